Context: an optimization exercise on an open-source flow, tuned for small area and a short achievable clock period. The choices shown serve that exercise and are no tape-out recipe. Where RTL was checked, it was by simulation tests only, not by an equivalence proof against the original. Runs are listed by start time; runs that overlapped did not see each other's results, and the first one shown may already differ from the original design. Some runs may be left out. An edit can pass the tests and still lose a function that they never use. Only the layout flow was run in runs 3 to 10, 26, 28 and 34; the RTL was not checked for function there.

[flow/design.v]
module hpf (
    input  wire        clk,
    input  wire        rst,           
    input  wire        op_valid,
    output wire        op_ready,
    input  wire [3:0]  op_sel,
    input  wire [7:0]  op_cmd,        
    input  wire [7:0]  op_plen,       
    input  wire [8:0]  op_flen,       
    input  wire [15:0] op_alg,        
    input  wire        pl_valid,
    input  wire [7:0]  pl_data,
    output wire        pl_ready,
    output wire        tx_valid,
    output wire [7:0]  tx_data,
    input  wire        tx_ready,
    input  wire        rx_valid,
    input  wire        rx_timeout,
    input  wire [7:0]  rx_data,
    output wire        rx_ready,
    output reg         done,
    output wire        busy,
    output reg  [2:0]  session,
    output reg  [15:0] mode,
    output reg         mode_valid,
    output reg  [2:0]  res_kind,
    output reg         fb_valid,
    output reg  [8:0]  fb_len,
    output reg         info_valid,
    output reg  [7:0]  info_n,
    output reg  [15:0] info_pkt,
    output reg  [15:0] info_id,
    output reg  [7:0]  det_count,
    output reg  [3:0]  err_cause,
    output reg  [8:0]  err_len,
    output reg         close_strobe,
    output wire        det_valid,
    output wire [7:0]  det_kind,
    output wire [15:0] det_ax,
    output wire [15:0] det_ay,
    output wire [15:0] det_bx,
    output wire [15:0] det_by
);
    localparam [3:0] OP_OPEN = 4'h1, OP_SEND = 4'h2, OP_READ_FRAME = 4'h3,
                     OP_READ_RESP = 4'h4, OP_KNOCK = 4'h5, OP_SET_MODE = 4'h6,
                     OP_POLL = 4'h7, OP_CLOSE = 4'h8;
    localparam [2:0] SS_UNINIT = 3'd0, SS_CONN = 3'd1, SS_MODESET = 3'd2,
                     SS_POLLING = 3'd3, SS_CLOSED = 3'd4;
    localparam [2:0] RK_NONE = 3'd0, RK_DONE = 3'd1, RK_FRAME = 3'd2,
                     RK_ACK = 3'd3, RK_SINGLE = 3'd4, RK_DET = 3'd5;
    localparam [3:0] E_TIMEOUT = 4'd1, E_BAD_PREFIX = 4'd2, E_BAD_CSUM = 4'd3,
                     E_ACK_MISMATCH = 4'd4, E_UNKNOWN_CMD = 4'd5,
                     E_UNEXPECTED_CMD = 4'd8, E_BAD_STATE = 4'd9, E_CONTRACT = 4'd10;
    localparam [7:0] C_REQUEST = 8'h20, C_INFO = 8'h29, C_BLOCK = 8'h2A,
                     C_ARROW = 8'h2B, C_KNOCK = 8'h2C, C_SET_ALG = 8'h2D,
                     C_OK = 8'h2E;
    localparam [2:0] ST_IDLE = 3'd0, ST_ADMIT = 3'd1, ST_TX = 3'd2,
                     ST_RX = 3'd3, ST_CHECK = 3'd4;
    reg [2:0]  state;
    reg [3:0]  cur_op;
    reg [7:0]  arg_cmd;
    reg [7:0]  arg_plen;
    reg [8:0]  arg_flen;
    reg [15:0] arg_alg;
    reg [8:0]  tx_idx;
    reg [7:0]  tx_sum;
    reg [8:0]  rx_idx;
    reg [8:0]  rx_len;
    reg [7:0]  rx_sum;
    reg        rx_pfx_ok;
    reg        rx_sum_ok;
    reg [7:0]  fb [0:15];           
    reg        rsp_more;            
    reg [7:0]  remain;
    reg        adm_reserved;
    reg        adm_state_ok;
    reg        adm_args_ok;
    always @* begin
        adm_reserved = (cur_op == 4'h0) || (cur_op > OP_CLOSE);
        case (cur_op)
            OP_OPEN:      adm_state_ok = (session == SS_UNINIT);
            OP_POLL:      adm_state_ok = (session == SS_MODESET) || (session == SS_POLLING);
            default:      adm_state_ok = (session == SS_CONN) || (session == SS_MODESET) ||
                                         (session == SS_POLLING);
        endcase
        case (cur_op)
            OP_READ_FRAME: adm_args_ok = (arg_flen >= 9'd6) && (arg_flen <= 9'd261);
            OP_SET_MODE:   adm_args_ok = (arg_alg <= 16'd6);
            default:       adm_args_ok = 1'b1;
        endcase
    end
    reg  [7:0] tx_plen;
    reg  [7:0] tx_cmd;
    reg  [7:0] tx_byte;
    reg        tx_from_host;        
    wire [8:0] tx_last_idx = {1'b0, tx_plen} + 9'd5;
    always @* begin
        case (cur_op)
            OP_SEND:     begin tx_plen = arg_plen; tx_cmd = arg_cmd;   end
            OP_KNOCK:    begin tx_plen = 8'd0;     tx_cmd = C_KNOCK;   end
            OP_SET_MODE: begin tx_plen = 8'd2;     tx_cmd = C_SET_ALG; end
            default:     begin tx_plen = 8'd0;     tx_cmd = C_REQUEST; end
        endcase
        tx_from_host = 1'b0;
        if (tx_idx == 9'd0)
            tx_byte = 8'h55;
        else if (tx_idx == 9'd1)
            tx_byte = 8'hAA;
        else if (tx_idx == 9'd2)
            tx_byte = 8'h11;
        else if (tx_idx == 9'd3)
            tx_byte = tx_plen;
        else if (tx_idx == 9'd4)
            tx_byte = tx_cmd;
        else if (tx_idx == tx_last_idx)
            tx_byte = tx_sum;
        else if (cur_op == OP_SET_MODE)
            tx_byte = (tx_idx == 9'd5) ? arg_alg[7:0] : arg_alg[15:8];
        else begin
            tx_byte = pl_data;
            tx_from_host = 1'b1;
        end
    end
    assign tx_valid = (state == ST_TX) && (!tx_from_host || pl_valid);
    assign tx_data  = tx_byte;
    assign pl_ready = (state == ST_TX) && tx_from_host && tx_ready;
    wire   tx_fire  = tx_valid && tx_ready;
    assign rx_ready = (state == ST_RX);
    wire   rx_fire  = rx_valid && rx_ready;
    assign op_ready = (state == ST_IDLE);
    assign busy     = (state != ST_IDLE);
    wire [7:0] f_cmd     = fb[4];
    wire       is_ack    = (fb[3] == 8'h00) && (fb[4] == C_OK);
    wire       known_cmd = (f_cmd == C_REQUEST) || (f_cmd == C_INFO) || (f_cmd == C_BLOCK) ||
                           (f_cmd == C_ARROW) || (f_cmd == C_KNOCK) || (f_cmd == C_SET_ALG) ||
                           (f_cmd == C_OK);
    wire       det_cmd   = (f_cmd == C_BLOCK) || (f_cmd == C_ARROW);
    wire       frame_ok  = rx_pfx_ok && rx_sum_ok;
    assign det_valid = (state == ST_CHECK) && rsp_more && frame_ok && det_cmd;
    assign det_kind  = fb[4];
    assign det_ax    = {fb[6],  fb[5]};
    assign det_ay    = {fb[8],  fb[7]};
    assign det_bx    = {fb[10], fb[9]};
    assign det_by    = {fb[12], fb[11]};
    reg [7:0] pfx_byte;
    always @* begin
        case (rx_idx[1:0])
            2'd0:    pfx_byte = 8'h55;
            2'd1:    pfx_byte = 8'hAA;
            default: pfx_byte = 8'h11;
        endcase
    end
    always @(posedge clk) begin
        if (rst) begin
            state        <= ST_IDLE;
            done         <= 1'b0;
            session      <= SS_UNINIT;
            mode_valid   <= 1'b0;
            res_kind     <= RK_NONE;
            fb_valid     <= 1'b0;
            info_valid   <= 1'b0;
            det_count    <= 8'd0;
            err_cause    <= 4'd0;
            err_len      <= 9'd0;
            close_strobe <= 1'b0;
            tx_idx       <= 9'd0;
            tx_sum       <= 8'd0;
            rx_idx       <= 9'd0;
            rx_sum       <= 8'd0;
            rx_pfx_ok    <= 1'b0;
            rsp_more     <= 1'b0;
            remain       <= 8'd0;
        end else begin
            done         <= 1'b0;
            close_strobe <= 1'b0;
            case (state)
                ST_IDLE: begin
                    if (op_valid) begin
                        cur_op    <= op_sel;
                        arg_cmd   <= op_cmd;
                        arg_plen  <= op_plen;
                        arg_flen  <= op_flen;
                        arg_alg   <= op_alg;
                        res_kind  <= RK_NONE;
                        err_cause <= 4'd0;
                        err_len   <= 9'd0;
                        state     <= ST_ADMIT;
                    end
                end
                ST_ADMIT: begin
                    if (adm_reserved || !adm_state_ok || !adm_args_ok) begin
                        err_cause <= (adm_reserved || adm_state_ok) ? E_CONTRACT : E_BAD_STATE;
                        fb_valid  <= 1'b0;
                        det_count <= 8'd0;
                        state     <= ST_IDLE;
                        done      <= 1'b1;
                    end else begin
                        case (cur_op)
                            OP_OPEN: begin
                                session  <= SS_CONN;
                                res_kind <= RK_DONE;
                                state    <= ST_IDLE;
                                done     <= 1'b1;
                            end
                            OP_CLOSE: begin
                                session      <= SS_CLOSED;
                                close_strobe <= 1'b1;
                                res_kind     <= RK_DONE;
                                state        <= ST_IDLE;
                                done         <= 1'b1;
                            end
                            OP_READ_FRAME: begin
                                rx_len    <= arg_flen;
                                rx_idx    <= 9'd0;
                                rx_sum    <= 8'd0;
                                rx_pfx_ok <= 1'b1;
                                fb_valid  <= 1'b0;
                                state     <= ST_RX;
                            end
                            OP_READ_RESP: begin
                                det_count  <= 8'd0;
                                info_valid <= 1'b0;
                                remain     <= 8'd0;
                                rsp_more   <= 1'b0;
                                rx_len     <= 9'd16;
                                rx_idx     <= 9'd0;
                                rx_sum     <= 8'd0;
                                rx_pfx_ok  <= 1'b1;
                                fb_valid   <= 1'b0;
                                state      <= ST_RX;
                            end
                            default: begin   
                                if (cur_op == OP_POLL)
                                    session <= SS_POLLING;
                                tx_idx <= 9'd0;
                                tx_sum <= 8'd0;
                                state  <= ST_TX;
                            end
                        endcase
                    end
                end
                ST_TX: begin
                    if (tx_fire) begin
                        tx_sum <= tx_sum + tx_byte;
                        tx_idx <= tx_idx + 9'd1;
                        if (tx_idx == tx_last_idx) begin
                            case (cur_op)
                                OP_SEND: begin
                                    res_kind <= RK_DONE;
                                    state    <= ST_IDLE;
                                    done     <= 1'b1;
                                end
                                OP_POLL: begin
                                    det_count  <= 8'd0;
                                    info_valid <= 1'b0;
                                    remain     <= 8'd0;
                                    rsp_more   <= 1'b0;
                                    rx_len     <= 9'd16;
                                    rx_idx     <= 9'd0;
                                    rx_sum     <= 8'd0;
                                    rx_pfx_ok  <= 1'b1;
                                    fb_valid   <= 1'b0;
                                    state      <= ST_RX;
                                end
                                default: begin   
                                    rx_len    <= 9'd6;
                                    rx_idx    <= 9'd0;
                                    rx_sum    <= 8'd0;
                                    rx_pfx_ok <= 1'b1;
                                    fb_valid  <= 1'b0;
                                    state     <= ST_RX;
                                end
                            endcase
                        end
                    end
                end
                ST_RX: begin
                    if (rx_fire) begin
                        if (rx_timeout) begin
                            err_cause <= E_TIMEOUT;
                            err_len   <= 9'd0;
                            fb_valid  <= 1'b0;
                            det_count <= 8'd0;
                            remain    <= 8'd0;
                            rsp_more  <= 1'b0;
                            state     <= ST_IDLE;
                            done      <= 1'b1;
                        end else begin
                            if (rx_idx < 9'd16)
                                fb[rx_idx[3:0]] <= rx_data;
                            if (rx_idx <= 9'd2 && rx_data != pfx_byte)
                                rx_pfx_ok <= 1'b0;
                            rx_idx <= rx_idx + 9'd1;
                            if (rx_idx == rx_len - 9'd1) begin
                                rx_sum_ok <= (rx_data == rx_sum);
                                state     <= ST_CHECK;
                            end else begin
                                rx_sum <= rx_sum + rx_data;
                            end
                        end
                    end
                end
                ST_CHECK: begin
                    if (!frame_ok) begin
                        err_cause <= rx_pfx_ok ? E_BAD_CSUM : E_BAD_PREFIX;
                        err_len   <= rx_len;
                        fb_valid  <= 1'b0;
                        det_count <= 8'd0;
                        remain    <= 8'd0;
                        rsp_more  <= 1'b0;
                        state     <= ST_IDLE;
                        done      <= 1'b1;
                    end else begin
                        fb_valid <= 1'b1;
                        fb_len   <= rx_len;
                        case (cur_op)
                            OP_READ_FRAME: begin
                                res_kind <= RK_FRAME;
                                state    <= ST_IDLE;
                                done     <= 1'b1;
                            end
                            OP_KNOCK, OP_SET_MODE: begin
                                if (!is_ack) begin
                                    err_cause <= E_ACK_MISMATCH;
                                    err_len   <= 9'd6;
                                    fb_valid  <= 1'b0;
                                    det_count <= 8'd0;
                                end else begin
                                    if (cur_op == OP_SET_MODE) begin
                                        mode       <= arg_alg;
                                        mode_valid <= 1'b1;
                                        session    <= SS_MODESET;
                                    end
                                    res_kind <= RK_DONE;
                                end
                                state <= ST_IDLE;
                                done  <= 1'b1;
                            end
                            default: begin   
                                if (!rsp_more) begin
                                    if (f_cmd == C_OK) begin
                                        res_kind <= RK_ACK;
                                        state    <= ST_IDLE;
                                        done     <= 1'b1;
                                    end else if (f_cmd == C_INFO) begin
                                        info_n     <= fb[5];
                                        info_pkt   <= {fb[6], fb[5]};
                                        info_id    <= {fb[8], fb[7]};
                                        info_valid <= 1'b1;
                                        remain     <= fb[5];
                                        if (fb[5] == 8'd0) begin
                                            res_kind <= RK_DET;
                                            state    <= ST_IDLE;
                                            done     <= 1'b1;
                                        end else begin
                                            rsp_more  <= 1'b1;
                                            rx_idx    <= 9'd0;
                                            rx_sum    <= 8'd0;
                                            rx_pfx_ok <= 1'b1;
                                            fb_valid  <= 1'b0;
                                            state     <= ST_RX;
                                        end
                                    end else if (known_cmd) begin
                                        res_kind <= RK_SINGLE;
                                        state    <= ST_IDLE;
                                        done     <= 1'b1;
                                    end else begin
                                        err_cause <= E_UNKNOWN_CMD;
                                        err_len   <= 9'd16;
                                        fb_valid  <= 1'b0;
                                        det_count <= 8'd0;
                                        state     <= ST_IDLE;
                                        done      <= 1'b1;
                                    end
                                end else begin
                                    if (!det_cmd) begin
                                        err_cause <= known_cmd ? E_UNEXPECTED_CMD : E_UNKNOWN_CMD;
                                        err_len   <= 9'd16;
                                        fb_valid  <= 1'b0;
                                        det_count <= 8'd0;
                                        remain    <= 8'd0;
                                        rsp_more  <= 1'b0;
                                        state     <= ST_IDLE;
                                        done      <= 1'b1;
                                    end else begin
                                        det_count <= det_count + 8'd1;
                                        remain    <= remain - 8'd1;
                                        if (remain == 8'd1) begin
                                            rsp_more <= 1'b0;
                                            res_kind <= RK_DET;
                                            state    <= ST_IDLE;
                                            done     <= 1'b1;
                                        end else begin
                                            rx_idx    <= 9'd0;
                                            rx_sum    <= 8'd0;
                                            rx_pfx_ok <= 1'b1;
                                            fb_valid  <= 1'b0;
                                            state     <= ST_RX;
                                        end
                                    end
                                end
                            end
                        endcase
                    end
                end
                default: state <= ST_IDLE;
            endcase
        end
    end
endmodule
[flow/run.sh]
#!/bin/bash
# synth_recipe.tcl (not shown) runs the flow's synth.tcl, then flattens the netlist and writes it again
# the make line also repeats each setting of config.mk as NAME=value (left out here)
make -C /OpenROAD-flow-scripts/flow DESIGN_CONFIG=/design/flow/config.mk WORK_HOME=/design/flow/orfs CLKGATE_MAP_FILE= SYNTH_SCRIPT=/design/flow/synth_recipe.tcl finish
[flow/config.mk]
export PLATFORM = sky130hd
export DESIGN_NAME = hpf
export DESIGN_NICKNAME = hpf
export VERILOG_FILES = /design/flow/design.v
export SDC_FILE = /design/flow/constraint.sdc
export NUM_CORES = 4
export LEC_CHECK = 0
export CAP_MARGIN = 20
export CORE_MARGIN = 2
export CORE_UTILIZATION = 40
export SLEW_MARGIN = 20
[flow/constraint.sdc]
create_clock -name core_clock -period 6.0 [get_ports {clk}]
set_input_delay 1.2000 -clock core_clock [delete_from_list [all_inputs] [get_ports {clk}]]
set_output_delay 1.2000 -clock core_clock [all_outputs]
set_load 0.01 [all_outputs]
==> run_results.csv, run 1 <==
group,metric,value,unit
detailed_routing,viasPerCell,5.497,
floorplan,ios,251,
cts,cts_buffers,29,
detailed_routing,dr.pass1.iters,5,
timing,timing.final.hold_violations,0,
timing,fmax,0.1733,GHz
timing,fin_crit_sh,0.9617,
timing,setup_viol,0,
detailed_routing,num_vias,9686,
floorplan,row_count,64,
synthesis,synth_top_area_frac,0.4656,
global_routing,grt_pass1_vias,9315,
cts,ctsHtreeMaxLevel,1,
detailed_routing,first_iter_violations,656,
outcome,status,"timing/DRC/antenna clean",
setup_path,worstPathArrival,4.57,ns
cts,cts_tree,"done",
timing,period_needed,5.770,ns
setup_path,startpoint_type,"flop",
layout,n_fill_cell,2736,
layout,nets,1441,
synthesis,synthCells,1094,
synthesis,synthFlopType,"edfxtp_1",
timing,rsz0062_at_grt,"false",
layout,antenna_cells,0,
setup_path,crit_fanout,14,
layout,regArea,7347,sq um
timing,worst_slew_pin_slew,1.095,ns
global_routing,grt_max_degree,71,
detailed_routing,finalWirelength,35600,um
floorplan,die_x,180.0,um
synthesis,avgSynthCellArea,11.32,sq um
timing,drv_slew,0,
global_routing,grt_usage,0.2134,
detailed_routing,wl_per_cell,20.20,um
synthesis,synth_top_cells_by_area,"edfxtp_1, dfxtp_1, nor2_1",
synthesis,ys_seq_elements,271,
setup_path,path_class,"flop to output pin",
placed_design,portBuffers,250,
synthesis,synth_cell_types,74,
placed_design,gp_congestion,0.8925,
global_routing,antenna_found_initial,0,
run,max_cap_violations,0,
cts,cts.hold.buffers_added,0,
cts,cts_sinks,271,
timing,fin_worst_skew,0.02287,ns
synthesis,synth_seq_area_share,0.5933,
synthesis,async_reset_ff_frac,0,
layout,multi_input_area,4705,sq um
layout,area_delta_synth_final,32.34,%
placed_design,dp.final_hpwl,25770,um
detailed_routing,drtAntennaViolNets,0,
floorplan,core,30510,sq um
synthesis,synth_top_cell_by_area,"edfxtp_1",
setup_path,endpoint_kind,"output pin",
setup_path,crit_required,4.80,ns
cts,clockBufferDepth,3,
synthesis,yosysWarnings,1,
detailed_routing,drc,0,
floorplan,fp.dieH,180.0,um
floorplan,dieArea,32380,sq um
floorplan,start_util,0.4059,
hold_path,hold_depth,0,
hold_path,holdCritPathClass,"flop to flop",
setup_path,rr_worst_depth,20,
global_routing,grt_pass1_wl,54790,um
cts,ctsRootBufferMaster,"clkbuf_16",
timing,tns,0,ns
global_routing,gr-total-overflow,0,
synthesis,synthesis.area,12380,sq um
timing,slew_headroom,0.2697,
synthesis,synth_edf_count,192,
cts,worstSkewPairLatency,0.57,ns
layout,final_layout_size_suffix_gt1_frac,0.07467,
cts,cts.reportedPaths.clkPinSlew,0.06,ns
-- registers in the layout, indices dropped and copies added, names as in the netlist, 9 cells and up --
name / count
err_len: 9
fb_len: 9
rx_idx: 9
info_id: 16
info_pkt: 9
arg_flen: 9
rx_len: 9
mode: 16
tx_idx: 9
arg_alg: 16
fb: 80
-- through the flow --
step                setup WS, ns  hold WS (ns)  std cells    util  area [sq um]
finish                    0.2296        0.4465       1762  0.5372         16390
global route             0.01940        0.4505       1762  0.5372         16390
CTS                     0.005889        0.4464       1755  0.5340         16290
detailed placement        0.3163        0.4320       1696  0.4998         15250
global placement          0.4681        0.4288       1696  0.4998         15250
floorplan                 0.4954        0.4404       1094       -         12380
-- cells by family after synthesis --
group                    share of synthesized area
AND/OR/NAND/NOR                             0.1580
flip-flops                                  0.5933
AO/OA/AOI/OAI                               0.1411
buffers and inverters                      0.03082
XOR/XNOR                                   0.03304
adder cells (fa/ha/maj)                    0.03153
multiplexers                               0.01223
-- layer usage --
layer  part of all wire  up-vias  track usage
met5                  0        -            0
met4              0.023        0      0.05073
met3              0.074       52      0.05328
li1                   -     4614            -
met2               0.48      342       0.3574
met1               0.42     4678       0.2788
-- critical path, cell delays in order (launching register included) --
cell and delay [ns]:
edfxtp_1 0.47, buf_4 0.22, or4b_1 0.54, or4_1 0.54, a2111oi_2 0.38, a311oi_1 0.14, nor4_4 0.34, buf_4 0.18
buf_6 0.16, mux2i_1 0.21, o22ai_1 0.10, a21oi_1 0.19, nor2_2 0.07, clkdlybuf4s50_1 0.48
-- what timing repair did --
| action | in CTS | in global routing |
|---|---|---|
| endpoints found under the setup margin | 8 | 8 |
| setup buffers | 5 | 6 |
| pin swaps | 1 | 3 |
| hold endpoints to repair | 0 | 0 |
| gates resized for setup | 2 | 13 |
-- final timing paths --
| kind | start | slack [ns] | end |
|---|---|---|---|
| worst max-delay path | cur_op[0] | 0.23 | tx_data[4] |
| worst min-delay path | fb[7][3] | 0.45 | info_id[3] |
| worst min register to register | fb[7][3] | 0.45 | info_id[3] |
| worst max register to register | cur_op[0] | 0.57 | tx_sum[7] |
-- cells in the mapped netlist (6+ instances only) --
library cell / count
and3_1: 22
o211ai_1: 7
a211oi_1: 16
nor4b_1: 8
a21boi_0: 7
o2111ai_1: 6
o21bai_1: 7
xor2_1: 22
nand3b_1: 7
a21oi_1: 66
or3_1: 17
o32ai_1: 8
a21o_1: 12
xnor2_1: 22
dfxtp_1: 79
nand3_1: 26
and2_1: 18
a22oi_1: 23
clkbuf_1: 42
ha_1: 28
nand2_1: 63
buf_4: 9
edfxtp_1: 192
mux2i_1: 14
o31ai_1: 7
or4_1: 6
o21ai_0: 52
nor3b_1: 6
nor3_1: 30
nor4_1: 17
nand4_1: 9
inv_1: 31
nor2_1: 119
a31oi_1: 10
-- cells in the final DEF, fill, tap and decap left out, types with 18 or more instances in the layout --
| master | instances |
|---|---|
| clkdlybuf4s50_1 | 244 |
| edfxtp_1 | 192 |
| nor2_1 | 117 |
| dfxtp_1 | 79 |
| a21oi_1 | 66 |
| nand2_1 | 63 |
| o21ai_0 | 50 |
| inv_1 | 30 |
| nor3_1 | 29 |
| clkbuf_16 | 29 |
| ha_1 | 27 |
| nand3_1 | 26 |
| buf_4 | 25 |
| xnor2_1 | 22 |
| xor2_1 | 22 |
| a22oi_1 | 22 |
| and3_1 | 21 |
| and2_1 | 18 |
-- final cells by class --
type / count / share of cell area
sequential: 271 / 0.4483
timing repair buffer: 277 / 0.1665
clock buffer: 42 / 0.05276
tap: 396 / 0.03023
multi-input combinational: 732 / 0.2871
clock inverter: 12 / 0.007787
inverter: 32 / 0.007329
Power of run 1 is not shown: the default activity estimate is doubtful for this run.
==> inputs of run 2 (changes only) <==
==> flow/design.v (replaced) <==
module hpf (
    input  wire        clk,
    input  wire        rst,           
    input  wire        op_valid,
    output wire        op_ready,
    input  wire [3:0]  op_sel,
    input  wire [7:0]  op_cmd,        
    input  wire [7:0]  op_plen,       
    input  wire [8:0]  op_flen,       
    input  wire [15:0] op_alg,        
    input  wire        pl_valid,
    input  wire [7:0]  pl_data,
    output wire        pl_ready,
    output wire        tx_valid,
    output wire [7:0]  tx_data,
    input  wire        tx_ready,
    input  wire        rx_valid,
    input  wire        rx_timeout,
    input  wire [7:0]  rx_data,
    output wire        rx_ready,
    output reg         done,
    output wire        busy,
    output reg  [2:0]  session,
    output wire [15:0] mode,
    output reg         mode_valid,
    output reg  [2:0]  res_kind,
    output reg         fb_valid,
    output wire [8:0]  fb_len,
    output reg         info_valid,
    output wire [7:0]  info_n,
    output reg  [15:0] info_pkt,
    output reg  [15:0] info_id,
    output reg  [7:0]  det_count,
    output reg  [3:0]  err_cause,
    output reg  [8:0]  err_len,
    output reg         close_strobe,
    output reg         det_valid,
    output wire [7:0]  det_kind,
    output wire [15:0] det_ax,
    output wire [15:0] det_ay,
    output wire [15:0] det_bx,
    output wire [15:0] det_by
);
    localparam [3:0] OP_OPEN = 4'h1, OP_SEND = 4'h2, OP_READ_FRAME = 4'h3,
                     OP_READ_RESP = 4'h4, OP_KNOCK = 4'h5, OP_SET_MODE = 4'h6,
                     OP_POLL = 4'h7, OP_CLOSE = 4'h8;
    localparam [2:0] SS_UNINIT = 3'd0, SS_CONN = 3'd1, SS_MODESET = 3'd2,
                     SS_POLLING = 3'd3, SS_CLOSED = 3'd4;
    localparam [2:0] RK_NONE = 3'd0, RK_DONE = 3'd1, RK_FRAME = 3'd2,
                     RK_ACK = 3'd3, RK_SINGLE = 3'd4, RK_DET = 3'd5;
    localparam [3:0] E_TIMEOUT = 4'd1, E_BAD_PREFIX = 4'd2, E_BAD_CSUM = 4'd3,
                     E_ACK_MISMATCH = 4'd4, E_UNKNOWN_CMD = 4'd5,
                     E_UNEXPECTED_CMD = 4'd8, E_BAD_STATE = 4'd9, E_CONTRACT = 4'd10;
    localparam [7:0] C_REQUEST = 8'h20, C_INFO = 8'h29, C_BLOCK = 8'h2A,
                     C_ARROW = 8'h2B, C_KNOCK = 8'h2C, C_SET_ALG = 8'h2D,
                     C_OK = 8'h2E;
    reg        busy_r, ordy_r;
    reg        st_admit, st_tx, st_rx, st_chk, st_fin;
    reg        tx_valid_r, tx_new, pl_ready_r;
    reg        rx_ready_r, rq_v;
    reg [3:0]  sel_q;
    reg [7:0]  cmd_q;               
    reg [7:0]  plen_q;              
    reg [8:0]  flen_q;
    reg [2:0]  alg_q;
    reg        alg_big;             
    reg [2:0]  ph;                  
    reg [7:0]  tx_sum;
    reg [7:0]  tx_data_r;
    reg        rq_t;
    reg [7:0]  rq_d;
    reg [8:0]  idx;
    reg [8:0]  len;
    reg [7:0]  rsum;
    reg        pfx_bad, sum_ok, len0;
    reg        c_ok, c_info, c_det, c_known, c_b0;
    reg        more;                
    reg [7:0]  sb [0:7];            
    reg [2:0]  mode_r;
    assign op_ready = ordy_r;
    assign busy     = busy_r;
    assign tx_valid = tx_valid_r;
    assign tx_data  = tx_data_r;
    assign pl_ready = pl_ready_r;
    assign rx_ready = rx_ready_r;
    assign mode     = {13'd0, mode_r};
    assign fb_len   = len;
    assign info_n   = info_pkt[7:0];
    assign det_kind = {7'b0010101, c_b0};
    assign det_ax   = {sb[1], sb[0]};
    assign det_ay   = {sb[3], sb[2]};
    assign det_bx   = {sb[5], sb[4]};
    assign det_by   = {sb[7], sb[6]};
    wire op_open  = (sel_q == OP_OPEN);
    wire op_send  = (sel_q == OP_SEND);
    wire op_rdfr  = (sel_q == OP_READ_FRAME);
    wire op_rdrs  = (sel_q == OP_READ_RESP);
    wire op_knock = (sel_q == OP_KNOCK);
    wire op_setm  = (sel_q == OP_SET_MODE);
    wire op_poll  = (sel_q == OP_POLL);
    wire op_close = (sel_q == OP_CLOSE);
    wire adm_reserved = (sel_q == 4'h0) || (sel_q > OP_CLOSE);
    wire sess_act     = (session == SS_CONN) || (session == SS_MODESET) || (session == SS_POLLING);
    wire adm_state_ok = op_open ? (session == SS_UNINIT) :
                        op_poll ? ((session == SS_MODESET) || (session == SS_POLLING)) :
                        sess_act;
    wire adm_args_ok  = op_rdfr ? ((flen_q >= 9'd6) && (flen_q <= 9'd261)) :
                        op_setm ? !alg_big : 1'b1;
    wire adm_refuse   = adm_reserved || !adm_state_ok || !adm_args_ok;
    wire tx_idle   = st_tx && !tx_valid_r && !pl_ready_r;
    wire tx_pay    = (ph == 3'd5) && (plen_q != 8'd0);
    wire tx_req_pl = tx_idle && tx_pay && op_send;
    wire tx_load   = tx_idle && (ph != 3'd6) && !(tx_pay && op_send);
    wire tx_end    = tx_idle && (ph == 3'd6);
    reg  [7:0] nb;
    always @* begin
        case (ph)
            3'd0:    nb = 8'h55;
            3'd1:    nb = 8'hAA;
            3'd2:    nb = 8'h11;
            3'd3:    nb = plen_q;
            3'd4:    nb = cmd_q;
            default: nb = (plen_q == 8'd0) ? tx_sum : (plen_q[1] ? {5'd0, alg_q} : 8'd0);
        endcase
    end
    wire [8:0] idx_n   = idx + 9'd1;
    wire       rx_last = (idx_n == len);
    wire       rx_item = st_rx && rq_v;
    reg  [7:0] pfx_byte;
    always @* begin
        case (idx[1:0])
            2'd0:    pfx_byte = 8'h55;
            2'd1:    pfx_byte = 8'hAA;
            default: pfx_byte = 8'h11;
        endcase
    end
    wire frame_ok = !pfx_bad && sum_ok;
    wire [7:0] det_count_n = det_count + 8'd1;
    reg rd_start;         
    reg rd_resp;          
    reg [8:0] rd_len;
    reg fin;              
    always @* begin
        rd_start = 1'b0;
        rd_resp  = 1'b0;
        rd_len   = 9'd16;
        if (st_admit && !adm_refuse) begin
            if (op_rdfr) begin rd_start = 1'b1; rd_len = flen_q; end
            if (op_rdrs) begin rd_start = 1'b1; rd_resp = 1'b1; end
        end
        if (tx_end) begin
            if (op_poll) begin rd_start = 1'b1; rd_resp = 1'b1; end
            else if (!op_send) begin rd_start = 1'b1; rd_len = 9'd6; end
        end
        if (st_chk && frame_ok && !op_rdfr && !op_knock && !op_setm) begin
            if (!more && c_info && (sb[0] != 8'd0)) rd_start = 1'b1;
            if (more && c_det && (det_count_n != info_pkt[7:0])) rd_start = 1'b1;
        end
    end
    always @(posedge clk) begin
        fin = 1'b0;
        if (rst) begin
            busy_r       <= 1'b0;
            ordy_r       <= 1'b1;
            st_admit     <= 1'b0;
            st_tx        <= 1'b0;
            st_rx        <= 1'b0;
            st_chk       <= 1'b0;
            st_fin       <= 1'b0;
            tx_valid_r   <= 1'b0;
            tx_new       <= 1'b0;
            pl_ready_r   <= 1'b0;
            rx_ready_r   <= 1'b0;
            rq_v         <= 1'b0;
            done         <= 1'b0;
            session      <= SS_UNINIT;
            mode_valid   <= 1'b0;
            res_kind     <= RK_NONE;
            fb_valid     <= 1'b0;
            info_valid   <= 1'b0;
            det_count    <= 8'd0;
            err_cause    <= 4'd0;
            err_len      <= 9'd0;
            close_strobe <= 1'b0;
            det_valid    <= 1'b0;
        end else begin
            done         <= 1'b0;
            close_strobe <= 1'b0;
            det_valid    <= 1'b0;
            st_admit     <= 1'b0;
            st_fin       <= 1'b0;
            if (ordy_r && op_valid) begin
                busy_r   <= 1'b1;
                ordy_r   <= 1'b0;
                st_admit <= 1'b1;
            end
            tx_valid_r <= (tx_valid_r && !tx_ready) || tx_load || (pl_ready_r && pl_valid);
            tx_new     <= tx_load || (pl_ready_r && pl_valid);
            pl_ready_r <= (pl_ready_r && !pl_valid) || tx_req_pl;
            rq_v       <= rx_ready_r && rx_valid;
            rx_ready_r <= (rx_ready_r && !rx_valid) || rd_start ||
                          (rx_item && !rq_t && !rx_last);
            if (rd_start) begin
                st_tx   <= 1'b0;
                st_rx   <= 1'b1;
                fb_valid <= 1'b0;
                if (rd_resp) begin
                    det_count  <= 8'd0;
                    info_valid <= 1'b0;
                end
            end
            if (st_admit) begin
                if (adm_refuse) begin
                    err_cause <= (adm_reserved || adm_state_ok) ? E_CONTRACT : E_BAD_STATE;
                    err_len   <= 9'd0;
                    res_kind  <= RK_NONE;
                    fb_valid  <= 1'b0;
                    det_count <= 8'd0;
                    fin = 1'b1;
                end else if (op_open || op_close) begin
                    session      <= op_open ? SS_CONN : SS_CLOSED;
                    close_strobe <= op_close;
                    err_cause    <= 4'd0;
                    err_len      <= 9'd0;
                    res_kind     <= RK_DONE;
                    fin = 1'b1;
                end else if (!op_rdfr && !op_rdrs) begin
                    if (op_poll)
                        session <= SS_POLLING;
                    st_tx <= 1'b1;
                end
            end
            if (tx_end && op_send) begin
                err_cause <= 4'd0;
                err_len   <= 9'd0;
                res_kind  <= RK_DONE;
                fin = 1'b1;
            end
            if (rx_item) begin
                if (rq_t) begin
                    err_cause <= E_TIMEOUT;
                    err_len   <= 9'd0;
                    res_kind  <= RK_NONE;
                    fb_valid  <= 1'b0;
                    det_count <= 8'd0;
                    fin = 1'b1;
                end else if (rx_last) begin
                    st_rx  <= 1'b0;
                    st_chk <= 1'b1;
                end
            end
            if (st_chk) begin
                st_chk <= 1'b0;
                if (!frame_ok) begin
                    err_cause <= pfx_bad ? E_BAD_PREFIX : E_BAD_CSUM;
                    err_len   <= len;
                    res_kind  <= RK_NONE;
                    fb_valid  <= 1'b0;
                    det_count <= 8'd0;
                    fin = 1'b1;
                end else begin
                    if (!rd_start)
                        fb_valid <= 1'b1;
                    if (op_rdfr) begin
                        err_cause <= 4'd0;
                        err_len   <= 9'd0;
                        res_kind  <= RK_FRAME;
                        fin = 1'b1;
                    end else if (op_knock || op_setm) begin
                        if (!(len0 && c_ok)) begin
                            err_cause <= E_ACK_MISMATCH;
                            err_len   <= len;
                            res_kind  <= RK_NONE;
                            fb_valid  <= 1'b0;
                            det_count <= 8'd0;
                        end else begin
                            if (op_setm) begin
                                mode_valid <= 1'b1;
                                session    <= SS_MODESET;
                            end
                            err_cause <= 4'd0;
                            err_len   <= 9'd0;
                            res_kind  <= RK_DONE;
                        end
                        fin = 1'b1;
                    end else if (!more) begin
                        if (c_ok || (c_known && !c_info)) begin
                            err_cause <= 4'd0;
                            err_len   <= 9'd0;
                            res_kind  <= c_ok ? RK_ACK : RK_SINGLE;
                            fin = 1'b1;
                        end else if (c_info) begin
                            info_valid <= 1'b1;
                            if (sb[0] == 8'd0) begin
                                err_cause <= 4'd0;
                                err_len   <= 9'd0;
                                res_kind  <= RK_DET;
                                fin = 1'b1;
                            end
                        end else begin
                            err_cause <= E_UNKNOWN_CMD;
                            err_len   <= len;
                            res_kind  <= RK_NONE;
                            fb_valid  <= 1'b0;
                            det_count <= 8'd0;
                            fin = 1'b1;
                        end
                    end else begin
                        if (!c_det) begin
                            err_cause <= c_known ? E_UNEXPECTED_CMD : E_UNKNOWN_CMD;
                            err_len   <= len;
                            res_kind  <= RK_NONE;
                            fb_valid  <= 1'b0;
                            det_count <= 8'd0;
                            fin = 1'b1;
                        end else begin
                            det_valid <= 1'b1;
                            det_count <= det_count_n;
                            if (det_count_n == info_pkt[7:0]) begin
                                st_fin <= 1'b1;
                            end
                        end
                    end
                end
            end
            if (st_fin) begin
                err_cause <= 4'd0;
                err_len   <= 9'd0;
                res_kind  <= RK_DET;
                fin = 1'b1;
            end
            if (fin) begin
                done     <= 1'b1;
                busy_r   <= 1'b0;
                ordy_r   <= 1'b1;
                st_tx    <= 1'b0;
                st_rx    <= 1'b0;
            end
        end
    end
    always @(posedge clk) begin
        if (ordy_r) begin
            sel_q   <= op_sel;
            cmd_q   <= op_cmd;
            plen_q  <= op_plen;
            flen_q  <= op_flen;
            alg_q   <= op_alg[2:0];
            alg_big <= (op_alg[15:3] != 13'd0) || (op_alg[2:0] == 3'd7);
        end else if (st_admit) begin
            if (op_knock) begin cmd_q <= C_KNOCK;   plen_q <= 8'd0; end
            if (op_setm)  begin cmd_q <= C_SET_ALG; plen_q <= 8'd2; end
            if (op_poll)  begin cmd_q <= C_REQUEST; plen_q <= 8'd0; end
        end else if (tx_idle && tx_pay) begin
            plen_q <= plen_q - 8'd1;
        end
        if (st_admit) begin
            ph     <= 3'd0;
            tx_sum <= 8'd0;
        end else begin
            if (tx_load)
                ph <= (ph == 3'd5) ? ((plen_q == 8'd0) ? 3'd6 : 3'd5) : ph + 3'd1;
            if (tx_new)
                tx_sum <= tx_sum + tx_data_r;
        end
        if (pl_ready_r)
            tx_data_r <= pl_data;
        else if (tx_load)
            tx_data_r <= nb;
        rq_d <= rx_data;
        rq_t <= rx_timeout;
        if (rd_start) begin
            idx     <= 9'd0;
            rsum    <= 8'd0;
            pfx_bad <= 1'b0;
            if (rd_resp)
                more <= 1'b0;
            else if (st_chk)
                more <= 1'b1;
            if (!st_chk)
                len <= rd_len;
        end else if (rx_item && !rq_t) begin
            idx  <= idx_n;
            rsum <= rsum + rq_d;
            if (idx < 9'd3 && rq_d != pfx_byte)
                pfx_bad <= 1'b1;
            if (idx == 9'd3)
                len0 <= (rq_d == 8'd0);
            if (idx == 9'd4) begin
                c_ok    <= (rq_d == C_OK);
                c_info  <= (rq_d == C_INFO);
                c_det   <= (rq_d == C_BLOCK) || (rq_d == C_ARROW);
                c_known <= (rq_d == C_REQUEST) || (rq_d == C_INFO) || (rq_d == C_BLOCK) ||
                           (rq_d == C_ARROW) || (rq_d == C_KNOCK) || (rq_d == C_SET_ALG) ||
                           (rq_d == C_OK);
                c_b0    <= rq_d[0];
            end
            if (idx < 9'd13) begin
                sb[0] <= sb[1]; sb[1] <= sb[2]; sb[2] <= sb[3]; sb[3] <= sb[4];
                sb[4] <= sb[5]; sb[5] <= sb[6]; sb[6] <= sb[7]; sb[7] <= rq_d;
            end
            if (rx_last)
                sum_ok <= (rq_d == rsum);
        end
        if (st_chk && frame_ok && op_setm && len0 && c_ok)
            mode_r <= alg_q;
        if (st_chk && frame_ok && !more && c_info && !op_rdfr && !op_knock && !op_setm) begin
            info_pkt <= {sb[1], sb[0]};
            info_id  <= {sb[3], sb[2]};
        end
    end
endmodule
==> run 2 against run 1 <==
  * Synthesized cell count shrank 9.7%
  * Via count is 14% lower
  * Flip-flop and latch count shrank 31
  * Design area shrank 13%
  * Non-clock buffer count decreased by 38
  * Worst setup slack improved by 2.1 ns
  * Die area shrank 11%
  * Register-to-register slack improved by 1.8 ns
  * Wire length fell by 18%
  * Count of clock-buffer cells in the layout down 6
  * Critical path depth fell by 3
  * Synthesized area is 11% lower
==> run_results.csv, run 2 <==
group,metric,value,unit
synthesis,synthFlopType,"edfxtp_1",
timing,fin_worst_skew,0.02034,ns
cts,cts_sinks,240,
synthesis,synth_cell_types,83,
floorplan,row_count,60,
floorplan,core,26950,sq um
detailed_routing,num_vias,8293,
setup_path,r2r_end,"sb[7][4]",
detailed_routing,finalWirelength,29290,um
synthesis,yosysWarnings,2,
placed_design,gp_congestion,0.9121,
synthesis,synth_edf_count,157,
cts,cts_tree,"done",
synthesis,synth_top_area_frac,0.4293,
timing,timing.final.hold_violations,0,
synthesis,async_reset_ff_frac,0,
timing,tns,0,ns
setup_path,path_depth,10,
setup_path,startpoint_type,"flop",
layout,antenna_cells,0,
layout,final_layout_size_suffix_gt1_frac,0.06634,
setup_path,cpPeakStageDelay,0.68,ns
hold_path,holdCritPathClass,"flop to flop",
detailed_routing,dr.pass1.iters,5,
synthesis,avgSynthCellArea,11.12,sq um
placed_design,dp.final_hpwl,21710,um
placed_design,portBuffers,230,
detailed_routing,drtAntennaViolNets,0,
floorplan,fp.dieH,169.7,um
setup_path,endpoint_kind,"flop",
placed_design,dpl_worst_slack,2.359,ns
setup_path,reg2reg_from,"sel_q[3]",
timing,rsz0062_at_grt,"false",
setup_path,crit_fanout,64,
global_routing,antenna_found_initial,0,
detailed_routing,drc,0,
setup_path,worstPathArrival,3.80,ns
timing,fin_crit_sh,0.6086,
cts,cts_setup_buffers,0,
timing,layout_setup_ws,2.349,ns
setup_path,cpLargestDelayFamily,"buffers and inverters",
synthesis,synth_top_cells_by_area,"edfxtp_1, dfxtp_1, nor2_1",
layout,area_delta_synth_final,30.28,%
synthesis,synth.most_common_cell,"edfxtp_1",
cts,clockBufferDepth,3,
synthesis,synthesis.area,10980,sq um
global_routing,gr-total-overflow,0,
run,max_cap_violations,0,
detailed_routing,first_iter_violations,638,
global_routing,grt_pass1_wl,44860,um
cts,ctsHtreeMaxLevel,1,
timing,drv_slew,0,
cts,ctsResizeCount,0,
cts,cts_buffers,26,
setup_path,cp_common_cell,"buf_4",
synthesis,synthCells,988,
setup_path,cp-startpoint,"sel_q[3]",
layout,nets,1297,
detailed_routing,viasPerCell,5.309,
detailed_routing,wl_per_cell,18.75,um
synthesis,synth_top_cell_by_area,"edfxtp_1",
floorplan,die_x,169.7,um
setup_path,reg2reg_setup_slack,2.35,ns
synthesis,synth_seq_area_share,0.5805,
layout,final_cell_mix,"clkdlybuf4s50_1, edfxtp_1, nor2_1",
global_routing,grt_pass1_vias,7792,
timing,setup_viol,0,
setup_path,crit_chain,"nor4bb_1 > buf_4 > nand2_1 > mux2i_1 > nor4_2 > a21boi_1 > o22ai_2 > buf_4 > a311oi_4 > buf_4",
floorplan,dieArea,28800,sq um
timing,fmax,0.2739,GHz
global_routing,grt_max_degree,65,
cts,cts.reportedPaths.clkPinSlew,0.06,ns
timing,slew_headroom,0.3299,
timing,period_needed,3.651,ns
setup_path,path_class,"flop to flop",
setup_path,crit_end,"sb[7][4]",
synthesis,synth.top_cells.by_count,"edfxtp_1, nor2_1, dfxtp_1",
cts,cts.hold.buffers_added,0,
outcome,status,"timing/DRC/antenna clean",
setup_path,cp.buffers_inverters,3,
synthesis,ys_seq_elements,240,
global_routing,grt_usage,0.1987,
layout,largestRegisters,"sb x64, info_id x16, info_pkt x16",
layout,final_common_cell,"clkdlybuf4s50_1",
setup_path,critPathSlowestCell,"buf_4",
setup_path,crit_required,6.15,ns
cts,ctsRootBufferMaster,"clkbuf_16",
floorplan,ios,251,
layout,largest_reg_flops,64,
timing,worst_slew_pin_slew,0.9960,ns
cts,worstSkewPairLatency,0.54,ns
setup_path,rr_worst_depth,10,
floorplan,start_util,0.4075,
==> run 2: per-layer routing <==
layer | vias to the layer above | wire length [um] | track usage
met1 | 3987 | 13750 | 0.2940
li1 | 3993 | - | -
met3 | 25 | 1756 | 0.03008
met4 | 0 | 352 | 0.03865
met5 | - | 0 | 0
met2 | 288 | 13430 | 0.3114
==> run 2: per-stage QoR <==
stage          cell area [sq um]  hold slack [ns]    util  cells
2_1_floorplan              11060           0.4236       -   1006
3_3_place_gp               13480           0.4290  0.5002   1514
3_5_place_dp               13480           0.4312  0.5002   1514
4_1_cts                    14310           0.4487  0.5309   1562
5_1_grt                    14310           0.4537  0.5309   1562
6_report                   14310           0.4452  0.5309   1562
==> run 2: cells by family after synthesis <==
| kind of cell | share of synthesized area |
|---|---|
| compound gates | 0.1383 |
| buf+inv | 0.04921 |
| other cells | 0.0006838 |
| simple gates | 0.1470 |
| xor+xnor | 0.04272 |
| fa+ha+maj | 0.03326 |
| flops | 0.5805 |
| mux | 0.008316 |
==> run 2: area by class of cell <==
cell class	count	area, sq um
Fill cell	2377	12640
Multi-Input combinational cell	654	4159
Clock inverter	12	108.9
Timing Repair Buffer	239	2370
Sequential cell	240	6376
Tap cell	341	426.7
Clock buffer	36	718.2
Inverter	40	150.1
==> run 2: how the worst min path moves through the flow <==
stage | slack, ns | cells past startpoint | startpoint | end
final | 0.45 | 0 | sb[5][2] | sb[4][2]
after global routing | 0.45 | 0 | sb[7][6] | sb[6][6]
after CTS | 0.45 | 0 | sb[7][6] | sb[6][6]
after detailed placement | 0.43 | 0 | sb[7][5] | sb[6][5]
after global placement | 0.43 | 0 | sb[6][5] | sb[5][5]
after floorplan | 0.42 | 2 | st_tx | st_tx
==> run 2: worst register-to-register path, delay by kind of cell, from the launching register on <==
family	cells	cell delay, ns
and+or+nand+nor	3	0.50
AOI/OAI and AO/OA	3	0.65
DFF	1	0.58
buffers and inverters	3	1.14
muxes	1	0.36
Power of run 2 is not shown: the default activity estimate is doubtful for this run.
==> inputs of run 3 (changes only) <==
--- a/flow/design.v
+++ b/flow/design.v
@@ -62,9 +62,8 @@
     reg [7:0]  cmd_q;               
     reg [7:0]  plen_q;              
-    reg [8:0]  flen_q;
     reg [2:0]  alg_q;
     reg        alg_big;             
     reg [2:0]  ph;                  
-    reg [7:0]  tx_sum;
+    reg [7:0]  sum;                 
     reg [7:0]  tx_data_r;
     reg        rq_t;
@@ -72,5 +71,4 @@
     reg [8:0]  idx;
     reg [8:0]  len;
-    reg [7:0]  rsum;
     reg        pfx_bad, sum_ok, len0;
     reg        c_ok, c_info, c_det, c_known, c_b0;
@@ -105,5 +103,5 @@
                         op_poll ? ((session == SS_MODESET) || (session == SS_POLLING)) :
                         sess_act;
-    wire adm_args_ok  = op_rdfr ? ((flen_q >= 9'd6) && (flen_q <= 9'd261)) :
+    wire adm_args_ok  = op_rdfr ? ((len >= 9'd6) && (len <= 9'd261)) :
                         op_setm ? !alg_big : 1'b1;
     wire adm_refuse   = adm_reserved || !adm_state_ok || !adm_args_ok;
@@ -121,5 +119,5 @@
             3'd3:    nb = plen_q;
             3'd4:    nb = cmd_q;
-            default: nb = (plen_q == 8'd0) ? tx_sum : (plen_q[1] ? {5'd0, alg_q} : 8'd0);
+            default: nb = (plen_q == 8'd0) ? sum : (plen_q[1] ? {5'd0, alg_q} : 8'd0);
         endcase
     end
@@ -139,17 +137,15 @@
     reg rd_start;         
     reg rd_resp;          
-    reg [8:0] rd_len;
     reg fin;              
     always @* begin
         rd_start = 1'b0;
         rd_resp  = 1'b0;
-        rd_len   = 9'd16;
         if (st_admit && !adm_refuse) begin
-            if (op_rdfr) begin rd_start = 1'b1; rd_len = flen_q; end
+            if (op_rdfr) rd_start = 1'b1;
             if (op_rdrs) begin rd_start = 1'b1; rd_resp = 1'b1; end
         end
         if (tx_end) begin
             if (op_poll) begin rd_start = 1'b1; rd_resp = 1'b1; end
-            else if (!op_send) begin rd_start = 1'b1; rd_len = 9'd6; end
+            else if (!op_send) rd_start = 1'b1;
         end
         if (st_chk && frame_ok && !op_rdfr && !op_knock && !op_setm) begin
@@ -344,5 +340,4 @@
             cmd_q   <= op_cmd;
             plen_q  <= op_plen;
-            flen_q  <= op_flen;
             alg_q   <= op_alg[2:0];
             alg_big <= (op_alg[15:3] != 13'd0) || (op_alg[2:0] == 3'd7);
@@ -354,34 +349,41 @@
             plen_q <= plen_q - 8'd1;
         end
-        if (st_admit) begin
-            ph     <= 3'd0;
-            tx_sum <= 8'd0;
-        end else begin
-            if (tx_load)
-                ph <= (ph == 3'd5) ? ((plen_q == 8'd0) ? 3'd6 : 3'd5) : ph + 3'd1;
-            if (tx_new)
-                tx_sum <= tx_sum + tx_data_r;
-        end
+        if (st_admit)
+            ph <= 3'd0;
+        else if (tx_load)
+            ph <= (ph == 3'd5) ? ((plen_q == 8'd0) ? 3'd6 : 3'd5) : ph + 3'd1;
         if (pl_ready_r)
             tx_data_r <= pl_data;
         else if (tx_load)
             tx_data_r <= nb;
-        rq_d <= rx_data;
-        rq_t <= rx_timeout;
+        if ((!st_tx && !st_rx) || (st_tx && ph == 3'd6 && !tx_valid_r))
+            sum <= 8'd0;
+        else if (tx_new)
+            sum <= sum + tx_data_r;
+        else if (rq_v)
+            sum <= sum + rq_d;
+        if (ordy_r && op_valid && op_sel == OP_READ_FRAME)
+            len <= op_flen;
+        else if (st_admit && (op_rdrs || op_poll))
+            len <= 9'd16;
+        else if (st_admit && (op_knock || op_setm))
+            len <= 9'd6;
         if (rd_start) begin
-            idx     <= 9'd0;
-            rsum    <= 8'd0;
-            pfx_bad <= 1'b0;
             if (rd_resp)
                 more <= 1'b0;
             else if (st_chk)
                 more <= 1'b1;
-            if (!st_chk)
-                len <= rd_len;
-        end else if (rx_item && !rq_t) begin
-            idx  <= idx_n;
-            rsum <= rsum + rq_d;
+        end
+        rq_d <= rx_data;
+        rq_t <= rx_timeout;
+        if (!st_rx) begin
+            idx     <= 9'd0;
+            pfx_bad <= 1'b0;
+        end else if (rq_v) begin
+            idx <= idx_n;
             if (idx < 9'd3 && rq_d != pfx_byte)
                 pfx_bad <= 1'b1;
+        end
+        if (rq_v) begin
             if (idx == 9'd3)
                 len0 <= (rq_d == 8'd0);
@@ -399,6 +401,5 @@
                 sb[4] <= sb[5]; sb[5] <= sb[6]; sb[6] <= sb[7]; sb[7] <= rq_d;
             end
-            if (rx_last)
-                sum_ok <= (rq_d == rsum);
+            sum_ok <= (rq_d == sum);
         end
         if (st_chk && frame_ok && op_setm && len0 && c_ok)
--- a/flow/config.mk
+++ b/flow/config.mk
@@ -9,3 +9,4 @@
 export CORE_MARGIN = 2
 export CORE_UTILIZATION = 40
+export SETUP_SLACK_MARGIN = 3.0
 export SLEW_MARGIN = 20
==> run 3 against run 2 <==
  * Flip-flop and latch count decreased by 17
  * Non-clock buffer count increased by 2
  * Synthesized area decreased by 5.9%
  * Wire length decreased by 1.6%
  * Still clean on timing, DRC and antenna
==> run_results.csv, run 3 <==
group,metric,value,unit
synthesis,synth.top_cells.by_count,"edfxtp_1, nand2_1, nor2_1",
layout,utilization,0.5410,
timing,period_needed,2.898,ns
floorplan,start_util,0.4093,
hold_path,holdCritPathClass,"flop to flop",
timing,worst_slew_pin_slew,1.044,ns
timing,drv_slew,0,
floorplan,die_x,164.8,um
timing,fin_worst_skew,0.02637,ns
detailed_routing,dr.pass1.iters,5,
layout,final_cell_mix,"clkdlybuf4s50_1, edfxtp_1, nand2_1",
synthesis,synthFlopType,"edfxtp_1",
detailed_routing,drc,0,
placed_design,portBuffers,230,
global_routing,grt_pass1_wl,42820,um
cts,ctsRootBufferMaster,"clkbuf_16",
detailed_routing,viasPerCell,5.312,
setup_path,cp.buffers_inverters,2,
synthesis,avgSynthCellArea,10.96,sq um
cts,cts_buffers,25,
detailed_routing,wl_per_cell,19.08,um
setup_path,crit_required,4.80,ns
floorplan,row_count,58,
synthesis,synth_top_cells_by_area,"edfxtp_1, dfxtp_1, xnor2_1",
synthesis,ys_seq_elements,223,
timing,slew_headroom,0.2989,
synthesis,synth_top_area_frac,0.4299,
detailed_routing,num_vias,8021,
detailed_routing,finalWirelength,28810,um
timing,setup_viol,0,
layout,area_delta_synth_final,32.17,%
synthesis,synth_cell_types,71,
layout,largestRegisters,"sb x64, info_id x16, info_pkt x16",
setup_path,cpLargestDelayFamily,"buffers and inverters",
synthesis,synth_top_cell_by_area,"edfxtp_1",
cts,cts_tree,"done",
detailed_routing,first_iter_violations,577,
synthesis,synth_seq_area_share,0.5752,
cts,cts_sinks,223,
global_routing,grt_max_degree,41,
placed_design,dp.final_hpwl,21460,um
run,max_cap_violations,0,
layout,final_common_cell,"clkdlybuf4s50_1",
cts,worstSkewPairLatency,0.53,ns
setup_path,cpPeakStageDelay,0.59,ns
placed_design,gp_congestion,0.8891,
detailed_routing,drtAntennaViolNets,0,
synthesis,synth_edf_count,148,
timing,fmax,0.3451,GHz
layout,largest_reg_flops,64,
layout,fin_area,13660,sq um
cts,ctsHtreeMaxLevel,1,
placed_design,dp_cells,1457,
cts,cts.hold.buffers_added,0,
floorplan,dieArea,27150,sq um
outcome,status,"timing/DRC/antenna clean",
placed_design,place_area,12800,sq um
global_routing,grt_pass1_vias,7558,
setup_path,critPathSlowestCell,"clkdlybuf4s50_1",
timing,fin_crit_sh,0.4829,
synthesis,yosysWarnings,2,
cts,clockBufferDepth,3,
timing,timing.final.hold_violations,0,
floorplan,ios,251,
floorplan,core,25250,sq um
timing,tns,0,ns
layout,layoutNonFillerInstCount,1510,
global_routing,grt_usage,0.2047,
layout,nets,1249,
cts,cts.reportedPaths.clkPinSlew,0.06,ns
setup_path,worstPathArrival,1.70,ns
global_routing,gr-total-overflow,0,
synthesis,synthesis.area,10340,sq um
layout,antenna_cells,0,
synthesis,async_reset_ff_frac,0,
timing,rsz0062_at_grt,"true",
layout,final_layout_size_suffix_gt1_frac,0.06102,
setup_path,path_class,"flop to output pin",
setup_path,crit_chain,"buf_6 > clkdlybuf4s50_1",
floorplan,fp.dieH,164.8,um
setup_path,startpoint_type,"flop",
synthesis,synth.most_common_cell,"edfxtp_1",
global_routing,antenna_found_initial,0,
setup_path,crit_fanout,35,
synthesis,synthCells,943,
setup_path,endpoint_kind,"output pin",
==> run 3: cell count changes in the layout (fill, tap and decap cells not counted), moves of 7 or more <==
cell	previous run	this run
nand3_1	33	18
o21a_1	5	17
nor2_1	87	76
dfxtp_1	83	73
clkinv_1	0	9
edfxtp_1	157	148
a21oi_1	59	51
nor4_1	13	5
o211a_1	1	9
o22ai_1	2	10
a32oi_1	8	1
ha_1	26	19
==> run 3: through the flow <==
stage | hold slack (ns) | setup WS, ns
floorplan | 0.4064 | 3.055
global placement | 0.4294 | 2.733
detailed placement | 0.4311 | 2.731
CTS | 0.4401 | 3.004
global route | 0.4506 | 2.999
finish | 0.4363 | 3.102
==> run 3: cells by family after synthesis <==
family,Yosys count,share of synthesized area
AO/OA/AOI/OAI,218,0.1406
XOR/XNOR,56,0.04745
adder cells (fa/ha/maj),20,0.02493
buffers and inverters,105,0.04950
flip-flops,223,0.5752
multiplexers,13,0.01331
other,2,0.0007265
AND/OR/NAND/NOR,306,0.1483
==> run 3: final timing paths <==
kind / start / endpoint / slack (ns) / cells past startpoint
worst min register to register: sb[5][7] / sb[4][7] / 0.44 / 0
worst min-delay path: sb[5][7] / sb[4][7] / 0.44 / 0
worst max-delay path: ordy_r / op_ready / 3.10 / 2
worst max register to register: len[3] / err_len[1] / 3.14 / 7
==> run 3: routing by layer <==
metal | part of all wire | wire length, um | GRT usage
met1 | 0.43 | 12400 | 0.2749
met4 | 0.017 | 481 | 0.05257
met3 | 0.058 | 1666 | 0.03164
met2 | 0.50 | 14260 | 0.3473
met5 | 0 | 0 | 0
==> run 3: layout make-up <==
class | count | area [sq um]
Clock buffer | 32 | 661.9
Clock inverter | 14 | 115.1
Fill cell | 2251 | 11590
Inverter | 36 | 135.1
Multi-Input combinational cell | 634 | 4001
Sequential cell | 223 | 5948
Tap cell | 330 | 412.9
Timing Repair Buffer | 241 | 2389
==> run 3: what timing repair did <==
item                                   CTS  global route
setup buffers                            0             6
resized for setup                        2             6
setup endpoints to repair                9            64
cloned                                   0             1
endpoints found under the hold margin    0             0
Power of run 3 is not shown: the default activity estimate is doubtful for this run.
==> inputs of run 4 (changes only) <==
--- a/flow/config.mk
+++ b/flow/config.mk
@@ -9,4 +9,4 @@
 export CORE_MARGIN = 2
 export CORE_UTILIZATION = 40
-export SETUP_SLACK_MARGIN = 3.0
+export SETUP_SLACK_MARGIN = 4.0
 export SLEW_MARGIN = 20
==> run 4 against run 3 <==
  * Non-clock buffer count up 196
  * Sequential share of layout area down 5.8 points
  * First-iteration DRC count down 2.9%
  * Design area up 17%
  * Clock skew down 0.017 ns
  * Critical path type is now flop to flop
  * Critical endpoint is now err_len[5]
==> run_results.csv, run 4 <==
group,metric,value,unit
global_routing,grt_max_degree,35,
synthesis,synthCells,943,
setup_path,worstPathArrival,2.99,ns
synthesis,synth_top_cells_by_area,"edfxtp_1, dfxtp_1, xnor2_1",
hold_path,holdCritPathClass,"flop to flop",
cts,cts.reportedPaths.clkPinSlew,0.06,ns
setup_path,crit_required,6.46,ns
global_routing,grt_usage,0.2222,
floorplan,start_util,0.4093,
timing,timing.final.hold_violations,0,
layout,largest_reg_flops,64,
timing,setup_viol,0,
synthesis,synth_top_area_frac,0.4299,
setup_path,crit_fanout,8,
synthesis,synth_top_cell_by_area,"edfxtp_1",
outcome,status,"timing/DRC/antenna clean",
run,max_cap_violations,0,
timing,rsz0062_at_grt,"true",
synthesis,ys_seq_elements,223,
synthesis,async_reset_ff_frac,0,
timing,slew_headroom,0.4714,
timing,drv_slew,0,
global_routing,grt_pass1_wl,46950,um
detailed_routing,wl_per_cell,18.47,um
global_routing,grt_pass1_vias,8367,
global_routing,gr-total-overflow,0,
timing,period_needed,2.526,ns
detailed_routing,num_vias,8983,
layout,antenna_cells,0,
timing,fin_worst_skew,0.009082,ns
cts,ctsHtreeMaxLevel,1,
detailed_routing,first_iter_violations,560,
placed_design,portBuffers,230,
layout,regArea,6056,sq um
detailed_routing,finalWirelength,31500,um
cts,clockBufferDepth,3,
floorplan,core,25250,sq um
detailed_routing,viasPerCell,5.269,
layout,area_delta_synth_final,55.05,%
layout,n_fill_cell,2108,
synthesis,yosysWarnings,2,
floorplan,fp.dieH,164.8,um
layout,final_cell_mix,"buf_4, edfxtp_1, buf_2",
floorplan,die_x,164.8,um
timing,worst_slew_pin_slew,0.7899,ns
timing,fmax,0.3959,GHz
synthesis,synth_seq_area_share,0.5752,
floorplan,ios,251,
cts,cts.hold.buffers_added,0,
placed_design,dp.final_hpwl,20430,um
cts,cts_tree,"done",
detailed_routing,drtAntennaViolNets,0,
layout,multi_input_area,4878,sq um
detailed_routing,dr.pass1.iters,7,
timing,fin_crit_sh,0.4210,
setup_path,endpoint_kind,"flop",
cts,cts_buffers,24,
layout,final_common_cell,"buf_4",
layout,final_layout_size_suffix_gt1_frac,0.4349,
synthesis,synthesis.area,10340,sq um
floorplan,row_count,58,
cts,worstSkewPairLatency,0.52,ns
synthesis,synth_edf_count,148,
synthesis,synth_cell_types,71,
setup_path,path_class,"flop to flop",
cts,ctsRootBufferMaster,"clkbuf_16",
synthesis,synth.most_common_cell,"edfxtp_1",
layout,nets,1445,
synthesis,synthFlopType,"edfxtp_1",
synthesis,avgSynthCellArea,10.96,sq um
floorplan,dieArea,27150,sq um
layout,largestRegisters,"sb x64, info_id x16, info_pkt x16",
synthesis,synth.top_cells.by_count,"edfxtp_1, nand2_1, nor2_1",
timing,tns,0,ns
setup_path,startpoint_type,"flop",
placed_design,gp_congestion,0.8829,
detailed_routing,drc,0,
cts,cts_sinks,223,
global_routing,antenna_found_initial,0,
run 4: cell counts after synthesis:
Identical to the previous run, type by type.
run 4: critical path, stage by stage, from the launching register on:
cell and delay (ns):
edfxtp_1 0.38, or4_4 0.57, o211a_4 0.27, nor2_4 0.12, a41oi_4 0.14, or4b_4 0.62, o22ai_2 0.20, o211a_1 0.15
run 4: timing repair:
| action | CTS | global route |
|---|---|---|
| pin swaps | 40 | 43 |
| setup buffers | 157 | 39 |
| gates cloned | 9 | 1 |
| gates resized for setup | 885 | 88 |
| endpoints found under the setup margin | 372 | 325 |
run 4: kinds of logic (layout without fill, tap and decap cells):
| logic type | after synthesis | in the layout | share of synthesized area |
|---|---|---|---|
| xor+xnor | 56 | 56 | 0.04745 |
| other cells | 2 | 20 | 0.0007265 |
| compound gates | 218 | 219 | 0.1406 |
| buf+inv | 105 | 517 | 0.04950 |
| simple gates | 306 | 307 | 0.1483 |
| flops | 223 | 223 | 0.5752 |
| fa+ha+maj | 20 | 20 | 0.02493 |
| mux | 13 | 13 | 0.01331 |
run 4: area by class of cell:
class | count | area share
clock inverter | 14 | 0.008431
sequential | 223 | 0.3778
inverter | 36 | 0.008509
clock buffer | 30 | 0.03888
multi-input combinational | 635 | 0.3044
timing repair buffer | 437 | 0.2362
tap | 330 | 0.02576
run 4: worst paths after layout:
check,start,cells past startpoint,slack (ns),endpoint
setup reg to reg,len[6],7,3.47,err_len[5]
hold reg to reg,sb[7][4],0,0.44,sb[6][4]
hold / removal,sb[7][4],0,0.44,sb[6][4]
setup / recovery,len[6],7,3.47,err_len[5]
run 4: stage by stage:
stage | instance area (sq um) | setup WS (ns) | hold WS [ns] | util | instances
after CTS | 15310 | 3.516 | 0.4424 | 0.6062 | 1665
after detailed placement | 13060 | 2.705 | 0.4312 | 0.5170 | 1455
after global routing | 16030 | 3.414 | 0.4546 | 0.6347 | 1705
final | 16030 | 3.474 | 0.4399 | 0.6347 | 1705
after global placement | 13060 | 2.750 | 0.4301 | 0.5170 | 1455
after floorplan | 10730 | 3.236 | 0.4064 | - | 961
run 4: layer usage:
layer / vias to the layer above / track usage / part of all wire
met5: - / 0 / 0
met4: 0 / 0.05020 / 0.022
met3: 70 / 0.03114 / 0.057
met2: 349 / 0.3880 / 0.50
met1: 4331 / 0.2936 / 0.42
li1: 4233 / - / -
Power of run 4 is not shown: the default activity estimate is doubtful for this run.
==> inputs of run 5 (changes only) <==
==> flow/design.v (replaced) <==
module hpf (
    input  wire        clk,
    input  wire        rst,           
    input  wire        op_valid,
    output wire        op_ready,
    input  wire [3:0]  op_sel,
    input  wire [7:0]  op_cmd,        
    input  wire [7:0]  op_plen,       
    input  wire [8:0]  op_flen,       
    input  wire [15:0] op_alg,        
    input  wire        pl_valid,
    input  wire [7:0]  pl_data,
    output wire        pl_ready,
    output wire        tx_valid,
    output wire [7:0]  tx_data,
    input  wire        tx_ready,
    input  wire        rx_valid,
    input  wire        rx_timeout,
    input  wire [7:0]  rx_data,
    output wire        rx_ready,
    output reg         done,
    output wire        busy,
    output reg  [2:0]  session,
    output wire [15:0] mode,
    output reg         mode_valid,
    output reg  [2:0]  res_kind,
    output reg         fb_valid,
    output wire [8:0]  fb_len,
    output reg         info_valid,
    output wire [7:0]  info_n,
    output reg  [15:0] info_pkt,
    output reg  [15:0] info_id,
    output reg  [7:0]  det_count,
    output reg  [3:0]  err_cause,
    output reg  [8:0]  err_len,
    output reg         close_strobe,
    output reg         det_valid,
    output wire [7:0]  det_kind,
    output wire [15:0] det_ax,
    output wire [15:0] det_ay,
    output wire [15:0] det_bx,
    output wire [15:0] det_by
);
    localparam [3:0] OP_OPEN = 4'h1, OP_SEND = 4'h2, OP_READ_FRAME = 4'h3,
                     OP_READ_RESP = 4'h4, OP_KNOCK = 4'h5, OP_SET_MODE = 4'h6,
                     OP_POLL = 4'h7, OP_CLOSE = 4'h8;
    localparam [2:0] SS_UNINIT = 3'd0, SS_CONN = 3'd1, SS_MODESET = 3'd2,
                     SS_POLLING = 3'd3, SS_CLOSED = 3'd4;
    localparam [2:0] RK_NONE = 3'd0, RK_DONE = 3'd1, RK_FRAME = 3'd2,
                     RK_ACK = 3'd3, RK_SINGLE = 3'd4, RK_DET = 3'd5;
    localparam [3:0] E_NONE = 4'd0, E_TIMEOUT = 4'd1, E_BAD_PREFIX = 4'd2, E_BAD_CSUM = 4'd3,
                     E_ACK_MISMATCH = 4'd4, E_UNKNOWN_CMD = 4'd5,
                     E_UNEXPECTED_CMD = 4'd8, E_BAD_STATE = 4'd9, E_CONTRACT = 4'd10;
    localparam [7:0] C_REQUEST = 8'h20, C_INFO = 8'h29, C_BLOCK = 8'h2A,
                     C_ARROW = 8'h2B, C_KNOCK = 8'h2C, C_SET_ALG = 8'h2D,
                     C_OK = 8'h2E;
    reg        busy_r, ordy_r;
    reg        st_admit, st_tx, st_rx, st_chk, st_fin;
    reg        tx_valid_r, tx_new, pl_ready_r;
    reg        rx_ready_r, rq_v;
    reg        o_open, o_send, o_rdfr, o_rdrs, o_knock, o_setm, o_poll, o_close;
    reg        flen_bad;            
    reg        alg_big;             
    reg [2:0]  alg_q;
    reg [7:0]  cmd_q;               
    reg [7:0]  plen_q;              
    reg [2:0]  p_res;
    reg [3:0]  p_err;
    reg        p_iserr, p_elen, p_fbv;
    reg [2:0]  ph;                  
    reg [7:0]  tx_data_r;
    reg [7:0]  sum;                 
    reg        rq_t;
    reg [7:0]  rq_d;                
    reg [8:0]  idx;
    reg [8:0]  len;
    reg        lastq;               
    reg        pfx_bad, sum_ok, len0;
    reg        c_ok, c_info, c_det, c_known, c_b0;
    reg        more;                
    reg        sb0z;                
    reg        dlast;               
    reg [7:0]  sb [0:7];            
    reg [2:0]  mode_r;
    assign op_ready = ordy_r;
    assign busy     = busy_r;
    assign tx_valid = tx_valid_r;
    assign tx_data  = tx_data_r;
    assign pl_ready = pl_ready_r;
    assign rx_ready = rx_ready_r;
    assign mode     = {13'd0, mode_r};
    assign fb_len   = len;
    assign info_n   = info_pkt[7:0];
    assign det_kind = {7'b0010101, c_b0};
    assign det_ax   = {sb[1], sb[0]};
    assign det_ay   = {sb[3], sb[2]};
    assign det_bx   = {sb[5], sb[4]};
    assign det_by   = {sb[7], sb[6]};
    wire accept   = ordy_r && op_valid;
    wire o_resp   = o_rdrs || o_poll;
    wire o_ack    = o_knock || o_setm;
    wire o_txop   = o_send || o_knock || o_setm || o_poll;
    wire reserved = !(o_open || o_send || o_rdfr || o_rdrs || o_knock || o_setm ||
                      o_poll || o_close);
    wire s_uninit = (session == SS_UNINIT);
    wire s_act    = (session == SS_CONN) || (session == SS_MODESET) || (session == SS_POLLING);
    wire s_mp     = (session == SS_MODESET) || (session == SS_POLLING);
    wire state_ok = o_open ? s_uninit : o_poll ? s_mp : s_act;
    wire args_bad = (o_rdfr && flen_bad) || (o_setm && alg_big);
    wire refuse   = reserved || !state_ok || args_bad;
    wire adm_ok   = st_admit && !refuse;
    wire tx_idle   = st_tx && !tx_valid_r && !pl_ready_r;
    wire tx_pay    = (ph == 3'd5) && (plen_q != 8'd0);
    wire tx_req_pl = tx_idle && tx_pay && o_send;
    wire tx_load   = tx_idle && (ph != 3'd6) && !(tx_pay && o_send);
    wire tx_end    = tx_idle && (ph == 3'd6);
    reg  [7:0] nb;
    always @* begin
        case (ph)
            3'd0:    nb = 8'h55;
            3'd1:    nb = 8'hAA;
            3'd2:    nb = 8'h11;
            3'd3:    nb = plen_q;
            3'd4:    nb = cmd_q;
            default: nb = (plen_q == 8'd0) ? sum : (plen_q[1] ? {5'd0, alg_q} : 8'd0);
        endcase
    end
    wire rx_to   = st_rx && rq_v && rq_t;
    wire rx_done = st_rx && rq_v && !rq_t && lastq;
    reg  [7:0] pfx_byte;
    always @* begin
        case (idx[1:0])
            2'd0:    pfx_byte = 8'h55;
            2'd1:    pfx_byte = 8'hAA;
            default: pfx_byte = 8'h11;
        endcase
    end
    wire frame_ok = !pfx_bad && sum_ok;
    wire ack_ok   = len0 && c_ok;
    wire chk_cont = frame_ok && o_resp && (more ? (c_det && !dlast) : (c_info && !sb0z));
    wire chk_err  = !frame_ok || (o_ack && !ack_ok) ||
                    (o_resp && (more ? !c_det : !c_known));
    reg  [2:0] chk_res;
    reg  [3:0] chk_cause;
    always @* begin
        chk_res   = RK_NONE;
        chk_cause = E_NONE;
        if (!frame_ok)
            chk_cause = pfx_bad ? E_BAD_PREFIX : E_BAD_CSUM;
        else if (o_rdfr)
            chk_res = RK_FRAME;
        else if (o_ack) begin
            if (ack_ok) chk_res = RK_DONE;
            else        chk_cause = E_ACK_MISMATCH;
        end else if (more) begin
            if (c_det)  chk_res = RK_DET;
            else        chk_cause = c_known ? E_UNEXPECTED_CMD : E_UNKNOWN_CMD;
        end else begin
            if (c_ok)         chk_res = RK_ACK;
            else if (c_info)  chk_res = RK_DET;
            else if (c_known) chk_res = RK_SINGLE;
            else              chk_cause = E_UNKNOWN_CMD;
        end
    end
    wire rd_resp  = (adm_ok && o_rdrs) || (tx_end && o_poll);
    wire rd_start = (adm_ok && (o_rdfr || o_rdrs)) || (tx_end && !o_send) ||
                    (st_chk && chk_cont);
    wire fin_ev   = (st_admit && (refuse || o_open || o_close)) || (tx_end && o_send) ||
                    rx_to || (st_chk && !chk_cont);
    wire det_ev   = st_chk && frame_ok && o_resp && more && c_det;
    wire info_ev  = st_chk && frame_ok && o_resp && !more && c_info;
    wire setm_ev  = st_chk && frame_ok && o_setm && ack_ok;
    always @(posedge clk) begin
        if (rst) begin
            busy_r       <= 1'b0;
            ordy_r       <= 1'b1;
            st_admit     <= 1'b0;
            st_tx        <= 1'b0;
            st_rx        <= 1'b0;
            st_chk       <= 1'b0;
            st_fin       <= 1'b0;
            tx_valid_r   <= 1'b0;
            tx_new       <= 1'b0;
            pl_ready_r   <= 1'b0;
            rx_ready_r   <= 1'b0;
            rq_v         <= 1'b0;
            done         <= 1'b0;
            session      <= SS_UNINIT;
            mode_valid   <= 1'b0;
            res_kind     <= RK_NONE;
            fb_valid     <= 1'b0;
            info_valid   <= 1'b0;
            det_count    <= 8'd0;
            err_cause    <= E_NONE;
            err_len      <= 9'd0;
            close_strobe <= 1'b0;
            det_valid    <= 1'b0;
        end else begin
            busy_r     <= accept || (busy_r && !st_fin);
            ordy_r     <= (ordy_r && !op_valid) || st_fin;
            st_admit   <= accept;
            st_tx      <= (adm_ok && o_txop) || (st_tx && !tx_end);
            st_rx      <= rd_start || (st_rx && !(rq_v && (rq_t || lastq)));
            st_chk     <= rx_done;
            st_fin     <= fin_ev;
            done       <= st_fin;
            tx_valid_r <= (tx_valid_r && !tx_ready) || tx_load || (pl_ready_r && pl_valid);
            tx_new     <= tx_load || (pl_ready_r && pl_valid);
            pl_ready_r <= (pl_ready_r && !pl_valid) || tx_req_pl;
            rq_v       <= rx_ready_r && rx_valid;
            rx_ready_r <= (rx_ready_r && !rx_valid) || rd_start ||
                          (st_rx && rq_v && !rq_t && !lastq);
            close_strobe <= adm_ok && o_close;
            det_valid    <= det_ev;
            if (adm_ok && o_open)  session <= SS_CONN;
            if (adm_ok && o_close) session <= SS_CLOSED;
            if (adm_ok && o_poll)  session <= SS_POLLING;
            if (setm_ev) begin
                session    <= SS_MODESET;
                mode_valid <= 1'b1;
            end
            if (rd_resp)
                info_valid <= 1'b0;
            else if (info_ev)
                info_valid <= 1'b1;
            if (rd_resp || (st_fin && p_iserr))
                det_count <= 8'd0;
            else if (det_ev)
                det_count <= det_count + 8'd1;
            if (rd_start || (st_fin && p_iserr))
                fb_valid <= 1'b0;
            else if (st_fin && p_fbv)
                fb_valid <= 1'b1;
            if (st_fin) begin
                res_kind  <= p_res;
                err_cause <= p_err;
                err_len   <= p_elen ? len : 9'd0;
            end
        end
    end
    always @(posedge clk) begin
        if (ordy_r) begin
            o_open   <= (op_sel == OP_OPEN);
            o_send   <= (op_sel == OP_SEND);
            o_rdfr   <= (op_sel == OP_READ_FRAME);
            o_rdrs   <= (op_sel == OP_READ_RESP);
            o_knock  <= (op_sel == OP_KNOCK);
            o_setm   <= (op_sel == OP_SET_MODE);
            o_poll   <= (op_sel == OP_POLL);
            o_close  <= (op_sel == OP_CLOSE);
            flen_bad <= (op_flen < 9'd6) || (op_flen > 9'd261);
            alg_big  <= (op_alg[15:3] != 13'd0) || (op_alg[2:0] == 3'd7);
            alg_q    <= op_alg[2:0];
            case (op_sel)
                OP_SEND:     begin cmd_q <= op_cmd;    plen_q <= op_plen; end
                OP_KNOCK:    begin cmd_q <= C_KNOCK;   plen_q <= 8'd0;    end
                OP_SET_MODE: begin cmd_q <= C_SET_ALG; plen_q <= 8'd2;    end
                default:     begin cmd_q <= C_REQUEST; plen_q <= 8'd0;    end
            endcase
        end else if (tx_idle && tx_pay) begin
            plen_q <= plen_q - 8'd1;
        end
        p_res   <= st_chk ? chk_res : ((st_admit && !refuse) || st_tx) ? RK_DONE : RK_NONE;
        p_err   <= st_admit ? (refuse ? ((reserved || state_ok) ? E_CONTRACT : E_BAD_STATE) : E_NONE) :
                   st_rx    ? E_TIMEOUT :
                   st_chk   ? chk_cause : E_NONE;
        p_iserr <= (st_admit && refuse) || st_rx || (st_chk && chk_err);
        p_elen  <= st_chk && chk_err;
        p_fbv   <= st_chk && !chk_err;
        if (st_admit)
            ph <= 3'd0;
        else if (tx_load)
            ph <= (ph == 3'd5) ? ((plen_q == 8'd0) ? 3'd6 : 3'd5) : ph + 3'd1;
        if (pl_ready_r)
            tx_data_r <= pl_data;
        else if (tx_load)
            tx_data_r <= nb;
        if ((!st_tx && !st_rx) || (st_tx && ph == 3'd6 && !tx_valid_r))
            sum <= 8'd0;
        else if (tx_new)
            sum <= sum + tx_data_r;
        else if (rq_v)
            sum <= sum + rq_d;
        if (accept && op_sel == OP_READ_FRAME)
            len <= op_flen;
        else if (st_admit && o_resp)
            len <= 9'd16;
        else if (st_admit && o_ack)
            len <= 9'd6;
        if (rd_resp)
            more <= 1'b0;
        else if (st_chk && chk_cont)
            more <= 1'b1;
        rq_d  <= rx_data;
        rq_t  <= rx_timeout;
        lastq <= (idx + 9'd1 == len);
        sb0z  <= (sb[0] == 8'd0);
        dlast <= (det_count + 8'd1 == info_pkt[7:0]);
        if (!st_rx) begin
            idx     <= 9'd0;
            pfx_bad <= 1'b0;
        end else if (rq_v) begin
            idx <= idx + 9'd1;
            if (idx < 9'd3 && rq_d != pfx_byte)
                pfx_bad <= 1'b1;
        end
        if (rq_v) begin
            if (idx == 9'd3)
                len0 <= (rq_d == 8'd0);
            if (idx == 9'd4) begin
                c_ok    <= (rq_d == C_OK);
                c_info  <= (rq_d == C_INFO);
                c_det   <= (rq_d == C_BLOCK) || (rq_d == C_ARROW);
                c_known <= (rq_d == C_REQUEST) || (rq_d == C_INFO) || (rq_d == C_BLOCK) ||
                           (rq_d == C_ARROW) || (rq_d == C_KNOCK) || (rq_d == C_SET_ALG) ||
                           (rq_d == C_OK);
                c_b0    <= rq_d[0];
            end
            if (idx < 9'd13) begin
                sb[0] <= sb[1]; sb[1] <= sb[2]; sb[2] <= sb[3]; sb[3] <= sb[4];
                sb[4] <= sb[5]; sb[5] <= sb[6]; sb[6] <= sb[7]; sb[7] <= rq_d;
            end
            sum_ok <= (rq_d == sum);
        end
        if (setm_ev)
            mode_r <= alg_q;
        if (info_ev) begin
            info_pkt <= {sb[1], sb[0]};
            info_id  <= {sb[3], sb[2]};
        end
    end
endmodule
--- a/flow/config.mk
+++ b/flow/config.mk
@@ -9,4 +9,4 @@
 export CORE_MARGIN = 2
 export CORE_UTILIZATION = 40
-export SETUP_SLACK_MARGIN = 4.0
+export SETUP_SLACK_MARGIN = 3.5
 export SLEW_MARGIN = 20
==> run 5 against run 4 <==
  * Still clean on timing, DRC and antenna
  * Flip-flop and latch count up 18
  * Final cell count is 13% lower
  * Worst setup slack gained 0.0039 ns
  * Hold slack got worse by 0.0033 ns
  * Global-route usage decreased by 3.5 points
  * Critical path depth down 5
  * Largest cell class unchanged
==> run_results.csv, run 5 <==
group,metric,value,unit
outcome,status,"timing/DRC/antenna clean",
layout,final_cell_mix,"edfxtp_1, dlygate4sd2_1, nor2_1, dfxtp_1, clkdlybuf4s50_1",
setup_path,worstPathArrival,1.32,ns
detailed_routing,finalWirelength,25650,um
timing,fin_crit_sh,0.4204,
placed_design,gp_congestion,0.8697,
layout,fin_area,13730,sq um
layout,final_layout_size_suffix_gt1_frac,0.1061,
timing,rsz0062_at_grt,"true",
floorplan,core,25110,sq um
floorplan,row_count,58,
setup_path,cpPeakStageDelay,0.39,ns
detailed_routing,dr.pass1.iters,5,
placed_design,dp_cells,1400,
floorplan,die_x,163.8,um
setup_path,crit_required,4.80,ns
layout,area_delta_synth_final,34.34,%
synthesis,synthCells,879,
synthesis,synth.top_cells.by_count,"edfxtp_1, dfxtp_1, nor2_1",
floorplan,ios,251,
hold_path,hold_depth,0,
layout,final_common_cell,"edfxtp_1",
global_routing,grt_usage,0.1870,
setup_path,startpoint_type,"flop",
global_routing,grt_pass1_vias,6948,
synthesis,synth_cell_types,68,
cts,worstSkewPairLatency,0.52,ns
floorplan,start_util,0.4069,
layout,nets,1228,
setup_path,reg2reg_setup_slack,3.68,ns
global_routing,grt_max_degree,39,
synthesis,yosysWarnings,2,
cts,cts_buffers,25,
hold_path,holdCritPathClass,"flop to flop",
global_routing,grt_pass1_wl,38990,um
floorplan,fp.dieH,163.8,um
synthesis,async_reset_ff_frac,0,
detailed_routing,first_iter_violations,480,
setup_path,crit_fanout,2,
global_routing,gr-total-overflow,0,
cts,cts.reportedPaths.clkPinSlew,0.06,ns
synthesis,synth_seq_area_share,0.6211,
placed_design,dp.final_hpwl,18640,um
setup_path,rr_worst_depth,8,
timing,drv_slew,0,
timing,fin_hold_ws,0.4366,ns
detailed_routing,num_vias,7407,
timing,fin_worst_skew,0.007784,ns
cts,cts_sinks,241,
synthesis,synth_top_cell_by_area,"edfxtp_1",
cts,cts.hold.buffers_added,0,
detailed_routing,drc,0,
timing,timing.final.hold_violations,0,
synthesis,synth.most_common_cell,"edfxtp_1",
run,max_cap_violations,0,
detailed_routing,viasPerCell,4.974,
cts,ctsRootBufferMaster,"clkbuf_16",
cts,ctsHtreeMaxLevel,1,
synthesis,synth_top_cells_by_area,"edfxtp_1, dfxtp_1, xnor2_1",
synthesis,synthFlopType,"edfxtp_1",
detailed_routing,drtAntennaViolNets,0,
setup_path,path_class,"flop to output pin",
synthesis,ys_seq_elements,241,
detailed_routing,wl_per_cell,17.22,um
synthesis,synth_top_area_frac,0.4467,
synthesis,synth_edf_count,152,
floorplan,dieArea,26840,sq um
cts,cts_tree,"done",
timing,period_needed,2.522,ns
layout,largest_reg_flops,64,
timing,worst_slew_pin_slew,1.020,ns
layout,antenna_cells,0,
setup_path,endpoint_kind,"output pin",
setup_path,critPathSlowestCell,"edfxtp_1",
timing,tns,0,ns
timing,slew_headroom,0.3190,
placed_design,place_area,12720,sq um
placed_design,portBuffers,230,
timing,setup_viol,0,
setup_path,crit_chain,"buf_4 > dlygate4sd2_1",
layout,layoutNonFillerInstCount,1489,
synthesis,avgSynthCellArea,11.62,sq um
synthesis,synthesis.area,10220,sq um
timing,fmax,0.3965,GHz
global_routing,antenna_found_initial,0,
cts,clockBufferDepth,3,
layout,largestRegisters,"sb x64, info_id x16, info_pkt x16",
layout,n_fill_cell,2262,
[run 5: what timing repair did]
| action | CTS | global route |
|---|---|---|
| pin swaps | 0 | 0 |
| setup buffers | 28 | 14 |
| gates resized for setup | 178 | 26 |
| gates cloned | 1 | 0 |
| setup endpoints to repair | 203 | 40 |
[run 5: kinds of logic (layout without fill, tap and decap cells)]
| group | count (synthesis) | count (layout) | share of synthesized area |
|---|---|---|---|
| AND/OR/NAND/NOR | 311 | 311 | 0.1537 |
| flip-flops | 241 | 241 | 0.6211 |
| AO/OA/AOI/OAI | 146 | 147 | 0.09001 |
| buffers and inverters | 84 | 345 | 0.04164 |
| XOR/XNOR | 55 | 55 | 0.04715 |
| adder cells (fa/ha/maj) | 20 | 20 | 0.02523 |
| multiplexers | 20 | 20 | 0.02045 |
| other | 2 | 20 | 0.0007350 |
[run 5: critical path: cells and delay by family (launching register included)]
family,cells,cell delay (ns)
flops,1,0.39
buf+inv,2,0.42
[run 5: cell type report]
class / instances / area, sq um / area share
clock inverter: 12 / 163.9 / 0.01194
inverter: 21 / 78.83 / 0.005743
tap: 330 / 412.9 / 0.03008
clock buffer: 34 / 679.4 / 0.04950
multi-input combinational: 573 / 3565 / 0.2597
sequential: 241 / 6357 / 0.4632
timing repair buffer: 278 / 2469 / 0.1799
[run 5: path summary, 6_finish.rpt]
check | from | to
hold reg to reg | sb[7][7] | sb[6][7]
setup / recovery | info_pkt[2] | info_pkt[2]
hold / removal | sb[7][7] | sb[6][7]
setup reg to reg | tx_new | sum[7]
[run 5: per-layer routing]
metal  routed length, um  share of wire  vias up  global-route usage
li1                    -              -     3628                   -
met5                   0              0        -                   0
met1               11100           0.43     3496              0.2461
met4                 438          0.017        0             0.04266
met3                1881          0.073       32             0.04646
met2               12220           0.48      251              0.3125
[run 5: stage by stage]
step / worst slack (ns) / utilization
global route: 3.422 / 0.5466
detailed placement: 2.946 / 0.5066
finish: 3.478 / 0.5466
global placement: 3.008 / 0.5066
floorplan: 3.524 / -
CTS: 3.280 / 0.5418
Power of run 5 is not shown: the default activity estimate is doubtful for this run.
==> inputs of run 6 (changes only) <==
==> flow/flow/run.sh (new file) <==
#!/bin/bash
# The standard layout, except that the buffers put on the ports are buf_1 cells
# (the standard flow picks clkdlybuf4s50_1, a delay cell almost three times larger).
set -euo pipefail
bash standard.sh "BUFFER_PORTS_ARGS=-buffer_cell sky130_fd_sc_hd__buf_1" finish > standard_flow.log 2>&1
==> flow/standard.sh (new file) <==
#!/bin/bash
# synth_recipe.tcl (not shown) runs the flow's synth.tcl, then flattens the netlist and writes it again
# the make line also repeats each setting of config.mk as NAME=value (left out here)
make -C /OpenROAD-flow-scripts/flow DESIGN_CONFIG=/design/flow/config.mk WORK_HOME=/design/flow/orfs CLKGATE_MAP_FILE= SYNTH_SCRIPT=/design/flow/synth_recipe.tcl "${@:-finish}"
removed: flow/run.sh
==> run 6 against run 5 <==
  * Still clean
  * Hold slack improved by 0.0074 ns
  * Synthesized cell count stayed put
  * Critical path depth down 1
  * Count of clock-buffer cells in the layout grew 1
  * Register-to-register slack gained 0.02 ns
  * Synthesized area did not move
  * Core utilization down 6.2 points
  * Via count fell by 2.2%
  * Flip-flop and latch count did not move
  * Critical path type unchanged
  * Critical endpoint is now fb_len[2]
==> run_results.csv, run 6 <==
group,metric,value,unit
outcome,status,"timing/DRC/antenna clean",
setup_path,crit_required,4.80,ns
cts,clockBufferDepth,3,
floorplan,fp.dieH,163.8,um
setup_path,reg2reg_setup_slack,3.70,ns
setup_path,cpLargestDelayFamily,"flip-flops",
detailed_routing,first_iter_violations,623,
cts,cts_setup_buffers,0,
timing,fin_worst_skew,0.009551,ns
detailed_routing,finalWirelength,24360,um
setup_path,cpPeakStageDelay,0.51,ns
cts,ctsRootBufferMaster,"clkbuf_16",
synthesis,synthFlopType,"edfxtp_1",
setup_path,critPathSlowestCell,"edfxtp_1",
timing,slew_headroom,0.3454,
synthesis,async_reset_ff_frac,0,
cts,ctsHtreeMaxLevel,1,
placed_design,portBuffers,230,
global_routing,grt_max_degree,65,
timing,setup_viol,0,
cts,cts.reportedPaths.clkPinSlew,0.06,ns
detailed_routing,dr.pass1.iters,4,
global_routing,gr-total-overflow,0,
layout,area_delta_synth_final,19.08,%
placed_design,gp_congestion,0.8984,
synthesis,synth.top_cells.by_count,"edfxtp_1, dfxtp_1, nor2_1",
synthesis,synth_top_cells_by_area,"edfxtp_1, dfxtp_1, xnor2_1",
floorplan,start_util,0.4069,
global_routing,grt_usage,0.1765,
timing,timing.final.hold_violations,0,
cts,cts_tree,"done",
setup_path,startpoint_type,"flop",
layout,layoutNonFillerInstCount,1448,
placed_design,dp_cells,1400,
synthesis,synth_top_area_frac,0.4467,
synthesis,synthCells,879,
synthesis,synth_top_cell_by_area,"edfxtp_1",
timing,tns,0,ns
synthesis,synth_edf_count,152,
timing,worst_slew_pin_slew,0.9806,ns
global_routing,grt_pass1_wl,37360,um
global_routing,grt_pass1_vias,6900,
cts,cts_sinks,241,
layout,antenna_cells,0,
layout,nets,1186,
setup_path,crit_fanout,6,
synthesis,synth_seq_area_share,0.6211,
synthesis,avgSynthCellArea,11.62,sq um
setup_path,endpoint_kind,"output pin",
detailed_routing,viasPerCell,5.003,
synthesis,ys_seq_elements,241,
detailed_routing,drtAntennaViolNets,0,
cts,cts_buffers,26,
timing,rsz0062_at_grt,"false",
detailed_routing,num_vias,7244,
placed_design,dp.final_hpwl,18050,um
timing,period_needed,2.397,ns
hold_path,holdCritPathClass,"flop to flop",
layout,final_layout_size_suffix_gt1_frac,0.06261,
setup_path,crit_chain,"buf_1",
timing,fmax,0.4172,GHz
synthesis,synth_cell_types,68,
layout,largestRegisters,"sb x64, info_id x16, info_pkt x16",
floorplan,ios,251,
setup_path,path_class,"flop to output pin",
synthesis,yosysWarnings,2,
setup_path,cp.buffers_inverters,1,
floorplan,core,25110,sq um
timing,drv_slew,0,
floorplan,die_x,163.8,um
layout,final_common_cell,"buf_1",
setup_path,worstPathArrival,1.20,ns
cts,cts.hold.buffers_added,0,
detailed_routing,wl_per_cell,16.82,um
floorplan,row_count,58,
cts,worstSkewPairLatency,0.52,ns
layout,final_cell_mix,"buf_1, edfxtp_1, dfxtp_1",
run,max_cap_violations,0,
layout,largest_reg_flops,64,
floorplan,dieArea,26840,sq um
synthesis,synth.most_common_cell,"edfxtp_1",
layout,n_fill_cell,2387,
detailed_routing,drc,0,
timing,fin_crit_sh,0.3995,
global_routing,antenna_found_initial,1,
synthesis,synthesis.area,10220,sq um
-- run 6: cell counts after synthesis --
No cell type changed its count.
-- run 6: repair_timing --
| item | 4_1_cts | 5_1_grt |
|---|---|---|
| endpoints found under the setup margin | 1 | 3 |
| gates cloned | 0 | 0 |
| gates resized for setup | 1 | 3 |
-- run 6: path summary, 6_finish.rpt --
path               end  cells after the start      from
min           sb[4][4]                      0  sb[5][4]
max reg2reg     sum[7]                      8    tx_new
max          fb_len[2]                      1    len[2]
min reg2reg   sb[4][4]                      0  sb[5][4]
-- run 6: logic make-up (layout without fill, tap and decap cells) --
family / count (synthesis) / in the layout / share of synthesized area
and+or+nand+nor: 311 / 311 / 0.1537
DFF: 241 / 241 / 0.6211
muxes: 20 / 20 / 0.02045
other: 2 / 20 / 0.0007350
buffers and inverters: 84 / 305 / 0.04164
adders and majority gates: 20 / 20 / 0.02523
AOI/OAI and AO/OA: 146 / 146 / 0.09001
xor gates and xnor gates: 55 / 55 / 0.04715
-- run 6: per-layer routing --
layer	GRT usage	vias to the layer above	wire [um]
met5	0	-	0
met3	0.03636	35	1861
met1	0.2395	3407	10760
li1	-	3541	-
met2	0.2918	261	11350
met4	0.04027	0	385
-- run 6: layout make-up --
cell class | count | area (sq um) | share of cell area
Clock buffer | 35 | 725.7 | 0.05965
Tap cell | 330 | 412.9 | 0.03394
Sequential cell | 241 | 6350 | 0.5219
Clock inverter | 13 | 148.9 | 0.01224
Timing Repair Buffer | 236 | 912.1 | 0.07497
Inverter | 21 | 78.83 | 0.006479
Multi-Input combinational cell | 572 | 3538 | 0.2908
-- run 6: stage by stage --
step	hold slack [ns]	utilization	instance area, sq um	setup WS, ns
6_report	0.4440	0.4846	12170	3.603
2_1_floorplan	0.4064	-	10300	3.524
4_1_cts	0.4435	0.4842	12160	3.559
3_5_place_dp	0.4312	0.4493	11280	3.279
5_1_grt	0.4457	0.4846	12170	3.529
3_3_place_gp	0.4289	0.4493	11280	3.351
Power of run 6 is not shown: the default activity estimate is doubtful for this run.
==> inputs of run 7 (changes only) <==
--- a/flow/config.mk
+++ b/flow/config.mk
@@ -8,5 +8,7 @@
 export CAP_MARGIN = 20
 export CORE_MARGIN = 2
-export CORE_UTILIZATION = 40
-export SETUP_SLACK_MARGIN = 3.5
+export CORE_UTILIZATION = 55
+export CTS_CLUSTER_SIZE = 25
+export PLACE_DENSITY = 0.7
+export SETUP_SLACK_MARGIN = 4.0
 export SLEW_MARGIN = 20
==> run 7 against run 6 <==
  * Count of clock-buffer cells in the layout is 1 lower
  * Die area down 27%
  * Flip-flop and latch count did not move
  * Hold slack got worse by 0.0031 ns
  * Via count rose by 9.3%
  * Final cell count rose by 2.2%
  * Critical endpoint is now tx_data[0]
  * Largest cell class unchanged
==> run_results.csv, run 7 <==
group,metric,value,unit
outcome,status,"timing/DRC/antenna clean",
synthesis,synthCells,879,
synthesis,synth_cell_types,68,
timing,fin_crit_sh,0.3868,
timing,slew_headroom,0.3222,
floorplan,core,18090,sq um
global_routing,grt_pass1_vias,7368,
placed_design,dp.final_hpwl,16600,um
synthesis,yosysWarnings,2,
detailed_routing,viasPerCell,5.352,
hold_path,holdCritPathClass,"flop to flop",
cts,cts_sinks,241,
placed_design,gp_congestion,0.8387,
cts,ctsRootBufferMaster,"clkbuf_16",
synthesis,synth_seq_area_share,0.6211,
cts,cts_tree,"done",
synthesis,avgSynthCellArea,11.62,sq um
floorplan,ios,251,
detailed_routing,drtAntennaViolNets,0,
layout,regArea,6427,sq um
cts,ctsHtreeMaxLevel,1,
layout,multi_input_area,3966,sq um
detailed_routing,drc,0,
setup_path,crit_required,4.80,ns
timing,period_needed,2.321,ns
setup_path,critPathSlowestCell,"edfxtp_1",
setup_path,crit_fanout,2,
layout,final_common_cell,"edfxtp_1",
setup_path,worstPathArrival,1.12,ns
layout,final_cell_mix,"edfxtp_1, buf_4, buf_1",
synthesis,synth_edf_count,152,
timing,rsz0062_at_grt,"true",
floorplan,fp.dieH,140.3,um
placed_design,portBuffers,230,
timing,drv_slew,0,
global_routing,gr-total-overflow,0,
synthesis,synth.most_common_cell,"edfxtp_1",
layout,final_layout_size_suffix_gt1_frac,0.3605,
setup_path,cpLargestDelayFamily,"flip-flops",
detailed_routing,finalWirelength,26590,um
global_routing,grt_util_met1,0.3344,
setup_path,path_class,"flop to output pin",
synthesis,synth_top_cells_by_area,"edfxtp_1, dfxtp_1, xnor2_1",
setup_path,path_depth,1,
setup_path,startpoint_type,"flop",
global_routing,antenna_found_initial,0,
synthesis,async_reset_ff_frac,0,
synthesis,synth_top_area_frac,0.4467,
timing,worst_slew_pin_slew,1.015,ns
setup_path,cpPeakStageDelay,0.44,ns
layout,area_delta_synth_final,37.52,%
detailed_routing,wl_per_cell,17.97,um
layout,largest_reg_flops,64,
cts,worstSkewPairLatency,0.51,ns
floorplan,row_count,49,
layout,n_fill_cell,1166,
detailed_routing,dr.pass1.iters,5,
synthesis,synthesis.area,10220,sq um
timing,setup_viol,0,
detailed_routing,num_vias,7921,
detailed_routing,first_iter_violations,571,
global_routing,grt_usage,0.2524,
placed_design,dpl_worst_slack,3.378,ns
layout,largestRegisters,"sb x64, info_id x16, info_pkt x16",
layout,utilization,0.7769,
setup_path,rr_worst_depth,11,
cts,cts_buffers,25,
timing,timing.final.hold_violations,0,
timing,layout_setup_ws,3.679,ns
run,max_cap_violations,0,
global_routing,grtUsageMet3,0.03590,
synthesis,synthFlopType,"edfxtp_1",
synthesis,synth_top_cell_by_area,"edfxtp_1",
setup_path,cp.buffers_inverters,1,
floorplan,die_x,140.3,um
global_routing,grt_max_degree,65,
timing,fmax,0.4309,GHz
setup_path,crit_chain,"clkbuf_2",
timing,fin_worst_skew,0.009404,ns
cts,clockBufferDepth,3,
floorplan,start_util,0.5649,
synthesis,synth.top_cells.by_count,"edfxtp_1, dfxtp_1, nor2_1",
cts,cts.reportedPaths.clkPinSlew,0.06,ns
global_routing,use_met2,0.4332,
cts,cts.hold.buffers_added,0,
synthesis,ys_seq_elements,241,
global_routing,busiest_layer,"met2",
setup_path,endpoint_kind,"output pin",
hold_path,hold_depth,0,
timing,tns,0,ns
floorplan,dieArea,19680,sq um
global_routing,grt_pass1_wl,39260,um
layout,nets,1320,
layout,antenna_cells,0,
## run 7: changes by cell type in the layout (fill, tap and decap cells not counted), moves of 9 or more
cell / previous run / this run
buf_2: 0 / 35
buf_1: 230 / 83
dfxtp_1: 88 / 46
dfxtp_2: 0 / 32
buf_4: 5 / 120
nand3_2: 0 / 9
buf_6: 1 / 56
dfxtp_4: 1 / 11
nand3_1: 33 / 24
clkbuf_2: 0 / 71
## run 7: path summary, 6_finish.rpt
path / start / to / slack (ns)
max: tx_data_r[0] / tx_data[0] / 3.68
min: sb[6][2] / sb[5][2] / 0.44
max reg2reg: tx_data_r[0] / sum[6] / 3.74
min reg2reg: sb[6][2] / sb[5][2] / 0.44
## run 7: repair_timing
action | in CTS | in global routing
pin swaps | 18 | 23
endpoints found under the setup margin | 307 | 326
gates resized for setup | 188 | 125
setup buffers | 93 | 44
gates cloned | 1 | 0
## run 7: through the flow
step	cell area [sq um]	std cells	hold slack, ns
after floorplan	10550	897	0.4064
after global routing	14050	1480	0.4456
after CTS	13390	1436	0.4384
after global placement	11330	1296	0.4283
final	14050	1480	0.4409
after detailed placement	11330	1296	0.4294
## run 7: layer usage
layer  part of all wire  up-vias
li1                   -     3808
met1               0.41     3777
met2               0.52      290
met3              0.053       46
met4              0.023        0
met5                  0        -
## run 7: cells by family (layout without fill, tap and decap cells)
logic type	Yosys count	count (layout)	synth area share
XOR/XNOR	55	55	0.04715
adder cells (fa/ha/maj)	20	20	0.02523
AO/OA/AOI/OAI	146	146	0.09001
other	2	20	0.0007350
flip-flops	241	241	0.6211
buffers and inverters	84	437	0.04164
multiplexers	20	20	0.02045
AND/OR/NAND/NOR	311	312	0.1537
## run 7: layout make-up
class,instances,share of cell area
flip-flops and latches,241,0.4574
multi-input cells,573,0.2823
repair buffers,370,0.1757
clock buffers,34,0.04987
well taps,229,0.02039
clock inverters,12,0.008727
inverters,21,0.005610
Power of run 7 is not shown: the default activity estimate is doubtful for this run.
==> inputs of run 8 (changes only) <==
--- a/flow/config.mk
+++ b/flow/config.mk
@@ -8,7 +8,5 @@
 export CAP_MARGIN = 20
 export CORE_MARGIN = 2
-export CORE_UTILIZATION = 55
-export CTS_CLUSTER_SIZE = 25
-export PLACE_DENSITY = 0.7
+export CORE_UTILIZATION = 40
 export SETUP_SLACK_MARGIN = 4.0
 export SLEW_MARGIN = 20
==> run 8 against run 7 <==
  * Global-route usage fell by 5.8 points
  * Die area rose by 36%
  * Clock skew rose by 0.011 ns
  * Non-clock buffer count rose by 4
  * First-iteration DRC count fell by 1.9%
  * Highest routed layer unchanged
==> run_results.csv, run 8 <==
group,metric,value,unit
synthesis,avgSynthCellArea,11.62,sq um
cts,ctsRootBufferMaster,"clkbuf_16",
timing,fin_crit_sh,0.3928,
synthesis,synthCells,879,
timing,fmax,0.4243,GHz
detailed_routing,num_vias,8040,
global_routing,grt_usage,0.1945,
layout,nets,1327,
setup_path,rr_worst_depth,11,
layout,final_cell_mix,"edfxtp_1, buf_4, clkbuf_2",
setup_path,path_class,"flop to output pin",
timing,rsz0062_at_grt,"true",
setup_path,r2r_end,"sum[6]",
setup_path,endpoint_kind,"output pin",
detailed_routing,viasPerCell,5.060,
synthesis,synth.top_cells.by_count,"edfxtp_1, dfxtp_1, nor2_1",
timing,fin_worst_skew,0.02079,ns
synthesis,ys_seq_elements,241,
synthesis,synth_seq_area_share,0.6211,
synthesis,synth_cell_types,68,
cts,worstSkewPairLatency,0.54,ns
setup_path,cpLargestDelayFamily,"flip-flops",
global_routing,antenna_found_initial,0,
layout,area_delta_synth_final,40.51,%
global_routing,grt_max_degree,65,
synthesis,synth_top_area_frac,0.4467,
setup_path,startpoint_type,"flop",
setup_path,path_depth,1,
detailed_routing,drc,0,
timing,period_needed,2.357,ns
synthesis,yosysWarnings,2,
layout,final_common_cell,"edfxtp_1",
layout,final_layout_size_suffix_gt1_frac,0.3646,
synthesis,synth_top_cell_by_area,"edfxtp_1",
detailed_routing,dr.pass1.iters,5,
setup_path,reg2reg_setup_slack,3.79,ns
setup_path,reg2reg_from,"tx_data_r[0]",
synthesis,synth_top_cells_by_area,"edfxtp_1, dfxtp_1, xnor2_1",
detailed_routing,finalWirelength,27620,um
layout,largestRegisters,"sb x64, info_id x16, info_pkt x16",
floorplan,ios,251,
setup_path,crit_required,4.80,ns
cts,cts_tree,"done",
floorplan,core,25110,sq um
layout,largest_reg_flops,64,
placed_design,portBuffers,230,
setup_path,crit_chain,"clkbuf_2",
setup_path,worstPathArrival,1.16,ns
cts,cts.reportedPaths.clkPinSlew,0.06,ns
run,max_cap_violations,0,
outcome,status,"timing/DRC/antenna clean",
floorplan,fp.dieH,163.8,um
setup_path,cp.buffers_inverters,1,
hold_path,holdCritPathClass,"flop to flop",
setup_path,crit_end,"det_ax[0]",
synthesis,async_reset_ff_frac,0,
cts,cts_buffers,27,
timing,worst_slew_pin_slew,0.9351,ns
placed_design,gp_congestion,0.8752,
timing,slew_headroom,0.3757,
timing,drv_slew,0,
global_routing,grt_pass1_vias,7373,
layout,antenna_cells,0,
floorplan,start_util,0.4069,
synthesis,synthFlopType,"edfxtp_1",
setup_path,cpPeakStageDelay,0.45,ns
timing,setup_viol,0,
detailed_routing,first_iter_violations,560,
floorplan,dieArea,26840,sq um
setup_path,cp-startpoint,"sb[0][0]",
global_routing,grt_pass1_wl,40570,um
synthesis,synth_edf_count,152,
setup_path,critPathSlowestCell,"edfxtp_1",
detailed_routing,drtAntennaViolNets,0,
timing,tns,0,ns
cts,cts_sinks,241,
timing,timing.final.hold_violations,0,
synthesis,synthesis.area,10220,sq um
synthesis,synth.most_common_cell,"edfxtp_1",
hold_path,hold_depth,0,
global_routing,gr-total-overflow,0,
setup_path,crit_fanout,2,
cts,clockBufferDepth,3,
placed_design,dp.final_hpwl,18350,um
detailed_routing,wl_per_cell,17.38,um
cts,ctsHtreeMaxLevel,1,
floorplan,die_x,163.8,um
floorplan,row_count,58,
run 8: cell count changes in the layout (fill, tap and decap cells not counted), sizes merged:
cell and change:
buf -18, clkbuf +17, bufbuf +2, bufinv +2
clkinv +2, a211oi +1, clkinvlp +1, inv +1
run 8: final cells by class:
type,instances,area [sq um]
multi-input cells,574,3981
repair buffers,374,2546
clock buffers,31,690.7
flip-flops and latches,241,6426
clock inverters,18,220.2
inverters,21,78.83
well taps,330,412.9
fillers,2136,10750
run 8: stage by stage:
| step | worst slack, ns | utilization | hold slack, ns | std cells | instance area, sq um |
|---|---|---|---|---|---|
| finish | 3.643 | 0.5718 | 0.4418 | 1589 | 14360 |
| global route | 3.614 | 0.5718 | 0.4564 | 1589 | 14360 |
| CTS | 3.604 | 0.5445 | 0.4444 | 1546 | 13670 |
| detailed placement | 3.423 | 0.4560 | 0.4317 | 1396 | 11450 |
| global placement | 3.395 | 0.4560 | 0.4292 | 1396 | 11450 |
| floorplan | 3.569 | - | 0.4064 | 897 | 10550 |
run 8: metal layers:
layer	routed length, um	global-route usage	vias to the layer above	share of wire
li1	-	-	3828	-
met1	11530	0.2534	3815	0.42
met2	13290	0.3251	356	0.48
met3	2121	0.04066	41	0.077
met4	683	0.06220	0	0.025
met5	0	0	-	0
run 8: worst min path at each step:
stage,end,slack [ns],startpoint
finish,sb[4][0],0.44,sb[5][0]
global route,sb[6][7],0.46,sb[7][7]
CTS,sb[5][7],0.44,sb[6][7]
detailed placement,sb[5][7],0.43,sb[6][7]
global placement,sb[6][4],0.43,sb[7][4]
floorplan,sb[7][1],0.41,rq_d[1]
run 8: kinds of logic after synthesis:
group	synth area share
AND/OR/NAND/NOR	0.1537
flip-flops	0.6211
XOR/XNOR	0.04715
AO/OA/AOI/OAI	0.09001
other	0.0007350
adder cells (fa/ha/maj)	0.02523
buffers and inverters	0.04164
multiplexers	0.02045
run 8: what timing repair did:
action / in CTS / in global routing
hold buffers: 0 / 0
gates cloned: 3 / 1
pin swaps: 21 / 27
setup endpoints to repair: 308 / 280
setup buffers: 98 / 42
gates resized for setup: 171 / 143
Power of run 8 is not shown: the default activity estimate is doubtful for this run.
==> inputs of run 9 (changes only) <==
--- a/flow/config.mk
+++ b/flow/config.mk
@@ -8,5 +8,5 @@
 export CAP_MARGIN = 20
 export CORE_MARGIN = 2
-export CORE_UTILIZATION = 40
-export SETUP_SLACK_MARGIN = 4.0
+export CORE_UTILIZATION = 55
+export SETUP_SLACK_MARGIN = 3.3
 export SLEW_MARGIN = 20
==> run 9 against run 8 <==
  * Still clean on timing, DRC and antenna
  * Wire length shrank 15%
  * Die area shrank 27%
  * Flip-flop and latch count is the same
  * Core utilization grew 9.3 points
  * Critical path depth grew 7
  * Sequential share of layout area grew 8.0 points
==> run_results.csv, run 9 <==
group,metric,value,unit
outcome,status,"timing/DRC/antenna clean",
setup_path,crit_required,6.45,ns
timing,period_needed,2.539,ns
cts,cts.reportedPaths.clkPinSlew,0.06,ns
floorplan,row_count,49,
setup_path,cp_common_cell,"a21oi_1",
setup_path,cpPeakStageDelay,0.62,ns
timing,tns,0,ns
synthesis,async_reset_ff_frac,0,
floorplan,fp.dieH,140.3,um
synthesis,synth_top_cell_by_area,"edfxtp_1",
global_routing,antenna_found_initial,0,
layout,largest_reg_flops,64,
cts,cts_sinks,241,
global_routing,grt_pass1_vias,6803,
timing,setup_viol,0,
detailed_routing,first_iter_violations,512,
cts,cts_tree,"done",
layout,n_fill_cell,1484,
synthesis,ys_seq_elements,241,
layout,final_cell_mix,"buf_1, edfxtp_1, dfxtp_1",
synthesis,synthesis.area,10220,sq um
placed_design,place_area,11140,sq um
setup_path,worstPathArrival,2.99,ns
timing,rsz0062_at_grt,"false",
placed_design,dp_cells,1298,
floorplan,core,18090,sq um
global_routing,gr-total-overflow,0,
synthesis,synth_top_cells_by_area,"edfxtp_1, dfxtp_1, xnor2_1",
synthesis,synth.most_common_cell,"edfxtp_1",
synthesis,synth.top_cells.by_count,"edfxtp_1, dfxtp_1, nor2_1",
detailed_routing,num_vias,7308,
layout,antenna_cells,0,
hold_path,holdCritPathClass,"flop to flop",
setup_path,critPathSlowestCell,"dfxtp_1",
global_routing,grt_pass1_wl,36670,um
detailed_routing,drc,0,
setup_path,cpLargestDelayFamily,"compound AO/OA/AOI/OAI gates",
timing,worst_slew_pin_slew,1.054,ns
cts,worstSkewPairLatency,0.52,ns
timing,fmax,0.3939,GHz
run,max_cap_violations,0,
layout,nets,1188,
synthesis,synth_edf_count,152,
detailed_routing,drtAntennaViolNets,0,
cts,cts_buffers,26,
synthesis,yosysWarnings,2,
timing,fin_crit_sh,0.4232,
floorplan,dieArea,19680,sq um
setup_path,endpoint_kind,"flop",
layout,area_delta_synth_final,17.71,%
placed_design,dp.final_hpwl,16570,um
timing,slew_headroom,0.2953,
setup_path,path_class,"flop to flop",
cts,ctsRootBufferMaster,"clkbuf_16",
timing,drv_slew,0,
timing,timing.final.hold_violations,0,
global_routing,grt_usage,0.2363,
detailed_routing,finalWirelength,23440,um
placed_design,portBuffers,230,
detailed_routing,dr.pass1.iters,5,
floorplan,start_util,0.5649,
layout,layoutNonFillerInstCount,1349,
layout,final_common_cell,"buf_1",
cts,ctsHtreeMaxLevel,1,
global_routing,grt_max_degree,39,
synthesis,synth_seq_area_share,0.6211,
floorplan,die_x,140.3,um
timing,fin_worst_skew,0.01644,ns
setup_path,crit_chain,"mux2_2 > ha_1 > a21o_1 > a31o_1 > a21oi_1 > xnor2_1 > or3_1 > a21oi_1",
synthesis,synth_top_area_frac,0.4467,
detailed_routing,viasPerCell,5.417,
synthesis,avgSynthCellArea,11.62,sq um
layout,largestRegisters,"sb x64, info_id x16, info_pkt x16",
cts,clockBufferDepth,3,
placed_design,gp_congestion,0.8917,
synthesis,synthCells,879,
setup_path,startpoint_type,"flop",
setup_path,cp.buffers_inverters,0,
detailed_routing,wl_per_cell,17.38,um
layout,final_layout_size_suffix_gt1_frac,0.06429,
floorplan,ios,251,
setup_path,crit_fanout,11,
synthesis,synth_cell_types,68,
layout,fin_area,12030,sq um
synthesis,synthFlopType,"edfxtp_1",
==> run 9: cell counts after synthesis <==
Identical to the previous run, type by type.
==> run 9: cells by family after synthesis <==
family / after synthesis / synth area share
xor gates and xnor gates: 55 / 0.04715
AOI/OAI and AO/OA: 146 / 0.09001
adders and majority gates: 20 / 0.02523
and+or+nand+nor: 311 / 0.1537
DFF: 241 / 0.6211
buffers and inverters: 84 / 0.04164
muxes: 20 / 0.02045
other: 2 / 0.0007350
==> run 9: path summary, 6_finish.rpt <==
kind | startpoint | end | slack [ns] | cells after the start
worst max-delay path | tx_new | sum[7] | 3.46 | 8
worst min-delay path | sb[5][1] | sb[4][1] | 0.44 | 0
worst max register to register | tx_new | sum[7] | 3.46 | 8
worst min register to register | sb[5][1] | sb[4][1] | 0.44 | 0
==> run 9: final cells by class <==
cell class                 instances  area, sq um  area share
clock buffer                      40        784.5     0.06523
clock inverter                     8        68.82    0.005722
inverter                          21        78.83    0.006554
multi-input combinational        573         3543      0.2946
sequential                       241         6347      0.5278
tap                              229        286.5     0.02382
timing repair buffer             237        917.1     0.07626
==> run 9: metal layers <==
layer / part of all wire / global-route usage / vias to the layer above
met2: 0.48 / 0.3798 / 257
li1: - / - / 3549
met4: 0.025 / 0.07230 / 0
met5: 0 / 0 / -
met3: 0.056 / 0.03248 / 47
met1: 0.44 / 0.3380 / 3455
==> run 9: metrics by stage <==
step | worst slack (ns) | utilization | hold slack [ns]
after floorplan | 3.330 | - | 0.4064
after global placement | 3.274 | 0.6162 | 0.4274
after detailed placement | 3.197 | 0.6162 | 0.4301
after CTS | 3.350 | 0.6641 | 0.4390
after global routing | 3.333 | 0.6650 | 0.4487
final | 3.461 | 0.6650 | 0.4397
==> run 9: repair_timing <==
action                                  in CTS  in global routing
setup buffers                                0                  2
gates cloned                                 1                  0
resized for setup                            0                  1
endpoints found under the setup margin      33                 34
hold buffers                                 0                  0
==> run 9: worst reg2reg max path, cell delays in order (launching register included) <==
cell and delay, ns:
dfxtp_1 0.62, mux2_2 0.39, ha_1 0.35, a21o_1 0.20
a31o_1 0.22, a21oi_1 0.15, xnor2_1 0.10, or3_1 0.30
a21oi_1 0.14
Power of run 9 is not shown: the default activity estimate is doubtful for this run.
==> inputs of run 10 (changes only) <==
--- a/flow/config.mk
+++ b/flow/config.mk
@@ -8,5 +8,5 @@
 export CAP_MARGIN = 20
 export CORE_MARGIN = 2
-export CORE_UTILIZATION = 55
-export SETUP_SLACK_MARGIN = 3.3
+export CORE_UTILIZATION = 40
+export SETUP_SLACK_MARGIN = 3.0
 export SLEW_MARGIN = 20
==> run 10 against run 9 <==
  * Design area grew 1.0%
  * First-iteration DRC count up 12%
  * Flip-flop and latch count unchanged
  * Critical endpoint is now pl_ready
==> run_results.csv, run 10 <==
group,metric,value,unit
synthesis,yosysWarnings,2,
floorplan,dieArea,26840,sq um
timing,slew_headroom,0.3513,
placed_design,portBuffers,230,
synthesis,synthFlopType,"edfxtp_1",
layout,fin_area,12150,sq um
synthesis,synth.top_cells.by_count,"edfxtp_1, dfxtp_1, nor2_1",
timing,tns,0,ns
layout,final_cell_mix,"buf_1, edfxtp_1, dfxtp_1",
setup_path,cpPeakStageDelay,0.77,ns
synthesis,synth_top_cell_by_area,"edfxtp_1",
setup_path,reg2reg_from,"tx_new",
cts,worstSkewPairLatency,0.53,ns
timing,timing.final.hold_violations,0,
cts,cts_tree,"done",
setup_path,crit_required,4.80,ns
global_routing,gr-total-overflow,0,
global_routing,grt_max_degree,65,
timing,drv_slew,0,
detailed_routing,wl_per_cell,17.29,um
synthesis,synth_edf_count,152,
cts,cts_buffers,26,
detailed_routing,dr.pass1.iters,5,
timing,fin_worst_skew,0.01617,ns
setup_path,cp-startpoint,"pl_ready_r",
cts,ctsHtreeMaxLevel,1,
layout,largestRegisters,"sb x64, info_id x16, info_pkt x16",
timing,worst_slew_pin_slew,0.9718,ns
cts,cts_sinks,241,
synthesis,synthCells,879,
synthesis,synthesis.area,10220,sq um
placed_design,dp.final_hpwl,18530,um
layout,nets,1185,
synthesis,avgSynthCellArea,11.62,sq um
hold_path,holdCritPathClass,"flop to flop",
detailed_routing,finalWirelength,25030,um
detailed_routing,drtAntennaViolNets,0,
synthesis,synth_seq_area_share,0.6211,
synthesis,synth_top_area_frac,0.4467,
layout,multi_input_area,3531,sq um
timing,layout_setup_ws,3.290,ns
timing,setup_viol,0,
setup_path,crit_fanout,19,
layout,area_delta_synth_final,18.88,%
global_routing,grt_pass1_wl,38120,um
detailed_routing,first_iter_violations,575,
layout,n_fill_cell,2363,
setup_path,cpLargestDelayFamily,"flip-flops",
placed_design,gp_congestion,0.8926,
run,max_cap_violations,0,
placed_design,place_area,11270,sq um
timing,rsz0062_at_grt,"false",
layout,final_layout_size_suffix_gt1_frac,0.06446,
setup_path,critPathSlowestCell,"dfxtp_1",
floorplan,row_count,58,
synthesis,synth_top_cells_by_area,"edfxtp_1, dfxtp_1, xnor2_1",
hold_path,hold_path.startpoint,"sb[7][3]",
global_routing,grt_pass1_vias,6664,
setup_path,startpoint_type,"flop",
detailed_routing,drc,0,
layout,utilization,0.4838,
global_routing,grt_usage,0.1843,
floorplan,die_x,163.8,um
synthesis,synth.most_common_cell,"edfxtp_1",
synthesis,ys_seq_elements,241,
cts,cts.hold.buffers_added,0,
cts,ctsRootBufferMaster,"clkbuf_16",
detailed_routing,num_vias,7179,
placed_design,dpl_worst_slack,3.200,ns
detailed_routing,viasPerCell,4.958,
setup_path,worstPathArrival,1.51,ns
setup_path,crit_chain,"buf_1",
setup_path,cp.buffers_inverters,1,
layout,regArea,6346,sq um
cts,clockBufferDepth,3,
layout,largest_reg_flops,64,
floorplan,start_util,0.4069,
timing,period_needed,2.710,ns
synthesis,synth_cell_types,68,
cts,cts_setup_buffers,0,
outcome,status,"timing/DRC/antenna clean",
floorplan,fp.dieH,163.8,um
setup_path,path_class,"flop to output pin",
layout,final_common_cell,"buf_1",
floorplan,core,25110,sq um
setup_path,endpoint_kind,"output pin",
timing,fmax,0.3690,GHz
global_routing,antenna_found_initial,1,
timing,fin_crit_sh,0.4517,
synthesis,async_reset_ff_frac,0,
cts,ctsResizeCount,0,
cts,cts.reportedPaths.clkPinSlew,0.06,ns
floorplan,ios,251,
[run 10: cell counts after synthesis]
Identical to the previous run, type by type.
[run 10: per-stage QoR]
stage / hold slack [ns] / cells
after global placement: 0.4292 / 1399
after global routing: 0.4506 / 1447
final: 0.4445 / 1448
after floorplan: 0.4064 / 897
after detailed placement: 0.4294 / 1399
after CTS: 0.4440 / 1447
[run 10: cell families (layout without fill, tap and decap cells)]
group | after synthesis | after routing | share of synthesized area
muxes | 20 | 20 | 0.02045
other | 2 | 21 | 0.0007350
adders and majority gates | 20 | 20 | 0.02523
AOI/OAI and AO/OA | 146 | 146 | 0.09001
DFF | 241 | 241 | 0.6211
buffers and inverters | 84 | 304 | 0.04164
and+or+nand+nor | 311 | 311 | 0.1537
xor gates and xnor gates | 55 | 55 | 0.04715
[run 10: final timing paths]
path / to / slack [ns] / depth (start not counted)
worst min-delay path: sb[6][3] / 0.44 / 0
worst max-delay path: pl_ready / 3.29 / 1
worst min register to register: sb[6][3] / 0.44 / 0
worst max register to register: sum[7] / 3.44 / 8
[run 10: cell type report]
| type | instances | share of cell area |
|---|---|---|
| Antenna cell | 1 | 0.0002060 |
| Clock buffer | 35 | 0.06314 |
| Clock inverter | 13 | 0.008756 |
| Inverter | 21 | 0.006490 |
| Multi-Input combinational cell | 572 | 0.2907 |
| Sequential cell | 241 | 0.5225 |
| Tap cell | 330 | 0.03399 |
| Timing Repair Buffer | 235 | 0.07427 |
[run 10: metal layers]
layer	up-vias	GRT usage	share of wire
met5	-	0	0
met4	0	0.04864	0.016
met3	27	0.03258	0.059
met2	220	0.3050	0.49
met1	3394	0.2510	0.43
li1	3538	-	-
Power of run 10 is not shown: the default activity estimate is doubtful for this run.
==> inputs of run 11 (changes only) <==
--- a/flow/design.v
+++ b/flow/design.v
@@ -65,7 +65,4 @@
     reg [7:0]  cmd_q;               
     reg [7:0]  plen_q;              
-    reg [2:0]  p_res;
-    reg [3:0]  p_err;
-    reg        p_iserr, p_elen, p_fbv;
     reg [2:0]  ph;                  
     reg [7:0]  tx_data_r;
@@ -171,4 +168,5 @@
     wire info_ev  = st_chk && frame_ok && o_resp && !more && c_info;
     wire setm_ev  = st_chk && frame_ok && o_setm && ack_ok;
+    wire err_ev   = (st_admit && refuse) || rx_to || (st_chk && chk_err);
     always @(posedge clk) begin
         if (rst) begin
@@ -224,16 +222,18 @@
             else if (info_ev)
                 info_valid <= 1'b1;
-            if (rd_resp || (st_fin && p_iserr))
+            if (rd_resp || err_ev)
                 det_count <= 8'd0;
             else if (det_ev)
                 det_count <= det_count + 8'd1;
-            if (rd_start || (st_fin && p_iserr))
+            if (rd_start || err_ev)
                 fb_valid <= 1'b0;
-            else if (st_fin && p_fbv)
+            else if (st_chk && !chk_err && !chk_cont)
                 fb_valid <= 1'b1;
-            if (st_fin) begin
-                res_kind  <= p_res;
-                err_cause <= p_err;
-                err_len   <= p_elen ? len : 9'd0;
+            if (busy_r && !st_fin) begin
+                res_kind  <= st_chk ? chk_res : ((st_admit && !refuse) || st_tx) ? RK_DONE : RK_NONE;
+                err_cause <= st_admit ? (refuse ? ((reserved || state_ok) ? E_CONTRACT : E_BAD_STATE) : E_NONE) :
+                             st_rx    ? E_TIMEOUT :
+                             st_chk   ? chk_cause : E_NONE;
+                err_len   <= (st_chk && chk_err) ? len : 9'd0;
             end
         end
@@ -261,11 +261,4 @@
             plen_q <= plen_q - 8'd1;
         end
-        p_res   <= st_chk ? chk_res : ((st_admit && !refuse) || st_tx) ? RK_DONE : RK_NONE;
-        p_err   <= st_admit ? (refuse ? ((reserved || state_ok) ? E_CONTRACT : E_BAD_STATE) : E_NONE) :
-                   st_rx    ? E_TIMEOUT :
-                   st_chk   ? chk_cause : E_NONE;
-        p_iserr <= (st_admit && refuse) || st_rx || (st_chk && chk_err);
-        p_elen  <= st_chk && chk_err;
-        p_fbv   <= st_chk && !chk_err;
         if (st_admit)
             ph <= 3'd0;
--- a/flow/config.mk
+++ b/flow/config.mk
@@ -9,4 +9,4 @@
 export CORE_MARGIN = 2
 export CORE_UTILIZATION = 40
-export SETUP_SLACK_MARGIN = 3.0
+export SETUP_SLACK_MARGIN = 3.5
 export SLEW_MARGIN = 20
==> run 11 against run 10 <==
  * Still clean on timing, DRC and antenna
  * Flip-flop and latch count shrank 10
  * Non-clock buffer count grew 1
  * Via count fell by 1.2%
  * Critical path depth rose by 1
  * Design area down 2.9%
  * First-iteration DRC count shrank 5.4%
  * Core utilization grew 0.10 points
  * Clock skew fell by 0.00088 ns
  * Synthesized area down 2.8%
  * Hold slack got worse by 0.00090 ns
  * Critical path type unchanged
==> run_results.csv, run 11 <==
group,metric,value,unit
global_routing,grt_usage,0.1713,
synthesis,synth_top_cells_by_area,"edfxtp_1, dfxtp_1, xnor2_1",
floorplan,fp.dieH,161.6,um
layout,final_common_cell,"buf_1",
detailed_routing,first_iter_violations,544,
synthesis,synth_edf_count,152,
synthesis,async_reset_ff_frac,0,
setup_path,crit_chain,"buf_12 > buf_1",
detailed_routing,top_layer,"met4",
detailed_routing,finalWirelength,23310,um
synthesis,synthesis.area,9933,sq um
detailed_routing,wl_met1,10050,um
detailed_routing,num_vias,7096,
setup_path,cpLargestDelayFamily,"flip-flops",
global_routing,gr-total-overflow,0,
cts,cts_tree,"done",
synthesis,synthCells,855,
setup_path,startpoint_type,"flop",
detailed_routing,wl_met3,1555,um
timing,timing.final.hold_violations,0,
floorplan,dieArea,26110,sq um
timing,tns,0,ns
detailed_routing,drc,0,
setup_path,cp.buffers_inverters,2,
cts,cts_buffers,25,
detailed_routing,dr.pass1.iters,5,
synthesis,avgSynthCellArea,11.62,sq um
timing,fin_crit_sh,0.4044,
layout,largestRegisters,"sb x64, info_id x16, info_pkt x16",
timing,rsz0062_at_grt,"false",
layout,n_fill_cell,2312,
timing,drv_slew,0,
timing,fin_worst_skew,0.01529,ns
detailed_routing,wl_met2,11340,um
layout,area_delta_synth_final,18.69,%
setup_path,crit_required,4.80,ns
floorplan,start_util,0.4084,
timing,period_needed,2.426,ns
global_routing,grt_max_degree,65,
hold_path,holdCritPathClass,"flop to flop",
floorplan,ios,251,
setup_path,path_class,"flop to output pin",
floorplan,row_count,57,
layout,largest_reg_flops,64,
placed_design,dp.final_hpwl,17330,um
cts,worstSkewPairLatency,0.52,ns
cts,cts.hold.buffers_added,0,
synthesis,synth.most_common_cell,"edfxtp_1",
timing,setup_viol,0,
run,max_cap_violations,0,
layout,nets,1161,
floorplan,core,24320,sq um
cts,ctsRootBufferMaster,"clkbuf_16",
floorplan,die_x,161.6,um
synthesis,synth_top_cell_by_area,"edfxtp_1",
global_routing,grt_pass1_wl,35550,um
timing,fmax,0.4121,GHz
cts,cts_sinks,231,
cts,ctsHtreeMaxLevel,1,
setup_path,critPathSlowestCell,"dfxtp_4",
setup_path,crit_fanout,18,
synthesis,synthFlopType,"edfxtp_1",
placed_design,portBuffers,230,
synthesis,synth_cell_types,67,
layout,final_cell_mix,"buf_1, edfxtp_1, nor2_1",
detailed_routing,drtAntennaViolNets,0,
synthesis,yosysWarnings,2,
synthesis,synth_seq_area_share,0.6187,
outcome,status,"timing/DRC/antenna clean",
synthesis,synth.top_cells.by_count,"edfxtp_1, dfxtp_1, nor2_1",
detailed_routing,wl_per_cell,16.47,um
cts,clockBufferDepth,3,
cts,cts.reportedPaths.clkPinSlew,0.06,ns
setup_path,endpoint_kind,"output pin",
global_routing,grt_pass1_vias,6571,
setup_path,cpPeakStageDelay,0.41,ns
synthesis,ys_seq_elements,231,
layout,antenna_cells,0,
timing,slew_headroom,0.3813,
placed_design,gp_congestion,0.8727,
layout,final_layout_size_suffix_gt1_frac,0.06508,
timing,worst_slew_pin_slew,0.9259,ns
setup_path,worstPathArrival,1.23,ns
synthesis,synth_top_area_frac,0.4595,
detailed_routing,viasPerCell,5.015,
global_routing,antenna_found_initial,0,
[run 11: cell count changes in the layout (fill, tap and decap cells not counted), moves of 5 or more]
cell,delta
a22oi_1,+12
xnor2_1,+10
nor2b_1,-13
clkbuf_8,-6
o21ai_1,-9
mux2i_1,-9
and3_1,+6
nor3_1,+5
dfxtp_1,-14
[run 11: worst paths after layout]
kind	startpoint	depth (start not counted)	slack, ns	endpoint
max reg2reg	tx_new	8	3.62	sum[7]
max	ordy_r	2	3.57	op_ready
min reg2reg	sb[7][2]	0	0.44	sb[6][2]
min	sb[7][2]	0	0.44	sb[6][2]
[run 11: cells by family (layout without fill, tap and decap cells)]
| kind of cell | after synthesis | after routing | synth area share |
|---|---|---|---|
| adder cells (fa/ha/maj) | 20 | 20 | 0.02595 |
| XOR/XNOR | 61 | 61 | 0.05378 |
| other | 2 | 20 | 0.0007560 |
| AND/OR/NAND/NOR | 301 | 301 | 0.1525 |
| flip-flops | 231 | 231 | 0.6187 |
| AO/OA/AOI/OAI | 143 | 143 | 0.09145 |
| multiplexers | 11 | 11 | 0.01197 |
| buffers and inverters | 86 | 304 | 0.04484 |
[run 11: what timing repair did]
item,CTS,global route
setup buffers,0,0
cloned,0,1
gates resized for setup,3,7
setup endpoints to repair,4,12
[run 11: area by class of cell]
type                       instances  area (sq um)  share of cell area
clock buffer                      29         640.6             0.05433
tap                              324         405.4             0.03438
inverter                          23         86.33            0.007322
clock inverter                    16         117.6            0.009976
multi-input combinational        556          3445              0.2922
sequential                       231          6156              0.5221
timing repair buffer             236         939.7             0.07970
[run 11: stage by stage]
stage	instances	utilization	hold WS, ns	worst slack (ns)	instance area, sq um
floorplan	873	-	0.4064	3.538	10020
global placement	1369	0.4512	0.4261	3.208	10970
detailed placement	1369	0.4512	0.4303	3.145	10970
CTS	1414	0.4826	0.4446	3.342	11740
global route	1415	0.4848	0.4570	3.506	11790
finish	1415	0.4848	0.4436	3.574	11790
[run 11: metal layers]
| layer | vias to the layer above | track usage |
|---|---|---|
| li1 | 3466 | - |
| met3 | 29 | 0.03236 |
| met5 | - | 0 |
| met2 | 256 | 0.2923 |
| met1 | 3345 | 0.2272 |
| met4 | 0 | 0.03856 |
[run 11: worst reg2reg max path: stages, from the launching register on]
cell,delay [ns]
dfxtp_2,0.47
mux2_2,0.37
ha_1,0.33
a21o_1,0.21
a31o_2,0.24
a21oi_1,0.15
xnor2_1,0.10
or3_1,0.30
a21oi_1,0.14
Power of run 11 is not shown: the default activity estimate is doubtful for this run.
==> inputs of run 12 (changes only) <==
--- a/flow/config.mk
+++ b/flow/config.mk
@@ -9,4 +9,4 @@
 export CORE_MARGIN = 2
 export CORE_UTILIZATION = 40
-export SETUP_SLACK_MARGIN = 3.5
+export SETUP_SLACK_MARGIN = 3.7
 export SLEW_MARGIN = 20
==> run 12 against run 11 <==
  * First-iteration DRC count fell by 18%
  * Design area up 7.7%
  * Final cell count up 5.7%
  * Register-to-register slack gained 0.13 ns
  * Global-route usage grew 0.89 points
  * Core utilization increased by 3.8 points
  * Still clean
  * Synthesized area is the same
  * Maximum frequency is 4.0% higher
==> run_results.csv, run 12 <==
group,metric,value,unit
outcome,status,"timing/DRC/antenna clean",
detailed_routing,dr.pass1.iters,4,
synthesis,synth_top_area_frac,0.4595,
synthesis,synthCells,855,
timing,worst_slew_pin_slew,0.9487,ns
setup_path,reg2reg_from,"tx_data_r[4]",
detailed_routing,viasPerCell,4.957,
cts,cts_sinks,231,
setup_path,cp.buffers_inverters,1,
timing,fmax,0.4285,GHz
placed_design,portBuffers,230,
synthesis,synth_comb_area_leader,"simple AND/OR/NAND/NOR gates",
setup_path,rr_worst_depth,9,
cts,worstSkewPairLatency,0.53,ns
timing,period_needed,2.334,ns
layout,final_cell_mix,"buf_1, edfxtp_1, buf_4",
synthesis,synth-compound-area-share,0.09145,
synthesis,synthSimpleGateAreaFrac,0.1525,
synthesis,async_reset_ff_frac,0,
synthesis,yosysWarnings,2,
timing,tns,0,ns
floorplan,row_count,57,
timing,fin_crit_sh,0.3890,
detailed_routing,drtAntennaViolNets,0,
global_routing,grt_max_degree,65,
placed_design,dp.final_hpwl,17240,um
global_routing,gr-total-overflow,0,
setup_path,crit_chain,"clkbuf_2",
setup_path,path_class,"flop to output pin",
synthesis,synth_top_cells_by_area,"edfxtp_1, dfxtp_1, xnor2_1",
floorplan,start_util,0.4084,
global_routing,antenna_found_initial,0,
synthesis,synth_cell_types,67,
global_routing,grt_pass1_vias,7090,
detailed_routing,wl_met1,10380,um
detailed_routing,num_vias,7411,
hold_path,holdCritPathClass,"flop to flop",
cts,clockBufferDepth,3,
setup_path,critPathSlowestCell,"edfxtp_1",
detailed_routing,wl_per_cell,16.39,um
detailed_routing,wl_met2,12310,um
layout,final_layout_size_suffix_gt1_frac,0.2152,
timing,setup_viol,0,
timing,slew_headroom,0.3660,
setup_path,crit_fanout,2,
detailed_routing,top_layer,"met4",
floorplan,fp.dieH,161.6,um
setup_path,r2r_end,"sum[7]",
layout,area_delta_synth_final,27.88,%
synthesis,synthMuxAreaShare,0.01197,
detailed_routing,drc,0,
placed_design,gp_congestion,0.8479,
setup_path,reg2reg_setup_slack,3.75,ns
floorplan,core,24320,sq um
layout,fin_area,12700,sq um
placed_design,place_area,10970,sq um
setup_path,endpoint_kind,"output pin",
timing,drv_slew,0,
synthesis,synthesis.area,9933,sq um
layout,n_fill_cell,2211,
timing,fin_worst_skew,0.01151,ns
timing,rsz0062_at_grt,"true",
hold_path,hold_path.startpoint,"sb[5][5]",
synthesis,synth_seq_area_share,0.6187,
run,max_cap_violations,0,
global_routing,grt_pass1_wl,37340,um
setup_path,crit_required,4.80,ns
timing,timing.final.hold_violations,0,
layout,nets,1239,
layout,largest_reg_flops,64,
floorplan,dieArea,26110,sq um
synthesis,synth.top_cells.by_count,"edfxtp_1, dfxtp_1, nor2_1",
synthesis,ys_seq_elements,231,
cts,cts_tree,"done",
synthesis,synth_edf_count,152,
cts,cts.reportedPaths.clkPinSlew,0.06,ns
cts,cts.hold.buffers_added,0,
floorplan,die_x,161.6,um
synthesis,avgSynthCellArea,11.62,sq um
synthesis,synthFlopType,"edfxtp_1",
synthesis,synth_adder_area_share,0.02595,
setup_path,cpLargestDelayFamily,"flip-flops",
synthesis,synth_xor_area_frac,0.05379,
detailed_routing,finalWirelength,24510,um
synthesis,synth.most_common_cell,"edfxtp_1",
layout,final_common_cell,"buf_1",
cts,ctsHtreeMaxLevel,1,
detailed_routing,first_iter_violations,446,
setup_path,startpoint_type,"flop",
layout,antenna_cells,0,
hold_path,hold_depth,0,
layout,largestRegisters,"sb x64, info_id x16, info_pkt x16",
setup_path,cpPeakStageDelay,0.45,ns
global_routing,grt_usage,0.1802,
hold_path,worstHoldEndpoint,"sb[4][5]",
floorplan,ios,251,
cts,ctsRootBufferMaster,"clkbuf_16",
setup_path,worstPathArrival,1.13,ns
cts,cts_buffers,26,
detailed_routing,wl_met3,1451,um
synthesis,synth_top_cell_by_area,"edfxtp_1",
-- run 12: how the worst max path moves through the flow --
stage / startpoint / endpoint / depth (start not counted)
after global placement: op_sel[0] / len[4] / 5
after floorplan: idx[6] / sb[0][0] / 3
after CTS: ordy_r / op_ready / 2
after detailed placement: op_sel[0] / len[8] / 5
after global routing: sb[2][6] / det_ay[6] / 1
final: len[2] / fb_len[2] / 1
-- run 12: metal layers --
layer,up-vias,global-route usage
li1,3635,-
met1,3498,0.2302
met2,242,0.3209
met3,36,0.03364
met4,0,0.03450
met5,-,0
-- run 12: area by class of cell --
type / instances / area (sq um) / share of cell area
clock buffers: 35 / 715.7 / 0.05634
inverters: 23 / 86.33 / 0.006797
clock inverters: 13 / 125.1 / 0.009850
repair buffers: 313 / 1654 / 0.1302
multi-input cells: 556 / 3533 / 0.2782
well taps: 324 / 405.4 / 0.03191
flip-flops and latches: 231 / 6182 / 0.4867
-- run 12: what timing repair did --
action / 4_1_cts / 5_1_grt
setup endpoints to repair: 149 / 103
setup buffers: 47 / 31
gates resized for setup: 41 / 85
pin swaps: 0 / 3
gates cloned: 1 / 0
-- run 12: kinds of logic after synthesis --
group                      count (synthesis)
AOI/OAI and AO/OA                        143
xor gates and xnor gates                  61
adders and majority gates                 20
buffers and inverters                     86
DFF                                      231
muxes                                     11
other                                      2
and+or+nand+nor                          301
-- run 12: per-stage QoR --
step / util / setup WS [ns] / std cells / hold slack, ns
3_5_place_dp: 0.4512 / 3.337 / 1368 / 0.4327
5_1_grt: 0.5223 / 3.630 / 1495 / 0.4525
3_3_place_gp: 0.4509 / 3.126 / 1367 / 0.4289
2_1_floorplan: - / 3.655 / 873 / 0.4064
4_1_cts: 0.5051 / 3.619 / 1464 / 0.4443
6_report: 0.5223 / 3.666 / 1495 / 0.4420
Power of run 12 is not shown: the default activity estimate is doubtful for this run.
==> inputs of run 13 (changes only) <==
--- a/flow/design.v
+++ b/flow/design.v
@@ -60,9 +60,6 @@
     reg        rx_ready_r, rq_v;
     reg        o_open, o_send, o_rdfr, o_rdrs, o_knock, o_setm, o_poll, o_close;
-    reg        flen_bad;            
     reg        alg_big;             
     reg [2:0]  alg_q;
-    reg [7:0]  cmd_q;               
-    reg [7:0]  plen_q;              
     reg [2:0]  ph;                  
     reg [7:0]  tx_data_r;
@@ -70,11 +67,10 @@
     reg        rq_t;
     reg [7:0]  rq_d;                
-    reg [8:0]  idx;
+    reg [8:0]  idx;                 
     reg [8:0]  len;
     reg        lastq;               
-    reg        pfx_bad, sum_ok, len0;
+    reg        pfx_bad, len0;
     reg        c_ok, c_info, c_det, c_known, c_b0;
     reg        more;                
-    reg        sb0z;                
     reg        dlast;               
     reg [7:0]  sb [0:7];            
@@ -104,9 +100,9 @@
     wire s_mp     = (session == SS_MODESET) || (session == SS_POLLING);
     wire state_ok = o_open ? s_uninit : o_poll ? s_mp : s_act;
-    wire args_bad = (o_rdfr && flen_bad) || (o_setm && alg_big);
+    wire args_bad = (o_rdfr && ((len < 9'd6) || (len > 9'd261))) || (o_setm && alg_big);
     wire refuse   = reserved || !state_ok || args_bad;
     wire adm_ok   = st_admit && !refuse;
     wire tx_idle   = st_tx && !tx_valid_r && !pl_ready_r;
-    wire tx_pay    = (ph == 3'd5) && (plen_q != 8'd0);
+    wire tx_pay    = (ph == 3'd5) && (rq_d != 8'd0);
     wire tx_req_pl = tx_idle && tx_pay && o_send;
     wire tx_load   = tx_idle && (ph != 3'd6) && !(tx_pay && o_send);
@@ -118,7 +114,7 @@
             3'd1:    nb = 8'hAA;
             3'd2:    nb = 8'h11;
-            3'd3:    nb = plen_q;
-            3'd4:    nb = cmd_q;
-            default: nb = (plen_q == 8'd0) ? sum : (plen_q[1] ? {5'd0, alg_q} : 8'd0);
+            3'd3:    nb = rq_d;
+            3'd4:    nb = idx[7:0];
+            default: nb = (rq_d == 8'd0) ? sum : (rq_d[1] ? {5'd0, alg_q} : 8'd0);
         endcase
     end
@@ -133,7 +129,8 @@
         endcase
     end
+    wire sum_ok   = (sum == {rq_d[6:0], 1'b0});
     wire frame_ok = !pfx_bad && sum_ok;
     wire ack_ok   = len0 && c_ok;
-    wire chk_cont = frame_ok && o_resp && (more ? (c_det && !dlast) : (c_info && !sb0z));
+    wire chk_cont = frame_ok && o_resp && (more ? (c_det && !dlast) : (c_info && (sb[0] != 8'd0)));
     wire chk_err  = !frame_ok || (o_ack && !ack_ok) ||
                     (o_resp && (more ? !c_det : !c_known));
@@ -249,20 +246,17 @@
             o_poll   <= (op_sel == OP_POLL);
             o_close  <= (op_sel == OP_CLOSE);
-            flen_bad <= (op_flen < 9'd6) || (op_flen > 9'd261);
             alg_big  <= (op_alg[15:3] != 13'd0) || (op_alg[2:0] == 3'd7);
             alg_q    <= op_alg[2:0];
             case (op_sel)
-                OP_SEND:     begin cmd_q <= op_cmd;    plen_q <= op_plen; end
-                OP_KNOCK:    begin cmd_q <= C_KNOCK;   plen_q <= 8'd0;    end
-                OP_SET_MODE: begin cmd_q <= C_SET_ALG; plen_q <= 8'd2;    end
-                default:     begin cmd_q <= C_REQUEST; plen_q <= 8'd0;    end
+                OP_SEND:     idx <= {1'b0, op_cmd};
+                OP_KNOCK:    idx <= {1'b0, C_KNOCK};
+                OP_SET_MODE: idx <= {1'b0, C_SET_ALG};
+                default:     idx <= {1'b0, C_REQUEST};
             endcase
-        end else if (tx_idle && tx_pay) begin
-            plen_q <= plen_q - 8'd1;
         end
         if (st_admit)
             ph <= 3'd0;
         else if (tx_load)
-            ph <= (ph == 3'd5) ? ((plen_q == 8'd0) ? 3'd6 : 3'd5) : ph + 3'd1;
+            ph <= (ph == 3'd5) ? ((rq_d == 8'd0) ? 3'd6 : 3'd5) : ph + 3'd1;
         if (pl_ready_r)
             tx_data_r <= pl_data;
@@ -285,17 +279,26 @@
         else if (st_chk && chk_cont)
             more <= 1'b1;
-        rq_d  <= rx_data;
+        if (rx_ready_r && rx_valid)
+            rq_d <= rx_data;
+        else if (ordy_r)
+            rq_d <= (op_sel == OP_SEND) ? op_plen : (op_sel == OP_SET_MODE) ? 8'd2 : 8'd0;
+        else if (tx_idle && tx_pay)
+            rq_d <= rq_d - 8'd1;
         rq_t  <= rx_timeout;
         lastq <= (idx + 9'd1 == len);
-        sb0z  <= (sb[0] == 8'd0);
         dlast <= (det_count + 8'd1 == info_pkt[7:0]);
         if (!st_rx) begin
-            idx     <= 9'd0;
             pfx_bad <= 1'b0;
         end else if (rq_v) begin
-            idx <= idx + 9'd1;
             if (idx < 9'd3 && rq_d != pfx_byte)
                 pfx_bad <= 1'b1;
         end
+        if (ordy_r)
+            ;    
+        else if (st_rx) begin
+            if (rq_v)
+                idx <= idx + 9'd1;
+        end else if (!((st_admit && o_txop) || (st_tx && ph != 3'd6)))
+            idx <= 9'd0;
         if (rq_v) begin
             if (idx == 9'd3)
@@ -314,5 +317,4 @@
                 sb[4] <= sb[5]; sb[5] <= sb[6]; sb[6] <= sb[7]; sb[7] <= rq_d;
             end
-            sum_ok <= (rq_d == sum);
         end
         if (setm_ev)
--- a/flow/config.mk
+++ b/flow/config.mk
@@ -9,4 +9,4 @@
 export CORE_MARGIN = 2
 export CORE_UTILIZATION = 40
-export SETUP_SLACK_MARGIN = 3.7
+export SETUP_SLACK_MARGIN = 3.5
 export SLEW_MARGIN = 20
==> run 13 against run 12 <==
  * Sequential share of layout area is 0.64 points higher
  * Flip-flop and latch count fell by 19
  * Wire length rose by 5.2%
  * Die area decreased by 3.7%
  * First-iteration DRC count is 64% higher
  * Non-clock buffer count down 61
  * Count of clock-buffer cells in the layout decreased by 4
  * Hold slack got worse by 0.0029 ns
  * Global-route usage increased by 1.9 points
  * Clock skew is essentially flat
  * Core utilization shrank 3.2 points
  * Design area is 9.4% lower
  * Highest routed layer unchanged
==> run_results.csv, run 13 <==
group,metric,value,unit
floorplan,core,23470,sq um
layout,largest_reg_flops,64,
detailed_routing,viasPerCell,5.237,
run,max_cap_violations,0,
synthesis,synthesis.area,9560,sq um
timing,drv_slew,0,
cts,ctsRootBufferMaster,"clkbuf_16",
global_routing,gr-total-overflow,0,
cts,cts_buffers,23,
detailed_routing,first_iter_violations,731,
layout,final_common_cell,"buf_1",
floorplan,die_x,158.6,um
placed_design,gp_congestion,0.9073,
synthesis,synthCells,858,
cts,cts.reportedPaths.clkPinSlew,0.06,ns
global_routing,antenna_found_initial,0,
synthesis,synth_top_area_frac,0.4460,
timing,fin_worst_skew,0.01129,ns
cts,clockBufferDepth,3,
detailed_routing,drc,0,
layout,antenna_cells,0,
global_routing,grt_usage,0.1988,
setup_path,crit_required,4.80,ns
hold_path,holdCritPathClass,"flop to flop",
floorplan,dieArea,25150,sq um
layout,final_layout_size_suffix_gt1_frac,0.08522,
synthesis,yosysWarnings,2,
setup_path,crit_fanout,22,
layout,nets,1176,
placed_design,portBuffers,230,
synthesis,synth_cell_types,66,
synthesis,synth_edf_count,142,
floorplan,fp.dieH,158.6,um
setup_path,startpoint_type,"flop",
synthesis,synth_top_cell_by_area,"edfxtp_1",
global_routing,grt_pass1_vias,6796,
synthesis,avgSynthCellArea,11.14,sq um
floorplan,ios,251,
layout,final_cell_mix,"buf_1, edfxtp_1, nor2_1",
timing,slew_headroom,0.2826,
timing,rsz0062_at_grt,"false",
detailed_routing,finalWirelength,25780,um
floorplan,row_count,56,
setup_path,worstPathArrival,1.24,ns
global_routing,grt_pass1_wl,38550,um
detailed_routing,drtAntennaViolNets,0,
cts,worstSkewPairLatency,0.52,ns
timing,fin_hold_ws,0.4391,ns
timing,timing.final.hold_violations,0,
timing,worst_slew_pin_slew,1.076,ns
global_routing,grt_max_degree,39,
timing,fmax,0.4105,GHz
timing,setup_viol,0,
synthesis,synth.most_common_cell,"edfxtp_1",
synthesis,synth.top_cells.by_count,"edfxtp_1, nor2_1, dfxtp_1",
layout,n_fill_cell,2199,
detailed_routing,num_vias,7447,
timing,fin_crit_sh,0.4061,
layout,area_delta_synth_final,20.36,%
setup_path,endpoint_kind,"output pin",
outcome,status,"timing/DRC/antenna clean",
layout,largestRegisters,"sb x64, info_id x16, info_pkt x16",
detailed_routing,wl_per_cell,18.13,um
detailed_routing,dr.pass1.iters,5,
synthesis,ys_seq_elements,212,
synthesis,synthFlopType,"edfxtp_1",
cts,ctsHtreeMaxLevel,1,
synthesis,synth_seq_area_share,0.5926,
cts,cts_sinks,212,
timing,tns,0,ns
synthesis,synth_top_cells_by_area,"edfxtp_1, dfxtp_1, nor2_1",
setup_path,path_class,"flop to output pin",
cts,cts_tree,"done",
synthesis,async_reset_ff_frac,0,
timing,period_needed,2.436,ns
floorplan,start_util,0.4073,
placed_design,dp.final_hpwl,18710,um
[run 13: cell count changes after synthesis, sizes merged, moves of 6 or more]
| cell | change |
|---|---|
| nor2 | +12 |
| nor3 | +6 |
| inv | +7 |
| dfxtp | -9 |
| xnor2 | -22 |
| nand2 | -8 |
| edfxtp | -10 |
| xor2 | +8 |
| nand3 | -8 |
| a21oi | +6 |
| and2 | -13 |
[run 13: per-stage QoR]
stage	worst slack, ns	area (sq um)	instances	util
finish	3.564	11510	1422	0.4902
floorplan	3.122	9674	876	-
detailed placement	2.940	10570	1361	0.4503
CTS	3.499	11380	1412	0.4849
global placement	2.981	10570	1361	0.4503
global route	3.485	11510	1422	0.4902
[run 13: cells by family (layout without fill, tap and decap cells)]
| logic type | count (synthesis) | count (layout) | synth area share |
|---|---|---|---|
| DFF | 212 | 212 | 0.5926 |
| buffers and inverters | 98 | 324 | 0.05169 |
| muxes | 15 | 15 | 0.01662 |
| adders and majority gates | 22 | 22 | 0.02958 |
| xor gates and xnor gates | 47 | 47 | 0.04306 |
| other | 2 | 20 | 0.0007855 |
| and+or+nand+nor | 296 | 296 | 0.1547 |
| AOI/OAI and AO/OA | 166 | 167 | 0.1110 |
[run 13: path summary, 6_finish.rpt]
kind | from | endpoint | slack [ns] | cells after the start
min reg2reg | sb[6][4] | sb[5][4] | 0.44 | 0
max | ordy_r | op_ready | 3.56 | 2
max reg2reg | rq_d[4] | sum[7] | 3.58 | 8
min | sb[6][4] | sb[5][4] | 0.44 | 0
[run 13: worst max-delay path, cell delays in order (launching register included)]
cell and delay, ns:
dfxtp_4 0.40, buf_12 0.17, buf_2 0.15
[run 13: repair_timing]
| action | in CTS | in global routing |
|---|---|---|
| gates resized for setup | 10 | 13 |
| hold endpoints to repair | 0 | 0 |
| pin swaps | 1 | 1 |
| endpoints found under the setup margin | 101 | 64 |
| hold buffers | 0 | 0 |
| gates cloned | 1 | 0 |
| setup buffers | 8 | 10 |
[run 13: cell type report]
cell class	instances	area (sq um)	share of cell area
well taps	319	399.1	0.03469
inverters	30	112.6	0.009786
multi-input cells	567	3565	0.3098
flip-flops and latches	212	5674	0.4931
clock buffers	31	615.6	0.05350
clock inverters	11	96.34	0.008372
repair buffers	252	1045	0.09079
[run 13: metal layers]
layer | global-route usage | vias up | part of all wire
li1 | - | 3550 | -
met4 | 0.05320 | 0 | 0.026
met3 | 0.03756 | 46 | 0.074
met2 | 0.3189 | 334 | 0.46
met5 | 0 | - | 0
met1 | 0.2769 | 3517 | 0.44
Power of run 13 is not shown: the default activity estimate is doubtful for this run.
==> inputs of run 14 (changes only) <==
--- a/flow/config.mk
+++ b/flow/config.mk
@@ -8,5 +8,5 @@
 export CAP_MARGIN = 20
 export CORE_MARGIN = 2
-export CORE_UTILIZATION = 40
+export CORE_UTILIZATION = 50
 export SETUP_SLACK_MARGIN = 3.5
 export SLEW_MARGIN = 20
==> run 14 against run 13 <==
  * Via count is 2.0% lower
  * Maximum frequency is 1.7% lower
  * Register-to-register slack worse by 0.06 ns
  * Count of clock-buffer cells in the layout is 1 higher
  * Core utilization is 12 points higher
  * Sequential share of layout area is 0.064 points higher
  * Wire length is 6.4% lower
  * Final cell count is 5.6% lower
==> run_results.csv, run 14 <==
group,metric,value,unit
cts,cts_buffers,22,
setup_path,cp.buffers_inverters,1,
setup_path,crit_fanout,5,
detailed_routing,drc,0,
timing,period_needed,2.479,ns
layout,area_delta_synth_final,20.08,%
floorplan,fp.dieH,142.3,um
layout,n_fill_cell,1622,
synthesis,async_reset_ff_frac,0,
run,max_cap_violations,0,
timing,worst_slew_pin_slew,0.9408,ns
synthesis,yosysWarnings,2,
setup_path,crit_chain,"buf_4 > mux2_2 > ha_1 > nand3_1 > o211ai_1 > o41ai_2 > xnor2_1 > or3_1 > a21oi_1",
floorplan,dieArea,20240,sq um
timing,drv_slew,0,
cts,ctsHtreeMaxLevel,1,
synthesis,synthCells,858,
cts,clockBufferDepth,3,
synthesis,synth.most_common_cell,"edfxtp_1",
floorplan,core,18710,sq um
synthesis,avgSynthCellArea,11.14,sq um
cts,cts.reportedPaths.clkPinSlew,0.06,ns
placed_design,gp_congestion,0.8780,
synthesis,synth.top_cells.by_count,"edfxtp_1, nor2_1, dfxtp_1",
synthesis,synth_edf_count,142,
cts,worstSkewPairLatency,0.50,ns
synthesis,synthesis.area,9560,sq um
global_routing,gr-total-overflow,0,
synthesis,synth_cell_types,66,
setup_path,cpLargestDelayFamily,"compound AO/OA/AOI/OAI gates",
synthesis,synth_top_cell_by_area,"edfxtp_1",
cts,cts.hold.buffers_added,0,
synthesis,synthFlopType,"edfxtp_1",
synthesis,synth_top_cells_by_area,"edfxtp_1, dfxtp_1, nor2_1",
detailed_routing,finalWirelength,24130,um
floorplan,start_util,0.5111,
timing,tns,0,ns
global_routing,grt_usage,0.2329,
detailed_routing,num_vias,7296,
synthesis,synth_seq_area_share,0.5926,
setup_path,endpoint_kind,"flop",
outcome,status,"timing/DRC/antenna clean",
layout,largest_reg_flops,64,
setup_path,cpPeakStageDelay,0.49,ns
detailed_routing,first_iter_violations,474,
global_routing,grt_pass1_vias,6878,
global_routing,grt_pass1_wl,37030,um
timing,setup_viol,0,
timing,fin_crit_sh,0.4131,
floorplan,die_x,142.3,um
cts,ctsRootBufferMaster,"clkbuf_16",
floorplan,ios,251,
layout,multi_input_area,3548,sq um
layout,nets,1183,
layout,largestRegisters,"sb x64, info_id x16, info_pkt x16",
detailed_routing,dr.pass1.iters,5,
setup_path,worstPathArrival,2.91,ns
timing,fmax,0.4035,GHz
layout,final_common_cell,"buf_1",
detailed_routing,viasPerCell,5.433,
cts,cts_sinks,212,
detailed_routing,drtAntennaViolNets,0,
global_routing,grt_max_degree,65,
setup_path,critPathSlowestCell,"edfxtp_1",
synthesis,ys_seq_elements,212,
detailed_routing,wl_per_cell,17.97,um
layout,final_layout_size_suffix_gt1_frac,0.08927,
setup_path,startpoint_type,"flop",
placed_design,portBuffers,230,
hold_path,holdCritPathClass,"flop to flop",
synthesis,synth_top_area_frac,0.4460,
timing,rsz0062_at_grt,"true",
layout,antenna_cells,0,
timing,slew_headroom,0.3705,
placed_design,dp.final_hpwl,17510,um
global_routing,antenna_found_initial,0,
timing,fin_worst_skew,0.009307,ns
layout,final_cell_mix,"buf_1, edfxtp_1, nor2_1",
timing,timing.final.hold_violations,0,
layout,regArea,5668,sq um
cts,cts_tree,"done",
setup_path,crit_required,6.43,ns
floorplan,row_count,50,
setup_path,path_class,"flop to flop",
-- run 14: cell counts after synthesis --
No cell type changed its count.
-- run 14: final cells by class --
class	instances	area share
Timing Repair Buffer	261	0.09886
Multi-Input combinational cell	566	0.3091
Sequential cell	212	0.4937
Clock inverter	8	0.005450
Inverter	30	0.009809
Tap cell	234	0.02550
Clock buffer	32	0.05755
-- run 14: layer usage --
metal	routed length [um]	vias to the layer above	track usage
met5	0	-	0
met4	335	0	0.04737
met3	1439	30	0.03297
met2	11680	265	0.3969
met1	10680	3454	0.3205
li1	-	3547	-
-- run 14: worst paths after layout --
kind / start / endpoint / slack [ns] / cells past startpoint
worst max-delay path: rq_d[3] / sum[7] / 3.52 / 9
worst min-delay path: sb[5][7] / sb[4][7] / 0.44 / 0
worst max register to register: rq_d[3] / sum[7] / 3.52 / 9
worst min register to register: sb[5][7] / sb[4][7] / 0.44 / 0
-- run 14: cells by family after synthesis --
| family | count (synthesis) | share of synthesized area |
|---|---|---|
| simple gates | 296 | 0.1547 |
| xor+xnor | 47 | 0.04306 |
| fa+ha+maj | 22 | 0.02958 |
| buf+inv | 98 | 0.05169 |
| mux | 15 | 0.01662 |
| compound gates | 166 | 0.1110 |
| flops | 212 | 0.5926 |
| other cells | 2 | 0.0007855 |
-- run 14: worst reg2reg max path, cell delays in order (launching register included) --
cell and delay (ns):
edfxtp_1 0.49, buf_4 0.21, mux2_2 0.26, ha_1 0.33, nand3_1 0.10, o211ai_1 0.16, o41ai_2 0.29, xnor2_1 0.13
or3_1 0.32, a21oi_1 0.14
-- run 14: through the flow --
| stage | std cells | instance area (sq um) | util | hold slack [ns] | setup WS, ns |
|---|---|---|---|---|---|
| final | 1343 | 11480 | 0.6137 | 0.4449 | 3.521 |
| after global placement | 1278 | 10480 | 0.5602 | 0.4263 | 3.106 |
| after floorplan | 876 | 9674 | - | 0.4244 | 3.122 |
| after global routing | 1343 | 11480 | 0.6137 | 0.4513 | 3.424 |
| after detailed placement | 1278 | 10480 | 0.5602 | 0.4312 | 2.985 |
| after CTS | 1327 | 11310 | 0.6045 | 0.4426 | 3.505 |
-- run 14: timing repair --
action | in CTS | in global routing
resized for setup | 7 | 13
pin swaps | 1 | 2
setup buffers | 9 | 16
endpoints found under the setup margin | 69 | 66
Power of run 14 is not shown: the default activity estimate is doubtful for this run.
==> inputs of run 15 (changes only) <==
--- a/flow/config.mk
+++ b/flow/config.mk
@@ -8,5 +8,7 @@
 export CAP_MARGIN = 20
 export CORE_MARGIN = 2
-export CORE_UTILIZATION = 50
+export CORE_UTILIZATION = 40
+export CTS_BUF_LIST = sky130_fd_sc_hd__clkbuf_4 sky130_fd_sc_hd__clkbuf_8
+export CTS_CLUSTER_SIZE = 15
 export SETUP_SLACK_MARGIN = 3.5
 export SLEW_MARGIN = 20
==> run 15 against run 14 <==
  * Still clean on timing, DRC and antenna
  * Final cell count is 8.0% higher
  * Register-to-register slack improved by 0.09 ns
  * Global-route usage down 3.2 points
  * Critical path type is now flop to output pin
==> run_results.csv, run 15 <==
group,metric,value,unit
run,max_cap_violations,0,
setup_path,startpoint_type,"flop",
cts,cts.hold.buffers_added,0,
timing,rsz0062_at_grt,"false",
timing,fin_worst_skew,0.01156,ns
cts,ctsHtreeMaxLevel,2,
timing,fmax,0.4080,GHz
timing,slew_headroom,0.3046,
cts,clockBufferDepth,3,
layout,largestRegisters,"sb x64, info_id x16, info_pkt x16",
placed_design,gp_congestion,0.9073,
synthesis,synth_top_cell_by_area,"edfxtp_1",
floorplan,row_count,56,
floorplan,dieArea,25150,sq um
setup_path,endpoint_kind,"output pin",
timing,timing.final.hold_violations,0,
setup_path,reg2reg_from,"o_poll",
setup_path,critPathSlowestCell,"dfxtp_4",
synthesis,synth_top_cells_by_area,"edfxtp_1, dfxtp_1, nor2_1",
setup_path,worstPathArrival,1.25,ns
setup_path,crit_end,"op_ready",
layout,antenna_cells,0,
global_routing,grt_max_degree,39,
synthesis,synthCells,858,
setup_path,path_class,"flop to output pin",
floorplan,ios,251,
layout,final_layout_size_suffix_gt1_frac,0.1105,
global_routing,antenna_found_initial,0,
global_routing,gr-total-overflow,0,
setup_path,crit_required,4.80,ns
timing,period_needed,2.451,ns
synthesis,synth_top_area_frac,0.4460,
setup_path,cp-startpoint,"ordy_r",
setup_path,r2r_end,"idx[7]",
timing,worst_slew_pin_slew,1.043,ns
detailed_routing,wl_per_cell,17.96,um
cts,cts_tree,"done",
synthesis,synth_edf_count,142,
layout,largest_reg_flops,64,
setup_path,cp.buffers_inverters,2,
detailed_routing,finalWirelength,26040,um
placed_design,portBuffers,230,
synthesis,yosysWarnings,2,
timing,fin_crit_sh,0.4084,
global_routing,grt_pass1_vias,6893,
synthesis,synthFlopType,"edfxtp_1",
timing,setup_viol,0,
cts,ctsRootBufferMaster,"clkbuf_8",
detailed_routing,num_vias,7537,
synthesis,synth.most_common_cell,"edfxtp_1",
setup_path,crit_chain,"buf_12 > buf_2",
floorplan,core,23470,sq um
floorplan,start_util,0.4073,
cts,worstSkewPairLatency,0.52,ns
layout,n_fill_cell,2203,
detailed_routing,dr.pass1.iters,6,
hold_path,holdCritPathClass,"flop to flop",
cts,cts_sinks,212,
setup_path,path_depth,2,
setup_path,reg2reg_setup_slack,3.61,ns
synthesis,async_reset_ff_frac,0,
detailed_routing,viasPerCell,5.198,
synthesis,synthesis.area,9560,sq um
detailed_routing,first_iter_violations,671,
layout,area_delta_synth_final,21.27,%
detailed_routing,drc,0,
synthesis,synth_seq_area_share,0.5926,
synthesis,ys_seq_elements,212,
cts,cts_buffers,37,
layout,final_cell_mix,"buf_1, edfxtp_1, nor2_1",
timing,drv_slew,0,
timing,tns,0,ns
layout,nets,1192,
setup_path,cpPeakStageDelay,0.40,ns
outcome,status,"timing/DRC/antenna clean",
setup_path,crit_fanout,22,
global_routing,grt_usage,0.2009,
synthesis,synth.top_cells.by_count,"edfxtp_1, nor2_1, dfxtp_1",
placed_design,dp.final_hpwl,18710,um
setup_path,rr_worst_depth,4,
floorplan,fp.dieH,158.6,um
global_routing,grt_pass1_wl,38690,um
floorplan,die_x,158.6,um
layout,final_common_cell,"buf_1",
synthesis,synth_cell_types,66,
setup_path,cpLargestDelayFamily,"flip-flops",
detailed_routing,drtAntennaViolNets,0,
cts,cts.reportedPaths.clkPinSlew,0.06,ns
synthesis,avgSynthCellArea,11.14,sq um
-- run 15: cell counts after synthesis --
Identical to the previous run, type by type.
-- run 15: worst reg2reg max path: stages (launching register included) --
cell      delay (ns)
edfxtp_1        0.55
or4_4           0.55
a221oi_1        0.75
or2_2           0.31
o21ai_0         0.11
-- run 15: final cells by class --
cell class	count	area, sq um	share of cell area
Clock buffer	48	610.6	0.05267
Clock inverter	20	168.9	0.01457
Inverter	30	112.6	0.009713
Multi-Input combinational cell	567	3568	0.3078
Sequential cell	212	5674	0.4894
Tap cell	319	399.1	0.03443
Timing Repair Buffer	254	1060	0.09141
-- run 15: metal layers --
metal | share of wire | GRT usage
met1 | 0.43 | 0.2765
met2 | 0.46 | 0.3158
met4 | 0.018 | 0.06049
met5 | 0 | 0
met3 | 0.086 | 0.04736
-- run 15: repair_timing --
action	in CTS	in global routing
resized for setup	12	11
endpoints found under the setup margin	100	61
setup buffers	7	13
endpoints found under the hold margin	0	0
pin swaps	1	0
cloned	1	0
-- run 15: how the worst min path moves through the flow --
| stage | start | to | depth (start not counted) |
|---|---|---|---|
| after floorplan | rq_d[4] | sb[7][4] | 0 |
| after global placement | sb[6][0] | sb[5][0] | 0 |
| after detailed placement | sb[6][0] | sb[5][0] | 0 |
| after CTS | sb[5][3] | sb[4][3] | 0 |
| after global routing | sb[5][3] | sb[4][3] | 0 |
| final | sb[5][4] | sb[4][4] | 0 |
-- run 15: metrics by stage --
stage | area [sq um] | hold WS (ns) | std cells | utilization | setup slack [ns]
after CTS | 11450 | 0.4414 | 1437 | 0.4880 | 3.491
after floorplan | 9674 | 0.4244 | 876 | - | 3.122
after global placement | 10570 | 0.4282 | 1361 | 0.4503 | 2.981
after global routing | 11590 | 0.4422 | 1450 | 0.4939 | 3.487
final | 11590 | 0.4401 | 1450 | 0.4939 | 3.549
after detailed placement | 10570 | 0.4302 | 1361 | 0.4503 | 2.940
-- run 15: cell families after synthesis --
kind of cell / count (synthesis) / share of synthesized area
DFF: 212 / 0.5926
AOI/OAI and AO/OA: 166 / 0.1110
adders and majority gates: 22 / 0.02958
and+or+nand+nor: 296 / 0.1547
muxes: 15 / 0.01662
xor gates and xnor gates: 47 / 0.04306
buffers and inverters: 98 / 0.05169
other: 2 / 0.0007855
Power of run 15 is not shown: the default activity estimate is doubtful for this run.
==> inputs of run 16 (changes only) <==
--- a/flow/config.mk
+++ b/flow/config.mk
@@ -9,6 +9,6 @@
 export CORE_MARGIN = 2
 export CORE_UTILIZATION = 40
-export CTS_BUF_LIST = sky130_fd_sc_hd__clkbuf_4 sky130_fd_sc_hd__clkbuf_8
-export CTS_CLUSTER_SIZE = 15
+export CTS_CLUSTER_DIAMETER = 60
+export CTS_CLUSTER_SIZE = 30
 export SETUP_SLACK_MARGIN = 3.5
 export SLEW_MARGIN = 20
==> run 16 against run 15 <==
  * Largest cell class unchanged
  * Design area decreased by 0.72%
  * Sequential share of layout area increased by 0.36 points
  * Via count decreased by 2.2%
  * Non-clock buffer count decreased by 7
  * Core utilization decreased by 0.36 points
  * Critical path depth increased by 6
  * Count of clock-buffer cells in the layout decreased by 26
  * Flip-flop and latch count unchanged
  * Maximum frequency decreased by 0.13%
  * Register-to-register slack got worse by 0.06 ns
  * Critical endpoint is now sum[7]
  * Wire length decreased by 2.0%
  * Final cell count decreased by 2.7%
==> run_results.csv, run 16 <==
group,metric,value,unit
floorplan,ios,251,
floorplan,row_count,56,
synthesis,synth.top_cells.by_count,"edfxtp_1, nor2_1, dfxtp_1",
detailed_routing,num_vias,7369,
global_routing,antenna_found_initial,0,
layout,area_delta_synth_final,20.39,%
floorplan,core,23470,sq um
setup_path,worstPathArrival,2.88,ns
setup_path,crit_fanout,11,
setup_path,cpPeakStageDelay,0.58,ns
setup_path,startpoint_type,"flop",
hold_path,hold_depth,0,
synthesis,synthFlopType,"edfxtp_1",
setup_path,r2r_end,"sum[7]",
detailed_routing,first_iter_violations,794,
synthesis,ys_seq_elements,212,
floorplan,dieArea,25150,sq um
detailed_routing,viasPerCell,5.223,
floorplan,start_util,0.4073,
layout,regArea,5674,sq um
cts,cts.hold.buffers_added,0,
placed_design,dp_cells,1361,
cts,cts_sinks,212,
layout,utilization,0.4904,
cts,ctsHtreeMaxLevel,1,
placed_design,gp_congestion,0.9073,
run,max_cap_violations,0,
detailed_routing,drc,0,
global_routing,grt_max_degree,39,
hold_path,holdCritPathClass,"flop to flop",
timing,slew_headroom,0.2778,
setup_path,reg2reg_from,"rq_d[4]",
cts,worstSkewPairLatency,0.52,ns
timing,rsz0062_at_grt,"true",
timing,worst_slew_pin_slew,1.083,ns
synthesis,yosysWarnings,2,
layout,multi_input_area,3563,sq um
detailed_routing,wl_per_cell,18.09,um
detailed_routing,drtAntennaViolNets,0,
global_routing,gr-total-overflow,0,
synthesis,avgSynthCellArea,11.14,sq um
layout,largestRegisters,"sb x64, info_id x16, info_pkt x16",
floorplan,fp.dieH,158.6,um
global_routing,grt_usage,0.1985,
timing,fmax,0.4075,GHz
detailed_routing,finalWirelength,25530,um
global_routing,grt_pass1_vias,6765,
setup_path,crit_chain,"mux2_2 > ha_1 > nand3_1 > o211ai_1 > o41ai_2 > xnor2_1 > or3_1 > a21oi_1",
layout,final_cell_mix,"buf_1, edfxtp_1, nor2_1",
synthesis,synth_edf_count,142,
setup_path,reg2reg_setup_slack,3.55,ns
timing,setup_viol,0,
cts,cts_buffers,20,
synthesis,async_reset_ff_frac,0,
setup_path,cp-startpoint,"rq_d[4]",
synthesis,synth_seq_area_share,0.5926,
floorplan,die_x,158.6,um
layout,nets,1168,
placed_design,portBuffers,230,
cts,cts.reportedPaths.clkPinSlew,0.10,ns
synthesis,synth_top_cells_by_area,"edfxtp_1, dfxtp_1, nor2_1",
cts,clockBufferDepth,3,
setup_path,rr_worst_depth,8,
hold_path,worstHoldEndpoint,"sb[4][7]",
timing,tns,0,ns
global_routing,grt_pass1_wl,38470,um
synthesis,synthCells,858,
setup_path,crit_required,6.43,ns
timing,fin_worst_skew,0.02127,ns
synthesis,synth.most_common_cell,"edfxtp_1",
synthesis,synthesis.area,9560,sq um
layout,largest_reg_flops,64,
timing,timing.final.hold_violations,0,
placed_design,place_area,10570,sq um
synthesis,synth_cell_types,66,
setup_path,path_class,"flop to flop",
layout,n_fill_cell,2181,
timing,fin_crit_sh,0.4090,
cts,cts_tree,"done",
synthesis,synth_top_area_frac,0.4460,
layout,antenna_cells,0,
synthesis,synth_top_cell_by_area,"edfxtp_1",
setup_path,critPathSlowestCell,"edfxtp_1",
outcome,status,"timing/DRC/antenna clean",
layout,final_layout_size_suffix_gt1_frac,0.08242,
hold_path,hold_path.startpoint,"sb[5][7]",
layout,final_common_cell,"buf_1",
timing,drv_slew,0,
setup_path,endpoint_kind,"flop",
placed_design,dp.final_hpwl,18710,um
layout,fin_area,11510,sq um
timing,period_needed,2.454,ns
layout,layoutNonFillerInstCount,1411,
detailed_routing,dr.pass1.iters,6,
cts,ctsRootBufferMaster,"clkbuf_16",
[run 16: layout make-up]
| class | count | share of cell area |
|---|---|---|
| sequential | 212 | 0.4930 |
| multi-input combinational | 567 | 0.3096 |
| timing repair buffer | 247 | 0.08773 |
| clock buffer | 22 | 0.04783 |
| tap | 319 | 0.03468 |
| clock inverter | 14 | 0.01739 |
| inverter | 30 | 0.009784 |
[run 16: repair_timing]
item                                   CTS  global route
cloned                                   1             0
endpoints found under the hold margin    0             0
pin swaps                                1             0
setup endpoints to repair              103            58
setup buffers                           12             1
gates resized for setup                  8            12
[run 16: logic make-up (layout without fill, tap and decap cells)]
family | count (synthesis) | in the layout | share of synthesized area
adders and majority gates | 22 | 22 | 0.02958
DFF | 212 | 212 | 0.5926
xor gates and xnor gates | 47 | 47 | 0.04306
and+or+nand+nor | 296 | 296 | 0.1547
buffers and inverters | 98 | 313 | 0.05169
other | 2 | 20 | 0.0007855
AOI/OAI and AO/OA | 166 | 167 | 0.1110
muxes | 15 | 15 | 0.01662
[run 16: how the worst max path moves through the flow]
stage            endpoint  slack (ns)
2_1_floorplan  info_id[0]        3.12
3_3_place_gp      rq_d[1]        2.98
3_5_place_dp      rq_d[1]        2.94
4_1_cts          pl_ready        3.50
5_1_grt            sum[7]        3.43
6_report           sum[7]        3.55
[run 16: critical path, delay by kind of cell (launching register included)]
family | cells | cell delay [ns]
AND/OR/NAND/NOR | 2 | 0.40
flip-flops | 1 | 0.58
AO/OA/AOI/OAI | 3 | 0.56
XOR/XNOR | 1 | 0.14
multiplexers | 1 | 0.34
adder cells (fa/ha/maj) | 1 | 0.35
[run 16: through the flow]
| stage | hold slack (ns) | setup WS [ns] |
|---|---|---|
| floorplan | 0.4244 | 3.122 |
| CTS | 0.4231 | 3.503 |
| finish | 0.4271 | 3.546 |
| global placement | 0.4282 | 2.981 |
| detailed placement | 0.4302 | 2.940 |
| global route | 0.4329 | 3.433 |
[run 16: per-layer routing]
layer,GRT usage,vias to the layer above,share of wire
met5,0.002070,-,0
met4,0.05405,0,0.022
met3,0.03702,42,0.073
met2,0.3166,325,0.46
met1,0.2777,3466,0.44
li1,-,3536,-
Power of run 16 is not shown: the default activity estimate is doubtful for this run.
==> inputs of run 17 (changes only) <==
==> flow/flow/run.sh (replaced) <==
#!/bin/bash
# The standard layout, except: the buffers put on the ports are buf_1 cells (the standard flow
# picks clkdlybuf4s50_1, a delay cell almost three times larger), and the clock tree is built
# from larger sink clusters.
set -euo pipefail
bash standard.sh "BUFFER_PORTS_ARGS=-buffer_cell sky130_fd_sc_hd__buf_1" \
  "CTS_ARGS=-sink_clustering_enable -repair_clock_nets -sink_clustering_size 30 -sink_clustering_max_diameter 60 -sink_clustering_levels 1" \
  finish > standard_flow.log 2>&1
--- a/flow/config.mk
+++ b/flow/config.mk
@@ -9,6 +9,4 @@
 export CORE_MARGIN = 2
 export CORE_UTILIZATION = 40
-export CTS_CLUSTER_DIAMETER = 60
-export CTS_CLUSTER_SIZE = 30
 export SETUP_SLACK_MARGIN = 3.5
 export SLEW_MARGIN = 20
==> run 17 against run 16 <==
  * Still clean on timing, DRC and antenna
  * Non-clock buffer count unchanged
  * Global-route usage unchanged
  * Critical path depth unchanged
  * Register-to-register slack about the same
  * Synthesized cell count unchanged
  * Worst setup slack unchanged
  * Maximum frequency unchanged
  * Core utilization unchanged
  * Flip-flop and latch count unchanged
  * Count of clock-buffer cells in the layout unchanged
  * Highest routed layer unchanged
==> run_results.csv, run 17 <==
group,metric,value,unit
outcome,status,"timing/DRC/antenna clean",
cts,ctsRootBufferMaster,"clkbuf_16",
layout,final_common_cell,"buf_1",
hold_path,hold_path.startpoint,"sb[5][7]",
synthesis,synth.most_common_cell,"edfxtp_1",
floorplan,die_x,158.6,um
detailed_routing,dr.pass1.iters,6,
timing,period_needed,2.454,ns
timing,rsz0062_at_grt,"true",
layout,final_layout_size_suffix_gt1_frac,0.08242,
layout,largest_reg_flops,64,
setup_path,path_class,"flop to flop",
cts,ctsHtreeMaxLevel,1,
synthesis,synth_seq_area_share,0.5926,
global_routing,gr-total-overflow,0,
layout,area_delta_synth_final,20.39,%
placed_design,portBuffers,230,
detailed_routing,wl_per_cell,18.09,um
timing,timing.final.hold_violations,0,
floorplan,fp.dieH,158.6,um
synthesis,synth_top_cells_by_area,"edfxtp_1, dfxtp_1, nor2_1",
setup_path,crit_required,6.43,ns
detailed_routing,viasPerCell,5.223,
cts,cts_tree,"done",
setup_path,startpoint_type,"flop",
cts,cts.reportedPaths.clkPinSlew,0.10,ns
layout,nets,1168,
synthesis,synth_edf_count,142,
cts,worstSkewPairLatency,0.52,ns
placed_design,gp_congestion,0.9073,
floorplan,dieArea,25150,sq um
global_routing,grt_pass1_vias,6765,
timing,setup_viol,0,
floorplan,core,23470,sq um
detailed_routing,drc,0,
global_routing,grt_max_degree,39,
synthesis,avgSynthCellArea,11.14,sq um
timing,fin_worst_skew,0.02127,ns
layout,largestRegisters,"sb x64, info_id x16, info_pkt x16",
setup_path,r2r_end,"sum[7]",
floorplan,start_util,0.4073,
setup_path,reg2reg_setup_slack,3.55,ns
synthesis,async_reset_ff_frac,0,
global_routing,grt_usage,0.1985,
hold_path,holdCritPathClass,"flop to flop",
setup_path,cp-startpoint,"rq_d[4]",
setup_path,crit_fanout,11,
run,max_cap_violations,0,
synthesis,synth_top_area_frac,0.4460,
synthesis,ys_seq_elements,212,
layout,final_cell_mix,"buf_1, edfxtp_1, nor2_1",
detailed_routing,drtAntennaViolNets,0,
synthesis,synthesis.area,9560,sq um
cts,cts_buffers,20,
synthesis,synth_top_cell_by_area,"edfxtp_1",
setup_path,worstPathArrival,2.88,ns
global_routing,antenna_found_initial,0,
timing,tns,0,ns
synthesis,synthFlopType,"edfxtp_1",
synthesis,synth_cell_types,66,
synthesis,synth.top_cells.by_count,"edfxtp_1, nor2_1, dfxtp_1",
cts,cts_sinks,212,
floorplan,ios,251,
detailed_routing,first_iter_violations,794,
global_routing,grt_pass1_wl,38470,um
setup_path,endpoint_kind,"flop",
setup_path,crit_end,"sum[7]",
cts,clockBufferDepth,3,
timing,worst_slew_pin_slew,1.083,ns
setup_path,rr_worst_depth,8,
floorplan,row_count,56,
timing,slew_headroom,0.2778,
placed_design,dp.final_hpwl,18710,um
setup_path,reg2reg_from,"rq_d[4]",
detailed_routing,num_vias,7369,
timing,fin_crit_sh,0.4090,
layout,antenna_cells,0,
timing,fmax,0.4075,GHz
detailed_routing,finalWirelength,25530,um
timing,drv_slew,0,
synthesis,yosysWarnings,2,
synthesis,synthCells,858,
## run 17: cell counts after synthesis
No cell type changed its count.
## run 17: final cells by class
class	instances	area [sq um]
well taps	319	399.1
multi-input cells	567	3563
flip-flops and latches	212	5674
repair buffers	247	1010
fillers	2181	11960
clock buffers	22	550.5
clock inverters	14	200.2
inverters	30	112.6
## run 17: cell families (layout without fill, tap and decap cells)
logic type,after synthesis,in the layout,synth area share
other,2,20,0.0007855
buffers and inverters,98,313,0.05169
multiplexers,15,15,0.01662
flip-flops,212,212,0.5926
XOR/XNOR,47,47,0.04306
AO/OA/AOI/OAI,166,167,0.1110
adder cells (fa/ha/maj),22,22,0.02958
AND/OR/NAND/NOR,296,296,0.1547
## run 17: worst min-delay path by stage
stage                    end  cells after the start
CTS                 sb[4][7]                      0
global placement    sb[5][0]                      0
finish              sb[4][7]                      0
global route        sb[3][4]                      0
detailed placement  sb[5][0]                      0
floorplan           sb[7][4]                      0
## run 17: critical path, cell delays in order, from the launching register on
cell	delay, ns
edfxtp_1	0.58
mux2_2	0.34
ha_1	0.35
nand3_1	0.09
o211ai_1	0.32
o41ai_2	0.10
xnor2_1	0.14
or3_1	0.31
a21oi_1	0.14
## run 17: per-stage QoR
| step | hold slack, ns | area [sq um] | cells | setup WS (ns) | utilization |
|---|---|---|---|---|---|
| floorplan | 0.4244 | 9674 | 876 | 3.122 | - |
| global placement | 0.4282 | 10570 | 1361 | 2.981 | 0.4503 |
| detailed placement | 0.4302 | 10570 | 1361 | 2.940 | 0.4503 |
| CTS | 0.4231 | 11440 | 1410 | 3.503 | 0.4875 |
| global route | 0.4329 | 11510 | 1411 | 3.433 | 0.4904 |
| finish | 0.4271 | 11510 | 1411 | 3.546 | 0.4904 |
## run 17: repair_timing
action,CTS,global route
gates cloned,1,0
gates resized for setup,8,12
pin swaps,1,0
setup buffers,12,1
hold buffers,0,0
endpoints found under the setup margin,103,58
## run 17: metal layers
layer  part of all wire  routed length, um  vias up  global-route usage
met4              0.022                564        0             0.05405
met1               0.44              11300     3466              0.2777
met5                  0                  0        -            0.002070
met3              0.073               1857       42             0.03702
li1                   -                  -     3536                   -
met2               0.46              11800      325              0.3166
Power of run 17 is not shown: the default activity estimate is doubtful for this run.
==> inputs of run 18 (changes only) <==
--- a/flow/design.v
+++ b/flow/design.v
@@ -57,7 +57,7 @@
     reg        busy_r, ordy_r;
     reg        st_admit, st_tx, st_rx, st_chk, st_fin;
-    reg        tx_valid_r, tx_new, pl_ready_r;
+    reg        tx_valid_r, pl_ready_r;
     reg        rx_ready_r, rq_v;
-    reg        o_open, o_send, o_rdfr, o_rdrs, o_knock, o_setm, o_poll, o_close;
+    reg [3:0]  sel_q;
     reg        alg_big;             
     reg [2:0]  alg_q;
@@ -91,9 +91,16 @@
     assign det_by   = {sb[7], sb[6]};
     wire accept   = ordy_r && op_valid;
+    wire o_open   = (sel_q == OP_OPEN);
+    wire o_send   = (sel_q == OP_SEND);
+    wire o_rdfr   = (sel_q == OP_READ_FRAME);
+    wire o_rdrs   = (sel_q == OP_READ_RESP);
+    wire o_knock  = (sel_q == OP_KNOCK);
+    wire o_setm   = (sel_q == OP_SET_MODE);
+    wire o_poll   = (sel_q == OP_POLL);
+    wire o_close  = (sel_q == OP_CLOSE);
     wire o_resp   = o_rdrs || o_poll;
     wire o_ack    = o_knock || o_setm;
     wire o_txop   = o_send || o_knock || o_setm || o_poll;
-    wire reserved = !(o_open || o_send || o_rdfr || o_rdrs || o_knock || o_setm ||
-                      o_poll || o_close);
+    wire reserved = (sel_q == 4'h0) || (sel_q > OP_CLOSE);
     wire s_uninit = (session == SS_UNINIT);
     wire s_act    = (session == SS_CONN) || (session == SS_MODESET) || (session == SS_POLLING);
@@ -176,5 +183,4 @@
             st_fin       <= 1'b0;
             tx_valid_r   <= 1'b0;
-            tx_new       <= 1'b0;
             pl_ready_r   <= 1'b0;
             rx_ready_r   <= 1'b0;
@@ -201,5 +207,4 @@
             done       <= st_fin;
             tx_valid_r <= (tx_valid_r && !tx_ready) || tx_load || (pl_ready_r && pl_valid);
-            tx_new     <= tx_load || (pl_ready_r && pl_valid);
             pl_ready_r <= (pl_ready_r && !pl_valid) || tx_req_pl;
             rq_v       <= rx_ready_r && rx_valid;
@@ -238,12 +243,5 @@
     always @(posedge clk) begin
         if (ordy_r) begin
-            o_open   <= (op_sel == OP_OPEN);
-            o_send   <= (op_sel == OP_SEND);
-            o_rdfr   <= (op_sel == OP_READ_FRAME);
-            o_rdrs   <= (op_sel == OP_READ_RESP);
-            o_knock  <= (op_sel == OP_KNOCK);
-            o_setm   <= (op_sel == OP_SET_MODE);
-            o_poll   <= (op_sel == OP_POLL);
-            o_close  <= (op_sel == OP_CLOSE);
+            sel_q    <= op_sel;
             alg_big  <= (op_alg[15:3] != 13'd0) || (op_alg[2:0] == 3'd7);
             alg_q    <= op_alg[2:0];
@@ -265,5 +263,5 @@
         if ((!st_tx && !st_rx) || (st_tx && ph == 3'd6 && !tx_valid_r))
             sum <= 8'd0;
-        else if (tx_new)
+        else if (tx_valid_r && tx_ready)
             sum <= sum + tx_data_r;
         else if (rq_v)
==> flow/flow/run.sh (replaced) <==
#!/bin/bash
# The standard layout, except that the buffers put on the ports are buf_1 cells
# (the standard flow picks clkdlybuf4s50_1, a delay cell almost three times larger).
set -euo pipefail
bash standard.sh "BUFFER_PORTS_ARGS=-buffer_cell sky130_fd_sc_hd__buf_1" finish > standard_flow.log 2>&1
--- a/flow/config.mk
+++ b/flow/config.mk
@@ -9,4 +9,5 @@
 export CORE_MARGIN = 2
 export CORE_UTILIZATION = 40
+export CTS_BUF_LIST = sky130_fd_sc_hd__clkbuf_8
 export SETUP_SLACK_MARGIN = 3.5
 export SLEW_MARGIN = 20
==> run 18 against run 17 <==
  * Maximum frequency fell by 6.3%
  * Count of clock-buffer cells in the layout rose by 21
  * First-iteration DRC count fell by 32%
  * Critical path depth rose by 3
  * Design area rose by 2.3%
  * Hold slack improved by 0.016 ns
  * Flip-flop and latch count fell by 5
  * Sequential share of layout area fell by 2.3 points
  * Critical path type is now input pin to flop
  * Critical endpoint is now sum[6]
==> run_results.csv, run 18 <==
group,metric,value,unit
outcome,status,"timing/DRC/antenna clean",
synthesis,async_reset_ff_frac,0,
layout,final_cell_mix,"buf_1, edfxtp_1, nor2_1",
floorplan,ios,251,
setup_path,crit_required,6.42,ns
global_routing,gr-total-overflow,0,
synthesis,avgSynthCellArea,11.15,sq um
layout,final_layout_size_suffix_gt1_frac,0.1292,
synthesis,yosysWarnings,2,
synthesis,synth_top_cell_by_area,"edfxtp_1",
setup_path,startpoint_type,"input pin",
synthesis,synth_top_area_frac,0.4342,
setup_path,r2r_end,"sum[6]",
detailed_routing,first_iter_violations,537,
layout,multi_input_area,3837,sq um
global_routing,grt_pass1_wl,38430,um
cts,ctsHtreeMaxLevel,2,
synthesis,synth_cell_types,74,
hold_path,hold_path.startpoint,"sb[4][2]",
detailed_routing,drc,0,
cts,cts_sinks,207,
setup_path,reg2reg_from,"rq_d[0]",
cts,cts_buffers,36,
detailed_routing,viasPerCell,5.090,
layout,final_common_cell,"buf_1",
setup_path,crit_fanout,7,
timing,fmax,0.3817,GHz
synthesis,synth_seq_area_share,0.5790,
synthesis,synth_top_cells_by_area,"edfxtp_1, dfxtp_1, nor2_1",
timing,timing.final.hold_violations,0,
setup_path,reg2reg_setup_slack,3.51,ns
layout,largest_reg_flops,64,
global_routing,grt_pass1_vias,6794,
cts,ctsRootBufferMaster,"clkbuf_8",
global_routing,grt_usage,0.2025,
setup_path,path_class,"input pin to flop",
timing,tns,0,ns
cts,cts_tree,"done",
floorplan,dieArea,25110,sq um
cts,cts.reportedPaths.clkPinSlew,0.06,ns
floorplan,die_x,158.5,um
timing,rsz0062_at_grt,"true",
timing,period_needed,2.620,ns
layout,regArea,5534,sq um
placed_design,dp.final_hpwl,19220,um
synthesis,synth.most_common_cell,"edfxtp_1",
hold_path,holdCritPathClass,"flop to flop",
synthesis,ys_seq_elements,207,
cts,worstSkewPairLatency,0.54,ns
detailed_routing,num_vias,7421,
floorplan,core,23470,sq um
setup_path,rr_worst_depth,11,
timing,drv_slew,0,
setup_path,critPathSlowestCell,"fa_2",
synthesis,synthFlopType,"edfxtp_1",
synthesis,synthCells,856,
setup_path,worstPathArrival,3.04,ns
cts,clockBufferDepth,3,
timing,fin_worst_skew,0.01729,ns
setup_path,cpPeakStageDelay,0.36,ns
layout,area_delta_synth_final,23.38,%
detailed_routing,wl_per_cell,18.03,um
placed_design,portBuffers,230,
floorplan,row_count,56,
layout,largestRegisters,"sb x64, info_id x16, info_pkt x16",
global_routing,antenna_found_initial,1,
layout,nets,1202,
timing,slew_headroom,0.4216,
hold_path,hold_depth,0,
timing,setup_viol,0,
cts,cts.hold.buffers_added,0,
synthesis,synthesis.area,9543,sq um
setup_path,endpoint_kind,"flop",
detailed_routing,dr.pass1.iters,5,
placed_design,gp_congestion,0.8816,
setup_path,crit_chain,"buf_8 > nand2_8 > mux2_4 > ha_4 > fa_2 > a21o_1 > a21oi_2 > nor2b_1 > o21ai_1 > mux2i_1 > nand2_1",
synthesis,synth.top_cells.by_count,"edfxtp_1, nor2_1, dfxtp_1",
run,max_cap_violations,0,
synthesis,synth_edf_count,138,
floorplan,start_util,0.4066,
floorplan,fp.dieH,158.5,um
global_routing,grt_max_degree,65,
timing,fin_crit_sh,0.4367,
timing,worst_slew_pin_slew,0.8676,ns
hold_path,worstHoldEndpoint,"sb[3][2]",
layout,n_fill_cell,2223,
detailed_routing,drtAntennaViolNets,0,
detailed_routing,finalWirelength,26280,um
-- run 18: worst max path at each step --
stage	startpoint	endpoint	slack [ns]	depth (start not counted)
floorplan	tx_ready	sum[6]	3.01	10
finish	tx_ready	sum[6]	3.38	11
global route	tx_ready	sum[6]	3.34	11
global placement	tx_ready	sum[6]	2.63	11
detailed placement	tx_ready	sum[6]	2.61	11
CTS	tx_ready	sum[7]	3.41	10
-- run 18: layout make-up --
type,count,share of cell area
timing repair buffer,267,0.1021
multi-input combinational,572,0.3259
clock buffer,43,0.05027
clock inverter,21,0.008608
sequential,207,0.4700
tap,319,0.03390
inverter,28,0.008927
antenna,1,0.0002125
-- run 18: routing by layer --
layer / up-vias / share of wire / global-route usage
met5: - / 0 / 0
met4: 0 / 0.017 / 0.05963
met3: 35 / 0.069 / 0.04110
met2: 259 / 0.49 / 0.3437
met1: 3561 / 0.43 / 0.2624
li1: 3566 / - / -
-- run 18: critical path, delay by kind of cell --
kind,cells,cell delay [ns]
AOI/OAI and AO/OA,3,0.46
and+or+nand+nor,3,0.20
adders and majority gates,2,0.54
muxes,2,0.53
buffers and inverters,1,0.11
-- run 18: cells by family after synthesis --
group	Yosys count	share of synthesized area
AOI/OAI and AO/OA	150	0.1017
xor gates and xnor gates	61	0.05874
adders and majority gates	22	0.02963
buffers and inverters	96	0.05205
DFF	207	0.5790
muxes	13	0.01469
other	2	0.0007870
and+or+nand+nor	305	0.1634
-- run 18: repair_timing --
action,in CTS,in global routing
gates cloned,1,0
endpoints found under the setup margin,84,74
hold endpoints to repair,0,0
gates resized for setup,19,10
setup buffers,19,14
pin swaps,11,8
-- run 18: metrics by stage --
stage | area (sq um) | hold slack (ns) | std cells | utilization | worst slack, ns
finish | 11770 | 0.4430 | 1458 | 0.5016 | 3.380
global route | 11770 | 0.4529 | 1458 | 0.5016 | 3.341
CTS | 11610 | 0.4326 | 1443 | 0.4947 | 3.413
detailed placement | 10650 | 0.4301 | 1359 | 0.4537 | 2.608
global placement | 10650 | 0.4288 | 1359 | 0.4537 | 2.634
floorplan | 9754 | 0.4180 | 874 | - | 3.008
Power of run 18 is not shown: the default activity estimate is doubtful for this run.
==> inputs of run 19 (changes only) <==
--- a/flow/config.mk
+++ b/flow/config.mk
@@ -9,5 +9,5 @@
 export CORE_MARGIN = 2
 export CORE_UTILIZATION = 40
-export CTS_BUF_LIST = sky130_fd_sc_hd__clkbuf_8
+export CTS_BUF_LIST = sky130_fd_sc_hd__clkbuf_4
 export SETUP_SLACK_MARGIN = 3.5
 export SLEW_MARGIN = 20
==> run 19 against run 18 <==
  * Clock skew is 0.035 ns higher
  * Highest routed layer unchanged
  * Still clean
  * Sequential share of layout area is 2.2 points lower
  * Core utilization is 2.5 points higher
==> run_results.csv, run 19 <==
group,metric,value,unit
outcome,status,"timing/DRC/antenna clean",
layout,multi_input_area,3820,sq um
cts,ctsHtreeMaxLevel,2,
synthesis,synth_top_cell_by_area,"edfxtp_1",
layout,largest_reg_flops,64,
floorplan,core,23470,sq um
detailed_routing,wl_per_cell,17.73,um
timing,drv_slew,0,
setup_path,r2r_end,"sum[7]",
run,max_cap_violations,0,
timing,timing.final.hold_violations,0,
synthesis,ys_seq_elements,207,
global_routing,grt_pass1_vias,7128,
cts,clockBufferDepth,3,
timing,fin_worst_skew,0.05275,ns
timing,fin_crit_sh,0.4275,
floorplan,row_count,56,
cts,cts.hold.buffers_added,0,
layout,nets,1285,
setup_path,startpoint_type,"input pin",
cts,cts_buffers,55,
timing,worst_slew_pin_slew,0.8297,ns
cts,cts_tree,"done",
cts,ctsRootBufferMaster,"clkbuf_4",
detailed_routing,dr.pass1.iters,5,
synthesis,synth.top_cells.by_count,"edfxtp_1, nor2_1, dfxtp_1",
synthesis,avgSynthCellArea,11.15,sq um
layout,final_common_cell,"buf_1",
floorplan,dieArea,25110,sq um
placed_design,dp.final_hpwl,19220,um
detailed_routing,viasPerCell,5.020,
timing,rsz0062_at_grt,"true",
timing,tns,0,ns
layout,largestRegisters,"sb x64, info_id x16, info_pkt x16",
placed_design,gp_congestion,0.8816,
setup_path,crit_required,6.58,ns
cts,cts.reportedPaths.clkPinSlew,0.07,ns
hold_path,worstHoldEndpoint,"sb[4][0]",
synthesis,synthFlopType,"edfxtp_1",
setup_path,crit_fanout,7,
detailed_routing,drc,0,
timing,fmax,0.3898,GHz
detailed_routing,first_iter_violations,613,
synthesis,synth_seq_area_share,0.5790,
layout,n_fill_cell,2184,
synthesis,synth.most_common_cell,"edfxtp_1",
synthesis,synthesis.area,9543,sq um
global_routing,grt_pass1_wl,40230,um
layout,regArea,5544,sq um
hold_path,hold_path.startpoint,"sb[5][0]",
global_routing,grt_max_degree,65,
setup_path,path_class,"input pin to flop",
detailed_routing,finalWirelength,27700,um
hold_path,holdCritPathClass,"flop to flop",
cts,cts_sinks,207,
detailed_routing,num_vias,7841,
synthesis,synthCells,856,
placed_design,portBuffers,230,
setup_path,endpoint_kind,"flop",
global_routing,gr-total-overflow,0,
synthesis,synth_edf_count,138,
global_routing,antenna_found_initial,2,
synthesis,synth_top_cells_by_area,"edfxtp_1, dfxtp_1, nor2_1",
timing,period_needed,2.565,ns
setup_path,rr_worst_depth,10,
cts,worstSkewPairLatency,0.69,ns
setup_path,reg2reg_from,"rq_d[1]",
hold_path,hold_depth,0,
layout,final_cell_mix,"buf_1, edfxtp_1, buf_4",
global_routing,grt_usage,0.2122,
synthesis,yosysWarnings,2,
floorplan,fp.dieH,158.5,um
floorplan,ios,251,
setup_path,reg2reg_setup_slack,3.50,ns
floorplan,die_x,158.5,um
synthesis,async_reset_ff_frac,0,
synthesis,synth_top_area_frac,0.4342,
floorplan,start_util,0.4066,
setup_path,worstPathArrival,3.14,ns
detailed_routing,drtAntennaViolNets,0,
timing,slew_headroom,0.4468,
layout,area_delta_synth_final,29.62,%
layout,final_layout_size_suffix_gt1_frac,0.2538,
synthesis,synth_cell_types,74,
timing,setup_viol,0,
==> run 19: stage by stage <==
stage          hold WS, ns  setup WS (ns)  area, sq um  utilization  instances
2_1_floorplan       0.4180          3.008         9754            -        874
3_3_place_gp        0.4288          2.634        10650       0.4537       1359
3_5_place_dp        0.4301          2.608        10650       0.4537       1359
4_1_cts             0.4384          3.412        11970       0.5099       1524
5_1_grt             0.4556          3.380        12370       0.5270       1562
6_report            0.4190          3.435        12370       0.5270       1562
==> run 19: worst max-delay path: stages <==
cell	delay [ns]
buf_6	0.11
nand2_8	0.09
mux2_4	0.32
ha_4	0.23
a21oi_4	0.13
o211ai_1	0.17
o41ai_2	0.33
xnor2_1	0.11
or3_1	0.33
a21oi_2	0.11
==> run 19: routing by layer <==
metal	track usage	vias up	wire length [um]
met1	0.2744	3738	11860
met2	0.3607	295	13660
met4	0.05792	0	437
met3	0.04627	33	1743
met5	0	-	0
li1	-	3775	-
==> run 19: cells by family (layout without fill, tap and decap cells) <==
family / Yosys count / after routing / share of synthesized area
and+or+nand+nor: 305 / 306 / 0.1634
DFF: 207 / 207 / 0.5790
AOI/OAI and AO/OA: 150 / 150 / 0.1017
buffers and inverters: 96 / 462 / 0.05205
xor gates and xnor gates: 61 / 61 / 0.05874
adders and majority gates: 22 / 22 / 0.02963
muxes: 13 / 13 / 0.01469
other: 2 / 22 / 0.0007870
==> run 19: layout make-up <==
| class | instances | share of cell area |
|---|---|---|
| Clock inverter | 13 | 0.007081 |
| Multi-Input combinational cell | 572 | 0.3088 |
| Antenna cell | 2 | 0.0004046 |
| Inverter | 28 | 0.008497 |
| Clock buffer | 90 | 0.05462 |
| Timing Repair Buffer | 331 | 0.1401 |
| Sequential cell | 207 | 0.4482 |
| Tap cell | 319 | 0.03227 |
==> run 19: timing repair <==
item,CTS,global route
setup buffers,61,36
setup endpoints to repair,141,98
resized for setup,29,65
gates cloned,1,0
hold endpoints to repair,0,0
pin swaps,6,11
==> run 19: worst max path at each step <==
stage / to / from / slack (ns)
6_report: sum[7] / tx_ready / 3.43
3_3_place_gp: sum[6] / tx_ready / 2.63
2_1_floorplan: sum[6] / tx_ready / 3.01
3_5_place_dp: sum[6] / tx_ready / 2.61
4_1_cts: info_n[2] / info_pkt[2] / 3.41
5_1_grt: sum[7] / rq_d[1] / 3.38
Power of run 19 is not shown: the default activity estimate is doubtful for this run.
==> inputs of run 20 (changes only) <==
--- a/flow/design.v
+++ b/flow/design.v
@@ -57,7 +57,7 @@
     reg        busy_r, ordy_r;
     reg        st_admit, st_tx, st_rx, st_chk, st_fin;
-    reg        tx_valid_r, pl_ready_r;
+    reg        tx_valid_r, tx_new, pl_ready_r;
     reg        rx_ready_r, rq_v;
-    reg [3:0]  sel_q;
+    reg        o_open, o_send, o_rdfr, o_rdrs, o_knock, o_setm, o_poll, o_close;
     reg        alg_big;             
     reg [2:0]  alg_q;
@@ -91,16 +91,9 @@
     assign det_by   = {sb[7], sb[6]};
     wire accept   = ordy_r && op_valid;
-    wire o_open   = (sel_q == OP_OPEN);
-    wire o_send   = (sel_q == OP_SEND);
-    wire o_rdfr   = (sel_q == OP_READ_FRAME);
-    wire o_rdrs   = (sel_q == OP_READ_RESP);
-    wire o_knock  = (sel_q == OP_KNOCK);
-    wire o_setm   = (sel_q == OP_SET_MODE);
-    wire o_poll   = (sel_q == OP_POLL);
-    wire o_close  = (sel_q == OP_CLOSE);
     wire o_resp   = o_rdrs || o_poll;
     wire o_ack    = o_knock || o_setm;
     wire o_txop   = o_send || o_knock || o_setm || o_poll;
-    wire reserved = (sel_q == 4'h0) || (sel_q > OP_CLOSE);
+    wire reserved = !(o_open || o_send || o_rdfr || o_rdrs || o_knock || o_setm ||
+                      o_poll || o_close);
     wire s_uninit = (session == SS_UNINIT);
     wire s_act    = (session == SS_CONN) || (session == SS_MODESET) || (session == SS_POLLING);
@@ -183,4 +176,5 @@
             st_fin       <= 1'b0;
             tx_valid_r   <= 1'b0;
+            tx_new       <= 1'b0;
             pl_ready_r   <= 1'b0;
             rx_ready_r   <= 1'b0;
@@ -207,4 +201,5 @@
             done       <= st_fin;
             tx_valid_r <= (tx_valid_r && !tx_ready) || tx_load || (pl_ready_r && pl_valid);
+            tx_new     <= tx_load || (pl_ready_r && pl_valid);
             pl_ready_r <= (pl_ready_r && !pl_valid) || tx_req_pl;
             rq_v       <= rx_ready_r && rx_valid;
@@ -242,6 +237,13 @@
     end
     always @(posedge clk) begin
-        if (ordy_r) begin
-            sel_q    <= op_sel;
+        if (!busy_r) begin
+            o_open   <= (op_sel == OP_OPEN);
+            o_send   <= (op_sel == OP_SEND);
+            o_rdfr   <= (op_sel == OP_READ_FRAME);
+            o_rdrs   <= (op_sel == OP_READ_RESP);
+            o_knock  <= (op_sel == OP_KNOCK);
+            o_setm   <= (op_sel == OP_SET_MODE);
+            o_poll   <= (op_sel == OP_POLL);
+            o_close  <= (op_sel == OP_CLOSE);
             alg_big  <= (op_alg[15:3] != 13'd0) || (op_alg[2:0] == 3'd7);
             alg_q    <= op_alg[2:0];
@@ -263,5 +265,5 @@
         if ((!st_tx && !st_rx) || (st_tx && ph == 3'd6 && !tx_valid_r))
             sum <= 8'd0;
-        else if (tx_valid_r && tx_ready)
+        else if (tx_new)
             sum <= sum + tx_data_r;
         else if (rq_v)
@@ -279,5 +281,5 @@
         if (rx_ready_r && rx_valid)
             rq_d <= rx_data;
-        else if (ordy_r)
+        else if (!busy_r)
             rq_d <= (op_sel == OP_SEND) ? op_plen : (op_sel == OP_SET_MODE) ? 8'd2 : 8'd0;
         else if (tx_idle && tx_pay)
@@ -292,5 +294,5 @@
                 pfx_bad <= 1'b1;
         end
-        if (ordy_r)
+        if (!busy_r)
             ;    
         else if (st_rx) begin
--- a/flow/config.mk
+++ b/flow/config.mk
@@ -9,5 +9,5 @@
 export CORE_MARGIN = 2
 export CORE_UTILIZATION = 40
-export CTS_BUF_LIST = sky130_fd_sc_hd__clkbuf_4
+export CTS_BUF_LIST = sky130_fd_sc_hd__clkbuf_8
 export SETUP_SLACK_MARGIN = 3.5
 export SLEW_MARGIN = 20
==> run 20 against run 19 <==
  * Core utilization shrank 2.8 points
  * Register-to-register slack gained 0.09 ns
  * Synthesized cell count shrank 0.23%
  * Worst setup slack gained 0.14 ns
  * Critical path type is now flop to output pin
==> run_results.csv, run 20 <==
group,metric,value,unit
placed_design,dp_cells,1362,
layout,multi_input_area,3699,sq um
cts,clockBufferDepth,3,
cts,cts.reportedPaths.clkPinSlew,0.06,ns
synthesis,ys_seq_elements,212,
detailed_routing,finalWirelength,26090,um
synthesis,synth.most_common_cell,"edfxtp_1",
synthesis,synth.top_cells.by_count,"edfxtp_1, nor2_1, dfxtp_1",
setup_path,path_depth,2,
timing,fin_hold_ws,0.4440,ns
detailed_routing,viasPerCell,5.217,
synthesis,avgSynthCellArea,11.24,sq um
timing,slew_headroom,0.2908,
detailed_routing,wl_per_cell,17.97,um
global_routing,gr-total-overflow,0,
detailed_routing,drtAntennaViolNets,0,
setup_path,worstPathArrival,1.22,ns
floorplan,fp.dieH,158.9,um
layout,final_common_cell,"buf_1",
timing,drv_slew,0,
global_routing,grt_pass1_wl,39720,um
synthesis,async_reset_ff_frac,0,
floorplan,core,23540,sq um
layout,nets,1197,
placed_design,gp_congestion,0.8607,
synthesis,synth_edf_count,142,
floorplan,row_count,56,
layout,antenna_cells,0,
layout,largest_reg_flops,64,
cts,cts_sinks,212,
layout,final_cell_mix,"buf_1, edfxtp_1, nor2_1",
detailed_routing,num_vias,7575,
setup_path,cp.buffers_inverters,2,
timing,worst_slew_pin_slew,1.064,ns
layout,regArea,5675,sq um
global_routing,busiest_layer,"met2",
run,max_cap_violations,0,
setup_path,endpoint_kind,"output pin",
setup_path,cpLargestDelayFamily,"flip-flops",
placed_design,portBuffers,230,
synthesis,synth_seq_area_share,0.5900,
layout,final_layout_size_suffix_gt1_frac,0.1200,
timing,setup_viol,0,
floorplan,die_x,158.9,um
cts,ctsRootBufferMaster,"clkbuf_8",
hold_path,holdCritPathClass,"flop to flop",
cts,cts_buffers,36,
layout,area_delta_synth_final,22.42,%
timing,fin_worst_skew,0.02357,ns
floorplan,dieArea,25260,sq um
placed_design,dp.final_hpwl,18930,um
synthesis,synth_top_area_frac,0.4440,
setup_path,crit_required,4.80,ns
layout,largestRegisters,"sb x64, info_id x16, info_pkt x16",
timing,timing.final.hold_violations,0,
cts,worstSkewPairLatency,0.53,ns
synthesis,synth_top_cells_by_area,"edfxtp_1, dfxtp_1, xnor2_1",
outcome,status,"timing/DRC/antenna clean",
timing,period_needed,2.421,ns
synthesis,synth_cell_types,72,
hold_path,hold_path.startpoint,"sb[4][0]",
cts,cts_tree,"done",
cts,ctsHtreeMaxLevel,2,
detailed_routing,drc,0,
detailed_routing,dr.pass1.iters,6,
setup_path,reg2reg_from,"o_knock",
timing,fmax,0.4131,GHz
synthesis,synth_top_cell_by_area,"edfxtp_1",
global_routing,grt_usage,0.1987,
detailed_routing,first_iter_violations,641,
layout,n_fill_cell,2173,
floorplan,ios,251,
setup_path,crit_chain,"buf_12 > buf_1",
synthesis,synthCells,854,
setup_path,startpoint_type,"flop",
timing,tns,0,ns
synthesis,synthesis.area,9603,sq um
floorplan,start_util,0.4079,
synthesis,synthFlopType,"edfxtp_1",
global_routing,grt_pass1_vias,7045,
layout,layoutNonFillerInstCount,1452,
setup_path,critPathSlowestCell,"dfxtp_2",
hold_path,hold_depth,0,
timing,fin_crit_sh,0.4034,
global_routing,grtUsageMet3,0.04506,
setup_path,path_class,"flop to output pin",
synthesis,yosysWarnings,2,
global_routing,grt_util_met1,0.2597,
layout,utilization,0.4994,
global_routing,grt_max_degree,65,
setup_path,crit_fanout,18,
timing,rsz0062_at_grt,"true",
setup_path,rr_worst_depth,6,
global_routing,use_met2,0.3313,
setup_path,cp-startpoint,"busy_r",
global_routing,antenna_found_initial,0,
setup_path,cpPeakStageDelay,0.37,ns
run 20: cells by family after synthesis:
logic type	after synthesis	synth area share
simple gates	289	0.1564
flops	212	0.5900
compound gates	171	0.1143
buf+inv	95	0.04951
xor+xnor	52	0.04743
fa+ha+maj	22	0.02945
mux	11	0.01225
other cells	2	0.0007821
run 20: metal layers:
metal	share of wire	wire, um
met3	0.084	2189
met1	0.41	10750
met2	0.48	12440
met4	0.027	706
met5	0	0
run 20: metrics by stage:
| stage | setup slack, ns | cell area [sq um] |
|---|---|---|
| floorplan | 3.451 | 9717 |
| global placement | 3.224 | 10650 |
| detailed placement | 3.103 | 10650 |
| CTS | 3.502 | 11530 |
| global route | 3.443 | 11760 |
| finish | 3.579 | 11760 |
run 20: final cells by class:
| type | instances | share of cell area |
|---|---|---|
| clock buffers | 39 | 0.04566 |
| well taps | 319 | 0.03395 |
| inverters | 30 | 0.009898 |
| repair buffers | 262 | 0.09472 |
| flip-flops and latches | 212 | 0.4828 |
| clock inverters | 25 | 0.01841 |
| multi-input cells | 565 | 0.3146 |
run 20: final timing paths:
| path | slack [ns] | end |
|---|---|---|
| max reg2reg | 3.59 | det_count[1] |
| min reg2reg | 0.44 | sb[3][0] |
| max | 3.58 | busy |
| min | 0.44 | sb[3][0] |
run 20: repair_timing:
action,in CTS,in global routing
setup endpoints to repair,78,46
pin swaps,1,7
setup buffers,10,16
hold endpoints to repair,0,0
gates resized for setup,12,25
hold buffers,0,0
Power of run 20 is not shown: the default activity estimate is doubtful for this run.
==> inputs of run 21 (changes only) <==
--- a/flow/config.mk
+++ b/flow/config.mk
@@ -10,4 +10,4 @@
 export CORE_UTILIZATION = 40
 export CTS_BUF_LIST = sky130_fd_sc_hd__clkbuf_8
-export SETUP_SLACK_MARGIN = 3.5
+export SETUP_SLACK_MARGIN = 3.6
 export SLEW_MARGIN = 20
==> run 21 against run 20 <==
  * Critical path depth is 6 higher
  * Synthesized cell count stayed put
  * Flip-flop and latch count stayed put
  * Largest cell class unchanged
  * Via count is 0.70% higher
  * Highest routed layer unchanged
  * Maximum frequency is 0.43% lower
  * Die area stayed put
==> run_results.csv, run 21 <==
group,metric,value,unit
floorplan,core,23540,sq um
synthesis,synthFlopType,"edfxtp_1",
synthesis,synth_edf_count,142,
setup_path,endpoint_kind,"flop",
floorplan,row_count,56,
cts,cts_tree,"done",
hold_path,hold_path.startpoint,"sb[6][7]",
hold_path,worstHoldEndpoint,"sb[5][7]",
layout,final_cell_mix,"buf_1, edfxtp_1, nor2_1",
timing,period_needed,2.431,ns
global_routing,grt_max_degree,65,
detailed_routing,dr.pass1.iters,5,
cts,cts_sinks,212,
cts,cts_buffers,37,
layout,final_common_cell,"buf_1",
global_routing,antenna_found_initial,0,
setup_path,cpPeakStageDelay,0.49,ns
timing,slew_headroom,0.2957,
floorplan,die_x,158.9,um
cts,worstSkewPairLatency,0.53,ns
run,max_cap_violations,0,
setup_path,path_class,"flop to flop",
global_routing,gr-total-overflow,0,
synthesis,avgSynthCellArea,11.24,sq um
cts,ctsRootBufferMaster,"clkbuf_8",
floorplan,start_util,0.4079,
floorplan,fp.dieH,158.9,um
detailed_routing,finalWirelength,26400,um
synthesis,synthesis.area,9603,sq um
detailed_routing,viasPerCell,5.161,
synthesis,yosysWarnings,2,
setup_path,crit_required,6.44,ns
setup_path,reg2reg_from,"rq_d[4]",
synthesis,synth_cell_types,72,
global_routing,grt_pass1_vias,7131,
timing,fin_hold_ws,0.4392,ns
synthesis,synthCells,854,
detailed_routing,drc,0,
timing,fin_worst_skew,0.02154,ns
layout,largest_reg_flops,64,
synthesis,async_reset_ff_frac,0,
floorplan,ios,251,
layout,n_fill_cell,2200,
detailed_routing,drtAntennaViolNets,0,
timing,drv_slew,0,
setup_path,rr_worst_depth,8,
cts,clockBufferDepth,3,
synthesis,synth.top_cells.by_count,"edfxtp_1, nor2_1, dfxtp_1",
cts,cts.reportedPaths.clkPinSlew,0.06,ns
placed_design,gp_congestion,0.8479,
setup_path,cp-startpoint,"rq_d[4]",
layout,final_layout_size_suffix_gt1_frac,0.1381,
cts,cts.hold.buffers_added,0,
setup_path,reg2reg_setup_slack,3.57,ns
hold_path,hold_depth,0,
global_routing,grt_usage,0.2010,
detailed_routing,num_vias,7628,
setup_path,cp.buffers_inverters,0,
layout,area_delta_synth_final,23.54,%
setup_path,startpoint_type,"flop",
global_routing,grt_pass1_wl,40120,um
synthesis,synth.most_common_cell,"edfxtp_1",
setup_path,r2r_end,"sum[7]",
layout,nets,1221,
detailed_routing,wl_per_cell,17.86,um
synthesis,ys_seq_elements,212,
timing,rsz0062_at_grt,"true",
timing,tns,0,ns
cts,ctsHtreeMaxLevel,2,
timing,worst_slew_pin_slew,1.053,ns
hold_path,holdCritPathClass,"flop to flop",
layout,antenna_cells,0,
setup_path,worstPathArrival,2.87,ns
synthesis,synth_top_cell_by_area,"edfxtp_1",
outcome,status,"timing/DRC/antenna clean",
floorplan,dieArea,25260,sq um
setup_path,cpLargestDelayFamily,"compound AO/OA/AOI/OAI gates",
setup_path,crit_fanout,5,
setup_path,critPathSlowestCell,"edfxtp_1",
timing,fmax,0.4114,GHz
timing,setup_viol,0,
placed_design,dp.final_hpwl,18840,um
setup_path,crit_chain,"mux2_2 > ha_1 > nand3_1 > o211ai_1 > o41ai_2 > xnor2_1 > or3_1 > a21oi_1",
detailed_routing,first_iter_violations,615,
timing,timing.final.hold_violations,0,
synthesis,synth_seq_area_share,0.5900,
placed_design,portBuffers,230,
layout,largestRegisters,"sb x64, info_id x16, info_pkt x16",
synthesis,synth_top_area_frac,0.4440,
timing,fin_crit_sh,0.4051,
synthesis,synth_top_cells_by_area,"edfxtp_1, dfxtp_1, xnor2_1",
## run 21: cell counts after synthesis
Identical to the previous run, type by type.
## run 21: kinds of logic after synthesis
| kind of cell | synth area share |
|---|---|
| AOI/OAI and AO/OA | 0.1143 |
| buffers and inverters | 0.04951 |
| and+or+nand+nor | 0.1564 |
| xor gates and xnor gates | 0.04743 |
| other | 0.0007821 |
| adders and majority gates | 0.02945 |
| DFF | 0.5900 |
| muxes | 0.01225 |
## run 21: area by class of cell
class,instances,area [sq um],area share
sequential,212,5679,0.4787
multi-input combinational,565,3717,0.3133
timing repair buffer,285,1291,0.1088
clock buffer,37,509.2,0.04292
tap,319,399.1,0.03364
clock inverter,30,155.1,0.01308
inverter,30,112.6,0.009492
## run 21: worst reg2reg max path: stages (launching register included)
cell	delay, ns
edfxtp_1	0.49
mux2_2	0.31
ha_1	0.34
nand3_1	0.10
o211ai_1	0.15
o41ai_2	0.41
xnor2_1	0.12
or3_1	0.31
a21oi_1	0.14
## run 21: worst max path at each step
| stage | slack (ns) | cells after the start | to |
|---|---|---|---|
| after CTS | 3.59 | 1 | fb_len[6] |
| after global routing | 3.47 | 8 | sum[7] |
| after detailed placement | 3.02 | 6 | rq_d[3] |
| after global placement | 3.04 | 6 | rq_d[2] |
| after floorplan | 3.45 | 5 | info_id[0] |
| final | 3.57 | 8 | sum[7] |
## run 21: timing repair
action,in CTS,in global routing
setup buffers,30,20
setup endpoints to repair,105,81
gates resized for setup,20,21
pin swaps,6,5
## run 21: metal layers
layer  vias to the layer above  wire (um)  track usage
met4                         0        630      0.05744
met1                      3595      11420       0.2669
met3                        48       2144      0.05132
met2                       354      12200       0.3279
met5                         -          0            0
li1                       3631          -            -
## run 21: per-stage QoR
stage	instances	util	cell area [sq um]	setup slack (ns)
2_1_floorplan	872	-	9757	3.452
3_3_place_gp	1360	0.4528	10660	3.041
3_5_place_dp	1360	0.4528	10660	3.015
4_1_cts	1457	0.4939	11630	3.593
5_1_grt	1478	0.5039	11860	3.471
6_report	1478	0.5039	11860	3.569
Power of run 21 is not shown: the default activity estimate is doubtful for this run.
==> inputs of run 22 (changes only) <==
==> flow/flow/run.sh (replaced) <==
#!/bin/bash
# The standard layout with three changes to how it is built:
#  - the buffers put on the ports are buf_1 cells (the standard flow picks clkdlybuf4s50_1,
#    a delay cell almost three times larger);
#  - the clock tree is built from clkbuf_8 cells;
#  - clock tree synthesis adds no dummy loads to its nets.
set -euo pipefail
bash standard.sh "BUFFER_PORTS_ARGS=-buffer_cell sky130_fd_sc_hd__buf_1" \
  "CTS_ARGS=-sink_clustering_enable -repair_clock_nets -dont_use_dummy_load -buf_list sky130_fd_sc_hd__clkbuf_8" \
  finish > standard_flow.log 2>&1
--- a/flow/config.mk
+++ b/flow/config.mk
@@ -9,5 +9,4 @@
 export CORE_MARGIN = 2
 export CORE_UTILIZATION = 40
-export CTS_BUF_LIST = sky130_fd_sc_hd__clkbuf_8
-export SETUP_SLACK_MARGIN = 3.6
+export SETUP_SLACK_MARGIN = 3.5
 export SLEW_MARGIN = 20
==> run 22 against run 21 <==
  * Critical endpoint is now busy
  * Still clean
  * Via count down 1.7%
  * Synthesized cell count unchanged
  * Highest routed layer unchanged
  * Critical path depth down 6
  * Core utilization down 1.7 points
  * Largest cell class unchanged
  * Count of clock-buffer cells in the layout down 1
==> run_results.csv, run 22 <==
group,metric,value,unit
synthesis,synth_seq_area_share,0.5900,
setup_path,crit_required,4.80,ns
cts,ctsHtreeMaxLevel,2,
detailed_routing,finalWirelength,26090,um
global_routing,grt_pass1_vias,6957,
setup_path,rr_worst_depth,8,
detailed_routing,num_vias,7502,
outcome,status,"timing/DRC/antenna clean",
cts,cts.reportedPaths.clkPinSlew,0.05,ns
floorplan,die_x,158.9,um
cts,cts_buffers,36,
synthesis,ys_seq_elements,212,
layout,nets,1198,
global_routing,grt_max_degree,65,
timing,timing.final.hold_violations,0,
hold_path,holdCritPathClass,"flop to flop",
placed_design,dpl_worst_slack,3.103,ns
timing,period_needed,2.455,ns
cts,cts.hold.buffers_added,0,
timing,drv_slew,0,
global_routing,gr-total-overflow,0,
layout,final_common_cell,"buf_1",
synthesis,synth.most_common_cell,"edfxtp_1",
timing,tns,0,ns
global_routing,grt_pass1_wl,39400,um
floorplan,ios,251,
cts,worstSkewPairLatency,0.52,ns
cts,cts_tree,"done",
cts,cts_sinks,212,
synthesis,synthFlopType,"edfxtp_1",
layout,largestRegisters,"sb x64, info_id x16, info_pkt x16",
setup_path,reg2reg_setup_slack,3.55,ns
synthesis,yosysWarnings,2,
floorplan,fp.dieH,158.9,um
timing,fin_worst_skew,0.06512,ns
synthesis,synth.top_cells.by_count,"edfxtp_1, nor2_1, dfxtp_1",
synthesis,synth_top_cells_by_area,"edfxtp_1, dfxtp_1, xnor2_1",
synthesis,synth_top_cell_by_area,"edfxtp_1",
floorplan,row_count,56,
layout,final_layout_size_suffix_gt1_frac,0.1103,
setup_path,r2r_end,"det_count[7]",
layout,fin_area,11470,sq um
placed_design,place_area,10650,sq um
layout,largest_reg_flops,64,
layout,n_fill_cell,2195,
detailed_routing,wl_per_cell,18.31,um
setup_path,endpoint_kind,"output pin",
detailed_routing,drc,0,
setup_path,crit_fanout,18,
timing,fmax,0.4074,GHz
setup_path,path_class,"flop to output pin",
detailed_routing,drtAntennaViolNets,0,
synthesis,synthesis.area,9603,sq um
detailed_routing,dr.pass1.iters,5,
synthesis,async_reset_ff_frac,0,
placed_design,dp.final_hpwl,18930,um
timing,layout_setup_ws,3.545,ns
timing,worst_slew_pin_slew,1.064,ns
floorplan,start_util,0.4079,
setup_path,reg2reg_from,"rq_d[3]",
global_routing,grt_usage,0.1977,
timing,slew_headroom,0.2909,
global_routing,antenna_found_initial,0,
timing,fin_crit_sh,0.4091,
hold_path,worstHoldEndpoint,"sb[5][2]",
synthesis,synth_edf_count,142,
hold_path,hold_path.startpoint,"sb[6][2]",
layout,area_delta_synth_final,19.47,%
placed_design,gp_congestion,0.8607,
synthesis,synth_cell_types,72,
timing,rsz0062_at_grt,"true",
timing,setup_viol,0,
layout,final_cell_mix,"buf_1, edfxtp_1, nor2_1",
synthesis,synth_top_area_frac,0.4440,
synthesis,synthCells,854,
detailed_routing,first_iter_violations,574,
floorplan,core,23540,sq um
cts,ctsRootBufferMaster,"clkbuf_8",
layout,antenna_cells,0,
run,max_cap_violations,0,
floorplan,dieArea,25260,sq um
synthesis,avgSynthCellArea,11.24,sq um
placed_design,portBuffers,230,
detailed_routing,viasPerCell,5.265,
setup_path,worstPathArrival,1.25,ns
cts,clockBufferDepth,3,
setup_path,startpoint_type,"flop",
hold_path,hold_depth,0,
## run 22: cell types whose count changed in the layout (fill, tap and decap cells not counted), moves of 2 or more
cell,previous run,this run
inv_1,38,28
inv_6,2,0
nor4_1,8,10
clkbuf_8,38,36
clkinv_2,2,0
clkinv_1,14,1
dfxtp_1,65,67
buf_4,54,31
nor4_4,4,2
buf_1,228,230
## run 22: critical path, stage by stage (launching register included)
cell	delay [ns]
dfxtp_1	0.33
buf_4	0.26
buf_1	0.20
## run 22: worst max path at each step
stage | from | end | slack [ns] | cells past startpoint
final | busy_r | busy | 3.55 | 2
after global routing | busy_r | err_len[8] | 3.44 | 5
after CTS | rq_d[3] | sum[7] | 3.50 | 8
after detailed placement | rq_d[0] | tx_data_r[7] | 3.10 | 7
after global placement | op_sel[0] | len[8] | 3.22 | 4
after floorplan | rq_d[5] | info_id[0] | 3.45 | 5
## run 22: layer usage
metal	GRT usage	vias up	share of wire
li1	-	3557	-
met1	0.2596	3523	0.41
met2	0.3273	368	0.47
met3	0.04506	54	0.087
met4	0.06198	0	0.028
met5	0	-	0
## run 22: cells by family after synthesis
| logic type | after synthesis | synth area share |
|---|---|---|
| AND/OR/NAND/NOR | 289 | 0.1564 |
| flip-flops | 212 | 0.5900 |
| AO/OA/AOI/OAI | 171 | 0.1143 |
| buffers and inverters | 95 | 0.04951 |
| XOR/XNOR | 52 | 0.04743 |
| adder cells (fa/ha/maj) | 22 | 0.02945 |
| multiplexers | 11 | 0.01225 |
| other | 2 | 0.0007821 |
## run 22: cell type report
| cell class | count | area, sq um | share of cell area |
|---|---|---|---|
| Clock buffer | 36 | 495.5 | 0.04319 |
| Multi-Input combinational cell | 565 | 3679 | 0.3206 |
| Timing Repair Buffer | 263 | 1112 | 0.09696 |
| Tap cell | 319 | 399.1 | 0.03479 |
| Sequential cell | 212 | 5674 | 0.4946 |
| Inverter | 30 | 112.6 | 0.009816 |
## run 22: what timing repair did
item,in CTS,in global routing
setup buffers,10,17
gates resized for setup,12,17
cloned,0,0
pin swaps,2,7
setup endpoints to repair,77,31
## run 22: metrics by stage
stage          utilization  std cells  hold slack (ns)
3_3_place_gp        0.4523       1362           0.4284
3_5_place_dp        0.4523       1362           0.4318
6_report            0.4873       1425           0.4203
2_1_floorplan            -        872           0.4255
4_1_cts             0.4788       1408           0.4177
5_1_grt             0.4873       1425           0.4361
Power of run 22 is not shown: the default activity estimate is doubtful for this run.
==> inputs of run 23 (changes only) <==
--- a/flow/design.v
+++ b/flow/design.v
@@ -237,5 +237,5 @@
     end
     always @(posedge clk) begin
-        if (!busy_r) begin
+        if (ordy_r) begin
             o_open   <= (op_sel == OP_OPEN);
             o_send   <= (op_sel == OP_SEND);
@@ -281,5 +281,5 @@
         if (rx_ready_r && rx_valid)
             rq_d <= rx_data;
-        else if (!busy_r)
+        else if (ordy_r)
             rq_d <= (op_sel == OP_SEND) ? op_plen : (op_sel == OP_SET_MODE) ? 8'd2 : 8'd0;
         else if (tx_idle && tx_pay)
@@ -294,5 +294,5 @@
                 pfx_bad <= 1'b1;
         end
-        if (!busy_r)
+        if (ordy_r)
             ;    
         else if (st_rx) begin
==> flow/flow/run.sh (replaced) <==
#!/bin/bash
# The standard layout, except that the buffers put on the ports are buf_1 cells
# (the standard flow picks clkdlybuf4s50_1, a delay cell almost three times larger).
set -euo pipefail
bash standard.sh "BUFFER_PORTS_ARGS=-buffer_cell sky130_fd_sc_hd__buf_1" finish > standard_flow.log 2>&1
--- a/flow/config.mk
+++ b/flow/config.mk
@@ -9,4 +9,5 @@
 export CORE_MARGIN = 2
 export CORE_UTILIZATION = 40
+export CTS_BUF_LIST = sky130_fd_sc_hd__clkbuf_8
 export SETUP_SLACK_MARGIN = 3.5
 export SLEW_MARGIN = 20
==> run 23 against run 22 <==
  * Still clean on timing, DRC and antenna
  * Wire length shrank 0.65%
  * Register-to-register slack improved by 0.06 ns
  * Design area increased by 0.65%
==> run_results.csv, run 23 <==
group,metric,value,unit
outcome,status,"timing/DRC/antenna clean",
cts,clockBufferDepth,3,
placed_design,place_area,10570,sq um
layout,n_fill_cell,2209,
layout,final_common_cell,"buf_1",
synthesis,synth_cell_types,66,
timing,setup_viol,0,
setup_path,reg2reg_setup_slack,3.61,ns
global_routing,gr-total-overflow,0,
synthesis,synth.most_common_cell,"edfxtp_1",
setup_path,critPathSlowestCell,"dfxtp_4",
timing,worst_slew_pin_slew,1.072,ns
setup_path,crit_required,4.80,ns
timing,period_needed,2.441,ns
cts,ctsHtreeMaxLevel,2,
timing,slew_headroom,0.2853,
detailed_routing,wl_met3,2046,um
layout,fin_area,11550,sq um
timing,fin_crit_sh,0.4069,
setup_path,worstPathArrival,1.24,ns
global_routing,grt_usage,0.2005,
timing,timing.final.hold_violations,0,
timing,drv_slew,0,
synthesis,synthesis.area,9560,sq um
floorplan,row_count,56,
detailed_routing,top_layer,"met4",
floorplan,start_util,0.4073,
detailed_routing,wl_met2,12000,um
cts,cts_tree,"done",
synthesis,synthFlopType,"edfxtp_1",
cts,cts.reportedPaths.clkPinSlew,0.06,ns
placed_design,dp.final_hpwl,18710,um
synthesis,synth.top_cells.by_count,"edfxtp_1, nor2_1, dfxtp_1",
setup_path,startpoint_type,"flop",
cts,cts.hold.buffers_added,0,
placed_design,dpl_worst_slack,2.940,ns
layout,area_delta_synth_final,20.78,%
detailed_routing,num_vias,7474,
setup_path,crit_fanout,22,
detailed_routing,first_iter_violations,759,
detailed_routing,drtAntennaViolNets,0,
setup_path,endpoint_kind,"output pin",
detailed_routing,viasPerCell,5.158,
layout,antenna_cells,0,
detailed_routing,drc,0,
setup_path,cpPeakStageDelay,0.40,ns
timing,rsz0062_at_grt,"true",
synthesis,synth_seq_area_share,0.5926,
global_routing,grt_max_degree,39,
layout,final_layout_size_suffix_gt1_frac,0.1009,
synthesis,synth_top_cell_by_area,"edfxtp_1",
floorplan,dieArea,25150,sq um
layout,final_cell_mix,"buf_1, edfxtp_1, nor2_1",
global_routing,grt_pass1_vias,6898,
timing,fmax,0.4096,GHz
synthesis,yosysWarnings,2,
cts,cts_buffers,37,
floorplan,ios,251,
floorplan,core,23470,sq um
placed_design,gp_congestion,0.9073,
synthesis,synth_top_cells_by_area,"edfxtp_1, dfxtp_1, nor2_1",
synthesis,ys_seq_elements,212,
synthesis,async_reset_ff_frac,0,
synthesis,synth_top_area_frac,0.4460,
floorplan,fp.dieH,158.6,um
detailed_routing,dr.pass1.iters,6,
timing,tns,0,ns
cts,worstSkewPairLatency,0.52,ns
detailed_routing,wl_met1,11410,um
synthesis,synth_edf_count,142,
setup_path,crit_chain,"buf_12 > buf_2",
detailed_routing,wl_per_cell,17.89,um
layout,largest_reg_flops,64,
floorplan,die_x,158.6,um
timing,fin_worst_skew,0.01064,ns
global_routing,antenna_found_initial,0,
placed_design,portBuffers,230,
global_routing,grt_pass1_wl,38680,um
synthesis,synthCells,858,
timing,layout_setup_ws,3.559,ns
detailed_routing,finalWirelength,25920,um
layout,nets,1191,
run,max_cap_violations,0,
synthesis,avgSynthCellArea,11.14,sq um
cts,ctsRootBufferMaster,"clkbuf_8",
setup_path,path_class,"flop to output pin",
layout,largestRegisters,"sb x64, info_id x16, info_pkt x16",
cts,cts_sinks,212,
hold_path,holdCritPathClass,"flop to flop",
-- run 23: cell count changes after synthesis, sizes merged, moves of 3 or more --
cell	delta
a311oi	+3
and3	-3
buf	+4
mux2i	+3
nand2	-6
nand3	+7
nand3b	+3
nor2	+13
nor3b	-5
xnor2	-6
-- run 23: through the flow --
stage               utilization  cells  hold WS [ns]
floorplan                     -    876        0.4244
global placement         0.4503   1361        0.4282
detailed placement       0.4503   1361        0.4302
CTS                      0.4870   1438        0.4412
global route             0.4920   1449        0.4421
finish                   0.4920   1449        0.4396
-- run 23: repair_timing --
action	4_1_cts	5_1_grt
pin swaps	1	0
gates cloned	1	0
hold endpoints to repair	0	0
resized for setup	12	9
setup endpoints to repair	100	60
setup buffers	8	11
-- run 23: final timing paths --
| path | to | start | cells past startpoint |
|---|---|---|---|
| max | op_ready | ordy_r | 2 |
| min | sb[4][4] | sb[5][4] | 0 |
| max reg2reg | det_count[7] | rq_d[2] | 8 |
| min reg2reg | sb[4][4] | sb[5][4] | 0 |
-- run 23: worst max-delay path, delay by kind of cell, from the launching register on --
kind	cells	cell delay, ns
buffers and inverters	2	0.32
flip-flops	1	0.40
-- run 23: area by class of cell --
cell class / count / area [sq um] / share of cell area
repair buffers: 253 / 1052 / 0.09113
inverters: 30 / 112.6 / 0.009752
clock inverters: 28 / 198.9 / 0.01723
well taps: 319 / 399.1 / 0.03457
multi-input cells: 567 / 3560 / 0.3083
flip-flops and latches: 212 / 5674 / 0.4914
clock buffers: 40 / 550.5 / 0.04768
-- run 23: logic make-up (layout without fill, tap and decap cells) --
group / after synthesis / in the layout / synth area share
adder cells (fa/ha/maj): 22 / 22 / 0.02958
flip-flops: 212 / 212 / 0.5926
other: 2 / 20 / 0.0007855
multiplexers: 15 / 15 / 0.01662
XOR/XNOR: 47 / 47 / 0.04306
AND/OR/NAND/NOR: 296 / 296 / 0.1547
buffers and inverters: 98 / 351 / 0.05169
AO/OA/AOI/OAI: 166 / 167 / 0.1110
-- run 23: layer usage --
layer / track usage / vias to the layer above
li1: - / 3584
met1: 0.2770 / 3516
met2: 0.3158 / 328
met3: 0.04682 / 46
met4: 0.05706 / 0
met5: 0 / -
Power of run 23 is not shown: the default activity estimate is doubtful for this run.
==> inputs of run 24 (changes only) <==
==> flow/flow/run.sh (replaced) <==
#!/bin/bash
# The standard layout with two changes to how it is built:
#  - the buffers put on the ports are buf_1 cells (the standard flow picks clkdlybuf4s50_1,
#    a delay cell almost three times larger);
#  - clock tree synthesis adds no dummy loads to its nets.
set -euo pipefail
bash standard.sh "BUFFER_PORTS_ARGS=-buffer_cell sky130_fd_sc_hd__buf_1" \
  "CTS_ARGS=-sink_clustering_enable -repair_clock_nets -dont_use_dummy_load" \
  finish > standard_flow.log 2>&1
--- a/flow/config.mk
+++ b/flow/config.mk
@@ -9,5 +9,4 @@
 export CORE_MARGIN = 2
 export CORE_UTILIZATION = 40
-export CTS_BUF_LIST = sky130_fd_sc_hd__clkbuf_8
 export SETUP_SLACK_MARGIN = 3.5
 export SLEW_MARGIN = 20
==> run 24 against run 23 <==
  * Final cell count is 3.2% lower
  * Non-clock buffer count fell by 1
  * Highest routed layer unchanged
  * Synthesized area is the same
  * Maximum frequency is 0.17% lower
  * Sequential share of layout area up 0.82 points
  * Design area fell by 1.6%
  * Still clean
==> run_results.csv, run 24 <==
group,metric,value,unit
floorplan,start_util,0.4073,
layout,fin_area,11360,sq um
setup_path,reg2reg_from,"o_poll",
timing,timing.final.hold_violations,0,
hold_path,worstHoldEndpoint,"sb[4][7]",
timing,setup_viol,0,
cts,ctsRootBufferMaster,"clkbuf_16",
detailed_routing,finalWirelength,25760,um
synthesis,synth_top_cell_by_area,"edfxtp_1",
cts,cts_buffers,23,
synthesis,synthCells,858,
timing,rsz0062_at_grt,"true",
setup_path,crit_required,4.80,ns
setup_path,path_class,"flop to output pin",
floorplan,row_count,56,
global_routing,antenna_found_initial,0,
detailed_routing,viasPerCell,5.286,
synthesis,synth_top_cells_by_area,"edfxtp_1, dfxtp_1, nor2_1",
detailed_routing,num_vias,7416,
layout,area_delta_synth_final,18.81,%
global_routing,gr-total-overflow,0,
hold_path,holdCritPathClass,"flop to flop",
hold_path,hold_depth,0,
placed_design,dpl_worst_slack,2.940,ns
placed_design,dp.final_hpwl,18710,um
layout,final_cell_mix,"buf_1, edfxtp_1, nor2_1",
setup_path,reg2reg_setup_slack,3.60,ns
cts,ctsHtreeMaxLevel,1,
cts,clockBufferDepth,3,
timing,fin_worst_skew,0.04025,ns
cts,cts_tree,"done",
global_routing,grt_pass1_vias,6760,
synthesis,synthesis.area,9560,sq um
synthesis,synth_top_area_frac,0.4460,
setup_path,cp-startpoint,"ordy_r",
setup_path,rr_worst_depth,4,
timing,fin_crit_sh,0.4076,
synthesis,async_reset_ff_frac,0,
synthesis,synth.top_cells.by_count,"edfxtp_1, nor2_1, dfxtp_1",
layout,largest_reg_flops,64,
floorplan,fp.dieH,158.6,um
synthesis,synthFlopType,"edfxtp_1",
run,max_cap_violations,0,
synthesis,synth_cell_types,66,
synthesis,avgSynthCellArea,11.14,sq um
timing,period_needed,2.446,ns
cts,worstSkewPairLatency,0.52,ns
layout,final_layout_size_suffix_gt1_frac,0.07472,
detailed_routing,first_iter_violations,752,
global_routing,grt_usage,0.1990,
layout,utilization,0.4839,
layout,final_common_cell,"buf_1",
synthesis,synth_seq_area_share,0.5926,
cts,cts.hold.buffers_added,0,
detailed_routing,dr.pass1.iters,6,
floorplan,ios,251,
setup_path,r2r_end,"idx[7]",
floorplan,dieArea,25150,sq um
cts,cts_sinks,212,
layout,antenna_cells,0,
setup_path,endpoint_kind,"output pin",
placed_design,portBuffers,230,
detailed_routing,drtAntennaViolNets,0,
timing,fmax,0.4089,GHz
synthesis,synth.most_common_cell,"edfxtp_1",
placed_design,gp_congestion,0.9073,
timing,tns,0,ns
timing,slew_headroom,0.2971,
synthesis,ys_seq_elements,212,
setup_path,startpoint_type,"flop",
hold_path,hold_path.startpoint,"sb[5][7]",
setup_path,worstPathArrival,1.25,ns
floorplan,die_x,158.6,um
layout,nets,1176,
global_routing,grt_pass1_wl,38410,um
detailed_routing,drc,0,
global_routing,grt_max_degree,39,
synthesis,synth_edf_count,142,
cts,cts.reportedPaths.clkPinSlew,0.06,ns
placed_design,place_area,10570,sq um
synthesis,yosysWarnings,2,
timing,worst_slew_pin_slew,1.054,ns
layout,largestRegisters,"sb x64, info_id x16, info_pkt x16",
outcome,status,"timing/DRC/antenna clean",
floorplan,core,23470,sq um
timing,layout_setup_ws,3.554,ns
timing,drv_slew,0,
detailed_routing,wl_per_cell,18.36,um
setup_path,crit_fanout,22,
## run 24: cell counts after synthesis
No cell type changed its count.
## run 24: what timing repair did
action | 4_1_cts | 5_1_grt
pin swaps | 1 | 0
setup buffers | 8 | 10
cloned | 1 | 0
setup endpoints to repair | 97 | 75
gates resized for setup | 7 | 12
## run 24: cells by family after synthesis
| logic type | Yosys count | synth area share |
|---|---|---|
| other | 2 | 0.0007855 |
| AND/OR/NAND/NOR | 296 | 0.1547 |
| AO/OA/AOI/OAI | 166 | 0.1110 |
| adder cells (fa/ha/maj) | 22 | 0.02958 |
| buffers and inverters | 98 | 0.05169 |
| XOR/XNOR | 47 | 0.04306 |
| flip-flops | 212 | 0.5926 |
| multiplexers | 15 | 0.01662 |
## run 24: worst max-delay path, cell delays in order, from the launching register on
cell	delay [ns]
dfxtp_2	0.43
buf_12	0.19
buf_2	0.15
## run 24: worst max-delay path by stage
stage                              end  depth (start not counted)
after global placement         rq_d[1]                          6
after global routing      det_count[7]                          8
after floorplan             info_id[0]                          6
after CTS                     op_ready                          2
final                         op_ready                          2
after detailed placement       rq_d[1]                          6
## run 24: area by class of cell
class                      instances  area, sq um
multi-input combinational        567         3552
tap                              319        399.1
clock buffer                      23        575.6
timing repair buffer             252         1045
fill                            2197        12110
sequential                       212         5674
inverter                          30        112.6
## run 24: layer usage
layer	GRT usage	part of all wire
met3	0.03838	0.082
met5	0	0
met2	0.3193	0.47
met1	0.2760	0.43
met4	0.05491	0.024
## run 24: stage by stage
step / hold slack, ns / cells
after floorplan: 0.4244 / 876
after global placement: 0.4282 / 1361
after detailed placement: 0.4302 / 1361
after CTS: 0.4083 / 1393
after global routing: 0.4274 / 1403
final: 0.4143 / 1403
Power of run 24 is not shown: the default activity estimate is doubtful for this run.
==> inputs of run 25 (changes only) <==
--- a/flow/config.mk
+++ b/flow/config.mk
@@ -8,5 +8,5 @@
 export CAP_MARGIN = 20
 export CORE_MARGIN = 2
-export CORE_UTILIZATION = 40
+export CORE_UTILIZATION = 50
 export SETUP_SLACK_MARGIN = 3.5
 export SLEW_MARGIN = 20
==> run 25 against run 24 <==
  * Hold slack better by 0.021 ns
  * Wire length down 6.3%
  * Count of clock-buffer cells in the layout down 1
  * Final cell count down 5.2%
  * Register-to-register slack worse by 0.04 ns
  * Critical endpoint unchanged
  * Highest routed layer unchanged
==> run_results.csv, run 25 <==
group,metric,value,unit
placed_design,gp_congestion,0.8780,
synthesis,avgSynthCellArea,11.14,sq um
outcome,status,"timing/DRC/antenna clean",
layout,final_common_cell,"buf_1",
detailed_routing,wl_per_cell,18.15,um
layout,antenna_cells,0,
setup_path,crit_chain,"buf_8 > buf_1",
detailed_routing,drtAntennaViolNets,0,
synthesis,synth_cell_types,66,
synthesis,async_reset_ff_frac,0,
cts,ctsRootBufferMaster,"clkbuf_16",
timing,slew_headroom,0.3889,
global_routing,gr-total-overflow,0,
synthesis,yosysWarnings,2,
detailed_routing,drc,0,
cts,clockBufferDepth,3,
global_routing,grt_usage,0.2322,
timing,worst_slew_pin_slew,0.9132,ns
timing,fmax,0.4098,GHz
layout,largestRegisters,"sb x64, info_id x16, info_pkt x16",
timing,fin_crit_sh,0.4067,
cts,cts.reportedPaths.clkPinSlew,0.06,ns
floorplan,start_util,0.5111,
timing,setup_viol,0,
floorplan,ios,251,
run,max_cap_violations,0,
layout,final_layout_size_suffix_gt1_frac,0.08850,
synthesis,synth.most_common_cell,"edfxtp_1",
setup_path,crit_fanout,28,
synthesis,synth_edf_count,142,
floorplan,dieArea,20240,sq um
detailed_routing,viasPerCell,5.532,
global_routing,grt_pass1_wl,36930,um
detailed_routing,first_iter_violations,502,
timing,drv_slew,0,
synthesis,synth_top_area_frac,0.4460,
global_routing,antenna_found_initial,0,
hold_path,holdCritPathClass,"flop to flop",
timing,fin_worst_skew,0.01803,ns
global_routing,grt_pass1_vias,6874,
cts,worstSkewPairLatency,0.50,ns
floorplan,core,18710,sq um
cts,cts.hold.buffers_added,0,
setup_path,critPathSlowestCell,"dfxtp_1",
timing,rsz0062_at_grt,"true",
setup_path,cpPeakStageDelay,0.35,ns
placed_design,portBuffers,230,
detailed_routing,finalWirelength,24140,um
layout,final_cell_mix,"buf_1, edfxtp_1, nor2_1",
global_routing,grt_max_degree,65,
floorplan,row_count,50,
timing,period_needed,2.440,ns
placed_design,dp.final_hpwl,17510,um
synthesis,synthCells,858,
setup_path,crit_required,4.80,ns
detailed_routing,num_vias,7357,
layout,largest_reg_flops,64,
synthesis,synthFlopType,"edfxtp_1",
synthesis,synthesis.area,9560,sq um
cts,ctsHtreeMaxLevel,1,
synthesis,synth_top_cell_by_area,"edfxtp_1",
layout,area_delta_synth_final,18.95,%
floorplan,fp.dieH,142.3,um
floorplan,die_x,142.3,um
cts,cts_buffers,22,
layout,nets,1188,
detailed_routing,dr.pass1.iters,5,
synthesis,synth_seq_area_share,0.5926,
timing,tns,0,ns
layout,utilization,0.6080,
setup_path,path_class,"flop to output pin",
layout,n_fill_cell,1623,
cts,cts_tree,"done",
synthesis,synth.top_cells.by_count,"edfxtp_1, nor2_1, dfxtp_1",
cts,cts_sinks,212,
setup_path,worstPathArrival,1.24,ns
setup_path,endpoint_kind,"output pin",
synthesis,ys_seq_elements,212,
synthesis,synth_top_cells_by_area,"edfxtp_1, dfxtp_1, nor2_1",
setup_path,startpoint_type,"flop",
timing,timing.final.hold_violations,0,
-- run 25: cell counts after synthesis --
No cell type changed its count.
-- run 25: per-layer routing --
layer | wire, um | GRT usage
met4 | 407 | 0.05158
met1 | 10580 | 0.3179
met5 | 0 | 0
met3 | 1587 | 0.03432
met2 | 11570 | 0.3944
-- run 25: final cells by class --
type,count,area (sq um),share of cell area
Multi-Input combinational cell,566,3580,0.3148
Timing Repair Buffer,266,1166,0.1025
Tap cell,234,292.8,0.02575
Clock buffer,22,550.5,0.04841
Sequential cell,212,5670,0.4986
Inverter,30,112.6,0.009902
-- run 25: worst paths after layout --
check	end	startpoint	cells past startpoint	slack, ns
setup / recovery	op_ready	ordy_r	2	3.56
hold / removal	sb[4][7]	sb[5][7]	0	0.44
setup reg to reg	sum[7]	rq_d[3]	9	3.56
hold reg to reg	sb[4][7]	sb[5][7]	0	0.44
-- run 25: metrics by stage --
stage	instance area (sq um)	setup slack, ns	cells	hold WS (ns)
2_1_floorplan	9674	3.122	876	0.4244
3_3_place_gp	10480	3.106	1278	0.4263
3_5_place_dp	10480	2.985	1278	0.4312
4_1_cts	11160	3.507	1311	0.4351
5_1_grt	11370	3.469	1330	0.4455
6_report	11370	3.560	1330	0.4357
-- run 25: cell families (layout without fill, tap and decap cells) --
group / after synthesis / in the layout / synth area share
simple gates: 296 / 296 / 0.1547
flops: 212 / 212 / 0.5926
compound gates: 166 / 166 / 0.1110
buf+inv: 98 / 318 / 0.05169
xor+xnor: 47 / 47 / 0.04306
fa+ha+maj: 22 / 22 / 0.02958
mux: 15 / 15 / 0.01662
other cells: 2 / 20 / 0.0007855
-- run 25: critical path, delay by kind of cell (launching register included) --
| family | cells | cell delay, ns |
|---|---|---|
| buf+inv | 2 | 0.39 |
| flops | 1 | 0.35 |
-- run 25: what timing repair did --
item                       in CTS  in global routing
resized for setup               8                 17
setup endpoints to repair      69                 74
setup buffers                  11                 19
pin swaps                       1                  8
Power of run 25 is not shown: the default activity estimate is doubtful for this run.
==> inputs of run 26 (changes only) <==
--- a/flow/design.v
+++ b/flow/design.v
@@ -124,6 +124,6 @@
     always @* begin
         case (idx[1:0])
-            2'd0:    pfx_byte = 8'h55;
-            2'd1:    pfx_byte = 8'hAA;
+            2'd1:    pfx_byte = 8'h55;
+            2'd2:    pfx_byte = 8'hAA;
             default: pfx_byte = 8'h11;
         endcase
@@ -286,10 +286,10 @@
             rq_d <= rq_d - 8'd1;
         rq_t  <= rx_timeout;
-        lastq <= (idx + 9'd1 == len);
+        lastq <= (idx == len);
         dlast <= (det_count + 8'd1 == info_pkt[7:0]);
         if (!st_rx) begin
             pfx_bad <= 1'b0;
         end else if (rq_v) begin
-            if (idx < 9'd3 && rq_d != pfx_byte)
+            if (idx < 9'd4 && rq_d != pfx_byte)
                 pfx_bad <= 1'b1;
         end
@@ -300,9 +300,9 @@
                 idx <= idx + 9'd1;
         end else if (!((st_admit && o_txop) || (st_tx && ph != 3'd6)))
-            idx <= 9'd0;
+            idx <= 9'd1;
         if (rq_v) begin
-            if (idx == 9'd3)
+            if (idx == 9'd4)
                 len0 <= (rq_d == 8'd0);
-            if (idx == 9'd4) begin
+            if (idx == 9'd5) begin
                 c_ok    <= (rq_d == C_OK);
                 c_info  <= (rq_d == C_INFO);
@@ -313,5 +313,5 @@
                 c_b0    <= rq_d[0];
             end
-            if (idx < 9'd13) begin
+            if (idx < 9'd14) begin
                 sb[0] <= sb[1]; sb[1] <= sb[2]; sb[2] <= sb[3]; sb[3] <= sb[4];
                 sb[4] <= sb[5]; sb[5] <= sb[6]; sb[6] <= sb[7]; sb[7] <= rq_d;
--- a/flow/config.mk
+++ b/flow/config.mk
@@ -8,5 +8,5 @@
 export CAP_MARGIN = 20
 export CORE_MARGIN = 2
-export CORE_UTILIZATION = 50
+export CORE_UTILIZATION = 40
 export SETUP_SLACK_MARGIN = 3.5
 export SLEW_MARGIN = 20
==> run 26 against run 25 <==
  * Non-clock buffer count down 8
  * Global-route usage down 3.8 points
  * Worst setup slack worse by 0.11 ns
  * Via count up 0.64%
  * Design area up 0.76%
  * Sequential share of layout area down 0.32 points
  * Core utilization down 12 points
  * Synthesized area up 0.42%
  * Register-to-register slack better by 0.04 ns
  * Maximum frequency down 4.2%
  * Count of clock-buffer cells in the layout up 1
  * First-iteration DRC count up 34%
==> run_results.csv, run 26 <==
group,metric,value,unit
cts,cts.reportedPaths.clkPinSlew,0.06,ns
global_routing,grt_pass1_vias,7019,
placed_design,gp_congestion,0.8957,
detailed_routing,drtAntennaViolNets,0,
detailed_routing,viasPerCell,5.259,
synthesis,synth.top_cells.by_count,"edfxtp_1, nor2_1, dfxtp_1",
timing,period_needed,2.546,ns
placed_design,dp.final_hpwl,18730,um
synthesis,synthCells,861,
layout,final_cell_mix,"buf_1, edfxtp_1, nor2_1",
timing,drv_slew,0,
cts,cts_sinks,212,
setup_path,critPathSlowestCell,"dfxtp_4",
synthesis,synth_top_area_frac,0.4442,
run,max_cap_violations,0,
synthesis,synthSimpleGateAreaFrac,0.1534,
layout,n_fill_cell,2214,
cts,worstSkewPairLatency,0.51,ns
floorplan,dieArea,25260,sq um
layout,final_layout_size_suffix_gt1_frac,0.09458,
detailed_routing,drc,0,
synthesis,synth_edf_count,142,
timing,fmax,0.3927,GHz
synthesis,synth_comb_area_leader,"simple AND/OR/NAND/NOR gates",
synthesis,synth_xor_area_frac,0.04105,
timing,fin_crit_sh,0.4244,
detailed_routing,finalWirelength,25540,um
synthesis,synth_top_cells_by_area,"edfxtp_1, dfxtp_1, nor2_1",
cts,clockBufferDepth,3,
global_routing,grt_usage,0.1942,
floorplan,start_util,0.4078,
global_routing,grt_pass1_wl,39220,um
layout,antenna_cells,0,
cts,ctsRootBufferMaster,"clkbuf_16",
global_routing,gr-total-overflow,0,
synthesis,ys_seq_elements,212,
timing,tns,0,ns
synthesis,synthFlopType,"edfxtp_1",
cts,ctsHtreeMaxLevel,1,
synthesis,async_reset_ff_frac,0,
synthesis,synth_cell_types,73,
setup_path,path_class,"flop to output pin",
layout,final_common_cell,"buf_1",
floorplan,die_x,158.9,um
setup_path,endpoint_kind,"output pin",
placed_design,portBuffers,230,
detailed_routing,first_iter_violations,671,
global_routing,grt_max_degree,65,
timing,timing.final.hold_violations,0,
synthesis,synth.most_common_cell,"edfxtp_1",
detailed_routing,num_vias,7404,
detailed_routing,wl_per_cell,18.14,um
setup_path,crit_fanout,22,
timing,setup_viol,0,
synthesis,synthesis.area,9600,sq um
synthesis,synth_top_cell_by_area,"edfxtp_1",
synthesis,synth-compound-area-share,0.1170,
layout,nets,1182,
synthesis,avgSynthCellArea,11.15,sq um
timing,fin_worst_skew,0.02329,ns
floorplan,fp.dieH,158.9,um
timing,rsz0062_at_grt,"true",
floorplan,ios,251,
hold_path,holdCritPathClass,"flop to flop",
detailed_routing,dr.pass1.iters,5,
synthesis,synth_adder_area_share,0.03076,
synthesis,synth_seq_area_share,0.5901,
setup_path,worstPathArrival,1.35,ns
setup_path,startpoint_type,"flop",
floorplan,core,23540,sq um
setup_path,crit_chain,"buf_8 > buf_1",
cts,cts_tree,"done",
cts,cts_buffers,23,
outcome,status,"timing/DRC/antenna clean",
layout,area_delta_synth_final,19.35,%
timing,worst_slew_pin_slew,1.025,ns
layout,largestRegisters,"sb x64, info_id x16, info_pkt x16",
setup_path,cpPeakStageDelay,0.44,ns
floorplan,row_count,56,
layout,largest_reg_flops,64,
timing,slew_headroom,0.3144,
global_routing,antenna_found_initial,0,
synthesis,synthMuxAreaShare,0.01212,
setup_path,crit_required,4.80,ns
synthesis,yosysWarnings,2,
run 26: cell types whose count changed after synthesis, sizes merged, moves of 4 or more:
cell,change
nand3,-12
nand2,+9
nor3,-9
and3,+7
o21ai,+6
a21bo,+4
a31oi,+4
nor2,-4
o31ai,-4
run 26: layout make-up:
cell class / count / area, sq um / area share
multi-input cells: 564 / 3608 / 0.3149
repair buffers: 258 / 1079 / 0.09412
inverters: 32 / 120.1 / 0.01048
flip-flops and latches: 212 / 5677 / 0.4954
well taps: 319 / 399.1 / 0.03483
clock buffers: 23 / 575.6 / 0.05023
run 26: kinds of logic after synthesis:
logic type,Yosys count
simple gates,293
compound gates,172
xor+xnor,45
flops,212
mux,11
fa+ha+maj,23
other cells,2
buf+inv,103
run 26: worst max-delay path: cells and delay by family (launching register included):
family / cells / cell delay, ns
buffers and inverters: 2 / 0.40
DFF: 1 / 0.44
run 26: per-stage QoR:
| stage | instance area, sq um | instances | hold slack [ns] | utilization | setup WS [ns] |
|---|---|---|---|---|---|
| after floorplan | 9719 | 879 | 0.4206 | - | 3.410 |
| after global placement | 10620 | 1363 | 0.4276 | 0.4509 | 2.775 |
| after detailed placement | 10620 | 1363 | 0.4311 | 0.4512 | 3.072 |
| after CTS | 11290 | 1392 | 0.4437 | 0.4797 | 3.251 |
| after global routing | 11460 | 1408 | 0.4450 | 0.4867 | 3.404 |
| final | 11460 | 1408 | 0.4417 | 0.4867 | 3.454 |
run 26: timing repair:
item	CTS	global route
hold buffers	0	0
endpoints found under the setup margin	81	70
pin swaps	2	1
gates resized for setup	10	15
setup buffers	6	16
run 26: worst paths after layout:
kind / start / end / slack, ns / depth (start not counted)
max: ordy_r / op_ready / 3.45 / 2
min reg2reg: sb[4][3] / sb[3][3] / 0.44 / 0
max reg2reg: rq_d[0] / sum[4] / 3.60 / 10
min: sb[4][3] / sb[3][3] / 0.44 / 0
run 26: layer usage:
metal	vias up	global-route usage	wire (um)
li1	3520	-	-
met1	3544	0.2616	11100
met2	296	0.3247	12070
met3	44	0.03474	1802
met4	0	0.05207	570
met5	-	0	0
Power of run 26 is not shown: the default activity estimate is doubtful for this run.
==> inputs of run 27 (changes only) <==
--- a/flow/design.v
+++ b/flow/design.v
@@ -124,6 +124,6 @@
     always @* begin
         case (idx[1:0])
-            2'd1:    pfx_byte = 8'h55;
-            2'd2:    pfx_byte = 8'hAA;
+            2'd0:    pfx_byte = 8'h55;
+            2'd1:    pfx_byte = 8'hAA;
             default: pfx_byte = 8'h11;
         endcase
@@ -286,10 +286,10 @@
             rq_d <= rq_d - 8'd1;
         rq_t  <= rx_timeout;
-        lastq <= (idx == len);
+        lastq <= (idx + 9'd1 == len);
         dlast <= (det_count + 8'd1 == info_pkt[7:0]);
         if (!st_rx) begin
             pfx_bad <= 1'b0;
         end else if (rq_v) begin
-            if (idx < 9'd4 && rq_d != pfx_byte)
+            if (idx < 9'd3 && rq_d != pfx_byte)
                 pfx_bad <= 1'b1;
         end
@@ -300,9 +300,9 @@
                 idx <= idx + 9'd1;
         end else if (!((st_admit && o_txop) || (st_tx && ph != 3'd6)))
-            idx <= 9'd1;
+            idx <= 9'd0;
         if (rq_v) begin
-            if (idx == 9'd4)
+            if (idx == 9'd3)
                 len0 <= (rq_d == 8'd0);
-            if (idx == 9'd5) begin
+            if (idx == 9'd4) begin
                 c_ok    <= (rq_d == C_OK);
                 c_info  <= (rq_d == C_INFO);
@@ -313,5 +313,5 @@
                 c_b0    <= rq_d[0];
             end
-            if (idx < 9'd14) begin
+            if (idx < 9'd13) begin
                 sb[0] <= sb[1]; sb[1] <= sb[2]; sb[2] <= sb[3]; sb[3] <= sb[4];
                 sb[4] <= sb[5]; sb[5] <= sb[6]; sb[6] <= sb[7]; sb[7] <= rq_d;
--- a/flow/config.mk
+++ b/flow/config.mk
@@ -9,4 +9,5 @@
 export CORE_MARGIN = 2
 export CORE_UTILIZATION = 40
+export GPL_TIMING_DRIVEN = 0
 export SETUP_SLACK_MARGIN = 3.5
 export SLEW_MARGIN = 20
==> run 27 against run 26 <==
  * Still clean on timing, DRC and antenna
  * Final cell count up 4.6%
  * Die area fell by 0.41%
  * First-iteration DRC count fell by 3.0%
  * Maximum frequency rose by 2.7%
  * Flip-flop and latch count is the same
  * Synthesized cell count decreased by 0.35%
  * Register-to-register slack worse by 0.08 ns
  * Critical path type is now flop to flop
==> run_results.csv, run 27 <==
group,metric,value,unit
timing,setup_viol,0,
layout,regArea,5670,sq um
cts,clockBufferDepth,3,
timing,tns,0,ns
timing,fin_worst_skew,0.01479,ns
timing,worst_slew_pin_slew,0.9698,ns
cts,worstSkewPairLatency,0.50,ns
floorplan,start_util,0.4073,
synthesis,avgSynthCellArea,11.14,sq um
setup_path,crit_required,6.21,ns
setup_path,cpPeakStageDelay,0.43,ns
layout,fin_area,11900,sq um
floorplan,row_count,56,
timing,fin_crit_sh,0.4134,
floorplan,ios,251,
synthesis,synth.most_common_cell,"edfxtp_1",
detailed_routing,wl_per_cell,17.41,um
global_routing,antenna_found_initial,0,
setup_path,crit_fanout,11,
placed_design,portBuffers,228,
cts,cts_tree,"done",
cts,cts_sinks,212,
global_routing,grt_max_degree,24,
detailed_routing,wl_met1,11290,um
timing,timing.final.hold_violations,0,
hold_path,holdCritPathClass,"flop to flop",
layout,multi_input_area,3578,sq um
synthesis,synth_top_area_frac,0.4460,
cts,ctsRootBufferMaster,"clkbuf_16",
setup_path,startpoint_type,"flop",
timing,slew_headroom,0.3475,
placed_design,gp_congestion,0.9117,
detailed_routing,num_vias,7435,
detailed_routing,first_iter_violations,651,
layout,final_cell_mix,"buf_1, edfxtp_1, nor2_1",
placed_design,place_area,11040,sq um
setup_path,cp.buffers_inverters,4,
run,max_cap_violations,0,
global_routing,grt_pass1_vias,6888,
detailed_routing,drc,0,
global_routing,grt_pass1_wl,38500,um
synthesis,synth_top_cells_by_area,"edfxtp_1, dfxtp_1, nor2_1",
detailed_routing,top_layer,"met4",
synthesis,synth_cell_types,66,
cts,ctsHtreeMaxLevel,1,
setup_path,cpLargestDelayFamily,"simple AND/OR/NAND/NOR gates",
layout,nets,1246,
detailed_routing,wl_met2,11820,um
synthesis,async_reset_ff_frac,0,
synthesis,synth_top_cell_by_area,"edfxtp_1",
detailed_routing,viasPerCell,5.048,
floorplan,dieArea,25150,sq um
outcome,status,"timing/DRC/antenna clean",
synthesis,synth_seq_area_share,0.5926,
detailed_routing,wl_met3,1942,um
synthesis,synth_edf_count,142,
synthesis,synthFlopType,"edfxtp_1",
detailed_routing,dr.pass1.iters,5,
setup_path,path_class,"flop to flop",
synthesis,synthCells,858,
layout,n_fill_cell,2176,
layout,final_common_cell,"buf_1",
cts,cts_buffers,23,
floorplan,fp.dieH,158.6,um
floorplan,die_x,158.6,um
synthesis,ys_seq_elements,212,
timing,period_needed,2.481,ns
layout,largest_reg_flops,64,
detailed_routing,drtAntennaViolNets,0,
layout,final_layout_size_suffix_gt1_frac,0.1127,
placed_design,dp.final_hpwl,19230,um
cts,cts.hold.buffers_added,0,
floorplan,core,23470,sq um
global_routing,gr-total-overflow,0,
global_routing,grt_usage,0.1984,
setup_path,reg2reg_setup_slack,3.52,ns
setup_path,crit_chain,"buf_4 > xor2_1 > nor4_1 > nand4_1 > buf_8 > nor4b_4 > buf_6 > buf_12",
setup_path,worstPathArrival,2.69,ns
setup_path,critPathSlowestCell,"edfxtp_1",
setup_path,endpoint_kind,"flop",
layout,area_delta_synth_final,24.51,%
synthesis,synth.top_cells.by_count,"edfxtp_1, nor2_1, dfxtp_1",
synthesis,yosysWarnings,2,
timing,fmax,0.4031,GHz
detailed_routing,finalWirelength,25640,um
cts,cts.reportedPaths.clkPinSlew,0.06,ns
synthesis,synthesis.area,9560,sq um
timing,rsz0062_at_grt,"true",
timing,drv_slew,0,
layout,largestRegisters,"sb x64, info_id x16, info_pkt x16",
layout,antenna_cells,0,
run 27: cell count changes in the layout (fill, tap and decap cells not counted), sizes merged, moves of 6 or more:
cell	change
and3	-7
buf	+37
clkbuf	+28
nand2	-9
nand3	+12
nor3	+9
o21ai	-6
run 27: what timing repair did:
item / CTS / global route
setup buffers: 11 / 10
endpoints found under the setup margin: 73 / 82
cloned: 0 / 0
resized for setup: 17 / 30
pin swaps: 2 / 9
run 27: worst paths after layout:
path | cells after the start | start | endpoint
min reg2reg | 0 | sb[7][7] | sb[6][7]
max reg2reg | 8 | rq_d[2] | info_pkt[13]
max | 8 | rq_d[2] | info_pkt[13]
min | 0 | sb[7][7] | sb[6][7]
run 27: per-stage QoR:
step	util	worst slack (ns)	hold slack [ns]	std cells
global route	0.5071	3.462	0.4542	1473
finish	0.5071	3.519	0.4388	1473
floorplan	-	3.122	0.4244	876
detailed placement	0.4703	2.722	0.4325	1429
CTS	0.5006	3.507	0.4424	1463
global placement	0.4656	2.311	0.4290	1423
run 27: worst reg2reg max path, delay by kind of cell, from the launching register on:
family        cells  cell delay (ns)
xor+xnor          1             0.16
buf+inv           4             0.71
flops             1             0.43
simple gates      3             0.88
run 27: kinds of logic (layout without fill, tap and decap cells):
| group | Yosys count | after routing | synth area share |
|---|---|---|---|
| DFF | 212 | 212 | 0.5926 |
| AOI/OAI and AO/OA | 166 | 166 | 0.1110 |
| and+or+nand+nor | 296 | 296 | 0.1547 |
| buffers and inverters | 98 | 376 | 0.05169 |
| xor gates and xnor gates | 47 | 47 | 0.04306 |
| adders and majority gates | 22 | 22 | 0.02958 |
| other | 2 | 20 | 0.0007855 |
| muxes | 15 | 15 | 0.01662 |
run 27: final cells by class:
cell class,instances,area share
Sequential cell,212,0.4764
Clock buffer,23,0.04835
Inverter,30,0.009670
Tap cell,319,0.03353
Multi-Input combinational cell,566,0.3006
Buffer,68,0.03574
Timing Repair Buffer,255,0.09575
run 27: per-layer routing:
metal | global-route usage | vias up
met2 | 0.3179 | 300
li1 | - | 3674
met5 | 0 | -
met1 | 0.2735 | 3423
met4 | 0.06092 | 0
met3 | 0.03702 | 38
Power of run 27 is not shown: the default activity estimate is doubtful for this run.
==> inputs of run 28 (changes only) <==
--- a/flow/design.v
+++ b/flow/design.v
@@ -60,4 +60,5 @@
     reg        rx_ready_r, rq_v;
     reg        o_open, o_send, o_rdfr, o_rdrs, o_knock, o_setm, o_poll, o_close;
+    reg        o_txop;              
     reg        alg_big;             
     reg [2:0]  alg_q;
@@ -70,5 +71,5 @@
     reg [8:0]  len;
     reg        lastq;               
-    reg        pfx_bad, len0;
+    reg        pfx_bad, sum_ok, len0;
     reg        c_ok, c_info, c_det, c_known, c_b0;
     reg        more;                
@@ -93,5 +94,4 @@
     wire o_resp   = o_rdrs || o_poll;
     wire o_ack    = o_knock || o_setm;
-    wire o_txop   = o_send || o_knock || o_setm || o_poll;
     wire reserved = !(o_open || o_send || o_rdfr || o_rdrs || o_knock || o_setm ||
                       o_poll || o_close);
@@ -124,10 +124,9 @@
     always @* begin
         case (idx[1:0])
-            2'd0:    pfx_byte = 8'h55;
-            2'd1:    pfx_byte = 8'hAA;
+            2'd1:    pfx_byte = 8'h55;
+            2'd2:    pfx_byte = 8'hAA;
             default: pfx_byte = 8'h11;
         endcase
     end
-    wire sum_ok   = (sum == {rq_d[6:0], 1'b0});
     wire frame_ok = !pfx_bad && sum_ok;
     wire ack_ok   = len0 && c_ok;
@@ -246,4 +245,6 @@
             o_poll   <= (op_sel == OP_POLL);
             o_close  <= (op_sel == OP_CLOSE);
+            o_txop   <= (op_sel == OP_SEND) || (op_sel == OP_KNOCK) || (op_sel == OP_SET_MODE) ||
+                        (op_sel == OP_POLL);
             alg_big  <= (op_alg[15:3] != 13'd0) || (op_alg[2:0] == 3'd7);
             alg_q    <= op_alg[2:0];
@@ -286,10 +287,10 @@
             rq_d <= rq_d - 8'd1;
         rq_t  <= rx_timeout;
-        lastq <= (idx + 9'd1 == len);
+        lastq <= (idx == len);
         dlast <= (det_count + 8'd1 == info_pkt[7:0]);
         if (!st_rx) begin
             pfx_bad <= 1'b0;
         end else if (rq_v) begin
-            if (idx < 9'd3 && rq_d != pfx_byte)
+            if (idx < 9'd4 && rq_d != pfx_byte)
                 pfx_bad <= 1'b1;
         end
@@ -300,9 +301,10 @@
                 idx <= idx + 9'd1;
         end else if (!((st_admit && o_txop) || (st_tx && ph != 3'd6)))
-            idx <= 9'd0;
+            idx <= 9'd1;
         if (rq_v) begin
-            if (idx == 9'd3)
+            sum_ok <= (rq_d == sum);
+            if (idx == 9'd4)
                 len0 <= (rq_d == 8'd0);
-            if (idx == 9'd4) begin
+            if (idx == 9'd5) begin
                 c_ok    <= (rq_d == C_OK);
                 c_info  <= (rq_d == C_INFO);
@@ -313,5 +315,5 @@
                 c_b0    <= rq_d[0];
             end
-            if (idx < 9'd13) begin
+            if (idx < 9'd14) begin
                 sb[0] <= sb[1]; sb[1] <= sb[2]; sb[2] <= sb[3]; sb[3] <= sb[4];
                 sb[4] <= sb[5]; sb[5] <= sb[6]; sb[6] <= sb[7]; sb[7] <= rq_d;
--- a/flow/config.mk
+++ b/flow/config.mk
@@ -9,5 +9,4 @@
 export CORE_MARGIN = 2
 export CORE_UTILIZATION = 40
-export GPL_TIMING_DRIVEN = 0
 export SETUP_SLACK_MARGIN = 3.5
 export SLEW_MARGIN = 20
==> run 28 against run 27 <==
  * Maximum frequency increased by 1.9%
  * Via count down 0.17%
  * Register-to-register slack improved by 0.11 ns
  * Die area rose by 0.89%
  * Highest routed layer unchanged
  * Worst setup slack gained 0.046 ns
  * Synthesized cell count is 0.70% lower
  * Design area is 3.0% lower
  * First-iteration DRC count fell by 21%
  * Synthesized area is 0.92% higher
  * Largest cell class unchanged
  * Hold slack improved by 0.0033 ns
==> run_results.csv, run 28 <==
group,metric,value,unit
outcome,status,"timing/DRC/antenna clean",
cts,ctsRootBufferMaster,"clkbuf_16",
synthesis,ys_seq_elements,214,
placed_design,portBuffers,230,
setup_path,cpLargestDelayFamily,"flip-flops",
synthesis,synth_cell_types,72,
cts,clockBufferDepth,3,
cts,cts_tree,"done",
floorplan,core,23540,sq um
synthesis,synth_edf_count,144,
setup_path,endpoint_kind,"output pin",
setup_path,worstPathArrival,1.23,ns
timing,fin_crit_sh,0.4057,
timing,fmax,0.4108,GHz
detailed_routing,dr.pass1.iters,5,
layout,antenna_cells,0,
synthesis,synthCells,852,
setup_path,cp.buffers_inverters,2,
setup_path,path_class,"flop to output pin",
floorplan,die_x,159.3,um
timing,rsz0062_at_grt,"false",
detailed_routing,drtAntennaViolNets,0,
layout,largestRegisters,"sb x64, info_id x16, info_pkt x16",
global_routing,antenna_found_initial,0,
global_routing,grt_max_degree,65,
cts,cts.reportedPaths.clkPinSlew,0.06,ns
global_routing,grt_usage,0.1926,
synthesis,synth_top_area_frac,0.4482,
timing,drv_slew,0,
floorplan,row_count,56,
layout,final_layout_size_suffix_gt1_frac,0.09116,
global_routing,grt_pass1_vias,7012,
floorplan,dieArea,25380,sq um
setup_path,crit_fanout,20,
cts,cts_buffers,24,
timing,period_needed,2.434,ns
cts,worstSkewPairLatency,0.50,ns
synthesis,synth.most_common_cell,"edfxtp_1",
timing,timing.final.hold_violations,0,
cts,cts_sinks,214,
placed_design,dp.final_hpwl,18370,um
cts,ctsHtreeMaxLevel,1,
hold_path,holdCritPathClass,"flop to flop",
run,max_cap_violations,0,
setup_path,crit_required,4.80,ns
layout,area_delta_synth_final,19.71,%
detailed_routing,wl_per_cell,17.98,um
detailed_routing,drc,0,
setup_path,startpoint_type,"flop",
synthesis,avgSynthCellArea,11.32,sq um
timing,slew_headroom,0.4024,
detailed_routing,finalWirelength,25260,um
layout,largest_reg_flops,64,
timing,worst_slew_pin_slew,0.8931,ns
detailed_routing,viasPerCell,5.283,
synthesis,synth.top_cells.by_count,"edfxtp_1, nor2_1, dfxtp_1",
synthesis,synth_top_cell_by_area,"edfxtp_1",
synthesis,synthFlopType,"edfxtp_1",
setup_path,crit_chain,"buf_12 > buf_1",
setup_path,critPathSlowestCell,"dfxtp_2",
cts,cts.hold.buffers_added,0,
floorplan,start_util,0.4098,
timing,tns,0,ns
detailed_routing,first_iter_violations,515,
floorplan,ios,251,
placed_design,gp_congestion,0.8920,
layout,final_common_cell,"buf_1",
synthesis,yosysWarnings,2,
detailed_routing,num_vias,7422,
global_routing,gr-total-overflow,0,
synthesis,synth_top_cells_by_area,"edfxtp_1, dfxtp_1, nor2_1",
timing,fin_worst_skew,0.02612,ns
global_routing,grt_pass1_wl,39000,um
setup_path,cpPeakStageDelay,0.39,ns
floorplan,fp.dieH,159.3,um
layout,final_cell_mix,"buf_1, edfxtp_1, nor2_1",
synthesis,synth_seq_area_share,0.5934,
synthesis,async_reset_ff_frac,0,
synthesis,synthesis.area,9648,sq um
timing,setup_viol,0,
layout,nets,1179,
-- run 28: cell types whose count changed after synthesis, sizes merged, moves of 4 or more --
cell,previous run,this run
nand2,53,66
nand3,28,20
nor3,32,24
o21ai,33,26
nand2b,8,13
nor2,92,87
mux2i,8,4
xnor2,27,31
xor2,20,16
-- run 28: final cells by class --
type	instances	area (sq um)
clock buffers	24	600.6
inverters	33	123.9
repair buffers	255	1089
multi-input cells	560	3606
well taps	319	399.1
flip-flops and latches	214	5732
fillers	2205	11990
-- run 28: worst reg2reg max path, delay by kind of cell (launching register included) --
family	cells	cell delay, ns
AO/OA/AOI/OAI	3	0.51
XOR/XNOR	1	0.13
adder cells (fa/ha/maj)	1	0.35
flip-flops	1	0.56
multiplexers	1	0.34
AND/OR/NAND/NOR	2	0.41
-- run 28: logic make-up after synthesis --
kind of cell	synth area share
other	0.0007784
adders and majority gates	0.03061
DFF	0.5934
and+or+nand+nor	0.1558
buffers and inverters	0.04980
muxes	0.01115
AOI/OAI and AO/OA	0.1158
xor gates and xnor gates	0.04267
-- run 28: layer usage --
| metal | part of all wire | vias to the layer above | GRT usage |
|---|---|---|---|
| li1 | - | 3519 | - |
| met1 | 0.43 | 3501 | 0.2603 |
| met2 | 0.48 | 364 | 0.3221 |
| met3 | 0.075 | 38 | 0.03152 |
| met4 | 0.019 | 0 | 0.05372 |
| met5 | 0 | - | 0 |
-- run 28: final timing paths --
kind,from,end,slack [ns],cells past startpoint
worst max-delay path,ordy_r,op_ready,3.57,2
worst max register to register,rq_d[3],sum[7],3.63,8
worst min-delay path,sb[4][2],sb[3][2],0.44,0
worst min register to register,sb[4][2],sb[3][2],0.44,0
-- run 28: what timing repair did --
action                                  CTS  global route
endpoints found under the hold margin     0             0
setup buffers                             2            17
endpoints found under the setup margin   17            37
resized for setup                         6            10
gates cloned                              1             0
-- run 28: metrics by stage --
| stage | utilization | setup WS, ns | hold slack (ns) | instance area [sq um] | instances |
|---|---|---|---|---|---|
| after floorplan | - | 3.508 | 0.4244 | 9747 | 870 |
| after CTS | 0.4828 | 3.413 | 0.4460 | 11370 | 1388 |
| after global placement | 0.4543 | 3.010 | 0.4285 | 10700 | 1361 |
| final | 0.4906 | 3.566 | 0.4422 | 11550 | 1405 |
| after detailed placement | 0.4543 | 2.939 | 0.4317 | 10700 | 1361 |
| after global routing | 0.4906 | 3.505 | 0.4535 | 11550 | 1405 |
Power of run 28 is not shown: the default activity estimate is doubtful for this run.
==> inputs of run 29 (changes only) <==
==> flow/design.v: back to that of run 13 <==
--- a/flow/config.mk
+++ b/flow/config.mk
@@ -8,5 +8,5 @@
 export CAP_MARGIN = 20
 export CORE_MARGIN = 2
-export CORE_UTILIZATION = 40
+export CORE_UTILIZATION = 35
 export SETUP_SLACK_MARGIN = 3.5
 export SLEW_MARGIN = 20
==> run 29 against run 28 <==
  * Still clean
  * First-iteration DRC count up 37%
  * Final cell count up 1.5%
  * Design area down 1.3%
  * Worst setup slack better by 0.0040 ns
  * Count of clock-buffer cells in the layout unchanged
  * Synthesized area down 0.91%
  * Hold slack better by 0.0017 ns
  * Register-to-register slack about the same
  * Flip-flop and latch count down 2
  * Clock skew up 0.014 ns
  * Global-route usage down 1.9 points
  * Critical path type unchanged
==> run_results.csv, run 29 <==
group,metric,value,unit
timing,fmax,0.4115,GHz
synthesis,synth_top_cell_by_area,"edfxtp_1",
layout,final_common_cell,"buf_1",
setup_path,worstPathArrival,1.23,ns
layout,largestRegisters,"sb x64, info_id x16, info_pkt x16",
synthesis,synth_cell_types,66,
cts,cts_sinks,212,
timing,timing.final.hold_violations,0,
timing,fin_crit_sh,0.4050,
timing,slew_headroom,0.3700,
floorplan,die_x,169.3,um
setup_path,reg2reg_setup_slack,3.63,ns
layout,final_layout_size_suffix_gt1_frac,0.07558,
cts,cts_buffers,24,
setup_path,cpLargestDelayFamily,"flip-flops",
placed_design,gp_congestion,0.8585,
setup_path,crit_end,"op_ready",
timing,setup_viol,0,
detailed_routing,finalWirelength,25720,um
floorplan,start_util,0.3557,
setup_path,cpPeakStageDelay,0.37,ns
cts,ctsHtreeMaxLevel,1,
run,max_cap_violations,0,
synthesis,synth_edf_count,142,
synthesis,synth.top_cells.by_count,"edfxtp_1, nor2_1, dfxtp_1",
setup_path,startpoint_type,"flop",
setup_path,crit_required,4.80,ns
setup_path,critPathSlowestCell,"dfxtp_2",
layout,nets,1177,
setup_path,path_depth,2,
cts,ctsRootBufferMaster,"clkbuf_16",
detailed_routing,num_vias,7401,
setup_path,r2r_end,"mode_r[2]",
setup_path,cp-startpoint,"ordy_r",
cts,cts.reportedPaths.clkPinSlew,0.05,ns
timing,drv_slew,0,
synthesis,synthCells,858,
setup_path,crit_chain,"buf_12 > buf_1",
floorplan,dieArea,28650,sq um
detailed_routing,wl_per_cell,18.04,um
layout,n_fill_cell,2563,
global_routing,gr-total-overflow,0,
detailed_routing,dr.pass1.iters,5,
setup_path,cp.buffers_inverters,2,
layout,antenna_cells,0,
synthesis,synthesis.area,9560,sq um
layout,final_cell_mix,"buf_1, edfxtp_1, nor2_1",
synthesis,synth_top_area_frac,0.4460,
synthesis,yosysWarnings,2,
placed_design,portBuffers,230,
floorplan,ios,251,
floorplan,fp.dieH,169.3,um
synthesis,async_reset_ff_frac,0,
synthesis,synth.most_common_cell,"edfxtp_1",
timing,rsz0062_at_grt,"false",
cts,clockBufferDepth,3,
detailed_routing,drtAntennaViolNets,0,
placed_design,dp.final_hpwl,19100,um
outcome,status,"timing/DRC/antenna clean",
synthesis,synth_seq_area_share,0.5926,
setup_path,path_class,"flop to output pin",
global_routing,grt_usage,0.1732,
synthesis,synthFlopType,"edfxtp_1",
setup_path,reg2reg_from,"rq_d[3]",
global_routing,grt_pass1_vias,6850,
global_routing,grt_max_degree,65,
timing,period_needed,2.430,ns
setup_path,rr_worst_depth,6,
layout,largest_reg_flops,64,
synthesis,synth_top_cells_by_area,"edfxtp_1, dfxtp_1, nor2_1",
layout,area_delta_synth_final,19.28,%
global_routing,antenna_found_initial,0,
global_routing,grt_pass1_wl,39030,um
setup_path,endpoint_kind,"output pin",
timing,worst_slew_pin_slew,0.9416,ns
floorplan,row_count,60,
timing,fin_worst_skew,0.03997,ns
cts,worstSkewPairLatency,0.52,ns
detailed_routing,drc,0,
setup_path,crit_fanout,25,
synthesis,ys_seq_elements,212,
timing,tns,0,ns
synthesis,avgSynthCellArea,11.14,sq um
detailed_routing,viasPerCell,5.190,
cts,cts_tree,"done",
detailed_routing,first_iter_violations,706,
floorplan,core,26880,sq um
hold_path,holdCritPathClass,"flop to flop",
==> run 29: kinds of logic (layout without fill, tap and decap cells) <==
logic type                 after synthesis  count (layout)  share of synthesized area
xor gates and xnor gates                47              47                    0.04306
other                                    2              20                  0.0007855
DFF                                    212             212                     0.5926
and+or+nand+nor                        296             296                     0.1547
buffers and inverters                   98             307                    0.05169
adders and majority gates               22              22                    0.02958
muxes                                   15              15                    0.01662
AOI/OAI and AO/OA                      166             166                     0.1110
==> run 29: worst register-to-register path: stages (launching register included) <==
cell	delay (ns)
edfxtp_1	0.54
xor2_1	0.23
nor4_1	0.30
nand4_1	0.12
buf_4	0.17
buf_4	0.18
nor2_2	0.45
==> run 29: layout make-up <==
class                   instances  area (sq um)  area share
flip-flops and latches        212          5669      0.4971
repair buffers                253          1050     0.09206
well taps                     341         426.7     0.03742
clock buffers                  24         600.6     0.05267
inverters                      30         112.6    0.009875
multi-input cells             566          3545      0.3108
==> run 29: layer usage <==
layer / track usage / vias to the layer above / wire (um)
met4: 0.04496 / 0 / 533
li1: - / 3521 / -
met1: 0.2356 / 3534 / 11030
met5: 0 / - / 0
met2: 0.2857 / 306 / 12250
met3: 0.03172 / 40 / 1899
==> run 29: worst min-delay path by stage <==
stage	end	slack (ns)	startpoint	cells past startpoint
5_1_grt	sb[4][4]	0.45	sb[5][4]	0
4_1_cts	sb[3][3]	0.45	sb[4][3]	0
2_1_floorplan	sb[7][4]	0.42	rq_d[4]	0
3_3_place_gp	sb[5][4]	0.43	sb[6][4]	0
6_report	sb[4][3]	0.44	sb[5][3]	0
3_5_place_dp	sb[4][3]	0.43	sb[5][3]	0
==> run 29: stage by stage <==
step           hold slack, ns  std cells  instance area (sq um)    util  setup WS [ns]
5_1_grt                0.4529       1426                  11400  0.4243          3.502
2_1_floorplan          0.4244        876                   9674       -          3.122
6_report               0.4439       1426                  11400  0.4243          3.570
4_1_cts                0.4454       1414                  11290  0.4203          3.524
3_5_place_dp           0.4325       1385                  10620  0.3951          2.985
3_3_place_gp           0.4280       1385                  10620  0.3951          3.050
==> run 29: what timing repair did <==
| item | 4_1_cts | 5_1_grt |
|---|---|---|
| pin swaps | 1 | 1 |
| setup buffers | 5 | 12 |
| hold buffers | 0 | 0 |
| resized for setup | 12 | 5 |
| setup endpoints to repair | 70 | 51 |
Power of run 29 is not shown: the default activity estimate is doubtful for this run.
==> inputs of run 30 (changes only) <==
--- a/flow/config.mk
+++ b/flow/config.mk
@@ -8,5 +8,5 @@
 export CAP_MARGIN = 20
 export CORE_MARGIN = 2
-export CORE_UTILIZATION = 35
+export CORE_UTILIZATION = 30
 export SETUP_SLACK_MARGIN = 3.5
 export SLEW_MARGIN = 20
==> run 30 against run 29 <==
  * Critical path type unchanged
  * Sequential share of layout area shrank 0.27 points
  * Maximum frequency shrank 0.55%
  * Design area grew 0.56%
  * Synthesized cell count is the same
  * Hold slack lost 0.0013 ns
  * First-iteration DRC count shrank 4.0%
  * Synthesized area is the same
  * Non-clock buffer count shrank 7
  * Register-to-register slack lost 0.05 ns
  * Highest routed layer unchanged
==> run_results.csv, run 30 <==
group,metric,value,unit
timing,drv_slew,0,
floorplan,die_x,182.5,um
synthesis,async_reset_ff_frac,0,
timing,slew_headroom,0.3578,
synthesis,avgSynthCellArea,11.14,sq um
timing,tns,0,ns
setup_path,endpoint_kind,"output pin",
floorplan,fp.dieH,182.5,um
global_routing,grt_pass1_wl,39940,um
layout,final_layout_size_suffix_gt1_frac,0.07136,
cts,cts.reportedPaths.clkPinSlew,0.05,ns
synthesis,synth_seq_area_share,0.5926,
placed_design,gp_congestion,0.8784,
global_routing,antenna_found_initial,0,
timing,setup_viol,0,
synthesis,synth_cell_types,66,
cts,worstSkewPairLatency,0.52,ns
synthesis,synthesis.area,9560,sq um
synthesis,synth.top_cells.by_count,"edfxtp_1, nor2_1, dfxtp_1",
synthesis,synthCells,858,
detailed_routing,viasPerCell,5.020,
synthesis,synth_top_cells_by_area,"edfxtp_1, dfxtp_1, nor2_1",
layout,largest_reg_flops,64,
timing,fin_crit_sh,0.4073,
detailed_routing,first_iter_violations,678,
setup_path,worstPathArrival,1.24,ns
cts,cts_sinks,212,
floorplan,dieArea,33310,sq um
setup_path,reg2reg_setup_slack,3.58,ns
hold_path,holdCritPathClass,"flop to flop",
setup_path,crit_required,4.80,ns
placed_design,dp_cells,1445,
synthesis,synth.most_common_cell,"edfxtp_1",
cts,ctsHtreeMaxLevel,1,
global_routing,grt_usage,0.1531,
floorplan,row_count,65,
synthesis,synth_xor_area_frac,0.04306,
layout,final_cell_mix,"buf_1, edfxtp_1, nor2_1",
timing,layout_setup_ws,3.556,ns
detailed_routing,drtAntennaViolNets,0,
detailed_routing,wl_per_cell,18.05,um
setup_path,startpoint_type,"flop",
timing,rsz0062_at_grt,"true",
synthesis,synth_adder_area_share,0.02958,
floorplan,ios,251,
layout,area_delta_synth_final,19.94,%
synthesis,synth-compound-area-share,0.1110,
synthesis,yosysWarnings,2,
timing,fin_hold_ws,0.4426,ns
synthesis,synth_top_cell_by_area,"edfxtp_1",
synthesis,synth_comb_area_leader,"simple AND/OR/NAND/NOR gates",
placed_design,dpl_worst_slack,3.001,ns
global_routing,grt_pass1_vias,6925,
layout,nets,1171,
synthesis,synthMuxAreaShare,0.01662,
floorplan,core,31470,sq um
global_routing,grt_max_degree,65,
placed_design,portBuffers,230,
detailed_routing,drc,0,
timing,fmax,0.4092,GHz
layout,largestRegisters,"sb x64, info_id x16, info_pkt x16",
detailed_routing,num_vias,7444,
setup_path,crit_fanout,28,
layout,n_fill_cell,3138,
floorplan,start_util,0.3038,
timing,fin_worst_skew,0.02970,ns
layout,final_common_cell,"buf_1",
global_routing,gr-total-overflow,0,
timing,timing.final.hold_violations,0,
synthesis,synth_top_area_frac,0.4460,
detailed_routing,dr.pass1.iters,7,
cts,ctsRootBufferMaster,"clkbuf_16",
placed_design,dp.final_hpwl,19740,um
synthesis,ys_seq_elements,212,
synthesis,synthSimpleGateAreaFrac,0.1547,
cts,cts_buffers,25,
detailed_routing,finalWirelength,26770,um
timing,period_needed,2.444,ns
run,max_cap_violations,0,
cts,clockBufferDepth,3,
layout,layoutNonFillerInstCount,1483,
synthesis,synth_edf_count,142,
cts,cts_tree,"done",
timing,worst_slew_pin_slew,0.9554,ns
outcome,status,"timing/DRC/antenna clean",
synthesis,synthFlopType,"edfxtp_1",
setup_path,path_class,"flop to output pin",
## run 30: cell counts after synthesis
No cell type changed its count.
## run 30: timing repair
| action | CTS | global route |
|---|---|---|
| setup endpoints to repair | 70 | 36 |
| pin swaps | 1 | 1 |
| hold buffers | 0 | 0 |
| resized for setup | 8 | 11 |
| setup buffers | 5 | 6 |
## run 30: layer usage
metal | GRT usage | vias up | wire, um
li1 | - | 3514 | -
met1 | 0.2063 | 3549 | 11670
met2 | 0.2564 | 340 | 12640
met3 | 0.02395 | 41 | 1968
met4 | 0.04065 | 0 | 496
met5 | 0 | - | 0
## run 30: path summary, 6_finish.rpt
| check | depth (start not counted) | startpoint | end |
|---|---|---|---|
| worst max-delay path | 2 | ordy_r | op_ready |
| worst min-delay path | 0 | sb[5][1] | sb[4][1] |
| worst max register to register | 8 | rq_d[3] | sum[7] |
| worst min register to register | 0 | sb[5][1] | sb[4][1] |
## run 30: area by class of cell
cell class / instances / area [sq um] / share of cell area
Antenna cell: 2 / 5.005 / 0.0004364
Clock buffer: 25 / 625.6 / 0.05456
Inverter: 30 / 112.6 / 0.009820
Multi-Input combinational cell: 566 / 3555 / 0.3100
Sequential cell: 212 / 5670 / 0.4945
Tap cell: 402 / 503.0 / 0.04386
Timing Repair Buffer: 246 / 996.0 / 0.08685
## run 30: logic make-up after synthesis
logic type / count (synthesis)
AOI/OAI and AO/OA: 166
and+or+nand+nor: 296
xor gates and xnor gates: 47
other: 2
buffers and inverters: 98
DFF: 212
muxes: 15
adders and majority gates: 22
## run 30: critical path, cell delays in order, from the launching register on
cell and delay (ns):
dfxtp_1 0.34, buf_8 0.22, buf_1 0.18
## run 30: per-stage QoR
step / util / instance area, sq um
finish: 0.3643 / 11470
global route: 0.3642 / 11460
CTS: 0.3617 / 11380
detailed placement: 0.3396 / 10690
global placement: 0.3396 / 10690
floorplan: - / 9674
Power of run 30 is not shown: the default activity estimate is doubtful for this run.
==> inputs of run 31 (changes only) <==
--- a/flow/config.mk
+++ b/flow/config.mk
@@ -8,5 +8,5 @@
 export CAP_MARGIN = 20
 export CORE_MARGIN = 2
-export CORE_UTILIZATION = 30
-export SETUP_SLACK_MARGIN = 3.5
+export CORE_UTILIZATION = 35
+export SETUP_SLACK_MARGIN = 3.6
 export SLEW_MARGIN = 20
==> run 31 against run 30 <==
  * Still clean
  * Via count grew 0.46%
  * Critical endpoint is now sum[7]
  * Count of clock-buffer cells in the layout shrank 1
  * Synthesized cell count unchanged
  * Final cell count down 3.2%
==> run_results.csv, run 31 <==
group,metric,value,unit
global_routing,gr-total-overflow,0,
synthesis,synth_seq_area_share,0.5926,
placed_design,dp_cells,1384,
synthesis,synth.most_common_cell,"edfxtp_1",
timing,worst_slew_pin_slew,0.9644,ns
synthesis,synthFlopType,"edfxtp_1",
detailed_routing,first_iter_violations,719,
synthesis,synth_top_cells_by_area,"edfxtp_1, dfxtp_1, nor2_1",
setup_path,reg2reg_setup_slack,3.60,ns
setup_path,cp_common_cell,"a21oi_1",
cts,worstSkewPairLatency,0.52,ns
detailed_routing,wl_per_cell,18.36,um
placed_design,place_area,10620,sq um
floorplan,dieArea,28650,sq um
cts,ctsRootBufferMaster,"clkbuf_16",
detailed_routing,drtAntennaViolNets,0,
global_routing,grt_pass1_vias,6899,
placed_design,portBuffers,230,
timing,period_needed,2.396,ns
layout,final_common_cell,"buf_1",
global_routing,grt_max_degree,65,
detailed_routing,dr.pass1.iters,5,
detailed_routing,drc,0,
timing,tns,0,ns
setup_path,r2r_end,"sum[7]",
placed_design,gp_congestion,0.8654,
layout,final_layout_size_suffix_gt1_frac,0.09224,
setup_path,path_class,"flop to flop",
setup_path,crit_fanout,5,
timing,setup_viol,0,
setup_path,startpoint_type,"flop",
synthesis,synthesis.area,9560,sq um
floorplan,die_x,169.3,um
floorplan,core,26880,sq um
run,max_cap_violations,0,
timing,fmax,0.4174,GHz
floorplan,fp.dieH,169.3,um
synthesis,synth_top_cell_by_area,"edfxtp_1",
layout,area_delta_synth_final,21.01,%
floorplan,start_util,0.3557,
global_routing,grt_pass1_wl,39500,um
cts,cts_sinks,212,
placed_design,dp.final_hpwl,19080,um
timing,fin_crit_sh,0.3993,
hold_path,hold_depth,0,
timing,timing.final.hold_violations,0,
setup_path,cpPeakStageDelay,0.42,ns
synthesis,synth_edf_count,142,
detailed_routing,viasPerCell,5.208,
floorplan,ios,251,
setup_path,worstPathArrival,2.85,ns
outcome,status,"timing/DRC/antenna clean",
timing,slew_headroom,0.3547,
cts,clockBufferDepth,3,
synthesis,ys_seq_elements,212,
synthesis,synth_top_area_frac,0.4460,
setup_path,crit_required,6.46,ns
detailed_routing,finalWirelength,26370,um
floorplan,row_count,60,
synthesis,synth_cell_types,66,
hold_path,hold_path.startpoint,"sb[6][0]",
global_routing,antenna_found_initial,0,
layout,fin_area,11570,sq um
synthesis,yosysWarnings,2,
global_routing,grt_usage,0.1761,
setup_path,critPathSlowestCell,"edfxtp_1",
timing,drv_slew,0,
layout,antenna_cells,0,
cts,cts_buffers,24,
layout,layoutNonFillerInstCount,1436,
layout,final_cell_mix,"buf_1, edfxtp_1, nor2_1",
layout,utilization,0.4304,
cts,cts_tree,"done",
detailed_routing,num_vias,7478,
cts,ctsHtreeMaxLevel,1,
synthesis,synth.top_cells.by_count,"edfxtp_1, nor2_1, dfxtp_1",
hold_path,worstHoldEndpoint,"sb[5][0]",
synthesis,avgSynthCellArea,11.14,sq um
setup_path,rr_worst_depth,10,
setup_path,crit_chain,"inv_2 > o21a_1 > inv_1 > ha_1 > a21oi_1 > o211ai_1 > o41ai_2 > xnor2_1 > or3_1 > a21oi_1",
timing,rsz0062_at_grt,"true",
cts,cts.reportedPaths.clkPinSlew,0.06,ns
setup_path,endpoint_kind,"flop",
layout,nets,1187,
synthesis,synthCells,858,
layout,largestRegisters,"sb x64, info_id x16, info_pkt x16",
setup_path,reg2reg_from,"rq_d[1]",
layout,largest_reg_flops,64,
hold_path,holdCritPathClass,"flop to flop",
synthesis,async_reset_ff_frac,0,
timing,fin_worst_skew,0.04627,ns
[run 31: logic make-up after synthesis]
family / after synthesis / share of synthesized area
AOI/OAI and AO/OA: 166 / 0.1110
buffers and inverters: 98 / 0.05169
DFF: 212 / 0.5926
and+or+nand+nor: 296 / 0.1547
muxes: 15 / 0.01662
other: 2 / 0.0007855
adders and majority gates: 22 / 0.02958
xor gates and xnor gates: 47 / 0.04306
[run 31: worst max-delay path by stage]
stage,start,end,slack [ns],cells after the start
final,rq_d[1],sum[7],3.60,10
after global routing,rq_d[1],sum[7],3.45,10
after detailed placement,op_sel[0],rq_d[5],3.04,5
after CTS,ordy_r,op_ready,3.61,2
after floorplan,rq_d[3],info_id[0],3.12,6
after global placement,rq_d[2],mode_r[1],3.10,4
[run 31: area by class of cell]
| class | instances | area, sq um |
|---|---|---|
| Fill cell | 2597 | 15310 |
| Timing Repair Buffer | 263 | 1162 |
| Sequential cell | 212 | 5672 |
| Clock buffer | 24 | 600.6 |
| Inverter | 30 | 112.6 |
| Multi-Input combinational cell | 566 | 3595 |
| Tap cell | 341 | 426.7 |
[run 31: per-layer routing]
layer  track usage  vias up  wire length (um)
met2        0.2917      332             12480
met3       0.02915       38              1987
li1              -     3549                 -
met5             0        -                 0
met1        0.2411     3559             11460
met4       0.04385        0               447
[run 31: what timing repair did]
item | in CTS | in global routing
resized for setup | 17 | 14
pin swaps | 1 | 4
gates cloned | 1 | 0
hold buffers | 0 | 0
setup buffers | 18 | 9
endpoints found under the setup margin | 86 | 37
[run 31: stage by stage]
step | hold slack, ns | setup slack (ns)
2_1_floorplan | 0.4244 | 3.122
6_report | 0.4275 | 3.604
4_1_cts | 0.4400 | 3.606
3_5_place_dp | 0.4325 | 3.038
5_1_grt | 0.4539 | 3.446
3_3_place_gp | 0.4269 | 3.102
[run 31: worst max-delay path: cells and delay by family, from the launching register on]
kind	cells	cell delay (ns)
buf+inv	2	0.19
xor+xnor	1	0.13
fa+ha+maj	1	0.26
simple gates	1	0.31
compound gates	5	1.03
flops	1	0.42
Power of run 31 is not shown: the default activity estimate is doubtful for this run.
==> inputs of run 32 (changes only) <==
==> flow/flow/run.sh (replaced) <==
#!/bin/bash
# The standard layout with two changes to how it is built:
#  - the buffers put on the ports are buf_1 cells (the standard flow picks clkdlybuf4s50_1,
#    a delay cell almost three times larger);
#  - clock tree synthesis adds no dummy loads and uses sink clusters of at most 10.
set -euo pipefail
bash standard.sh "BUFFER_PORTS_ARGS=-buffer_cell sky130_fd_sc_hd__buf_1" \
  "CTS_ARGS=-sink_clustering_enable -repair_clock_nets -dont_use_dummy_load -sink_clustering_size 10" \
  finish > standard_flow.log 2>&1
--- a/flow/config.mk
+++ b/flow/config.mk
@@ -9,4 +9,4 @@
 export CORE_MARGIN = 2
 export CORE_UTILIZATION = 35
-export SETUP_SLACK_MARGIN = 3.6
+export SETUP_SLACK_MARGIN = 3.5
 export SLEW_MARGIN = 20
==> run 32 against run 31 <==
  * Core utilization down 0.36 points
  * Sequential share of layout area up 0.40 points
  * Design area down 0.84%
  * Hold slack better by 0.010 ns
==> run_results.csv, run 32 <==
group,metric,value,unit
detailed_routing,viasPerCell,5.201,
synthesis,avgSynthCellArea,11.14,sq um
setup_path,crit_required,4.80,ns
hold_path,hold_depth,0,
layout,area_delta_synth_final,19.98,%
global_routing,grt_pass1_vias,6928,
placed_design,gp_congestion,0.8585,
floorplan,fp.dieH,169.3,um
global_routing,grt_max_degree,65,
detailed_routing,dr.pass1.iters,5,
layout,largest_reg_flops,64,
timing,fin_hold_ws,0.4379,ns
floorplan,row_count,60,
timing,setup_viol,0,
global_routing,antenna_found_initial,0,
timing,rsz0062_at_grt,"true",
setup_path,worstPathArrival,1.24,ns
floorplan,dieArea,28650,sq um
cts,ctsHtreeMaxLevel,1,
timing,fin_worst_skew,0.03521,ns
layout,largestRegisters,"sb x64, info_id x16, info_pkt x16",
setup_path,startpoint_type,"flop",
global_routing,grt_usage,0.1730,
cts,cts.hold.buffers_added,0,
setup_path,crit_fanout,25,
cts,cts_buffers,26,
timing,tns,0,ns
timing,worst_slew_pin_slew,0.9718,ns
synthesis,synth_top_area_frac,0.4460,
synthesis,synth_edf_count,142,
synthesis,synth_cell_types,66,
detailed_routing,wl_per_cell,18.04,um
synthesis,synth_top_cell_by_area,"edfxtp_1",
synthesis,synthCells,858,
floorplan,core,26880,sq um
global_routing,grt_pass1_wl,39030,um
layout,final_cell_mix,"buf_1, edfxtp_1, nor2_1",
synthesis,synth_top_cells_by_area,"edfxtp_1, dfxtp_1, nor2_1",
cts,worstSkewPairLatency,0.52,ns
detailed_routing,first_iter_violations,642,
cts,ctsRootBufferMaster,"clkbuf_16",
cts,cts_sinks,212,
layout,final_common_cell,"buf_1",
setup_path,endpoint_kind,"output pin",
synthesis,synth_seq_area_share,0.5926,
layout,nets,1181,
placed_design,place_area,10620,sq um
cts,cts.reportedPaths.clkPinSlew,0.05,ns
timing,fmax,0.4102,GHz
placed_design,portBuffers,230,
cts,cts_tree,"done",
detailed_routing,num_vias,7437,
synthesis,synth.top_cells.by_count,"edfxtp_1, nor2_1, dfxtp_1",
timing,fin_crit_sh,0.4063,
synthesis,synthFlopType,"edfxtp_1",
placed_design,dp.final_hpwl,19100,um
floorplan,ios,251,
detailed_routing,drtAntennaViolNets,0,
timing,layout_setup_ws,3.562,ns
synthesis,yosysWarnings,2,
run,max_cap_violations,0,
synthesis,ys_seq_elements,212,
detailed_routing,drc,0,
synthesis,synthesis.area,9560,sq um
hold_path,holdCritPathClass,"flop to flop",
setup_path,rr_worst_depth,8,
outcome,status,"timing/DRC/antenna clean",
layout,final_layout_size_suffix_gt1_frac,0.07897,
timing,timing.final.hold_violations,0,
synthesis,synth.most_common_cell,"edfxtp_1",
timing,drv_slew,0,
timing,slew_headroom,0.3497,
cts,clockBufferDepth,3,
placed_design,dpl_worst_slack,2.985,ns
layout,n_fill_cell,2560,
global_routing,gr-total-overflow,0,
floorplan,start_util,0.3557,
floorplan,die_x,169.3,um
layout,antenna_cells,0,
synthesis,async_reset_ff_frac,0,
setup_path,path_class,"flop to output pin",
detailed_routing,finalWirelength,25800,um
layout,fin_area,11470,sq um
timing,period_needed,2.438,ns
==> run 32: cell counts after synthesis <==
Identical to the previous run, type by type.
==> run 32: area by class of cell <==
type                    count  area [sq um]  area share
well taps                 341         426.7     0.03719
repair buffers            255          1067     0.09304
inverters                  30         112.6    0.009817
clock buffers              26         650.6     0.05672
flip-flops and latches    212          5669      0.4942
multi-input cells         566          3545      0.3090
==> run 32: worst max-delay path: stages (launching register included) <==
cell	delay, ns
dfxtp_2	0.38
buf_12	0.19
buf_1	0.17
==> run 32: cells by family (layout without fill, tap and decap cells) <==
logic type | Yosys count | after routing | share of synthesized area
adders and majority gates | 22 | 22 | 0.02958
buffers and inverters | 98 | 311 | 0.05169
xor gates and xnor gates | 47 | 47 | 0.04306
DFF | 212 | 212 | 0.5926
muxes | 15 | 15 | 0.01662
AOI/OAI and AO/OA | 166 | 166 | 0.1110
and+or+nand+nor | 296 | 296 | 0.1547
other | 2 | 20 | 0.0007855
==> run 32: worst paths after layout <==
kind,from,to,slack (ns)
setup reg to reg,rq_d[3],det_count[6],3.61
hold / removal,sb[6][4],sb[5][4],0.44
setup / recovery,ordy_r,op_ready,3.56
hold reg to reg,sb[6][4],sb[5][4],0.44
==> run 32: what timing repair did <==
item / in CTS / in global routing
resized for setup: 11 / 6
setup endpoints to repair: 70 / 37
setup buffers: 7 / 12
endpoints found under the hold margin: 0 / 0
pin swaps: 1 / 1
==> run 32: per-stage QoR <==
| stage | utilization | cells |
|---|---|---|
| 2_1_floorplan | - | 876 |
| 3_3_place_gp | 0.3951 | 1385 |
| 3_5_place_dp | 0.3951 | 1385 |
| 4_1_cts | 0.4227 | 1418 |
| 5_1_grt | 0.4268 | 1430 |
| 6_report | 0.4268 | 1430 |
==> run 32: metal layers <==
layer / vias to the layer above / part of all wire / GRT usage
met5: - / 0 / 0
met4: 0 / 0.025 / 0.04905
met3: 44 / 0.062 / 0.02915
met2: 278 / 0.47 / 0.2875
met1: 3571 / 0.44 / 0.2336
li1: 3544 / - / -
Power of run 32 is not shown: the default activity estimate is doubtful for this run.
==> inputs of run 33 (changes only) <==
==> flow/flow/run.sh (replaced) <==
#!/bin/bash
# The standard layout with three changes to how it is built:
#  - the buffers put on the ports are buf_1 cells (the standard flow picks clkdlybuf4s50_1,
#    a delay cell almost three times larger);
#  - the clock tree is built from clkbuf_8 cells;
#  - clock tree synthesis adds no dummy loads to its nets.
set -euo pipefail
bash standard.sh "BUFFER_PORTS_ARGS=-buffer_cell sky130_fd_sc_hd__buf_1" \
  "CTS_ARGS=-sink_clustering_enable -repair_clock_nets -dont_use_dummy_load -buf_list sky130_fd_sc_hd__clkbuf_8" \
  finish > standard_flow.log 2>&1
==> run 33 against run 32 <==
  * Still clean
  * Register-to-register slack hardly changed
  * Flip-flop and latch count stayed put
  * Count of clock-buffer cells in the layout is 12 higher
  * Wire length is 0.64% higher
  * Sequential share of layout area is 0.47 points higher
  * Highest routed layer unchanged
==> run_results.csv, run 33 <==
group,metric,value,unit
timing,timing.final.hold_violations,0,
detailed_routing,drc,0,
synthesis,synth_seq_area_share,0.5926,
hold_path,holdCritPathClass,"flop to flop",
synthesis,ys_seq_elements,212,
layout,final_cell_mix,"buf_1, edfxtp_1, nor2_1",
global_routing,grt_pass1_wl,39070,um
floorplan,die_x,169.3,um
detailed_routing,drtAntennaViolNets,0,
timing,worst_slew_pin_slew,0.9619,ns
global_routing,gr-total-overflow,0,
timing,fin_worst_skew,0.04802,ns
cts,ctsHtreeMaxLevel,2,
placed_design,portBuffers,230,
timing,slew_headroom,0.3563,
cts,cts_buffers,38,
synthesis,synthFlopType,"edfxtp_1",
setup_path,crit_required,4.80,ns
timing,rsz0062_at_grt,"false",
layout,final_common_cell,"buf_1",
timing,drv_slew,0,
outcome,status,"timing/DRC/antenna clean",
synthesis,avgSynthCellArea,11.14,sq um
synthesis,synthesis.area,9560,sq um
cts,cts.reportedPaths.clkPinSlew,0.05,ns
synthesis,synth_cell_types,66,
cts,cts_sinks,212,
layout,largest_reg_flops,64,
global_routing,grt_usage,0.1740,
detailed_routing,wl_per_cell,17.97,um
setup_path,worstPathArrival,1.24,ns
floorplan,dieArea,28650,sq um
detailed_routing,viasPerCell,5.209,
detailed_routing,dr.pass1.iters,5,
cts,cts_tree,"done",
setup_path,crit_chain,"buf_1",
synthesis,yosysWarnings,2,
cts,ctsRootBufferMaster,"clkbuf_8",
synthesis,async_reset_ff_frac,0,
detailed_routing,first_iter_violations,680,
placed_design,dp.final_hpwl,19100,um
synthesis,synth.top_cells.by_count,"edfxtp_1, nor2_1, dfxtp_1",
run,max_cap_violations,0,
layout,nets,1196,
setup_path,path_class,"flop to output pin",
global_routing,grt_max_degree,65,
layout,n_fill_cell,2571,
timing,setup_viol,0,
synthesis,synth_top_cells_by_area,"edfxtp_1, dfxtp_1, nor2_1",
synthesis,synthCells,858,
timing,fin_crit_sh,0.4069,
timing,fmax,0.4096,GHz
setup_path,critPathSlowestCell,"dfxtp_2",
synthesis,synth_edf_count,142,
global_routing,grt_pass1_vias,6964,
synthesis,synth.most_common_cell,"edfxtp_1",
synthesis,synth_top_area_frac,0.4460,
setup_path,endpoint_kind,"output pin",
floorplan,core,26880,sq um
detailed_routing,num_vias,7527,
setup_path,cp.buffers_inverters,1,
floorplan,fp.dieH,169.3,um
detailed_routing,finalWirelength,25960,um
setup_path,startpoint_type,"flop",
floorplan,start_util,0.3557,
floorplan,row_count,60,
placed_design,gp_congestion,0.8585,
synthesis,synth_top_cell_by_area,"edfxtp_1",
timing,tns,0,ns
setup_path,cpPeakStageDelay,0.55,ns
layout,antenna_cells,0,
cts,clockBufferDepth,3,
layout,area_delta_synth_final,18.90,%
setup_path,crit_fanout,18,
layout,final_layout_size_suffix_gt1_frac,0.09239,
setup_path,cpLargestDelayFamily,"flip-flops",
timing,period_needed,2.441,ns
layout,largestRegisters,"sb x64, info_id x16, info_pkt x16",
floorplan,ios,251,
global_routing,antenna_found_initial,0,
cts,worstSkewPairLatency,0.52,ns
[run 33: cell types whose count changed in the layout (fill, tap and decap cells not counted), sizes merged]
cell / change
buf: +1
clkbuf: +14
[run 33: cells by family (layout without fill, tap and decap cells)]
logic type,Yosys count,count (layout),synth area share
and+or+nand+nor,296,296,0.1547
DFF,212,212,0.5926
AOI/OAI and AO/OA,166,166,0.1110
buffers and inverters,98,326,0.05169
xor gates and xnor gates,47,47,0.04306
adders and majority gates,22,22,0.02958
muxes,15,15,0.01662
other,2,20,0.0007855
[run 33: layout make-up]
class	count	area, sq um	area share
Timing Repair Buffer	258	1089	0.09576
Inverter	30	112.6	0.009906
Sequential cell	212	5672	0.4990
Multi-Input combinational cell	566	3545	0.3118
Tap cell	341	426.7	0.03753
Clock buffer	38	523.0	0.04601
[run 33: what timing repair did]
action	in CTS	in global routing
endpoints found under the setup margin	77	43
hold buffers	0	0
setup buffers	7	15
pin swaps	1	2
resized for setup	11	9
[run 33: path summary, 6_finish.rpt]
check             startpoint           end  slack (ns)  depth (start not counted)
setup / recovery  pl_ready_r      pl_ready        3.56                          1
hold / removal      sb[6][4]      sb[5][4]        0.43                          0
setup reg to reg     rq_d[0]  tx_data_r[6]        3.62                          6
hold reg to reg     sb[6][4]      sb[5][4]        0.43                          0
[run 33: stage by stage]
step,setup slack [ns],instance area (sq um),instances,hold slack [ns],util
final,3.559,11370,1445,0.4345,0.4230
after detailed placement,2.985,10620,1385,0.4325,0.3951
after global placement,3.050,10620,1385,0.4280,0.3951
after floorplan,3.122,9674,876,0.4244,-
after CTS,3.503,11230,1430,0.4317,0.4179
after global routing,3.505,11370,1445,0.4512,0.4230
[run 33: per-layer routing]
metal	track usage	vias to the layer above	routed length (um)
li1	-	3563	-
met1	0.2314	3586	11230
met2	0.2855	328	12230
met3	0.03661	50	1870
met4	0.05425	0	630
met5	0	-	0
Power of run 33 is not shown: the default activity estimate is doubtful for this run.
==> inputs of run 34 (changes only) <==
==> flow/design.v: back to that of run 28 <==
==> flow/flow/run.sh (replaced) <==
#!/bin/bash
# The standard layout with two changes to how it is built:
#  - the buffers put on the ports are buf_1 cells (the standard flow picks clkdlybuf4s50_1,
#    a delay cell almost three times larger);
#  - clock tree synthesis adds no dummy loads to its nets.
set -euo pipefail
bash standard.sh "BUFFER_PORTS_ARGS=-buffer_cell sky130_fd_sc_hd__buf_1" \
  "CTS_ARGS=-sink_clustering_enable -repair_clock_nets -dont_use_dummy_load" \
  finish > standard_flow.log 2>&1
==> run 34 against run 33 <==
  * Still clean on timing, DRC and antenna
  * Register-to-register slack hardly changed
  * Count of clock-buffer cells in the layout is 14 lower
  * Clock skew is 0.020 ns lower
  * Core utilization is 0.48 points higher
  * Die area is 0.89% higher
  * Highest routed layer unchanged
==> run_results.csv, run 34 <==
group,metric,value,unit
timing,setup_viol,0,
synthesis,synth.top_cells.by_count,"edfxtp_1, nor2_1, dfxtp_1",
layout,n_fill_cell,2582,
layout,layoutNonFillerInstCount,1427,
synthesis,synthFlopType,"edfxtp_1",
global_routing,grt_pass1_vias,6993,
layout,area_delta_synth_final,19.83,%
setup_path,path_class,"flop to output pin",
global_routing,gr-total-overflow,0,
synthesis,synth_top_cell_by_area,"edfxtp_1",
floorplan,start_util,0.3570,
global_routing,grt_max_degree,39,
placed_design,dp_cells,1384,
setup_path,endpoint_kind,"output pin",
layout,utilization,0.4278,
floorplan,core,27030,sq um
detailed_routing,drtAntennaViolNets,0,
cts,cts.reportedPaths.clkPinSlew,0.06,ns
floorplan,dieArea,28910,sq um
setup_path,crit_required,4.80,ns
cts,worstSkewPairLatency,0.51,ns
detailed_routing,drc,0,
run,max_cap_violations,0,
setup_path,crit_fanout,19,
placed_design,portBuffers,230,
hold_path,hold_path.startpoint,"sb[5][7]",
synthesis,synth_top_cells_by_area,"edfxtp_1, dfxtp_1, nor2_1",
cts,ctsRootBufferMaster,"clkbuf_16",
synthesis,synthCells,852,
placed_design,gp_congestion,0.9533,
detailed_routing,first_iter_violations,675,
setup_path,reg2reg_setup_slack,3.61,ns
global_routing,antenna_found_initial,0,
layout,nets,1179,
cts,cts_buffers,24,
hold_path,hold_depth,0,
synthesis,yosysWarnings,2,
synthesis,synth_seq_area_share,0.5934,
synthesis,synth_top_area_frac,0.4482,
synthesis,synth_cell_types,72,
synthesis,synthesis.area,9648,sq um
timing,tns,0,ns
floorplan,fp.dieH,170.0,um
outcome,status,"timing/DRC/antenna clean",
cts,cts.hold.buffers_added,0,
timing,fin_worst_skew,0.02820,ns
layout,antenna_cells,0,
layout,largestRegisters,"sb x64, info_id x16, info_pkt x16",
layout,largest_reg_flops,64,
detailed_routing,num_vias,7506,
setup_path,r2r_end,"fb_valid",
cts,ctsHtreeMaxLevel,1,
timing,rsz0062_at_grt,"true",
setup_path,worstPathArrival,1.23,ns
setup_path,reg2reg_from,"o_send",
setup_path,startpoint_type,"flop",
global_routing,grt_pass1_wl,40700,um
timing,fin_crit_sh,0.4047,
timing,timing.final.hold_violations,0,
cts,cts_sinks,214,
detailed_routing,dr.pass1.iters,5,
timing,drv_slew,0,
setup_path,rr_worst_depth,6,
timing,worst_slew_pin_slew,0.9573,ns
global_routing,grt_usage,0.1813,
layout,final_common_cell,"buf_1",
hold_path,holdCritPathClass,"flop to flop",
floorplan,row_count,60,
detailed_routing,finalWirelength,26950,um
timing,period_needed,2.428,ns
cts,cts_tree,"done",
timing,slew_headroom,0.3594,
layout,final_layout_size_suffix_gt1_frac,0.08840,
layout,final_cell_mix,"buf_1, edfxtp_1, nor2_1",
synthesis,synth.most_common_cell,"edfxtp_1",
synthesis,async_reset_ff_frac,0,
timing,fmax,0.4119,GHz
floorplan,ios,251,
synthesis,synth_edf_count,144,
synthesis,avgSynthCellArea,11.32,sq um
floorplan,die_x,170.0,um
cts,clockBufferDepth,3,
placed_design,dp.final_hpwl,19160,um
synthesis,ys_seq_elements,214,
detailed_routing,wl_per_cell,18.89,um
detailed_routing,viasPerCell,5.260,
hold_path,worstHoldEndpoint,"sb[4][7]",
[run 34: changes by cell type after synthesis, sizes merged, moves of 4 or more]
cell | previous run | this run
mux2i | 8 | 4
nand2 | 53 | 66
nand2b | 8 | 13
nand3 | 28 | 20
nor2 | 92 | 87
nor3 | 32 | 24
o21ai | 33 | 26
xnor2 | 27 | 31
xor2 | 20 | 16
[run 34: worst max path at each step]
stage | startpoint | end | cells past startpoint
after floorplan | op_sel[3] | rq_d[1] | 6
after global placement | op_sel[0] | len[0] | 4
after detailed placement | op_sel[0] | len[5] | 4
after CTS | ordy_r | op_ready | 2
after global routing | idx[6] | sb[3][6] | 4
final | ordy_r | op_ready | 2
[run 34: layout make-up]
cell class,count,area (sq um),area share
Multi-Input combinational cell,561,3596,0.3110
Tap cell,341,426.7,0.03690
Sequential cell,214,5732,0.4958
Timing Repair Buffer,254,1082,0.09361
Inverter,33,123.9,0.01071
Clock buffer,24,600.6,0.05195
[run 34: stage by stage]
| step | instance area, sq um | setup WS, ns | hold slack, ns |
|---|---|---|---|
| finish | 11560 | 3.572 | 0.4400 |
| global route | 11560 | 3.497 | 0.4509 |
| CTS | 11430 | 3.481 | 0.4422 |
| detailed placement | 10730 | 3.121 | 0.4342 |
| global placement | 10730 | 3.230 | 0.4290 |
| floorplan | 9747 | 3.508 | 0.4244 |
[run 34: critical path: stages, from the launching register on]
cell and delay (ns):
dfxtp_4 0.40, buf_12 0.17, clkbuf_2 0.15
[run 34: what timing repair did]
action,in CTS,in global routing
cloned,2,0
setup endpoints to repair,51,36
resized for setup,6,8
setup buffers,5,12
[run 34: cells by family after synthesis]
group	after synthesis	synth area share
mux	10	0.01115
xor+xnor	47	0.04267
other cells	2	0.0007784
compound gates	164	0.1158
buf+inv	96	0.04980
simple gates	296	0.1558
flops	214	0.5934
fa+ha+maj	23	0.03061
[run 34: routing by layer]
metal / up-vias / global-route usage / part of all wire
li1: 3508 / - / -
met1: 3627 / 0.2443 / 0.44
met2: 333 / 0.3061 / 0.47
met3: 38 / 0.03070 / 0.069
met4: 0 / 0.04162 / 0.016
met5: - / 0 / 0
Power of run 34 is not shown: the default activity estimate is doubtful for this run.

==> afterwards: timing with drivers on the ports <==
The flow's constraints put no driver on any port. The routed layouts listed below were extracted and timed again, unchanged, in two steps. Step 1: set_driving_cell puts a clkbuf_16 on clk and a buf_2 on each other input, an assumption about the parent block. Step 2, shift: input delay + t, output delay - t, t = (earliest + latest rising clock arrival at the registers) / 2. This alone moves slack from input paths to output paths. Three values: ideal ports, drivers, drivers and shift; two values: the first two.
run | shift t [ns] | setup slack, ns | worst setup path after step 2 | latest minus earliest clock arrival (ns) | worst data-port slew with drivers (ns)
run 1 | 0.607 | 0.230 / 0.178 / 0.571 | register to register | 0.023 / 0.023 | 0.05
run 2 | 0.577 | 2.349 / 2.349 / 2.349 | register to register | 0.020 / 0.021 | 0.05
run 3 | 0.562 | 3.102 / 3.054 / 2.694 | input to register | 0.027 / 0.027 | 0.09
run 4 | 0.564 | 3.474 / 3.466 / 3.165 | input to register | 0.011 / 0.012 | 0.07
run 5 | 0.561 | 3.478 / 3.428 / 3.090 | input to register | 0.009 / 0.009 | 0.07
run 6 | 0.560 | 3.603 / 3.556 / 3.309 | input to register | 0.010 / 0.010 | 0.06
run 7 | 0.553 | 3.679 / 3.632 / 3.575 | input to register | 0.010 / 0.010 | 0.07
run 8 | 0.579 | 3.643 / 3.593 / 3.525 | input to register | 0.024 / 0.023 | 0.07
run 9 | 0.557 | 3.461 / 3.461 / 3.198 | input to register | 0.017 / 0.018 | 0.06
run 10 | 0.571 | 3.290 / 3.240 / 3.154 | input to register | 0.016 / 0.017 | 0.08
run 11 | 0.556 | 3.574 / 3.530 / 3.229 | input to register | 0.015 / 0.015 | 0.05
run 12 | 0.562 | 3.666 / 3.624 / 3.316 | input to register | 0.013 / 0.013 | 0.05
run 13 | 0.563 | 3.564 / 3.517 / 3.194 | input to register | 0.012 / 0.012 | 0.04
run 14 | 0.538 | 3.521 / 3.521 / 3.113 | input to register | 0.009 / 0.009 | 0.05
run 15 | 0.562 | 3.549 / 3.505 / 3.198 | input to register | 0.014 / 0.014 | 0.04
run 16 | 0.554 | 3.546 / 3.517 / 3.203 | input to register | 0.021 / 0.021 | 0.04
run 17 | 0.554 | 3.546 / 3.517 / 3.203 | input to register | 0.021 / 0.021 | 0.04
run 18 | 0.569 | 3.380 / 3.380 / 2.811 | input to register | 0.017 / 0.017 | 0.09
run 19 | 0.702 | 3.435 / 3.419 / 2.742 | input to register | 0.053 / 0.053 | 0.09
run 20 | 0.554 | 3.579 / 3.539 / 3.138 | input to register | 0.023 / 0.023 | 0.06
run 21 | 0.557 | 3.569 / 3.544 / 3.194 | input to register | 0.022 / 0.021 | 0.07
run 22 | 0.530 | 3.545 / 3.505 / 3.142 | input to register | 0.072 / 0.072 | 0.06
run 23 | 0.555 | 3.559 / 3.513 / 3.172 | input to register | 0.012 / 0.012 | 0.04
run 24 | 0.543 | 3.554 / 3.509 / 3.225 | input to register | 0.042 / 0.042 | 0.04
run 25 | 0.534 | 3.560 / 3.513 / 3.138 | input to register | 0.019 / 0.019 | 0.05
run 26 | 0.541 | 3.454 / 3.407 / 3.198 | input to register | 0.024 / 0.024 | 0.06
run 27 | 0.542 | 3.519 / 3.519 / 3.215 | input to register | 0.016 / 0.015 | 0.06
run 28 | 0.537 | 3.566 / 3.522 / 3.183 | input to register | 0.030 / 0.030 | 0.06
run 29 | 0.542 | 3.570 / 3.525 / 3.153 | input to register | 0.040 / 0.040 | 0.06
run 30 | 0.551 | 3.556 / 3.511 / 3.112 | input to register | 0.031 / 0.031 | 0.07
run 31 | 0.543 | 3.604 / 3.582 / 3.248 | input to register | 0.047 / 0.047 | 0.05
run 32 | 0.546 | 3.562 / 3.518 / 3.162 | input to register | 0.035 / 0.035 | 0.06
run 33 | 0.534 | 3.559 / 3.520 / 3.137 | input to register | 0.053 / 0.053 | 0.07
run 34 | 0.540 | 3.572 / 3.525 / 3.209 | input to register | 0.029 / 0.029 | 0.05
After both steps setup and hold are still met in every run listed. For run 19, which loses most, drivers alone change the setup slack by -0.016 ns; drivers and shift together by -0.693 ns.
